This is an optimization exercise on Yosys and OpenROAD, whose aim is small area, a short achievable clock period and few clock cycles per item, not a production implementation. At most, simulation tests tie the RTL to the original design; equivalence was not proved. Runs are listed by start time; runs that overlapped did not see each other's results, and the first one shown may already differ from the original design. Not every run is shown, and edits may drop behaviour that the tests do not exercise. Function not checked in runs 3 to 5, 10, 11, 13, 21 and 24: the RTL went through the layout flow alone. Power figures rest on the tool's default switching activity, not on a simulated workload.

--- design/flow/config.mk ---
export PLATFORM = sky130hd
export DESIGN_NAME = rdm_responder
export DESIGN_NICKNAME = rdm_responder
export VERILOG_FILES = /design/flow/design.v
export SDC_FILE = /design/flow/constraint.sdc
export NUM_CORES = 4
export LEC_CHECK = 0
export CAP_MARGIN = 20
export CORE_MARGIN = 2
export CORE_UTILIZATION = 40
export PLACE_DENSITY = 0.6
export SLEW_MARGIN = 20
--- design/flow/constraint.sdc ---
create_clock -name core_clock -period 10.0 [get_ports {clk}]
set_input_delay 2.0000 -clock core_clock [delete_from_list [all_inputs] [get_ports {clk}]]
set_output_delay 2.0000 -clock core_clock [all_outputs]
set_load 0.01 [all_outputs]
--- design/flow/design.v ---
module rdm_responder (
    input  wire        clk,
    input  wire        rst,            
    input  wire [47:0] own_uid,        
    input  wire        rx_valid,
    input  wire [7:0]  rx_data,
    input  wire        rx_last,
    output wire        rx_ready,
    output wire        tx_valid,
    output reg  [7:0]  tx_data,
    output wire        tx_last,
    output wire        tx_break,
    input  wire        tx_ready,
    output reg         mute_line,
    output reg         mute_evt,
    output reg         identify_line,
    output reg         identify_evt
);
    localparam [1:0] S_RX = 2'd0, S_PROC = 2'd1, S_TX = 2'd2;
    localparam [7:0] CC_DISC = 8'h10, CC_GET = 8'h20, CC_SET = 8'h30;
    localparam [15:0] PID_DUB     = 16'h0001;
    localparam [15:0] PID_MUTE    = 16'h0002;
    localparam [15:0] PID_UNMUTE  = 16'h0003;
    localparam [15:0] PID_SUPP    = 16'h0050;
    localparam [15:0] PID_DEVINFO = 16'h0060;
    localparam [15:0] PID_MODEL   = 16'h0080;
    localparam [15:0] PID_MFR     = 16'h0081;
    localparam [15:0] PID_LABEL   = 16'h0082;
    localparam [15:0] PID_SWVER   = 16'h00C0;
    localparam [15:0] PID_IDENT   = 16'h1000;
    localparam [15:0] NR_UNKNOWN_PID   = 16'h0000;
    localparam [15:0] NR_FORMAT_ERROR  = 16'h0001;
    localparam [15:0] NR_UNSUPPORTED_CC = 16'h0005;
    localparam [15:0] NR_SUB_DEVICE    = 16'h0009;
    localparam [3:0] PD_NONE    = 4'd0;
    localparam [3:0] PD_CTRL    = 4'd1;   
    localparam [3:0] PD_NACK    = 4'd2;   
    localparam [3:0] PD_SUPP    = 4'd3;
    localparam [3:0] PD_DEVINFO = 4'd4;
    localparam [3:0] PD_MODEL   = 4'd5;
    localparam [3:0] PD_MFR     = 4'd6;
    localparam [3:0] PD_SWVER   = 4'd7;
    localparam [3:0] PD_LABEL   = 4'd8;
    localparam [3:0] PD_IDENT   = 4'd9;
    reg  [1:0]  state;
    reg  [8:0]  rx_cnt;           
    reg  [15:0] rx_sum;           
    reg  [7:0]  rx_p1, rx_p2;     
    reg  [7:0]  hdr   [0:23];
    reg  [7:0]  pdbuf [0:31];
    reg         muted;
    reg         identify_on;
    reg  [7:0]  label [0:31];
    reg  [5:0]  label_len;
    reg         rep_dub;          
    reg  [7:0]  rep_rtype;
    reg  [5:0]  rep_n;            
    reg  [3:0]  rep_pd;
    reg  [15:0] rep_nack;
    reg  [5:0]  tx_idx;
    reg  [15:0] tx_sum;
    integer i;
    wire [47:0] dest   = {hdr[3], hdr[4], hdr[5], hdr[6], hdr[7], hdr[8]};
    wire [15:0] subdev = {hdr[18], hdr[19]};
    wire [7:0]  cc     = hdr[20];
    wire [15:0] pid    = {hdr[21], hdr[22]};
    wire [7:0]  pdl    = hdr[23];
    wire        len_ok  = (rx_cnt >= 9'd26) && (rx_cnt <= 9'd257);
    wire        cs_ok   = (rx_sum == {rx_p2, rx_p1});
    wire        frame_ok = len_ok && cs_ok &&
                           (hdr[0] == 8'hCC) && (hdr[1] == 8'h01) &&
                           ({1'b0, pdl} == rx_cnt - 9'd26) &&
                           ({1'b0, hdr[2]} == 9'd24 + {1'b0, pdl});
    wire        is_unicast = (dest == own_uid);
    wire        is_all     = (dest == 48'hFFFF_FFFF_FFFF);
    wire        is_vendor  = (dest[31:0] == 32'hFFFF_FFFF) &&
                             (dest[47:32] == own_uid[47:32]);
    wire        addressed  = is_unicast || is_all || is_vendor;
    wire [47:0] dub_lower = {pdbuf[0], pdbuf[1], pdbuf[2], pdbuf[3], pdbuf[4], pdbuf[5]};
    wire [47:0] dub_upper = {pdbuf[6], pdbuf[7], pdbuf[8], pdbuf[9], pdbuf[10], pdbuf[11]};
    wire        in_range  = (dub_lower <= own_uid) && (own_uid <= dub_upper);
    reg         p_ack;           
    reg         p_dub;           
    reg  [3:0]  p_pd;
    reg  [5:0]  p_n;
    reg  [15:0] p_nack;
    reg         p_set_mute, p_mute_val;
    reg         p_set_ident, p_ident_val;
    reg         p_set_label;
    always @* begin
        p_ack       = 1'b0;
        p_dub       = 1'b0;
        p_pd        = PD_NONE;
        p_n         = 6'd0;
        p_nack      = 16'h0000;
        p_set_mute  = 1'b0;
        p_mute_val  = 1'b0;
        p_set_ident = 1'b0;
        p_ident_val = 1'b0;
        p_set_label = 1'b0;
        if (frame_ok && addressed) begin
            p_ack = 1'b1;
            if (subdev != 16'h0000) begin
                p_pd = PD_NACK; p_n = 6'd2; p_nack = NR_SUB_DEVICE;
            end else if (cc != CC_DISC && cc != CC_GET && cc != CC_SET) begin
                p_pd = PD_NACK; p_n = 6'd2; p_nack = NR_UNSUPPORTED_CC;
            end else begin
                p_pd = PD_NACK; p_n = 6'd2; p_nack = NR_UNKNOWN_PID;
                case ({cc, pid})
                    {CC_DISC, PID_DUB}: begin
                        p_ack = 1'b0;
                        p_pd  = PD_NONE; p_n = 6'd0;
                        if (!muted && pdl == 8'd12 && in_range)
                            p_dub = 1'b1;
                    end
                    {CC_DISC, PID_MUTE}, {CC_DISC, PID_UNMUTE}: begin
                        if (pdl != 8'd0) begin
                            p_nack = NR_FORMAT_ERROR;
                        end else begin
                            p_pd = PD_CTRL;
                            p_set_mute = 1'b1;
                            p_mute_val = (pid == PID_MUTE);
                        end
                    end
                    {CC_GET, PID_SUPP}, {CC_GET, PID_DEVINFO}, {CC_GET, PID_MODEL},
                    {CC_GET, PID_MFR}, {CC_GET, PID_LABEL}, {CC_GET, PID_SWVER},
                    {CC_GET, PID_IDENT}: begin
                        if (pdl != 8'd0) begin
                            p_nack = NR_FORMAT_ERROR;
                        end else begin
                            case (pid)
                                PID_SUPP:    begin p_pd = PD_SUPP;    p_n = 6'd6;  end
                                PID_DEVINFO: begin p_pd = PD_DEVINFO; p_n = 6'd19; end
                                PID_MODEL:   begin p_pd = PD_MODEL;   p_n = 6'd7;  end
                                PID_MFR:     begin p_pd = PD_MFR;     p_n = 6'd3;  end
                                PID_LABEL:   begin p_pd = PD_LABEL;   p_n = label_len; end
                                PID_SWVER:   begin p_pd = PD_SWVER;   p_n = 6'd2;  end
                                default:     begin p_pd = PD_IDENT;   p_n = 6'd1;  end
                            endcase
                        end
                    end
                    {CC_SET, PID_LABEL}: begin
                        if (pdl > 8'd32) begin
                            p_nack = NR_FORMAT_ERROR;
                        end else begin
                            p_pd = PD_NONE; p_n = 6'd0;
                            p_set_label = 1'b1;
                        end
                    end
                    {CC_SET, PID_IDENT}: begin
                        if (pdl != 8'd1) begin
                            p_nack = NR_FORMAT_ERROR;
                        end else begin
                            p_pd = PD_NONE; p_n = 6'd0;
                            p_set_ident = 1'b1;
                            p_ident_val = (pdbuf[0] != 8'h00);
                        end
                    end
                    default: ;
                endcase
            end
            if (!is_unicast)
                p_ack = 1'b0;
        end
    end
    wire [5:0] pd_idx = tx_idx - 6'd24;
    reg  [7:0] pd_byte;
    always @* begin
        pd_byte = 8'h00;
        case (rep_pd)
            PD_NACK:  pd_byte = pd_idx[0] ? rep_nack[7:0] : rep_nack[15:8];
            PD_SUPP:  case (pd_idx[2:0])
                          3'd1: pd_byte = 8'h80;
                          3'd3: pd_byte = 8'h81;
                          3'd5: pd_byte = 8'h82;
                          default: pd_byte = 8'h00;
                      endcase
            PD_DEVINFO: case (pd_idx[4:0])
                          5'd0:  pd_byte = 8'h01;    
                          5'd3:  pd_byte = 8'h01;    
                          5'd4:  pd_byte = 8'h01;    
                          5'd9:  pd_byte = 8'h01;    
                          5'd12: pd_byte = 8'h01;    
                          5'd13: pd_byte = 8'h01;    
                          5'd14: pd_byte = 8'hFF;    
                          5'd15: pd_byte = 8'hFF;
                          default: pd_byte = 8'h00;
                      endcase
            PD_MODEL: case (pd_idx[2:0])             
                          3'd0: pd_byte = 8'h4A;
                          3'd1: pd_byte = 8'h61;
                          3'd2: pd_byte = 8'h20;
                          3'd3: pd_byte = 8'h52;
                          3'd4: pd_byte = 8'h75;
                          3'd5: pd_byte = 8'h6C;
                          default: pd_byte = 8'h65;
                      endcase
            PD_MFR:   case (pd_idx[1:0])             
                          2'd0: pd_byte = 8'h4F;
                          2'd1: pd_byte = 8'h4C;
                          default: pd_byte = 8'h50;
                      endcase
            PD_SWVER: pd_byte = pd_idx[0] ? 8'h31 : 8'h76;    
            PD_LABEL: pd_byte = label[pd_idx[4:0]];
            PD_IDENT: pd_byte = {7'd0, identify_on};
            default:  pd_byte = 8'h00;
        endcase
    end
    wire [5:0]  uid_pos = tx_idx - 6'd8;    
    wire [47:0] own = own_uid;
    reg  [7:0]  uid_byte;
    always @* begin
        case (uid_pos[3:1])           
            3'd0:    uid_byte = own[47:40];
            3'd1:    uid_byte = own[39:32];
            3'd2:    uid_byte = own[31:24];
            3'd3:    uid_byte = own[23:16];
            3'd4:    uid_byte = own[15:8];
            default: uid_byte = own[7:0];
        endcase
    end
    wire [5:0] rep_len = rep_dub ? 6'd24 : (rep_n + 6'd26);
    always @* begin
        tx_data = 8'h00;
        if (rep_dub) begin
            if (tx_idx < 6'd7)
                tx_data = 8'hFE;
            else if (tx_idx == 6'd7)
                tx_data = 8'hAA;
            else if (tx_idx < 6'd20)
                tx_data = uid_byte | (tx_idx[0] ? 8'h55 : 8'hAA);
            else if (tx_idx < 6'd22)
                tx_data = tx_sum[15:8] | (tx_idx[0] ? 8'h55 : 8'hAA);
            else
                tx_data = tx_sum[7:0] | (tx_idx[0] ? 8'h55 : 8'hAA);
        end else begin
            if (tx_idx == rep_n + 6'd24)
                tx_data = tx_sum[15:8];
            else if (tx_idx == rep_n + 6'd25)
                tx_data = tx_sum[7:0];
            else if (tx_idx >= 6'd24)
                tx_data = pd_byte;
            else case (tx_idx[4:0])
                5'd0:  tx_data = 8'hCC;
                5'd1:  tx_data = 8'h01;
                5'd2:  tx_data = {2'b00, rep_n} + 8'd24;
                5'd3:  tx_data = hdr[9];
                5'd4:  tx_data = hdr[10];
                5'd5:  tx_data = hdr[11];
                5'd6:  tx_data = hdr[12];
                5'd7:  tx_data = hdr[13];
                5'd8:  tx_data = hdr[14];
                5'd9:  tx_data = hdr[3];
                5'd10: tx_data = hdr[4];
                5'd11: tx_data = hdr[5];
                5'd12: tx_data = hdr[6];
                5'd13: tx_data = hdr[7];
                5'd14: tx_data = hdr[8];
                5'd15: tx_data = hdr[15];
                5'd16: tx_data = rep_rtype;
                5'd17: tx_data = 8'h00;
                5'd18: tx_data = hdr[18];
                5'd19: tx_data = hdr[19];
                5'd20: tx_data = hdr[20] + 8'd1;
                5'd21: tx_data = hdr[21];
                5'd22: tx_data = hdr[22];
                default: tx_data = {2'b00, rep_n};
            endcase
        end
    end
    wire tx_in_sum = rep_dub ? (tx_idx >= 6'd8 && tx_idx < 6'd20)
                             : (tx_idx < rep_n + 6'd24);
    assign rx_ready = (state == S_RX);
    assign tx_valid = (state == S_TX);
    assign tx_last  = (tx_idx == rep_len - 6'd1);
    assign tx_break = !rep_dub;
    always @(posedge clk) begin
        if (state == S_RX && rx_valid) begin
            if (rx_cnt < 9'd24)
                hdr[rx_cnt[4:0]] <= rx_data;
            else if (rx_cnt < 9'd56)
                pdbuf[rx_cnt[4:0] - 5'd24] <= rx_data;
        end
        if (state == S_PROC && p_set_label) begin
            for (i = 0; i < 32; i = i + 1)
                label[i] <= pdbuf[i];
        end
    end
    always @(posedge clk) begin
        if (rst) begin
            state         <= S_RX;
            rx_cnt        <= 9'd0;
            rx_sum        <= 16'd0;
            rx_p1         <= 8'd0;
            rx_p2         <= 8'd0;
            muted         <= 1'b0;
            identify_on   <= 1'b0;
            label_len     <= 6'd0;
            rep_dub       <= 1'b0;
            rep_rtype     <= 8'd0;
            rep_n         <= 6'd0;
            rep_pd        <= PD_NONE;
            rep_nack      <= 16'd0;
            tx_idx        <= 6'd0;
            tx_sum        <= 16'd0;
            mute_line     <= 1'b0;
            mute_evt      <= 1'b0;
            identify_line <= 1'b0;
            identify_evt  <= 1'b0;
        end else begin
            mute_evt     <= 1'b0;
            identify_evt <= 1'b0;
            case (state)
                S_RX: begin
                    if (rx_valid) begin
                        if (rx_cnt != 9'h1FF)
                            rx_cnt <= rx_cnt + 9'd1;
                        if (rx_cnt == 9'd0)
                            rx_sum <= 16'd0;
                        else if (rx_cnt >= 9'd2)
                            rx_sum <= rx_sum + {8'd0, rx_p2};
                        rx_p2 <= rx_p1;
                        rx_p1 <= rx_data;
                        if (rx_last)
                            state <= S_PROC;
                    end
                end
                S_PROC: begin
                    rx_cnt <= 9'd0;
                    if (p_set_mute) begin
                        muted     <= p_mute_val;
                        mute_line <= p_mute_val;
                        mute_evt  <= 1'b1;
                    end
                    if (p_set_ident) begin
                        identify_on   <= p_ident_val;
                        identify_line <= p_ident_val;
                        identify_evt  <= 1'b1;
                    end
                    if (p_set_label)
                        label_len <= pdl[5:0];
                    rep_dub   <= p_dub;
                    rep_rtype <= (p_pd == PD_NACK) ? 8'h02 : 8'h00;
                    rep_n     <= p_n;
                    rep_pd    <= p_pd;
                    rep_nack  <= p_nack;
                    tx_idx    <= 6'd0;
                    tx_sum    <= 16'd0;
                    state     <= (p_ack || p_dub) ? S_TX : S_RX;
                end
                S_TX: begin
                    if (tx_ready) begin
                        if (tx_in_sum)
                            tx_sum <= tx_sum + {8'd0, tx_data};
                        tx_idx <= tx_idx + 6'd1;
                        if (tx_last)
                            state <= S_RX;
                    end
                end
                default: state <= S_RX;
            endcase
        end
    end
endmodule
--- design/flow/run.sh ---
#!/bin/bash
# synth_recipe.tcl (not shown) runs the flow's synth.tcl, then flattens the netlist and writes it again
# the make line also repeats each setting of config.mk as NAME=value (left out here)
make -C /OpenROAD-flow-scripts/flow DESIGN_CONFIG=/design/flow/config.mk WORK_HOME=/design/flow/orfs CLKGATE_MAP_FILE= SYNTH_SCRIPT=/design/flow/synth_recipe.tcl finish
==> results of run 1 <==
worst paths after layout:
| check | startpoint | endpoint | cells after the start |
|---|---|---|---|
| setup / recovery | tx_idx[0]$_SDFFE_PP0P_ | tx_data[0] | 13 |
| setup reg to reg | tx_idx[0]$_SDFFE_PP0P_ | tx_sum[10]$_SDFFE_PP0P_ | 23 |
| hold reg to reg | pdbuf[20][4]$_DFFE_PP_ | label[20][4]$_DFFE_PP_ | 0 |
| hold / removal | pdbuf[20][4]$_DFFE_PP_ | label[20][4]$_DFFE_PP_ | 0 |
final cells by class:
| class | instances | share of cell area |
|---|---|---|
| flip-flops and latches | 778 | 0.562 |
| diodes | 1 | 0.0000626 |
| clock inverters | 53 | 0.0122 |
| well taps | 1155 | 0.0362 |
| multi-input cells | 1746 | 0.296 |
| inverters | 140 | 0.0133 |
| clock buffers | 95 | 0.0528 |
| repair buffers | 121 | 0.0267 |
logic make-up after synthesis:
kind of cell             Yosys count  share of synthesized area
flip-flops                       778                      0.637
AO/OA/AOI/OAI                    614                      0.117
buffers and inverters            267                     0.0292
adder cells (fa/ha/maj)          150                     0.0536
AND/OR/NAND/NOR                  784                      0.110
XOR/XNOR                         137                     0.0344
multiplexers                      61                     0.0191
layer usage:
metal  up-vias  track usage
met2      1604        0.418
met4        12       0.0887
met3       216       0.0840
met1     12806        0.421
li1      10821            -
met5         -            0
sequential cells by signal (all words and copies together), names as in the netlist, 3 cells and up:
| name | count |
|---|---|
| rx_sum | 16 |
| label | 256 |
| rx_p2 | 8 |
| rep_n | 6 |
| rep_pd | 4 |
| hdr | 176 |
| rx_cnt | 9 |
| tx_idx | 6 |
| rx_p1 | 8 |
| pdbuf | 256 |
| rep_nack | 3 |
| tx_sum | 16 |
| label_len | 6 |
worst max-delay path, delay by kind of cell (launching register included):
kind                       cells  cell delay [ns]
AOI/OAI and AO/OA              4             1.25
and+or+nand+nor                4             1.37
buffers and inverters          3             1.18
adders and majority gates      2             1.18
DFF                            1             0.70
cells in the mapped netlist (11+ instances only):
cell type / number / area share
sky130_fd_sc_hd__edfxtp_1: 688 / 0.59
sky130_fd_sc_hd__nor2_1: 201 / 0.021
sky130_fd_sc_hd__nand2_1: 172 / 0.018
sky130_fd_sc_hd__a21oi_1: 162 / 0.023
sky130_fd_sc_hd__ha_1: 147 / 0.052
sky130_fd_sc_hd__inv_1: 138 / 0.015
sky130_fd_sc_hd__xnor2_1: 106 / 0.026
sky130_fd_sc_hd__o21ai_0: 99 / 0.014
sky130_fd_sc_hd__dfxtp_1: 90 / 0.051
sky130_fd_sc_hd__nand3_1: 88 / 0.012
sky130_fd_sc_hd__clkbuf_1: 86 / 0.0091
sky130_fd_sc_hd__a22oi_1: 84 / 0.018
sky130_fd_sc_hd__nand4_1: 76 / 0.013
sky130_fd_sc_hd__nor3_1: 53 / 0.0075
sky130_fd_sc_hd__mux2i_1: 46 / 0.013
sky130_fd_sc_hd__nor4_1: 39 / 0.0069
sky130_fd_sc_hd__nor2b_1: 38 / 0.0067
sky130_fd_sc_hd__xor2_1: 30 / 0.0074
sky130_fd_sc_hd__a211oi_1: 22 / 0.0047
sky130_fd_sc_hd__o22ai_1: 22 / 0.0039
sky130_fd_sc_hd__a21o_1: 21 / 0.0045
sky130_fd_sc_hd__and3_1: 21 / 0.0037
sky130_fd_sc_hd__buf_2: 21 / 0.0030
sky130_fd_sc_hd__nand2b_1: 21 / 0.0037
sky130_fd_sc_hd__a31oi_1: 19 / 0.0034
sky130_fd_sc_hd__a221oi_1: 18 / 0.0045
sky130_fd_sc_hd__buf_1: 18 / 0.0019
sky130_fd_sc_hd__o211ai_1: 16 / 0.0034
sky130_fd_sc_hd__or3_1: 15 / 0.0027
sky130_fd_sc_hd__a32oi_1: 14 / 0.0035
sky130_fd_sc_hd__a211o_1: 13 / 0.0032
sky130_fd_sc_hd__and2_1: 13 / 0.0023
sky130_fd_sc_hd__a22o_1: 12 / 0.0030
sky130_fd_sc_hd__mux2_2: 11 / 0.0035
metrics by stage:
step	instances	total power, mW	utilization	setup slack (ns)
final	4089	6.71	0.459	1.67
after global routing	4088	6.89	0.459	1.47
after CTS	4088	6.74	0.459	1.81
after detailed placement	3940	3.82	0.429	2.52
after global placement	3940	3.81	0.429	2.52
after floorplan	2791	3.68	-	0.898
power groups by stage:
stage | Sequential [mW] | Clock (mW) | Combinational [mW]
finish | 3.53 | 2.96 | 0.227
global route | 3.53 | 3.12 | 0.240
CTS | 3.53 | 3.00 | 0.220
detailed placement | 3.60 | 0 | 0.219
global placement | 3.60 | 0 | 0.215
floorplan | 3.60 | 0 | 0.0849
==> Flow_metrics.wiki, run 1 <==
{| class="wikitable"
! Metric !! Value
|-
| Avg Inst Size Synth || roughly 13 µm²
|-
| Detailed placer's ending HPWL || just over 90 mm
|-
| Area of combinational cells with multiple inputs || 11,800 µm²
|-
| Post-route cell area || 40,000 µm²
|-
| CP Max Fanout || 14
|-
| Synthesized flop and latch total || approximately 800
|-
| Number of buffers added by the clock tree synthesis step || between 80 and 90
|-
| Synthesized netlist net count || 3,001
|-
| Hold buffer count at CTS || 0
|-
| Vias per cell || around 6.2
|-
| Maximum frequency from static timing analysis || ~0.12 GHz
|-
| Final Hold Fails || 0
|-
| First-pass GRT wire length || 185 mm
|-
| Number of fillers in the final layout || 7,838
|-
| Most used DFF post-synth || sky130_fd_sc_hd__edfxtp_1
|-
| Initial DRC Count || ~4,200
|-
| Pint || roughly 5.2 mW
|-
| Post-synthesis cell count || roughly 2,800
|-
| Leading cell types in the layout, fill and taps excluded || sky130_fd_sc_hd__edfxtp_1 (688), sky130_fd_sc_hd__nor2_1 (194), sky130_fd_sc_hd__nand2_1 (172), sky130_fd_sc_hd__a21oi_1 (161), sky130_fd_sc_hd__ha_1 (145)
|-
| Share of power burned in combinational logic || 0.034
|-
| Remaining DRCs || 0
|-
| WP data arrival || about 6.3 ns
|-
| Area of the core || 87,000 µm²
|-
| Net switching share of the total power || 0.222
|-
| Detailed-routed wire length on met3 || about 16 mm
|-
| Series of cell instances along the critical path || ha_1 -> buf_4 -> inv_1 -> nor2_1 -> ha_1 -> a221oi_1 -> o21ai_0 -> nor2_1 -> a2111oi_0 -> nor2_1 -> nor4b_1 -> o31ai_1 -> clkdlybuf4s50_1
|-
| Worst-skew pair later-pin latency || 0.68 ns
|-
| Number of post-CTS setup repair buffers || 0
|-
| Clock edge transition at the registers on the reported setup and hold paths || ~0.070 ns
|-
| 1st-pass router iterations || 8
|-
| Total leakage power || 13.4 nW
|-
| H-Tree Depth || 3
|-
| Sequential cell area fraction in the yosys report || 0.637
|-
| Met2 routed WL || roughly 56 mm
|-
| Max_cap viols || 0
|-
| Share of total power in the clock network || 0.441
|-
| IO Count || 77
|-
| Site row count || 108
|-
| Gr usage total || 0.290
|-
| Detailed-route via count || around 25,000
|-
| Unrepaired setup endpoints after global routing || no
|-
| Most frequent standard cell in the layout excluding fill and tap cells || sky130_fd_sc_hd__edfxtp_1
|-
| Register-to-register path setup slack || roughly 2.8 ns
|-
| Synthesis Warnings || 2
|-
| Longest Clk Path Bufs || 3
|-
| Max-slew headroom || 0.183
|-
| Highest cell delay on the worst timing path || between 0.7 and 0.8 ns
|-
| Initial antenna violation count || 12
|-
| Final max-slew violation count || 0
|-
| Total overflow reported by the global router || 0
|-
| Share of flip-flops with an asynchronous set or reset after synthesis || 0
|-
| Class of the most critical hold timing path || flip-flop to flip-flop
|-
| Horizontal die dimension || about 300 µm
|-
| CP startpoint kind || flip-flop
|-
| Routed met1 length || 56.1 mm
|-
| Most frequent cell on the critical path || sky130_fd_sc_hd__nor2_1
|-
| Worst Hold Margin || 0.394 ns
|-
| Detailed-route wire length per cell || about 32 µm
|-
| Fraction of final layout cells with drive strength greater than 1 || 0.0767
|-
| CTS tree || built
|-
| Tightest Pin Transition || between 1 and 1.5 ns
|-
| Run status || complete, no violations
|-
| Reg power frac || 0.525
|-
| Worst Skew || 0.0410 ns
|-
| Number of nets in the layout || roughly 3,100
|-
| Sum of negative setup slack || 0 ns
|-
| Post-synth EDFFs || ~690
|-
| Initial Utilization || 0.405
|-
| Largest net degree at the start of global routing || 118
|-
| CTS-repair resized insts || 0
|-
| Req. time, crit path || 8.00 ns
|-
| Total setup violations reported at the end of the flow || 0
|-
| Final Wtd Congestion || roughly 1.0
|-
| Vertical extent of the die || roughly 300 µm
|-
| Power per unit of standard cell area || 168 nW/µm²
|-
| Placed cell area || between 30,000 and 40,000 µm²
|-
| Cell area after technology mapping || about 35,000 µm²
|-
| Share of the clock period used by the worst path || 0.833
|-
| Sequential cell area || ~22,000 µm²
|-
| Aggregate routed wire length || 132 mm
|-
| Root cell of the clock tree || sky130_fd_sc_hd__clkbuf_16
|-
| Cell variety after synth || 79
|-
| Max VDD drop || 0.114 mV
|-
| Top layer used by detailed routing || met5
|-
| Number of global-route vias before repair || between 20,000 and 25,000
|-
| Count of input and output buffers || between 70 and 80
|-
| Final worst path period need || between 8 and 9 ns
|-
| Slowest cell on the critical path || sky130_fd_sc_hd__a2111oi_0
|-
| Signed area change from the synthesized netlist to the final layout || 13.2%
|-
| Number of routed nets with antenna violations || 0
|-
| Die Outline Area || slightly above 90,000 µm²
|-
| Net Switching || 1.49 mW
|-
| Worst setup path category || flip-flop to output port
|-
| Type of destination of the critical path || output port
|-
| Clk sink count || ~800
|}
Testbench counts, summed over its fixed seeds: cycles 62,346, requests 1,280.
==> run 2, diff against run 1 <==
==> design/flow/design.v (replaced) <==
module rdm_responder (
    input  wire        clk,
    input  wire        rst,            
    input  wire [47:0] own_uid,        
    input  wire        rx_valid,
    input  wire [7:0]  rx_data,
    input  wire        rx_last,
    output reg         rx_ready,
    output reg         tx_valid,
    output reg  [7:0]  tx_data,
    output reg         tx_last,
    output reg         tx_break,
    input  wire        tx_ready,
    output reg         mute_line,
    output reg         mute_evt,
    output reg         identify_line,
    output reg         identify_evt
);
    reg  [4:0]  ph;
    reg         m_v, m_l, s_v, s_l;
    reg  [7:0]  m_d, s_d;
    wire        hs = rx_valid & rx_ready;
    reg  [7:0]  pos;           
    reg  [15:0] sum;           
    reg  [7:0]  ml;            
    reg         hok, uni, all_, vend, pdlok, cshf, cshok, bad;
    reg         pdl0, pdl1, pdl12, pdlle32, idnz;
    reg         lo_dec, lo_fail, hi_dec, hi_fail;
    reg  [7:0]  f_src0, f_src1, f_src2, f_src3, f_src4, f_src5;
    reg  [7:0]  f_tn, f_sd0, f_sd1, f_cc, f_pid0, f_pid1;
    reg         done_pend, s_uni;
    reg         bank;                  
    reg  [5:0]  len0, len1;            
    reg  [4:0]  base0, base1;          
    reg  [255:0] ring0, ring1;
    reg         act;                   
    reg  [5:0]  idx;                   
    reg  [13:0] tsum;
    reg         hi_done;
    reg         r_std;                 
    reg         r_nack;
    reg  [2:0]  r_pd;
    reg  [1:0]  r_rc;                  
    reg  [5:0]  r_end;                 
    localparam [2:0] PD_TWO = 3'd0, PD_SUPP = 3'd1, PD_DEVINFO = 3'd2,
                     PD_MODEL = 3'd3, PD_MFR = 3'd4, PD_SWVER = 3'd5,
                     PD_LABEL = 3'd6, PD_IDENT = 3'd7;
    reg  [2:0]  rsel;
    always @* begin
        case (pos[5:0])
            6'd3, 6'd24, 6'd30: rsel = 3'd0;
            6'd4, 6'd25, 6'd31: rsel = 3'd1;
            6'd5, 6'd26, 6'd32: rsel = 3'd2;
            6'd6, 6'd27, 6'd33: rsel = 3'd3;
            6'd7, 6'd28, 6'd34: rsel = 3'd4;
            default:            rsel = 3'd5;
        endcase
    end
    reg  [7:0]  ob_rx;
    always @* begin
        case (rsel)
            3'd0: ob_rx = own_uid[47:40];
            3'd1: ob_rx = own_uid[39:32];
            3'd2: ob_rx = own_uid[31:24];
            3'd3: ob_rx = own_uid[23:16];
            3'd4: ob_rx = own_uid[15:8];
            default: ob_rx = own_uid[7:0];
        endcase
    end
    wire [7:0]  b      = m_d;
    wire        b_eq_o = (b == ob_rx);
    wire        b_gt_o = (b > ob_rx);
    wire        b_ff   = (b == 8'hFF);
    wire        p_lo   = (pos[7:6] == 2'd0);         
    wire        pos_is_ml = (pos == ml);
    wire        hdr_busy = act & r_std & (idx < 6'd23);
    wire        tx_free  = ~tx_valid | tx_ready;
    wire        tx_ld_ok = act & tx_free;             
    wire        f_pos    = p_lo & (pos[5:0] >= 6'd9) & (pos[5:0] <= 6'd22);
    wire        f_safe   = ~done_pend &
                           (~hdr_busy | (idx > pos[5:0]) | ((idx == pos[5:0]) & tx_ld_ok));
    wire        inact_bank = ~bank;
    wire [4:0]  base_in  = inact_bank ? base1 : base0;
    wire        r_pos    = p_lo & (pos[5:0] >= 6'd25) & (pos[5:0] <= 6'd55);
    wire [4:0]  wdiff    = ph - base_in - (pos[4:0] - 5'd24);
    wire        w_al     = (wdiff == 5'd0);
    wire        go       = ~(f_pos & ~f_safe) & ~(r_pos & ~w_al);
    wire        c        = m_v & go;
    wire        mfree    = ~m_v | c;
    wire        ml_seen   = (pos > 8'd2);
    wire        at_cshi   = ml_seen & pos_is_ml & ~cshf;
    wire        frame_ok  = hok & pdlok & cshf & cshok & (sum[7:0] == b) & ~bad;
    wire        addressed = uni | all_ | vend;
    wire        new_done  = c & m_l & frame_ok & addressed;
    wire        sd_nz   = |{f_sd0, f_sd1};
    wire        cc_disc = (f_cc == 8'h10);
    wire        cc_get  = (f_cc == 8'h20);
    wire        cc_set  = (f_cc == 8'h30);
    wire        pid_hi0 = (f_pid0 == 8'h00);
    wire        pid_dub   = pid_hi0 & (f_pid1 == 8'h01);
    wire        pid_mute  = pid_hi0 & (f_pid1 == 8'h02);
    wire        pid_unm   = pid_hi0 & (f_pid1 == 8'h03);
    wire        pid_supp  = pid_hi0 & (f_pid1 == 8'h50);
    wire        pid_dinf  = pid_hi0 & (f_pid1 == 8'h60);
    wire        pid_model = pid_hi0 & (f_pid1 == 8'h80);
    wire        pid_mfr   = pid_hi0 & (f_pid1 == 8'h81);
    wire        pid_label = pid_hi0 & (f_pid1 == 8'h82);
    wire        pid_swv   = pid_hi0 & (f_pid1 == 8'hC0);
    wire        pid_ident = (f_pid0 == 8'h10) & (f_pid1 == 8'h00);
    wire        cc_ok   = cc_disc | cc_get | cc_set;
    wire        key_ok  = ~sd_nz & cc_ok;
    wire        k_dub   = key_ok & cc_disc & pid_dub;
    wire        k_mute  = key_ok & cc_disc & (pid_mute | pid_unm);
    wire        k_get   = key_ok & cc_get & (pid_supp | pid_dinf | pid_model | pid_mfr |
                                             pid_label | pid_swv | pid_ident);
    wire        k_slab  = key_ok & cc_set & pid_label;
    wire        k_sid   = key_ok & cc_set & pid_ident;
    wire        e_mute  = k_mute & pdl0;
    wire        e_ident = k_sid & pdl1;
    wire        e_label = k_slab & pdlle32;
    wire        dub_rep = k_dub & ~mute_line & pdl12 & ~lo_fail & ~hi_fail;
    wire        std_rep = s_uni & ~k_dub;
    reg         d_nack;
    reg  [2:0]  d_pd;
    reg  [1:0]  d_rc;
    reg  [5:0]  d_end;
    wire [5:0]  len_act = bank ? len1 : len0;
    always @* begin
        d_nack = 1'b1; d_pd = PD_TWO; d_rc = 2'd0; d_end = 6'd26;
        if (sd_nz)            d_rc = 2'd3;              
        else if (!cc_ok)      d_rc = 2'd2;              
        else if (k_mute) begin
            if (pdl0) d_nack = 1'b0;                    
            else      d_rc = 2'd1;
        end else if (k_get) begin
            if (!pdl0) d_rc = 2'd1;
            else begin
                d_nack = 1'b0;
                if (pid_supp)       begin d_pd = PD_SUPP;    d_end = 6'd30; end
                else if (pid_dinf)  begin d_pd = PD_DEVINFO; d_end = 6'd43; end
                else if (pid_model) begin d_pd = PD_MODEL;   d_end = 6'd31; end
                else if (pid_mfr)   begin d_pd = PD_MFR;     d_end = 6'd27; end
                else if (pid_label) begin d_pd = PD_LABEL;   d_end = len_act; end
                else if (pid_swv)   begin d_pd = PD_SWVER;   d_end = 6'd26; end
                else                begin d_pd = PD_IDENT;   d_end = 6'd25; end
            end
        end else if (k_slab) begin
            if (pdlle32) begin d_nack = 1'b0; d_end = 6'd24; end
            else d_rc = 2'd1;
        end else if (k_sid) begin
            if (pdl1) begin d_nack = 1'b0; d_end = 6'd24; end
            else d_rc = 2'd1;
        end
    end
    wire        rep     = dub_rep | std_rep;
    wire        idle    = ~act & tx_free;
    wire        quiet   = ~rep & ~e_ident & ~e_label;
    wire        disp    = done_pend & (idle | quiet);
    wire        start   = disp & rep;
    reg  [2:0]  tsel;
    always @* begin
        if (r_std) begin
            case (idx[3:0])
                4'd9:  tsel = 3'd0;
                4'd10: tsel = 3'd1;
                4'd11: tsel = 3'd2;
                4'd12: tsel = 3'd3;
                4'd13: tsel = 3'd4;
                default: tsel = 3'd5;
            endcase
        end else begin
            case (idx[4:1])
                4'd4: tsel = 3'd0;
                4'd5: tsel = 3'd1;
                4'd6: tsel = 3'd2;
                4'd7: tsel = 3'd3;
                4'd8: tsel = 3'd4;
                default: tsel = 3'd5;
            endcase
        end
    end
    reg  [7:0]  ob_tx;
    always @* begin
        case (tsel)
            3'd0: ob_tx = own_uid[47:40];
            3'd1: ob_tx = own_uid[39:32];
            3'd2: ob_tx = own_uid[31:24];
            3'd3: ob_tx = own_uid[23:16];
            3'd4: ob_tx = own_uid[15:8];
            default: ob_tx = own_uid[7:0];
        endcase
    end
    wire [4:0]  base_ac = bank ? base1 : base0;
    wire [4:0]  rdiff   = ph - base_ac - (idx[4:0] - 5'd24);
    wire        r_al    = (rdiff[3:0] == 4'd0);
    wire [7:0]  tap31   = bank ? ring1[255:248] : ring0[255:248];
    wire [7:0]  tap15   = bank ? ring1[127:120] : ring0[127:120];
    wire [7:0]  lab_b   = rdiff[4] ? tap15 : tap31;
    wire [5:0]  k = idx - 6'd24;
    reg  [7:0]  pd_b;
    always @* begin
        pd_b = 8'h00;
        case (r_pd)
            PD_TWO:   pd_b = k[0] ? {4'd0, r_rc[1] & r_rc[0], r_rc[1] & ~r_rc[0], 1'b0, |r_rc} : 8'h00;
            PD_SUPP:  case (k[2:0])
                          3'd1: pd_b = 8'h80;
                          3'd3: pd_b = 8'h81;
                          3'd5: pd_b = 8'h82;
                          default: pd_b = 8'h00;
                      endcase
            PD_DEVINFO: case (k[4:0])
                          5'd0, 5'd3, 5'd4, 5'd9, 5'd12, 5'd13: pd_b = 8'h01;
                          5'd14, 5'd15: pd_b = 8'hFF;
                          default: pd_b = 8'h00;
                      endcase
            PD_MODEL: case (k[2:0])
                          3'd0: pd_b = 8'h4A;
                          3'd1: pd_b = 8'h61;
                          3'd2: pd_b = 8'h20;
                          3'd3: pd_b = 8'h52;
                          3'd4: pd_b = 8'h75;
                          3'd5: pd_b = 8'h6C;
                          default: pd_b = 8'h65;
                      endcase
            PD_MFR:   case (k[1:0])
                          2'd0: pd_b = 8'h4F;
                          2'd1: pd_b = 8'h4C;
                          default: pd_b = 8'h50;
                      endcase
            PD_SWVER: pd_b = k[0] ? 8'h31 : 8'h76;
            PD_LABEL: pd_b = lab_b;
            default:  pd_b = {7'd0, identify_line};
        endcase
    end
    wire        at_end = (idx == r_end);
    reg  [7:0]  nb;
    always @* begin
        nb = 8'h00;
        if (r_std) begin
            if (hi_done)
                nb = tsum[7:0];
            else if (at_end)
                nb = {2'b00, tsum[13:8]};
            else if (idx >= 6'd24)
                nb = pd_b;
            else case (idx[4:0])
                5'd0:  nb = 8'hCC;
                5'd1:  nb = 8'h01;
                5'd2:  nb = {2'b00, r_end};
                5'd3:  nb = f_src0;
                5'd4:  nb = f_src1;
                5'd5:  nb = f_src2;
                5'd6:  nb = f_src3;
                5'd7:  nb = f_src4;
                5'd8:  nb = f_src5;
                5'd9, 5'd10, 5'd11, 5'd12, 5'd13, 5'd14: nb = ob_tx;
                5'd15: nb = f_tn;
                5'd16: nb = {6'd0, r_nack, 1'b0};
                5'd17: nb = 8'h00;
                5'd18: nb = f_sd0;
                5'd19: nb = f_sd1;
                5'd20: nb = f_cc + 8'd1;
                5'd21: nb = f_pid0;
                5'd22: nb = f_pid1;
                default: nb = {2'b00, r_end[5:3] - 3'd3, r_end[2:0]};
            endcase
        end else begin
            if (idx < 6'd7)
                nb = 8'hFE;
            else if (idx == 6'd7)
                nb = 8'hAA;
            else if (idx < 6'd20)
                nb = ob_tx | (idx[0] ? 8'h55 : 8'hAA);
            else if (idx < 6'd22)
                nb = {2'b00, tsum[13:8]} | (idx[0] ? 8'h55 : 8'hAA);
            else
                nb = tsum[7:0] | (idx[0] ? 8'h55 : 8'hAA);
        end
    end
    wire        nb_last = r_std ? hi_done : (idx == 6'd23);
    wire        in_sum  = r_std ? (~at_end & ~hi_done) : (idx >= 6'd8 && idx < 6'd20);
    wire        avail   = ~(r_std & (r_pd == PD_LABEL) & (idx >= 6'd24) & ~at_end & ~hi_done & ~r_al);
    wire        ld      = tx_ld_ok & avail;
    wire        wr_ring = c & p_lo & (pos[5:0] >= 6'd24) & (pos[5:0] <= 6'd55);
    always @(posedge clk) begin
        ring0 <= {ring0[247:0], (wr_ring & ~inact_bank) ? b : ring0[255:248]};
        ring1 <= {ring1[247:0], (wr_ring &  inact_bank) ? b : ring1[255:248]};
        if (mfree)
            {m_d, m_l} <= s_v ? {s_d, s_l} : {rx_data, rx_last};
        if (rx_ready)
            {s_d, s_l} <= {rx_data, rx_last};
        if (c) begin
            if (pos == 8'd2) ml <= b;
            if (pos == 8'd9)  f_src0 <= b;
            if (pos == 8'd10) f_src1 <= b;
            if (pos == 8'd11) f_src2 <= b;
            if (pos == 8'd12) f_src3 <= b;
            if (pos == 8'd13) f_src4 <= b;
            if (pos == 8'd14) f_src5 <= b;
            if (pos == 8'd15) f_tn   <= b;
            if (pos == 8'd18) f_sd0  <= b;
            if (pos == 8'd19) f_sd1  <= b;
            if (pos == 8'd20) f_cc   <= b;
            if (pos == 8'd21) f_pid0 <= b;
            if (pos == 8'd22) f_pid1 <= b;
            if (pos == 8'd23) begin
                pdl0    <= (b == 8'd0);
                pdl1    <= (b == 8'd1);
                pdl12   <= (b == 8'd12);
                pdlle32 <= (b <= 8'd32);
            end
            if (pos == 8'd24) begin
                idnz <= |b;
                if (inact_bank) base1 <= ph;
                else            base0 <= ph;
            end
            if (p_lo && pos[5:0] >= 6'd24 && pos[5:0] <= 6'd29) begin
                if (pos[5:0] == 6'd24 || !lo_dec) begin
                    lo_dec  <= ~b_eq_o;
                    lo_fail <= b_gt_o;
                end
            end
            if (p_lo && pos[5:0] >= 6'd30 && pos[5:0] <= 6'd35) begin
                if (pos[5:0] == 6'd30 || !hi_dec) begin
                    hi_dec  <= ~b_eq_o;
                    hi_fail <= ~b_gt_o & ~b_eq_o;
                end
            end
        end
    end
    always @(posedge clk) begin
        if (rst) begin
            ph            <= 5'd0;
            m_v           <= 1'b0;
            s_v           <= 1'b0;
            rx_ready      <= 1'b1;
            pos           <= 8'd0;
            done_pend     <= 1'b0;
            s_uni         <= 1'b0;
            bank          <= 1'b0;
            len0          <= 6'd24;
            len1          <= 6'd24;
            act           <= 1'b0;
            idx           <= 6'd0;
            tx_valid      <= 1'b0;
            tx_last       <= 1'b0;
            tx_break      <= 1'b1;
            r_std         <= 1'b1;
            mute_line     <= 1'b0;
            mute_evt      <= 1'b0;
            identify_line <= 1'b0;
            identify_evt  <= 1'b0;
        end else begin
            ph <= ph + 5'd1;
            if (mfree) begin
                m_v <= s_v | hs;
                s_v <= 1'b0;
                rx_ready <= 1'b1;
            end else if (hs) begin
                s_v <= 1'b1;
                rx_ready <= 1'b0;
            end
            if (c) begin
                if (m_l) pos <= 8'd0;
                else if (pos != 8'hFF) pos <= pos + 8'd1;
                if (pos == 8'd0) begin
                    hok   <= (b == 8'hCC);
                    uni   <= 1'b1;
                    all_  <= 1'b1;
                    vend  <= 1'b1;
                    pdlok <= 1'b0;
                    cshf  <= 1'b0;
                    bad   <= 1'b0;
                    sum   <= {8'd0, b};
                end else begin
                    if (pos == 8'd1 && b != 8'h01) hok <= 1'b0;
                    if (pos >= 8'd3 && pos <= 8'd8) begin
                        if (!b_eq_o) uni <= 1'b0;
                        if (!b_ff)   all_ <= 1'b0;
                        if (pos <= 8'd4 ? !b_eq_o : !b_ff) vend <= 1'b0;
                    end
                    if (pos == 8'd23) begin
                        pdlok <= ({1'b0, b} + 9'd24 == {1'b0, ml});
                        if (inact_bank) len1 <= ml[5:0];
                        else            len0 <= ml[5:0];
                    end
                    if (cshf) begin
                        if (!m_l) bad <= 1'b1;
                    end else if (at_cshi) begin
                        cshf  <= 1'b1;
                        cshok <= (sum[15:8] == b);
                    end else
                        sum <= sum + {8'd0, b};
                end
            end
            if (new_done) begin
                done_pend <= 1'b1;
                s_uni     <= uni;
            end else if (disp)
                done_pend <= 1'b0;
            mute_evt     <= 1'b0;
            identify_evt <= 1'b0;
            if (disp) begin
                if (e_mute) begin
                    mute_line <= ~f_pid1[0];        
                    mute_evt  <= 1'b1;
                end
                if (e_ident) begin
                    identify_line <= idnz;
                    identify_evt  <= 1'b1;
                end
                if (e_label)
                    bank <= ~bank;
            end
            if (start) begin
                act      <= 1'b1;
                idx      <= 6'd1;
                hi_done  <= 1'b0;
                r_std    <= std_rep;
                r_nack   <= d_nack;
                r_pd     <= d_pd;
                r_rc     <= d_rc;
                r_end    <= d_end;
                tsum     <= std_rep ? 14'h00CC : 14'd0;
                tx_valid <= 1'b1;
                tx_data  <= std_rep ? 8'hCC : 8'hFE;
                tx_last  <= 1'b0;
                tx_break <= std_rep;
            end else if (ld) begin
                idx      <= idx + 6'd1;
                hi_done  <= r_std & at_end;
                if (in_sum) tsum <= tsum + {6'd0, nb};
                if (nb_last) act <= 1'b0;
                tx_valid <= 1'b1;
                tx_data  <= nb;
                tx_last  <= nb_last;
            end else if (tx_ready)
                tx_valid <= 1'b0;
        end
    end
endmodule
==> run 2 against run 1 <==
  * First-iteration DRC count decreased by 63%
  * Core utilization rose by 1.8 points
  * Clock skew rose by 0.0034 ns
  * Final area down 24%
  * Count of clock-buffer cells in the layout increased by 10
  * Hold slack got worse by 0.093 ns
  * Synthesized area fell by 27%
  * Via count fell by 36%
  * Critical path depth up 9
  * Sequential power decreased by about 10%
  * Combinational power is 38% lower
==> Flow_metrics.wiki, run 2 <==
{| class="wikitable"
! Metric !! Value
|-
| Root cell of the clock tree || sky130_fd_sc_hd__clkbuf_16
|-
| Max-slew headroom || 0.228
|-
| Total setup violations reported at the end of the flow || 0
|-
| Biggest area consumer among synthesized cells || sky130_fd_sc_hd__dfxtp_1
|-
| Unrepaired setup endpoints after global routing || no
|-
| Largest net degree at the start of global routing || 43
|-
| Leading cell types in the layout, fill and taps excluded || sky130_fd_sc_hd__dfxtp_1 (559), sky130_fd_sc_hd__edfxtp_1 (200), sky130_fd_sc_hd__nor2_1 (143), sky130_fd_sc_hd__nand2_1 (139), sky130_fd_sc_hd__o21ai_0 (97)
|-
| Gr usage total || 0.196
|-
| Run status || complete, no violations
|-
| Pint || 5.02 mW
|-
| H-Tree Depth || 3
|-
| Clk sink count || 760
|-
| Worst Skew || between 0.04 and 0.05 ns
|-
| Max_cap viols || 0
|-
| CTS-repair resized insts || 0
|-
| Cell types occupying the most area after synthesis || sky130_fd_sc_hd__dfxtp_1 (44%), sky130_fd_sc_hd__edfxtp_1 (23%), sky130_fd_sc_hd__ha_1 (2.9%)
|-
| Synthesized netlist net count || 2,199
|-
| Req. time, crit path || 10.34 ns
|-
| Cell types with the highest counts after synthesis || sky130_fd_sc_hd__dfxtp_1 (560), sky130_fd_sc_hd__edfxtp_1 (200), sky130_fd_sc_hd__nor2_1 (143)
|-
| Synthesis Warnings || 1
|-
| Worst R2R End || tsum[12]$_SDFFCE_PP0P_
|-
| Detailed-route wire length per cell || roughly 21 µm
|-
| Initial DRC Count || 1,534
|-
| Number of nets in the layout || 2,298
|-
| Share of power burned in combinational logic || 0.022
|-
| Number of buffers added by the clock tree synthesis step || 76
|-
| Register-to-register path setup slack || about 3.2 ns
|-
| Final Wtd Congestion || 0.887
|-
| Series of cell instances along the critical path || mux2_2 -> ha_1 -> inv_1 -> fa_1 -> inv_1 -> fa_1 -> xor2_1 -> xnor3_1 -> mux4_2 -> a211o_1 -> a31oi_1 -> nor3_1 -> ha_1 -> fa_1 -> a21o_1 -> a21oi_1 -> o21bai_1 -> a21oi_1 -> o21bai_1 -> a21oi_1 -> or3_1 -> a21oi_1
|-
| Final worst path period need || a little under 7 ns
|-
| Fraction of final layout cells with drive strength greater than 1 || 0.104
|-
| Vias per cell || 5.27
|-
| Pwr Total || approximately 6.3 mW
|-
| Share of flip-flops with an asynchronous set or reset after synthesis || 0
|-
| Vertical extent of the die || approximately 260 µm
|-
| Net Switching || between 1 and 1.5 mW
|-
| Site row count || 92
|-
| Aggregate routed wire length || roughly 65 mm
|-
| Number of buffer and inverter instances along the worst setup path || 2
|-
| Total leakage power || between 10 and 15 nW
|-
| Most frequent cell on the critical path || sky130_fd_sc_hd__a21oi_1
|-
| Maximum frequency from static timing analysis || about 0.15 GHz
|-
| CTS tree || built
|-
| Class of the most critical hold timing path || flip-flop to flip-flop
|-
| Tightest Pin Transition || roughly 1.2 ns
|-
| Number of routed nets with antenna violations || 0
|-
| Cell area after technology mapping || about 26,000 µm²
|-
| Number of global-route vias before repair || around 16,000
|-
| Most frequent standard cell in the layout excluding fill and tap cells || sky130_fd_sc_hd__dfxtp_1
|-
| Slowest cell on the critical path || sky130_fd_sc_hd__dfxtp_2
|-
| Hold buffer count at CTS || 0
|-
| Avg Inst Size Synth || approximately 12 µm²
|-
| Detailed placer's ending HPWL || 45.8 mm
|-
| Sequential cell area fraction in the yosys report || 0.669
|-
| Total overflow reported by the global router || 0
|-
| IO Count || 77
|-
| Initial Utilization || 0.406
|-
| Worst reg2reg path depth || 22
|-
| Cell family with most CP delay || adder cells
|-
| Worst setup path category || flip-flop to flip-flop
|-
| CP startpoint kind || flip-flop
|-
| Final Hold Fails || 0
|-
| Worst-skew pair later-pin latency || between 0.6 and 0.7 ns
|-
| Number of post-CTS setup repair buffers || 0
|-
| Reg power frac || 0.501
|-
| Launch point of the worst hold path || ring1[103]$_DFF_P_
|-
| Horizontal die dimension || about 260 µm
|-
| Post-synth EDFFs || 200
|-
| Count of input and output buffers || 76
|-
| Share of total power in the clock network || 0.477
|-
| Share of the clock period used by the worst path || 0.680
|-
| Highest cell delay on the worst timing path || about 0.91 ns
|-
| Hold depth || 0
|-
| Synthesized flop and latch total || between 700 and 800
|-
| Detailed-route via count || 16,212
|-
| Signed area change from the synthesized netlist to the final layout || 17.4%
|-
| Share of the synthesized area in the top cell type || 0.436
|-
| Most instantiated library cell after synthesis || sky130_fd_sc_hd__dfxtp_1
|-
| WP data arrival || ~7.1 ns
|-
| Cell variety after synth || 93
|-
| Worst min-delay path endpoint || ring1[111]$_DFF_P_
|-
| 1st-pass router iterations || 5
|-
| Power per unit of standard cell area || ~210 nW/µm²
|-
| Critical R2R Launch || bank$_SDFFE_PP0P_
|-
| Max VDD drop || 0.125 mV
|-
| Type of destination of the critical path || flip-flop
|-
| Clock edge transition at the registers on the reported setup and hold paths || 0.06 ns
|-
| Final max-slew violation count || 0
|-
| Net switching share of the total power || 0.205
|-
| Most used DFF post-synth || sky130_fd_sc_hd__dfxtp_1
|-
| Die Outline Area || roughly 66,000 µm²
|-
| Area of the core || ~63,000 µm²
|-
| CP Max Fanout || 31
|-
| Post-synthesis cell count || between 2,000 and 2,500
|-
| Initial antenna violation count || 3
|-
| First-pass GRT wire length || 99.8 mm
|-
| Longest Clk Path Bufs || 3
|-
| Sum of negative setup slack || 0 ns
|-
| Remaining DRCs || 0
|}
==> run 2: per-layer routing <==
metal,GRT usage,part of all wire,up-vias
met4,0.0543,0.020,0
met5,0,0,-
met3,0.0358,0.063,93
met2,0.309,0.45,556
li1,-,-,7601
met1,0.278,0.46,7962
==> run 2: worst max path at each step <==
| stage | from | to | slack, ns | depth (start not counted) |
|---|---|---|---|---|
| final | bank$_SDFFE_PP0P_ | tsum[12]$_SDFFCE_PP0P_ | 3.20 | 22 |
| after global routing | bank$_SDFFE_PP0P_ | tsum[12]$_SDFFCE_PP0P_ | 2.75 | 23 |
| after CTS | bank$_SDFFE_PP0P_ | tsum[12]$_SDFFCE_PP0P_ | 3.23 | 22 |
| after detailed placement | bank$_SDFFE_PP0P_ | tsum[12]$_SDFFCE_PP0P_ | 3.27 | 22 |
| after global placement | bank$_SDFFE_PP0P_ | tsum[12]$_SDFFCE_PP0P_ | 3.37 | 23 |
| after floorplan | bank$_SDFFE_PP0P_ | tsum[10]$_SDFFCE_PP0P_ | 3.05 | 25 |
==> run 2: layout make-up <==
cell class | count | area (µm²)
multi-input combinational | 1150 | 7910
inverter | 72 | 270
antenna | 2 | 5.00
clock buffer | 105 | 2240
clock inverter | 36 | 508
sequential | 760 | 17200
fill | 5598 | 33100
tap | 846 | 1060
timing repair buffer | 105 | 978
==> run 2: worst register-to-register path, cell delays in order, from the launching register on <==
cell,delay [ns]
sky130_fd_sc_hd__dfxtp_2,0.91
sky130_fd_sc_hd__mux2_2,0.43
sky130_fd_sc_hd__ha_1,0.27
sky130_fd_sc_hd__inv_1,0.05
sky130_fd_sc_hd__fa_1,0.50
sky130_fd_sc_hd__inv_1,0.06
sky130_fd_sc_hd__fa_1,0.42
sky130_fd_sc_hd__xor2_1,0.15
sky130_fd_sc_hd__xnor3_1,0.66
sky130_fd_sc_hd__mux4_2,0.38
sky130_fd_sc_hd__a211o_1,0.32
sky130_fd_sc_hd__a31oi_1,0.21
sky130_fd_sc_hd__nor3_1,0.10
sky130_fd_sc_hd__ha_1,0.25
sky130_fd_sc_hd__fa_1,0.41
sky130_fd_sc_hd__a21o_1,0.18
sky130_fd_sc_hd__a21oi_1,0.22
sky130_fd_sc_hd__o21bai_1,0.09
sky130_fd_sc_hd__a21oi_1,0.24
sky130_fd_sc_hd__o21bai_1,0.11
sky130_fd_sc_hd__a21oi_1,0.32
sky130_fd_sc_hd__or3_1,0.17
sky130_fd_sc_hd__a21oi_1,0.06
==> run 2: power by group through the flow <==
stage                     Clock [mW]  Combinational, mW  Sequential [mW]
final                           3.01              0.141             3.17
after global routing            3.21              0.154             3.17
after CTS                       3.08              0.141             3.17
after detailed placement           0              0.140             3.23
after global placement             0              0.137             3.23
after floorplan                    0             0.0691             3.23
==> run 2: logic make-up after synthesis <==
family / after synthesis / share of synthesized area
compound gates: 377 / 0.0967
xor+xnor: 67 / 0.0250
fa+ha+maj: 72 / 0.0385
buf+inv: 156 / 0.0231
flops: 760 / 0.669
mux: 94 / 0.0424
simple gates: 540 / 0.105
==> run 2: metrics by stage <==
| stage | cell area (µm²) | utilization | setup WS (ns) | std cells | hold slack, ns |
|---|---|---|---|---|---|
| final | 30200 | 0.477 | 3.20 | 3076 | 0.300 |
| after global routing | 30200 | 0.477 | 2.75 | 3074 | 0.315 |
| after CTS | 30200 | 0.477 | 3.23 | 3074 | 0.302 |
| after detailed placement | 27400 | 0.433 | 3.27 | 2933 | 0.312 |
| after global placement | 27400 | 0.433 | 3.37 | 2933 | 0.310 |
| after floorplan | 25700 | - | 3.05 | 2066 | 0.310 |
Testbench counts for the RTL of run 2, summed over its fixed seeds: cycles 39,462, requests 1,280.
==> run 3, diff against run 2 <==
--- a/design/flow/design.v
+++ b/design/flow/design.v
@@ -16,8 +16,11 @@
     output reg         identify_line,
     output reg         identify_evt
 );
+    localparam [2:0] PD_TWO = 3'd0, PD_SUPP = 3'd1, PD_DEVINFO = 3'd2,
+                     PD_MODEL = 3'd3, PD_MFR = 3'd4, PD_SWVER = 3'd5,
+                     PD_LABEL = 3'd6, PD_IDENT = 3'd7;
     reg  [4:0]  ph;
-    reg         m_v, m_l, s_v, s_l;
+    reg         m_v, m_l, s_l;
     reg  [7:0]  m_d, s_d;
     wire        hs = rx_valid & rx_ready;
     reg  [7:0]  pos;           
@@ -26,72 +29,74 @@
     reg         hok, uni, all_, vend, pdlok, cshf, cshok, bad;
     reg         pdl0, pdl1, pdl12, pdlle32, idnz;
     reg         lo_dec, lo_fail, hi_dec, hi_fail;
+    reg  [7:0]  ob_rx;         
+    reg  [4:0]  wd;            
     reg  [7:0]  f_src0, f_src1, f_src2, f_src3, f_src4, f_src5;
     reg  [7:0]  f_tn, f_sd0, f_sd1, f_cc, f_pid0, f_pid1;
     reg         done_pend, s_uni;
+    reg         q_kdub, q_dubrep, q_eff;
     reg         bank;                  
     reg  [5:0]  len0, len1;            
     reg  [4:0]  base0, base1;          
     reg  [255:0] ring0, ring1;
     reg         act;                   
     reg  [5:0]  idx;                   
-    reg  [13:0] tsum;
+    reg  [7:0]  tL;                    
+    reg  [5:0]  tH;
+    reg         tc;
     reg         hi_done;
     reg         r_std;                 
     reg         r_nack;
     reg  [2:0]  r_pd;
     reg  [1:0]  r_rc;                  
     reg  [5:0]  r_end;                 
-    localparam [2:0] PD_TWO = 3'd0, PD_SUPP = 3'd1, PD_DEVINFO = 3'd2,
-                     PD_MODEL = 3'd3, PD_MFR = 3'd4, PD_SWVER = 3'd5,
-                     PD_LABEL = 3'd6, PD_IDENT = 3'd7;
-    reg  [2:0]  rsel;
-    always @* begin
-        case (pos[5:0])
-            6'd3, 6'd24, 6'd30: rsel = 3'd0;
-            6'd4, 6'd25, 6'd31: rsel = 3'd1;
-            6'd5, 6'd26, 6'd32: rsel = 3'd2;
-            6'd6, 6'd27, 6'd33: rsel = 3'd3;
-            6'd7, 6'd28, 6'd34: rsel = 3'd4;
-            default:            rsel = 3'd5;
-        endcase
-    end
-    reg  [7:0]  ob_rx;
-    always @* begin
-        case (rsel)
-            3'd0: ob_rx = own_uid[47:40];
-            3'd1: ob_rx = own_uid[39:32];
-            3'd2: ob_rx = own_uid[31:24];
-            3'd3: ob_rx = own_uid[23:16];
-            3'd4: ob_rx = own_uid[15:8];
-            default: ob_rx = own_uid[7:0];
-        endcase
-    end
+    reg  [4:0]  dd;                    
+    reg  [7:0]  ob_tx;                 
+    reg         sb_v, sb_l, sb_b;
+    reg  [7:0]  sb_d;
     wire [7:0]  b      = m_d;
     wire        b_eq_o = (b == ob_rx);
     wire        b_gt_o = (b > ob_rx);
     wire        b_ff   = (b == 8'hFF);
     wire        p_lo   = (pos[7:6] == 2'd0);         
-    wire        pos_is_ml = (pos == ml);
     wire        hdr_busy = act & r_std & (idx < 6'd23);
-    wire        tx_free  = ~tx_valid | tx_ready;
-    wire        tx_ld_ok = act & tx_free;             
     wire        f_pos    = p_lo & (pos[5:0] >= 6'd9) & (pos[5:0] <= 6'd22);
+    wire        ld;
     wire        f_safe   = ~done_pend &
-                           (~hdr_busy | (idx > pos[5:0]) | ((idx == pos[5:0]) & tx_ld_ok));
+                           (~hdr_busy | (idx > pos[5:0]) | ((idx == pos[5:0]) & ld));
     wire        inact_bank = ~bank;
-    wire [4:0]  base_in  = inact_bank ? base1 : base0;
     wire        r_pos    = p_lo & (pos[5:0] >= 6'd25) & (pos[5:0] <= 6'd55);
-    wire [4:0]  wdiff    = ph - base_in - (pos[4:0] - 5'd24);
-    wire        w_al     = (wdiff == 5'd0);
+    wire        w_al     = (wd == 5'd0);
     wire        go       = ~(f_pos & ~f_safe) & ~(r_pos & ~w_al);
     wire        c        = m_v & go;
     wire        mfree    = ~m_v | c;
     wire        ml_seen   = (pos > 8'd2);
-    wire        at_cshi   = ml_seen & pos_is_ml & ~cshf;
+    wire        at_cshi   = ml_seen & (pos == ml) & ~cshf;
     wire        frame_ok  = hok & pdlok & cshf & cshok & (sum[7:0] == b) & ~bad;
     wire        addressed = uni | all_ | vend;
     wire        new_done  = c & m_l & frame_ok & addressed;
+    reg  [2:0]  rsel_n;
+    always @* begin
+        case (pos[5:0])
+            6'd2, 6'd23, 6'd29: rsel_n = 3'd0;
+            6'd3, 6'd24, 6'd30: rsel_n = 3'd1;
+            6'd4, 6'd25, 6'd31: rsel_n = 3'd2;
+            6'd5, 6'd26, 6'd32: rsel_n = 3'd3;
+            6'd6, 6'd27, 6'd33: rsel_n = 3'd4;
+            default:            rsel_n = 3'd5;
+        endcase
+    end
+    reg  [7:0]  own_rx_n;
+    always @* begin
+        case (rsel_n)
+            3'd0: own_rx_n = own_uid[47:40];
+            3'd1: own_rx_n = own_uid[39:32];
+            3'd2: own_rx_n = own_uid[31:24];
+            3'd3: own_rx_n = own_uid[23:16];
+            3'd4: own_rx_n = own_uid[15:8];
+            default: own_rx_n = own_uid[7:0];
+        endcase
+    end
     wire        sd_nz   = |{f_sd0, f_sd1};
     wire        cc_disc = (f_cc == 8'h10);
     wire        cc_get  = (f_cc == 8'h20);
@@ -119,7 +124,6 @@
     wire        e_ident = k_sid & pdl1;
     wire        e_label = k_slab & pdlle32;
     wire        dub_rep = k_dub & ~mute_line & pdl12 & ~lo_fail & ~hi_fail;
-    wire        std_rep = s_uni & ~k_dub;
     reg         d_nack;
     reg  [2:0]  d_pd;
     reg  [1:0]  d_rc;
@@ -152,68 +156,65 @@
             else d_rc = 2'd1;
         end
     end
-    wire        rep     = dub_rep | std_rep;
-    wire        idle    = ~act & tx_free;
-    wire        quiet   = ~rep & ~e_ident & ~e_label;
-    wire        disp    = done_pend & (idle | quiet);
+    wire        std_rep = s_uni & ~q_kdub;
+    wire        rep     = q_dubrep | std_rep;
+    wire        quiet   = ~rep & ~q_eff;
+    wire        disp    = done_pend & (quiet | (~act & (~rep | ~sb_v)));
     wire        start   = disp & rep;
-    reg  [2:0]  tsel;
+    reg  [2:0]  tsel_n;
     always @* begin
         if (r_std) begin
             case (idx[3:0])
-                4'd9:  tsel = 3'd0;
-                4'd10: tsel = 3'd1;
-                4'd11: tsel = 3'd2;
-                4'd12: tsel = 3'd3;
-                4'd13: tsel = 3'd4;
-                default: tsel = 3'd5;
+                4'd8:  tsel_n = 3'd0;
+                4'd9:  tsel_n = 3'd1;
+                4'd10: tsel_n = 3'd2;
+                4'd11: tsel_n = 3'd3;
+                4'd12: tsel_n = 3'd4;
+                default: tsel_n = 3'd5;
             endcase
         end else begin
-            case (idx[4:1])
-                4'd4: tsel = 3'd0;
-                4'd5: tsel = 3'd1;
-                4'd6: tsel = 3'd2;
-                4'd7: tsel = 3'd3;
-                4'd8: tsel = 3'd4;
-                default: tsel = 3'd5;
+            case (idx[4:0])
+                5'd7, 5'd8:   tsel_n = 3'd0;
+                5'd9, 5'd10:  tsel_n = 3'd1;
+                5'd11, 5'd12: tsel_n = 3'd2;
+                5'd13, 5'd14: tsel_n = 3'd3;
+                5'd15, 5'd16: tsel_n = 3'd4;
+                default:      tsel_n = 3'd5;
             endcase
         end
     end
-    reg  [7:0]  ob_tx;
+    reg  [7:0]  own_tx_n;
     always @* begin
-        case (tsel)
-            3'd0: ob_tx = own_uid[47:40];
-            3'd1: ob_tx = own_uid[39:32];
-            3'd2: ob_tx = own_uid[31:24];
-            3'd3: ob_tx = own_uid[23:16];
-            3'd4: ob_tx = own_uid[15:8];
-            default: ob_tx = own_uid[7:0];
+        case (tsel_n)
+            3'd0: own_tx_n = own_uid[47:40];
+            3'd1: own_tx_n = own_uid[39:32];
+            3'd2: own_tx_n = own_uid[31:24];
+            3'd3: own_tx_n = own_uid[23:16];
+            3'd4: own_tx_n = own_uid[15:8];
+            default: own_tx_n = own_uid[7:0];
         endcase
     end
-    wire [4:0]  base_ac = bank ? base1 : base0;
-    wire [4:0]  rdiff   = ph - base_ac - (idx[4:0] - 5'd24);
-    wire        r_al    = (rdiff[3:0] == 4'd0);
+    wire        r_al    = (dd[3:0] == 4'd0);
     wire [7:0]  tap31   = bank ? ring1[255:248] : ring0[255:248];
     wire [7:0]  tap15   = bank ? ring1[127:120] : ring0[127:120];
-    wire [7:0]  lab_b   = rdiff[4] ? tap15 : tap31;
-    wire [5:0]  k = idx - 6'd24;
+    wire [7:0]  lab_b   = dd[4] ? tap15 : tap31;
     reg  [7:0]  pd_b;
     always @* begin
         pd_b = 8'h00;
         case (r_pd)
-            PD_TWO:   pd_b = k[0] ? {4'd0, r_rc[1] & r_rc[0], r_rc[1] & ~r_rc[0], 1'b0, |r_rc} : 8'h00;
-            PD_SUPP:  case (k[2:0])
-                          3'd1: pd_b = 8'h80;
-                          3'd3: pd_b = 8'h81;
-                          3'd5: pd_b = 8'h82;
+            PD_TWO:   pd_b = idx[0] ? {4'd0, r_rc[1] & r_rc[0], r_rc[1] & ~r_rc[0], 1'b0, |r_rc} : 8'h00;
+            PD_SUPP:  case (idx[2:0])
+                          3'd1: pd_b = 8'h80;     
+                          3'd3: pd_b = 8'h81;     
+                          3'd5: pd_b = 8'h82;     
                           default: pd_b = 8'h00;
                       endcase
-            PD_DEVINFO: case (k[4:0])
-                          5'd0, 5'd3, 5'd4, 5'd9, 5'd12, 5'd13: pd_b = 8'h01;
-                          5'd14, 5'd15: pd_b = 8'hFF;
+            PD_DEVINFO: case (idx[5:0])
+                          6'd24, 6'd27, 6'd28, 6'd33, 6'd36, 6'd37: pd_b = 8'h01;
+                          6'd38, 6'd39: pd_b = 8'hFF;
                           default: pd_b = 8'h00;
                       endcase
-            PD_MODEL: case (k[2:0])
+            PD_MODEL: case (idx[2:0])             
                           3'd0: pd_b = 8'h4A;
                           3'd1: pd_b = 8'h61;
                           3'd2: pd_b = 8'h20;
@@ -222,25 +223,28 @@
                           3'd5: pd_b = 8'h6C;
                           default: pd_b = 8'h65;
                       endcase
-            PD_MFR:   case (k[1:0])
+            PD_MFR:   case (idx[1:0])             
                           2'd0: pd_b = 8'h4F;
                           2'd1: pd_b = 8'h4C;
                           default: pd_b = 8'h50;
                       endcase
-            PD_SWVER: pd_b = k[0] ? 8'h31 : 8'h76;
+            PD_SWVER: pd_b = idx[0] ? 8'h31 : 8'h76;
             PD_LABEL: pd_b = lab_b;
             default:  pd_b = {7'd0, identify_line};
         endcase
     end
+    wire        add_p  = r_std ? (idx <= r_end) : (idx >= 6'd9 && idx <= 6'd20);
+    wire [8:0]  lsum   = {1'b0, tL} + {1'b0, tx_data};
+    wire [5:0]  t_hi   = tH + {5'd0, tc} + {5'd0, add_p & lsum[8]};
     wire        at_end = (idx == r_end);
     reg  [7:0]  nb;
     always @* begin
         nb = 8'h00;
         if (r_std) begin
             if (hi_done)
-                nb = tsum[7:0];
+                nb = tL;
             else if (at_end)
-                nb = {2'b00, tsum[13:8]};
+                nb = {2'b00, t_hi};
             else if (idx >= 6'd24)
                 nb = pd_b;
             else case (idx[4:0])
@@ -272,24 +276,35 @@
             else if (idx < 6'd20)
                 nb = ob_tx | (idx[0] ? 8'h55 : 8'hAA);
             else if (idx < 6'd22)
-                nb = {2'b00, tsum[13:8]} | (idx[0] ? 8'h55 : 8'hAA);
+                nb = {2'b00, t_hi} | (idx[0] ? 8'h55 : 8'hAA);
             else
-                nb = tsum[7:0] | (idx[0] ? 8'h55 : 8'hAA);
+                nb = tL | (idx[0] ? 8'h55 : 8'hAA);
         end
     end
     wire        nb_last = r_std ? hi_done : (idx == 6'd23);
-    wire        in_sum  = r_std ? (~at_end & ~hi_done) : (idx >= 6'd8 && idx < 6'd20);
     wire        avail   = ~(r_std & (r_pd == PD_LABEL) & (idx >= 6'd24) & ~at_end & ~hi_done & ~r_al);
-    wire        ld      = tx_ld_ok & avail;
+    assign      ld      = act & avail & ~sb_v;
+    wire        put  = ld | start;
+    wire [7:0]  pb   = start ? (std_rep ? 8'hCC : 8'hFE) : nb;
+    wire        pl   = ~start & nb_last;
+    wire        pbrk = start ? std_rep : r_std;
+    wire        o_free = ~tx_valid | tx_ready;
+    wire [4:0]  base_ac = bank ? base1 : base0;
     wire        wr_ring = c & p_lo & (pos[5:0] >= 6'd24) & (pos[5:0] <= 6'd55);
     always @(posedge clk) begin
         ring0 <= {ring0[247:0], (wr_ring & ~inact_bank) ? b : ring0[255:248]};
         ring1 <= {ring1[247:0], (wr_ring &  inact_bank) ? b : ring1[255:248]};
         if (mfree)
-            {m_d, m_l} <= s_v ? {s_d, s_l} : {rx_data, rx_last};
+            {m_d, m_l} <= ~rx_ready ? {s_d, s_l} : {rx_data, rx_last};
         if (rx_ready)
             {s_d, s_l} <= {rx_data, rx_last};
+        if (~sb_v)
+            {sb_d, sb_l, sb_b} <= {pb, pl, pbrk};
+        q_kdub   <= k_dub;
+        q_dubrep <= dub_rep;
+        q_eff    <= e_ident | e_label;
         if (c) begin
+            ob_rx <= own_rx_n;
             if (pos == 8'd2) ml <= b;
             if (pos == 8'd9)  f_src0 <= b;
             if (pos == 8'd10) f_src1 <= b;
@@ -327,12 +342,14 @@
                 end
             end
         end
+        if (c && pos == 8'd24) wd <= 5'd0;
+        else if (!c)           wd <= wd + 5'd1;
+        if (ld) ob_tx <= own_tx_n;
     end
     always @(posedge clk) begin
         if (rst) begin
             ph            <= 5'd0;
             m_v           <= 1'b0;
-            s_v           <= 1'b0;
             rx_ready      <= 1'b1;
             pos           <= 8'd0;
             done_pend     <= 1'b0;
@@ -341,11 +358,8 @@
             len0          <= 6'd24;
             len1          <= 6'd24;
             act           <= 1'b0;
-            idx           <= 6'd0;
+            sb_v          <= 1'b0;
             tx_valid      <= 1'b0;
-            tx_last       <= 1'b0;
-            tx_break      <= 1'b1;
-            r_std         <= 1'b1;
             mute_line     <= 1'b0;
             mute_evt      <= 1'b0;
             identify_line <= 1'b0;
@@ -353,13 +367,10 @@
         end else begin
             ph <= ph + 5'd1;
             if (mfree) begin
-                m_v <= s_v | hs;
-                s_v <= 1'b0;
+                m_v <= ~rx_ready | hs;
                 rx_ready <= 1'b1;
-            end else if (hs) begin
-                s_v <= 1'b1;
+            end else if (hs)
                 rx_ready <= 1'b0;
-            end
             if (c) begin
                 if (m_l) pos <= 8'd0;
                 else if (pos != 8'hFF) pos <= pos + 8'd1;
@@ -413,29 +424,42 @@
                     bank <= ~bank;
             end
             if (start) begin
-                act      <= 1'b1;
-                idx      <= 6'd1;
-                hi_done  <= 1'b0;
-                r_std    <= std_rep;
-                r_nack   <= d_nack;
-                r_pd     <= d_pd;
-                r_rc     <= d_rc;
-                r_end    <= d_end;
-                tsum     <= std_rep ? 14'h00CC : 14'd0;
-                tx_valid <= 1'b1;
-                tx_data  <= std_rep ? 8'hCC : 8'hFE;
-                tx_last  <= 1'b0;
-                tx_break <= std_rep;
-            end else if (ld) begin
-                idx      <= idx + 6'd1;
-                hi_done  <= r_std & at_end;
-                if (in_sum) tsum <= tsum + {6'd0, nb};
-                if (nb_last) act <= 1'b0;
-                tx_valid <= 1'b1;
-                tx_data  <= nb;
-                tx_last  <= nb_last;
-            end else if (tx_ready)
-                tx_valid <= 1'b0;
+                act     <= 1'b1;
+                idx     <= 6'd1;
+                hi_done <= 1'b0;
+                r_std   <= std_rep;
+                r_nack  <= d_nack;
+                r_pd    <= d_pd;
+                r_rc    <= d_rc;
+                r_end   <= d_end;
+                tL      <= 8'h00;
+                tH      <= 6'd0;
+                tc      <= 1'b0;
+                dd      <= ph - base_ac + 5'd24;
+            end else begin
+                if (ld) begin
+                    idx     <= idx + 6'd1;
+                    hi_done <= r_std & at_end;
+                    if (add_p) begin
+                        tL <= lsum[7:0];
+                        tH <= tH + {5'd0, tc};
+                        tc <= lsum[8];
+                    end
+                    if (nb_last) act <= 1'b0;
+                end else
+                    dd <= dd + 5'd1;
+            end
+            if (o_free) begin
+                if (sb_v) begin
+                    {tx_data, tx_last, tx_break} <= {sb_d, sb_l, sb_b};
+                    tx_valid <= 1'b1;
+                    sb_v     <= 1'b0;
+                end else begin
+                    if (put) {tx_data, tx_last, tx_break} <= {pb, pl, pbrk};
+                    tx_valid <= put;
+                end
+            end else if (put)
+                sb_v <= 1'b1;
         end
     end
 endmodule
==> run 3 against run 2 <==
  * Maximum frequency up 39%
  * Routed wire length is 3.2% higher
  * Setup slack better by 1.9 ns
  * Still clean on timing, DRC and antenna
  * Largest power group unchanged
==> Flow_metrics.wiki, run 3 <==
{| class="wikitable"
! Metric !! Value
|-
| Final max-slew violation count || 0
|-
| Final Worst Setup Slack || 5.12 ns
|-
| Vertical extent of the die || around 270 µm
|-
| Share of flip-flops with an asynchronous set or reset after synthesis || 0
|-
| CTS-repair resized insts || 0
|-
| IO Count || 77
|-
| Initial Utilization || 0.404
|-
| Worst-skew pair later-pin latency || approximately 0.64 ns
|-
| Register-to-register path setup slack || slightly above 5 ns
|-
| Final Core Density || 0.470
|-
| Gr usage total || 0.190
|-
| Count of input and output buffers || 76
|-
| Cell area after technology mapping || approximately 28,000 µm²
|-
| CTS tree || built
|-
| Number of global-route vias before repair || around 17,000
|-
| Final Hold Fails || 0
|-
| Setup slack at placement || just over 5 ns
|-
| Worst Skew || a little under 0.03 ns
|-
| Ant. Diodes || 0
|-
| Avg Inst Size Synth || between 10 and 15 µm²
|-
| Worst R2R End || rsel_n[0]$_DFF_P_
|-
| Cell types occupying the most area after synthesis || sky130_fd_sc_hd__dfxtp_1 (41%), sky130_fd_sc_hd__edfxtp_1 (26%), sky130_fd_sc_hd__ha_1 (3.6%)
|-
| Detailed-route via count || between 15,000 and 20,000
|-
| Post-synthesis cell count || 2,170
|-
| Placed cell area || 29,500 µm²
|-
| Top layer used by detailed routing || met5
|-
| Synthesized netlist net count || between 2,000 and 2,500
|-
| Routed met1 length || approximately 30 mm
|-
| Initial DRC Count || between 1,500 and 2,000
|-
| Met2 routed WL || 30.0 mm
|-
| Post-route cell area || about 32,000 µm²
|-
| Vias per cell || 5.30
|-
| Detailed placer's ending HPWL || roughly 47 mm
|-
| Aggregate routed wire length || between 60 and 70 mm
|-
| Total leakage power || about 12 nW
|-
| Horizontal die dimension || 267 µm
|-
| Number of routed nets with antenna violations || 0
|-
| Site row count || 96
|-
| Fraction of final layout cells with drive strength greater than 1 || 0.112
|-
| Share of the synthesized area in the top cell type || 0.407
|-
| Signed area change from the synthesized netlist to the final layout || 16.4%
|-
| Final Wtd Congestion || between 0.9 and 1
|-
| Total overflow reported by the global router || 0
|-
| Most used DFF post-synth || sky130_fd_sc_hd__dfxtp_1
|-
| Clock edge transition at the registers on the reported setup and hold paths || around 0.060 ns
|-
| CP Max Fanout || 20
|-
| Req. time, crit path || roughly 10 ns
|-
| Hold buffer count at CTS || 0
|-
| Number of buffers added by the clock tree synthesis step || between 70 and 80
|-
| Post-synth EDFFs || 241
|-
| Sum of negative setup slack || 0 ns
|-
| Number of fillers in the final layout || roughly 6,100
|-
| Number of nets in the layout || 2,409
|-
| Number of post-CTS setup repair buffers || 0
|-
| Maximum frequency from static timing analysis || 0.205 GHz
|-
| Beginning of the critical path || pos[2]$_SDFFE_PP0N_
|-
| Worst setup path category || flip-flop to flip-flop
|-
| Longest Clk Path Bufs || 3
|-
| Class of the most critical hold timing path || flip-flop to flip-flop
|-
| Pwr Total || between 6 and 7 mW
|-
| Leading cell types in the layout, fill and taps excluded || sky130_fd_sc_hd__dfxtp_1 (562), sky130_fd_sc_hd__edfxtp_1 (241), sky130_fd_sc_hd__nor2_1 (155), sky130_fd_sc_hd__nand2_1 (115), sky130_fd_sc_hd__a21oi_1 (104)
|-
| Run status || complete, no violations
|-
| Most instantiated library cell after synthesis || sky130_fd_sc_hd__dfxtp_1
|-
| Total setup violations reported at the end of the flow || 0
|-
| 1st-pass router iterations || 5
|-
| Type of destination of the critical path || flip-flop
|-
| CP startpoint kind || flip-flop
|-
| Tightest Pin Transition || 1.06 ns
|-
| Detailed-route wire length per cell || ~21 µm
|-
| Die Outline Area || approximately 70,000 µm²
|-
| Critical R2R Launch || pos[2]$_SDFFE_PP0N_
|-
| H-Tree Depth || 3
|-
| Power per unit of standard cell area || between 200 and 250 nW/µm²
|-
| Synthesized flop and latch total || between 800 and 900
|-
| Biggest area consumer among synthesized cells || sky130_fd_sc_hd__dfxtp_1
|-
| Share of the clock period used by the worst path || 0.488
|-
| Clk sink count || 804
|-
| Most frequent standard cell in the layout excluding fill and tap cells || sky130_fd_sc_hd__dfxtp_1
|-
| Highest cell delay on the worst timing path || a little over 0.8 ns
|-
| WP data arrival || 5.36 ns
|-
| Unrepaired setup endpoints after global routing || no
|-
| Max_cap viols || 0
|-
| Max VDD drop || 0.145 mV
|-
| Initial antenna violation count || 3
|-
| Area of the core || ~69,000 µm²
|-
| Largest net degree at the start of global routing || 42
|-
| Worst reg2reg path depth || 15
|-
| Root cell of the clock tree || sky130_fd_sc_hd__clkbuf_16
|-
| Max-slew headroom || 0.291
|-
| Detailed-routed wire length on met3 || about 4.3 mm
|-
| Final worst path period need || between 4 and 5 ns
|-
| Series of cell instances along the critical path || clkinv_1 -> ha_1 -> nand4_1 -> nor2_1 -> o31ai_1 -> o31ai_1 -> a21oi_1 -> o31ai_2 -> inv_1 -> ha_1 -> nor3_1 -> a211o_1 -> a32oi_1 -> nand4_1 -> a22oi_1
|-
| Cell variety after synth || between 90 and 100
|-
| Remaining DRCs || 0
|-
| Synthesis Warnings || 1
|-
| First-pass GRT wire length || about 100 mm
|-
| Sequential cell area fraction in the yosys report || 0.669
|-
| Cell types with the highest counts after synthesis || sky130_fd_sc_hd__dfxtp_1 (563), sky130_fd_sc_hd__edfxtp_1 (241), sky130_fd_sc_hd__nor2_1 (155)
|-
| Slowest cell on the critical path || sky130_fd_sc_hd__dfxtp_1
|-
| Endpoint of the most critical setup path || rsel_n[0]$_DFF_P_
|}
[run 3: how the worst min path moves through the flow]
stage	startpoint	to	slack, ns	depth (start not counted)
2_1_floorplan	ring0[92]$_DFF_P_	ring0[100]$_DFF_P_	0.31	0
3_3_place_gp	ring0[208]$_DFF_P_	ring0[216]$_DFF_P_	0.31	0
4_1_cts	ring1[226]$_DFF_P_	ring1[234]$_DFF_P_	0.31	0
5_1_grt	ring0[111]$_DFF_P_	ring0[119]$_DFF_P_	0.32	0
3_5_place_dp	ring1[119]$_DFF_P_	ring1[127]$_DFF_P_	0.31	0
6_report	ring1[226]$_DFF_P_	ring1[234]$_DFF_P_	0.31	0
[run 3: cell families (layout without fill, tap and decap cells)]
family | count (synthesis) | in the layout | share of synthesized area
AOI/OAI and AO/OA | 396 | 396 | 0.0984
xor gates and xnor gates | 70 | 70 | 0.0222
adders and majority gates | 84 | 84 | 0.0387
buffers and inverters | 173 | 331 | 0.0246
DFF | 804 | 804 | 0.669
muxes | 104 | 104 | 0.0472
and+or+nand+nor | 539 | 539 | 0.100
[run 3: power by group]
part           total (mW)  internal [mW]  switching (mW)
combinational       0.211         0.0895           0.122
clock                3.02           1.76            1.26
sequential           3.41           3.38          0.0249
total                6.64           5.24            1.41
[run 3: routing by layer]
layer	up-vias	global-route usage
met5	-	0
met4	2	0.0890
met3	181	0.0369
met2	599	0.293
met1	8416	0.258
li1	8059	-
[run 3: final cells by class]
class / count / area (µm²) / share of cell area
Clock buffer: 108 / 2330 / 0.0724
Clock inverter: 36 / 402 / 0.0125
Inverter: 79 / 297 / 0.00921
Multi-Input combinational cell: 1193 / 8510 / 0.264
Sequential cell: 804 / 18500 / 0.575
Tap cell: 931 / 1160 / 0.0362
Timing Repair Buffer: 108 / 996 / 0.0309
[run 3: through the flow]
stage / cells / hold slack [ns]
after floorplan: 2170 / 0.310
after global placement: 3115 / 0.309
after detailed placement: 3115 / 0.312
after CTS: 3259 / 0.312
after global routing: 3259 / 0.324
final: 3259 / 0.308
[run 3: worst max-delay path, delay by kind of cell (launching register included)]
kind | cells | cell delay [ns]
AO/OA/AOI/OAI | 7 | 1.86
adder cells (fa/ha/maj) | 2 | 0.72
buffers and inverters | 2 | 0.66
flip-flops | 1 | 0.81
AND/OR/NAND/NOR | 4 | 0.69
==> run 4, diff against run 3 <==
--- a/design/flow/design.v
+++ b/design/flow/design.v
@@ -16,13 +16,31 @@
     output reg         identify_line,
     output reg         identify_evt
 );
+    function [5:0] inc6(input [5:0] a);
+        inc6 = a ^ {&a[4:0], &a[3:0], &a[2:0], &a[1:0], a[0], 1'b1};
+    endfunction
+    function [5:0] dec6(input [5:0] a);
+        dec6 = a ^ {~|a[4:0], ~|a[3:0], ~|a[2:0], ~|a[1:0], ~a[0], 1'b1};
+    endfunction
+    function [7:0] inc8(input [7:0] a);
+        inc8 = a ^ {&a[6:0], &a[5:0], &a[4:0], &a[3:0], &a[2:0], &a[1:0], a[0], 1'b1};
+    endfunction
+    function cy8(input [7:0] a, input [7:0] b);
+        reg [7:0] g, t;
+        begin
+            g = a & b;
+            t = a | b;
+            cy8 = g[7] | (t[7] & (g[6] | (t[6] & (g[5] | (t[5] & (g[4] |
+                  (t[4] & (g[3] | (t[3] & (g[2] | (t[2] & (g[1] | (t[1] & g[0])))))))))))));
+        end
+    endfunction
     localparam [2:0] PD_TWO = 3'd0, PD_SUPP = 3'd1, PD_DEVINFO = 3'd2,
                      PD_MODEL = 3'd3, PD_MFR = 3'd4, PD_SWVER = 3'd5,
                      PD_LABEL = 3'd6, PD_IDENT = 3'd7;
     reg  [4:0]  ph;
     reg         m_v, m_l, s_l;
     reg  [7:0]  m_d, s_d;
-    wire        hs = rx_valid & rx_ready;
+    wire        hs = rx_valid & ~s_full;
     reg  [7:0]  pos;           
     reg  [15:0] sum;           
     reg  [7:0]  ml;            
@@ -31,6 +49,9 @@
     reg         lo_dec, lo_fail, hi_dec, hi_fail;
     reg  [7:0]  ob_rx;         
     reg  [4:0]  wd;            
+    reg         fpos, rpos;    
+    reg  [5:0]  lead;          
+    reg         s_full;        
     reg  [7:0]  f_src0, f_src1, f_src2, f_src3, f_src4, f_src5;
     reg  [7:0]  f_tn, f_sd0, f_sd1, f_cc, f_pid0, f_pid1;
     reg         done_pend, s_uni;
@@ -52,22 +73,23 @@
     reg  [5:0]  r_end;                 
     reg  [4:0]  dd;                    
     reg  [7:0]  ob_tx;                 
+    reg         hb;                    
+    reg         lpd;                   
     reg         sb_v, sb_l, sb_b;
+    reg         o_nv;                  
     reg  [7:0]  sb_d;
     wire [7:0]  b      = m_d;
     wire        b_eq_o = (b == ob_rx);
     wire        b_gt_o = (b > ob_rx);
     wire        b_ff   = (b == 8'hFF);
     wire        p_lo   = (pos[7:6] == 2'd0);         
-    wire        hdr_busy = act & r_std & (idx < 6'd23);
-    wire        f_pos    = p_lo & (pos[5:0] >= 6'd9) & (pos[5:0] <= 6'd22);
     wire        ld;
-    wire        f_safe   = ~done_pend &
-                           (~hdr_busy | (idx > pos[5:0]) | ((idx == pos[5:0]) & ld));
+    wire        lead_z   = (lead == 6'd0);
+    wire        lead_p   = ~lead[5] & ~lead_z;
+    wire        f_safe   = ~done_pend & (~hb | lead_p | (lead_z & ld));
     wire        inact_bank = ~bank;
-    wire        r_pos    = p_lo & (pos[5:0] >= 6'd25) & (pos[5:0] <= 6'd55);
     wire        w_al     = (wd == 5'd0);
-    wire        go       = ~(f_pos & ~f_safe) & ~(r_pos & ~w_al);
+    wire        go       = ~(fpos & ~f_safe) & ~(rpos & ~w_al);
     wire        c        = m_v & go;
     wire        mfree    = ~m_v | c;
     wire        ml_seen   = (pos > 8'd2);
@@ -235,7 +257,9 @@
     end
     wire        add_p  = r_std ? (idx <= r_end) : (idx >= 6'd9 && idx <= 6'd20);
     wire [8:0]  lsum   = {1'b0, tL} + {1'b0, tx_data};
-    wire [5:0]  t_hi   = tH + {5'd0, tc} + {5'd0, add_p & lsum[8]};
+    wire [5:0]  tHc    = tc ? inc6(tH) : tH;
+    wire [5:0]  tHc1   = tc ? inc6(inc6(tH)) : inc6(tH);
+    wire [5:0]  t_hi   = (add_p & cy8(tL, tx_data)) ? tHc1 : tHc;
     wire        at_end = (idx == r_end);
     reg  [7:0]  nb;
     always @* begin
@@ -263,7 +287,7 @@
                 5'd17: nb = 8'h00;
                 5'd18: nb = f_sd0;
                 5'd19: nb = f_sd1;
-                5'd20: nb = f_cc + 8'd1;
+                5'd20: nb = inc8(f_cc);
                 5'd21: nb = f_pid0;
                 5'd22: nb = f_pid1;
                 default: nb = {2'b00, r_end[5:3] - 3'd3, r_end[2:0]};
@@ -282,21 +306,27 @@
         end
     end
     wire        nb_last = r_std ? hi_done : (idx == 6'd23);
-    wire        avail   = ~(r_std & (r_pd == PD_LABEL) & (idx >= 6'd24) & ~at_end & ~hi_done & ~r_al);
+    wire        avail   = ~lpd | r_al;
     assign      ld      = act & avail & ~sb_v;
     wire        put  = ld | start;
     wire [7:0]  pb   = start ? (std_rep ? 8'hCC : 8'hFE) : nb;
     wire        pl   = ~start & nb_last;
     wire        pbrk = start ? std_rep : r_std;
-    wire        o_free = ~tx_valid | tx_ready;
+    wire        o_free = o_nv | tx_ready;
     wire [4:0]  base_ac = bank ? base1 : base0;
     wire        wr_ring = c & p_lo & (pos[5:0] >= 6'd24) & (pos[5:0] <= 6'd55);
+    wire [5:0]  pos6    = pos[5:0];
+    wire [5:0]  lead_s0 = inc6(inc6(~pos6));        
+    wire [5:0]  lead_s1 = inc6(~pos6);              
+    wire [5:0]  idx_i   = inc6(idx);
+    wire [5:0]  lead_i  = inc6(lead);
+    wire [5:0]  lead_d  = dec6(lead);
     always @(posedge clk) begin
         ring0 <= {ring0[247:0], (wr_ring & ~inact_bank) ? b : ring0[255:248]};
         ring1 <= {ring1[247:0], (wr_ring &  inact_bank) ? b : ring1[255:248]};
         if (mfree)
-            {m_d, m_l} <= ~rx_ready ? {s_d, s_l} : {rx_data, rx_last};
-        if (rx_ready)
+            {m_d, m_l} <= s_full ? {s_d, s_l} : {rx_data, rx_last};
+        if (~s_full)
             {s_d, s_l} <= {rx_data, rx_last};
         if (~sb_v)
             {sb_d, sb_l, sb_b} <= {pb, pl, pbrk};
@@ -329,37 +359,106 @@
                 if (inact_bank) base1 <= ph;
                 else            base0 <= ph;
             end
-            if (p_lo && pos[5:0] >= 6'd24 && pos[5:0] <= 6'd29) begin
-                if (pos[5:0] == 6'd24 || !lo_dec) begin
+            if (p_lo && pos6 >= 6'd24 && pos6 <= 6'd29) begin
+                if (pos6 == 6'd24 || !lo_dec) begin
                     lo_dec  <= ~b_eq_o;
                     lo_fail <= b_gt_o;
                 end
             end
-            if (p_lo && pos[5:0] >= 6'd30 && pos[5:0] <= 6'd35) begin
-                if (pos[5:0] == 6'd30 || !hi_dec) begin
+            if (p_lo && pos6 >= 6'd30 && pos6 <= 6'd35) begin
+                if (pos6 == 6'd30 || !hi_dec) begin
                     hi_dec  <= ~b_eq_o;
                     hi_fail <= ~b_gt_o & ~b_eq_o;
                 end
             end
+            if (pos == 8'd0) begin
+                hok   <= (b == 8'hCC);
+                uni   <= 1'b1;
+                all_  <= 1'b1;
+                vend  <= 1'b1;
+                pdlok <= 1'b0;
+                cshf  <= 1'b0;
+                bad   <= 1'b0;
+                sum   <= {8'd0, b};
+            end else begin
+                if (pos == 8'd1 && b != 8'h01) hok <= 1'b0;
+                if (pos >= 8'd3 && pos <= 8'd8) begin
+                    if (!b_eq_o) uni <= 1'b0;
+                    if (!b_ff)   all_ <= 1'b0;
+                    if (pos <= 8'd4 ? !b_eq_o : !b_ff) vend <= 1'b0;
+                end
+                if (pos == 8'd23)
+                    pdlok <= ({1'b0, b} + 9'd24 == {1'b0, ml});
+                if (cshf) begin
+                    if (!m_l) bad <= 1'b1;
+                end else if (at_cshi) begin
+                    cshf  <= 1'b1;
+                    cshok <= (sum[15:8] == b);
+                end else
+                    sum <= sum + {8'd0, b};
+            end
         end
         if (c && pos == 8'd24) wd <= 5'd0;
         else if (!c)           wd <= wd + 5'd1;
+        if (start) begin
+            idx     <= 6'd1;
+            hi_done <= 1'b0;
+            lpd     <= 1'b0;
+            r_std   <= std_rep;
+            r_nack  <= d_nack;
+            r_pd    <= d_pd;
+            r_rc    <= d_rc;
+            r_end   <= d_end;
+            tL      <= 8'h00;
+            tH      <= 6'd0;
+            tc      <= 1'b0;
+            dd      <= ph - base_ac + 5'd24;
+        end else begin
+            if (ld) begin
+                idx     <= idx_i;
+                hi_done <= r_std & at_end;
+                if (idx == 6'd23) lpd <= r_std & (r_pd == PD_LABEL) & (r_end != 6'd24);
+                else if (idx + 6'd1 == r_end) lpd <= 1'b0;
+                if (add_p) begin
+                    tL <= lsum[7:0];
+                    tH <= tHc;
+                    tc <= lsum[8];
+                end
+            end else
+                dd <= dd + 5'd1;
+        end
         if (ld) ob_tx <= own_tx_n;
+        if (start)
+            lead <= c ? (m_l ? 6'd1 : lead_s1) : lead_s0;
+        else if (c & m_l)
+            lead <= ld ? idx_i : idx;
+        else if (ld & ~c)
+            lead <= lead_i;
+        else if (c & ~ld)
+            lead <= lead_d;
+        if (o_free) begin
+            if (sb_v) {tx_data, tx_last, tx_break} <= {sb_d, sb_l, sb_b};
+            else if (put) {tx_data, tx_last, tx_break} <= {pb, pl, pbrk};
+        end
     end
     always @(posedge clk) begin
         if (rst) begin
             ph            <= 5'd0;
             m_v           <= 1'b0;
             rx_ready      <= 1'b1;
+            s_full        <= 1'b0;
             pos           <= 8'd0;
+            fpos          <= 1'b0;
+            rpos          <= 1'b0;
             done_pend     <= 1'b0;
-            s_uni         <= 1'b0;
             bank          <= 1'b0;
             len0          <= 6'd24;
             len1          <= 6'd24;
             act           <= 1'b0;
+            hb            <= 1'b0;
             sb_v          <= 1'b0;
             tx_valid      <= 1'b0;
+            o_nv          <= 1'b1;
             mute_line     <= 1'b0;
             mute_evt      <= 1'b0;
             identify_line <= 1'b0;
@@ -367,41 +466,21 @@
         end else begin
             ph <= ph + 5'd1;
             if (mfree) begin
-                m_v <= ~rx_ready | hs;
+                m_v      <= s_full | hs;
                 rx_ready <= 1'b1;
-            end else if (hs)
+                s_full   <= 1'b0;
+            end else if (hs) begin
                 rx_ready <= 1'b0;
+                s_full   <= 1'b1;
+            end
             if (c) begin
                 if (m_l) pos <= 8'd0;
                 else if (pos != 8'hFF) pos <= pos + 8'd1;
-                if (pos == 8'd0) begin
-                    hok   <= (b == 8'hCC);
-                    uni   <= 1'b1;
-                    all_  <= 1'b1;
-                    vend  <= 1'b1;
-                    pdlok <= 1'b0;
-                    cshf  <= 1'b0;
-                    bad   <= 1'b0;
-                    sum   <= {8'd0, b};
-                end else begin
-                    if (pos == 8'd1 && b != 8'h01) hok <= 1'b0;
-                    if (pos >= 8'd3 && pos <= 8'd8) begin
-                        if (!b_eq_o) uni <= 1'b0;
-                        if (!b_ff)   all_ <= 1'b0;
-                        if (pos <= 8'd4 ? !b_eq_o : !b_ff) vend <= 1'b0;
-                    end
-                    if (pos == 8'd23) begin
-                        pdlok <= ({1'b0, b} + 9'd24 == {1'b0, ml});
-                        if (inact_bank) len1 <= ml[5:0];
-                        else            len0 <= ml[5:0];
-                    end
-                    if (cshf) begin
-                        if (!m_l) bad <= 1'b1;
-                    end else if (at_cshi) begin
-                        cshf  <= 1'b1;
-                        cshok <= (sum[15:8] == b);
-                    end else
-                        sum <= sum + {8'd0, b};
+                fpos <= ~m_l & p_lo & (pos6 >= 6'd8)  & (pos6 <= 6'd21);
+                rpos <= ~m_l & p_lo & (pos6 >= 6'd24) & (pos6 <= 6'd54);
+                if (pos == 8'd23) begin
+                    if (inact_bank) len1 <= ml[5:0];
+                    else            len0 <= ml[5:0];
                 end
             end
             if (new_done) begin
@@ -424,40 +503,16 @@
                     bank <= ~bank;
             end
             if (start) begin
-                act     <= 1'b1;
-                idx     <= 6'd1;
-                hi_done <= 1'b0;
-                r_std   <= std_rep;
-                r_nack  <= d_nack;
-                r_pd    <= d_pd;
-                r_rc    <= d_rc;
-                r_end   <= d_end;
-                tL      <= 8'h00;
-                tH      <= 6'd0;
-                tc      <= 1'b0;
-                dd      <= ph - base_ac + 5'd24;
-            end else begin
-                if (ld) begin
-                    idx     <= idx + 6'd1;
-                    hi_done <= r_std & at_end;
-                    if (add_p) begin
-                        tL <= lsum[7:0];
-                        tH <= tH + {5'd0, tc};
-                        tc <= lsum[8];
-                    end
-                    if (nb_last) act <= 1'b0;
-                end else
-                    dd <= dd + 5'd1;
+                act <= 1'b1;
+                hb  <= std_rep;
+            end else if (ld) begin
+                if (nb_last) act <= 1'b0;
+                if (idx == 6'd22) hb <= 1'b0;
             end
             if (o_free) begin
-                if (sb_v) begin
-                    {tx_data, tx_last, tx_break} <= {sb_d, sb_l, sb_b};
-                    tx_valid <= 1'b1;
-                    sb_v     <= 1'b0;
-                end else begin
-                    if (put) {tx_data, tx_last, tx_break} <= {pb, pl, pbrk};
-                    tx_valid <= put;
-                end
+                tx_valid <= sb_v | put;
+                o_nv     <= ~(sb_v | put);
+                sb_v     <= 1'b0;
             end else if (put)
                 sb_v <= 1'b1;
         end
==> run 4 against run 3 <==
  * Still clean on timing, DRC and antenna
  * Cell count increased by 4.9%
  * Synthesized cell count is 7.0% higher
  * Sequential power is 3% higher
  * Register-to-register slack improved by 0.59 ns
  * Maximum frequency up 14%
  * Via count is 5.8% higher
  * Critical path depth shrank 4
  * Clock power is 2% higher
  * Combinational power rose by 130%
  * Critical endpoint is now tx_data[3]$_DFFE_PP_
  * Largest cell class unchanged
==> Flow_metrics.wiki, run 4 <==
{| class="wikitable"
! Metric !! Value
|-
| Number of routed nets with antenna violations || 0
|-
| Initial Utilization || 0.402
|-
| Signed area change from the synthesized netlist to the final layout || 15.7%
|-
| Number of global-route vias before repair || approximately 18,000
|-
| Highest cell delay on the worst timing path || between 0.6 and 0.7 ns
|-
| CTS tree || built
|-
| Worst-skew pair later-pin latency || between 0.6 and 0.7 ns
|-
| Count of input and output buffers || 76
|-
| Run status || complete, no violations
|-
| Final cell count without fillers || 3,420
|-
| Most used DFF post-synth || sky130_fd_sc_hd__dfxtp_1
|-
| Cell area after technology mapping || about 29,000 µm²
|-
| Final Core Density || 0.465
|-
| Initial DRC Count || between 1,500 and 2,000
|-
| Worst setup path category || flip-flop to flip-flop
|-
| Most frequent standard cell in the layout excluding fill and tap cells || sky130_fd_sc_hd__dfxtp_1
|-
| Total overflow reported by the global router || 0
|-
| Total setup violations reported at the end of the flow || 0
|-
| Setup slack at placement || just under 6 ns
|-
| Number of fillers in the final layout || 6,373
|-
| Final Wtd Congestion || 0.985
|-
| Aggregate routed wire length || just over 70 mm
|-
| CTS-repair resized insts || 0
|-
| Detailed-routed wire length on met3 || slightly above 4 mm
|-
| Levels on crit path || 11
|-
| Number of post-CTS setup repair buffers || 0
|-
| Cell Count Post-Placement || roughly 3,300
|-
| Remaining DRCs || 0
|-
| Final Hold Fails || 0
|-
| Max VDD drop || 0.158 mV
|-
| Hold buffer count at CTS || 0
|-
| Class of the most critical hold timing path || flip-flop to flip-flop
|-
| Most instantiated library cell after synthesis || sky130_fd_sc_hd__dfxtp_1
|-
| Synthesis Warnings || 1
|-
| Synthesized netlist net count || around 2,500
|-
| Clk sink count || approximately 820
|-
| Critical R2R Launch || idx[0]$_SDFF_PP1_
|-
| Post-synth EDFFs || about 230
|-
| Share of flip-flops with an asynchronous set or reset after synthesis || 0
|-
| H-Tree Depth || 3
|-
| Detailed placer's ending HPWL || ~49 mm
|-
| Number of nets in the layout || 2,560
|-
| IO Count || 77
|-
| Synthesized flop and latch total || between 800 and 900
|-
| Initial antenna violation count || 2
|-
| Total leakage power || 12.4 nW
|-
| Unrepaired setup endpoints after global routing || no
|-
| Hold depth || 0
|-
| Leading cell types in the layout, fill and taps excluded || sky130_fd_sc_hd__dfxtp_1 (591), sky130_fd_sc_hd__edfxtp_1 (225), sky130_fd_sc_hd__nor2_1 (167), sky130_fd_sc_hd__nand2_1 (139), sky130_fd_sc_hd__a21oi_1 (109)
|-
| Slowest cell on the critical path || sky130_fd_sc_hd__a2111oi_1
|-
| CP Max Fanout || 20
|-
| Cell variety after synth || slightly above 90
|-
| Number of buffers added by the clock tree synthesis step || 80
|-
| Worst R2R End || tx_data[3]$_DFFE_PP_
|-
| Site row count || 98
|-
| Max-slew headroom || 0.318
|-
| Final worst path period need || about 4.3 ns
|-
| Vertical extent of the die || around 270 µm
|-
| Met2 routed WL || around 33 mm
|-
| Horizontal die dimension || between 200 and 300 µm
|-
| Tightest Pin Transition || about 1 ns
|-
| Area of the core || between 70,000 and 80,000 µm²
|-
| Final Worst Setup Slack || about 5.7 ns
|-
| Die Outline Area || around 74,000 µm²
|-
| Worst Skew || 0.0257 ns
|-
| Maximum frequency from static timing analysis || ~0.23 GHz
|-
| Avg Inst Size Synth || about 12 µm²
|-
| Fraction of final layout cells with drive strength greater than 1 || 0.0976
|-
| Detailed-route via count || 18,254
|-
| Cell family with most CP delay || compound AO/OA/AOI/OAI gates
|-
| Top layer used by detailed routing || met5
|-
| Power per unit of standard cell area || around 210 nW/µm²
|-
| First-pass GRT wire length || between 100 and 150 mm
|-
| Series of cell instances along the critical path || buf_4 -> ha_1 -> and3_1 -> ha_1 -> a222oi_1 -> nand3_1 -> a2111oi_1 -> o221ai_1 -> a2111oi_1 -> o211ai_1 -> mux2_2
|-
| WP data arrival || ~4.7 ns
|-
| Type of destination of the critical path || flip-flop
|-
| Share of the clock period used by the worst path || 0.429
|-
| Routed met1 length || approximately 31 mm
|-
| Biggest area consumer among synthesized cells || sky130_fd_sc_hd__dfxtp_1
|-
| Vias per cell || approximately 5.3
|-
| Detailed-route wire length per cell || between 20 and 25 µm
|-
| 1st-pass router iterations || 6
|-
| Number of buffer and inverter instances along the worst setup path || 1
|-
| Launch point of the worst hold path || ring0[218]$_DFF_P_
|-
| Root cell of the clock tree || sky130_fd_sc_hd__clkbuf_16
|-
| CP startpoint kind || flip-flop
|-
| Worst reg2reg path depth || 11
|-
| Longest Clk Path Bufs || 3
|-
| Post-synthesis cell count || approximately 2,300
|-
| Worst min-delay path endpoint || ring0[226]$_DFF_P_
|-
| Max_cap viols || 0
|-
| Final max-slew violation count || 0
|-
| Share of the synthesized area in the top cell type || 0.414
|-
| Cell types occupying the most area after synthesis || sky130_fd_sc_hd__dfxtp_1 (41%), sky130_fd_sc_hd__edfxtp_1 (24%), sky130_fd_sc_hd__ha_1 (4.1%)
|-
| Gr usage total || 0.189
|-
| Sum of negative setup slack || 0 ns
|-
| Clock edge transition at the registers on the reported setup and hold paths || roughly 0.060 ns
|-
| Req. time, crit path || just over 10 ns
|-
| Largest net degree at the start of global routing || 53
|-
| Sequential cell area fraction in the yosys report || 0.650
|-
| Register-to-register path setup slack || roughly 5.7 ns
|-
| Cell types with the highest counts after synthesis || sky130_fd_sc_hd__dfxtp_1 (591), sky130_fd_sc_hd__edfxtp_1 (225), sky130_fd_sc_hd__nor2_1 (167)
|}
[run 4: changes by cell type in the layout (fill, tap and decap cells not counted), sizes merged, moves of 16 or more]
cell	change
nor2b	-18
o21ai	+20
mux2i	+19
edfxtp	-16
inv	+17
dfxtp	+28
nand2	+24
xor2	+18
[run 4: routing by layer]
metal	track usage	vias to the layer above
li1	-	8524
met1	0.255	8927
met2	0.303	641
met3	0.0337	160
met4	0.0688	2
met5	0	-
[run 4: kinds of logic (layout without fill, tap and decap cells)]
group | after synthesis | count (layout) | synth area share
flip-flops | 816 | 816 | 0.650
AND/OR/NAND/NOR | 581 | 581 | 0.101
AO/OA/AOI/OAI | 412 | 412 | 0.0953
buffers and inverters | 201 | 349 | 0.0276
multiplexers | 130 | 130 | 0.0575
adder cells (fa/ha/maj) | 96 | 96 | 0.0428
XOR/XNOR | 85 | 85 | 0.0260
other | 0 | 1 | 0
[run 4: worst max-delay path by stage]
| stage | startpoint | to | slack, ns |
|---|---|---|---|
| floorplan | wd[0]$_SDFFE_PP0N_ | lead[4]$_DFFE_PP_ | 6.49 |
| detailed placement | idx[0]$_SDFF_PP1_ | tx_data[3]$_DFFE_PP_ | 5.79 |
| CTS | idx[0]$_SDFF_PP1_ | tx_data[3]$_DFFE_PP_ | 5.76 |
| global placement | idx[0]$_SDFF_PP1_ | tx_data[3]$_DFFE_PP_ | 5.90 |
| finish | idx[0]$_SDFF_PP1_ | tx_data[3]$_DFFE_PP_ | 5.71 |
| global route | idx[0]$_SDFF_PP1_ | tx_data[3]$_DFFE_PP_ | 5.36 |
[run 4: layout make-up]
cell class	count	area [µm²]	area share
Timing Repair Buffer	103	958	0.0290
Inverter	98	369	0.0112
Antenna cell	1	2.50	0.0000756
Sequential cell	816	18600	0.562
Tap cell	950	1190	0.0359
Multi-Input combinational cell	1304	9250	0.279
Clock inverter	37	500	0.0151
Clock buffer	111	2240	0.0677
[run 4: stage by stage]
stage	hold slack (ns)	cell area, µm²	power (mW)
after global placement	0.310	30300	4.03
after detailed placement	0.312	30300	4.04
final	0.311	33100	7.06
after CTS	0.314	33100	7.12
after global routing	0.312	33100	7.31
after floorplan	0.310	28600	3.88
[run 4: where the power goes]
group | switching [mW] | leakage (nW) | total, mW | internal (mW)
combinational | 0.283 | 4.25 | 0.476 | 0.193
clock | 1.26 | 1.33 | 3.08 | 1.82
sequential | 0.0525 | 6.86 | 3.50 | 3.45
total | 1.60 | 12.4 | 7.06 | 5.46
[run 4: worst reg2reg max path, cell delays in order (launching register included)]
cell	delay (ns)
sky130_fd_sc_hd__dfxtp_1	0.29
sky130_fd_sc_hd__buf_4	0.20
sky130_fd_sc_hd__ha_1	0.51
sky130_fd_sc_hd__and3_1	0.35
sky130_fd_sc_hd__ha_1	0.31
sky130_fd_sc_hd__a222oi_1	0.38
sky130_fd_sc_hd__nand3_1	0.13
sky130_fd_sc_hd__a2111oi_1	0.51
sky130_fd_sc_hd__o221ai_1	0.23
sky130_fd_sc_hd__a2111oi_1	0.62
sky130_fd_sc_hd__o211ai_1	0.20
sky130_fd_sc_hd__mux2_2	0.31
==> run 5, diff against run 4 <==
==> design/flow/config.mk (replaced) <==
export PLATFORM = sky130hd
export DESIGN_NAME = rdm_responder
export DESIGN_NICKNAME = rdm_responder
export VERILOG_FILES = /design/flow/design.v
export SDC_FILE = /design/flow/constraint.sdc
export NUM_CORES = 4
export LEC_CHECK = 0
export CAP_MARGIN = 50
export CORE_MARGIN = 2
export CORE_UTILIZATION = 60
export PLACE_DENSITY = 0.75
export SLEW_MARGIN = 50
==> run 5 against run 4 <==
  * Synthesized area stayed put
  * Clock power is 2% higher
  * Global-route usage is 8.5 points higher
  * Clock skew is 0.011 ns higher
  * Setup slack better by 0.20 ns
  * Sequential cell count stayed put
  * Critical path type unchanged
==> Flow_metrics.wiki, run 5 <==
{| class="wikitable"
! Metric !! Value
|-
| Run status || complete, no violations
|-
| Post-synthesis cell count || 2,321
|-
| Gr usage total || 0.274
|-
| Unrepaired setup endpoints after global routing || no
|-
| Detailed-route via count || between 15,000 and 20,000
|-
| Simple-gate share of the synthesized area || 0.101
|-
| CP Max Fanout || between 50 and 60
|-
| Pwr Total || between 7 and 8 mW
|-
| Cell variety after synth || 92
|-
| Count of input and output buffers || 76
|-
| Worst Skew || 0.0370 ns
|-
| Critical R2R Launch || idx[4]$_SDFF_PP0_
|-
| Req. time, crit path || 10.36 ns
|-
| Worst setup path category || flip-flop to flip-flop
|-
| Number of routed nets with antenna violations || 0
|-
| Clk sink count || around 820
|-
| CTS-repair resized insts || 0
|-
| Beginning of the critical path || idx[4]$_SDFF_PP0_
|-
| Synthesized netlist net count || ~2,500
|-
| Final max-slew violation count || 0
|-
| Worst-skew pair later-pin latency || around 0.64 ns
|-
| Main combinational cell family by area after synthesis || simple AND/OR/NAND/NOR gates
|-
| Class of the most critical hold timing path || flip-flop to flip-flop
|-
| Type of destination of the critical path || flip-flop
|-
| CTS tree || built
|-
| Register-to-register path setup slack || around 5.9 ns
|-
| Cell types occupying the most area after synthesis || sky130_fd_sc_hd__dfxtp_1 (41%), sky130_fd_sc_hd__edfxtp_1 (24%), sky130_fd_sc_hd__ha_1 (4.1%)
|-
| Number of buffers added by the clock tree synthesis step || 78
|-
| Ant. Diodes || 0
|-
| Initial antenna violation count || 1
|-
| Fraction of final layout cells with drive strength greater than 1 || 0.109
|-
| Largest net degree at the start of global routing || 53
|-
| Synthesized flop and latch total || 816
|-
| Share of flip-flops with an asynchronous set or reset after synthesis || 0
|-
| Number of post-CTS setup repair buffers || 0
|-
| Aggregate routed wire length || approximately 68 mm
|-
| Area of the core || 47,400 µm²
|-
| Final Wtd Congestion || around 0.97
|-
| Power per unit of standard cell area || 217 nW/µm²
|-
| WP data arrival || ~4.5 ns
|-
| Initial Utilization || 0.603
|-
| 1st-pass router iterations || 6
|-
| Launch point of the worst hold path || ring1[23]$_DFF_P_
|-
| Final worst path period need || roughly 4 ns
|-
| Final cell count without fillers || around 3,100
|-
| IO Count || 77
|-
| Avg Inst Size Synth || around 12 µm²
|-
| Root cell of the clock tree || sky130_fd_sc_hd__clkbuf_16
|-
| Longest Clk Path Bufs || 3
|-
| First-pass GRT wire length || 104 mm
|-
| Horizontal die dimension || around 220 µm
|-
| Signed area change from the synthesized netlist to the final layout || 14.7%
|-
| Xor/xnor share of the synthesized area || 0.0260
|-
| Total overflow reported by the global router || 0
|-
| Worst Hold Margin || between 0.3 and 0.4 ns
|-
| Vertical extent of the die || ~220 µm
|-
| Post-synth EDFFs || about 230
|-
| Share of the clock period used by the worst path || 0.409
|-
| Total leakage power || 12.5 nW
|-
| Max_cap viols || 0
|-
| H-Tree Depth || 3
|-
| Biggest area consumer among synthesized cells || sky130_fd_sc_hd__dfxtp_1
|-
| Site row count || 80
|-
| Clock edge transition at the registers on the reported setup and hold paths || approximately 0.06 ns
|-
| Maximum frequency from static timing analysis || around 0.24 GHz
|-
| Cell area after technology mapping || between 20,000 and 30,000 µm²
|-
| Detailed placer's ending HPWL || ~45 mm
|-
| Leading cell types in the layout, fill and taps excluded || sky130_fd_sc_hd__dfxtp_1 (590), sky130_fd_sc_hd__edfxtp_1 (225), sky130_fd_sc_hd__nor2_1 (163), sky130_fd_sc_hd__nand2_1 (139), sky130_fd_sc_hd__a21oi_1 (109)
|-
| Hold buffer count at CTS || 0
|-
| Tightest Pin Transition || around 0.78 ns
|-
| Cell types with the highest counts after synthesis || sky130_fd_sc_hd__dfxtp_1 (591), sky130_fd_sc_hd__edfxtp_1 (225), sky130_fd_sc_hd__nor2_1 (167)
|-
| Initial DRC Count || about 1,900
|-
| Final Core Density || 0.692
|-
| CP startpoint kind || flip-flop
|-
| Die Outline Area || 49,400 µm²
|-
| Number of fillers in the final layout || roughly 3,300
|-
| Most used DFF post-synth || sky130_fd_sc_hd__dfxtp_1
|-
| Proportion of synthesized area in mux cells || 0.0575
|-
| Number of nets in the layout || about 2,600
|-
| Vias per cell || ~6.0
|-
| Detailed-route wire length per cell || between 20 and 25 µm
|-
| Number of global-route vias before repair || 18,126
|-
| Total setup violations reported at the end of the flow || 0
|-
| Worst reg2reg path depth || 10
|-
| Fraction of the mapped netlist area in compound gates || 0.0953
|-
| Max-slew headroom || 0.481
|-
| Share of synthesized cell area in full adder, half adder and majority cells || 0.0428
|-
| Sequential cell area fraction in the yosys report || 0.650
|-
| Synthesis Warnings || 1
|-
| Sum of negative setup slack || 0 ns
|-
| Cell Count Post-Placement || between 2,000 and 3,000
|-
| Most instantiated library cell after synthesis || sky130_fd_sc_hd__dfxtp_1
|-
| Most frequent standard cell in the layout excluding fill and tap cells || sky130_fd_sc_hd__dfxtp_1
|-
| Max VDD drop || around 0.17 mV
|-
| Final Hold Fails || 0
|-
| Share of the synthesized area in the top cell type || 0.414
|-
| Remaining DRCs || 0
|-
| Hold depth || 0
|}
run 5: cell families (layout without fill, tap and decap cells):
kind of cell	Yosys count	in the layout
buffers and inverters	201	346
muxes	130	130
adders and majority gates	96	96
xor gates and xnor gates	85	85
AOI/OAI and AO/OA	412	412
DFF	816	816
and+or+nand+nor	581	581
run 5: worst paths after layout:
check,endpoint
worst max register to register,tx_data[3]$_DFFE_PP_
worst min register to register,ring1[31]$_DFF_P_
worst min-delay path,ring1[31]$_DFF_P_
worst max-delay path,tx_data[3]$_DFFE_PP_
run 5: worst max-delay path, stage by stage (launching register included):
cell and delay [ns]:
sky130_fd_sc_hd__dfxtp_1 0.31, sky130_fd_sc_hd__buf_4 0.49, sky130_fd_sc_hd__inv_1 0.28, sky130_fd_sc_hd__ha_1 0.40, sky130_fd_sc_hd__a222oi_1 0.37, sky130_fd_sc_hd__nand3_1 0.13
sky130_fd_sc_hd__a2111oi_1 0.42, sky130_fd_sc_hd__o221ai_1 0.24, sky130_fd_sc_hd__a2111oi_1 0.60, sky130_fd_sc_hd__o211ai_1 0.23, sky130_fd_sc_hd__mux2_2 0.31
run 5: area by class of cell:
class | count | area, µm² | area share
Timing Repair Buffer | 103 | 963 | 0.0294
Tap cell | 615 | 769 | 0.0234
Sequential cell | 816 | 18600 | 0.566
Clock inverter | 39 | 539 | 0.0164
Inverter | 98 | 369 | 0.0112
Multi-Input combinational cell | 1304 | 9340 | 0.284
Clock buffer | 106 | 2250 | 0.0687
run 5: where the power goes:
part | internal, mW | switching [mW]
clock network | 1.84 | 1.29
registers | 3.45 | 0.0402
logic | 0.198 | 0.298
total | 5.49 | 1.62
run 5: through the flow:
stage	cell area [µm²]	setup WS, ns
finish	32800	5.91
floorplan	28600	6.49
detailed placement	30000	5.57
CTS	32800	5.80
global route	32800	5.71
global placement	29900	5.68
run 5: per-layer routing:
layer,vias to the layer above,track usage,share of wire
met4,0,0.103,0.032
met5,-,0,0
met3,176,0.0510,0.081
met2,821,0.441,0.47
met1,8987,0.372,0.42
li1,8501,-,-
==> run 6, diff against run 5 <==
--- a/design/flow/design.v
+++ b/design/flow/design.v
@@ -34,6 +34,21 @@
                   (t[4] & (g[3] | (t[3] & (g[2] | (t[2] & (g[1] | (t[1] & g[0])))))))))))));
         end
     endfunction
+    function ge8c(input [7:0] a, input [7:0] k);      
+        integer i;
+        reg r, e;
+        begin
+            r = 1'b0; e = 1'b1;
+            for (i = 7; i >= 0; i = i - 1) begin
+                if (!k[i]) r = r | (e & a[i]);
+                e = e & ~(a[i] ^ k[i]);
+            end
+            ge8c = r | e;
+        end
+    endfunction
+    function inr8(input [7:0] a, input [7:0] lo, input [7:0] hi);    
+        inr8 = ge8c(a, lo) & ~ge8c(a, hi + 8'd1);
+    endfunction
     localparam [2:0] PD_TWO = 3'd0, PD_SUPP = 3'd1, PD_DEVINFO = 3'd2,
                      PD_MODEL = 3'd3, PD_MFR = 3'd4, PD_SWVER = 3'd5,
                      PD_LABEL = 3'd6, PD_IDENT = 3'd7;
@@ -92,7 +107,7 @@
     wire        go       = ~(fpos & ~f_safe) & ~(rpos & ~w_al);
     wire        c        = m_v & go;
     wire        mfree    = ~m_v | c;
-    wire        ml_seen   = (pos > 8'd2);
+    wire        ml_seen   = ge8c(pos, 8'd3);
     wire        at_cshi   = ml_seen & (pos == ml) & ~cshf;
     wire        frame_ok  = hok & pdlok & cshf & cshok & (sum[7:0] == b) & ~bad;
     wire        addressed = uni | all_ | vend;
@@ -255,7 +270,7 @@
             default:  pd_b = {7'd0, identify_line};
         endcase
     end
-    wire        add_p  = r_std ? (idx <= r_end) : (idx >= 6'd9 && idx <= 6'd20);
+    wire        add_p  = r_std ? ~hi_done : inr8({2'b00, idx}, 8'd9, 8'd20);
     wire [8:0]  lsum   = {1'b0, tL} + {1'b0, tx_data};
     wire [5:0]  tHc    = tc ? inc6(tH) : tH;
     wire [5:0]  tHc1   = tc ? inc6(inc6(tH)) : inc6(tH);
@@ -269,7 +284,7 @@
                 nb = tL;
             else if (at_end)
                 nb = {2'b00, t_hi};
-            else if (idx >= 6'd24)
+            else if (ge8c({2'b00, idx}, 8'd24))
                 nb = pd_b;
             else case (idx[4:0])
                 5'd0:  nb = 8'hCC;
@@ -293,13 +308,13 @@
                 default: nb = {2'b00, r_end[5:3] - 3'd3, r_end[2:0]};
             endcase
         end else begin
-            if (idx < 6'd7)
+            if (~ge8c({2'b00, idx}, 8'd7))
                 nb = 8'hFE;
             else if (idx == 6'd7)
                 nb = 8'hAA;
-            else if (idx < 6'd20)
+            else if (~ge8c({2'b00, idx}, 8'd20))
                 nb = ob_tx | (idx[0] ? 8'h55 : 8'hAA);
-            else if (idx < 6'd22)
+            else if (~ge8c({2'b00, idx}, 8'd22))
                 nb = {2'b00, t_hi} | (idx[0] ? 8'h55 : 8'hAA);
             else
                 nb = tL | (idx[0] ? 8'h55 : 8'hAA);
@@ -314,7 +329,7 @@
     wire        pbrk = start ? std_rep : r_std;
     wire        o_free = o_nv | tx_ready;
     wire [4:0]  base_ac = bank ? base1 : base0;
-    wire        wr_ring = c & p_lo & (pos[5:0] >= 6'd24) & (pos[5:0] <= 6'd55);
+    wire        wr_ring = c & inr8(pos, 8'd24, 8'd55);
     wire [5:0]  pos6    = pos[5:0];
     wire [5:0]  lead_s0 = inc6(inc6(~pos6));        
     wire [5:0]  lead_s1 = inc6(~pos6);              
@@ -352,20 +367,20 @@
                 pdl0    <= (b == 8'd0);
                 pdl1    <= (b == 8'd1);
                 pdl12   <= (b == 8'd12);
-                pdlle32 <= (b <= 8'd32);
+                pdlle32 <= ~ge8c(b, 8'd33);
             end
             if (pos == 8'd24) begin
                 idnz <= |b;
                 if (inact_bank) base1 <= ph;
                 else            base0 <= ph;
             end
-            if (p_lo && pos6 >= 6'd24 && pos6 <= 6'd29) begin
+            if (inr8(pos, 8'd24, 8'd29)) begin
                 if (pos6 == 6'd24 || !lo_dec) begin
                     lo_dec  <= ~b_eq_o;
                     lo_fail <= b_gt_o;
                 end
             end
-            if (p_lo && pos6 >= 6'd30 && pos6 <= 6'd35) begin
+            if (inr8(pos, 8'd30, 8'd35)) begin
                 if (pos6 == 6'd30 || !hi_dec) begin
                     hi_dec  <= ~b_eq_o;
                     hi_fail <= ~b_gt_o & ~b_eq_o;
@@ -382,10 +397,10 @@
                 sum   <= {8'd0, b};
             end else begin
                 if (pos == 8'd1 && b != 8'h01) hok <= 1'b0;
-                if (pos >= 8'd3 && pos <= 8'd8) begin
+                if (inr8(pos, 8'd3, 8'd8)) begin
                     if (!b_eq_o) uni <= 1'b0;
                     if (!b_ff)   all_ <= 1'b0;
-                    if (pos <= 8'd4 ? !b_eq_o : !b_ff) vend <= 1'b0;
+                    if (~ge8c(pos, 8'd5) ? !b_eq_o : !b_ff) vend <= 1'b0;
                 end
                 if (pos == 8'd23)
                     pdlok <= ({1'b0, b} + 9'd24 == {1'b0, ml});
@@ -418,7 +433,7 @@
                 idx     <= idx_i;
                 hi_done <= r_std & at_end;
                 if (idx == 6'd23) lpd <= r_std & (r_pd == PD_LABEL) & (r_end != 6'd24);
-                else if (idx + 6'd1 == r_end) lpd <= 1'b0;
+                else if (idx_i == r_end) lpd <= 1'b0;
                 if (add_p) begin
                     tL <= lsum[7:0];
                     tH <= tHc;
@@ -441,11 +456,37 @@
             else if (put) {tx_data, tx_last, tx_break} <= {pb, pl, pbrk};
         end
     end
+    reg         rst_q;
+    wire        rr = rst | rst_q;
     always @(posedge clk) begin
+        rst_q <= rst;
         if (rst) begin
+            rx_ready <= 1'b0;
+        end else if (rst_q) begin
+            rx_ready <= 1'b1;
+        end else if (mfree)
+            rx_ready <= 1'b1;
+        else if (hs)
+            rx_ready <= 1'b0;
+        if (rr) begin
+            tx_valid      <= 1'b0;
+            mute_line     <= 1'b0;
+            mute_evt      <= 1'b0;
+            identify_line <= 1'b0;
+            identify_evt  <= 1'b0;
+        end else begin
+            if (o_free)
+                tx_valid <= sb_v | put;
+            mute_evt     <= disp & e_mute;
+            identify_evt <= disp & e_ident;
+            if (disp & e_mute)
+                mute_line <= ~f_pid1[0];            
+            if (disp & e_ident)
+                identify_line <= idnz;
+        end
+        if (rst_q) begin
             ph            <= 5'd0;
             m_v           <= 1'b0;
-            rx_ready      <= 1'b1;
             s_full        <= 1'b0;
             pos           <= 8'd0;
             fpos          <= 1'b0;
@@ -457,27 +498,19 @@
             act           <= 1'b0;
             hb            <= 1'b0;
             sb_v          <= 1'b0;
-            tx_valid      <= 1'b0;
             o_nv          <= 1'b1;
-            mute_line     <= 1'b0;
-            mute_evt      <= 1'b0;
-            identify_line <= 1'b0;
-            identify_evt  <= 1'b0;
         end else begin
             ph <= ph + 5'd1;
             if (mfree) begin
-                m_v      <= s_full | hs;
-                rx_ready <= 1'b1;
-                s_full   <= 1'b0;
-            end else if (hs) begin
-                rx_ready <= 1'b0;
-                s_full   <= 1'b1;
-            end
+                m_v    <= s_full | hs;
+                s_full <= 1'b0;
+            end else if (hs)
+                s_full <= 1'b1;
             if (c) begin
                 if (m_l) pos <= 8'd0;
-                else if (pos != 8'hFF) pos <= pos + 8'd1;
-                fpos <= ~m_l & p_lo & (pos6 >= 6'd8)  & (pos6 <= 6'd21);
-                rpos <= ~m_l & p_lo & (pos6 >= 6'd24) & (pos6 <= 6'd54);
+                else if (pos != 8'hFF) pos <= inc8(pos);
+                fpos <= ~m_l & inr8(pos, 8'd8, 8'd21);
+                rpos <= ~m_l & inr8(pos, 8'd24, 8'd54);
                 if (pos == 8'd23) begin
                     if (inact_bank) len1 <= ml[5:0];
                     else            len0 <= ml[5:0];
@@ -488,20 +521,8 @@
                 s_uni     <= uni;
             end else if (disp)
                 done_pend <= 1'b0;
-            mute_evt     <= 1'b0;
-            identify_evt <= 1'b0;
-            if (disp) begin
-                if (e_mute) begin
-                    mute_line <= ~f_pid1[0];        
-                    mute_evt  <= 1'b1;
-                end
-                if (e_ident) begin
-                    identify_line <= idnz;
-                    identify_evt  <= 1'b1;
-                end
-                if (e_label)
-                    bank <= ~bank;
-            end
+            if (disp & e_label)
+                bank <= ~bank;
             if (start) begin
                 act <= 1'b1;
                 hb  <= std_rep;
@@ -510,9 +531,8 @@
                 if (idx == 6'd22) hb <= 1'b0;
             end
             if (o_free) begin
-                tx_valid <= sb_v | put;
-                o_nv     <= ~(sb_v | put);
-                sb_v     <= 1'b0;
+                o_nv <= ~(sb_v | put);
+                sb_v <= 1'b0;
             end else if (put)
                 sb_v <= 1'b1;
         end
==> run 6 against run 5 <==
  * Sequential cell count up 1
  * Combinational power down 62%
  * Maximum frequency fell by 1.9%
  * Routed wire length is 2.9% higher
  * Global-route usage is 0.71 points higher
  * Still clean on timing, DRC and antenna
  * Synthesized area up 0.66%
  * Synthesized cell count up 1.2%
  * Critical path depth up 4
  * Register-to-register slack lost 0.08 ns
  * Total power fell by 7.2%
  * Clock skew down 0.011 ns
  * Final area barely moved
  * Largest power group unchanged
  * Critical endpoint is now rsel_n[2]$_DFF_P_
==> Flow_metrics.wiki, run 6 <==
{| class="wikitable"
! Metric !! Value
|-
| Number of nets in the layout || ~2,600
|-
| Placed cell area || roughly 30,000 µm²
|-
| Avg Inst Size Synth || about 12 µm²
|-
| Number of buffers added by the clock tree synthesis step || 77
|-
| 1st-pass router iterations || 8
|-
| Leading cell types in the layout, fill and taps excluded || sky130_fd_sc_hd__dfxtp_1 (585), sky130_fd_sc_hd__edfxtp_1 (225), sky130_fd_sc_hd__nor2_1 (150), sky130_fd_sc_hd__nand2_1 (138), sky130_fd_sc_hd__a21oi_1 (110)
|-
| Unrepaired setup endpoints after global routing || no
|-
| Register-to-register path setup slack || 5.83 ns
|-
| H-Tree Depth || 3
|-
| Setup slack at placement || a little under 6 ns
|-
| Site row count || 80
|-
| Synthesized flop and latch total || 817
|-
| Fraction of final layout cells with drive strength greater than 1 || 0.112
|-
| Sequential cell area fraction in the yosys report || 0.646
|-
| Xor/xnor share of the synthesized area || 0.0280
|-
| Area of the core || 47,500 µm²
|-
| Signed area change from the synthesized netlist to the final layout || 13.9%
|-
| CTS-repair resized insts || 0
|-
| Initial Utilization || 0.606
|-
| Largest net degree at the start of global routing || 54
|-
| Proportion of synthesized area in mux cells || 0.0483
|-
| Launch point of the worst hold path || ring1[228]$_DFF_P_
|-
| Type of destination of the critical path || flip-flop
|-
| Tightest Pin Transition || slightly above 0.7 ns
|-
| Sum of negative setup slack || 0 ns
|-
| CP startpoint kind || flip-flop
|-
| Post-route cell area || 32,800 µm²
|-
| CTS tree || built
|-
| Share of the clock period used by the worst path || 0.417
|-
| Worst R2R End || rsel_n[2]$_DFF_P_
|-
| Initial antenna violation count || 3
|-
| Share of the synthesized area in the top cell type || 0.412
|-
| Aggregate routed wire length || 69.5 mm
|-
| Cell types with the highest counts after synthesis || sky130_fd_sc_hd__dfxtp_1 (592), sky130_fd_sc_hd__edfxtp_1 (225), sky130_fd_sc_hd__nor2_1 (152)
|-
| Power per unit of standard cell area || just over 200 nW/µm²
|-
| Fraction of the mapped netlist area in compound gates || 0.106
|-
| Worst Skew || approximately 0.026 ns
|-
| Cell area after technology mapping || just under 30,000 µm²
|-
| Most frequent standard cell in the layout excluding fill and tap cells || sky130_fd_sc_hd__dfxtp_1
|-
| Run status || complete, no violations
|-
| Final Worst Setup Slack || approximately 5.8 ns
|-
| Max-slew headroom || 0.522
|-
| Synthesis Warnings || 1
|-
| Final max-slew violation count || 0
|-
| Detailed-route via count || roughly 19,000
|-
| Worst setup path category || flip-flop to flip-flop
|-
| Vias per cell || 5.97
|-
| CP Max Fanout || 32
|-
| Clock edge transition at the registers on the reported setup and hold paths || about 0.060 ns
|-
| Detailed placer's ending HPWL || between 40 and 50 mm
|-
| Number of routed nets with antenna violations || 0
|-
| Req. time, crit path || roughly 11 ns
|-
| Longest Clk Path Bufs || 3
|-
| Share of synthesized cell area in full adder, half adder and majority cells || 0.0399
|-
| Clk sink count || between 800 and 900
|-
| IO Count || 77
|-
| Number of global-route vias before repair || around 18,000
|-
| Final worst path period need || around 4.2 ns
|-
| Cell types occupying the most area after synthesis || sky130_fd_sc_hd__dfxtp_1 (41%), sky130_fd_sc_hd__edfxtp_1 (23%), sky130_fd_sc_hd__ha_1 (3.8%)
|-
| Max VDD drop || 0.157 mV
|-
| Number of post-CTS setup repair buffers || 0
|-
| Critical R2R Launch || sb_v$_SDFFE_PP0P_
|-
| Count of input and output buffers || 76
|-
| Worst-skew pair later-pin latency || roughly 0.63 ns
|-
| Ant. Diodes || 0
|-
| Root cell of the clock tree || sky130_fd_sc_hd__clkbuf_16
|-
| Total overflow reported by the global router || 0
|-
| WP data arrival || roughly 4.7 ns
|-
| Worst reg2reg path depth || 14
|-
| Die Outline Area || 49,800 µm²
|-
| Simple-gate share of the synthesized area || 0.103
|-
| Synthesized netlist net count || 2,500
|-
| First-pass GRT wire length || about 110 mm
|-
| Main combinational cell family by area after synthesis || compound AO/OA/AOI/OAI gates
|-
| Share of flip-flops with an asynchronous set or reset after synthesis || 0
|-
| Final Wtd Congestion || between 0.9 and 1
|-
| Total setup violations reported at the end of the flow || 0
|-
| Gr usage total || 0.281
|-
| Initial DRC Count || between 1,500 and 2,000
|-
| Hold depth || 0
|-
| Final Hold Fails || 0
|-
| Post-synth EDFFs || about 230
|-
| Post-synthesis cell count || about 2,300
|-
| Total leakage power || 12.6 nW
|-
| Number of fillers in the final layout || 3,393
|-
| Maximum frequency from static timing analysis || 0.240 GHz
|-
| Hold buffer count at CTS || 0
|-
| Most instantiated library cell after synthesis || sky130_fd_sc_hd__dfxtp_1
|-
| Pwr Total || around 6.6 mW
|-
| Worst min-delay path endpoint || ring1[236]$_DFF_P_
|-
| Detailed-route wire length per cell || around 22 µm
|-
| Class of the most critical hold timing path || flip-flop to flip-flop
|-
| Biggest area consumer among synthesized cells || sky130_fd_sc_hd__dfxtp_1
|-
| Max_cap viols || 0
|-
| Most used DFF post-synth || sky130_fd_sc_hd__dfxtp_1
|-
| Cell variety after synth || slightly above 100
|-
| Remaining DRCs || 0
|-
| Horizontal die dimension || around 220 µm
|-
| Vertical extent of the die || between 200 and 250 µm
|}
[run 6: changes by cell type after synthesis, moves of 7 or more]
cell and delta:
sky130_fd_sc_hd__nand3_1 -18, sky130_fd_sc_hd__nor2_1 -15, sky130_fd_sc_hd__mux4_2 -13, sky130_fd_sc_hd__o21a_1 -12, sky130_fd_sc_hd__nor4_1 +11, sky130_fd_sc_hd__a22oi_1 +10
sky130_fd_sc_hd__or3_1 -10, sky130_fd_sc_hd__nor3_1 +9, sky130_fd_sc_hd__o211ai_1 +9, sky130_fd_sc_hd__nor2b_1 +8, sky130_fd_sc_hd__o21ai_0 +8, sky130_fd_sc_hd__a221oi_1 -7
sky130_fd_sc_hd__nand4_1 -7
[run 6: per-layer routing]
layer  routed length [µm]  up-vias  global-route usage
met1                30400     9095               0.380
met4                 2160        2              0.0985
met3                 3980      147              0.0479
met2                33000      685               0.460
met5                   13        -                   0
li1                     -     8585                   -
[run 6: cell families after synthesis]
kind of cell,after synthesis
DFF,817
muxes,120
and+or+nand+nor,581
AOI/OAI and AO/OA,441
adders and majority gates,90
buffers and inverters,208
xor gates and xnor gates,92
[run 6: worst max path at each step]
stage	slack (ns)	cells past startpoint	endpoint	start
after CTS	5.89	14	rsel_n[2]$_DFF_P_	sb_v$_SDFFE_PP0P_
after global routing	5.59	14	rsel_n[2]$_DFF_P_	sb_v$_SDFFE_PP0P_
after floorplan	6.63	15	lead[5]$_DFFE_PP_	dd[0]$_DFFE_PP_
after global placement	6.00	13	rsel_n[2]$_DFF_P_	dd[0]$_DFFE_PP_
final	5.83	14	rsel_n[2]$_DFF_P_	sb_v$_SDFFE_PP0P_
after detailed placement	5.87	14	rsel_n[2]$_DFF_P_	sb_v$_SDFFE_PP0P_
[run 6: where the power goes]
group,switching (mW),internal (mW)
clock network,1.27,1.70
logic,0.106,0.0810
registers,0.0242,3.42
total,1.40,5.20
[run 6: layout make-up]
cell class	count	area, µm²	area share
sequential	817	18600	0.568
tap	615	769	0.0235
multi-input combinational	1324	9420	0.287
timing repair buffer	105	976	0.0298
clock inverter	40	457	0.0139
inverter	99	372	0.0113
clock buffer	101	2190	0.0668
[run 6: through the flow]
step	hold slack, ns	cells	util
floorplan	0.310	2349	-
global placement	0.310	2959	0.633
detailed placement	0.312	2959	0.634
CTS	0.307	3100	0.689
global route	0.311	3101	0.690
finish	0.313	3101	0.690
[run 6: critical path: stages (launching register included)]
cell,delay [ns]
sky130_fd_sc_hd__dfxtp_1,0.69
sky130_fd_sc_hd__nand2b_1,0.22
sky130_fd_sc_hd__a21o_1,0.33
sky130_fd_sc_hd__inv_2,0.15
sky130_fd_sc_hd__o211ai_4,0.20
sky130_fd_sc_hd__buf_4,0.37
sky130_fd_sc_hd__inv_2,0.36
sky130_fd_sc_hd__o21ai_2,0.26
sky130_fd_sc_hd__a22oi_1,0.17
sky130_fd_sc_hd__nor2_1,0.34
sky130_fd_sc_hd__inv_1,0.18
sky130_fd_sc_hd__ha_1,0.32
sky130_fd_sc_hd__and2b_1,0.16
sky130_fd_sc_hd__o22ai_1,0.14
sky130_fd_sc_hd__nand4b_1,0.12
Testbench counts for the RTL of run 6, summed over its fixed seeds: cycles 39,462, requests 1,280.
==> run 7, diff against run 6 <==
--- a/design/flow/config.mk
+++ b/design/flow/config.mk
@@ -8,5 +8,6 @@
 export CAP_MARGIN = 50
 export CORE_MARGIN = 2
 export CORE_UTILIZATION = 60
+export CTS_BUF_LIST = sky130_fd_sc_hd__clkbuf_4 sky130_fd_sc_hd__clkbuf_8
 export PLACE_DENSITY = 0.75
 export SLEW_MARGIN = 50
==> run 7 against run 6 <==
  * Largest power group unchanged
  * Still clean on timing, DRC and antenna
  * Combinational power barely moved
  * Highest routed layer unchanged
  * Clock power decreased by 4%
  * Total power is 1.7% lower
  * Final area is essentially flat
  * Die area unchanged
  * Synthesized area unchanged
  * Routed wire length is 1.2% lower
  * Setup slack got worse by 0.018 ns
  * First-iteration DRC count shrank 3.8%
  * Synthesized cell count stayed put
==> Flow_metrics.wiki, run 7 <==
{| class="wikitable"
! Metric !! Value
|-
| Most frequent standard cell in the layout excluding fill and tap cells || sky130_fd_sc_hd__dfxtp_1
|-
| Aggregate routed wire length || a little under 70 mm
|-
| Root cell of the clock tree || sky130_fd_sc_hd__clkbuf_8
|-
| Post-synthesis cell count || around 2,300
|-
| 1st-pass router iterations || 6
|-
| Worst Skew || 0.0309 ns
|-
| Share of flip-flops with an asynchronous set or reset after synthesis || 0
|-
| Max_cap viols || 0
|-
| Number of post-CTS setup repair buffers || 0
|-
| Cell types with the highest counts after synthesis || sky130_fd_sc_hd__dfxtp_1 (592), sky130_fd_sc_hd__edfxtp_1 (225), sky130_fd_sc_hd__nor2_1 (152)
|-
| Pwr Total || roughly 6.5 mW
|-
| Initial Utilization || 0.606
|-
| Cell Count Post-Placement || roughly 3,000
|-
| CTS-repair resized insts || 0
|-
| WP data arrival || between 4 and 5 ns
|-
| Leading cell types in the layout, fill and taps excluded || sky130_fd_sc_hd__dfxtp_1 (585), sky130_fd_sc_hd__edfxtp_1 (225), sky130_fd_sc_hd__nor2_1 (150), sky130_fd_sc_hd__nand2_1 (138), sky130_fd_sc_hd__clkbuf_8 (138)
|-
| Largest net degree at the start of global routing || 54
|-
| Max VDD drop || approximately 0.20 mV
|-
| Req. time, crit path || ~11 ns
|-
| Power per unit of standard cell area || just under 200 nW/µm²
|-
| Gr usage total || 0.277
|-
| CP startpoint kind || flip-flop
|-
| Initial antenna violation count || 4
|-
| Number of nets in the layout || 2,615
|-
| Remaining DRCs || 0
|-
| Horizontal die dimension || between 200 and 250 µm
|-
| Biggest area consumer among synthesized cells || sky130_fd_sc_hd__dfxtp_1
|-
| Vertical extent of the die || 223 µm
|-
| Clk sink count || about 820
|-
| Number of buffers added by the clock tree synthesis step || around 120
|-
| Final Worst Setup Slack || roughly 5.8 ns
|-
| GR peak layer || met2
|-
| Post-synth EDFFs || around 230
|-
| Final max-slew violation count || 0
|-
| Number of fillers in the final layout || approximately 3,400
|-
| Final worst path period need || 4.19 ns
|-
| Sum of negative setup slack || 0 ns
|-
| Final Wtd Congestion || between 0.9 and 1
|-
| Clock edge transition at the registers on the reported setup and hold paths || ~0.06 ns
|-
| Unrepaired setup endpoints after global routing || no
|-
| Die Outline Area || ~50,000 µm²
|-
| Most used DFF post-synth || sky130_fd_sc_hd__dfxtp_1
|-
| Count of input and output buffers || 76
|-
| H-Tree Depth || 3
|-
| Final cell count without fillers || around 3,200
|-
| Signed area change from the synthesized netlist to the final layout || 13.9%
|-
| Cell variety after synth || a little over 100
|-
| Cell types occupying the most area after synthesis || sky130_fd_sc_hd__dfxtp_1 (41%), sky130_fd_sc_hd__edfxtp_1 (23%), sky130_fd_sc_hd__ha_1 (3.8%)
|-
| First-pass GRT wire length || 106 mm
|-
| Avg Inst Size Synth || 12.3 µm²
|-
| Initial DRC Count || about 1,600
|-
| Cell area after technology mapping || ~29,000 µm²
|-
| CTS tree || built
|-
| Setup slack at placement || about 5.9 ns
|-
| Longest Clk Path Bufs || 3
|-
| Maximum frequency from static timing analysis || around 0.24 GHz
|-
| Tightest Pin Transition || 0.756 ns
|-
| Sequential cell area fraction in the yosys report || 0.646
|-
| Global Route met2 Usage || 0.446
|-
| Synthesized netlist net count || 2,500
|-
| Fraction of final layout cells with drive strength greater than 1 || 0.144
|-
| Total leakage power || roughly 13 nW
|-
| Worst-skew pair later-pin latency || around 0.73 ns
|-
| Number of routed nets with antenna violations || 0
|-
| Detailed-route via count || between 15,000 and 20,000
|-
| Global routing met1 resource utilization || 0.375
|-
| Max-slew headroom || 0.490
|-
| Synthesized flop and latch total || around 800
|-
| IO Count || 77
|-
| Hold buffer count at CTS || 0
|-
| Detailed placer's ending HPWL || between 40 and 50 mm
|-
| Site row count || 80
|-
| Synthesis Warnings || 1
|-
| CP Max Fanout || 32
|-
| Share of the clock period used by the worst path || 0.419
|-
| Area of the core || 47,500 µm²
|-
| Most instantiated library cell after synthesis || sky130_fd_sc_hd__dfxtp_1
|-
| Global Route met3 Usage || 0.0545
|-
| Final Hold Fails || 0
|-
| Class of the most critical hold timing path || flip-flop to flip-flop
|-
| Run status || complete, no violations
|-
| Detailed-route wire length per cell || 21.6 µm
|-
| Number of global-route vias before repair || approximately 19,000
|-
| Vias per cell || roughly 5.9
|-
| Total setup violations reported at the end of the flow || 0
|-
| Type of destination of the critical path || flip-flop
|-
| Worst Hold Margin || 0.302 ns
|-
| Total overflow reported by the global router || 0
|-
| Worst setup path category || flip-flop to flip-flop
|-
| Share of the synthesized area in the top cell type || 0.412
|}
[run 7: cell counts after synthesis]
No cell type changed its count.
[run 7: worst paths after layout]
| kind | depth (start not counted) | start | end | slack (ns) |
|---|---|---|---|---|
| max | 14 | sb_v$_SDFFE_PP0P_ | rsel_n[2]$_DFF_P_ | 5.81 |
| min | 0 | ring0[57]$_DFF_P_ | ring0[65]$_DFF_P_ | 0.30 |
| max reg2reg | 14 | sb_v$_SDFFE_PP0P_ | rsel_n[2]$_DFF_P_ | 5.81 |
| min reg2reg | 0 | ring0[57]$_DFF_P_ | ring0[65]$_DFF_P_ | 0.30 |
[run 7: per-stage QoR]
stage               utilization  instance area, µm²
finish                    0.690               32800
CTS                       0.689               32800
global placement          0.633               30100
detailed placement        0.634               30100
global route              0.690               32800
floorplan                     -               28800
[run 7: layout make-up]
cell class	count	area, µm²	share of cell area
clock buffers	181	2220	0.0677
clock inverters	39	424	0.0129
multi-input cells	1324	9420	0.287
diodes	3	7.51	0.000229
inverters	99	372	0.0113
repair buffers	105	976	0.0297
well taps	615	769	0.0235
flip-flops and latches	817	18600	0.567
[run 7: cell families (layout without fill, tap and decap cells)]
kind of cell / count (synthesis) / after routing / share of synthesized area
simple gates: 581 / 581 / 0.103
xor+xnor: 92 / 92 / 0.0280
compound gates: 441 / 441 / 0.106
flops: 817 / 817 / 0.646
fa+ha+maj: 90 / 90 / 0.0399
other cells: 0 / 3 / 0
buf+inv: 208 / 424 / 0.0290
mux: 120 / 120 / 0.0483
[run 7: power by group]
part | total [mW] | switching [mW] | internal [mW]
Sequential | 3.45 | 0.0241 | 3.42
Clock | 2.86 | 1.25 | 1.61
Combinational | 0.187 | 0.106 | 0.0808
Total | 6.49 | 1.38 | 5.11
[run 7: routing by layer]
layer / up-vias / wire length, µm
li1: 8692 / -
met1: 9077 / 29700
met2: 752 / 32200
met3: 165 / 4590
met4: 2 / 2190
met5: - / 13
[run 7: critical path, stage by stage (launching register included)]
cell and delay (ns):
sky130_fd_sc_hd__dfxtp_1 0.71, sky130_fd_sc_hd__nand2b_1 0.22, sky130_fd_sc_hd__a21o_1 0.33, sky130_fd_sc_hd__inv_2 0.15, sky130_fd_sc_hd__o211ai_4 0.20, sky130_fd_sc_hd__buf_4 0.38
sky130_fd_sc_hd__inv_2 0.35, sky130_fd_sc_hd__o21ai_2 0.26, sky130_fd_sc_hd__a22oi_1 0.17, sky130_fd_sc_hd__nor2_1 0.34, sky130_fd_sc_hd__inv_1 0.18, sky130_fd_sc_hd__ha_1 0.32
sky130_fd_sc_hd__and2b_1 0.16, sky130_fd_sc_hd__o22ai_1 0.14, sky130_fd_sc_hd__nand4b_1 0.12
==> run 8, diff against run 7 <==
==> design/flow/flow/run.sh (new file) <==
#!/bin/bash
# Standard layout (standard.sh, unchanged), with timing repair asked
# for $SETUP_SLACK_MARGIN ns of extra setup slack at the design's own clock.
set -euo pipefail
cd "$(dirname "$0")/.."
export SETUP_SLACK_MARGIN=6.5
bash standard.sh finish > flow_make.log 2>&1
==> design/flow/standard.sh (new file) <==
#!/bin/bash
# synth_recipe.tcl (not shown) runs the flow's synth.tcl, then flattens the netlist and writes it again
# the make line also repeats each setting of config.mk as NAME=value (left out here)
make -C /OpenROAD-flow-scripts/flow DESIGN_CONFIG=/design/flow/config.mk WORK_HOME=/design/flow/orfs CLKGATE_MAP_FILE= SYNTH_SCRIPT=/design/flow/synth_recipe.tcl "${@:-finish}"
--- a/design/flow/config.mk
+++ b/design/flow/config.mk
@@ -8,6 +8,5 @@
 export CAP_MARGIN = 50
 export CORE_MARGIN = 2
 export CORE_UTILIZATION = 60
-export CTS_BUF_LIST = sky130_fd_sc_hd__clkbuf_4 sky130_fd_sc_hd__clkbuf_8
 export PLACE_DENSITY = 0.75
 export SLEW_MARGIN = 50
removed: design/flow/run.sh
==> run 8 against run 7 <==
  * Synthesized area is the same
  * Critical path depth grew 2
  * Critical endpoint unchanged
  * Critical path type unchanged
  * Register-to-register slack gained 0.76 ns
  * Hold slack gained 0.011 ns
  * Core utilization grew 0.33 points
  * Maximum frequency grew 22%
  * Final area grew 0.48%
  * First-iteration DRC count grew 7.4%
==> Flow_metrics.wiki, run 8 <==
{| class="wikitable"
! Metric !! Value
|-
| Hold buffer count at CTS || 0
|-
| IO Count || 77
|-
| Placed cell area || 30,100 µm²
|-
| Share of the synthesized area in the top cell type || 0.412
|-
| Max_cap viols || 0
|-
| Remaining DRCs || 0
|-
| Hold depth || 0
|-
| Share of flip-flops with an asynchronous set or reset after synthesis || 0
|-
| Cell variety after synth || just over 100
|-
| 1st-pass router iterations || 6
|-
| Worst-skew pair later-pin latency || between 0.6 and 0.7 ns
|-
| Number of buffer and inverter instances along the worst setup path || 5
|-
| Number of global-route vias before repair || 18,457
|-
| Synthesis Warnings || 1
|-
| Worst Skew || roughly 0.029 ns
|-
| Cell family with most CP delay || compound AO/OA/AOI/OAI gates
|-
| Site row count || 80
|-
| Slowest cell on the critical path || sky130_fd_sc_hd__edfxtp_1
|-
| Power per unit of standard cell area || about 200 nW/µm²
|-
| Signed area change from the synthesized netlist to the final layout || 14.5%
|-
| Worst setup path category || flip-flop to flip-flop
|-
| Sum of negative setup slack || 0 ns
|-
| Final Hold Fails || 0
|-
| Maximum frequency from static timing analysis || just under 0.3 GHz
|-
| Detailed placer's ending HPWL || ~47 mm
|-
| Biggest area consumer among synthesized cells || sky130_fd_sc_hd__dfxtp_1
|-
| Vias per cell || roughly 6
|-
| Total overflow reported by the global router || 0
|-
| Final cell count without fillers || 3,107
|-
| Pwr Total || 6.60 mW
|-
| Total leakage power || 12.7 nW
|-
| Worst Hold Margin || approximately 0.31 ns
|-
| Total setup violations reported at the end of the flow || 0
|-
| Type of destination of the critical path || flip-flop
|-
| Max-slew headroom || 0.518
|-
| Horizontal die dimension || approximately 220 µm
|-
| Post-synth EDFFs || ~230
|-
| Detailed-route via count || 18,590
|-
| Final worst path period need || about 3.4 ns
|-
| Count of input and output buffers || between 70 and 80
|-
| Final max-slew violation count || 0
|-
| Share of the clock period used by the worst path || 0.343
|-
| Final Core Density || 0.693
|-
| Most instantiated library cell after synthesis || sky130_fd_sc_hd__dfxtp_1
|-
| Vertical extent of the die || ~220 µm
|-
| Cell types with the highest counts after synthesis || sky130_fd_sc_hd__dfxtp_1 (592), sky130_fd_sc_hd__edfxtp_1 (225), sky130_fd_sc_hd__nor2_1 (152)
|-
| Synthesized flop and latch total || approximately 820
|-
| CP startpoint kind || flip-flop
|-
| Cell types occupying the most area after synthesis || sky130_fd_sc_hd__dfxtp_1 (41%), sky130_fd_sc_hd__edfxtp_1 (23%), sky130_fd_sc_hd__ha_1 (3.8%)
|-
| CTS tree || built
|-
| Final Worst Setup Slack || roughly 6.6 ns
|-
| Worst reg2reg path depth || 16
|-
| Number of routed nets with antenna violations || 0
|-
| Series of cell instances along the critical path || inv_1 -> ha_1 -> or3b_1 -> a21o_4 -> inv_2 -> o211ai_4 -> buf_12 -> clkinv_8 -> o21ai_2 -> a22oi_2 -> nor2_4 -> inv_1 -> ha_1 -> and2b_1 -> o22ai_1 -> nand4b_1
|-
| WP data arrival || 3.93 ns
|-
| Number of nets in the layout || approximately 2,600
|-
| Clock edge transition at the registers on the reported setup and hold paths || 0.07 ns
|-
| Max VDD drop || roughly 0.16 mV
|-
| Leading cell types in the layout, fill and taps excluded || sky130_fd_sc_hd__dfxtp_1 (582), sky130_fd_sc_hd__edfxtp_1 (225), sky130_fd_sc_hd__nor2_1 (149), sky130_fd_sc_hd__nand2_1 (138), sky130_fd_sc_hd__a21oi_1 (110)
|-
| Number of buffers added by the clock tree synthesis step || 77
|-
| Avg Inst Size Synth || between 10 and 15 µm²
|-
| Detailed-route wire length per cell || about 22 µm
|-
| Clk sink count || a little over 800
|-
| Gr usage total || 0.281
|-
| Initial Utilization || 0.606
|-
| Area of the core || between 40,000 and 50,000 µm²
|-
| Initial antenna violation count || 4
|-
| Sequential cell area fraction in the yosys report || 0.646
|-
| Die Outline Area || between 40,000 and 50,000 µm²
|-
| Synthesized netlist net count || ~2,500
|-
| Unrepaired setup endpoints after global routing || yes
|-
| Run status || complete, no violations
|-
| Ant. Diodes || 0
|-
| Highest cell delay on the worst timing path || around 0.4 ns
|-
| Final Wtd Congestion || 0.982
|-
| Post-synthesis cell count || around 2,300
|-
| Fraction of final layout cells with drive strength greater than 1 || 0.120
|-
| Levels on crit path || 16
|-
| Largest net degree at the start of global routing || 54
|-
| Root cell of the clock tree || sky130_fd_sc_hd__clkbuf_16
|-
| Cell area after technology mapping || 28,800 µm²
|-
| Setup slack at placement || a little under 6 ns
|-
| Cell Count Post-Placement || between 2,000 and 3,000
|-
| First-pass GRT wire length || between 100 and 150 mm
|-
| Most frequent standard cell in the layout excluding fill and tap cells || sky130_fd_sc_hd__dfxtp_1
|-
| Req. time, crit path || between 10 and 15 ns
|-
| H-Tree Depth || 3
|-
| Most used DFF post-synth || sky130_fd_sc_hd__dfxtp_1
|-
| Tightest Pin Transition || about 0.72 ns
|-
| Class of the most critical hold timing path || flip-flop to flip-flop
|-
| Aggregate routed wire length || between 60 and 70 mm
|-
| CP Max Fanout || 32
|-
| Initial DRC Count || between 1,500 and 2,000
|-
| Post-route cell area || 33,000 µm²
|-
| Longest Clk Path Bufs || 3
|}
run 8: changes by cell type in the layout (fill, tap and decap cells not counted), moves of 4 or more:
| cell | before | now |
|---|---|---|
| sky130_fd_sc_hd__clkbuf_8 | 138 | 11 |
| sky130_fd_sc_hd__clkbuf_16 | 0 | 80 |
| sky130_fd_sc_hd__clkbuf_4 | 43 | 0 |
| sky130_fd_sc_hd__clkdlybuf4s50_1 | 76 | 60 |
| sky130_fd_sc_hd__dlygate4sd2_1 | 0 | 15 |
| sky130_fd_sc_hd__clkbuf_1 | 0 | 10 |
| sky130_fd_sc_hd__buf_4 | 28 | 32 |
run 8: kinds of logic after synthesis:
| kind of cell | Yosys count | synth area share |
|---|---|---|
| muxes | 120 | 0.0483 |
| and+or+nand+nor | 581 | 0.103 |
| buffers and inverters | 208 | 0.0290 |
| AOI/OAI and AO/OA | 441 | 0.106 |
| adders and majority gates | 90 | 0.0399 |
| xor gates and xnor gates | 92 | 0.0280 |
| DFF | 817 | 0.646 |
run 8: cell type report:
class | instances | area, µm²
well taps | 615 | 769
flip-flops and latches | 817 | 18600
multi-input cells | 1324 | 9510
inverters | 99 | 384
clock buffers | 101 | 2190
fillers | 3384 | 14600
clock inverters | 40 | 457
repair buffers | 111 | 1030
run 8: what timing repair did:
action                                  4_1_cts  5_1_grt
pin swaps                                     0        2
endpoints found under the setup margin      121       16
setup buffers                                 4        3
gates resized for setup                      30       20
run 8: path summary, 6_finish.rpt:
kind | start | to | slack, ns
setup / recovery | dd[0]$_DFFE_PP_ | rsel_n[2]$_DFF_P_ | 6.57
hold / removal | ring1[228]$_DFF_P_ | ring1[236]$_DFF_P_ | 0.31
setup reg to reg | dd[0]$_DFFE_PP_ | rsel_n[2]$_DFF_P_ | 6.57
hold reg to reg | ring1[228]$_DFF_P_ | ring1[236]$_DFF_P_ | 0.31
run 8: power breakdown:
part / switching, mW / total (mW) / internal (mW) / leakage (nW)
clock: 1.27 / 2.97 / 1.70 / 1.31
combinational: 0.107 / 0.189 / 0.0821 / 4.53
sequential: 0.0244 / 3.44 / 3.42 / 6.85
total: 1.40 / 6.60 / 5.20 / 12.7
run 8: layer usage:
layer | track usage | share of wire
met5 | 0 | 0.00019
met4 | 0.0974 | 0.032
met3 | 0.0518 | 0.067
met2 | 0.461 | 0.48
met1 | 0.378 | 0.43
==> run 9, diff against run 8 <==
==> design/flow/flow/run.sh (replaced) <==
#!/bin/bash
# Standard layout (standard.sh, unchanged), with timing repair asked
# for $SETUP_SLACK_MARGIN ns of extra setup slack at the design's own clock.
set -euo pipefail
cd "$(dirname "$0")/.."
export SETUP_SLACK_MARGIN=7.0
bash standard.sh finish > flow_make.log 2>&1
--- a/design/flow/config.mk
+++ b/design/flow/config.mk
@@ -5,8 +5,8 @@
 export SDC_FILE = /design/flow/constraint.sdc
 export NUM_CORES = 4
 export LEC_CHECK = 0
-export CAP_MARGIN = 50
+export CAP_MARGIN = 20
 export CORE_MARGIN = 2
 export CORE_UTILIZATION = 60
 export PLACE_DENSITY = 0.75
-export SLEW_MARGIN = 50
+export SLEW_MARGIN = 20
==> run 9 against run 8 <==
  * Still clean on timing, DRC and antenna
  * Routed wire length increased by 4.0%
  * Die area unchanged
  * Count of clock-buffer cells in the layout increased by 4
  * Sequential power about the same
  * Global-route usage increased by 0.60 points
  * Clock power decreased by 3%
  * Maximum frequency increased by 4.2%
  * Synthesized area unchanged
  * Total power decreased by 1.2%
  * Register-to-register slack improved by 0.36 ns
==> Flow_metrics.wiki, run 9 <==
{| class="wikitable"
! Metric !! Value
|-
| Final Worst Setup Slack || ~6.7 ns
|-
| WP data arrival || 1.29 ns
|-
| CTS tree || built
|-
| Largest net degree at the start of global routing || 54
|-
| Most instantiated library cell after synthesis || sky130_fd_sc_hd__dfxtp_1
|-
| Sum of negative setup slack || 0 ns
|-
| Class of the most critical hold timing path || flip-flop to flip-flop
|-
| Worst-skew pair later-pin latency || approximately 0.63 ns
|-
| Hold buffer count at CTS || 0
|-
| Number of nets in the layout || 2,657
|-
| Synthesized flop and latch total || 817
|-
| Number of global-route vias before repair || around 19,000
|-
| Cell types occupying the most area after synthesis || sky130_fd_sc_hd__dfxtp_1 (41%), sky130_fd_sc_hd__edfxtp_1 (23%), sky130_fd_sc_hd__ha_1 (3.8%)
|-
| Biggest area consumer among synthesized cells || sky130_fd_sc_hd__dfxtp_1
|-
| Power per unit of standard cell area || between 150 and 200 nW/µm²
|-
| Setup slack at placement || slightly below 6 ns
|-
| Die Outline Area || about 50,000 µm²
|-
| Highest cell delay on the worst timing path || ~0.48 ns
|-
| Share of the clock period used by the worst path || 0.329
|-
| CP startpoint kind || flip-flop
|-
| Type of destination of the critical path || output port
|-
| Run status || complete, no violations
|-
| Final cell count without fillers || 3,181
|-
| Final worst path period need || approximately 3.3 ns
|-
| Cell Count Post-Placement || between 2,000 and 3,000
|-
| Critical R2R Launch || dd[1]$_DFFE_PP_
|-
| Clock edge transition at the registers on the reported setup and hold paths || 0.07 ns
|-
| Clk sink count || roughly 820
|-
| Horizontal die dimension || between 200 and 250 µm
|-
| CP Max Fanout || 3
|-
| Launch point of the worst hold path || ring1[3]$_DFF_P_
|-
| Total setup violations reported at the end of the flow || 0
|-
| Req. time, crit path || approximately 8 ns
|-
| Cell family with most CP delay || flip-flops
|-
| Aggregate routed wire length || roughly 73 mm
|-
| Beginning of the critical path || tx_data[4]$_DFFE_PP_
|-
| Most frequent standard cell in the layout excluding fill and tap cells || sky130_fd_sc_hd__dfxtp_1
|-
| 1st-pass router iterations || 6
|-
| Worst setup path category || flip-flop to output port
|-
| Avg Inst Size Synth || 12.3 µm²
|-
| Post-synthesis cell count || 2,349
|-
| IO Count || 77
|-
| Cell types with the highest counts after synthesis || sky130_fd_sc_hd__dfxtp_1 (592), sky130_fd_sc_hd__edfxtp_1 (225), sky130_fd_sc_hd__nor2_1 (152)
|-
| Gr usage total || 0.287
|-
| Cell area after technology mapping || ~29,000 µm²
|-
| Post-synth EDFFs || between 200 and 250
|-
| Unrepaired setup endpoints after global routing || yes
|-
| Final Wtd Congestion || between 0.9 and 1
|-
| Max_cap viols || 0
|-
| Fraction of final layout cells with drive strength greater than 1 || 0.182
|-
| Initial antenna violation count || 3
|-
| Number of routed nets with antenna violations || 0
|-
| First-pass GRT wire length || between 100 and 150 mm
|-
| Number of buffers added by the clock tree synthesis step || between 70 and 80
|-
| Detailed-route via count || roughly 19,000
|-
| Count of input and output buffers || 76
|-
| Vertical extent of the die || approximately 220 µm
|-
| Detailed-route wire length per cell || ~23 µm
|-
| Worst Skew || ~0.026 ns
|-
| Root cell of the clock tree || sky130_fd_sc_hd__clkbuf_16
|-
| Maximum frequency from static timing analysis || between 0.3 and 0.4 GHz
|-
| Series of cell instances along the critical path || buf_2
|-
| Total overflow reported by the global router || 0
|-
| Detailed placer's ending HPWL || 46.0 mm
|-
| Initial DRC Count || between 1,500 and 2,000
|-
| Final max-slew violation count || 0
|-
| Share of the synthesized area in the top cell type || 0.412
|-
| Final Hold Fails || 0
|-
| H-Tree Depth || 3
|-
| Share of flip-flops with an asynchronous set or reset after synthesis || 0
|-
| Sequential cell area fraction in the yosys report || 0.646
|-
| Longest Clk Path Bufs || 3
|-
| Most used DFF post-synth || sky130_fd_sc_hd__dfxtp_1
|-
| Slowest cell on the critical path || sky130_fd_sc_hd__edfxtp_1
|-
| Synthesized netlist net count || between 2,000 and 3,000
|-
| Remaining DRCs || 0
|-
| Total leakage power || between 10 and 15 nW
|-
| Number of buffer and inverter instances along the worst setup path || 1
|-
| Initial Utilization || 0.606
|-
| Synthesis Warnings || 1
|-
| Max VDD drop || ~0.19 mV
|-
| Leading cell types in the layout, fill and taps excluded || sky130_fd_sc_hd__dfxtp_1 (576), sky130_fd_sc_hd__edfxtp_1 (225), sky130_fd_sc_hd__nor2_1 (143), sky130_fd_sc_hd__nand2_1 (135), sky130_fd_sc_hd__a21oi_1 (105)
|-
| Tightest Pin Transition || approximately 0.89 ns
|-
| Max-slew headroom || 0.407
|-
| Register-to-register path setup slack || about 6.9 ns
|-
| Vias per cell || approximately 6
|-
| Signed area change from the synthesized netlist to the final layout || 18.7%
|-
| Area of the core || between 40,000 and 50,000 µm²
|-
| Site row count || 80
|-
| Pwr Total || between 6 and 7 mW
|-
| Cell variety after synth || slightly above 100
|}
==> run 9: cell counts after synthesis <==
Identical to the previous run, type by type.
==> run 9: logic make-up after synthesis <==
logic type,Yosys count,share of synthesized area
compound gates,441,0.106
xor+xnor,92,0.0280
fa+ha+maj,90,0.0399
buf+inv,208,0.0290
flops,817,0.646
mux,120,0.0483
simple gates,581,0.103
==> run 9: power by group <==
group          leakage (nW)  internal (mW)  switching [mW]
logic                  5.03         0.0926           0.113
clock network          1.23           1.63            1.24
registers              6.86           3.42          0.0245
total                  13.1           5.14            1.38
==> run 9: final timing paths <==
kind / endpoint / cells past startpoint
setup / recovery: tx_data[4] / 1
hold / removal: ring1[11]$_DFF_P_ / 0
setup reg to reg: lead[5]$_DFFE_PP_ / 14
hold reg to reg: ring1[11]$_DFF_P_ / 0
==> run 9: layout make-up <==
cell class                      instances  area [µm²]
Fill cell                            3161       13400
Tap cell                              615         769
Sequential cell                       817       18600
Timing Repair inverter                  2        17.5
Clock buffer                          105        2160
Timing Repair Buffer                  187        1800
Multi-Input combinational cell       1324       10000
Inverter                               99         427
Clock inverter                         31         360
Antenna cell                            1        2.50
==> run 9: through the flow <==
step	util	cell area, µm²	hold WS, ns
floorplan	-	28900	0.310
global placement	0.634	30100	0.309
detailed placement	0.634	30100	0.312
CTS	0.702	33400	0.319
global route	0.719	34200	0.324
finish	0.719	34200	0.322
==> run 9: routing by layer <==
layer / track usage / up-vias / part of all wire
met4: 0.0888 / 2 / 0.029
met1: 0.390 / 9342 / 0.41
met5: 0 / - / 0.00079
li1: - / 8754 / -
met2: 0.469 / 839 / 0.48
met3: 0.0569 / 183 / 0.076
==> run 9: timing repair <==
| item | CTS | global route |
|---|---|---|
| gates resized for setup | 172 | 116 |
| setup endpoints to repair | 234 | 167 |
| setup buffers | 44 | 35 |
| cloned | 3 | 2 |
| pin swaps | 25 | 49 |
==> run 10, diff against run 9 <==
--- a/design/flow/design.v
+++ b/design/flow/design.v
@@ -62,7 +62,6 @@
     reg         hok, uni, all_, vend, pdlok, cshf, cshok, bad;
     reg         pdl0, pdl1, pdl12, pdlle32, idnz;
     reg         lo_dec, lo_fail, hi_dec, hi_fail;
-    reg  [7:0]  ob_rx;         
     reg  [4:0]  wd;            
     reg         fpos, rpos;    
     reg  [5:0]  lead;          
@@ -87,13 +86,13 @@
     reg  [1:0]  r_rc;                  
     reg  [5:0]  r_end;                 
     reg  [4:0]  dd;                    
-    reg  [7:0]  ob_tx;                 
     reg         hb;                    
     reg         lpd;                   
     reg         sb_v, sb_l, sb_b;
     reg         o_nv;                  
     reg  [7:0]  sb_d;
     wire [7:0]  b      = m_d;
+    wire [7:0]  ob_rx;
     wire        b_eq_o = (b == ob_rx);
     wire        b_gt_o = (b > ob_rx);
     wire        b_ff   = (b == 8'hFF);
@@ -103,7 +102,8 @@
     wire        lead_p   = ~lead[5] & ~lead_z;
     wire        f_safe   = ~done_pend & (~hb | lead_p | (lead_z & ld));
     wire        inact_bank = ~bank;
-    wire        w_al     = (wd == 5'd0);
+    reg         w_al;                   
+    reg         r_al;                   
     wire        go       = ~(fpos & ~f_safe) & ~(rpos & ~w_al);
     wire        c        = m_v & go;
     wire        mfree    = ~m_v | c;
@@ -112,26 +112,27 @@
     wire        frame_ok  = hok & pdlok & cshf & cshok & (sum[7:0] == b) & ~bad;
     wire        addressed = uni | all_ | vend;
     wire        new_done  = c & m_l & frame_ok & addressed;
-    reg  [2:0]  rsel_n;
+    reg  [2:0]  rsel;
     always @* begin
         case (pos[5:0])
-            6'd2, 6'd23, 6'd29: rsel_n = 3'd0;
-            6'd3, 6'd24, 6'd30: rsel_n = 3'd1;
-            6'd4, 6'd25, 6'd31: rsel_n = 3'd2;
-            6'd5, 6'd26, 6'd32: rsel_n = 3'd3;
-            6'd6, 6'd27, 6'd33: rsel_n = 3'd4;
-            default:            rsel_n = 3'd5;
+            6'd3, 6'd24, 6'd30: rsel = 3'd0;
+            6'd4, 6'd25, 6'd31: rsel = 3'd1;
+            6'd5, 6'd26, 6'd32: rsel = 3'd2;
+            6'd6, 6'd27, 6'd33: rsel = 3'd3;
+            6'd7, 6'd28, 6'd34: rsel = 3'd4;
+            default:            rsel = 3'd5;
         endcase
     end
-    reg  [7:0]  own_rx_n;
+    reg  [7:0]  own_rx;
+    assign      ob_rx = own_rx;
     always @* begin
-        case (rsel_n)
-            3'd0: own_rx_n = own_uid[47:40];
-            3'd1: own_rx_n = own_uid[39:32];
-            3'd2: own_rx_n = own_uid[31:24];
-            3'd3: own_rx_n = own_uid[23:16];
-            3'd4: own_rx_n = own_uid[15:8];
-            default: own_rx_n = own_uid[7:0];
+        case (rsel)
+            3'd0: own_rx = own_uid[47:40];
+            3'd1: own_rx = own_uid[39:32];
+            3'd2: own_rx = own_uid[31:24];
+            3'd3: own_rx = own_uid[23:16];
+            3'd4: own_rx = own_uid[15:8];
+            default: own_rx = own_uid[7:0];
         endcase
     end
     wire        sd_nz   = |{f_sd0, f_sd1};
@@ -198,40 +199,39 @@
     wire        quiet   = ~rep & ~q_eff;
     wire        disp    = done_pend & (quiet | (~act & (~rep | ~sb_v)));
     wire        start   = disp & rep;
-    reg  [2:0]  tsel_n;
+    reg  [2:0]  tsel;
     always @* begin
         if (r_std) begin
             case (idx[3:0])
-                4'd8:  tsel_n = 3'd0;
-                4'd9:  tsel_n = 3'd1;
-                4'd10: tsel_n = 3'd2;
-                4'd11: tsel_n = 3'd3;
-                4'd12: tsel_n = 3'd4;
-                default: tsel_n = 3'd5;
+                4'd9:  tsel = 3'd0;
+                4'd10: tsel = 3'd1;
+                4'd11: tsel = 3'd2;
+                4'd12: tsel = 3'd3;
+                4'd13: tsel = 3'd4;
+                default: tsel = 3'd5;
             endcase
         end else begin
             case (idx[4:0])
-                5'd7, 5'd8:   tsel_n = 3'd0;
-                5'd9, 5'd10:  tsel_n = 3'd1;
-                5'd11, 5'd12: tsel_n = 3'd2;
-                5'd13, 5'd14: tsel_n = 3'd3;
-                5'd15, 5'd16: tsel_n = 3'd4;
-                default:      tsel_n = 3'd5;
+                5'd8, 5'd9:   tsel = 3'd0;
+                5'd10, 5'd11: tsel = 3'd1;
+                5'd12, 5'd13: tsel = 3'd2;
+                5'd14, 5'd15: tsel = 3'd3;
+                5'd16, 5'd17: tsel = 3'd4;
+                default:      tsel = 3'd5;
             endcase
         end
     end
-    reg  [7:0]  own_tx_n;
+    reg  [7:0]  own_tx;
     always @* begin
-        case (tsel_n)
-            3'd0: own_tx_n = own_uid[47:40];
-            3'd1: own_tx_n = own_uid[39:32];
-            3'd2: own_tx_n = own_uid[31:24];
-            3'd3: own_tx_n = own_uid[23:16];
-            3'd4: own_tx_n = own_uid[15:8];
-            default: own_tx_n = own_uid[7:0];
+        case (tsel)
+            3'd0: own_tx = own_uid[47:40];
+            3'd1: own_tx = own_uid[39:32];
+            3'd2: own_tx = own_uid[31:24];
+            3'd3: own_tx = own_uid[23:16];
+            3'd4: own_tx = own_uid[15:8];
+            default: own_tx = own_uid[7:0];
         endcase
     end
-    wire        r_al    = (dd[3:0] == 4'd0);
     wire [7:0]  tap31   = bank ? ring1[255:248] : ring0[255:248];
     wire [7:0]  tap15   = bank ? ring1[127:120] : ring0[127:120];
     wire [7:0]  lab_b   = dd[4] ? tap15 : tap31;
@@ -296,7 +296,7 @@
                 5'd6:  nb = f_src3;
                 5'd7:  nb = f_src4;
                 5'd8:  nb = f_src5;
-                5'd9, 5'd10, 5'd11, 5'd12, 5'd13, 5'd14: nb = ob_tx;
+                5'd9, 5'd10, 5'd11, 5'd12, 5'd13, 5'd14: nb = own_tx;
                 5'd15: nb = f_tn;
                 5'd16: nb = {6'd0, r_nack, 1'b0};
                 5'd17: nb = 8'h00;
@@ -313,7 +313,7 @@
             else if (idx == 6'd7)
                 nb = 8'hAA;
             else if (~ge8c({2'b00, idx}, 8'd20))
-                nb = ob_tx | (idx[0] ? 8'h55 : 8'hAA);
+                nb = own_tx | (idx[0] ? 8'h55 : 8'hAA);
             else if (~ge8c({2'b00, idx}, 8'd22))
                 nb = {2'b00, t_hi} | (idx[0] ? 8'h55 : 8'hAA);
             else
@@ -329,6 +329,7 @@
     wire        pbrk = start ? std_rep : r_std;
     wire        o_free = o_nv | tx_ready;
     wire [4:0]  base_ac = bank ? base1 : base0;
+    wire [4:0]  dd_s    = ph - base_ac + 5'd24;
     wire        wr_ring = c & inr8(pos, 8'd24, 8'd55);
     wire [5:0]  pos6    = pos[5:0];
     wire [5:0]  lead_s0 = inc6(inc6(~pos6));        
@@ -349,7 +350,6 @@
         q_dubrep <= dub_rep;
         q_eff    <= e_ident | e_label;
         if (c) begin
-            ob_rx <= own_rx_n;
             if (pos == 8'd2) ml <= b;
             if (pos == 8'd9)  f_src0 <= b;
             if (pos == 8'd10) f_src1 <= b;
@@ -413,8 +413,13 @@
                     sum <= sum + {8'd0, b};
             end
         end
-        if (c && pos == 8'd24) wd <= 5'd0;
-        else if (!c)           wd <= wd + 5'd1;
+        if (c && pos == 8'd24) begin
+            wd   <= 5'd0;
+            w_al <= 1'b1;
+        end else if (!c) begin
+            wd   <= wd + 5'd1;
+            w_al <= (wd == 5'd31);
+        end
         if (start) begin
             idx     <= 6'd1;
             hi_done <= 1'b0;
@@ -427,7 +432,8 @@
             tL      <= 8'h00;
             tH      <= 6'd0;
             tc      <= 1'b0;
-            dd      <= ph - base_ac + 5'd24;
+            dd      <= dd_s;
+            r_al    <= (dd_s[3:0] == 4'd0);
         end else begin
             if (ld) begin
                 idx     <= idx_i;
@@ -440,9 +446,11 @@
                     tc <= lsum[8];
                 end
             end else
-                dd <= dd + 5'd1;
+            begin
+                dd   <= dd + 5'd1;
+                r_al <= (dd[3:0] == 4'd15);
+            end
         end
-        if (ld) ob_tx <= own_tx_n;
         if (start)
             lead <= c ? (m_l ? 6'd1 : lead_s1) : lead_s0;
         else if (c & m_l)
==> design/flow/flow/run.sh (replaced) <==
#!/bin/bash
# Standard layout (standard.sh, unchanged), with timing repair asked
# for SETUP_SLACK_MARGIN ns of extra setup slack at the design's own clock,
# and the port buffers made with the plain buf_1 cell.
set -euo pipefail
cd "$(dirname "$0")/.."
export SETUP_SLACK_MARGIN=7.0
export BUFFER_PORTS_ARGS="-buffer_cell sky130_fd_sc_hd__buf_1"
bash standard.sh finish > flow_make.log 2>&1
--- a/design/flow/config.mk
+++ b/design/flow/config.mk
@@ -8,5 +8,7 @@
 export CAP_MARGIN = 20
 export CORE_MARGIN = 2
 export CORE_UTILIZATION = 60
+export CTS_CLUSTER_DIAMETER = 80
+export CTS_CLUSTER_SIZE = 30
 export PLACE_DENSITY = 0.75
 export SLEW_MARGIN = 20
==> run 10 against run 9 <==
  * Critical path depth grew 13
  * Sequential power barely moved
  * Highest routed layer is now met4
  * First-iteration DRC count rose by 1.6%
  * Register-to-register slack worse by 0.92 ns
  * Clock skew up 0.0031 ns
  * Die area down 2.5%
  * Synthesized cell count shrank 0.98%
  * Count of clock-buffer cells in the layout decreased by 62
==> Flow_metrics.wiki, run 10 <==
{| class="wikitable"
! Metric !! Value
|-
| Req. time, crit path || 10.37 ns
|-
| Worst setup path category || input port to flip-flop
|-
| Final Hold Fails || 0
|-
| Series of cell instances along the critical path || buf_6 -> mux2_4 -> a221oi_4 -> nor2_1 -> o221ai_1 -> ha_1 -> nor2b_4 -> o21a_1 -> o21a_1 -> o21a_1 -> o21a_1 -> o21a_1 -> o21ai_2 -> a21oi_1
|-
| Sum of negative setup slack || 0 ns
|-
| Number of routed nets with antenna violations || 0
|-
| Pint || roughly 4.3 mW
|-
| Gr usage total || 0.280
|-
| Detailed placer's ending HPWL || 45.5 mm
|-
| Synthesized flop and latch total || about 800
|-
| Share of power burned in combinational logic || 0.066
|-
| Remaining DRCs || 0
|-
| Post-route cell area || between 30,000 and 40,000 µm²
|-
| CP Max Fanout || 2
|-
| Synthesis Warnings || 1
|-
| Pwr Total || between 5 and 6 mW
|-
| Vias per cell || 6.12
|-
| Power per unit of standard cell area || 173 nW/µm²
|-
| 1st-pass router iterations || 10
|-
| Type of destination of the critical path || flip-flop
|-
| Initial antenna violation count || 1
|-
| Worst-skew pair later-pin latency || roughly 0.62 ns
|-
| Sequential cell area fraction in the yosys report || 0.648
|-
| Number of global-route vias before repair || about 18,000
|-
| Horizontal die dimension || about 220 µm
|-
| Share of the clock period used by the worst path || 0.407
|-
| Aggregate routed wire length || between 70 and 80 mm
|-
| Cell Count Post-Placement || 2,933
|-
| Cell types with the highest counts after synthesis || sky130_fd_sc_hd__dfxtp_1 (593), sky130_fd_sc_hd__edfxtp_1 (210), sky130_fd_sc_hd__nand2_1 (168)
|-
| Final Core Density || 0.695
|-
| Share of flip-flops with an asynchronous set or reset after synthesis || 0
|-
| Synthesized netlist net count || around 2,500
|-
| H-Tree Depth || 2
|-
| Ant. Diodes || 0
|-
| Number of fillers in the final layout || roughly 3,300
|-
| Initial DRC Count || approximately 1,900
|-
| Vertical extent of the die || roughly 220 µm
|-
| Max_cap viols || 0
|-
| Signed area change from the synthesized netlist to the final layout || 14.8%
|-
| Worst Skew || 0.0288 ns
|-
| Post-synth EDFFs || 210
|-
| Run status || complete, no violations
|-
| Most used DFF post-synth || sky130_fd_sc_hd__dfxtp_1
|-
| Unrepaired setup endpoints after global routing || yes
|-
| Net switching share of the total power || 0.236
|-
| Max VDD drop || roughly 0.21 mV
|-
| Number of nets in the layout || around 2,600
|-
| Sequential cell area || 18,200 µm²
|-
| Tightest Pin Transition || 1.08 ns
|-
| Share of total power in the clock network || 0.323
|-
| Share of the synthesized area in the top cell type || 0.423
|-
| Worst Hold Margin || between 0.3 and 0.4 ns
|-
| Most instantiated library cell after synthesis || sky130_fd_sc_hd__dfxtp_1
|-
| Clock edge transition at the registers on the reported setup and hold paths || between 0.1 and 0.15 ns
|-
| Initial Utilization || 0.605
|-
| Cell variety after synth || 94
|-
| Longest Clk Path Bufs || 3
|-
| Final cell count without fillers || 3,097
|-
| Setup slack at placement || around 5.3 ns
|-
| Most frequent standard cell in the layout excluding fill and tap cells || sky130_fd_sc_hd__dfxtp_1
|-
| Final Worst Setup Slack || approximately 5.9 ns
|-
| Site row count || 79
|-
| Cell area after technology mapping || between 20,000 and 30,000 µm²
|-
| Largest net degree at the start of global routing || between 60 and 70
|-
| Die Outline Area || slightly below 50,000 µm²
|-
| CTS tree || built
|-
| Placed cell area || 29,000 µm²
|-
| Final worst path period need || 4.07 ns
|-
| Most frequent cell on the critical path || sky130_fd_sc_hd__o21a_1
|-
| Final Wtd Congestion || between 0.9 and 1
|-
| Detailed-route wire length per cell || about 23 µm
|-
| First-pass GRT wire length || approximately 100 mm
|-
| Cell types occupying the most area after synthesis || sky130_fd_sc_hd__dfxtp_1 (42%), sky130_fd_sc_hd__edfxtp_1 (22%), sky130_fd_sc_hd__ha_1 (3.3%)
|-
| WP data arrival || 4.44 ns
|-
| Highest cell delay on the worst timing path || between 0.2 and 0.3 ns
|-
| Number of buffers added by the clock tree synthesis step || 37
|-
| Area of the core || about 46,000 µm²
|-
| Post-synthesis cell count || roughly 2,300
|-
| Slowest cell on the critical path || sky130_fd_sc_hd__ha_1
|-
| Leading cell types in the layout, fill and taps excluded || sky130_fd_sc_hd__dfxtp_1 (576), sky130_fd_sc_hd__edfxtp_1 (210), sky130_fd_sc_hd__nand2_1 (165), sky130_fd_sc_hd__nor2_1 (138), sky130_fd_sc_hd__buf_4 (109)
|-
| Total leakage power || between 10 and 15 nW
|-
| Class of the most critical hold timing path || flip-flop to flip-flop
|-
| Net Switching || approximately 1.3 mW
|-
| Final max-slew violation count || 0
|-
| Avg Inst Size Synth || around 12 µm²
|-
| Total setup violations reported at the end of the flow || 0
|-
| Total overflow reported by the global router || 0
|-
| IO Count || between 70 and 80
|-
| Clk sink count || roughly 800
|-
| Max-slew headroom || 0.281
|-
| Detailed-route via count || between 15,000 and 20,000
|-
| Root cell of the clock tree || sky130_fd_sc_hd__clkbuf_16
|-
| Hold buffer count at CTS || 0
|-
| Reg power frac || 0.611
|-
| Biggest area consumer among synthesized cells || sky130_fd_sc_hd__dfxtp_1
|-
| Count of input and output buffers || 76
|-
| Maximum frequency from static timing analysis || around 0.25 GHz
|-
| Area of combinational cells with multiple inputs || 10,200 µm²
|-
| Fraction of final layout cells with drive strength greater than 1 || 0.181
|-
| CP startpoint kind || input port
|}
## run 10: cell types whose count changed after synthesis, moves of 9 or more
cell / change
sky130_fd_sc_hd__a211oi_1: +9
sky130_fd_sc_hd__clkbuf_1: -13
sky130_fd_sc_hd__o211ai_1: -11
sky130_fd_sc_hd__mux2i_1: -21
sky130_fd_sc_hd__nand3_1: +14
sky130_fd_sc_hd__ha_1: -12
sky130_fd_sc_hd__nor4_1: -10
sky130_fd_sc_hd__nand2_1: +30
sky130_fd_sc_hd__a221oi_1: +13
sky130_fd_sc_hd__edfxtp_1: -15
sky130_fd_sc_hd__inv_1: -13
## run 10: what timing repair did
item / CTS / global route
gates resized for setup: 146 / 144
cloned: 2 / 1
pin swaps: 30 / 65
setup buffers: 51 / 52
setup endpoints to repair: 234 / 81
## run 10: cell families (layout without fill, tap and decap cells)
kind of cell,count (synthesis),in the layout,share of synthesized area
DFF,803,803,0.648
and+or+nand+nor,606,607,0.107
AOI/OAI and AO/OA,467,467,0.113
buffers and inverters,186,349,0.0271
muxes,99,99,0.0426
xor gates and xnor gates,87,87,0.0271
adders and majority gates,78,78,0.0356
## run 10: per-layer routing
layer,GRT usage,up-vias,part of all wire
li1,-,8625,-
met1,0.388,9233,0.42
met2,0.452,911,0.46
met3,0.0395,188,0.083
met4,0.106,0,0.040
met5,0,-,0
## run 10: final cells by class
type,instances,area share
Clock inverter,15,0.00808
Timing Repair inverter,1,0.000155
Multi-Input combinational cell,1338,0.316
Tap cell,607,0.0236
Timing Repair Buffer,206,0.0462
Clock buffer,43,0.0294
Inverter,84,0.0110
Sequential cell,803,0.566
## run 10: path summary, 6_finish.rpt
path / cells past startpoint / to / slack [ns] / startpoint
min reg2reg: 0 / ring1[206]$_DFF_P_ / 0.32 / ring1[198]$_DFF_P_
min: 0 / ring1[206]$_DFF_P_ / 0.32 / ring1[198]$_DFF_P_
max: 14 / lo_fail$_DFFE_PP_ / 5.93 / own_uid[25]
max reg2reg: 13 / lo_fail$_DFFE_PP_ / 6.01 / rsel[0]$_DFF_P_
## run 10: worst max-delay path: cells and delay by family
| family | cells | cell delay [ns] |
|---|---|---|
| fa+ha+maj | 1 | 0.29 |
| mux | 1 | 0.27 |
| simple gates | 2 | 0.21 |
| compound gates | 9 | 1.57 |
| buf+inv | 1 | 0.09 |
## run 10: power groups by stage
stage / Sequential (mW) / Clock, mW / Combinational [mW]
after global placement: 3.48 / 0 / 0.281
after CTS: 3.41 / 1.83 / 0.324
final: 3.41 / 1.80 / 0.371
after detailed placement: 3.49 / 0 / 0.288
after global routing: 3.42 / 1.93 / 0.396
after floorplan: 3.46 / 0 / 0.214
==> run 11, diff against run 10 <==
--- a/design/flow/config.mk
+++ b/design/flow/config.mk
@@ -8,7 +8,7 @@
 export CAP_MARGIN = 20
 export CORE_MARGIN = 2
 export CORE_UTILIZATION = 60
-export CTS_CLUSTER_DIAMETER = 80
-export CTS_CLUSTER_SIZE = 30
+export CTS_CLUSTER_DIAMETER = 70
+export CTS_CLUSTER_SIZE = 24
 export PLACE_DENSITY = 0.75
 export SLEW_MARGIN = 20
==> run 11 against run 10 <==
  * Still clean
  * Total power up 1.7%
  * Hold slack worse by 0.014 ns
  * Maximum frequency down 0.13%
  * Cell count down 0.13%
  * Largest cell class unchanged
==> Flow_metrics.wiki, run 11 <==
{| class="wikitable"
! Metric !! Value
|-
| Clk sink count || between 800 and 900
|-
| Total leakage power || 12.1 nW
|-
| Max_cap viols || 0
|-
| Final Wtd Congestion || between 0.9 and 1
|-
| Avg Inst Size Synth || between 10 and 15 µm²
|-
| Class of the most critical hold timing path || flip-flop to flip-flop
|-
| Run status || complete, no violations
|-
| Signed area change from the synthesized netlist to the final layout || 14.1%
|-
| Synthesized flop and latch total || roughly 800
|-
| Biggest area consumer among synthesized cells || sky130_fd_sc_hd__dfxtp_1
|-
| Share of the clock period used by the worst path || 0.407
|-
| First-pass GRT wire length || roughly 100 mm
|-
| Synthesis Warnings || 1
|-
| Initial antenna violation count || 1
|-
| Leading cell types in the layout, fill and taps excluded || sky130_fd_sc_hd__dfxtp_1 (576), sky130_fd_sc_hd__edfxtp_1 (210), sky130_fd_sc_hd__nand2_1 (165), sky130_fd_sc_hd__nor2_1 (139), sky130_fd_sc_hd__a21oi_1 (104)
|-
| Post-synth EDFFs || 210
|-
| Count of input and output buffers || 76
|-
| Cell variety after synth || 94
|-
| Series of cell instances along the critical path || buf_6 -> mux2_4 -> a221oi_4 -> nor2_1 -> o221ai_1 -> ha_1 -> nor2b_4 -> o21a_1 -> o21a_1 -> o21a_1 -> o21a_1 -> o21a_1 -> o21ai_2 -> a21oi_1
|-
| Number of routed nets with antenna violations || 0
|-
| CP startpoint kind || input port
|-
| Sequential cell area fraction in the yosys report || 0.648
|-
| Pwr Total || roughly 5.7 mW
|-
| Beginning of the critical path || own_uid[25]
|-
| 1st-pass router iterations || 5
|-
| Horizontal die dimension || approximately 220 µm
|-
| Highest cell delay on the worst timing path || ~0.29 ns
|-
| IO Count || 77
|-
| CTS tree || built
|-
| Cell types with the highest counts after synthesis || sky130_fd_sc_hd__dfxtp_1 (593), sky130_fd_sc_hd__edfxtp_1 (210), sky130_fd_sc_hd__nand2_1 (168)
|-
| Max VDD drop || 0.179 mV
|-
| Root cell of the clock tree || sky130_fd_sc_hd__clkbuf_16
|-
| Total setup violations reported at the end of the flow || 0
|-
| Type of destination of the critical path || flip-flop
|-
| Number of buffers added by the clock tree synthesis step || between 40 and 50
|-
| Cell area after technology mapping || around 28,000 µm²
|-
| Initial Utilization || 0.605
|-
| Register-to-register path setup slack || between 6 and 7 ns
|-
| Most used DFF post-synth || sky130_fd_sc_hd__dfxtp_1
|-
| Worst setup path category || input port to flip-flop
|-
| H-Tree Depth || 2
|-
| Worst R2R End || lo_fail$_DFFE_PP_
|-
| Worst reg2reg path depth || 13
|-
| Vertical extent of the die || roughly 220 µm
|-
| Sum of negative setup slack || 0 ns
|-
| Power per unit of standard cell area || 177 nW/µm²
|-
| Most frequent cell on the critical path || sky130_fd_sc_hd__o21a_1
|-
| Fraction of final layout cells with drive strength greater than 1 || 0.169
|-
| Slowest cell on the critical path || sky130_fd_sc_hd__ha_1
|-
| Max-slew headroom || 0.290
|-
| Aggregate routed wire length || between 60 and 70 mm
|-
| Detailed-route wire length per cell || between 20 and 25 µm
|-
| Share of the synthesized area in the top cell type || 0.423
|-
| Worst-skew pair later-pin latency || around 0.62 ns
|-
| Clock edge transition at the registers on the reported setup and hold paths || around 0.090 ns
|-
| Site row count || between 70 and 80
|-
| Maximum frequency from static timing analysis || roughly 0.25 GHz
|-
| Endpoint of the most critical setup path || lo_fail$_DFFE_PP_
|-
| Synthesized netlist net count || between 2,000 and 2,500
|-
| Initial DRC Count || roughly 2,000
|-
| Req. time, crit path || roughly 10 ns
|-
| Longest Clk Path Bufs || 3
|-
| Number of nets in the layout || about 2,600
|-
| Remaining DRCs || 0
|-
| Largest net degree at the start of global routing || between 60 and 70
|-
| Ant. Diodes || 0
|-
| Final Hold Fails || 0
|-
| Cell types occupying the most area after synthesis || sky130_fd_sc_hd__dfxtp_1 (42%), sky130_fd_sc_hd__edfxtp_1 (22%), sky130_fd_sc_hd__ha_1 (3.3%)
|-
| Detailed-route via count || about 19,000
|-
| Total overflow reported by the global router || 0
|-
| CP Max Fanout || 2
|-
| Share of flip-flops with an asynchronous set or reset after synthesis || 0
|-
| Number of global-route vias before repair || ~18,000
|-
| Gr usage total || 0.281
|-
| Final worst path period need || approximately 4 ns
|-
| Unrepaired setup endpoints after global routing || yes
|-
| WP data arrival || 4.43 ns
|-
| Most frequent standard cell in the layout excluding fill and tap cells || sky130_fd_sc_hd__dfxtp_1
|-
| Worst Skew || 0.0394 ns
|-
| Area of the core || roughly 46,000 µm²
|-
| Worst Hold Margin || 0.311 ns
|-
| Final max-slew violation count || 0
|-
| Post-synthesis cell count || around 2,300
|-
| Critical R2R Launch || rsel[0]$_DFF_P_
|-
| Vias per cell || just over 6
|-
| Tightest Pin Transition || 1.06 ns
|-
| Detailed placer's ending HPWL || approximately 45 mm
|-
| Most instantiated library cell after synthesis || sky130_fd_sc_hd__dfxtp_1
|-
| Die Outline Area || 48,500 µm²
|}
run 11: per-stage QoR:
stage / instance area, µm² / util / std cells / setup WS (ns)
detailed placement: 29000 / 0.625 / 2933 / 5.27
CTS: 31200 / 0.673 / 3049 / 6.01
floorplan: 28100 / - / 2326 / 5.69
global placement: 28900 / 0.624 / 2933 / 5.30
finish: 32000 / 0.691 / 3093 / 5.93
global route: 32000 / 0.691 / 3093 / 5.85
run 11: critical path, delay by kind of cell:
family	cells	cell delay [ns]
mux	1	0.27
fa+ha+maj	1	0.29
buf+inv	1	0.09
simple gates	2	0.21
compound gates	9	1.55
run 11: repair_timing:
item,in CTS,in global routing
setup buffers,45,44
hold endpoints to repair,0,0
cloned,2,0
resized for setup,134,108
hold buffers,0,0
setup endpoints to repair,236,77
pin swaps,29,43
run 11: power by group:
| part | switching (mW) | internal [mW] |
|---|---|---|
| Combinational | 0.205 | 0.155 |
| Sequential | 0.0447 | 3.36 |
| Clock | 1.06 | 0.852 |
run 11: logic make-up (layout without fill, tap and decap cells):
| group | Yosys count | after routing | share of synthesized area |
|---|---|---|---|
| compound gates | 467 | 467 | 0.113 |
| xor+xnor | 87 | 87 | 0.0271 |
| fa+ha+maj | 78 | 78 | 0.0356 |
| buf+inv | 186 | 345 | 0.0271 |
| flops | 803 | 803 | 0.648 |
| mux | 99 | 99 | 0.0426 |
| simple gates | 606 | 607 | 0.107 |
run 11: how the worst min path moves through the flow:
| stage | from | end | depth (start not counted) |
|---|---|---|---|
| finish | ring1[176]$_DFF_P_ | ring1[184]$_DFF_P_ | 0 |
| global route | ring1[176]$_DFF_P_ | ring1[184]$_DFF_P_ | 0 |
| CTS | ring1[176]$_DFF_P_ | ring1[184]$_DFF_P_ | 0 |
| detailed placement | ring1[223]$_DFF_P_ | ring1[231]$_DFF_P_ | 0 |
| global placement | ring1[66]$_DFF_P_ | ring1[74]$_DFF_P_ | 0 |
| floorplan | ring0[92]$_DFF_P_ | ring0[100]$_DFF_P_ | 0 |
run 11: per-layer routing:
layer / vias up / global-route usage / share of wire
met1: 9121 / 0.389 / 0.42
li1: 8619 / - / -
met3: 179 / 0.0448 / 0.080
met4: 0 / 0.0975 / 0.036
met2: 870 / 0.454 / 0.46
met5: - / 0 / 0
run 11: layout make-up:
type                            count  area [µm²]
Clock buffer                       54        1140
Clock inverter                     15         211
Fill cell                        3278       14300
Inverter                           84         347
Multi-Input combinational cell   1338       10000
Sequential cell                   803       18200
Tap cell                          607         759
Timing Repair Buffer              191        1330
Timing Repair inverter              1        5.00
==> run 12, diff against run 11 <==
--- a/design/flow/design.v
+++ b/design/flow/design.v
@@ -62,6 +62,7 @@
     reg         hok, uni, all_, vend, pdlok, cshf, cshok, bad;
     reg         pdl0, pdl1, pdl12, pdlle32, idnz;
     reg         lo_dec, lo_fail, hi_dec, hi_fail;
+    reg  [7:0]  ob_rx;         
     reg  [4:0]  wd;            
     reg         fpos, rpos;    
     reg  [5:0]  lead;          
@@ -86,13 +87,13 @@
     reg  [1:0]  r_rc;                  
     reg  [5:0]  r_end;                 
     reg  [4:0]  dd;                    
+    reg  [7:0]  ob_tx;                 
     reg         hb;                    
     reg         lpd;                   
     reg         sb_v, sb_l, sb_b;
     reg         o_nv;                  
     reg  [7:0]  sb_d;
     wire [7:0]  b      = m_d;
-    wire [7:0]  ob_rx;
     wire        b_eq_o = (b == ob_rx);
     wire        b_gt_o = (b > ob_rx);
     wire        b_ff   = (b == 8'hFF);
@@ -112,27 +113,26 @@
     wire        frame_ok  = hok & pdlok & cshf & cshok & (sum[7:0] == b) & ~bad;
     wire        addressed = uni | all_ | vend;
     wire        new_done  = c & m_l & frame_ok & addressed;
-    reg  [2:0]  rsel;
+    reg  [2:0]  rsel_n;
     always @* begin
         case (pos[5:0])
-            6'd3, 6'd24, 6'd30: rsel = 3'd0;
-            6'd4, 6'd25, 6'd31: rsel = 3'd1;
-            6'd5, 6'd26, 6'd32: rsel = 3'd2;
-            6'd6, 6'd27, 6'd33: rsel = 3'd3;
-            6'd7, 6'd28, 6'd34: rsel = 3'd4;
-            default:            rsel = 3'd5;
+            6'd2, 6'd23, 6'd29: rsel_n = 3'd0;
+            6'd3, 6'd24, 6'd30: rsel_n = 3'd1;
+            6'd4, 6'd25, 6'd31: rsel_n = 3'd2;
+            6'd5, 6'd26, 6'd32: rsel_n = 3'd3;
+            6'd6, 6'd27, 6'd33: rsel_n = 3'd4;
+            default:            rsel_n = 3'd5;
         endcase
     end
-    reg  [7:0]  own_rx;
-    assign      ob_rx = own_rx;
+    reg  [7:0]  own_rx_n;
     always @* begin
-        case (rsel)
-            3'd0: own_rx = own_uid[47:40];
-            3'd1: own_rx = own_uid[39:32];
-            3'd2: own_rx = own_uid[31:24];
-            3'd3: own_rx = own_uid[23:16];
-            3'd4: own_rx = own_uid[15:8];
-            default: own_rx = own_uid[7:0];
+        case (rsel_n)
+            3'd0: own_rx_n = own_uid[47:40];
+            3'd1: own_rx_n = own_uid[39:32];
+            3'd2: own_rx_n = own_uid[31:24];
+            3'd3: own_rx_n = own_uid[23:16];
+            3'd4: own_rx_n = own_uid[15:8];
+            default: own_rx_n = own_uid[7:0];
         endcase
     end
     wire        sd_nz   = |{f_sd0, f_sd1};
@@ -199,37 +199,37 @@
     wire        quiet   = ~rep & ~q_eff;
     wire        disp    = done_pend & (quiet | (~act & (~rep | ~sb_v)));
     wire        start   = disp & rep;
-    reg  [2:0]  tsel;
+    reg  [2:0]  tsel_n;
     always @* begin
         if (r_std) begin
             case (idx[3:0])
-                4'd9:  tsel = 3'd0;
-                4'd10: tsel = 3'd1;
-                4'd11: tsel = 3'd2;
-                4'd12: tsel = 3'd3;
-                4'd13: tsel = 3'd4;
-                default: tsel = 3'd5;
+                4'd8:  tsel_n = 3'd0;
+                4'd9:  tsel_n = 3'd1;
+                4'd10: tsel_n = 3'd2;
+                4'd11: tsel_n = 3'd3;
+                4'd12: tsel_n = 3'd4;
+                default: tsel_n = 3'd5;
             endcase
         end else begin
             case (idx[4:0])
-                5'd8, 5'd9:   tsel = 3'd0;
-                5'd10, 5'd11: tsel = 3'd1;
-                5'd12, 5'd13: tsel = 3'd2;
-                5'd14, 5'd15: tsel = 3'd3;
-                5'd16, 5'd17: tsel = 3'd4;
-                default:      tsel = 3'd5;
+                5'd7, 5'd8:   tsel_n = 3'd0;
+                5'd9, 5'd10:  tsel_n = 3'd1;
+                5'd11, 5'd12: tsel_n = 3'd2;
+                5'd13, 5'd14: tsel_n = 3'd3;
+                5'd15, 5'd16: tsel_n = 3'd4;
+                default:      tsel_n = 3'd5;
             endcase
         end
     end
-    reg  [7:0]  own_tx;
+    reg  [7:0]  own_tx_n;
     always @* begin
-        case (tsel)
-            3'd0: own_tx = own_uid[47:40];
-            3'd1: own_tx = own_uid[39:32];
-            3'd2: own_tx = own_uid[31:24];
-            3'd3: own_tx = own_uid[23:16];
-            3'd4: own_tx = own_uid[15:8];
-            default: own_tx = own_uid[7:0];
+        case (tsel_n)
+            3'd0: own_tx_n = own_uid[47:40];
+            3'd1: own_tx_n = own_uid[39:32];
+            3'd2: own_tx_n = own_uid[31:24];
+            3'd3: own_tx_n = own_uid[23:16];
+            3'd4: own_tx_n = own_uid[15:8];
+            default: own_tx_n = own_uid[7:0];
         endcase
     end
     wire [7:0]  tap31   = bank ? ring1[255:248] : ring0[255:248];
@@ -296,7 +296,7 @@
                 5'd6:  nb = f_src3;
                 5'd7:  nb = f_src4;
                 5'd8:  nb = f_src5;
-                5'd9, 5'd10, 5'd11, 5'd12, 5'd13, 5'd14: nb = own_tx;
+                5'd9, 5'd10, 5'd11, 5'd12, 5'd13, 5'd14: nb = ob_tx;
                 5'd15: nb = f_tn;
                 5'd16: nb = {6'd0, r_nack, 1'b0};
                 5'd17: nb = 8'h00;
@@ -313,7 +313,7 @@
             else if (idx == 6'd7)
                 nb = 8'hAA;
             else if (~ge8c({2'b00, idx}, 8'd20))
-                nb = own_tx | (idx[0] ? 8'h55 : 8'hAA);
+                nb = ob_tx | (idx[0] ? 8'h55 : 8'hAA);
             else if (~ge8c({2'b00, idx}, 8'd22))
                 nb = {2'b00, t_hi} | (idx[0] ? 8'h55 : 8'hAA);
             else
@@ -350,6 +350,7 @@
         q_dubrep <= dub_rep;
         q_eff    <= e_ident | e_label;
         if (c) begin
+            ob_rx <= own_rx_n;
             if (pos == 8'd2) ml <= b;
             if (pos == 8'd9)  f_src0 <= b;
             if (pos == 8'd10) f_src1 <= b;
@@ -451,6 +452,7 @@
                 r_al <= (dd[3:0] == 4'd15);
             end
         end
+        if (ld) ob_tx <= own_tx_n;
         if (start)
             lead <= c ? (m_l ? 6'd1 : lead_s1) : lead_s0;
         else if (c & m_l)
--- a/design/flow/config.mk
+++ b/design/flow/config.mk
@@ -8,7 +8,7 @@
 export CAP_MARGIN = 20
 export CORE_MARGIN = 2
 export CORE_UTILIZATION = 60
-export CTS_CLUSTER_DIAMETER = 70
-export CTS_CLUSTER_SIZE = 24
+export CTS_CLUSTER_DIAMETER = 80
+export CTS_CLUSTER_SIZE = 30
 export PLACE_DENSITY = 0.75
 export SLEW_MARGIN = 20
==> run 12 against run 11 <==
  * Sequential cell count rose by 16
  * Clock power hardly changed
  * Sequential share of layout area increased by 2.7 points
  * Hold slack worse by 0.016 ns
  * Non-clock buffer count down 60
  * Total power down 3.2%
  * First-iteration DRC count down 16%
  * Setup slack better by 0.84 ns
  * Clock skew grew 0.020 ns
  * Largest power group unchanged
==> Flow_metrics.wiki, run 12 <==
{| class="wikitable"
! Metric !! Value
|-
| Run status || complete, no violations
|-
| Number of global-route vias before repair || about 18,000
|-
| Final Hold Fails || 0
|-
| Initial DRC Count || ~1,700
|-
| Share of the synthesized area in the top cell type || 0.415
|-
| Horizontal die dimension || 222 µm
|-
| Fraction of final layout cells with drive strength greater than 1 || 0.111
|-
| Gr usage total || 0.278
|-
| Worst setup path category || flip-flop to output port
|-
| Number of buffer and inverter instances along the worst setup path || 1
|-
| Remaining DRCs || 0
|-
| Unrepaired setup endpoints after global routing || yes
|-
| Final Wtd Congestion || between 0.9 and 1
|-
| Cell types occupying the most area after synthesis || sky130_fd_sc_hd__dfxtp_1 (42%), sky130_fd_sc_hd__edfxtp_1 (24%), sky130_fd_sc_hd__ha_1 (3.8%)
|-
| Most frequent standard cell in the layout excluding fill and tap cells || sky130_fd_sc_hd__dfxtp_1
|-
| Pwr Total || roughly 5.5 mW
|-
| Count of input and output buffers || 76
|-
| Register-to-register path setup slack || between 7 and 8 ns
|-
| Setup slack at placement || 5.89 ns
|-
| Req. time, crit path || 8.00 ns
|-
| Initial antenna violation count || 0
|-
| Worst R2R End || tx_data[5]$_DFFE_PP_
|-
| Beginning of the critical path || tx_data[3]$_DFFE_PP_
|-
| IO Count || 77
|-
| CP startpoint kind || flip-flop
|-
| Biggest area consumer among synthesized cells || sky130_fd_sc_hd__dfxtp_1
|-
| Initial Utilization || 0.611
|-
| Leading cell types in the layout, fill and taps excluded || sky130_fd_sc_hd__dfxtp_1 (580), sky130_fd_sc_hd__edfxtp_1 (226), sky130_fd_sc_hd__nand2_1 (167), sky130_fd_sc_hd__nor2_1 (149), sky130_fd_sc_hd__a21oi_1 (111)
|-
| Number of buffers added by the clock tree synthesis step || 39
|-
| CP Max Fanout || 3
|-
| Number of fillers in the final layout || between 3,000 and 4,000
|-
| Class of the most critical hold timing path || flip-flop to flip-flop
|-
| Final cell count without fillers || a little over 3,000
|-
| Number of nets in the layout || about 2,600
|-
| Series of cell instances along the critical path || buf_1
|-
| Max VDD drop || roughly 0.16 mV
|-
| Final max-slew violation count || 0
|-
| Synthesized netlist net count || around 2,500
|-
| Post-synth EDFFs || between 200 and 250
|-
| Most instantiated library cell after synthesis || sky130_fd_sc_hd__dfxtp_1
|-
| Max-slew headroom || 0.244
|-
| Number of routed nets with antenna violations || 0
|-
| Share of the clock period used by the worst path || 0.324
|-
| Cell Count Post-Placement || between 2,000 and 3,000
|-
| Post-synthesis cell count || between 2,000 and 2,500
|-
| Area of the core || approximately 47,000 µm²
|-
| Total setup violations reported at the end of the flow || 0
|-
| Total overflow reported by the global router || 0
|-
| First-pass GRT wire length || 105 mm
|-
| Launch point of the worst hold path || ring1[209]$_DFF_P_
|-
| Slowest cell on the critical path || sky130_fd_sc_hd__edfxtp_1
|-
| Power per unit of standard cell area || around 180 nW/µm²
|-
| Total leakage power || between 10 and 15 nW
|-
| Worst Hold Margin || 0.295 ns
|-
| Longest Clk Path Bufs || 3
|-
| Sum of negative setup slack || 0 ns
|-
| Signed area change from the synthesized netlist to the final layout || 9.74%
|-
| Final worst path period need || 3.24 ns
|-
| H-Tree Depth || 2
|-
| Hold depth || 0
|-
| WP data arrival || 1.24 ns
|-
| Sequential cell area fraction in the yosys report || 0.653
|-
| Worst reg2reg path depth || 10
|-
| Clock edge transition at the registers on the reported setup and hold paths || around 0.10 ns
|-
| Synthesis Warnings || 1
|-
| Worst Skew || between 0.05 and 0.06 ns
|-
| Cell types with the highest counts after synthesis || sky130_fd_sc_hd__dfxtp_1 (593), sky130_fd_sc_hd__edfxtp_1 (226), sky130_fd_sc_hd__nand2_1 (170)
|-
| Cell family with most CP delay || flip-flops
|-
| Final Worst Setup Slack || ~6.8 ns
|-
| Highest cell delay on the worst timing path || approximately 0.50 ns
|-
| Detailed-route wire length per cell || between 20 and 25 µm
|-
| Root cell of the clock tree || sky130_fd_sc_hd__clkbuf_16
|-
| Synthesized flop and latch total || between 800 and 900
|-
| Site row count || 79
|-
| Critical R2R Launch || tx_data[5]$_DFFE_PP_
|-
| Maximum frequency from static timing analysis || 0.309 GHz
|-
| Cell area after technology mapping || about 29,000 µm²
|-
| Share of flip-flops with an asynchronous set or reset after synthesis || 0
|-
| Vertical extent of the die || around 220 µm
|-
| Type of destination of the critical path || output port
|-
| Max_cap viols || 0
|-
| Detailed-route via count || roughly 18,000
|-
| Avg Inst Size Synth || about 12 µm²
|-
| Most used DFF post-synth || sky130_fd_sc_hd__dfxtp_1
|-
| Tightest Pin Transition || between 1 and 1.5 ns
|-
| Detailed placer's ending HPWL || around 48 mm
|-
| Vias per cell || approximately 6.0
|-
| Die Outline Area || a little under 50,000 µm²
|-
| 1st-pass router iterations || 6
|-
| CTS tree || built
|-
| Worst-skew pair later-pin latency || around 0.62 ns
|-
| Worst min-delay path endpoint || ring1[217]$_DFF_P_
|-
| Clk sink count || between 800 and 900
|-
| Hold buffer count at CTS || 0
|-
| Cell variety after synth || 96
|-
| Largest net degree at the start of global routing || 59
|-
| Aggregate routed wire length || 69.6 mm
|}
[run 12: cell count changes after synthesis, sizes merged, moves of 9 or more]
cell / previous run / this run
ha: 75 / 86
mux2i: 43 / 54
o21ai: 93 / 106
edfxtp: 210 / 226
xor2: 37 / 47
a221oi: 18 / 8
nor2: 146 / 155
[run 12: worst max-delay path by stage]
stage,endpoint,cells past startpoint
5_1_grt,tx_data[3],1
2_1_floorplan,ob_rx[5]$_DFFE_PP_,7
6_report,tx_data[3],1
3_3_place_gp,ob_tx[4]$_DFFE_PP_,8
3_5_place_dp,ob_tx[4]$_DFFE_PP_,8
4_1_cts,tx_data[6],1
[run 12: per-layer routing]
metal | vias up | GRT usage | wire length [µm]
met5 | - | 0 | 0
met4 | 0 | 0.113 | 2790
met3 | 157 | 0.0422 | 4740
met2 | 741 | 0.450 | 32400
met1 | 8843 | 0.377 | 29700
li1 | 8443 | - | -
[run 12: power by group]
part           total, mW  internal, mW  leakage, nW  switching [mW]
registers           3.44          3.42         6.86          0.0206
logic              0.163        0.0632         4.35          0.0999
clock network       1.90         0.827        0.616            1.07
[run 12: cells by family (layout without fill, tap and decap cells)]
kind of cell               after synthesis  after routing  share of synthesized area
muxes                                  106            106                     0.0437
AOI/OAI and AO/OA                      433            433                      0.101
DFF                                    819            819                      0.653
xor gates and xnor gates                97             97                     0.0297
other                                    0              1                          0
buffers and inverters                  194            282                     0.0281
adders and majority gates               89             89                     0.0397
and+or+nand+nor                        603            603                      0.105
[run 12: through the flow]
stage                     utilization  instance area, µm²
final                           0.671               31400
after global routing            0.671               31400
after CTS                       0.663               31000
after detailed placement        0.627               29300
after global placement          0.627               29300
after floorplan                     -               28600
[run 12: final cells by class]
cell class	count	area (µm²)	share of cell area
clock inverter	13	267	0.00850
sequential	819	18700	0.596
multi-input combinational	1328	9460	0.301
clock buffer	49	1020	0.0326
inverter	89	354	0.0113
antenna	1	2.50	0.0000798
timing repair buffer	131	813	0.0259
tap	607	759	0.0242
[run 12: what timing repair did]
item / in CTS / in global routing
setup endpoints to repair: 107 / 78
resized for setup: 65 / 59
gates cloned: 0 / 1
setup buffers: 17 / 14
pin swaps: 2 / 17
Testbench counts for the RTL of run 12, summed over its fixed seeds: cycles 39,462, requests 1,280.
==> run 13, diff against run 12 <==
--- a/design/flow/design.v
+++ b/design/flow/design.v
@@ -87,7 +87,6 @@
     reg  [1:0]  r_rc;                  
     reg  [5:0]  r_end;                 
     reg  [4:0]  dd;                    
-    reg  [7:0]  ob_tx;                 
     reg         hb;                    
     reg         lpd;                   
     reg         sb_v, sb_l, sb_b;
@@ -199,37 +198,37 @@
     wire        quiet   = ~rep & ~q_eff;
     wire        disp    = done_pend & (quiet | (~act & (~rep | ~sb_v)));
     wire        start   = disp & rep;
-    reg  [2:0]  tsel_n;
+    reg  [2:0]  tsel;
     always @* begin
         if (r_std) begin
             case (idx[3:0])
-                4'd8:  tsel_n = 3'd0;
-                4'd9:  tsel_n = 3'd1;
-                4'd10: tsel_n = 3'd2;
-                4'd11: tsel_n = 3'd3;
-                4'd12: tsel_n = 3'd4;
-                default: tsel_n = 3'd5;
+                4'd9:  tsel = 3'd0;
+                4'd10: tsel = 3'd1;
+                4'd11: tsel = 3'd2;
+                4'd12: tsel = 3'd3;
+                4'd13: tsel = 3'd4;
+                default: tsel = 3'd5;
             endcase
         end else begin
             case (idx[4:0])
-                5'd7, 5'd8:   tsel_n = 3'd0;
-                5'd9, 5'd10:  tsel_n = 3'd1;
-                5'd11, 5'd12: tsel_n = 3'd2;
-                5'd13, 5'd14: tsel_n = 3'd3;
-                5'd15, 5'd16: tsel_n = 3'd4;
-                default:      tsel_n = 3'd5;
+                5'd8, 5'd9:   tsel = 3'd0;
+                5'd10, 5'd11: tsel = 3'd1;
+                5'd12, 5'd13: tsel = 3'd2;
+                5'd14, 5'd15: tsel = 3'd3;
+                5'd16, 5'd17: tsel = 3'd4;
+                default:      tsel = 3'd5;
             endcase
         end
     end
-    reg  [7:0]  own_tx_n;
+    reg  [7:0]  own_tx;
     always @* begin
-        case (tsel_n)
-            3'd0: own_tx_n = own_uid[47:40];
-            3'd1: own_tx_n = own_uid[39:32];
-            3'd2: own_tx_n = own_uid[31:24];
-            3'd3: own_tx_n = own_uid[23:16];
-            3'd4: own_tx_n = own_uid[15:8];
-            default: own_tx_n = own_uid[7:0];
+        case (tsel)
+            3'd0: own_tx = own_uid[47:40];
+            3'd1: own_tx = own_uid[39:32];
+            3'd2: own_tx = own_uid[31:24];
+            3'd3: own_tx = own_uid[23:16];
+            3'd4: own_tx = own_uid[15:8];
+            default: own_tx = own_uid[7:0];
         endcase
     end
     wire [7:0]  tap31   = bank ? ring1[255:248] : ring0[255:248];
@@ -296,7 +295,7 @@
                 5'd6:  nb = f_src3;
                 5'd7:  nb = f_src4;
                 5'd8:  nb = f_src5;
-                5'd9, 5'd10, 5'd11, 5'd12, 5'd13, 5'd14: nb = ob_tx;
+                5'd9, 5'd10, 5'd11, 5'd12, 5'd13, 5'd14: nb = own_tx;
                 5'd15: nb = f_tn;
                 5'd16: nb = {6'd0, r_nack, 1'b0};
                 5'd17: nb = 8'h00;
@@ -313,7 +312,7 @@
             else if (idx == 6'd7)
                 nb = 8'hAA;
             else if (~ge8c({2'b00, idx}, 8'd20))
-                nb = ob_tx | (idx[0] ? 8'h55 : 8'hAA);
+                nb = own_tx | (idx[0] ? 8'h55 : 8'hAA);
             else if (~ge8c({2'b00, idx}, 8'd22))
                 nb = {2'b00, t_hi} | (idx[0] ? 8'h55 : 8'hAA);
             else
@@ -452,7 +451,6 @@
                 r_al <= (dd[3:0] == 4'd15);
             end
         end
-        if (ld) ob_tx <= own_tx_n;
         if (start)
             lead <= c ? (m_l ? 6'd1 : lead_s1) : lead_s0;
         else if (c & m_l)
==> run 13 against run 12 <==
  * Highest routed layer unchanged
  * Sequential power about the same
  * Critical endpoint unchanged
  * Critical path depth unchanged
  * Critical path type unchanged
  * Die area up 0.17%
  * Synthesized area rose by 0.17%
  * Setup slack lost 0.0042 ns
  * Final area increased by 4.6%
  * Still clean
  * Synthesized cell count is 0.47% higher
  * Count of clock-buffer cells in the layout is 2 lower
==> Flow_metrics.wiki, run 13 <==
{| class="wikitable"
! Metric !! Value
|-
| Share of total power in the clock network || 0.335
|-
| Most used DFF post-synth || sky130_fd_sc_hd__dfxtp_1
|-
| Share of power burned in combinational logic || 0.035
|-
| Final Hold Fails || 0
|-
| Number of global-route vias before repair || around 19,000
|-
| Launch point of the worst hold path || ring1[116]$_DFF_P_
|-
| Root cell of the clock tree || sky130_fd_sc_hd__clkbuf_16
|-
| Net Switching || between 1 and 1.5 mW
|-
| Die Outline Area || 49,500 µm²
|-
| Gr usage total || 0.289
|-
| Max_cap viols || 0
|-
| Final max-slew violation count || 0
|-
| First-pass GRT wire length || 110 mm
|-
| Ant. Diodes || 0
|-
| Sequential cell area || ~18,000 µm²
|-
| Tightest Pin Transition || 1.02 ns
|-
| Clk sink count || approximately 800
|-
| Levels on crit path || 1
|-
| Reg power frac || 0.630
|-
| Detailed placer's ending HPWL || around 47 mm
|-
| Worst setup path category || flip-flop to output port
|-
| Site row count || 80
|-
| Leading cell types in the layout, fill and taps excluded || sky130_fd_sc_hd__dfxtp_1 (574), sky130_fd_sc_hd__edfxtp_1 (218), sky130_fd_sc_hd__nand2_1 (149), sky130_fd_sc_hd__nor2_1 (137), sky130_fd_sc_hd__a21oi_1 (117)
|-
| Number of buffers added by the clock tree synthesis step || 38
|-
| Slowest cell on the critical path || sky130_fd_sc_hd__edfxtp_1
|-
| Remaining DRCs || 0
|-
| Cell types occupying the most area after synthesis || sky130_fd_sc_hd__dfxtp_1 (41%), sky130_fd_sc_hd__edfxtp_1 (23%), sky130_fd_sc_hd__ha_1 (3.5%)
|-
| Post-synth EDFFs || 218
|-
| Count of input and output buffers || 76
|-
| Worst Skew || ~0.025 ns
|-
| Total overflow reported by the global router || 0
|-
| Max-slew headroom || 0.317
|-
| Req. time, crit path || approximately 8.0 ns
|-
| Cell family with most CP delay || flip-flops
|-
| Most frequent standard cell in the layout excluding fill and tap cells || sky130_fd_sc_hd__dfxtp_1
|-
| Clock edge transition at the registers on the reported setup and hold paths || roughly 0.11 ns
|-
| Share of the clock period used by the worst path || 0.324
|-
| Number of fillers in the final layout || 3,441
|-
| Hold depth || 0
|-
| CTS tree || built
|-
| Synthesis Warnings || 1
|-
| Initial antenna violation count || 0
|-
| Total leakage power || 12.2 nW
|-
| Signed area change from the synthesized netlist to the final layout || 14.6%
|-
| Vias per cell || a little over 6
|-
| Global Route met3 Usage || 0.0483
|-
| Maximum frequency from static timing analysis || a little over 0.3 GHz
|-
| IO Count || a little under 80
|-
| Synthesized netlist net count || 2,497
|-
| Final Wtd Congestion || roughly 0.95
|-
| Global routing met1 resource utilization || 0.404
|-
| Unrepaired setup endpoints after global routing || yes
|-
| Synthesized flop and latch total || 811
|-
| Critical R2R Launch || tL[6]$_SDFFE_PP0P_
|-
| Avg Inst Size Synth || roughly 12 µm²
|-
| Class of the most critical hold timing path || flip-flop to flip-flop
|-
| Detailed-route wire length per cell || 23.1 µm
|-
| H-Tree Depth || 2
|-
| Largest net degree at the start of global routing || 67
|-
| Vertical extent of the die || ~220 µm
|-
| Horizontal die dimension || ~220 µm
|-
| Initial DRC Count || 1,871
|-
| Total setup violations reported at the end of the flow || 0
|-
| Most instantiated library cell after synthesis || sky130_fd_sc_hd__dfxtp_1
|-
| Area of the core || about 47,000 µm²
|-
| Number of nets in the layout || 2,632
|-
| Pint || between 4 and 5 mW
|-
| Number of routed nets with antenna violations || 0
|-
| Type of destination of the critical path || output port
|-
| Max VDD drop || 0.215 mV
|-
| Highest cell delay on the worst timing path || around 0.47 ns
|-
| Share of flip-flops with an asynchronous set or reset after synthesis || 0
|-
| Worst-skew pair later-pin latency || between 0.6 and 0.7 ns
|-
| Number of buffer and inverter instances along the worst setup path || 1
|-
| Run status || complete, no violations
|-
| Area of combinational cells with multiple inputs || between 10,000 and 15,000 µm²
|-
| Global Route met2 Usage || 0.461
|-
| Sum of negative setup slack || 0 ns
|-
| Fraction of final layout cells with drive strength greater than 1 || 0.169
|-
| CP Max Fanout || 2
|-
| Series of cell instances along the critical path || clkbuf_2
|-
| Biggest area consumer among synthesized cells || sky130_fd_sc_hd__dfxtp_1
|-
| Cell area after technology mapping || around 29,000 µm²
|-
| Initial Utilization || 0.603
|-
| GR peak layer || met2
|-
| Net switching share of the total power || 0.220
|-
| Final worst path period need || about 3.2 ns
|-
| Cell types with the highest counts after synthesis || sky130_fd_sc_hd__dfxtp_1 (593), sky130_fd_sc_hd__edfxtp_1 (218), sky130_fd_sc_hd__nand2_1 (154)
|-
| Longest Clk Path Bufs || 3
|-
| Sequential cell area fraction in the yosys report || 0.643
|-
| 1st-pass router iterations || 6
|-
| CP startpoint kind || flip-flop
|-
| Detailed-route via count || around 19,000
|-
| Worst reg2reg path depth || 10
|-
| Final Core Density || 0.692
|-
| Post-synthesis cell count || between 2,000 and 2,500
|-
| WP data arrival || about 1.2 ns
|-
| Share of the synthesized area in the top cell type || 0.415
|-
| Power per unit of standard cell area || 165 nW/µm²
|-
| Beginning of the critical path || tx_data[3]$_DFFE_PP_
|-
| Cell variety after synth || roughly 100
|-
| Aggregate routed wire length || between 70 and 80 mm
|}
==> run 13: cell count changes in the layout (fill, tap and decap cells not counted), sizes merged, moves of 9 or more <==
cell / delta
nor2: -11
o211ai: +12
nor2b: +9
o21ai: -14
mux2i: -10
nand2: -16
a211oi: +14
buf: +61
==> run 13: final timing paths <==
check                                             to  slack, ns
worst max-delay path                      tx_data[3]       6.76
worst max register to register  tx_data[4]$_DFFE_PP_       6.77
worst min-delay path              ring1[124]$_DFF_P_       0.32
worst min register to register    ring1[124]$_DFF_P_       0.32
==> run 13: kinds of logic (layout without fill, tap and decap cells) <==
group / count (synthesis) / in the layout / share of synthesized area
muxes: 108 / 108 / 0.0477
xor gates and xnor gates: 87 / 87 / 0.0266
buffers and inverters: 194 / 350 / 0.0270
AOI/OAI and AO/OA: 470 / 470 / 0.112
adders and majority gates: 84 / 84 / 0.0375
and+or+nand+nor: 598 / 598 / 0.106
DFF: 811 / 811 / 0.643
==> run 13: layout make-up <==
| cell class | instances | area share |
|---|---|---|
| inverter | 88 | 0.0114 |
| clock inverter | 14 | 0.00641 |
| tap | 615 | 0.0234 |
| clock buffer | 47 | 0.0307 |
| timing repair buffer | 201 | 0.0524 |
| multi-input combinational | 1347 | 0.313 |
| sequential | 811 | 0.563 |
==> run 13: stage by stage <==
step | setup slack, ns | hold slack [ns] | cells | total power [mW] | instance area, µm²
floorplan | 6.54 | 0.310 | 2352 | 3.59 | 28700
global placement | 5.90 | 0.311 | 2964 | 3.64 | 29500
detailed placement | 5.72 | 0.312 | 2964 | 3.65 | 29500
CTS | 6.75 | 0.319 | 3101 | 5.44 | 32200
global route | 6.70 | 0.320 | 3123 | 5.58 | 32800
finish | 6.76 | 0.317 | 3123 | 5.42 | 32800
==> run 13: routing by layer <==
metal | routed length [µm] | vias up
met5 | 0 | -
met3 | 6090 | 152
met4 | 2660 | 0
met2 | 32800 | 936
li1 | - | 8714
met1 | 30700 | 9206
==> run 13: power groups by stage <==
| stage | Combinational, mW | Sequential, mW | Clock (mW) |
|---|---|---|---|
| final | 0.190 | 3.41 | 1.82 |
| after floorplan | 0.107 | 3.48 | 0 |
| after detailed placement | 0.162 | 3.49 | 0 |
| after global placement | 0.156 | 3.49 | 0 |
| after CTS | 0.178 | 3.41 | 1.85 |
| after global routing | 0.208 | 3.41 | 1.95 |
==> run 13: repair_timing <==
item | 4_1_cts | 5_1_grt
setup buffers | 70 | 20
setup endpoints to repair | 148 | 87
gates resized for setup | 167 | 94
hold buffers | 0 | 0
endpoints found under the hold margin | 0 | 0
pin swaps | 55 | 43
cloned | 6 | 2
==> run 14, diff against run 13 <==
--- a/design/flow/design.v
+++ b/design/flow/design.v
@@ -87,8 +87,11 @@
     reg  [1:0]  r_rc;                  
     reg  [5:0]  r_end;                 
     reg  [4:0]  dd;                    
+    reg  [7:0]  ob_tx;                 
     reg         hb;                    
     reg         lpd;                   
+    reg  [9:0]  o_cn;
+    wire [7:0]  o_pd = ~o_cn[9:2];             
     reg         sb_v, sb_l, sb_b;
     reg         o_nv;                  
     reg  [7:0]  sb_d;
@@ -198,37 +201,37 @@
     wire        quiet   = ~rep & ~q_eff;
     wire        disp    = done_pend & (quiet | (~act & (~rep | ~sb_v)));
     wire        start   = disp & rep;
-    reg  [2:0]  tsel;
+    reg  [2:0]  tsel_n;
     always @* begin
         if (r_std) begin
             case (idx[3:0])
-                4'd9:  tsel = 3'd0;
-                4'd10: tsel = 3'd1;
-                4'd11: tsel = 3'd2;
-                4'd12: tsel = 3'd3;
-                4'd13: tsel = 3'd4;
-                default: tsel = 3'd5;
+                4'd8:  tsel_n = 3'd0;
+                4'd9:  tsel_n = 3'd1;
+                4'd10: tsel_n = 3'd2;
+                4'd11: tsel_n = 3'd3;
+                4'd12: tsel_n = 3'd4;
+                default: tsel_n = 3'd5;
             endcase
         end else begin
             case (idx[4:0])
-                5'd8, 5'd9:   tsel = 3'd0;
-                5'd10, 5'd11: tsel = 3'd1;
-                5'd12, 5'd13: tsel = 3'd2;
-                5'd14, 5'd15: tsel = 3'd3;
-                5'd16, 5'd17: tsel = 3'd4;
-                default:      tsel = 3'd5;
+                5'd7, 5'd8:   tsel_n = 3'd0;
+                5'd9, 5'd10:  tsel_n = 3'd1;
+                5'd11, 5'd12: tsel_n = 3'd2;
+                5'd13, 5'd14: tsel_n = 3'd3;
+                5'd15, 5'd16: tsel_n = 3'd4;
+                default:      tsel_n = 3'd5;
             endcase
         end
     end
-    reg  [7:0]  own_tx;
+    reg  [7:0]  own_tx_n;
     always @* begin
-        case (tsel)
-            3'd0: own_tx = own_uid[47:40];
-            3'd1: own_tx = own_uid[39:32];
-            3'd2: own_tx = own_uid[31:24];
-            3'd3: own_tx = own_uid[23:16];
-            3'd4: own_tx = own_uid[15:8];
-            default: own_tx = own_uid[7:0];
+        case (tsel_n)
+            3'd0: own_tx_n = own_uid[47:40];
+            3'd1: own_tx_n = own_uid[39:32];
+            3'd2: own_tx_n = own_uid[31:24];
+            3'd3: own_tx_n = own_uid[23:16];
+            3'd4: own_tx_n = own_uid[15:8];
+            default: own_tx_n = own_uid[7:0];
         endcase
     end
     wire [7:0]  tap31   = bank ? ring1[255:248] : ring0[255:248];
@@ -270,10 +273,10 @@
         endcase
     end
     wire        add_p  = r_std ? ~hi_done : inr8({2'b00, idx}, 8'd9, 8'd20);
-    wire [8:0]  lsum   = {1'b0, tL} + {1'b0, tx_data};
+    wire [8:0]  lsum   = {1'b0, tL} + {1'b0, o_pd};
     wire [5:0]  tHc    = tc ? inc6(tH) : tH;
     wire [5:0]  tHc1   = tc ? inc6(inc6(tH)) : inc6(tH);
-    wire [5:0]  t_hi   = (add_p & cy8(tL, tx_data)) ? tHc1 : tHc;
+    wire [5:0]  t_hi   = (add_p & cy8(tL, o_pd)) ? tHc1 : tHc;
     wire        at_end = (idx == r_end);
     reg  [7:0]  nb;
     always @* begin
@@ -295,7 +298,7 @@
                 5'd6:  nb = f_src3;
                 5'd7:  nb = f_src4;
                 5'd8:  nb = f_src5;
-                5'd9, 5'd10, 5'd11, 5'd12, 5'd13, 5'd14: nb = own_tx;
+                5'd9, 5'd10, 5'd11, 5'd12, 5'd13, 5'd14: nb = ob_tx;
                 5'd15: nb = f_tn;
                 5'd16: nb = {6'd0, r_nack, 1'b0};
                 5'd17: nb = 8'h00;
@@ -312,7 +315,7 @@
             else if (idx == 6'd7)
                 nb = 8'hAA;
             else if (~ge8c({2'b00, idx}, 8'd20))
-                nb = own_tx | (idx[0] ? 8'h55 : 8'hAA);
+                nb = ob_tx | (idx[0] ? 8'h55 : 8'hAA);
             else if (~ge8c({2'b00, idx}, 8'd22))
                 nb = {2'b00, t_hi} | (idx[0] ? 8'h55 : 8'hAA);
             else
@@ -327,6 +330,8 @@
     wire        pl   = ~start & nb_last;
     wire        pbrk = start ? std_rep : r_std;
     wire        o_free = o_nv | tx_ready;
+    wire        o_load = o_free & (sb_v | put);
+    wire [9:0]  o_new  = sb_v ? {sb_d, sb_l, sb_b} : {pb, pl, pbrk};
     wire [4:0]  base_ac = bank ? base1 : base0;
     wire [4:0]  dd_s    = ph - base_ac + 5'd24;
     wire        wr_ring = c & inr8(pos, 8'd24, 8'd55);
@@ -451,6 +456,7 @@
                 r_al <= (dd[3:0] == 4'd15);
             end
         end
+        if (ld) ob_tx <= own_tx_n;
         if (start)
             lead <= c ? (m_l ? 6'd1 : lead_s1) : lead_s0;
         else if (c & m_l)
@@ -459,10 +465,11 @@
             lead <= lead_i;
         else if (c & ~ld)
             lead <= lead_d;
-        if (o_free) begin
-            if (sb_v) {tx_data, tx_last, tx_break} <= {sb_d, sb_l, sb_b};
-            else if (put) {tx_data, tx_last, tx_break} <= {pb, pl, pbrk};
-        end
+        if (o_load) begin
+            {tx_data, tx_last, tx_break} <= o_new;
+            o_cn <= ~o_new;
+        end else
+            {tx_data, tx_last, tx_break} <= ~o_cn;
     end
     reg         rst_q;
     wire        rr = rst | rst_q;
==> run 14 against run 13 <==
  * Still clean on timing, DRC and antenna
  * Maximum frequency is 5.6% higher
  * Non-clock buffer count is 63 lower
  * Synthesized area is 2.1% higher
  * Cell count hardly changed
  * Die area is 2.1% higher
  * Sequential cell count is 18 higher
  * Global-route usage is 1.3 points lower
  * Count of clock-buffer cells in the layout is 5 higher
  * Combinational power is 15% lower
  * Critical endpoint is now identify_line
  * Largest power group unchanged
==> Flow_metrics.wiki, run 14 <==
{| class="wikitable"
! Metric !! Value
|-
| Hold buffer count at CTS || 0
|-
| Worst R2R End || r_rc[0]$_SDFFCE_PP1P_
|-
| Total leakage power || around 12 nW
|-
| Signed area change from the synthesized netlist to the final layout || 10.2%
|-
| Pint || approximately 4.3 mW
|-
| Die Outline Area || 50,500 µm²
|-
| Worst Skew || roughly 0.033 ns
|-
| Main combinational cell family by area after synthesis || compound AO/OA/AOI/OAI gates
|-
| Biggest area consumer among synthesized cells || sky130_fd_sc_hd__dfxtp_1
|-
| Detailed placer's ending HPWL || between 40 and 50 mm
|-
| Routed met1 length || about 30 mm
|-
| Vertical extent of the die || roughly 220 µm
|-
| Register-to-register path setup slack || between 7 and 8 ns
|-
| Net switching share of the total power || 0.213
|-
| Leading cell types in the layout, fill and taps excluded || sky130_fd_sc_hd__dfxtp_1 (576), sky130_fd_sc_hd__edfxtp_1 (226), sky130_fd_sc_hd__nand2_1 (193), sky130_fd_sc_hd__nor2_1 (125), sky130_fd_sc_hd__a21oi_1 (100)
|-
| Fraction of the mapped netlist area in compound gates || 0.114
|-
| Number of routed nets with antenna violations || 0
|-
| Run status || complete, no violations
|-
| Max-slew headroom || 0.266
|-
| Cell types occupying the most area after synthesis || sky130_fd_sc_hd__dfxtp_1 (41%), sky130_fd_sc_hd__edfxtp_1 (23%), sky130_fd_sc_hd__ha_1 (3.7%)
|-
| Share of power burned in combinational logic || 0.029
|-
| Class of the most critical hold timing path || flip-flop to flip-flop
|-
| Series of cell instances along the critical path || buf_6
|-
| First-pass GRT wire length || 106 mm
|-
| Synthesized flop and latch total || ~830
|-
| Final Wtd Congestion || roughly 1.0
|-
| Most used DFF post-synth || sky130_fd_sc_hd__dfxtp_1
|-
| Initial antenna violation count || 2
|-
| Initial DRC Count || around 2,000
|-
| Synthesis Warnings || 1
|-
| Unrepaired setup endpoints after global routing || yes
|-
| IO Count || 77
|-
| Fraction of final layout cells with drive strength greater than 1 || 0.126
|-
| Number of fillers in the final layout || around 3,500
|-
| Critical R2R Launch || f_pid1[4]$_DFFE_PP_
|-
| Share of total power in the clock network || 0.336
|-
| Number of global-route vias before repair || roughly 18,000
|-
| Highest cell delay on the worst timing path || between 0.3 and 0.4 ns
|-
| Detailed-routed wire length on met3 || approximately 4.8 mm
|-
| Cell types with the highest counts after synthesis || sky130_fd_sc_hd__dfxtp_1 (603), sky130_fd_sc_hd__edfxtp_1 (226), sky130_fd_sc_hd__nand2_1 (194)
|-
| Tightest Pin Transition || between 1 and 1.5 ns
|-
| CP startpoint kind || flip-flop
|-
| Total setup violations reported at the end of the flow || 0
|-
| Proportion of synthesized area in mux cells || 0.0394
|-
| Power per unit of standard cell area || around 170 nW/µm²
|-
| Sequential cell area fraction in the yosys report || 0.645
|-
| Max VDD drop || about 0.22 mV
|-
| Sum of negative setup slack || 0 ns
|-
| Count of input and output buffers || 76
|-
| Share of the synthesized area in the top cell type || 0.413
|-
| Synthesized netlist net count || roughly 2,600
|-
| Final cell count without fillers || around 3,100
|-
| Total overflow reported by the global router || 0
|-
| Met2 routed WL || approximately 33 mm
|-
| Share of flip-flops with an asynchronous set or reset after synthesis || 0
|-
| Gr usage total || 0.275
|-
| Simple-gate share of the synthesized area || 0.108
|-
| Remaining DRCs || 0
|-
| Slowest cell on the critical path || sky130_fd_sc_hd__dfxtp_4
|-
| Final max-slew violation count || 0
|-
| Top layer used by detailed routing || met4
|-
| Cell variety after synth || approximately 110
|-
| Cell family with most CP delay || flip-flops
|-
| Reg power frac || 0.634
|-
| Site row count || 80
|-
| Maximum frequency from static timing analysis || between 0.3 and 0.4 GHz
|-
| Most frequent standard cell in the layout excluding fill and tap cells || sky130_fd_sc_hd__dfxtp_1
|-
| Cell Count Post-Placement || 3,019
|-
| Clock edge transition at the registers on the reported setup and hold paths || approximately 0.1 ns
|-
| Req. time, crit path || roughly 8.0 ns
|-
| Final worst path period need || slightly above 3 ns
|-
| Worst min-delay path endpoint || ring0[228]$_DFF_P_
|-
| Horizontal die dimension || 225 µm
|-
| Worst setup path category || flip-flop to output port
|-
| Clk sink count || between 800 and 900
|-
| Vias per cell || just over 6
|-
| Worst-skew pair later-pin latency || ~0.6 ns
|-
| WP data arrival || between 1 and 1.5 ns
|-
| Number of nets in the layout || about 2,600
|-
| Area of the core || roughly 48,000 µm²
|-
| Worst reg2reg path depth || 8
|-
| CP Max Fanout || 2
|-
| 1st-pass router iterations || 6
|-
| Share of the clock period used by the worst path || 0.307
|-
| Root cell of the clock tree || sky130_fd_sc_hd__clkbuf_16
|-
| Detailed-route wire length per cell || 22.7 µm
|-
| Max_cap viols || 0
|-
| Avg Inst Size Synth || approximately 12 µm²
|-
| Final Core Density || 0.672
|-
| Share of synthesized cell area in full adder, half adder and majority cells || 0.0389
|-
| Net Switching || around 1.2 mW
|-
| H-Tree Depth || 2
|-
| Initial Utilization || 0.610
|-
| Post-synthesis cell count || about 2,400
|-
| Hold depth || 0
|-
| Longest Clk Path Bufs || 3
|-
| Cell area after technology mapping || 29,200 µm²
|-
| Type of destination of the critical path || output port
|-
| Levels on crit path || 1
|-
| Largest net degree at the start of global routing || 52
|-
| Most instantiated library cell after synthesis || sky130_fd_sc_hd__dfxtp_1
|-
| Number of buffers added by the clock tree synthesis step || 38
|-
| Launch point of the worst hold path || ring0[220]$_DFF_P_
|-
| Number of buffer and inverter instances along the worst setup path || 1
|-
| CTS tree || built
|-
| Aggregate routed wire length || around 71 mm
|-
| Xor/xnor share of the synthesized area || 0.0264
|-
| Post-synth EDFFs || roughly 230
|-
| Detailed-route via count || 19,007
|-
| Final Hold Fails || 0
|}
==> run 14: changes by cell type after synthesis, moves of 11 or more <==
cell / before / now
sky130_fd_sc_hd__a211oi_1: 26 / 15
sky130_fd_sc_hd__a21oi_1: 124 / 103
sky130_fd_sc_hd__a22oi_1: 18 / 29
sky130_fd_sc_hd__and2_1: 22 / 9
sky130_fd_sc_hd__clkbuf_1: 79 / 62
sky130_fd_sc_hd__nand2_1: 154 / 194
sky130_fd_sc_hd__nand3_1: 44 / 61
sky130_fd_sc_hd__nor2_1: 143 / 127
sky130_fd_sc_hd__o21ai_0: 86 / 97
sky130_fd_sc_hd__o22ai_1: 6 / 20
==> run 14: cells by family (layout without fill, tap and decap cells) <==
| kind of cell | after synthesis | in the layout |
|---|---|---|
| AOI/OAI and AO/OA | 482 | 482 |
| xor gates and xnor gates | 88 | 88 |
| adders and majority gates | 89 | 89 |
| buffers and inverters | 201 | 293 |
| DFF | 829 | 829 |
| muxes | 97 | 97 |
| other | 0 | 2 |
| and+or+nand+nor | 629 | 631 |
==> run 14: worst max path at each step <==
stage / startpoint / to / slack, ns
after floorplan: tx_ready / tx_data[1]$_DFF_P_ / 7.08
after global placement: idx[0]$_SDFF_PP1_ / ob_tx[7]$_DFFE_PP_ / 6.07
after detailed placement: idx[0]$_SDFF_PP1_ / ob_tx[1]$_DFFE_PP_ / 5.84
after CTS: tx_valid$_SDFFE_PP0P_ / tx_valid / 6.91
after global routing: identify_line$_SDFFE_PP0P_ / identify_line / 6.89
final: identify_line$_SDFFE_PP0P_ / identify_line / 6.93
==> run 14: layout make-up <==
type                       instances  area, µm²  share of cell area
antenna                            2       5.00            0.000155
multi-input combinational       1387       9970               0.309
timing repair buffer             138        966              0.0300
inverter                          91        363              0.0113
tap                              615        769              0.0239
timing repair inverter             1       5.00            0.000155
clock inverter                    11        209             0.00649
clock buffer                      52       1030              0.0318
sequential                       829      18900               0.587
==> run 14: per-stage QoR <==
stage                     cell area (µm²)  hold WS, ns  setup slack (ns)  power [mW]
final                               32200        0.318              6.93        5.48
after global routing                32200        0.327              6.89        5.65
after CTS                           31800        0.326              6.91        5.51
after detailed placement            30000        0.312              5.84        3.71
after global placement              30000        0.310              6.07        3.70
after floorplan                     29200        0.310              7.08        3.65
==> run 14: power by group through the flow <==
| stage | logic, mW | registers (mW) | clock network (mW) |
|---|---|---|---|
| floorplan | 0.0974 | 3.55 | 0 |
| global placement | 0.147 | 3.55 | 0 |
| detailed placement | 0.153 | 3.56 | 0 |
| CTS | 0.156 | 3.48 | 1.88 |
| global route | 0.177 | 3.48 | 1.99 |
| finish | 0.161 | 3.48 | 1.84 |
==> run 14: per-layer routing <==
| metal | up-vias | track usage |
|---|---|---|
| met1 | 9191 | 0.374 |
| met3 | 181 | 0.0380 |
| li1 | 8805 | - |
| met2 | 830 | 0.448 |
| met4 | 0 | 0.116 |
| met5 | - | 0 |
==> run 14: what timing repair did <==
action / 4_1_cts / 5_1_grt
setup buffers: 16 / 20
endpoints found under the setup margin: 245 / 82
resized for setup: 113 / 58
pin swaps: 14 / 19
gates cloned: 2 / 3
Testbench counts for the RTL of run 14, summed over its fixed seeds: cycles 39,462, requests 1,280.
==> run 15, diff against run 14 <==
--- a/design/flow/flow/run.sh
+++ b/design/flow/flow/run.sh
@@ -4,6 +4,6 @@
 # and the port buffers made with the plain buf_1 cell.
 set -euo pipefail
 cd "$(dirname "$0")/.."
-export SETUP_SLACK_MARGIN=7.0
+export SETUP_SLACK_MARGIN=6.85
 export BUFFER_PORTS_ARGS="-buffer_cell sky130_fd_sc_hd__buf_1"
 bash standard.sh finish > flow_make.log 2>&1
==> run 15 against run 14 <==
  * Still clean on timing, DRC and antenna
  * Sequential share of layout area up 0.94 points
  * Global-route usage shrank 0.29 points
  * Synthesized area did not move
  * Largest cell class unchanged
  * Largest power group unchanged
==> Flow_metrics.wiki, run 15 <==
{| class="wikitable"
! Metric !! Value
|-
| First-pass GRT wire length || ~110 mm
|-
| Maximum frequency from static timing analysis || between 0.3 and 0.4 GHz
|-
| Sequential cell area fraction in the yosys report || 0.645
|-
| Number of buffers added by the clock tree synthesis step || 37
|-
| Series of cell instances along the critical path || buf_1
|-
| Worst Skew || between 0.04 and 0.05 ns
|-
| Root cell of the clock tree || sky130_fd_sc_hd__clkbuf_16
|-
| Sequential cell area || 18,900 µm²
|-
| Worst R2R End || base0[0]$_DFFE_PP_
|-
| Initial Utilization || 0.610
|-
| Synthesis Warnings || 1
|-
| Register-to-register path setup slack || around 7 ns
|-
| Die Outline Area || a little over 50,000 µm²
|-
| Tightest Pin Transition || around 0.92 ns
|-
| Worst reg2reg path depth || 5
|-
| Max_cap viols || 0
|-
| Synthesized flop and latch total || just over 800
|-
| Simple-gate share of the synthesized area || 0.108
|-
| 1st-pass router iterations || 6
|-
| Avg Inst Size Synth || about 12 µm²
|-
| Post-synth EDFFs || around 230
|-
| Detailed-route wire length per cell || roughly 22 µm
|-
| Run status || complete, no violations
|-
| Cell family with most CP delay || flip-flops
|-
| Xor/xnor share of the synthesized area || 0.0264
|-
| Cell area after technology mapping || between 20,000 and 30,000 µm²
|-
| Aggregate routed wire length || 68.9 mm
|-
| Number of routed nets with antenna violations || 0
|-
| Detailed placer's ending HPWL || 48.3 mm
|-
| Most used DFF post-synth || sky130_fd_sc_hd__dfxtp_1
|-
| Leading cell types in the layout, fill and taps excluded || sky130_fd_sc_hd__dfxtp_1 (592), sky130_fd_sc_hd__edfxtp_1 (226), sky130_fd_sc_hd__nand2_1 (193), sky130_fd_sc_hd__nor2_1 (124), sky130_fd_sc_hd__a21oi_1 (102)
|-
| Cell variety after synth || ~110
|-
| Most frequent standard cell in the layout excluding fill and tap cells || sky130_fd_sc_hd__dfxtp_1
|-
| Beginning of the critical path || rx_ready$_SDFFE_PP0P_
|-
| Clock edge transition at the registers on the reported setup and hold paths || between 0.1 and 0.15 ns
|-
| CP startpoint kind || flip-flop
|-
| Fraction of final layout cells with drive strength greater than 1 || 0.0991
|-
| CTS tree || built
|-
| Gr usage total || 0.273
|-
| Critical R2R Launch || pos[3]$_SDFFE_PP0P_
|-
| Initial DRC Count || 1,890
|-
| Total leakage power || between 10 and 15 nW
|-
| Site row count || 80
|-
| Cell types with the highest counts after synthesis || sky130_fd_sc_hd__dfxtp_1 (603), sky130_fd_sc_hd__edfxtp_1 (226), sky130_fd_sc_hd__nand2_1 (194)
|-
| Sum of negative setup slack || 0 ns
|-
| Share of flip-flops with an asynchronous set or reset after synthesis || 0
|-
| Horizontal die dimension || approximately 220 µm
|-
| Vias per cell || 6.08
|-
| Endpoint of the most critical setup path || rx_ready
|-
| Largest net degree at the start of global routing || 52
|-
| Most instantiated library cell after synthesis || sky130_fd_sc_hd__dfxtp_1
|-
| Final max-slew violation count || 0
|-
| Post-synthesis cell count || between 2,000 and 2,500
|-
| WP data arrival || 1.12 ns
|-
| Remaining DRCs || 0
|-
| Cell Count Post-Placement || between 3,000 and 4,000
|-
| Levels on crit path || 1
|-
| Worst setup path category || flip-flop to output port
|-
| Share of synthesized cell area in full adder, half adder and majority cells || 0.0389
|-
| Cell types occupying the most area after synthesis || sky130_fd_sc_hd__dfxtp_1 (41%), sky130_fd_sc_hd__edfxtp_1 (23%), sky130_fd_sc_hd__ha_1 (3.7%)
|-
| Count of input and output buffers || between 70 and 80
|-
| Main combinational cell family by area after synthesis || compound AO/OA/AOI/OAI gates
|-
| Share of the synthesized area in the top cell type || 0.413
|-
| Fraction of the mapped netlist area in compound gates || 0.114
|-
| Unrepaired setup endpoints after global routing || yes
|-
| Detailed-route via count || approximately 19,000
|-
| Final cell count without fillers || around 3,100
|-
| Final worst path period need || ~3.1 ns
|-
| Total setup violations reported at the end of the flow || 0
|-
| Initial antenna violation count || 3
|-
| Number of fillers in the final layout || roughly 3,500
|-
| Area of combinational cells with multiple inputs || 9840 µm²
|-
| Worst-skew pair later-pin latency || 0.61 ns
|-
| Area of the core || 47,900 µm²
|-
| Req. time, crit path || ~8 ns
|-
| Clk sink count || a little over 800
|-
| Number of nets in the layout || 2,615
|-
| H-Tree Depth || 2
|-
| Synthesized netlist net count || about 2,600
|-
| Total overflow reported by the global router || 0
|-
| Type of destination of the critical path || output port
|-
| Highest cell delay on the worst timing path || ~0.36 ns
|-
| Max-slew headroom || 0.372
|-
| CP Max Fanout || 2
|-
| Number of buffer and inverter instances along the worst setup path || 1
|-
| Share of the clock period used by the worst path || 0.312
|-
| Vertical extent of the die || roughly 220 µm
|-
| Number of global-route vias before repair || approximately 18,000
|-
| Power per unit of standard cell area || 170 nW/µm²
|-
| IO Count || slightly below 80
|-
| Slowest cell on the critical path || sky130_fd_sc_hd__dfxtp_1
|-
| Biggest area consumer among synthesized cells || sky130_fd_sc_hd__dfxtp_1
|-
| Hold buffer count at CTS || 0
|-
| Max VDD drop || ~0.16 mV
|-
| Class of the most critical hold timing path || flip-flop to flip-flop
|-
| Signed area change from the synthesized netlist to the final layout || 8.34%
|-
| Proportion of synthesized area in mux cells || 0.0394
|-
| Final Hold Fails || 0
|-
| Final Wtd Congestion || ~1.1
|-
| Longest Clk Path Bufs || 3
|}
## run 15: changes by cell type in the layout (fill, tap and decap cells not counted), sizes merged
cell / delta
buf: -17
bufinv: -1
clkbuf: -8
diode: -1
inv: +1
or3: -1
## run 15: layout make-up
class                      instances  share of cell area
clock inverter                    11             0.00482
sequential                       829               0.596
timing repair buffer             119              0.0213
inverter                          91              0.0114
multi-input combinational       1386               0.311
clock buffer                      46              0.0310
tap                              615              0.0243
timing repair inverter             1            0.000158
antenna                            1           0.0000790
## run 15: routing by layer
metal / vias to the layer above / global-route usage / wire, µm
li1: 8744 / - / -
met1: 9167 / 0.381 / 30100
met2: 758 / 0.439 / 32000
met3: 168 / 0.0317 / 4100
met4: 2 / 0.107 / 2710
met5: - / 0 / 18
## run 15: stage by stage
| stage | hold WS [ns] | cell area [µm²] | power [mW] | setup WS, ns | util |
|---|---|---|---|---|---|
| global placement | 0.310 | 30000 | 3.70 | 5.98 | 0.625 |
| global route | 0.325 | 31700 | 5.56 | 6.81 | 0.661 |
| finish | 0.314 | 31700 | 5.40 | 6.88 | 0.661 |
| CTS | 0.320 | 31300 | 5.43 | 6.83 | 0.654 |
| detailed placement | 0.312 | 30000 | 3.71 | 5.81 | 0.625 |
| floorplan | 0.310 | 29200 | 3.65 | 6.93 | - |
## run 15: worst min-delay path by stage
stage | start | to | slack, ns | depth (start not counted)
2_1_floorplan | ring0[92]$_DFF_P_ | ring0[100]$_DFF_P_ | 0.31 | 0
3_3_place_gp | ring1[89]$_DFF_P_ | ring1[97]$_DFF_P_ | 0.31 | 0
4_1_cts | ring1[244]$_DFF_P_ | ring1[252]$_DFF_P_ | 0.32 | 0
5_1_grt | ring1[244]$_DFF_P_ | ring1[252]$_DFF_P_ | 0.33 | 0
6_report | ring1[244]$_DFF_P_ | ring1[252]$_DFF_P_ | 0.31 | 0
3_5_place_dp | ring0[109]$_DFF_P_ | ring0[117]$_DFF_P_ | 0.31 | 0
## run 15: logic make-up after synthesis
kind of cell             after synthesis
buffers and inverters                201
multiplexers                          97
flip-flops                           829
AND/OR/NAND/NOR                      629
XOR/XNOR                              88
adder cells (fa/ha/maj)               89
AO/OA/AOI/OAI                        482
## run 15: timing repair
item / 4_1_cts / 5_1_grt
gates cloned: 2 / 0
pin swaps: 3 / 9
setup buffers: 7 / 11
setup endpoints to repair: 166 / 71
gates resized for setup: 42 / 52
## run 15: power by group
| group | internal [mW] | total, mW | switching, mW |
|---|---|---|---|
| Sequential | 3.46 | 3.48 | 0.0183 |
| Combinational | 0.0589 | 0.157 | 0.0976 |
| Clock | 0.733 | 1.76 | 1.03 |
==> run 16, diff against run 15 <==
--- a/design/flow/flow/run.sh
+++ b/design/flow/flow/run.sh
@@ -4,6 +4,6 @@
 # and the port buffers made with the plain buf_1 cell.
 set -euo pipefail
 cd "$(dirname "$0")/.."
-export SETUP_SLACK_MARGIN=6.85
+export SETUP_SLACK_MARGIN=7.0
 export BUFFER_PORTS_ARGS="-buffer_cell sky130_fd_sc_hd__buf_1"
 bash standard.sh finish > flow_make.log 2>&1
--- a/design/flow/config.mk
+++ b/design/flow/config.mk
@@ -8,7 +8,7 @@
 export CAP_MARGIN = 20
 export CORE_MARGIN = 2
 export CORE_UTILIZATION = 60
-export CTS_CLUSTER_DIAMETER = 80
-export CTS_CLUSTER_SIZE = 30
+export CTS_CLUSTER_DIAMETER = 60
+export CTS_CLUSTER_SIZE = 36
 export PLACE_DENSITY = 0.75
 export SLEW_MARGIN = 20
==> run 16 against run 15 <==
  * Critical endpoint is now identify_line
  * Critical path type unchanged
  * Still clean on timing, DRC and antenna
  * Clock skew is 0.0072 ns higher
  * Sequential power hardly changed
  * Via count is 1.6% higher
  * Core utilization is 2.4 points higher
  * Maximum frequency is 0.48% higher
  * Setup slack better by 0.015 ns
  * Sequential share of layout area is 2.0 points lower
  * Hold slack better by 0.010 ns
  * Sequential cell count stayed put
  * First-iteration DRC count is 3.6% higher
  * Register-to-register slack better by 0.07 ns
  * Synthesized area stayed put
==> Flow_metrics.wiki, run 16 <==
{| class="wikitable"
! Metric !! Value
|-
| Run status || complete, no violations
|-
| Number of buffer and inverter instances along the worst setup path || 1
|-
| Hold buffer count at CTS || 0
|-
| Net switching share of the total power || 0.234
|-
| Sequential cell area || 18,900 µm²
|-
| Biggest area consumer among synthesized cells || sky130_fd_sc_hd__dfxtp_1
|-
| Number of global-route vias before repair || 18,059
|-
| Post-synth EDFFs || between 200 and 250
|-
| Class of the most critical hold timing path || flip-flop to flip-flop
|-
| Total setup violations reported at the end of the flow || 0
|-
| Detailed placer's ending HPWL || between 40 and 50 mm
|-
| Worst setup path category || flip-flop to output port
|-
| Share of the synthesized area in the top cell type || 0.413
|-
| Avg Inst Size Synth || between 10 and 15 µm²
|-
| Sum of negative setup slack || 0 ns
|-
| Vias per cell || 6.09
|-
| Share of total power in the clock network || 0.387
|-
| Power per unit of standard cell area || about 180 nW/µm²
|-
| Share of the clock period used by the worst path || 0.311
|-
| Number of nets in the layout || between 2,000 and 3,000
|-
| Cell family with most CP delay || flip-flops
|-
| Count of input and output buffers || 76
|-
| Series of cell instances along the critical path || buf_6
|-
| Root cell of the clock tree || sky130_fd_sc_hd__clkbuf_16
|-
| CP Max Fanout || 2
|-
| Most instantiated library cell after synthesis || sky130_fd_sc_hd__dfxtp_1
|-
| Synthesized netlist net count || about 2,600
|-
| Synthesis Warnings || 1
|-
| Worst-skew pair later-pin latency || ~0.63 ns
|-
| Slowest cell on the critical path || sky130_fd_sc_hd__dfxtp_4
|-
| First-pass GRT wire length || between 100 and 150 mm
|-
| Fraction of final layout cells with drive strength greater than 1 || 0.138
|-
| Signed area change from the synthesized netlist to the final layout || 12.3%
|-
| Pint || around 4.6 mW
|-
| Maximum frequency from static timing analysis || 0.322 GHz
|-
| H-Tree Depth || 2
|-
| Cell types with the highest counts after synthesis || sky130_fd_sc_hd__dfxtp_1 (603), sky130_fd_sc_hd__edfxtp_1 (226), sky130_fd_sc_hd__nand2_1 (194)
|-
| Cell types occupying the most area after synthesis || sky130_fd_sc_hd__dfxtp_1 (41%), sky130_fd_sc_hd__edfxtp_1 (23%), sky130_fd_sc_hd__ha_1 (3.7%)
|-
| Clock edge transition at the registers on the reported setup and hold paths || between 0.1 and 0.15 ns
|-
| Reg power frac || 0.586
|-
| Final Hold Fails || 0
|-
| Worst Skew || 0.0522 ns
|-
| Most frequent standard cell in the layout excluding fill and tap cells || sky130_fd_sc_hd__dfxtp_1
|-
| Remaining DRCs || 0
|-
| CTS tree || built
|-
| Share of flip-flops with an asynchronous set or reset after synthesis || 0
|-
| Clk sink count || about 830
|-
| Aggregate routed wire length || 71.0 mm
|-
| Vertical extent of the die || between 200 and 250 µm
|-
| Detailed-route via count || 19,145
|-
| Unrepaired setup endpoints after global routing || yes
|-
| Initial DRC Count || 1,958
|-
| Initial antenna violation count || 2
|-
| 1st-pass router iterations || 6
|-
| Final cell count without fillers || ~3,100
|-
| Final max-slew violation count || 0
|-
| Final Wtd Congestion || 1.02
|-
| Area of combinational cells with multiple inputs || approximately 10000 µm²
|-
| Tightest Pin Transition || 1.08 ns
|-
| WP data arrival || between 1 and 1.5 ns
|-
| Highest cell delay on the worst timing path || between 0.3 and 0.4 ns
|-
| Req. time, crit path || approximately 8 ns
|-
| Number of fillers in the final layout || roughly 3,400
|-
| Longest Clk Path Bufs || 3
|-
| Detailed-route wire length per cell || ~23 µm
|-
| CP startpoint kind || flip-flop
|-
| Area of the core || about 48,000 µm²
|-
| Cell variety after synth || 107
|-
| Number of routed nets with antenna violations || 0
|-
| Total overflow reported by the global router || 0
|-
| Final worst path period need || 3.11 ns
|-
| Sequential cell area fraction in the yosys report || 0.645
|-
| Cell area after technology mapping || 29,200 µm²
|-
| Cell Count Post-Placement || between 3,000 and 4,000
|-
| Type of destination of the critical path || output port
|-
| Post-synthesis cell count || 2,415
|-
| Number of buffers added by the clock tree synthesis step || 45
|-
| Share of power burned in combinational logic || 0.027
|-
| Max VDD drop || around 0.24 mV
|-
| Initial Utilization || 0.610
|-
| IO Count || slightly below 80
|-
| Site row count || 80
|-
| Ant. Diodes || 0
|-
| Die Outline Area || a little over 50,000 µm²
|-
| Most used DFF post-synth || sky130_fd_sc_hd__dfxtp_1
|-
| Synthesized flop and latch total || 829
|-
| Total leakage power || approximately 12 nW
|-
| Net Switching || roughly 1.4 mW
|-
| Gr usage total || 0.276
|-
| Max-slew headroom || 0.282
|-
| Leading cell types in the layout, fill and taps excluded || sky130_fd_sc_hd__dfxtp_1 (577), sky130_fd_sc_hd__edfxtp_1 (226), sky130_fd_sc_hd__nand2_1 (193), sky130_fd_sc_hd__nor2_1 (124), sky130_fd_sc_hd__a21oi_1 (100)
|-
| Largest net degree at the start of global routing || 52
|-
| Max_cap viols || 0
|-
| Horizontal die dimension || ~220 µm
|}
[run 16: layout make-up]
type | instances | area share
clock inverters | 33 | 0.0203
well taps | 615 | 0.0234
multi-input cells | 1387 | 0.303
flip-flops and latches | 829 | 0.576
repair buffers | 141 | 0.0303
repair inverters | 1 | 0.000152
inverters | 91 | 0.0109
clock buffers | 48 | 0.0356
[run 16: metal layers]
metal  global-route usage  up-vias  part of all wire
met1                0.378     9260              0.42
li1                     -     8828                 -
met5                    0        -                 0
met3               0.0415      173             0.072
met4                0.107        0             0.039
met2                0.446      884              0.47
[run 16: cell families (layout without fill, tap and decap cells)]
group / Yosys count / in the layout / share of synthesized area
fa+ha+maj: 89 / 89 / 0.0389
mux: 97 / 97 / 0.0394
xor+xnor: 88 / 88 / 0.0264
flops: 829 / 829 / 0.645
simple gates: 629 / 631 / 0.108
compound gates: 482 / 482 / 0.114
buf+inv: 201 / 314 / 0.0285
[run 16: worst reg2reg max path: stages, from the launching register on]
cell,delay [ns]
sky130_fd_sc_hd__dfxtp_2,0.41
sky130_fd_sc_hd__buf_12,0.21
sky130_fd_sc_hd__nor2b_1,0.74
sky130_fd_sc_hd__a22o_1,0.27
sky130_fd_sc_hd__nand2_1,0.07
sky130_fd_sc_hd__nand4_1,0.17
sky130_fd_sc_hd__o21ai_0,0.10
sky130_fd_sc_hd__a31oi_1,0.36
sky130_fd_sc_hd__o22ai_2,0.19
sky130_fd_sc_hd__o31a_1,0.31
[run 16: final timing paths]
check / start / endpoint / slack, ns / depth (start not counted)
hold reg to reg: ring1[155]$_DFF_P_ / ring1[163]$_DFF_P_ / 0.32 / 0
hold / removal: ring1[155]$_DFF_P_ / ring1[163]$_DFF_P_ / 0.32 / 0
setup / recovery: identify_line$_SDFFE_PP0P_ / identify_line / 6.89 / 1
setup reg to reg: idx[2]$_SDFF_PP0_ / o_cn[4]$_DFFE_PP_ / 6.97 / 9
[run 16: power by group through the flow]
stage | clock network (mW) | logic (mW) | registers [mW]
6_report | 2.30 | 0.161 | 3.48
3_5_place_dp | 0 | 0.153 | 3.56
3_3_place_gp | 0 | 0.147 | 3.55
2_1_floorplan | 0 | 0.0974 | 3.55
4_1_cts | 2.34 | 0.156 | 3.48
5_1_grt | 2.46 | 0.178 | 3.48
[run 16: repair_timing]
action,CTS,global route
gates resized for setup,113,55
gates cloned,2,3
setup endpoints to repair,245,98
pin swaps,16,15
setup buffers,17,22
[run 16: metrics by stage]
stage	cell area, µm²	power, mW	hold WS (ns)	setup slack (ns)	utilization
6_report	32800	5.94	0.325	6.89	0.685
5_1_grt	32800	6.12	0.328	6.85	0.685
4_1_cts	32400	5.98	0.330	6.86	0.675
3_5_place_dp	30000	3.71	0.312	5.84	0.625
3_3_place_gp	30000	3.70	0.310	6.07	0.625
2_1_floorplan	29200	3.65	0.310	7.08	-
==> run 17, diff against run 16 <==
--- a/design/flow/config.mk
+++ b/design/flow/config.mk
@@ -8,7 +8,7 @@
 export CAP_MARGIN = 20
 export CORE_MARGIN = 2
 export CORE_UTILIZATION = 60
-export CTS_CLUSTER_DIAMETER = 60
-export CTS_CLUSTER_SIZE = 36
+export CTS_CLUSTER_DIAMETER = 100
+export CTS_CLUSTER_SIZE = 24
 export PLACE_DENSITY = 0.75
 export SLEW_MARGIN = 20
==> run 17 against run 16 <==
  * Still clean on timing, DRC and antenna
  * Clock skew is 0.023 ns lower
  * Core utilization is 1.2 points lower
  * Critical path depth is 10 higher
  * Final area is 1.7% lower
  * Critical path type is now flip-flop to flip-flop
  * Largest power group unchanged
==> Flow_metrics.wiki, run 17 <==
{| class="wikitable"
! Metric !! Value
|-
| Total overflow reported by the global router || 0
|-
| Number of buffers added by the clock tree synthesis step || between 40 and 50
|-
| Number of global-route vias before repair || around 18,000
|-
| Root cell of the clock tree || sky130_fd_sc_hd__clkbuf_16
|-
| Synthesized netlist net count || about 2,600
|-
| Post-synthesis cell count || between 2,000 and 2,500
|-
| Max VDD drop || a little under 0.3 mV
|-
| Final Hold Fails || 0
|-
| Unrepaired setup endpoints after global routing || yes
|-
| Initial DRC Count || around 1,900
|-
| Sequential cell area fraction in the yosys report || 0.645
|-
| Initial antenna violation count || 4
|-
| Slowest cell on the critical path || sky130_fd_sc_hd__o22ai_1
|-
| Synthesis Warnings || 1
|-
| Series of cell instances along the critical path || clkinvlp_4 -> ha_4 -> buf_4 -> and4bb_2 -> a22o_1 -> a221oi_1 -> nand4_1 -> o21ai_0 -> a31oi_1 -> o22ai_1 -> nor2_1
|-
| Detailed-route wire length per cell || 22.6 µm
|-
| Share of the synthesized area in the top cell type || 0.413
|-
| Site row count || 80
|-
| Count of input and output buffers || 76
|-
| Sum of negative setup slack || 0 ns
|-
| Largest net degree at the start of global routing || 52
|-
| WP data arrival || 3.42 ns
|-
| Class of the most critical hold timing path || flip-flop to flip-flop
|-
| Share of total power in the clock network || 0.334
|-
| Cell types occupying the most area after synthesis || sky130_fd_sc_hd__dfxtp_1 (41%), sky130_fd_sc_hd__edfxtp_1 (23%), sky130_fd_sc_hd__ha_1 (3.7%)
|-
| Max-slew headroom || 0.292
|-
| Req. time, crit path || approximately 10 ns
|-
| Most used DFF post-synth || sky130_fd_sc_hd__dfxtp_1
|-
| Most instantiated library cell after synthesis || sky130_fd_sc_hd__dfxtp_1
|-
| First-pass GRT wire length || ~110 mm
|-
| Critical R2R Launch || idx[0]$_SDFF_PP1_
|-
| Tightest Pin Transition || around 1.1 ns
|-
| Net Switching || 1.13 mW
|-
| Reg power frac || 0.637
|-
| Net switching share of the total power || 0.207
|-
| Total leakage power || between 10 and 15 nW
|-
| Worst min-delay path endpoint || ring1[67]$_DFF_P_
|-
| Vias per cell || 6.07
|-
| Worst setup path category || flip-flop to flip-flop
|-
| Worst Hold Margin || 0.318 ns
|-
| Highest cell delay on the worst timing path || 0.43 ns
|-
| Launch point of the worst hold path || ring1[59]$_DFF_P_
|-
| Worst R2R End || sb_d[2]$_DFFE_PN_
|-
| Vertical extent of the die || ~220 µm
|-
| Detailed placer's ending HPWL || 48.4 mm
|-
| Pint || roughly 4.3 mW
|-
| Area of the core || between 40,000 and 50,000 µm²
|-
| Worst-skew pair later-pin latency || 0.60 ns
|-
| Share of the clock period used by the worst path || 0.309
|-
| Hold depth || 0
|-
| Cell area after technology mapping || roughly 29,000 µm²
|-
| Register-to-register path setup slack || 6.91 ns
|-
| Power per unit of standard cell area || roughly 170 nW/µm²
|-
| Share of power burned in combinational logic || 0.030
|-
| Cell Count Post-Placement || 3,019
|-
| H-Tree Depth || 2
|-
| 1st-pass router iterations || 8
|-
| Die Outline Area || just over 50,000 µm²
|-
| CP startpoint kind || flip-flop
|-
| Type of destination of the critical path || flip-flop
|-
| Worst reg2reg path depth || 11
|-
| Maximum frequency from static timing analysis || 0.324 GHz
|-
| Worst Skew || slightly below 0.03 ns
|-
| Leading cell types in the layout, fill and taps excluded || sky130_fd_sc_hd__dfxtp_1 (576), sky130_fd_sc_hd__edfxtp_1 (226), sky130_fd_sc_hd__nand2_1 (193), sky130_fd_sc_hd__nor2_1 (123), sky130_fd_sc_hd__a21oi_1 (100)
|-
| CTS tree || built
|-
| Synthesized flop and latch total || 829
|-
| Final Core Density || 0.673
|-
| Aggregate routed wire length || 71.0 mm
|-
| Remaining DRCs || 0
|-
| Initial Utilization || 0.610
|-
| Detailed-route via count || 19,028
|-
| Fraction of final layout cells with drive strength greater than 1 || 0.129
|-
| Post-synth EDFFs || roughly 230
|-
| Final cell count without fillers || between 3,000 and 4,000
|-
| Number of routed nets with antenna violations || 0
|-
| Avg Inst Size Synth || 12.1 µm²
|-
| Gr usage total || 0.276
|-
| Number of nets in the layout || between 2,000 and 3,000
|-
| CP Max Fanout || 9
|-
| Max_cap viols || 0
|-
| Clock edge transition at the registers on the reported setup and hold paths || 0.09 ns
|-
| Signed area change from the synthesized netlist to the final layout || 10.4%
|-
| Share of flip-flops with an asynchronous set or reset after synthesis || 0
|-
| Longest Clk Path Bufs || 3
|-
| Clk sink count || 829
|-
| Final worst path period need || 3.09 ns
|-
| Cell types with the highest counts after synthesis || sky130_fd_sc_hd__dfxtp_1 (603), sky130_fd_sc_hd__edfxtp_1 (226), sky130_fd_sc_hd__nand2_1 (194)
|-
| Final Wtd Congestion || approximately 1.0
|-
| Run status || complete, no violations
|-
| Biggest area consumer among synthesized cells || sky130_fd_sc_hd__dfxtp_1
|-
| IO Count || 77
|-
| Cell variety after synth || about 110
|-
| Horizontal die dimension || about 220 µm
|-
| Final max-slew violation count || 0
|-
| Most frequent standard cell in the layout excluding fill and tap cells || sky130_fd_sc_hd__dfxtp_1
|-
| Hold buffer count at CTS || 0
|-
| Total setup violations reported at the end of the flow || 0
|}
run 17: cell count changes in the layout (fill, tap and decap cells not counted), sizes merged:
cell / change
buf: +2
bufinv: -1
clkbuf: +12
clkinv: -15
clkinvlp: +1
diode: +1
inv: -11
run 17: through the flow:
stage / cell area, µm² / power [mW] / setup WS [ns]
2_1_floorplan: 29200 / 3.65 / 7.08
3_3_place_gp: 30000 / 3.70 / 6.07
3_5_place_dp: 30000 / 3.71 / 5.84
4_1_cts: 31700 / 5.49 / 6.91
5_1_grt: 32300 / 5.63 / 6.84
6_report: 32300 / 5.46 / 6.91
run 17: critical path, delay by kind of cell, from the launching register on:
kind	cells	cell delay (ns)
AO/OA/AOI/OAI	5	1.30
adder cells (fa/ha/maj)	1	0.23
flip-flops	1	0.40
buffers and inverters	2	0.31
AND/OR/NAND/NOR	3	0.59
run 17: routing by layer:
layer	track usage	share of wire	up-vias	routed length, µm
met5	0	0	-	0
met4	0.106	0.040	0	2810
met3	0.0401	0.068	171	4830
met2	0.452	0.47	790	33200
met1	0.375	0.42	9252	30100
li1	-	-	8815	-
run 17: worst max path at each step:
stage	startpoint	to	cells after the start
floorplan	tx_ready	tx_data[1]$_DFF_P_	4
global placement	idx[0]$_SDFF_PP1_	ob_tx[7]$_DFFE_PP_	9
detailed placement	idx[0]$_SDFF_PP1_	ob_tx[1]$_DFFE_PP_	9
CTS	tx_valid$_SDFFE_PP0P_	tx_valid	1
global route	o_cn[2]$_DFFE_PP_	sb_d[2]$_DFFE_PN_	11
finish	idx[0]$_SDFF_PP1_	sb_d[2]$_DFFE_PN_	11
run 17: repair_timing:
| item | CTS | global route |
|---|---|---|
| cloned | 2 | 3 |
| resized for setup | 113 | 61 |
| setup endpoints to repair | 246 | 79 |
| pin swaps | 13 | 25 |
| endpoints found under the hold margin | 0 | 0 |
| setup buffers | 14 | 27 |
run 17: power by group through the flow:
stage	clock [mW]	sequential [mW]	combinational, mW
floorplan	0	3.55	0.0974
global placement	0	3.55	0.147
detailed placement	0	3.56	0.153
CTS	1.86	3.48	0.156
global route	1.97	3.48	0.180
finish	1.82	3.48	0.163
run 17: cell type report:
cell class	instances	area, µm²
timing repair inverter	1	5.00
tap	615	769
multi-input combinational	1387	9990
timing repair buffer	143	1020
clock inverter	7	88.8
sequential	829	18900
inverter	91	363
fill	3464	15700
clock buffer	60	1120
antenna	1	2.50
run 17: logic make-up after synthesis:
group / synth area share
AO/OA/AOI/OAI: 0.114
flip-flops: 0.645
AND/OR/NAND/NOR: 0.108
multiplexers: 0.0394
buffers and inverters: 0.0285
XOR/XNOR: 0.0264
adder cells (fa/ha/maj): 0.0389
==> run 18, diff against run 17 <==
==> design/flow/config.mk (replaced) <==
export PLATFORM = sky130hd
export DESIGN_NAME = rdm_responder
export DESIGN_NICKNAME = rdm_responder
export VERILOG_FILES = /design/flow/design.v
export SDC_FILE = /design/flow/constraint.sdc
export NUM_CORES = 4
export LEC_CHECK = 0
export ABC_AREA = 1
export CAP_MARGIN = 20
export CORE_MARGIN = 2
export CORE_UTILIZATION = 70
export CTS_CLUSTER_DIAMETER = 80
export CTS_CLUSTER_SIZE = 30
export PLACE_DENSITY = 0.85
export SLEW_MARGIN = 20
==> run 18 against run 17 <==
  * Count of clock-buffer cells in the layout fell by 15
  * Synthesized cell count is 13% higher
  * Total power increased by 2.8%
  * Critical endpoint is now sum[15]$_SDFFCE_PP0P_
  * Core utilization rose by 13 points
==> Flow_metrics.wiki, run 18 <==
{| class="wikitable"
! Metric !! Value
|-
| Clock edge transition at the registers on the reported setup and hold paths || 0.12 ns
|-
| Pint || 4.35 mW
|-
| Worst setup path category || flip-flop to flip-flop
|-
| Tightest Pin Transition || roughly 1.1 ns
|-
| Highest cell delay on the worst timing path || between 0.4 and 0.5 ns
|-
| Biggest area consumer among synthesized cells || sky130_fd_sc_hd__dfxtp_1
|-
| Share of power burned in combinational logic || 0.040
|-
| Cell types with the highest counts after synthesis || sky130_fd_sc_hd__dfxtp_1 (603), sky130_fd_sc_hd__nand2_1 (542), sky130_fd_sc_hd__inv_1 (291)
|-
| Max_cap viols || 0
|-
| Share of flip-flops with an asynchronous set or reset after synthesis || 0
|-
| Initial Utilization || 0.713
|-
| Number of routed nets with antenna violations || 0
|-
| Sum of negative setup slack || 0 ns
|-
| CP startpoint kind || flip-flop
|-
| Synthesized flop and latch total || 829
|-
| Gr usage total || 0.365
|-
| Longest Clk Path Bufs || 3
|-
| Cell area after technology mapping || between 20,000 and 30,000 µm²
|-
| Worst-skew pair later-pin latency || about 0.63 ns
|-
| Net switching share of the total power || 0.226
|-
| Total setup violations reported at the end of the flow || 0
|-
| Series of cell instances along the critical path || buf_12 -> ha_4 -> a21o_1 -> o21ai_2 -> o21ai_2 -> nand2_1 -> inv_2 -> o21ai_1 -> nand2_1 -> nand2_1 -> nand2_2 -> nand2_2 -> nor2_4 -> nand2_2 -> nor2_4 -> nand3_2 -> nand2_1 -> nand2_1 -> nor2_1
|-
| Final Wtd Congestion || ~0.98
|-
| Avg Inst Size Synth || around 10 µm²
|-
| Number of fillers in the final layout || 2,333
|-
| Number of nets in the layout || 3,054
|-
| Area of combinational cells with multiple inputs || between 8000 and 9000 µm²
|-
| Final worst path period need || between 3 and 4 ns
|-
| Power per unit of standard cell area || between 150 and 200 nW/µm²
|-
| Slowest cell on the critical path || sky130_fd_sc_hd__edfxtp_1
|-
| Xor/xnor share of the synthesized area || 0.0200
|-
| Reg power frac || 0.623
|-
| Cell variety after synth || 57
|-
| Sequential cell area || about 19,000 µm²
|-
| IO Count || 77
|-
| Most frequent standard cell in the layout excluding fill and tap cells || sky130_fd_sc_hd__dfxtp_1
|-
| Detailed placer's ending HPWL || 50.9 mm
|-
| Signed area change from the synthesized netlist to the final layout || 12.1%
|-
| Leading cell types in the layout, fill and taps excluded || sky130_fd_sc_hd__dfxtp_1 (582), sky130_fd_sc_hd__nand2_1 (513), sky130_fd_sc_hd__inv_1 (275), sky130_fd_sc_hd__edfxtp_1 (226), sky130_fd_sc_hd__nor2_1 (198)
|-
| Post-synthesis cell count || ~2,700
|-
| First-pass GRT wire length || ~120 mm
|-
| Main combinational cell family by area after synthesis || simple AND/OR/NAND/NOR gates
|-
| 1st-pass router iterations || 7
|-
| Sequential cell area fraction in the yosys report || 0.661
|-
| Initial DRC Count || approximately 3,200
|-
| Cell types occupying the most area after synthesis || sky130_fd_sc_hd__dfxtp_1 (42%), sky130_fd_sc_hd__edfxtp_1 (24%), sky130_fd_sc_hd__nand2_1 (7.1%)
|-
| Share of the synthesized area in the top cell type || 0.423
|-
| Final max-slew violation count || 0
|-
| Die Outline Area || approximately 42,000 µm²
|-
| CTS tree || built
|-
| Area of the core || 40,000 µm²
|-
| Share of total power in the clock network || 0.338
|-
| Total leakage power || between 10 and 15 nW
|-
| Site row count || between 70 and 80
|-
| Vias per cell || between 6 and 7
|-
| Fraction of final layout cells with drive strength greater than 1 || 0.117
|-
| Final Hold Fails || 0
|-
| Hold buffer count at CTS || 0
|-
| Worst Skew || 0.0460 ns
|-
| Max-slew headroom || 0.291
|-
| Simple-gate share of the synthesized area || 0.154
|-
| Detailed-route via count || 20,782
|-
| Largest net degree at the start of global routing || 39
|-
| Total overflow reported by the global router || 0
|-
| Number of global-route vias before repair || 20,256
|-
| WP data arrival || ~3.7 ns
|-
| Number of buffers added by the clock tree synthesis step || 37
|-
| Type of destination of the critical path || flip-flop
|-
| Root cell of the clock tree || sky130_fd_sc_hd__clkbuf_16
|-
| Ant. Diodes || 0
|-
| Worst Hold Margin || between 0.3 and 0.4 ns
|-
| Fraction of the mapped netlist area in compound gates || 0.0739
|-
| Share of the clock period used by the worst path || 0.324
|-
| Synthesis Warnings || 1
|-
| H-Tree Depth || 2
|-
| Maximum frequency from static timing analysis || 0.308 GHz
|-
| Post-synth EDFFs || 226
|-
| Remaining DRCs || 0
|-
| Most used DFF post-synth || sky130_fd_sc_hd__dfxtp_1
|-
| Net Switching || around 1.3 mW
|-
| Class of the most critical hold timing path || flip-flop to flip-flop
|-
| Share of synthesized cell area in full adder, half adder and majority cells || 0.0398
|-
| Vertical extent of the die || 206 µm
|-
| CP Max Fanout || 20
|-
| Proportion of synthesized area in mux cells || 0.00316
|-
| Horizontal die dimension || just over 200 µm
|-
| Clk sink count || 829
|-
| Detailed-route wire length per cell || between 20 and 25 µm
|-
| Max VDD drop || just under 0.2 mV
|-
| Unrepaired setup endpoints after global routing || yes
|-
| Req. time, crit path || 10.48 ns
|-
| Aggregate routed wire length || 78.9 mm
|-
| Most frequent cell on the critical path || sky130_fd_sc_hd__nand2_1
|-
| Count of input and output buffers || between 70 and 80
|-
| Most instantiated library cell after synthesis || sky130_fd_sc_hd__dfxtp_1
|-
| Initial antenna violation count || 2
|-
| Synthesized netlist net count || 2,890
|-
| Run status || complete, no violations
|}
==> run 18: cell count changes in the layout (fill, tap and decap cells not counted), moves of 39 or more <==
cell                      previous run  this run
sky130_fd_sc_hd__nand3_1            60       125
sky130_fd_sc_hd__nor2_1            123       198
sky130_fd_sc_hd__inv_1              79       275
sky130_fd_sc_hd__o21ai_0            94       133
sky130_fd_sc_hd__mux2_2             39         0
sky130_fd_sc_hd__nand2_1           193       513
==> run 18: layout make-up <==
class	instances	share of cell area
multi-input combinational	1559	0.275
clock inverter	14	0.00854
timing repair buffer	168	0.0360
inverter	305	0.0376
sequential	829	0.591
tap	525	0.0206
timing repair inverter	4	0.000783
clock buffer	45	0.0306
==> run 18: worst paths after layout <==
check / cells past startpoint / from / slack, ns / to
min: 0 / ring0[135]$_DFF_P_ / 0.32 / ring0[143]$_DFF_P_
max: 19 / m_d[2]$_DFFE_PP_ / 6.76 / sum[15]$_SDFFCE_PP0P_
max reg2reg: 19 / m_d[2]$_DFFE_PP_ / 6.76 / sum[15]$_SDFFCE_PP0P_
min reg2reg: 0 / ring0[135]$_DFF_P_ / 0.32 / ring0[143]$_DFF_P_
==> run 18: metal layers <==
metal	share of wire	GRT usage
met2	0.47	0.605
met3	0.097	0.0703
met1	0.37	0.461
met5	0.00067	0
met4	0.064	0.182
==> run 18: repair_timing <==
action,CTS,global route
gates resized for setup,107,118
setup endpoints to repair,304,130
gates cloned,5,3
setup buffers,27,46
pin swaps,13,32
==> run 18: metrics by stage <==
step	setup slack [ns]	utilization	instances	power, mW	cell area (µm²)
after floorplan	7.01	-	2740	3.67	28500
after global placement	5.60	0.734	3309	3.72	29400
after detailed placement	5.47	0.734	3309	3.74	29400
after CTS	6.88	0.780	3400	5.57	31200
after global routing	6.49	0.799	3449	5.73	32000
final	6.76	0.799	3449	5.61	32000
==> run 18: worst max-delay path: cells and delay by family (launching register included) <==
family / cells / cell delay [ns]
DFF: 1 / 0.44
buffers and inverters: 2 / 0.29
adders and majority gates: 1 / 0.32
and+or+nand+nor: 12 / 1.42
AOI/OAI and AO/OA: 4 / 0.61
==> run 18: cells by family (layout without fill, tap and decap cells) <==
group / count (synthesis) / count (layout)
compound gates: 362 / 362
xor+xnor: 65 / 65
fa+ha+maj: 89 / 89
buf+inv: 354 / 536
flops: 829 / 829
mux: 9 / 9
simple gates: 1032 / 1034
==> run 18: power by group through the flow <==
stage	Combinational, mW	Clock, mW	Sequential [mW]
CTS	0.187	1.89	3.49
floorplan	0.103	0	3.56
global placement	0.150	0	3.57
finish	0.223	1.90	3.50
global route	0.237	1.99	3.50
detailed placement	0.164	0	3.57
==> run 19, diff against run 18 <==
--- a/design/flow/flow/run.sh
+++ b/design/flow/flow/run.sh
@@ -4,6 +4,6 @@
 # and the port buffers made with the plain buf_1 cell.
 set -euo pipefail
 cd "$(dirname "$0")/.."
-export SETUP_SLACK_MARGIN=7.0
+export SETUP_SLACK_MARGIN=7.15
 export BUFFER_PORTS_ARGS="-buffer_cell sky130_fd_sc_hd__buf_1"
 bash standard.sh finish > flow_make.log 2>&1
--- a/design/flow/config.mk
+++ b/design/flow/config.mk
@@ -5,7 +5,6 @@
 export SDC_FILE = /design/flow/constraint.sdc
 export NUM_CORES = 4
 export LEC_CHECK = 0
-export ABC_AREA = 1
 export CAP_MARGIN = 20
 export CORE_MARGIN = 2
 export CORE_UTILIZATION = 70
==> run 19 against run 18 <==
  * Still clean on timing, DRC and antenna
  * Critical path depth is 18 lower
  * Clock skew down 0.011 ns
  * Register-to-register slack gained 0.20 ns
  * Via count shrank 3.7%
  * Critical endpoint is now mute_line
  * Largest cell class unchanged
  * Highest routed layer unchanged
==> Flow_metrics.wiki, run 19 <==
{| class="wikitable"
! Metric !! Value
|-
| Maximum frequency from static timing analysis || 0.323 GHz
|-
| Largest net degree at the start of global routing || 49
|-
| Tightest Pin Transition || roughly 1.1 ns
|-
| Max VDD drop || approximately 0.20 mV
|-
| Final worst path period need || 3.10 ns
|-
| Detailed-route via count || roughly 20,000
|-
| Sequential cell area || about 19,000 µm²
|-
| IO Count || 77
|-
| Remaining DRCs || 0
|-
| Most used DFF post-synth || sky130_fd_sc_hd__dfxtp_1
|-
| Total setup violations reported at the end of the flow || 0
|-
| Ant. Diodes || 0
|-
| Share of flip-flops with an asynchronous set or reset after synthesis || 0
|-
| Total overflow reported by the global router || 0
|-
| Most instantiated library cell after synthesis || sky130_fd_sc_hd__dfxtp_1
|-
| Highest cell delay on the worst timing path || about 0.37 ns
|-
| Max_cap viols || 0
|-
| CP startpoint kind || flip-flop
|-
| Signed area change from the synthesized netlist to the final layout || 11.9%
|-
| Worst setup path category || flip-flop to output port
|-
| Number of routed nets with antenna violations || 0
|-
| Unrepaired setup endpoints after global routing || yes
|-
| Power per unit of standard cell area || approximately 170 nW/µm²
|-
| Initial DRC Count || 2,612
|-
| Sequential cell area fraction in the yosys report || 0.645
|-
| Initial antenna violation count || 4
|-
| Hold buffer count at CTS || 0
|-
| Root cell of the clock tree || sky130_fd_sc_hd__clkbuf_16
|-
| Synthesis Warnings || 1
|-
| Post-synthesis cell count || approximately 2,400
|-
| Cell types occupying the most area after synthesis || sky130_fd_sc_hd__dfxtp_1 (41%), sky130_fd_sc_hd__edfxtp_1 (23%), sky130_fd_sc_hd__ha_1 (3.7%)
|-
| Share of the synthesized area in the top cell type || 0.413
|-
| Run status || complete, no violations
|-
| Class of the most critical hold timing path || flip-flop to flip-flop
|-
| Synthesized flop and latch total || between 800 and 900
|-
| Worst-skew pair later-pin latency || approximately 0.6 ns
|-
| Cell types with the highest counts after synthesis || sky130_fd_sc_hd__dfxtp_1 (603), sky130_fd_sc_hd__edfxtp_1 (226), sky130_fd_sc_hd__nand2_1 (194)
|-
| Count of input and output buffers || between 70 and 80
|-
| CP Max Fanout || 2
|-
| Detailed-route wire length per cell || approximately 25 µm
|-
| Area of combinational cells with multiple inputs || about 10,000 µm²
|-
| Aggregate routed wire length || ~77 mm
|-
| First-pass GRT wire length || between 100 and 150 mm
|-
| Number of fillers in the final layout || about 2,300
|-
| Final Hold Fails || 0
|-
| Cell area after technology mapping || about 30,000 µm²
|-
| Share of the clock period used by the worst path || 0.310
|-
| Worst Hold Margin || between 0.3 and 0.4 ns
|-
| Clock edge transition at the registers on the reported setup and hold paths || approximately 0.11 ns
|-
| Number of nets in the layout || ~2,700
|-
| Series of cell instances along the critical path || buf_6
|-
| Final Core Density || 0.797
|-
| Initial Utilization || 0.713
|-
| Post-synth EDFFs || 226
|-
| Type of destination of the critical path || output port
|-
| Cell family with most CP delay || flip-flops
|-
| Number of buffers added by the clock tree synthesis step || 37
|-
| Avg Inst Size Synth || between 10 and 15 µm²
|-
| Final max-slew violation count || 0
|-
| 1st-pass router iterations || 7
|-
| CTS tree || built
|-
| WP data arrival || approximately 1.1 ns
|-
| Biggest area consumer among synthesized cells || sky130_fd_sc_hd__dfxtp_1
|-
| Cell variety after synth || ~110
|-
| Site row count || 74
|-
| Total leakage power || between 10 and 15 nW
|-
| Longest Clk Path Bufs || 3
|-
| Number of global-route vias before repair || 19,337
|-
| Slowest cell on the critical path || sky130_fd_sc_hd__dfxtp_4
|-
| Final Wtd Congestion || ~1.0
|-
| Area of the core || 41,000 µm²
|-
| Most frequent standard cell in the layout excluding fill and tap cells || sky130_fd_sc_hd__dfxtp_1
|-
| Clk sink count || about 830
|-
| Sum of negative setup slack || 0 ns
|-
| Vias per cell || about 6.5
|-
| Max-slew headroom || 0.289
|-
| Leading cell types in the layout, fill and taps excluded || sky130_fd_sc_hd__dfxtp_1 (576), sky130_fd_sc_hd__edfxtp_1 (226), sky130_fd_sc_hd__nand2_1 (194), sky130_fd_sc_hd__nor2_1 (119), sky130_fd_sc_hd__a21oi_1 (97)
|-
| H-Tree Depth || 2
|-
| Req. time, crit path || approximately 8.0 ns
|-
| Die Outline Area || 43,400 µm²
|-
| Vertical extent of the die || between 200 and 250 µm
|-
| Detailed placer's ending HPWL || slightly below 50 mm
|-
| Fraction of final layout cells with drive strength greater than 1 || 0.152
|-
| Synthesized netlist net count || 2,565
|-
| Worst Skew || roughly 0.035 ns
|-
| Gr usage total || 0.342
|-
| Number of buffer and inverter instances along the worst setup path || 1
|-
| Horizontal die dimension || 208 µm
|}
-- run 19: what timing repair did --
item | CTS | global route
endpoints found under the setup margin | 265 | 88
cloned | 1 | 5
pin swaps | 27 | 47
gates resized for setup | 143 | 86
setup buffers | 26 | 48
-- run 19: worst paths after layout --
| kind | depth (start not counted) | to | slack (ns) | startpoint |
|---|---|---|---|---|
| max | 1 | mute_line | 6.90 | mute_line$_SDFFE_PP0P_ |
| min | 0 | ring1[237]$_DFF_P_ | 0.30 | ring1[229]$_DFF_P_ |
| max reg2reg | 11 | o_cn[4]$_DFFE_PP_ | 6.96 | o_cn[2]$_DFFE_PP_ |
| min reg2reg | 0 | ring1[237]$_DFF_P_ | 0.30 | ring1[229]$_DFF_P_ |
-- run 19: kinds of logic (layout without fill, tap and decap cells) --
family / count (synthesis) / count (layout) / synth area share
AO/OA/AOI/OAI: 482 / 482 / 0.114
flip-flops: 829 / 829 / 0.645
buffers and inverters: 201 / 327 / 0.0285
multiplexers: 97 / 97 / 0.0394
XOR/XNOR: 88 / 88 / 0.0264
AND/OR/NAND/NOR: 629 / 630 / 0.108
adder cells (fa/ha/maj): 89 / 89 / 0.0389
-- run 19: metal layers --
| layer | track usage | wire [µm] |
|---|---|---|
| met5 | 0 | 9 |
| met2 | 0.563 | 36700 |
| met1 | 0.449 | 30000 |
| met3 | 0.0562 | 6500 |
| met4 | 0.152 | 3830 |
-- run 19: cell type report --
| type | count | area share |
|---|---|---|
| repair buffers | 175 | 0.0402 |
| clock inverters | 11 | 0.00593 |
| well taps | 532 | 0.0204 |
| repair inverters | 1 | 0.000153 |
| inverters | 91 | 0.0116 |
| multi-input cells | 1386 | 0.313 |
| flip-flops and latches | 829 | 0.578 |
| clock buffers | 49 | 0.0303 |
-- run 19: stage by stage --
step	area (µm²)	cells	total power, mW	setup WS [ns]
after global routing	32700	3074	5.60	6.88
final	32700	3074	5.47	6.90
after global placement	29900	2934	3.70	6.17
after floorplan	29300	2415	3.65	7.14
after detailed placement	29900	2934	3.71	6.12
after CTS	31800	3021	5.47	6.89
-- run 19: power by group --
| group | switching (mW) | internal [mW] |
|---|---|---|
| clock | 1.07 | 0.747 |
| combinational | 0.108 | 0.0687 |
| sequential | 0.0191 | 3.46 |
| total | 1.19 | 4.28 |
==> run 20, diff against run 19 <==
--- a/design/flow/flow/run.sh
+++ b/design/flow/flow/run.sh
@@ -4,6 +4,6 @@
 # and the port buffers made with the plain buf_1 cell.
 set -euo pipefail
 cd "$(dirname "$0")/.."
-export SETUP_SLACK_MARGIN=7.15
+export SETUP_SLACK_MARGIN=7.0
 export BUFFER_PORTS_ARGS="-buffer_cell sky130_fd_sc_hd__buf_1"
 bash standard.sh finish > flow_make.log 2>&1
==> run 20 against run 19 <==
  * Non-clock buffer count is 43 lower
  * Critical path type unchanged
  * Via count decreased by 2.9%
  * Largest power group unchanged
  * Still clean
  * Total power is 2.7% lower
  * Global-route usage fell by 0.97 points
  * Clock skew rose by 0.0015 ns
  * Hold slack better by 0.017 ns
  * Maximum frequency is 0.30% higher
  * Count of clock-buffer cells in the layout fell by 3
  * Cell count fell by 1.5%
  * Clock power shrank 7%
  * Setup slack improved by 0.0092 ns
  * Synthesized cell count unchanged
==> Flow_metrics.wiki, run 20 <==
{| class="wikitable"
! Metric !! Value
|-
| Run status || complete, no violations
|-
| Most frequent standard cell in the layout excluding fill and tap cells || sky130_fd_sc_hd__dfxtp_1
|-
| Unrepaired setup endpoints after global routing || yes
|-
| Maximum frequency from static timing analysis || around 0.32 GHz
|-
| Gr usage total || 0.332
|-
| CP Max Fanout || 2
|-
| Cell Count Post-Placement || a little under 3,000
|-
| CP startpoint kind || flip-flop
|-
| Initial antenna violation count || 1
|-
| Clock edge transition at the registers on the reported setup and hold paths || about 0.11 ns
|-
| Cell types with the highest counts after synthesis || sky130_fd_sc_hd__dfxtp_1 (603), sky130_fd_sc_hd__edfxtp_1 (226), sky130_fd_sc_hd__nand2_1 (194)
|-
| Total overflow reported by the global router || 0
|-
| Reg power frac || 0.654
|-
| Endpoint of the most critical setup path || mute_line
|-
| Final cell count without fillers || roughly 3,000
|-
| Biggest area consumer among synthesized cells || sky130_fd_sc_hd__dfxtp_1
|-
| Count of input and output buffers || 76
|-
| Signed area change from the synthesized netlist to the final layout || 9.16%
|-
| Cell variety after synth || approximately 110
|-
| Hold buffer count at CTS || 0
|-
| Synthesized netlist net count || 2,565
|-
| Share of power burned in combinational logic || 0.031
|-
| Die Outline Area || 43,400 µm²
|-
| Share of flip-flops with an asynchronous set or reset after synthesis || 0
|-
| Worst setup path category || flip-flop to output port
|-
| Clk sink count || ~830
|-
| CTS tree || built
|-
| Fraction of final layout cells with drive strength greater than 1 || 0.126
|-
| Worst reg2reg path depth || 5
|-
| Number of buffers added by the clock tree synthesis step || 35
|-
| Final worst path period need || 3.09 ns
|-
| Total leakage power || between 10 and 15 nW
|-
| Longest Clk Path Bufs || 3
|-
| Worst Skew || between 0.03 and 0.04 ns
|-
| Vertical extent of the die || 208 µm
|-
| Number of global-route vias before repair || roughly 19,000
|-
| Top layer used by detailed routing || met4
|-
| Share of the clock period used by the worst path || 0.309
|-
| Power per unit of standard cell area || 167 nW/µm²
|-
| Met2 routed WL || around 35 mm
|-
| Number of fillers in the final layout || about 2,500
|-
| Leading cell types in the layout, fill and taps excluded || sky130_fd_sc_hd__dfxtp_1 (580), sky130_fd_sc_hd__edfxtp_1 (226), sky130_fd_sc_hd__nand2_1 (192), sky130_fd_sc_hd__nor2_1 (125), sky130_fd_sc_hd__a21oi_1 (98)
|-
| Max-slew headroom || 0.283
|-
| Vias per cell || ~6.4
|-
| Final Worst Setup Slack || 6.91 ns
|-
| Most used DFF post-synth || sky130_fd_sc_hd__dfxtp_1
|-
| Most instantiated library cell after synthesis || sky130_fd_sc_hd__dfxtp_1
|-
| Worst R2R End || base0[4]$_DFFE_PP_
|-
| Share of the synthesized area in the top cell type || 0.413
|-
| Req. time, crit path || approximately 8 ns
|-
| Synthesis Warnings || 1
|-
| Levels on crit path || 1
|-
| Largest net degree at the start of global routing || 52
|-
| Class of the most critical hold timing path || flip-flop to flip-flop
|-
| Avg Inst Size Synth || approximately 12 µm²
|-
| Register-to-register path setup slack || 7.01 ns
|-
| Number of routed nets with antenna violations || 0
|-
| Critical R2R Launch || pos[4]$_SDFFE_PP0P_
|-
| Type of destination of the critical path || output port
|-
| Aggregate routed wire length || ~73 mm
|-
| Total setup violations reported at the end of the flow || 0
|-
| IO Count || 77
|-
| Worst-skew pair later-pin latency || slightly below 0.6 ns
|-
| Final Hold Fails || 0
|-
| Final max-slew violation count || 0
|-
| Slowest cell on the critical path || sky130_fd_sc_hd__dfxtp_4
|-
| Max_cap viols || 0
|-
| Area of combinational cells with multiple inputs || approximately 10,000 µm²
|-
| Initial DRC Count || 2,576
|-
| Tightest Pin Transition || 1.07 ns
|-
| Cell area after technology mapping || approximately 30,000 µm²
|-
| Root cell of the clock tree || sky130_fd_sc_hd__clkbuf_16
|-
| First-pass GRT wire length || around 110 mm
|-
| Sequential cell area || between 15,000 and 20,000 µm²
|-
| Final Wtd Congestion || about 1.0
|-
| Cell family with most CP delay || flip-flops
|-
| Setup slack at placement || approximately 5.8 ns
|-
| Sum of negative setup slack || 0 ns
|-
| Synthesized flop and latch total || 829
|-
| Number of buffer and inverter instances along the worst setup path || 1
|-
| WP data arrival || roughly 1.1 ns
|-
| H-Tree Depth || 2
|-
| Routed met1 length || 28.8 mm
|-
| Beginning of the critical path || mute_line$_SDFFE_PP0P_
|-
| Cell types occupying the most area after synthesis || sky130_fd_sc_hd__dfxtp_1 (41%), sky130_fd_sc_hd__edfxtp_1 (23%), sky130_fd_sc_hd__ha_1 (3.7%)
|-
| Detailed-route via count || between 15,000 and 20,000
|-
| Max VDD drop || ~0.22 mV
|-
| Net Switching || 1.12 mW
|-
| Remaining DRCs || 0
|-
| Post-synthesis cell count || approximately 2,400
|-
| Pint || 4.20 mW
|-
| Sequential cell area fraction in the yosys report || 0.645
|-
| Post-synth EDFFs || around 230
|-
| Site row count || 74
|-
| Launch point of the worst hold path || ring1[108]$_DFF_P_
|-
| Detailed-routed wire length on met3 || 5.98 mm
|-
| Number of nets in the layout || roughly 2,600
|-
| Series of cell instances along the critical path || buf_6
|-
| Horizontal die dimension || roughly 210 µm
|-
| Share of total power in the clock network || 0.316
|-
| 1st-pass router iterations || 6
|-
| Initial Utilization || 0.713
|-
| Highest cell delay on the worst timing path || around 0.38 ns
|-
| Detailed placer's ending HPWL || around 49 mm
|-
| Area of the core || a little over 40,000 µm²
|-
| Net switching share of the total power || 0.211
|-
| Detailed-route wire length per cell || roughly 24 µm
|}
run 20: cell types whose count changed in the layout (fill, tap and decap cells not counted), sizes merged:
cell and delta:
diode +1, clkbuf -6, or3 +1, clkinv -4
buf -40, clkinvlp +1, inv +1
run 20: area by class of cell:
class	instances	share of cell area
clock buffers	46	0.0287
diodes	1	0.0000784
repair buffers	132	0.0269
clock inverters	9	0.00365
multi-input cells	1387	0.316
repair inverters	1	0.000157
flip-flops and latches	829	0.592
inverters	91	0.0114
well taps	532	0.0209
run 20: per-stage QoR:
stage	hold slack [ns]	instance area (µm²)	power [mW]	utilization
after floorplan	0.310	29200	3.65	-
final	0.322	31900	5.32	0.778
after detailed placement	0.312	29900	3.71	0.728
after global routing	0.331	31900	5.46	0.778
after CTS	0.325	31400	5.33	0.767
after global placement	0.310	29900	3.70	0.728
run 20: kinds of logic after synthesis:
group,after synthesis,share of synthesized area
AO/OA/AOI/OAI,482,0.114
XOR/XNOR,88,0.0264
adder cells (fa/ha/maj),89,0.0389
buffers and inverters,201,0.0285
flip-flops,829,0.645
multiplexers,97,0.0394
AND/OR/NAND/NOR,629,0.108
run 20: power groups by stage:
| stage | clock network [mW] | registers (mW) | logic [mW] |
|---|---|---|---|
| detailed placement | 0 | 3.56 | 0.154 |
| floorplan | 0 | 3.55 | 0.0974 |
| global route | 1.79 | 3.48 | 0.179 |
| finish | 1.68 | 3.48 | 0.164 |
| global placement | 0 | 3.55 | 0.145 |
| CTS | 1.70 | 3.48 | 0.158 |
run 20: timing repair:
action / in CTS / in global routing
resized for setup: 107 / 75
hold endpoints to repair: 0 / 0
setup endpoints to repair: 258 / 103
cloned: 3 / 0
pin swaps: 10 / 24
setup buffers: 19 / 15
run 20: worst min path at each step:
| stage | cells past startpoint | end |
|---|---|---|
| finish | 0 | ring1[116]$_DFF_P_ |
| global placement | 0 | ring1[67]$_DFF_P_ |
| detailed placement | 0 | ring1[68]$_DFF_P_ |
| CTS | 0 | ring1[137]$_DFF_P_ |
| floorplan | 0 | ring0[100]$_DFF_P_ |
| global route | 0 | ring1[23]$_DFF_P_ |
run 20: metal layers:
metal | vias up | global-route usage
li1 | 8790 | -
met1 | 9397 | 0.439
met2 | 1039 | 0.543
met3 | 207 | 0.0536
met4 | 0 | 0.151
met5 | - | 0
==> run 21, diff against run 20 <==
--- a/design/flow/design.v
+++ b/design/flow/design.v
@@ -235,8 +235,18 @@
         endcase
     end
     wire [7:0]  tap31   = bank ? ring1[255:248] : ring0[255:248];
+    wire [7:0]  tap23   = bank ? ring1[191:184] : ring0[191:184];
     wire [7:0]  tap15   = bank ? ring1[127:120] : ring0[127:120];
-    wire [7:0]  lab_b   = dd[4] ? tap15 : tap31;
+    wire [7:0]  tap7    = bank ? ring1[63:56]   : ring0[63:56];
+    reg  [7:0]  lab_b;
+    always @* begin
+        case (dd[4:3])
+            2'd0: lab_b = tap31;
+            2'd1: lab_b = tap7;
+            2'd2: lab_b = tap15;
+            default: lab_b = tap23;
+        endcase
+    end
     reg  [7:0]  pd_b;
     always @* begin
         pd_b = 8'h00;
@@ -438,7 +448,7 @@
             tH      <= 6'd0;
             tc      <= 1'b0;
             dd      <= dd_s;
-            r_al    <= (dd_s[3:0] == 4'd0);
+            r_al    <= (dd_s[2:0] == 3'd0);
         end else begin
             if (ld) begin
                 idx     <= idx_i;
@@ -453,7 +463,7 @@
             end else
             begin
                 dd   <= dd + 5'd1;
-                r_al <= (dd[3:0] == 4'd15);
+                r_al <= (dd[2:0] == 3'd7);
             end
         end
         if (ld) ob_tx <= own_tx_n;
==> run 21 against run 20 <==
  * Still clean on timing, DRC and antenna
  * Clock skew shrank 0.014 ns
  * Synthesized cell count grew 0.33%
  * Hold slack lost 0.00064 ns
  * Final area grew 0.98%
  * Register-to-register slack is essentially flat
  * Core utilization shrank 0.46 points
  * Sequential share of layout area shrank 0.56 points
  * First-iteration DRC count grew 2.8%
  * Combinational power grew 31%
  * Sequential power is essentially flat
  * Cell count grew 0.99%
  * Critical path type unchanged
  * Largest power group unchanged
==> Flow_metrics.wiki, run 21 <==
{| class="wikitable"
! Metric !! Value
|-
| Worst-skew pair later-pin latency || about 0.60 ns
|-
| Cell area after technology mapping || around 29,000 µm²
|-
| Share of flip-flops with an asynchronous set or reset after synthesis || 0
|-
| Endpoint of the most critical setup path || identify_line
|-
| Sequential cell area || roughly 19,000 µm²
|-
| Number of nets in the layout || 2,650
|-
| H-Tree Depth || 2
|-
| Type of destination of the critical path || output port
|-
| Vertical extent of the die || 209 µm
|-
| Share of the synthesized area in the top cell type || 0.411
|-
| First-pass GRT wire length || around 110 mm
|-
| Worst setup path category || flip-flop to output port
|-
| Class of the most critical hold timing path || flip-flop to flip-flop
|-
| Number of global-route vias before repair || between 15,000 and 20,000
|-
| Die Outline Area || roughly 44,000 µm²
|-
| Run status || complete, no violations
|-
| Clock edge transition at the registers on the reported setup and hold paths || between 0.1 and 0.15 ns
|-
| CP startpoint kind || flip-flop
|-
| Number of buffer and inverter instances along the worst setup path || 1
|-
| Biggest area consumer among synthesized cells || sky130_fd_sc_hd__dfxtp_1
|-
| Tightest Pin Transition || between 0.9 and 1 ns
|-
| Cell types occupying the most area after synthesis || sky130_fd_sc_hd__dfxtp_1 (41%), sky130_fd_sc_hd__edfxtp_1 (23%), sky130_fd_sc_hd__ha_1 (3.7%)
|-
| Worst reg2reg path depth || 9
|-
| Synthesis Warnings || 1
|-
| Most instantiated library cell after synthesis || sky130_fd_sc_hd__dfxtp_1
|-
| Cell family with most CP delay || flip-flops
|-
| Levels on crit path || 1
|-
| Unrepaired setup endpoints after global routing || yes
|-
| Total overflow reported by the global router || 0
|-
| Longest Clk Path Bufs || 3
|-
| Critical R2R Launch || idx[4]$_SDFF_PP0_
|-
| Post-synthesis cell count || roughly 2,400
|-
| Detailed placer's ending HPWL || about 50 mm
|-
| Final max-slew violation count || 0
|-
| Synthesized flop and latch total || between 800 and 900
|-
| IO Count || between 70 and 80
|-
| Initial DRC Count || ~2,600
|-
| Detailed-route via count || around 20,000
|-
| CP Max Fanout || 2
|-
| Most frequent standard cell in the layout excluding fill and tap cells || sky130_fd_sc_hd__dfxtp_1
|-
| Area of combinational cells with multiple inputs || roughly 10,000 µm²
|-
| Register-to-register path setup slack || between 7 and 8 ns
|-
| Site row count || between 70 and 80
|-
| Detailed-route wire length per cell || around 24 µm
|-
| Post-synth EDFFs || about 230
|-
| Worst Hold Margin || approximately 0.32 ns
|-
| Max VDD drop || roughly 0.17 mV
|-
| Fraction of final layout cells with drive strength greater than 1 || 0.132
|-
| Root cell of the clock tree || sky130_fd_sc_hd__clkbuf_16
|-
| Cell types with the highest counts after synthesis || sky130_fd_sc_hd__dfxtp_1 (603), sky130_fd_sc_hd__edfxtp_1 (226), sky130_fd_sc_hd__nor2_1 (176)
|-
| Pwr Total || roughly 5.5 mW
|-
| Series of cell instances along the critical path || buf_6
|-
| Synthesized netlist net count || 2,574
|-
| Avg Inst Size Synth || around 12 µm²
|-
| Number of buffers added by the clock tree synthesis step || 37
|-
| Final Hold Fails || 0
|-
| Max_cap viols || 0
|-
| Remaining DRCs || 0
|-
| 1st-pass router iterations || 5
|-
| Worst Skew || between 0.02 and 0.025 ns
|-
| CTS tree || built
|-
| Highest cell delay on the worst timing path || about 0.43 ns
|-
| Clk sink count || ~830
|-
| Req. time, crit path || approximately 8.0 ns
|-
| Share of the clock period used by the worst path || 0.315
|-
| Area of the core || around 42,000 µm²
|-
| Slowest cell on the critical path || sky130_fd_sc_hd__dfxtp_4
|-
| Maximum frequency from static timing analysis || approximately 0.32 GHz
|-
| Gr usage total || 0.333
|-
| Power per unit of standard cell area || 171 nW/µm²
|-
| Total setup violations reported at the end of the flow || 0
|-
| Placed cell area || 30,000 µm²
|-
| Final Wtd Congestion || approximately 1.0
|-
| Worst R2R End || o_cn[3]$_DFFE_PP_
|-
| Largest net degree at the start of global routing || 53
|-
| Initial Utilization || 0.705
|-
| Initial antenna violation count || 2
|-
| WP data arrival || around 1.2 ns
|-
| Sum of negative setup slack || 0 ns
|-
| Cell variety after synth || 100
|-
| Signed area change from the synthesized netlist to the final layout || 9.67%
|-
| Final worst path period need || 3.15 ns
|-
| Beginning of the critical path || identify_line$_SDFFE_PP0P_
|-
| Count of input and output buffers || 76
|-
| Post-route cell area || ~32,000 µm²
|-
| Number of fillers in the final layout || 2,583
|-
| Leading cell types in the layout, fill and taps excluded || sky130_fd_sc_hd__dfxtp_1 (577), sky130_fd_sc_hd__edfxtp_1 (226), sky130_fd_sc_hd__nor2_1 (174), sky130_fd_sc_hd__nand2_1 (154), sky130_fd_sc_hd__a21oi_1 (105)
|-
| Ant. Diodes || 0
|-
| Horizontal die dimension || ~210 µm
|-
| Sequential cell area fraction in the yosys report || 0.642
|-
| Vias per cell || about 6.4
|-
| Hold buffer count at CTS || 0
|-
| Aggregate routed wire length || about 74 mm
|-
| Max-slew headroom || 0.370
|-
| Number of routed nets with antenna violations || 0
|-
| Total leakage power || ~12 nW
|-
| Most used DFF post-synth || sky130_fd_sc_hd__dfxtp_1
|}
[run 21: worst min path at each step]
stage	startpoint	endpoint	cells past startpoint
global route	ring1[42]$_DFF_P_	ring1[50]$_DFF_P_	0
finish	ring0[162]$_DFF_P_	ring0[170]$_DFF_P_	0
detailed placement	ring0[118]$_DFF_P_	ring0[126]$_DFF_P_	0
floorplan	ring0[92]$_DFF_P_	ring0[100]$_DFF_P_	0
CTS	ring1[42]$_DFF_P_	ring1[50]$_DFF_P_	0
global placement	ring0[49]$_DFF_P_	ring0[57]$_DFF_P_	0
[run 21: what timing repair did]
item / 4_1_cts / 5_1_grt
setup buffers: 22 / 21
pin swaps: 10 / 19
cloned: 2 / 2
endpoints found under the setup margin: 192 / 164
resized for setup: 102 / 70
[run 21: kinds of logic (layout without fill, tap and decap cells)]
group / count (synthesis) / after routing / share of synthesized area
AND/OR/NAND/NOR: 636 / 636 / 0.108
flip-flops: 829 / 829 / 0.642
buffers and inverters: 213 / 309 / 0.0305
multiplexers: 116 / 116 / 0.0491
AO/OA/AOI/OAI: 453 / 453 / 0.106
adder cells (fa/ha/maj): 90 / 90 / 0.0391
XOR/XNOR: 86 / 86 / 0.0256
[run 21: where the power goes]
group	total, mW	internal [mW]	switching, mW
Clock	1.81	0.749	1.06
Sequential	3.48	3.46	0.0210
Combinational	0.215	0.0828	0.132
Total	5.51	4.30	1.22
[run 21: stage by stage]
stage,setup slack (ns),std cells,util
floorplan,7.02,2423,-
global placement,6.20,2952,0.721
detailed placement,6.11,2952,0.721
CTS,6.84,3035,0.761
global route,6.81,3058,0.773
finish,6.85,3058,0.773
[run 21: final cells by class]
class,instances,share of cell area
inverter,101,0.0122
clock inverter,10,0.00474
timing repair inverter,2,0.000311
tap,539,0.0209
timing repair buffer,147,0.0327
multi-input combinational,1381,0.311
clock buffer,49,0.0311
sequential,829,0.587
[run 21: metal layers]
| layer | part of all wire | track usage | vias to the layer above |
|---|---|---|---|
| li1 | - | - | 8854 |
| met1 | 0.40 | 0.463 | 9523 |
| met2 | 0.47 | 0.535 | 1099 |
| met3 | 0.090 | 0.0544 | 218 |
| met4 | 0.042 | 0.122 | 4 |
| met5 | 0.00047 | 0 | - |
==> run 22, diff against run 21 <==
--- a/design/flow/design.v
+++ b/design/flow/design.v
@@ -235,18 +235,8 @@
         endcase
     end
     wire [7:0]  tap31   = bank ? ring1[255:248] : ring0[255:248];
-    wire [7:0]  tap23   = bank ? ring1[191:184] : ring0[191:184];
     wire [7:0]  tap15   = bank ? ring1[127:120] : ring0[127:120];
-    wire [7:0]  tap7    = bank ? ring1[63:56]   : ring0[63:56];
-    reg  [7:0]  lab_b;
-    always @* begin
-        case (dd[4:3])
-            2'd0: lab_b = tap31;
-            2'd1: lab_b = tap7;
-            2'd2: lab_b = tap15;
-            default: lab_b = tap23;
-        endcase
-    end
+    wire [7:0]  lab_b   = dd[4] ? tap15 : tap31;
     reg  [7:0]  pd_b;
     always @* begin
         pd_b = 8'h00;
@@ -448,7 +438,7 @@
             tH      <= 6'd0;
             tc      <= 1'b0;
             dd      <= dd_s;
-            r_al    <= (dd_s[2:0] == 3'd0);
+            r_al    <= (dd_s[3:0] == 4'd0);
         end else begin
             if (ld) begin
                 idx     <= idx_i;
@@ -463,7 +453,7 @@
             end else
             begin
                 dd   <= dd + 5'd1;
-                r_al <= (dd[2:0] == 3'd7);
+                r_al <= (dd[3:0] == 4'd15);
             end
         end
         if (ld) ob_tx <= own_tx_n;
--- a/design/flow/flow/run.sh
+++ b/design/flow/flow/run.sh
@@ -4,6 +4,6 @@
 # and the port buffers made with the plain buf_1 cell.
 set -euo pipefail
 cd "$(dirname "$0")/.."
-export SETUP_SLACK_MARGIN=7.0
+export SETUP_SLACK_MARGIN=6.95
 export BUFFER_PORTS_ARGS="-buffer_cell sky130_fd_sc_hd__buf_1"
 bash standard.sh finish > flow_make.log 2>&1
==> run 22 against run 21 <==
  * Still clean
  * Synthesized area decreased by 0.52%
  * Global-route usage shrank 0.42 points
  * Via count is 1.4% lower
  * Combinational power is 24% lower
  * Clock skew is 0.0099 ns higher
  * Count of clock-buffer cells in the layout decreased by 3
  * Non-clock buffer count down 20
  * Critical endpoint is now mute_line
  * Largest power group unchanged
==> Flow_metrics.wiki, run 22 <==
{| class="wikitable"
! Metric !! Value
|-
| Run status || complete, no violations
|-
| Number of global-route vias before repair || 19,028
|-
| Number of fillers in the final layout || around 2,500
|-
| Setup slack at placement || 5.80 ns
|-
| Total leakage power || approximately 12 nW
|-
| Final Wtd Congestion || 1.04
|-
| Final Core Density || 0.774
|-
| Tightest Pin Transition || 1.07 ns
|-
| Clock edge transition at the registers on the reported setup and hold paths || approximately 0.11 ns
|-
| Post-route cell area || between 30,000 and 40,000 µm²
|-
| IO Count || 77
|-
| Share of the synthesized area in the top cell type || 0.413
|-
| Placed cell area || about 30,000 µm²
|-
| Req. time, crit path || ~8.0 ns
|-
| Number of nets in the layout || ~2,600
|-
| Gr usage total || 0.329
|-
| Post-synth EDFFs || ~230
|-
| Cell variety after synth || between 100 and 150
|-
| Max_cap viols || 0
|-
| Vias per cell || between 6 and 7
|-
| Remaining DRCs || 0
|-
| Sequential cell area || between 15,000 and 20,000 µm²
|-
| Synthesis Warnings || 1
|-
| Number of buffer and inverter instances along the worst setup path || 1
|-
| Avg Inst Size Synth || 12.1 µm²
|-
| Worst Hold Margin || about 0.32 ns
|-
| Final Hold Fails || 0
|-
| WP data arrival || approximately 1.1 ns
|-
| Power per unit of standard cell area || 168 nW/µm²
|-
| Biggest area consumer among synthesized cells || sky130_fd_sc_hd__dfxtp_1
|-
| Die Outline Area || ~43,000 µm²
|-
| Synthesized flop and latch total || 829
|-
| Total setup violations reported at the end of the flow || 0
|-
| Most instantiated library cell after synthesis || sky130_fd_sc_hd__dfxtp_1
|-
| Count of input and output buffers || 76
|-
| Area of the core || around 40,000 µm²
|-
| Number of routed nets with antenna violations || 0
|-
| Cell types occupying the most area after synthesis || sky130_fd_sc_hd__dfxtp_1 (41%), sky130_fd_sc_hd__edfxtp_1 (23%), sky130_fd_sc_hd__ha_1 (3.7%)
|-
| Initial Utilization || 0.713
|-
| Worst setup path category || flip-flop to output port
|-
| Worst-skew pair later-pin latency || 0.59 ns
|-
| Pwr Total || between 5 and 6 mW
|-
| Area of combinational cells with multiple inputs || between 9000 and 10,000 µm²
|-
| Share of flip-flops with an asynchronous set or reset after synthesis || 0
|-
| Most frequent standard cell in the layout excluding fill and tap cells || sky130_fd_sc_hd__dfxtp_1
|-
| 1st-pass router iterations || 8
|-
| Maximum frequency from static timing analysis || around 0.32 GHz
|-
| Detailed-route wire length per cell || about 24 µm
|-
| Type of destination of the critical path || output port
|-
| Largest net degree at the start of global routing || 52
|-
| Series of cell instances along the critical path || buf_6
|-
| Class of the most critical hold timing path || flip-flop to flip-flop
|-
| Aggregate routed wire length || 72.6 mm
|-
| Initial DRC Count || 2,583
|-
| Vertical extent of the die || around 210 µm
|-
| Sequential cell area fraction in the yosys report || 0.645
|-
| Signed area change from the synthesized netlist to the final layout || 8.57%
|-
| Final Worst Setup Slack || 6.92 ns
|-
| Detailed-route via count || slightly below 20,000
|-
| Most used DFF post-synth || sky130_fd_sc_hd__dfxtp_1
|-
| CTS tree || built
|-
| Number of buffers added by the clock tree synthesis step || 35
|-
| Unrepaired setup endpoints after global routing || yes
|-
| Slowest cell on the critical path || sky130_fd_sc_hd__dfxtp_4
|-
| Highest cell delay on the worst timing path || about 0.37 ns
|-
| Max VDD drop || ~0.22 mV
|-
| Final max-slew violation count || 0
|-
| Final worst path period need || approximately 3.1 ns
|-
| H-Tree Depth || 2
|-
| Clk sink count || between 800 and 900
|-
| Max-slew headroom || 0.287
|-
| CP startpoint kind || flip-flop
|-
| Worst Skew || 0.0324 ns
|-
| Leading cell types in the layout, fill and taps excluded || sky130_fd_sc_hd__dfxtp_1 (580), sky130_fd_sc_hd__edfxtp_1 (226), sky130_fd_sc_hd__nand2_1 (193), sky130_fd_sc_hd__nor2_1 (124), sky130_fd_sc_hd__a21oi_1 (100)
|-
| CP Max Fanout || 2
|-
| Cell area after technology mapping || ~29,000 µm²
|-
| Site row count || 74
|-
| Cell Count Post-Placement || about 2,900
|-
| Share of the clock period used by the worst path || 0.308
|-
| Final cell count without fillers || between 3,000 and 4,000
|-
| First-pass GRT wire length || approximately 110 mm
|-
| Horizontal die dimension || about 210 µm
|-
| Sum of negative setup slack || 0 ns
|-
| Cell types with the highest counts after synthesis || sky130_fd_sc_hd__dfxtp_1 (603), sky130_fd_sc_hd__edfxtp_1 (226), sky130_fd_sc_hd__nand2_1 (194)
|-
| Initial antenna violation count || 1
|-
| Root cell of the clock tree || sky130_fd_sc_hd__clkbuf_16
|-
| Longest Clk Path Bufs || 3
|-
| Detailed placer's ending HPWL || 49.1 mm
|-
| Synthesized netlist net count || roughly 2,600
|-
| Post-synthesis cell count || 2,415
|-
| Fraction of final layout cells with drive strength greater than 1 || 0.119
|-
| Cell family with most CP delay || flip-flops
|-
| Total overflow reported by the global router || 0
|}
## run 22: changes by cell type in the layout (fill, tap and decap cells not counted), sizes merged, moves of 9 or more
cell / change
mux4: -9
nand2: +36
inv: -13
a22o: +11
nor2: -51
mux2i: -15
buf: -16
o22ai: +9
## run 22: cell families after synthesis
family / Yosys count / synth area share
flip-flops: 829 / 0.645
AND/OR/NAND/NOR: 629 / 0.108
AO/OA/AOI/OAI: 482 / 0.114
buffers and inverters: 201 / 0.0285
multiplexers: 97 / 0.0394
adder cells (fa/ha/maj): 89 / 0.0389
XOR/XNOR: 88 / 0.0264
## run 22: path summary, 6_finish.rpt
path	from	endpoint	slack [ns]	cells after the start
worst max-delay path	mute_line$_SDFFE_PP0P_	mute_line	6.92	1
worst min-delay path	ring1[108]$_DFF_P_	ring1[116]$_DFF_P_	0.32	0
worst max register to register	o_cn[2]$_DFFE_PP_	sb_d[1]$_DFFE_PN_	6.98	12
worst min register to register	ring1[108]$_DFF_P_	ring1[116]$_DFF_P_	0.32	0
## run 22: final cells by class
type	instances	area share
diodes	2	0.000158
clock buffers	46	0.0289
clock inverters	9	0.00367
inverters	91	0.0114
multi-input cells	1387	0.314
flip-flops and latches	829	0.596
well taps	532	0.0210
repair buffers	127	0.0257
repair inverters	1	0.000158
## run 22: power breakdown
part / leakage, nW / internal, mW / switching [mW]
clock: 0.496 / 0.679 / 1.00
combinational: 4.38 / 0.0625 / 0.101
sequential: 6.96 / 3.46 / 0.0189
total: 11.8 / 4.20 / 1.12
## run 22: timing repair
action / in CTS / in global routing
gates cloned: 2 / 1
setup buffers: 14 / 15
hold buffers: 0 / 0
pin swaps: 7 / 14
setup endpoints to repair: 251 / 96
gates resized for setup: 89 / 67
## run 22: routing by layer
metal,GRT usage,part of all wire,routed length (µm),up-vias
met5,0,0,0,-
met4,0.145,0.050,3630,0
met3,0.0516,0.083,6050,219
met2,0.543,0.47,34400,1034
met1,0.434,0.39,28500,9399
li1,-,-,-,8768
Testbench counts for the RTL of run 22, summed over its fixed seeds: cycles 39,462, requests 1,280.
==> run 23, diff against run 22 <==
==> design/flow/flow/run.sh (replaced) <==
#!/bin/bash
# Standard layout (standard.sh, unchanged), with timing repair asked
# for SETUP_SLACK_MARGIN ns of extra setup slack at the design's own clock,
# the port buffers made with the plain buf_1 cell, and no dummy loads in CTS.
set -euo pipefail
cd "$(dirname "$0")/.."
export SETUP_SLACK_MARGIN=6.95
export BUFFER_PORTS_ARGS="-buffer_cell sky130_fd_sc_hd__buf_1"
export CTS_ARGS="-sink_clustering_enable -repair_clock_nets -sink_clustering_size 30 -sink_clustering_max_diameter 80 -dont_use_dummy_load"
bash standard.sh finish > flow_make.log 2>&1
==> run 23 against run 22 <==
  * Still clean
  * Clock skew is 0.031 ns higher
  * Synthesized cell count stayed put
  * Non-clock buffer count is 15 higher
  * Via count is 0.13% higher
  * Routed wire length is 1.2% higher
  * Critical path type unchanged
  * Largest power group unchanged
==> Flow_metrics.wiki, run 23 <==
{| class="wikitable"
! Metric !! Value
|-
| Highest cell delay on the worst timing path || approximately 0.37 ns
|-
| Run status || complete, no violations
|-
| Number of buffers added by the clock tree synthesis step || 35
|-
| Cell variety after synth || 107
|-
| Avg Inst Size Synth || roughly 12 µm²
|-
| Fraction of final layout cells with drive strength greater than 1 || 0.120
|-
| Total setup violations reported at the end of the flow || 0
|-
| Max VDD drop || 0.182 mV
|-
| Cell area after technology mapping || 29,200 µm²
|-
| Tightest Pin Transition || approximately 1.1 ns
|-
| Post-synthesis cell count || 2,415
|-
| Horizontal die dimension || around 210 µm
|-
| Worst setup path category || flip-flop to output port
|-
| H-Tree Depth || 2
|-
| Slowest cell on the critical path || sky130_fd_sc_hd__dfxtp_4
|-
| IO Count || 77
|-
| Synthesized flop and latch total || roughly 830
|-
| Most frequent standard cell in the layout excluding fill and tap cells || sky130_fd_sc_hd__dfxtp_1
|-
| Worst Skew || 0.0637 ns
|-
| Max-slew headroom || 0.285
|-
| Most used DFF post-synth || sky130_fd_sc_hd__dfxtp_1
|-
| CP Max Fanout || 2
|-
| Share of the synthesized area in the top cell type || 0.413
|-
| Area of the core || around 41,000 µm²
|-
| Die Outline Area || 43,400 µm²
|-
| Clk sink count || 829
|-
| Number of fillers in the final layout || approximately 2,500
|-
| Root cell of the clock tree || sky130_fd_sc_hd__clkbuf_16
|-
| Final max-slew violation count || 0
|-
| Initial DRC Count || about 2,500
|-
| Longest Clk Path Bufs || 3
|-
| Post-synth EDFFs || 226
|-
| Worst-skew pair later-pin latency || slightly below 0.6 ns
|-
| Largest net degree at the start of global routing || 52
|-
| Share of flip-flops with an asynchronous set or reset after synthesis || 0
|-
| Max_cap viols || 0
|-
| Cell types occupying the most area after synthesis || sky130_fd_sc_hd__dfxtp_1 (41%), sky130_fd_sc_hd__edfxtp_1 (23%), sky130_fd_sc_hd__ha_1 (3.7%)
|-
| Ant. Diodes || 0
|-
| Cell family with most CP delay || flip-flops
|-
| Total overflow reported by the global router || 0
|-
| Vertical extent of the die || roughly 210 µm
|-
| Most instantiated library cell after synthesis || sky130_fd_sc_hd__dfxtp_1
|-
| Aggregate routed wire length || about 73 mm
|-
| Sequential cell area fraction in the yosys report || 0.645
|-
| Clock edge transition at the registers on the reported setup and hold paths || between 0.1 and 0.15 ns
|-
| CTS tree || built
|-
| 1st-pass router iterations || 8
|-
| Number of routed nets with antenna violations || 0
|-
| Worst Hold Margin || a little under 0.3 ns
|-
| Final Hold Fails || 0
|-
| First-pass GRT wire length || approximately 110 mm
|-
| Biggest area consumer among synthesized cells || sky130_fd_sc_hd__dfxtp_1
|-
| Series of cell instances along the critical path || buf_6
|-
| Synthesized netlist net count || approximately 2,600
|-
| Number of buffer and inverter instances along the worst setup path || 1
|-
| Share of the clock period used by the worst path || 0.308
|-
| Initial Utilization || 0.713
|-
| Unrepaired setup endpoints after global routing || yes
|-
| Class of the most critical hold timing path || flip-flop to flip-flop
|-
| Initial antenna violation count || 1
|-
| Gr usage total || 0.331
|-
| Type of destination of the critical path || output port
|-
| Hold buffer count at CTS || 0
|-
| Req. time, crit path || around 8.0 ns
|-
| Total leakage power || around 12 nW
|-
| Remaining DRCs || 0
|-
| Power per unit of standard cell area || between 150 and 200 nW/µm²
|-
| Maximum frequency from static timing analysis || about 0.32 GHz
|-
| Detailed placer's ending HPWL || slightly below 50 mm
|-
| Final worst path period need || a little over 3 ns
|-
| Synthesis Warnings || 1
|-
| Cell types with the highest counts after synthesis || sky130_fd_sc_hd__dfxtp_1 (603), sky130_fd_sc_hd__edfxtp_1 (226), sky130_fd_sc_hd__nand2_1 (194)
|-
| Leading cell types in the layout, fill and taps excluded || sky130_fd_sc_hd__dfxtp_1 (581), sky130_fd_sc_hd__edfxtp_1 (226), sky130_fd_sc_hd__nand2_1 (193), sky130_fd_sc_hd__nor2_1 (124), sky130_fd_sc_hd__a21oi_1 (101)
|-
| Vias per cell || 6.44
|-
| Count of input and output buffers || between 70 and 80
|-
| Detailed-route via count || ~20,000
|-
| CP startpoint kind || flip-flop
|-
| Signed area change from the synthesized netlist to the final layout || 8.46%
|-
| Sum of negative setup slack || 0 ns
|-
| Site row count || between 70 and 80
|-
| WP data arrival || around 1.1 ns
|-
| Final Wtd Congestion || 1.04
|-
| Detailed-route wire length per cell || ~24 µm
|-
| Number of global-route vias before repair || 18,934
|-
| Number of nets in the layout || approximately 2,600
|}
## run 23: cell counts after synthesis
No cell type changed its count.
## run 23: final timing paths
path | from | to | slack [ns] | depth (start not counted)
max | mute_line$_SDFFE_PP0P_ | mute_line | 6.92 | 1
min | ring1[179]$_DFF_P_ | ring1[187]$_DFF_P_ | 0.30 | 0
max reg2reg | act$_SDFFE_PP0P_ | lead[4]$_DFFE_PP_ | 6.98 | 11
min reg2reg | ring1[179]$_DFF_P_ | ring1[187]$_DFF_P_ | 0.30 | 0
## run 23: what timing repair did
action | CTS | global route
setup endpoints to repair | 247 | 93
pin swaps | 7 | 19
setup buffers | 12 | 31
cloned | 2 | 3
resized for setup | 86 | 69
## run 23: metal layers
layer,wire (µm),part of all wire,GRT usage,vias up
li1,-,-,-,8796
met1,29100,0.40,0.439,9346
met2,34500,0.47,0.543,1067
met3,6180,0.084,0.0495,235
met4,3710,0.050,0.151,2
met5,21,0.00029,0,-
## run 23: report_power, final
part	internal [mW]	switching (mW)	total, mW
Combinational	0.0635	0.102	0.166
Clock	0.634	0.944	1.58
Sequential	3.46	0.0187	3.48
Total	4.16	1.06	5.22
## run 23: cells by family after synthesis
group	count (synthesis)	synth area share
compound gates	482	0.114
mux	97	0.0394
fa+ha+maj	89	0.0389
buf+inv	201	0.0285
simple gates	629	0.108
xor+xnor	88	0.0264
flops	829	0.645
## run 23: final cells by class
| class | instances | area, µm² | share of cell area |
|---|---|---|---|
| flip-flops and latches | 829 | 18900 | 0.596 |
| clock buffers | 35 | 876 | 0.0276 |
| well taps | 532 | 666 | 0.0210 |
| inverters | 91 | 360 | 0.0114 |
| repair inverters | 1 | 5.00 | 0.000158 |
| multi-input cells | 1388 | 9980 | 0.315 |
| repair buffers | 142 | 917 | 0.0289 |
## run 23: per-stage QoR
step | cell area, µm² | worst slack [ns] | total power, mW | std cells | util
floorplan | 29200 | 7.08 | 3.65 | 2415 | -
CTS | 31100 | 6.91 | 5.23 | 2984 | 0.759
global placement | 29900 | 5.87 | 3.70 | 2935 | 0.728
global route | 31700 | 6.89 | 5.34 | 3018 | 0.773
finish | 31700 | 6.92 | 5.22 | 3018 | 0.773
detailed placement | 29900 | 5.80 | 3.71 | 2935 | 0.728
==> run 24, diff against run 23 <==
--- a/design/flow/design.v
+++ b/design/flow/design.v
@@ -235,8 +235,18 @@
         endcase
     end
     wire [7:0]  tap31   = bank ? ring1[255:248] : ring0[255:248];
+    wire [7:0]  tap23   = bank ? ring1[191:184] : ring0[191:184];
     wire [7:0]  tap15   = bank ? ring1[127:120] : ring0[127:120];
-    wire [7:0]  lab_b   = dd[4] ? tap15 : tap31;
+    wire [7:0]  tap7    = bank ? ring1[63:56]   : ring0[63:56];
+    reg  [7:0]  lab_b;
+    always @* begin
+        case (dd[4:3])
+            2'd0: lab_b = tap31;
+            2'd1: lab_b = tap7;
+            2'd2: lab_b = tap15;
+            default: lab_b = tap23;
+        endcase
+    end
     reg  [7:0]  pd_b;
     always @* begin
         pd_b = 8'h00;
@@ -438,7 +448,7 @@
             tH      <= 6'd0;
             tc      <= 1'b0;
             dd      <= dd_s;
-            r_al    <= (dd_s[3:0] == 4'd0);
+            r_al    <= (dd_s[2:0] == 3'd0);
         end else begin
             if (ld) begin
                 idx     <= idx_i;
@@ -453,7 +463,7 @@
             end else
             begin
                 dd   <= dd + 5'd1;
-                r_al <= (dd[3:0] == 4'd15);
+                r_al <= (dd[2:0] == 3'd7);
             end
         end
         if (ld) ob_tx <= own_tx_n;
==> run 24 against run 23 <==
  * Via count grew 0.94%
  * Clock skew is 0.021 ns higher
  * Synthesized area rose by 0.52%
  * Critical path depth is the same
  * Total power increased by 2.0%
  * Core utilization down 0.18 points
  * Final area rose by 1.3%
  * First-iteration DRC count up 15%
  * Sequential cell count unchanged
  * Critical endpoint is now identify_line
  * Largest cell class unchanged
  * Highest routed layer is now met4
==> Flow_metrics.wiki, run 24 <==
{| class="wikitable"
! Metric !! Value
|-
| Initial Utilization || 0.705
|-
| Class of the most critical hold timing path || flip-flop to flip-flop
|-
| Post-route cell area || roughly 32,000 µm²
|-
| 1st-pass router iterations || 7
|-
| Post-synth EDFFs || roughly 230
|-
| Final Worst Setup Slack || 6.86 ns
|-
| Post-synthesis cell count || 2,423
|-
| Run status || complete, no violations
|-
| First-pass GRT wire length || approximately 110 mm
|-
| Setup slack at placement || 6.14 ns
|-
| CTS tree || built
|-
| Highest cell delay on the worst timing path || 0.44 ns
|-
| Count of input and output buffers || 76
|-
| Leading cell types in the layout, fill and taps excluded || sky130_fd_sc_hd__dfxtp_1 (579), sky130_fd_sc_hd__edfxtp_1 (226), sky130_fd_sc_hd__nor2_1 (175), sky130_fd_sc_hd__nand2_1 (155), sky130_fd_sc_hd__a21oi_1 (105)
|-
| Type of destination of the critical path || output port
|-
| Placed cell area || 30,000 µm²
|-
| Signed area change from the synthesized netlist to the final layout || 9.35%
|-
| Synthesis Warnings || 1
|-
| Pwr Total || roughly 5.3 mW
|-
| Final Wtd Congestion || a little over 1
|-
| Slowest cell on the critical path || sky130_fd_sc_hd__dfxtp_4
|-
| Avg Inst Size Synth || 12.1 µm²
|-
| Initial antenna violation count || 1
|-
| Number of routed nets with antenna violations || 0
|-
| Biggest area consumer among synthesized cells || sky130_fd_sc_hd__dfxtp_1
|-
| Synthesized flop and latch total || around 830
|-
| Most instantiated library cell after synthesis || sky130_fd_sc_hd__dfxtp_1
|-
| Cell types with the highest counts after synthesis || sky130_fd_sc_hd__dfxtp_1 (603), sky130_fd_sc_hd__edfxtp_1 (226), sky130_fd_sc_hd__nor2_1 (176)
|-
| Main combinational cell family by area after synthesis || simple AND/OR/NAND/NOR gates
|-
| Total leakage power || between 10 and 15 nW
|-
| Number of global-route vias before repair || 19,063
|-
| Cell family with most CP delay || flip-flops
|-
| CP startpoint kind || flip-flop
|-
| Largest net degree at the start of global routing || 47
|-
| Share of the synthesized area in the top cell type || 0.411
|-
| H-Tree Depth || 2
|-
| WP data arrival || ~1.1 ns
|-
| Root cell of the clock tree || sky130_fd_sc_hd__clkbuf_16
|-
| Fraction of final layout cells with drive strength greater than 1 || 0.134
|-
| Worst-skew pair later-pin latency || just under 0.6 ns
|-
| Max VDD drop || about 0.2 mV
|-
| Final worst path period need || 3.14 ns
|-
| Fraction of the mapped netlist area in compound gates || 0.106
|-
| Worst setup path category || flip-flop to output port
|-
| Unrepaired setup endpoints after global routing || yes
|-
| Initial DRC Count || 2,843
|-
| Clock edge transition at the registers on the reported setup and hold paths || about 0.11 ns
|-
| Proportion of synthesized area in mux cells || 0.0491
|-
| Area of combinational cells with multiple inputs || roughly 10,000 µm²
|-
| Final Hold Fails || 0
|-
| Gr usage total || 0.337
|-
| Worst Skew || ~0.085 ns
|-
| Xor/xnor share of the synthesized area || 0.0256
|-
| Number of buffers added by the clock tree synthesis step || 37
|-
| Sequential cell area || 18,900 µm²
|-
| Vias per cell || 6.43
|-
| Synthesized netlist net count || between 2,000 and 3,000
|-
| Final max-slew violation count || 0
|-
| Share of flip-flops with an asynchronous set or reset after synthesis || 0
|-
| Max_cap viols || 0
|-
| Die Outline Area || 43,600 µm²
|-
| Remaining DRCs || 0
|-
| Req. time, crit path || roughly 8.0 ns
|-
| Number of buffer and inverter instances along the worst setup path || 1
|-
| Detailed-route wire length per cell || 24.7 µm
|-
| Area of the core || around 42,000 µm²
|-
| Aggregate routed wire length || 75.3 mm
|-
| Number of fillers in the final layout || 2,567
|-
| Total overflow reported by the global router || 0
|-
| Cell variety after synth || 100
|-
| Number of nets in the layout || 2,666
|-
| Longest Clk Path Bufs || 3
|-
| Site row count || between 70 and 80
|-
| Cell area after technology mapping || around 29,000 µm²
|-
| Tightest Pin Transition || approximately 1.1 ns
|-
| Most used DFF post-synth || sky130_fd_sc_hd__dfxtp_1
|-
| Total setup violations reported at the end of the flow || 0
|-
| Detailed placer's ending HPWL || between 40 and 50 mm
|-
| Maximum frequency from static timing analysis || roughly 0.32 GHz
|-
| CP Max Fanout || 2
|-
| Detailed-route via count || a little under 20,000
|-
| IO Count || 77
|-
| Share of the clock period used by the worst path || 0.314
|-
| Simple-gate share of the synthesized area || 0.108
|-
| Horizontal die dimension || 209 µm
|-
| Clk sink count || slightly above 800
|-
| Most frequent standard cell in the layout excluding fill and tap cells || sky130_fd_sc_hd__dfxtp_1
|-
| Power per unit of standard cell area || between 150 and 200 nW/µm²
|-
| Cell types occupying the most area after synthesis || sky130_fd_sc_hd__dfxtp_1 (41%), sky130_fd_sc_hd__edfxtp_1 (23%), sky130_fd_sc_hd__ha_1 (3.7%)
|-
| Series of cell instances along the critical path || buf_6
|-
| Vertical extent of the die || roughly 210 µm
|-
| Max-slew headroom || 0.279
|-
| Sequential cell area fraction in the yosys report || 0.642
|-
| Share of synthesized cell area in full adder, half adder and majority cells || 0.0391
|-
| Sum of negative setup slack || 0 ns
|-
| Ant. Diodes || 0
|}
[run 24: changes by cell type in the layout (fill, tap and decap cells not counted), sizes merged, moves of 7 or more]
cell / before / now
a41oi: 2 / 9
nor2: 127 / 178
a22oi: 29 / 21
a22o: 15 / 4
nor3: 49 / 42
mux4: 10 / 19
nor2b: 31 / 23
o21a: 11 / 4
buf: 138 / 157
nand2: 194 / 158
mux2i: 46 / 61
o22ai: 20 / 11
[run 24: final timing paths]
kind	endpoint	from	slack, ns	cells past startpoint
hold reg to reg	ring1[114]$_DFF_P_	ring1[106]$_DFF_P_	0.24	0
setup / recovery	identify_line	identify_line$_SDFFE_PP0P_	6.86	1
hold / removal	ring1[114]$_DFF_P_	ring1[106]$_DFF_P_	0.24	0
setup reg to reg	r_pd[2]$_SDFFCE_PP0P_	f_pid1[0]$_DFFE_PP_	6.93	6
[run 24: stage by stage]
step / utilization / std cells / hold slack [ns]
2_1_floorplan: - / 2423 / 0.310
5_1_grt: 0.771 / 3052 / 0.232
3_3_place_gp: 0.721 / 2951 / 0.310
6_report: 0.771 / 3052 / 0.241
3_5_place_dp: 0.721 / 2951 / 0.312
4_1_cts: 0.754 / 3007 / 0.237
[run 24: metal layers]
layer	wire, µm	vias up	GRT usage
met5	0	-	0
met4	2850	0	0.116
met3	6810	231	0.0603
met1	30000	9417	0.458
met2	35600	1138	0.552
li1	-	8842	-
[run 24: cells by family (layout without fill, tap and decap cells)]
logic type / after synthesis / in the layout
AOI/OAI and AO/OA: 453 / 453
xor gates and xnor gates: 86 / 86
adders and majority gates: 90 / 90
buffers and inverters: 213 / 303
DFF: 829 / 829
muxes: 116 / 116
and+or+nand+nor: 636 / 636
[run 24: cell type report]
| cell class | instances | area share |
|---|---|---|
| Inverter | 101 | 0.0127 |
| Sequential cell | 829 | 0.589 |
| Multi-Input combinational cell | 1381 | 0.314 |
| Timing Repair inverter | 3 | 0.000467 |
| Tap cell | 539 | 0.0210 |
| Clock buffer | 37 | 0.0288 |
| Timing Repair Buffer | 162 | 0.0342 |
[run 24: where the power goes]
group / internal, mW / switching, mW
Combinational: 0.0829 / 0.134
Clock: 0.668 / 0.961
Sequential: 3.46 / 0.0208
Total: 4.21 / 1.12
[run 24: what timing repair did]
item	4_1_cts	5_1_grt
setup buffers	18	42
pin swaps	8	17
resized for setup	94	79
endpoints found under the setup margin	196	90
cloned	1	3
hold buffers	0	0
==> run 25, diff against run 24 <==
--- a/design/flow/design.v
+++ b/design/flow/design.v
@@ -235,18 +235,8 @@
         endcase
     end
     wire [7:0]  tap31   = bank ? ring1[255:248] : ring0[255:248];
-    wire [7:0]  tap23   = bank ? ring1[191:184] : ring0[191:184];
     wire [7:0]  tap15   = bank ? ring1[127:120] : ring0[127:120];
-    wire [7:0]  tap7    = bank ? ring1[63:56]   : ring0[63:56];
-    reg  [7:0]  lab_b;
-    always @* begin
-        case (dd[4:3])
-            2'd0: lab_b = tap31;
-            2'd1: lab_b = tap7;
-            2'd2: lab_b = tap15;
-            default: lab_b = tap23;
-        endcase
-    end
+    wire [7:0]  lab_b   = dd[4] ? tap15 : tap31;
     reg  [7:0]  pd_b;
     always @* begin
         pd_b = 8'h00;
@@ -448,7 +438,7 @@
             tH      <= 6'd0;
             tc      <= 1'b0;
             dd      <= dd_s;
-            r_al    <= (dd_s[2:0] == 3'd0);
+            r_al    <= (dd_s[3:0] == 4'd0);
         end else begin
             if (ld) begin
                 idx     <= idx_i;
@@ -463,7 +453,7 @@
             end else
             begin
                 dd   <= dd + 5'd1;
-                r_al <= (dd[2:0] == 3'd7);
+                r_al <= (dd[3:0] == 4'd15);
             end
         end
         if (ld) ob_tx <= own_tx_n;
--- a/design/flow/flow/run.sh
+++ b/design/flow/flow/run.sh
@@ -6,5 +6,5 @@
 cd "$(dirname "$0")/.."
 export SETUP_SLACK_MARGIN=6.95
 export BUFFER_PORTS_ARGS="-buffer_cell sky130_fd_sc_hd__buf_1"
-export CTS_ARGS="-sink_clustering_enable -repair_clock_nets -sink_clustering_size 30 -sink_clustering_max_diameter 80 -dont_use_dummy_load"
+export CTS_ARGS="-sink_clustering_enable -repair_clock_nets -sink_clustering_size 26 -sink_clustering_max_diameter 70 -dont_use_dummy_load"
 bash standard.sh finish > flow_make.log 2>&1
--- a/design/flow/config.mk
+++ b/design/flow/config.mk
@@ -8,7 +8,7 @@
 export CAP_MARGIN = 20
 export CORE_MARGIN = 2
 export CORE_UTILIZATION = 70
-export CTS_CLUSTER_DIAMETER = 80
-export CTS_CLUSTER_SIZE = 30
+export CTS_CLUSTER_DIAMETER = 70
+export CTS_CLUSTER_SIZE = 26
 export PLACE_DENSITY = 0.85
 export SLEW_MARGIN = 20
==> run 25 against run 24 <==
  * Synthesized cell count is 0.33% lower
  * Non-clock buffer count is 29 lower
  * Critical path depth stayed put
  * Total power is 0.11% higher
  * Core utilization is 0.10 points higher
  * Setup slack better by 0.047 ns
  * Hold slack better by 0.050 ns
  * Die area is 0.51% lower
  * Global-route usage is 0.27 points lower
  * Sequential share of layout area is 0.80 points higher
  * Critical endpoint is now identify_evt
  * Largest power group unchanged
==> Flow_metrics.wiki, run 25 <==
{| class="wikitable"
! Metric !! Value
|-
| Final Hold Fails || 0
|-
| Biggest area consumer among synthesized cells || sky130_fd_sc_hd__dfxtp_1
|-
| Setup slack at placement || slightly below 6 ns
|-
| Detailed-route wire length per cell || 24.4 µm
|-
| Area of the core || 41,000 µm²
|-
| CP startpoint kind || flip-flop
|-
| Sum of negative setup slack || 0 ns
|-
| Number of nets in the layout || around 2,600
|-
| Total setup violations reported at the end of the flow || 0
|-
| Cell types with the highest counts after synthesis || sky130_fd_sc_hd__dfxtp_1 (603), sky130_fd_sc_hd__edfxtp_1 (226), sky130_fd_sc_hd__nand2_1 (194)
|-
| Post-synthesis cell count || about 2,400
|-
| Final worst path period need || slightly above 3 ns
|-
| Number of routed nets with antenna violations || 0
|-
| Detailed-route via count || around 19,000
|-
| Detailed placer's ending HPWL || 49.1 mm
|-
| Post-synth EDFFs || roughly 230
|-
| Series of cell instances along the critical path || buf_6
|-
| Cell family with most CP delay || flip-flops
|-
| Max-slew headroom || 0.280
|-
| Final Core Density || 0.772
|-
| Post-route cell area || approximately 32,000 µm²
|-
| Horizontal die dimension || 208 µm
|-
| Unrepaired setup endpoints after global routing || yes
|-
| Max VDD drop || just under 0.2 mV
|-
| WP data arrival || around 1.1 ns
|-
| Clock edge transition at the registers on the reported setup and hold paths || roughly 0.10 ns
|-
| IO Count || 77
|-
| Beginning of the critical path || identify_evt$_SDFF_PP0_
|-
| Synthesis Warnings || 1
|-
| Highest cell delay on the worst timing path || approximately 0.38 ns
|-
| Total overflow reported by the global router || 0
|-
| CTS tree || built
|-
| Worst setup path category || flip-flop to output port
|-
| Class of the most critical hold timing path || flip-flop to flip-flop
|-
| CP Max Fanout || 1
|-
| Synthesized flop and latch total || between 800 and 900
|-
| Vertical extent of the die || 208 µm
|-
| Maximum frequency from static timing analysis || 0.323 GHz
|-
| Synthesized netlist net count || between 2,000 and 3,000
|-
| Avg Inst Size Synth || 12.1 µm²
|-
| Most instantiated library cell after synthesis || sky130_fd_sc_hd__dfxtp_1
|-
| Cell types occupying the most area after synthesis || sky130_fd_sc_hd__dfxtp_1 (41%), sky130_fd_sc_hd__edfxtp_1 (23%), sky130_fd_sc_hd__ha_1 (3.7%)
|-
| Final cell count without fillers || 3,014
|-
| Worst Hold Margin || ~0.29 ns
|-
| Leading cell types in the layout, fill and taps excluded || sky130_fd_sc_hd__dfxtp_1 (583), sky130_fd_sc_hd__edfxtp_1 (226), sky130_fd_sc_hd__nand2_1 (193), sky130_fd_sc_hd__nor2_1 (125), sky130_fd_sc_hd__a21oi_1 (100)
|-
| Met2 routed WL || between 30 and 40 mm
|-
| Req. time, crit path || around 8.0 ns
|-
| Cell area after technology mapping || 29,200 µm²
|-
| Number of global-route vias before repair || slightly below 20,000
|-
| Die Outline Area || around 43,000 µm²
|-
| Share of the clock period used by the worst path || 0.309
|-
| Tightest Pin Transition || 1.08 ns
|-
| Initial DRC Count || ~2,600
|-
| Power per unit of standard cell area || 168 nW/µm²
|-
| Worst Skew || about 0.099 ns
|-
| Vias per cell || between 6 and 7
|-
| Levels on crit path || 1
|-
| Longest Clk Path Bufs || 3
|-
| Critical R2R Launch || idx[0]$_SDFF_PP1_
|-
| First-pass GRT wire length || 111 mm
|-
| Endpoint of the most critical setup path || identify_evt
|-
| Worst R2R End || o_cn[3]$_DFFE_PP_
|-
| Most frequent standard cell in the layout excluding fill and tap cells || sky130_fd_sc_hd__dfxtp_1
|-
| Initial Utilization || 0.713
|-
| Pwr Total || around 5.3 mW
|-
| Worst reg2reg path depth || 10
|-
| Sequential cell area fraction in the yosys report || 0.645
|-
| Number of buffers added by the clock tree synthesis step || 40
|-
| Max_cap viols || 0
|-
| Worst-skew pair later-pin latency || roughly 0.61 ns
|-
| Final Worst Setup Slack || around 6.9 ns
|-
| Final max-slew violation count || 0
|-
| Site row count || 74
|-
| Routed met1 length || 28.8 mm
|-
| Type of destination of the critical path || output port
|-
| Count of input and output buffers || 76
|-
| Register-to-register path setup slack || about 7.0 ns
|-
| Placed cell area || between 20,000 and 30,000 µm²
|-
| H-Tree Depth || 2
|-
| Most used DFF post-synth || sky130_fd_sc_hd__dfxtp_1
|-
| Aggregate routed wire length || between 70 and 80 mm
|-
| 1st-pass router iterations || 7
|-
| Signed area change from the synthesized netlist to the final layout || 8.35%
|-
| Total leakage power || 11.9 nW
|-
| Remaining DRCs || 0
|-
| Top layer used by detailed routing || met4
|-
| Initial antenna violation count || 1
|-
| Clk sink count || 829
|-
| Number of buffer and inverter instances along the worst setup path || 1
|-
| Cell Count Post-Placement || ~3,000
|-
| Fraction of final layout cells with drive strength greater than 1 || 0.115
|-
| Slowest cell on the critical path || sky130_fd_sc_hd__dfxtp_2
|-
| Final Wtd Congestion || about 1.0
|-
| Gr usage total || 0.334
|-
| Share of flip-flops with an asynchronous set or reset after synthesis || 0
|-
| Share of the synthesized area in the top cell type || 0.413
|-
| Run status || complete, no violations
|-
| Detailed-routed wire length on met3 || a little over 6 mm
|-
| Cell variety after synth || 107
|-
| Largest net degree at the start of global routing || 52
|-
| Root cell of the clock tree || sky130_fd_sc_hd__clkbuf_16
|}
## run 25: cells by family (layout without fill, tap and decap cells)
logic type	Yosys count	after routing	share of synthesized area
muxes	97	97	0.0394
buffers and inverters	201	265	0.0285
xor gates and xnor gates	88	88	0.0264
other	0	2	0
DFF	829	829	0.645
adders and majority gates	89	89	0.0389
and+or+nand+nor	629	630	0.108
AOI/OAI and AO/OA	482	482	0.114
## run 25: how the worst min path moves through the flow
stage / slack [ns] / depth (start not counted) / endpoint / startpoint
6_report: 0.29 / 0 / ring0[139]$_DFF_P_ / ring0[131]$_DFF_P_
5_1_grt: 0.30 / 0 / ring0[139]$_DFF_P_ / ring0[131]$_DFF_P_
4_1_cts: 0.29 / 0 / ring0[139]$_DFF_P_ / ring0[131]$_DFF_P_
3_5_place_dp: 0.31 / 0 / ring1[68]$_DFF_P_ / ring1[60]$_DFF_P_
3_3_place_gp: 0.31 / 0 / ring1[67]$_DFF_P_ / ring1[59]$_DFF_P_
2_1_floorplan: 0.31 / 0 / ring0[100]$_DFF_P_ / ring0[92]$_DFF_P_
## run 25: what timing repair did
action,in CTS,in global routing
setup endpoints to repair,245,89
gates resized for setup,85,55
setup buffers,15,19
pin swaps,6,18
cloned,2,1
hold buffers,0,0
## run 25: worst reg2reg max path, stage by stage, from the launching register on
cell and delay, ns:
sky130_fd_sc_hd__dfxtp_4 0.37, sky130_fd_sc_hd__inv_1 0.22, sky130_fd_sc_hd__ha_4 0.28, sky130_fd_sc_hd__nor4b_1 0.64
sky130_fd_sc_hd__a22oi_1 0.20, sky130_fd_sc_hd__nand3_1 0.18, sky130_fd_sc_hd__a2111o_1 0.22, sky130_fd_sc_hd__o21ai_4 0.09
sky130_fd_sc_hd__nor2b_1 0.24, sky130_fd_sc_hd__a2bb2oi_4 0.23, sky130_fd_sc_hd__o31ai_1 0.10
## run 25: layout make-up
class,instances,area [µm²]
repair inverters,1,5.00
diodes,2,5.00
flip-flops and latches,829,18900
repair buffers,133,835
well taps,532,666
multi-input cells,1386,9910
fillers,2505,9340
inverters,91,360
clock buffers,40,1000
## run 25: metal layers
layer / GRT usage / vias to the layer above
met5: 0 / -
met4: 0.155 / 0
met3: 0.0488 / 224
met2: 0.553 / 1078
met1: 0.439 / 9358
li1: - / 8777
## run 25: power by group
| part | internal [mW] | switching, mW | leakage, nW |
|---|---|---|---|
| Sequential | 3.46 | 0.0182 | 6.96 |
| Combinational | 0.0621 | 0.101 | 4.40 |
| Clock | 0.718 | 0.976 | 0.493 |
Testbench counts for the RTL of run 25, summed over its fixed seeds: cycles 39,462, requests 1,280.

separate check: timing with driven ports:
Ports are ideal in the flow. The routed layouts listed here were re-timed in OpenROAD.
Step 1 (the two cells are an assumption about what drives the block):
set clk [get_ports {clk}]
set_driving_cell -lib_cell sky130_fd_sc_hd__clkbuf_16 $clk
set_driving_cell -lib_cell sky130_fd_sc_hd__buf_2 [delete_from_list [all_inputs] $clk]
Step 2 adds t to the input delays and takes it off the output delays; t is the mean of the earliest and latest rising clock arrival at the registers after step 1. Input paths then give back, and output paths get back, about the clock's delay inside the block.
Three values: ideal, step 1, step 2; two values: the first two.
| run | t (ns) | slack for setup (ns) | hold WS [ns] | worst setup path at the end |
|---|---|---|---|---|
| run 1 | 0.718 | 1.669 / 1.606 / 2.324 | 0.394 / 0.394 / 0.394 | register to output |
| run 2 | 0.668 | 3.202 / 3.202 / 3.202 | 0.300 / 0.300 / 0.300 | register to register |
| run 3 | 0.683 | 5.121 / 5.121 / 5.121 | 0.308 / 0.308 / 0.308 | register to register |
| run 4 | 0.671 | 5.707 / 5.707 / 5.707 | 0.311 / 0.311 / 0.311 | register to register |
| run 5 | 0.689 | 5.909 / 5.909 / 5.523 | 0.312 / 0.312 / 0.312 | input to register |
| run 6 | 0.676 | 5.830 / 5.830 / 5.830 | 0.313 / 0.313 / 0.313 | register to register |
| run 7 | 0.770 | 5.812 / 5.812 / 5.812 | 0.302 / 0.302 / 0.302 | register to register |
| run 8 | 0.676 | 6.575 / 6.533 / 6.367 | 0.312 / 0.312 / 0.312 | input to register |
| run 9 | 0.669 | 6.714 / 6.657 / 6.441 | 0.322 / 0.322 / 0.322 | input to register |
| run 10 | 0.659 | 5.930 / 5.948 / 5.290 | 0.325 / 0.325 / 0.325 | input to register |
| run 11 | 0.650 | 5.925 / 5.943 / 5.293 | 0.311 / 0.311 / 0.311 | input to register |
| run 12 | 0.647 | 6.763 / 6.702 / 6.593 | 0.295 / 0.295 / 0.295 | input to register |
| run 13 | 0.651 | 6.759 / 6.699 / 6.205 | 0.317 / 0.317 / 0.317 | input to register |
| run 14 | 0.642 | 6.930 / 6.873 / 6.668 | 0.318 / 0.318 / 0.318 | input to register |
| run 15 | 0.650 | 6.880 / 6.819 / 6.426 | 0.314 / 0.314 / 0.314 | input to register |
| run 16 | 0.659 | 6.895 / 6.838 / 6.644 | 0.325 / 0.325 / 0.325 | input to register |
| run 17 | 0.641 | 6.912 / 6.876 / 6.502 | 0.318 / 0.318 / 0.318 | input to register |
| run 18 | 0.665 | 6.758 / 6.758 / 6.758 | 0.316 / 0.316 / 0.316 | register to register |
| run 19 | 0.651 | 6.905 / 6.839 / 6.643 | 0.305 / 0.305 / 0.305 | input to register |
| run 20 | 0.633 | 6.914 / 6.856 / 6.571 | 0.322 / 0.322 / 0.322 | input to register |
| run 21 | 0.647 | 6.848 / 6.792 / 6.663 | 0.321 / 0.321 / 0.321 | input to register |
| run 22 | 0.635 | 6.916 / 6.857 / 6.571 | 0.321 / 0.321 / 0.321 | input to register |
| run 23 | 0.619 | 6.919 / 6.860 / 6.581 | 0.298 / 0.298 / 0.298 | input to register |
| run 24 | 0.600 | 6.859 / 6.805 / 6.594 | 0.241 / 0.241 / 0.241 | input to register |
| run 25 | 0.618 | 6.906 / 6.846 / 6.568 | 0.290 / 0.290 / 0.290 | input to register |
After both steps setup and hold are still met in every run listed. The setup slack of run 10, which loses most, moves by +0.018 ns with the drivers and by -0.640 ns with both steps.
